Background: an optimization exercise with open tools, aiming at small area and a short achievable clock period. Do not read the settings as production practice.
Where RTL was checked, it was by simulation tests only, not by an equivalence proof against the original.
Order is by start time. A run may have started before the one above it ended, and the first run may already hold edits.
Some runs may be left out. An edit can pass the tests and still lose a function that they never use.
No functional check of the RTL was part of runs 2 to 5, 7 and 28.
Power figures rest on the tool's default switching activity, not on a simulated workload.

<file path="flow/config.mk">
export PLATFORM = sky130hd
export DESIGN_NAME = fpe_rm
export DESIGN_NICKNAME = fpe_rm
export VERILOG_FILES = /design/flow/design.v
export SDC_FILE = /design/flow/constraint.sdc
export NUM_CORES = 8
export LEC_CHECK = 0
export CAP_MARGIN = 40
export CORE_MARGIN = 2
export CORE_UTILIZATION = 25
export PLACE_DENSITY = 0.4
export SLEW_MARGIN = 20
</file>
<file path="flow/constraint.sdc">
create_clock -name core_clock -period 10.0 [get_ports {clk}]
set_input_delay 2.0000 -clock core_clock [delete_from_list [all_inputs] [get_ports {clk}]]
set_output_delay 2.0000 -clock core_clock [all_outputs]
set_load 0.01 [all_outputs]
</file>
<file path="flow/design.v">
module fpe_regmap #(
  parameter MAP_SIZE = 64
) (
  input  wire         clk,
  input  wire         rst,
  input  wire         acc_wen,
  input  wire [7:0]   acc_addr,
  input  wire [4:0]   acc_len,
  input  wire [127:0] acc_wdata,
  output wire [127:0] rd_data
);
  reg  [8*MAP_SIZE-1:0] cells;
  wire [7:0] wbyte [0:15];
  localparam [8:0] MAP_END = MAP_SIZE;
  wire [8:0] acc_end = {1'b0, acc_addr} + {4'b0, acc_len};
  genvar k, a;
  generate
    for (k = 0; k < 16; k = k + 1) begin : g_rd
      localparam [8:0] K = k;
      wire [8:0] idx   = {1'b0, acc_addr} + K;
      wire       inwin = (K[4:0] < acc_len) && (idx < MAP_END);
      assign rd_data[8*k +: 8] = inwin ? cells[{idx[5:0], 3'b000} +: 8] : 8'h00;
      assign wbyte[k] = acc_wdata[8*k +: 8];
    end
  endgenerate
  generate
    for (a = 0; a < MAP_SIZE; a = a + 1) begin : g_wr
      localparam [8:0] POS = a;
      wire       hit = (POS >= {1'b0, acc_addr}) && (POS < acc_end);
      wire [3:0] off = POS[3:0] - acc_addr[3:0];
      always @(posedge clk) begin
        if (rst)
          cells[8*a +: 8] <= 8'h00;
        else if (acc_wen && hit)
          cells[8*a +: 8] <= wbyte[off];
      end
    end
  endgenerate
endmodule
module fpe_engine #(
  parameter MAP_SIZE = 64
) (
  input  wire         clk,
  input  wire         rst,
  input  wire         link_rst,
  input  wire         rx_valid,
  input  wire [7:0]   rx_data,
  output wire         rx_ready,
  output wire         tx_valid,
  output reg  [7:0]   tx_data,
  input  wire         tx_ready,
  output wire         commit_req,    
  output wire         commit_wr,     
  input  wire         commit_go,     
  output wire [7:0]   eng_addr,
  output wire [4:0]   eng_len,
  output wire [127:0] eng_wdata,
  input  wire [127:0] map_rdata,     
  output reg          diag_valid,
  output reg  [2:0]   diag_code
);
  localparam [2:0] S_HDR        = 3'd0,
                   S_RD_CSUM    = 3'd1,
                   S_WR_PAYLOAD = 3'd2,
                   S_WR_CSUM    = 3'd3,
                   S_SKIP       = 3'd4,
                   S_COMMIT_RD  = 3'd5,
                   S_COMMIT_WR  = 3'd6,
                   S_RESP       = 3'd7;
  localparam [8:0] MAP_END = MAP_SIZE;
  localparam [1:0] R_ACK = 2'd0, R_NACK = 2'd1, R_DATA = 2'd2;
  localparam [2:0] D_OUT_OF_RANGE = 3'd1,
                   D_CSUM         = 3'd2,
                   D_LEN_TOO_BIG  = 3'd3,
                   D_UNKNOWN_CMD  = 3'd4,
                   D_INCOMPLETE   = 3'd5;
  reg [2:0]   st;
  reg [4:0]   cnt;
  reg [7:0]   cmd;
  reg [7:0]   addr;
  reg [7:0]   len;
  reg [7:0]   acc;
  reg [127:0] buf_q;
  reg [1:0]   rkind;
  reg [4:0]   ridx;
  wire rx_phase = (st == S_HDR) || (st == S_RD_CSUM) || (st == S_WR_PAYLOAD) ||
                  (st == S_WR_CSUM) || (st == S_SKIP);
  assign rx_ready = rx_phase && !rst && !link_rst;
  assign tx_valid = (st == S_RESP) && !rst && !link_rst;
  wire rx_fire = rx_valid && rx_ready;
  wire tx_fire = tx_valid && tx_ready;
  assign commit_req = (st == S_COMMIT_RD) || (st == S_COMMIT_WR);
  assign commit_wr  = (st == S_COMMIT_WR);
  assign eng_addr   = addr;
  assign eng_len    = len[4:0];
  assign eng_wdata  = buf_q;
  wire [8:0] hdr_end = {1'b0, addr} + {1'b0, rx_data};
  wire       len_big = (rx_data > 8'd16);
  wire       hdr_ok  = ({1'b0, addr} < MAP_END) && (hdr_end <= MAP_END) && !len_big;
  integer i;
  reg [7:0] rd_xor;
  always @(*) begin
    rd_xor = 8'h00;
    for (i = 0; i < 16; i = i + 1)
      rd_xor = rd_xor ^ map_rdata[8*i +: 8];
  end
  wire [4:0] resp_last = (rkind == R_DATA) ? (len[4:0] + 5'd2) : 5'd2;
  wire [3:0] data_idx  = ridx[3:0] - 4'd2;
  always @(*) begin
    if (rkind == R_DATA) begin
      if (ridx == 5'd0)
        tx_data = addr;
      else if (ridx == 5'd1)
        tx_data = len;
      else if (ridx == resp_last)
        tx_data = acc;
      else
        tx_data = buf_q[{data_idx, 3'b000} +: 8];
    end else begin
      case (ridx)
        5'd0:    tx_data = addr;
        5'd1:    tx_data = (rkind == R_NACK) ? 8'hFF : 8'h00;
        default: tx_data = (rkind == R_NACK) ? (addr ^ 8'hFF) : addr;
      endcase
    end
  end
  always @(posedge clk) begin
    diag_valid <= 1'b0;
    diag_code  <= 3'd0;
    if (rst) begin
      st    <= S_HDR;
      cnt   <= 5'd0;
      cmd   <= 8'd0;
      addr  <= 8'd0;
      len   <= 8'd0;
      acc   <= 8'd0;
      buf_q <= 128'd0;
      rkind <= R_ACK;
      ridx  <= 5'd0;
    end else if (link_rst) begin
      if (st != S_HDR || cnt != 5'd0) begin
        diag_valid <= 1'b1;
        diag_code  <= D_INCOMPLETE;
      end
      st  <= S_HDR;
      cnt <= 5'd0;
    end else begin
      case (st)
        S_HDR: if (rx_fire) begin
          if (cnt == 5'd0) begin
            cmd <= rx_data;
            acc <= rx_data;
            cnt <= 5'd1;
          end else if (cnt == 5'd1) begin
            addr <= rx_data;
            acc  <= acc ^ rx_data;
            cnt  <= 5'd2;
          end else begin
            len <= rx_data;
            acc <= acc ^ rx_data;
            cnt <= 5'd0;
            if (cmd == 8'h01) begin
              if (hdr_ok) begin
                st <= S_RD_CSUM;
              end else begin
                st <= S_SKIP;
                cnt <= 5'd1;
                diag_valid <= 1'b1;
                diag_code  <= len_big ? D_LEN_TOO_BIG : D_OUT_OF_RANGE;
              end
            end else if (cmd == 8'h02) begin
              if (len_big) begin
                diag_valid <= 1'b1;
                diag_code  <= D_LEN_TOO_BIG;
              end else if (!hdr_ok) begin
                st  <= S_SKIP;
                cnt <= rx_data[4:0] + 5'd1;
                diag_valid <= 1'b1;
                diag_code  <= D_OUT_OF_RANGE;
              end else if (rx_data == 8'd0) begin
                st <= S_WR_CSUM;
              end else begin
                st <= S_WR_PAYLOAD;
              end
            end else begin
              diag_valid <= 1'b1;
              diag_code  <= D_UNKNOWN_CMD;
            end
          end
        end
        S_RD_CSUM: if (rx_fire) begin
          if (rx_data == acc) begin
            st <= S_COMMIT_RD;
          end else begin
            st <= S_HDR;
            diag_valid <= 1'b1;
            diag_code  <= D_CSUM;
          end
        end
        S_WR_PAYLOAD: if (rx_fire) begin
          buf_q[{cnt[3:0], 3'b000} +: 8] <= rx_data;
          acc <= acc ^ rx_data;
          if (cnt + 5'd1 == len[4:0])
            st <= S_WR_CSUM;
          else
            cnt <= cnt + 5'd1;
        end
        S_WR_CSUM: if (rx_fire) begin
          if (rx_data == acc) begin
            st <= S_COMMIT_WR;
          end else begin
            st    <= S_RESP;
            rkind <= R_NACK;
            ridx  <= 5'd0;
            diag_valid <= 1'b1;
            diag_code  <= D_CSUM;
          end
        end
        S_SKIP: if (rx_fire) begin
          if (cnt == 5'd1) begin
            st  <= S_HDR;
            cnt <= 5'd0;
          end else begin
            cnt <= cnt - 5'd1;
          end
        end
        S_COMMIT_RD: if (commit_go) begin
          buf_q <= map_rdata;
          acc   <= addr ^ len ^ rd_xor;
          st    <= S_RESP;
          rkind <= R_DATA;
          ridx  <= 5'd0;
        end
        S_COMMIT_WR: if (commit_go) begin
          st    <= S_RESP;
          rkind <= R_ACK;
          ridx  <= 5'd0;
        end
        S_RESP: if (tx_fire) begin
          if (ridx == resp_last) begin
            st  <= S_HDR;
            cnt <= 5'd0;
          end else begin
            ridx <= ridx + 5'd1;
          end
        end
        default: st <= S_HDR;
      endcase
    end
  end
endmodule
module fpe_rm (
  input  wire         clk,
  input  wire         rst,
  input  wire         link_rst,
  input  wire         rx_valid,
  input  wire [7:0]   rx_data,
  output wire         rx_ready,
  output wire         tx_valid,
  output wire [7:0]   tx_data,
  input  wire         tx_ready,
  input  wire [1:0]   c_req,
  input  wire [1:0]   c_op,
  input  wire [15:0]  c_addr,
  input  wire [9:0]   c_len,
  input  wire [255:0] c_wdata,
  input  wire [1:0]   c_lock,
  output reg  [1:0]   c_gnt,
  output reg  [255:0] c_rdata,
  output reg  [1:0]   c_err,
  output wire         diag_valid,
  output wire [2:0]   diag_code
);
  localparam       MAP_SIZE = 64;
  localparam [8:0] MAP_END  = MAP_SIZE;
  wire         commit_req;
  wire         commit_wr;
  wire         commit_go;
  wire [7:0]   eng_addr;
  wire [4:0]   eng_len;
  wire [127:0] eng_wdata;
  wire [127:0] map_rdata;
  fpe_engine #(.MAP_SIZE(MAP_SIZE)) u_engine (
    .clk        (clk),
    .rst        (rst),
    .link_rst   (link_rst),
    .rx_valid   (rx_valid),
    .rx_data    (rx_data),
    .rx_ready   (rx_ready),
    .tx_valid   (tx_valid),
    .tx_data    (tx_data),
    .tx_ready   (tx_ready),
    .commit_req (commit_req),
    .commit_wr  (commit_wr),
    .commit_go  (commit_go),
    .eng_addr   (eng_addr),
    .eng_len    (eng_len),
    .eng_wdata  (eng_wdata),
    .map_rdata  (map_rdata),
    .diag_valid (diag_valid),
    .diag_code  (diag_code)
  );
  reg       own_valid;
  reg       own_idx;
  wire own_free = !own_valid;
  wire [1:0] c_elig;
  assign c_elig[0] = c_req[0] && !c_gnt[0] && (own_free || own_idx == 1'b0) && !rst;
  assign c_elig[1] = c_req[1] && !c_gnt[1] && (own_free || own_idx == 1'b1) && !rst;
  assign commit_go = commit_req && own_free && !link_rst && !rst;
  wire gnt0 = !commit_go && c_elig[0];
  wire gnt1 = !commit_go && !c_elig[0] && c_elig[1];
  wire         csel    = gnt1;
  wire         c_we    = c_op[csel];
  wire [7:0]   c_a     = csel ? c_addr[15:8]    : c_addr[7:0];
  wire [4:0]   c_n     = csel ? c_len[9:5]      : c_len[4:0];
  wire [127:0] c_w     = csel ? c_wdata[255:128] : c_wdata[127:0];
  wire [8:0]   c_end   = {1'b0, c_a} + {4'b0, c_n};
  wire         c_ok    = (c_n <= 5'd16) && (c_end <= MAP_END);
  wire         acc_wen   = commit_go ? commit_wr : ((gnt0 || gnt1) && c_we && c_ok);
  wire [7:0]   acc_addr  = commit_go ? eng_addr  : c_a;
  wire [4:0]   acc_len   = commit_go ? eng_len   : c_n;
  wire [127:0] acc_wdata = commit_go ? eng_wdata : c_w;
  fpe_regmap #(.MAP_SIZE(MAP_SIZE)) u_map (
    .clk       (clk),
    .rst       (rst),
    .acc_wen   (acc_wen),
    .acc_addr  (acc_addr),
    .acc_len   (acc_len),
    .acc_wdata (acc_wdata),
    .rd_data   (map_rdata)
  );
  always @(posedge clk) begin
    if (rst) begin
      own_valid <= 1'b0;
      own_idx   <= 1'b0;
      c_gnt     <= 2'b00;
      c_err     <= 2'b00;
      c_rdata   <= 256'd0;
    end else begin
      c_gnt <= {gnt1, gnt0};
      c_err <= {gnt1 && !c_ok, gnt0 && !c_ok};
      if (gnt0)
        c_rdata[127:0]   <= c_ok ? map_rdata : 128'd0;
      if (gnt1)
        c_rdata[255:128] <= c_ok ? map_rdata : 128'd0;
      if (own_valid && !c_lock[own_idx]) begin
        own_valid <= 1'b0;
      end else if (own_free && gnt0 && c_lock[0]) begin
        own_valid <= 1'b1;
        own_idx   <= 1'b0;
      end else if (own_free && gnt1 && c_lock[1]) begin
        own_valid <= 1'b1;
        own_idx   <= 1'b1;
      end
    end
  end
endmodule
</file>
<file path="flow/run.sh">
#!/bin/bash
# synth_recipe.tcl (not shown) runs the flow's synth.tcl, then flattens the netlist and writes it again
# the make line also repeats each setting of config.mk as NAME=value (left out here)
make -C /OpenROAD-flow-scripts/flow DESIGN_CONFIG=/design/flow/config.mk WORK_HOME=/design/flow/orfs CLKGATE_MAP_FILE= SYNTH_SCRIPT=/design/flow/synth_recipe.tcl finish
</file>
==> results_dict.tcl, run 1 <==
set metrics [dict create \
    status "no timing/DRC/antenna violations" \
    netlist_top_cells_area "dfxtp_1 (21%), mux2i_1 (16%), mux4_2 (11%), nand2_1 (7.2%), a21oi_1 (6.5%)" \
    synthCells 11600 \
    fin_area_um2 112000 \
    dp_hpwl_mm 657 \
    critPathSlowestCell "mux2i_1" \
    max-vdd-ir-drop_mv 0.163 \
    dr.pass1.iters 10 \
    slew_violations 0 \
    finalCritPeriodShare_pct 88.6 \
    yosys-top-cells-count "nand2_1 (1719), nor2_1 (1543), mux2i_1 (1420), a21oi_1 (1162), dfxtp_1 (953)" \
    drc 0 \
    vias 114000 \
    grt_setup_unrepaired "no" \
    leakage_nw 41.5 \
    max_cap_viol_count 0 \
    place.gp.congestion 1.18 \
    grt_pass1_wl_mm 1080 \
    yosysWarningCount 3 \
    cts_buffer_depth 4 \
    viasPerCell 6.59 \
    drt-met1-wl_mm 317 \
    yosys.area.top_type "dfxtp_1" \
    tritoncts.num_buffers 122 \
    avgRoutedWirePerCell_um 48.9 \
    cpMostUsedCell "xnor2_1" \
    power_switching_w 0.00716 \
    area_growth_pct 25.0 \
    fin_crit_ns 8.86 \
    worstPathCellList "clkdlybuf4s50_1 > or3b_4 > a211oi_4 > buf_4 > mux2i_1 > buf_4 > and2_4 > inv_16 > buf_12 > nand3_2 > nand2_8 > buf_4 > mux4_2 > mux2i_1 > a221o_1 > xnor2_1 > xnor2_1 > xnor2_1 > xnor2_1 > a2111oi_1" \
    path_class "input pin to flip-flop" \
    clk_pin_slew_worst_paths_ns 0.07 \
    cts.sinks 953 \
    internal-power_w 0.00854 \
    fin_nets 12700 \
    ys_seq_elements 953 \
    ant_nets 0 \
    synth.avg_cell_area_um2 7.72 \
    cts-resized-gates 0 \
    start_util_pct 25.1 \
    cp.required_ns 10.76 \
    antenna_found_initial 87 \
    worstPathArrival_ns 9.62 \
    hold_class "flip-flop to flip-flop" \
    cts_root_buffer "clkbuf_16" \
    synth-edff-count 0 \
    hold_viol 0 \
    grt_start_max_net_pins 203 \
    fp.dieH_um 602 \
    numPortBuffers 574 \
    top_layer "met5" \
    die_x_um 602 \
    fmax_mhz 113 \
    finClkSkew_ns 0.127 \
    drt_first_iter_violations 19800 \
    async_flop_share_pct 0 \
    syn_area_um2 89500 \
    synthMostInstantiatedCell "nand2_1" \
    switching_share_pct 45.6 \
    postCtsSetupBuffers 0 \
    worst_slew_pin_slew_ns 1.19 \
    yosysUniqueCellTypes 112 \
    ys.flop_type "dfxtp_1" \
    fill_cells 37800 \
    crit_fanout 69 \
    setup_viol 0 \
    core_um2 356000 \
    syn-num-nets 11900 \
    p_seq_share_pct 24.4 \
    slew_headroom_pct 21.0 \
    routed-wl-met2_mm 326 \
    drive_above_1_share_pct 17.2 \
    clk_latency_ns 0.98 \
    post_dp_cell_area_um2 107000 \
    num_io_pins 575 \
    synth-seq-area-share_pct 21.3 \
    grtUsageTotal_pct 44.6 \
    finalWirelength_mm 844 \
    start_kind "input pin" \
    overflow 0 \
    combPwrFrac_pct 44.9 \
    holdBufCountCts 0 \
    rows 219 \
    slowest_delay_ns 0.71 \
    cp-end-kind "flip-flop" \
    holdWs_ns 0.453 \
    synth.top_cell.area_share_pct 21.3 \
    grt_pass1_vias 103000 \
    cts_htree_levels 3 \
    power_frac_clock_pct 30.7 \
    die-area_um2 363000 \
    cts_tree "built" \
    p_per_area_nw_per_um2 140 \
    wl_met3_mm 109 \
]
cell families after synthesis:
group / count (synthesis) / synth area share, %
adders and majority gates: 48 / 0.677
and+or+nand+nor: 4151 / 19.4
muxes: 1914 / 27.8
AOI/OAI and AO/OA: 3145 / 22.6
DFF: 953 / 21.3
xor gates and xnor gates: 231 / 2.56
buffers and inverters: 1154 / 5.61
layer usage:
metal | track usage, % | vias to the layer above
met3 | 18.8 | 2538
met1 | 53.0 | 57100
met2 | 60.9 | 9300
met5 | 0 | -
met4 | 39.2 | 34
li1 | - | 44700
layout make-up:
class | count | area, um^2 | share of cell area (%)
Tap cell | 4751 | 5940 | 5.32
Clock inverter | 58 | 798 | 0.714
Sequential cell | 953 | 19100 | 17.1
Clock buffer | 163 | 3450 | 3.08
Antenna cell | 58 | 145 | 0.130
Timing Repair Buffer | 1731 | 15600 | 14.0
Inverter | 49 | 225 | 0.201
Multi-Input combinational cell | 9489 | 66600 | 59.5
path summary, 6_finish.rpt:
path,startpoint,slack [ns],cells after the start,endpoint
min,c_rdata[62],0.45,2,c_rdata[62]
max,c_req[1],1.14,20,u_engine.acc[5]
min reg2reg,c_rdata[62],0.45,2,c_rdata[62]
max reg2reg,u_engine.st[1],1.65,16,u_engine.acc[5]
per-stage QoR:
stage / total power (W) / setup TNS [ns] / setup slack, ns / util (%) / std cells
after global routing: 0.0158 / 0 / 1.02 / 31.4 / 17200
after detailed placement: 0.0105 / 0 / 0.537 / 30.1 / 16900
after CTS: 0.0153 / 0 / 1.47 / 31.2 / 17200
after global placement: 0.0104 / -0.882 / -0.469 / 29.6 / 16800
after floorplan: 0.00690 / 0 / 0.857 / - / 11600
final: 0.0157 / 0 / 1.14 / 31.4 / 17300
worst max-delay path: cells and delay by family:
kind | cells | cell delay, ns
compound gates | 3 | 1.35
xor+xnor | 4 | 0.77
buf+inv | 6 | 2.21
mux | 3 | 1.27
simple gates | 4 | 1.81
flip-flops by register name, indices dropped and copies added, names as in the netlist, 3 cells and up:
name / count
u_map.cells: 512
c_rdata: 256
u_engine.buf_q: 128
u_engine.acc: 8
u_engine.addr: 8
u_engine.cmd: 8
u_engine.len: 8
u_engine.cnt: 5
u_engine.ridx: 5
u_engine.diag_code: 3
u_engine.st: 3
cell usage in the layout (no fill, tap or decap), drive strengths merged, types with 286 or more instances in the layout:
master	count
nand2	1720
nor2	1546
mux2i	1422
a21oi	1166
buf	1149
dfxtp	953
clkdlybuf4s50	573
o22ai	510
mux4	451
o21ai	344
nand3	286
power groups by stage:
stage	Sequential (W)	Clock [W]	Combinational, W
6_report	0.00383	0.00482	0.00704
2_1_floorplan	0.00391	0	0.00299
5_1_grt	0.00383	0.00502	0.00694
3_5_place_dp	0.00392	0	0.00657
4_1_cts	0.00383	0.00487	0.00659
3_3_place_gp	0.00392	0	0.00647
==> run 2: changes to the inputs <==
==> flow/design.v (replaced) <==
module fpe_regmap (
  input  wire         clk,
  input  wire         rst,
  input  wire [5:0]   ra,        
  input  wire [4:0]   rl,        
  input  wire [3:0]   amt,       
  input  wire [63:0]  wen,       
  input  wire         s_w0,      
  input  wire         s_w1,      
  input  wire         s_bq,      
  input  wire [127:0] w0,
  input  wire [127:0] w1,
  input  wire [127:0] bq,
  output wire [127:0] rd_out
);
  reg  [511:0] cells;
  genvar i, j, c;
  generate
    wire [8*31-1:0] f1;
    wire [8*19-1:0] f2;
    for (i = 0; i < 31; i = i + 1) begin : g_f1
      reg [7:0] m;
      always @(*) begin
        case (ra[5:4])
          2'd0:    m = cells[8*((i +  0) % 64) +: 8];
          2'd1:    m = cells[8*((i + 16) % 64) +: 8];
          2'd2:    m = cells[8*((i + 32) % 64) +: 8];
          default: m = cells[8*((i + 48) % 64) +: 8];
        endcase
      end
      assign f1[8*i +: 8] = m;
    end
    for (i = 0; i < 19; i = i + 1) begin : g_f2
      reg [7:0] m;
      always @(*) begin
        case (ra[3:2])
          2'd0:    m = f1[8*(i +  0) +: 8];
          2'd1:    m = f1[8*(i +  4) +: 8];
          2'd2:    m = f1[8*(i +  8) +: 8];
          default: m = f1[8*(i + 12) +: 8];
        endcase
      end
      assign f2[8*i +: 8] = m;
    end
    for (i = 0; i < 16; i = i + 1) begin : g_f3
      localparam [4:0] K = i;
      reg [7:0] m;
      always @(*) begin
        case (ra[1:0])
          2'd0:    m = f2[8*(i + 0) +: 8];
          2'd1:    m = f2[8*(i + 1) +: 8];
          2'd2:    m = f2[8*(i + 2) +: 8];
          default: m = f2[8*(i + 3) +: 8];
        endcase
      end
      assign rd_out[8*i +: 8] = m & {8{K < rl}};
    end
    wire [127:0] rin, t1, rot;
    for (j = 0; j < 16; j = j + 1) begin : g_rin
      assign rin[8*j +: 8] = ({8{s_w0}} & w0[8*(15-j) +: 8]) |
                             ({8{s_w1}} & w1[8*(15-j) +: 8]) |
                             ({8{s_bq}} & bq[8*(15-j) +: 8]);
    end
    for (j = 0; j < 16; j = j + 1) begin : g_rot
      reg [7:0] m;
      always @(*) begin
        case (amt[1:0])
          2'd0:    m = rin[8*j +: 8];
          2'd1:    m = rin[8*((j + 1) % 16) +: 8];
          2'd2:    m = rin[8*((j + 2) % 16) +: 8];
          default: m = rin[8*((j + 3) % 16) +: 8];
        endcase
      end
      assign t1[8*j +: 8] = m;
    end
    for (j = 0; j < 16; j = j + 1) begin : g_rot2
      reg [7:0] m;
      always @(*) begin
        case (amt[3:2])
          2'd0:    m = t1[8*j +: 8];
          2'd1:    m = t1[8*((j + 4) % 16) +: 8];
          2'd2:    m = t1[8*((j + 8) % 16) +: 8];
          default: m = t1[8*((j + 12) % 16) +: 8];
        endcase
      end
      assign rot[8*j +: 8] = m;
    end
    for (c = 0; c < 64; c = c + 1) begin : g_cell
      localparam [3:0] J = c % 16;
      wire en = rst | wen[c];
      always @(posedge clk)
        if (en)
          cells[8*c +: 8] <= rot[8*(15-J) +: 8];
    end
  endgenerate
endmodule
module fpe_window (
  input  wire [5:0]  a,
  input  wire [4:0]  len,
  output wire [63:0] hit
);
  wire [4:0] e    = {1'b0, a[3:0]} + len;    
  wire       full = len[4];
  wire       wrap = e[4];
  wire [1:0] r1   = a[5:4] + 2'd1;
  genvar j, r;
  generate
    for (j = 0; j < 16; j = j + 1) begin : g_lane
      localparam [3:0] J = j;
      wire lt    = (J < a[3:0]);
      wire lt_e  = (J < e[3:0]);
      wire lm    = full | (wrap ? (!lt | lt_e) : (!lt & lt_e));
      for (r = 0; r < 4; r = r + 1) begin : g_row
        assign hit[16*r + j] = lm & (lt ? (r1 == r) : (a[5:4] == r));
      end
    end
  endgenerate
endmodule
module fpe_engine (
  input  wire         clk,
  input  wire         rst,
  input  wire         link_rst,
  input  wire         rx_valid,
  input  wire [7:0]   rx_data,
  output wire         rx_ready,
  output wire         tx_valid,
  output reg  [7:0]   tx_data,
  input  wire         tx_ready,
  output wire         commit_req,
  output wire         commit_wr,
  input  wire         commit_go,
  input  wire         snap,          
  output wire [5:0]   eng_addr,
  output wire [4:0]   eng_len,
  output wire [127:0] eng_buf,
  output reg  [3:0]   eng_amt,       
  input  wire [127:0] rd_win,
  output reg          diag_valid,
  output reg  [2:0]   diag_code
);
  localparam [3:0] S_IDLE = 4'd0,  S_HADDR = 4'd1, S_HLEN = 4'd2,
                   S_RCS  = 4'd3,  S_WPAY  = 4'd4, S_WCS  = 4'd5,
                   S_SKIP = 4'd6,  S_CRD   = 4'd7, S_CWR  = 4'd8,
                   S_RA   = 4'd9,  S_R2    = 4'd10, S_RD  = 4'd11,
                   S_RL   = 4'd12;
  reg [3:0]   st;
  reg [4:0]   cnt;
  reg [5:0]   addr;
  reg         ahi;
  reg [4:0]   len;
  reg [7:0]   acc;
  reg         is01, is02;
  reg [127:0] buf_q;
  wire rx_phase = (st <= S_SKIP);
  wire tx_phase = (st >= S_RA);
  assign rx_ready = rx_phase && !rst && !link_rst;
  assign tx_valid = tx_phase && !rst && !link_rst;
  wire rx_fire = rx_valid && rx_ready;
  wire tx_fire = tx_valid && tx_ready;
  assign commit_req = (st == S_CRD) || (st == S_CWR);
  assign commit_wr  = (st == S_CWR);
  assign eng_addr   = addr;
  assign eng_len    = len;
  assign eng_buf    = buf_q;
  wire       len_big = (rx_data > 8'd16);
  wire [6:0] hsum    = {1'b0, addr} + {2'b0, rx_data[4:0]};
  wire       hdr_ok  = !ahi && !len_big && (hsum <= 7'd64);
  always @(*) begin
    case (st)
      S_RA:    tx_data = {2'b00, addr};
      S_R2:    tx_data = acc ^ {2'b00, addr};
      S_RD:    tx_data = buf_q[7:0];
      default: tx_data = acc;
    endcase
  end
  wire shift = (st == S_WPAY && rx_fire) || (st == S_RD && tx_fire);
  always @(posedge clk)
    if (snap)
      buf_q <= rd_win;
    else if (shift)
      buf_q <= {rx_data, buf_q[127:8]};
  always @(posedge clk) begin
    diag_valid <= 1'b0;
    if (rst) begin
      st <= S_IDLE;
    end else if (link_rst) begin
      if (st != S_IDLE) begin
        diag_valid <= 1'b1;
        diag_code  <= 3'd5;
      end
      st <= S_IDLE;
    end else begin
      case (st)
        S_IDLE: if (rx_fire) begin
          is01 <= (rx_data == 8'h01);
          is02 <= (rx_data == 8'h02);
          acc  <= rx_data;
          st   <= S_HADDR;
        end
        S_HADDR: if (rx_fire) begin
          addr <= rx_data[5:0];
          ahi  <= |rx_data[7:6];
          acc  <= acc ^ rx_data;
          st   <= S_HLEN;
        end
        S_HLEN: if (rx_fire) begin
          len <= rx_data[4:0];
          eng_amt <= addr[3:0] + rx_data[3:0];
          acc <= acc ^ rx_data;
          cnt <= rx_data[4:0];
          if (is01) begin
            if (hdr_ok) begin
              st <= S_RCS;
            end else begin
              st  <= S_SKIP;
              cnt <= 5'd1;
              diag_valid <= 1'b1;
              diag_code  <= len_big ? 3'd3 : 3'd1;
            end
          end else if (is02) begin
            if (len_big) begin
              st <= S_IDLE;
              diag_valid <= 1'b1;
              diag_code  <= 3'd3;
            end else if (!hdr_ok) begin
              st  <= S_SKIP;
              cnt <= rx_data[4:0] + 5'd1;
              diag_valid <= 1'b1;
              diag_code  <= 3'd1;
            end else if (rx_data[4:0] == 5'd0) begin
              st <= S_WCS;
            end else begin
              st <= S_WPAY;
            end
          end else begin
            st <= S_IDLE;
            diag_valid <= 1'b1;
            diag_code  <= 3'd4;
          end
        end
        S_RCS: if (rx_fire) begin
          if (rx_data == acc) begin
            st <= S_CRD;
          end else begin
            st <= S_IDLE;
            diag_valid <= 1'b1;
            diag_code  <= 3'd2;
          end
        end
        S_WPAY: if (rx_fire) begin
          acc   <= acc ^ rx_data;
          cnt   <= cnt - 5'd1;
          if (cnt == 5'd1)
            st <= S_WCS;
        end
        S_WCS: if (rx_fire) begin
          if (rx_data == acc) begin
            st <= S_CWR;
          end else begin
            st  <= S_RA;
            acc <= {2'b00, addr} ^ 8'hFF;
            diag_valid <= 1'b1;
            diag_code  <= 3'd2;
          end
        end
        S_SKIP: if (rx_fire) begin
          cnt <= cnt - 5'd1;
          if (cnt == 5'd1)
            st <= S_IDLE;
        end
        S_CRD: if (commit_go) begin
          acc   <= {2'b00, addr} ^ {3'b000, len};
          st    <= S_RA;
        end
        S_CWR: if (commit_go) begin
          acc <= {2'b00, addr};
          st  <= S_RA;
        end
        S_RA: if (tx_fire)
          st <= S_R2;
        S_R2: if (tx_fire)
          st <= (cnt != 5'd0) ? S_RD : S_RL;
        S_RD: if (tx_fire) begin
          acc   <= acc ^ buf_q[7:0];
          cnt   <= cnt - 5'd1;
          if (cnt == 5'd1)
            st <= S_RL;
        end
        S_RL: if (tx_fire)
          st <= S_IDLE;
        default: st <= S_IDLE;
      endcase
    end
  end
endmodule
module fpe_rm (
  input  wire         clk,
  input  wire         rst,
  input  wire         link_rst,
  input  wire         rx_valid,
  input  wire [7:0]   rx_data,
  output wire         rx_ready,
  output wire         tx_valid,
  output wire [7:0]   tx_data,
  input  wire         tx_ready,
  input  wire [1:0]   c_req,
  input  wire [1:0]   c_op,
  input  wire [15:0]  c_addr,
  input  wire [9:0]   c_len,
  input  wire [255:0] c_wdata,
  input  wire [1:0]   c_lock,
  output reg  [1:0]   c_gnt,
  output wire [255:0] c_rdata,
  output reg  [1:0]   c_err,
  output wire         diag_valid,
  output wire [2:0]   diag_code
);
  wire         commit_req;
  wire         commit_wr;
  wire         commit_go;
  wire [5:0]   eng_addr;
  wire [4:0]   eng_len;
  wire [127:0] eng_buf;
  wire [3:0]   eng_amt;      
  wire [127:0] rot_out;
  reg          p_er;         
  fpe_engine u_engine (
    .clk        (clk),
    .rst        (rst),
    .link_rst   (link_rst),
    .rx_valid   (rx_valid),
    .rx_data    (rx_data),
    .rx_ready   (rx_ready),
    .tx_valid   (tx_valid),
    .tx_data    (tx_data),
    .tx_ready   (tx_ready),
    .commit_req (commit_req),
    .commit_wr  (commit_wr),
    .commit_go  (commit_go),
    .snap       (p_er),
    .eng_addr   (eng_addr),
    .eng_len    (eng_len),
    .eng_buf    (eng_buf),
    .eng_amt    (eng_amt),
    .rd_win     (rdata_q),
    .diag_valid (diag_valid),
    .diag_code  (diag_code)
  );
  reg own_valid;
  reg own_idx;
  wire eng_sel = commit_req && !own_valid && !link_rst;
  assign commit_go = eng_sel && !rst;
  wire e0 = c_req[0] && !c_gnt[0] && (!own_valid || !own_idx);
  wire e1 = c_req[1] && !c_gnt[1] && (!own_valid ||  own_idx);
  wire gnt0 = !rst && !eng_sel && e0;
  wire gnt1 = !rst && !eng_sel && !e0 && e1;
  wire ok0 = !(c_len[4] && |c_len[3:0]) &&
             ({1'b0, c_addr[7:0]}  + {4'b0000, c_len[4:0]} <= 9'd64);
  wire ok1 = !(c_len[9] && |c_len[8:5]) &&
             ({1'b0, c_addr[15:8]} + {4'b0000, c_len[9:5]} <= 9'd64);
  wire eng_pre = commit_req && !own_valid;
  wire [5:0] ca   = e0 ? c_addr[5:0] : c_addr[13:8];
  wire [4:0] cl   = e0 ? c_len[4:0]  : c_len[9:5];
  wire [5:0] ra   = (eng_pre && !link_rst) ? eng_addr : ca;
  wire [4:0] rl   = (eng_pre && !link_rst) ? eng_len  : cl;
  wire [3:0] amt  = (eng_pre && !link_rst) ? eng_amt  : ca[3:0];
  wire s_bq = !rst && eng_sel && commit_wr;
  wire s_w0 = !rst && !eng_sel && e0 && c_op[0];
  wire s_w1 = !rst && !eng_sel && !e0 && c_op[1];
  wire [63:0] hit_e, hit_0, hit_1;
  fpe_window u_win_e (.a(eng_addr),     .len(eng_len),    .hit(hit_e));
  fpe_window u_win_0 (.a(c_addr[5:0]),  .len(c_len[4:0]), .hit(hit_0));
  fpe_window u_win_1 (.a(c_addr[13:8]), .len(c_len[9:5]), .hit(hit_1));
  wire w_e = commit_go && commit_wr;
  wire w_0 = gnt0 && c_op[0] && ok0;
  wire w_1 = gnt1 && c_op[1] && ok1;
  wire [63:0] wen = ({64{w_e}} & hit_e) | ({64{w_0}} & hit_0) |
                    ({64{w_1}} & hit_1);
  fpe_regmap u_map (
    .clk     (clk),
    .rst     (rst),
    .ra      (ra),
    .rl      (rl),
    .amt     (amt),
    .wen     (wen),
    .s_w0    (s_w0),
    .s_w1    (s_w1),
    .s_bq    (s_bq),
    .w0      (c_wdata[127:0]),
    .w1      (c_wdata[255:128]),
    .bq      (eng_buf),
    .rd_out  (rot_out)
  );
  reg [127:0] rdata_q;
  assign c_rdata = {rdata_q, rdata_q};
  always @(posedge clk) begin
    rdata_q <= rot_out;
    p_er    <= commit_go && !commit_wr;
  end
  always @(posedge clk) begin
    c_err <= {!ok1, !ok0};
    if (rst) begin
      own_valid <= 1'b0;
      c_gnt     <= 2'b00;
    end else begin
      c_gnt <= {gnt1, gnt0};
      if (own_valid) begin
        own_valid <= c_lock[own_idx];
      end else begin
        own_valid <= (gnt0 && c_lock[0]) || (gnt1 && c_lock[1]);
        own_idx   <= gnt1;
      end
    end
  end
endmodule
--- a/flow/config.mk
+++ b/flow/config.mk
@@ -10,3 +10,4 @@
 export CORE_UTILIZATION = 25
 export PLACE_DENSITY = 0.4
+export SETUP_SLACK_MARGIN = 5
 export SLEW_MARGIN = 20
==> results_dict.tcl, run 2 <==
set metrics [dict create \
    fp.dieH_um 470 \
    finClkSkew_ns 0.0738 \
    ys_seq_elements 814 \
    finalCritPeriodShare_pct 50.9 \
    p_per_area_nw_per_um2 203 \
    syn-num-nets 5752 \
    top_register "u_map.cells" \
    core_um2 217000 \
    fin_nets 6557 \
    holdWs_ns 0.495 \
    largest_reg_flops 512 \
    yosys-top-cells-count "edfxtp_1 (675), mux2i_1 (670), nand2_1 (420), clkbuf_1 (337), nor2_1 (335)" \
    overflow 0 \
    yosysUniqueCellTypes 91 \
    synth.top_cell.area_share_pct 37.3 \
    grtUsageTotal_pct 34.4 \
    avgRoutedWirePerCell_um 43.9 \
    num_io_pins 575 \
    slowest_delay_ns 0.59 \
    max-vdd-ir-drop_mv 0.144 \
    cts.sinks 814 \
    clk_latency_ns 0.78 \
    yosysWarningCount 3 \
    rows 171 \
    fin_setup_tns_ns 0 \
    netlist_top_cells_area "edfxtp_1 (37%), mux2i_1 (12%), dfxtp_1 (5.1%), a21oi_1 (3.1%), mux2_2 (3.0%)" \
    setup_viol 0 \
    yosys.area.top_type "edfxtp_1" \
    grt_start_max_net_pins 122 \
    ant_nets 0 \
    grt_pass1_wl_mm 516 \
    synthMostInstantiatedCell "edfxtp_1" \
    critPathSlowestCell "a221oi_2" \
    vias 58700 \
    fill_cells 21900 \
    slew_headroom_pct 27.1 \
    drc 0 \
    start_kind "input pin" \
    start_util_pct 25.1 \
    top_usage_layer "met2" \
    tritoncts.num_buffers 100 \
    synth.avg_cell_area_um2 10.0 \
    drt_first_iter_violations 11000 \
    numPortBuffers 574 \
    cp.required_ns 10.63 \
    cts_root_buffer "clkbuf_16" \
    worstPathArrival_ns 5.72 \
    r2r_setup_slack_ns 5.24 \
    status "no timing/DRC/antenna violations" \
    hold_viol 0 \
    grtUsageMet2_pct 49.6 \
    cpMostUsedCell "buf_6" \
    critPathBufInv 6 \
    leakage_nw 27.4 \
    cts_tree "built" \
    ys.flop_type "edfxtp_1" \
    final_common_cell "edfxtp_1" \
    post_dp_cell_area_um2 65300 \
    crit_fanout 21 \
    dp_hpwl_mm 303 \
    viasPerCell 6.39 \
    area_growth_pct 39.6 \
    max_cap_viol_count 0 \
    antenna_found_initial 48 \
    path_class "input pin to flip-flop" \
    path_depth 13 \
    holdPathStages 1 \
    use_met3_pct 10.5 \
    syn_area_um2 54300 \
    fin_crit_ns 5.09 \
    drive_above_1_share_pct 25.9 \
    r2r_cells 15 \
    synth-seq-area-share_pct 42.5 \
    worst_slew_pin_slew_ns 1.09 \
    fin_area_um2 75800 \
    fmax_mhz 196 \
    clk_pin_slew_worst_paths_ns 0.07 \
    worstPathCellList "clkdlybuf4s50_1 > buf_6 > nand3_1 > buf_8 > a31oi_4 > buf_4 > buf_6 > bufbuf_16 > mux2i_1 > mux2_2 > a221oi_2 > a21oi_1 > o22ai_1" \
    cp_top_family "buffers and inverters" \
    grtUsageMet1_pct 47.2 \
    grt_pass1_vias 52500 \
    async_flop_share_pct 0 \
    die_x_um 470 \
    grt_setup_unrepaired "yes" \
    place.gp.congestion 1.03 \
    finish.utilization_pct 35.0 \
    synth-edff-count 675 \
    cts_htree_levels 3 \
    cts_buffer_depth 3 \
    largestRegisters "u_map.cells: 512 flops, rdata_q: 128 flops, u_engine.buf_q: 128 flops" \
    layout_common_cells "edfxtp_1 (675), clkdlybuf4s50_1 (556), mux2i_1 (512)" \
    slew_violations 0 \
    die-area_um2 221000 \
    synthCells 5418 \
    holdBufCountCts 0 \
    finalWirelength_mm 403 \
    dr.pass1.iters 10 \
    hold_class "flip-flop to flip-flop" \
    cp-end-kind "flip-flop" \
]
## run 2: through the flow
stage	power (W)	worst slack [ns]	std cells
floorplan	0.00723	4.54	5418
global placement	0.0103	2.09	8564
detailed placement	0.0104	2.15	8670
CTS	0.0150	4.93	9060
global route	0.0156	4.96	9166
finish	0.0154	4.91	9182
## run 2: routing by layer
metal  vias to the layer above  share of wire [%]
li1                      23200                  -
met1                     30200                 41
met2                      4597                 41
met3                       748                 12
met4                        26                5.7
met5                         -              0.046
## run 2: final timing paths
check | startpoint | endpoint
worst max-delay path | c_addr[5] | rdata_q[67]
worst min-delay path | c_gnt[1] | c_gnt[1]
worst max register to register | u_engine.st[3] | u_map.cells[153]
worst min register to register | c_gnt[1] | c_gnt[1]
## run 2: kinds of logic after synthesis
kind of cell | count (synthesis) | share of synthesized area (%)
flops | 814 | 42.5
simple gates | 1203 | 9.87
xor+xnor | 70 | 1.13
mux | 816 | 15.4
fa+ha+maj | 52 | 1.17
compound gates | 1782 | 23.9
buf+inv | 681 | 6.10
## run 2: layout make-up
cell class                 instances  area, um^2  area share, %
clock buffer                     124        2750           3.63
timing repair buffer            1308       13500           17.8
multi-input combinational       3933       31900           42.1
clock inverter                    64         676          0.891
antenna                           19        47.5         0.0627
tap                             2854        3570           4.71
inverter                          66         262          0.345
sequential                       814       23100           30.4
## run 2: where the power goes
| part | total [W] | internal, W | switching, W |
|---|---|---|---|
| clock network | 0.00392 | 0.00224 | 0.00168 |
| registers | 0.00506 | 0.00438 | 0.000678 |
| logic | 0.00644 | 0.00238 | 0.00406 |
| total | 0.0154 | 0.00900 | 0.00642 |
## run 2: what timing repair did
item / in CTS / in global routing
gates resized for setup: 604 / 164
gates cloned: 21 / 11
setup buffers: 181 / 87
setup endpoints to repair: 1162 / 1062
pin swaps: 108 / 52
==> run 3: changes to the inputs <==
--- a/flow/design.v
+++ b/flow/design.v
@@ -2,8 +2,9 @@
   input  wire         clk,
   input  wire         rst,
-  input  wire [5:0]   ra,        
-  input  wire [4:0]   rl,        
+  input  wire [5:0]   a,         
+  input  wire [4:0]   len,       
   input  wire [3:0]   amt,       
-  input  wire [63:0]  wen,       
+  input  wire         wen,       
+  input  wire         s_row,     
   input  wire         s_w0,      
   input  wire         s_w1,      
@@ -12,105 +13,67 @@
   input  wire [127:0] w1,
   input  wire [127:0] bq,
-  output wire [127:0] rd_out
+  output wire [127:0] rot_out
 );
   reg  [511:0] cells;
-  genvar i, j, c;
+  wire [7:0]   rin [0:15];
+  wire [7:0]   t1  [0:15];
+  wire [15:0]  lmask;
+  wire [15:0]  lt;           
+  wire [15:0]  lt_e;         
+  wire [3:0]   rd0, rd1;     
+  wire [4:0] e    = {1'b0, a[3:0]} + len;    
+  wire       full = len[4];                  
+  wire       wrap = e[4];                    
+  wire [1:0] r0 = a[5:4];
+  wire [1:0] r1 = a[5:4] + 2'd1;
+  assign rd0 = 4'b0001 << r0;
+  assign rd1 = 4'b0001 << r1;
+  genvar j, r;
   generate
-    wire [8*31-1:0] f1;
-    wire [8*19-1:0] f2;
-    for (i = 0; i < 31; i = i + 1) begin : g_f1
-      reg [7:0] m;
-      always @(*) begin
-        case (ra[5:4])
-          2'd0:    m = cells[8*((i +  0) % 64) +: 8];
-          2'd1:    m = cells[8*((i + 16) % 64) +: 8];
-          2'd2:    m = cells[8*((i + 32) % 64) +: 8];
-          default: m = cells[8*((i + 48) % 64) +: 8];
-        endcase
-      end
-      assign f1[8*i +: 8] = m;
-    end
-    for (i = 0; i < 19; i = i + 1) begin : g_f2
-      reg [7:0] m;
-      always @(*) begin
-        case (ra[3:2])
-          2'd0:    m = f1[8*(i +  0) +: 8];
-          2'd1:    m = f1[8*(i +  4) +: 8];
-          2'd2:    m = f1[8*(i +  8) +: 8];
-          default: m = f1[8*(i + 12) +: 8];
-        endcase
-      end
-      assign f2[8*i +: 8] = m;
-    end
-    for (i = 0; i < 16; i = i + 1) begin : g_f3
-      localparam [4:0] K = i;
-      reg [7:0] m;
-      always @(*) begin
-        case (ra[1:0])
-          2'd0:    m = f2[8*(i + 0) +: 8];
-          2'd1:    m = f2[8*(i + 1) +: 8];
-          2'd2:    m = f2[8*(i + 2) +: 8];
-          default: m = f2[8*(i + 3) +: 8];
-        endcase
-      end
-      assign rd_out[8*i +: 8] = m & {8{K < rl}};
-    end
-    wire [127:0] rin, t1, rot;
-    for (j = 0; j < 16; j = j + 1) begin : g_rin
-      assign rin[8*j +: 8] = ({8{s_w0}} & w0[8*(15-j) +: 8]) |
-                             ({8{s_w1}} & w1[8*(15-j) +: 8]) |
-                             ({8{s_bq}} & bq[8*(15-j) +: 8]);
+    for (j = 0; j < 16; j = j + 1) begin : g_lane
+      localparam [3:0] J = j;
+      assign lt[j]    = (J < a[3:0]);
+      assign lt_e[j]  = (J < e[3:0]);
+      assign lmask[j] = full | (wrap ? (!lt[j] | lt_e[j]) : (!lt[j] & lt_e[j]));
+      wire [3:0] rsel = lt[j] ? rd1 : rd0;
+      wire [7:0] rs = ({8{rsel[0]}} & cells[  0 + 8*j +: 8]) |
+                      ({8{rsel[1]}} & cells[128 + 8*j +: 8]) |
+                      ({8{rsel[2]}} & cells[256 + 8*j +: 8]) |
+                      ({8{rsel[3]}} & cells[384 + 8*j +: 8]);
+      assign rin[j] = ({8{s_row & lmask[j]}} & rs) |
+                      ({8{s_w0}} & w0[8*(15-j) +: 8]) |
+                      ({8{s_w1}} & w1[8*(15-j) +: 8]) |
+                      ({8{s_bq}} & bq[8*(15-j) +: 8]);
     end
     for (j = 0; j < 16; j = j + 1) begin : g_rot
-      reg [7:0] m;
+      reg [7:0] m1;
       always @(*) begin
         case (amt[1:0])
-          2'd0:    m = rin[8*j +: 8];
-          2'd1:    m = rin[8*((j + 1) % 16) +: 8];
-          2'd2:    m = rin[8*((j + 2) % 16) +: 8];
-          default: m = rin[8*((j + 3) % 16) +: 8];
+          2'd0:    m1 = rin[j];
+          2'd1:    m1 = rin[(j + 1) % 16];
+          2'd2:    m1 = rin[(j + 2) % 16];
+          default: m1 = rin[(j + 3) % 16];
         endcase
       end
-      assign t1[8*j +: 8] = m;
+      assign t1[j] = m1;
     end
     for (j = 0; j < 16; j = j + 1) begin : g_rot2
-      reg [7:0] m;
+      reg [7:0] m2;
       always @(*) begin
         case (amt[3:2])
-          2'd0:    m = t1[8*j +: 8];
-          2'd1:    m = t1[8*((j + 4) % 16) +: 8];
-          2'd2:    m = t1[8*((j + 8) % 16) +: 8];
-          default: m = t1[8*((j + 12) % 16) +: 8];
+          2'd0:    m2 = t1[j];
+          2'd1:    m2 = t1[(j + 4) % 16];
+          2'd2:    m2 = t1[(j + 8) % 16];
+          default: m2 = t1[(j + 12) % 16];
         endcase
       end
-      assign rot[8*j +: 8] = m;
+      assign rot_out[8*j +: 8] = m2;
     end
-    for (c = 0; c < 64; c = c + 1) begin : g_cell
-      localparam [3:0] J = c % 16;
-      wire en = rst | wen[c];
-      always @(posedge clk)
-        if (en)
-          cells[8*c +: 8] <= rot[8*(15-J) +: 8];
-    end
-  endgenerate
-endmodule
-module fpe_window (
-  input  wire [5:0]  a,
-  input  wire [4:0]  len,
-  output wire [63:0] hit
-);
-  wire [4:0] e    = {1'b0, a[3:0]} + len;    
-  wire       full = len[4];
-  wire       wrap = e[4];
-  wire [1:0] r1   = a[5:4] + 2'd1;
-  genvar j, r;
-  generate
-    for (j = 0; j < 16; j = j + 1) begin : g_lane
-      localparam [3:0] J = j;
-      wire lt    = (J < a[3:0]);
-      wire lt_e  = (J < e[3:0]);
-      wire lm    = full | (wrap ? (!lt | lt_e) : (!lt & lt_e));
-      for (r = 0; r < 4; r = r + 1) begin : g_row
-        assign hit[16*r + j] = lm & (lt ? (r1 == r) : (a[5:4] == r));
+    for (r = 0; r < 4; r = r + 1) begin : g_row
+      for (j = 0; j < 16; j = j + 1) begin : g_cell
+        wire en = rst | (wen & lmask[j] & (lt[j] ? rd1[r] : rd0[r]));
+        always @(posedge clk)
+          if (en)
+            cells[128*r + 8*j +: 8] <= rot_out[8*(15-j) +: 8];
       end
     end
@@ -359,29 +322,25 @@
   wire ok1 = !(c_len[9] && |c_len[8:5]) &&
              ({1'b0, c_addr[15:8]} + {4'b0000, c_len[9:5]} <= 9'd64);
-  wire eng_pre = commit_req && !own_valid;
-  wire [5:0] ca   = e0 ? c_addr[5:0] : c_addr[13:8];
-  wire [4:0] cl   = e0 ? c_len[4:0]  : c_len[9:5];
-  wire [5:0] ra   = (eng_pre && !link_rst) ? eng_addr : ca;
-  wire [4:0] rl   = (eng_pre && !link_rst) ? eng_len  : cl;
-  wire [3:0] amt  = (eng_pre && !link_rst) ? eng_amt  : ca[3:0];
-  wire s_bq = !rst && eng_sel && commit_wr;
-  wire s_w0 = !rst && !eng_sel && e0 && c_op[0];
-  wire s_w1 = !rst && !eng_sel && !e0 && c_op[1];
-  wire [63:0] hit_e, hit_0, hit_1;
-  fpe_window u_win_e (.a(eng_addr),     .len(eng_len),    .hit(hit_e));
-  fpe_window u_win_0 (.a(c_addr[5:0]),  .len(c_len[4:0]), .hit(hit_0));
-  fpe_window u_win_1 (.a(c_addr[13:8]), .len(c_len[9:5]), .hit(hit_1));
-  wire w_e = commit_go && commit_wr;
-  wire w_0 = gnt0 && c_op[0] && ok0;
-  wire w_1 = gnt1 && c_op[1] && ok1;
-  wire [63:0] wen = ({64{w_e}} & hit_e) | ({64{w_0}} & hit_0) |
-                    ({64{w_1}} & hit_1);
+  wire         csel = !e0;
+  wire [5:0]   ca   = csel ? c_addr[13:8]      : c_addr[5:0];
+  wire [4:0]   cl   = csel ? c_len[9:5]        : c_len[4:0];
+  wire         cop  = csel ? c_op[1]           : c_op[0];
+  wire [5:0] acc_a   = eng_sel ? eng_addr : ca;
+  wire [4:0] acc_len = eng_sel ? eng_len  : cl;
+  wire [3:0] amt     = (eng_sel && commit_wr) ? eng_amt : acc_a[3:0];
+  wire s_row = !rst && (eng_sel ? !commit_wr : !cop);
+  wire s_bq  = !rst && eng_sel && commit_wr;
+  wire s_w0  = !rst && !eng_sel && !csel && c_op[0];
+  wire s_w1  = !rst && !eng_sel &&  csel && c_op[1];
+  wire wen = (commit_go && commit_wr) || (gnt0 && c_op[0] && ok0) ||
+             (gnt1 && c_op[1] && ok1);
   fpe_regmap u_map (
     .clk     (clk),
     .rst     (rst),
-    .ra      (ra),
-    .rl      (rl),
+    .a       (acc_a),
+    .len     (acc_len),
     .amt     (amt),
     .wen     (wen),
+    .s_row   (s_row),
     .s_w0    (s_w0),
     .s_w1    (s_w1),
@@ -390,5 +349,5 @@
     .w1      (c_wdata[255:128]),
     .bq      (eng_buf),
-    .rd_out  (rot_out)
+    .rot_out (rot_out)
   );
   reg [127:0] rdata_q;
==> results_dict.tcl, run 3 <==
set metrics [dict create \
    status "no timing/DRC/antenna violations" \
    numPortBuffers 574 \
    cts.sinks 814 \
    cts_tree "built" \
    leakage_nw 22.7 \
    ys.flop_type "edfxtp_1" \
    core_um2 178000 \
    worstPathArrival_ns 6.14 \
    grt_pass1_vias 40400 \
    avgRoutedWirePerCell_um 36.6 \
    netlist_top_cells_area "edfxtp_1 (45%), dfxtp_1 (6.2%), mux2_2 (5.3%), o21ai_0 (3.2%), mux2i_1 (3.0%)" \
    cp.required_ns 10.43 \
    max_cap_viol_count 0 \
    yosys-top-cells-count "edfxtp_1 (675), nand2_1 (336), o21ai_0 (289), clkbuf_1 (215), mux2_2 (211)" \
    holdWs_ns 0.472 \
    holdBufCountCts 0 \
    synth.top_cell.area_share_pct 45.2 \
    start_util_pct 25.1 \
    fin_cells 7275 \
    place.gp.congestion 0.973 \
    fmax_mhz 175 \
    antenna_found_initial 16 \
    drive_above_1_share_pct 33.4 \
    synthMostInstantiatedCell "edfxtp_1" \
    drc 0 \
    fin_setup_tns_ns 0 \
    viasPerCell 5.77 \
    die_x_um 427 \
    tritoncts.num_buffers 95 \
    overflow 0 \
    total_power_w 0.0133 \
    fin_nets 5164 \
    cts_buffer_depth 3 \
    fp.dieH_um 427 \
    p_per_area_nw_per_um2 202 \
    cp_top_family "compound AO/OA/AOI/OAI gates" \
    dr.pass1.iters 8 \
    finalCritPeriodShare_pct 57.1 \
    largest_reg_flops 512 \
    ant_nets 0 \
    syn-num-nets 4400 \
    finalWirelength_mm 267 \
    yosys.area.top_type "edfxtp_1" \
    synth-seq-area-share_pct 51.4 \
    worstPathCellList "buf_8 > nor2b_4 > buf_6 > nand2_4 > mux2i_1 > o21ai_2 > ha_4 > and2_4 > a2111o_2 > a2111oi_4 > nor4_4 > buf_4 > buf_6 > o211ai_1 > buf_4 > buf_6 > a31oi_4 > a22o_1 > mux2_4 > mux2_4" \
    yosysWarningCount 3 \
    critPathBufInv 6 \
    hold_viol 0 \
    drt_first_iter_violations 4726 \
    critPathSlowestCell "a2111o_2" \
    area_growth_pct 47.1 \
    slew_headroom_pct 16.5 \
    hold_class "flip-flop to flip-flop" \
    clk_latency_ns 0.75 \
    cts_htree_levels 3 \
    synthCells 4069 \
    slew_violations 0 \
    grtUsageTotal_pct 28.1 \
    yosysUniqueCellTypes 95 \
    max-vdd-ir-drop_mv 0.129 \
    final_common_cell "edfxtp_1" \
    setup_viol 0 \
    finClkSkew_ns 0.0482 \
    vias 42000 \
    grt_start_max_net_pins 85 \
    cp-end-kind "flip-flop" \
    fin_area_um2 65900 \
    grt_pass1_wl_mm 353 \
    clk_pin_slew_worst_paths_ns 0.06 \
    post_dp_cell_area_um2 54600 \
    grt_setup_unrepaired "yes" \
    cpMostUsedCell "buf_6" \
    dp_hpwl_mm 199 \
    ys_seq_elements 814 \
    slowest_delay_ns 0.51 \
    synth.avg_cell_area_um2 11.0 \
    crit_fanout 6 \
    layout_common_cells "edfxtp_1 (675), clkdlybuf4s50_1 (548), buf_4 (343)" \
    largestRegisters "u_map.cells: 512 flops, rdata_q: 128 flops, u_engine.buf_q: 128 flops" \
    place_inst 6793 \
    synth-edff-count 675 \
    path_class "input pin to flip-flop" \
    syn_area_um2 44800 \
    cts_root_buffer "clkbuf_16" \
    rows 155 \
    worst_slew_pin_slew_ns 1.25 \
    die-area_um2 183000 \
    fin_crit_ns 5.71 \
    start_kind "input pin" \
    top_register "u_map.cells" \
    async_flop_share_pct 0 \
    num_io_pins 575 \
]
## run 3: cell count changes after synthesis, sizes merged, moves of 85 or more
cell / delta
a21oi: -166
a221oi: -131
a22o: -96
clkbuf: -122
mux2i: -534
nand2: -85
nor2: -147
nor3: -99
o21ai: +108
o22ai: -197
## run 3: cell families after synthesis
group,Yosys count,synth area share [%]
xor gates and xnor gates,37,0.723
DFF,814,51.4
muxes,356,8.74
AOI/OAI and AO/OA,1469,24.1
adders and majority gates,35,1.00
and+or+nand+nor,832,8.39
buffers and inverters,526,5.62
## run 3: worst paths after layout
kind / depth (start not counted) / endpoint / slack (ns) / startpoint
setup / recovery: 20 / u_map.cells[125] / 4.29 / c_req[0]
hold / removal: 1 / c_gnt[1] / 0.47 / c_gnt[1]
setup reg to reg: 19 / u_map.cells[125] / 4.40 / u_engine.st[0]
hold reg to reg: 1 / c_gnt[1] / 0.47 / c_gnt[1]
## run 3: layer usage
layer	up-vias	global-route usage, %	wire (um)
li1	17800	-	-
met1	21600	36.4	108000
met2	2170	44.9	122000
met3	483	5.06	19800
met4	2	13.9	16500
met5	-	0.159	13
## run 3: report_power, final
group | switching, W | internal, W | total [W]
registers | 0.000401 | 0.00436 | 0.00476
clock network | 0.00155 | 0.00206 | 0.00360
logic | 0.00291 | 0.00202 | 0.00493
## run 3: final cells by class
| cell class | count | area, um^2 |
|---|---|---|
| sequential | 814 | 23100 |
| inverter | 98 | 407 |
| antenna | 6 | 15.0 |
| tap | 2355 | 2950 |
| clock inverter | 53 | 628 |
| timing repair buffer | 1089 | 11000 |
| clock buffer | 125 | 2590 |
| fill | 17400 | 112000 |
| multi-input combinational | 2735 | 25300 |
## run 3: metrics by stage
step | utilization (%) | worst slack, ns
finish | 37.0 | 4.29
global route | 37.0 | 4.25
CTS | 35.8 | 4.39
detailed placement | 30.6 | 1.06
global placement | 30.4 | 1.13
floorplan | - | 3.89
## run 3: repair_timing
| item | in CTS | in global routing |
|---|---|---|
| setup buffers | 198 | 77 |
| setup endpoints to repair | 1172 | 1117 |
| pin swaps | 150 | 114 |
| resized for setup | 778 | 231 |
| endpoints found under the hold margin | 0 | 0 |
| gates cloned | 11 | 2 |
==> run 4: changes to the inputs <==
--- a/flow/design.v
+++ b/flow/design.v
@@ -3,8 +3,8 @@
   input  wire         rst,
   input  wire [5:0]   a,         
-  input  wire [4:0]   len,       
   input  wire [3:0]   amt,       
-  input  wire         wen,       
-  input  wire         s_row,     
+  input  wire [15:0]  lmask,     
+  input  wire         rd,        
+  input  wire         wr,        
   input  wire         s_w0,      
   input  wire         s_w1,      
@@ -16,33 +16,27 @@
 );
   reg  [511:0] cells;
-  wire [7:0]   rin [0:15];
-  wire [7:0]   t1  [0:15];
-  wire [15:0]  lmask;
-  wire [15:0]  lt;           
-  wire [15:0]  lt_e;         
-  wire [3:0]   rd0, rd1;     
-  wire [4:0] e    = {1'b0, a[3:0]} + len;    
-  wire       full = len[4];                  
-  wire       wrap = e[4];                    
-  wire [1:0] r0 = a[5:4];
-  wire [1:0] r1 = a[5:4] + 2'd1;
-  assign rd0 = 4'b0001 << r0;
-  assign rd1 = 4'b0001 << r1;
+  wire [127:0] rin, t1;
+  wire [3:0]   rd0 = 4'b0001 << a[5:4];
+  wire [3:0]   rd1 = 4'b0001 << (a[5:4] + 2'd1);
   genvar j, r;
   generate
     for (j = 0; j < 16; j = j + 1) begin : g_lane
       localparam [3:0] J = j;
-      assign lt[j]    = (J < a[3:0]);
-      assign lt_e[j]  = (J < e[3:0]);
-      assign lmask[j] = full | (wrap ? (!lt[j] | lt_e[j]) : (!lt[j] & lt_e[j]));
-      wire [3:0] rsel = lt[j] ? rd1 : rd0;
-      wire [7:0] rs = ({8{rsel[0]}} & cells[  0 + 8*j +: 8]) |
-                      ({8{rsel[1]}} & cells[128 + 8*j +: 8]) |
-                      ({8{rsel[2]}} & cells[256 + 8*j +: 8]) |
-                      ({8{rsel[3]}} & cells[384 + 8*j +: 8]);
-      assign rin[j] = ({8{s_row & lmask[j]}} & rs) |
-                      ({8{s_w0}} & w0[8*(15-j) +: 8]) |
-                      ({8{s_w1}} & w1[8*(15-j) +: 8]) |
-                      ({8{s_bq}} & bq[8*(15-j) +: 8]);
+      wire       lt  = (J < a[3:0]);
+      wire [3:0] row = lt ? rd1 : rd0;      
+      wire [3:0] rs  = row & {4{rd}};
+      assign rin[8*j +: 8] = ({8{rs[0]}} & cells[  0 + 8*j +: 8]) |
+                             ({8{rs[1]}} & cells[128 + 8*j +: 8]) |
+                             ({8{rs[2]}} & cells[256 + 8*j +: 8]) |
+                             ({8{rs[3]}} & cells[384 + 8*j +: 8]) |
+                             ({8{s_w0}} & w0[8*(15-j) +: 8]) |
+                             ({8{s_w1}} & w1[8*(15-j) +: 8]) |
+                             ({8{s_bq}} & bq[8*(15-j) +: 8]);
+      for (r = 0; r < 4; r = r + 1) begin : g_cell
+        wire en = rst | (wr & lmask[j] & row[r]);
+        always @(posedge clk)
+          if (en)
+            cells[128*r + 8*j +: 8] <= rot_out[8*(15-j) +: 8];
+      end
     end
     for (j = 0; j < 16; j = j + 1) begin : g_rot
@@ -50,11 +44,11 @@
       always @(*) begin
         case (amt[1:0])
-          2'd0:    m1 = rin[j];
-          2'd1:    m1 = rin[(j + 1) % 16];
-          2'd2:    m1 = rin[(j + 2) % 16];
-          default: m1 = rin[(j + 3) % 16];
+          2'd0:    m1 = rin[8*j +: 8];
+          2'd1:    m1 = rin[8*((j + 1) % 16) +: 8];
+          2'd2:    m1 = rin[8*((j + 2) % 16) +: 8];
+          default: m1 = rin[8*((j + 3) % 16) +: 8];
         endcase
       end
-      assign t1[j] = m1;
+      assign t1[8*j +: 8] = m1;
     end
     for (j = 0; j < 16; j = j + 1) begin : g_rot2
@@ -62,19 +56,29 @@
       always @(*) begin
         case (amt[3:2])
-          2'd0:    m2 = t1[j];
-          2'd1:    m2 = t1[(j + 4) % 16];
-          2'd2:    m2 = t1[(j + 8) % 16];
-          default: m2 = t1[(j + 12) % 16];
+          2'd0:    m2 = t1[8*j +: 8];
+          2'd1:    m2 = t1[8*((j + 4) % 16) +: 8];
+          2'd2:    m2 = t1[8*((j + 8) % 16) +: 8];
+          default: m2 = t1[8*((j + 12) % 16) +: 8];
         endcase
       end
       assign rot_out[8*j +: 8] = m2;
     end
-    for (r = 0; r < 4; r = r + 1) begin : g_row
-      for (j = 0; j < 16; j = j + 1) begin : g_cell
-        wire en = rst | (wen & lmask[j] & (lt[j] ? rd1[r] : rd0[r]));
-        always @(posedge clk)
-          if (en)
-            cells[128*r + 8*j +: 8] <= rot_out[8*(15-j) +: 8];
-      end
+  endgenerate
+endmodule
+module fpe_lanes (
+  input  wire [3:0]  a,
+  input  wire [4:0]  len,
+  output wire [15:0] lmask
+);
+  wire [4:0] e    = {1'b0, a} + len;
+  wire       full = len[4];
+  wire       wrap = e[4];
+  genvar j;
+  generate
+    for (j = 0; j < 16; j = j + 1) begin : g_lane
+      localparam [3:0] J = j;
+      wire lt   = (J < a);
+      wire lt_e = (J < e[3:0]);
+      assign lmask[j] = full | (wrap ? (!lt | lt_e) : (!lt & lt_e));
     end
   endgenerate
@@ -102,9 +106,9 @@
   output reg  [2:0]   diag_code
 );
-  localparam [3:0] S_IDLE = 4'd0,  S_HADDR = 4'd1, S_HLEN = 4'd2,
-                   S_RCS  = 4'd3,  S_WPAY  = 4'd4, S_WCS  = 4'd5,
-                   S_SKIP = 4'd6,  S_CRD   = 4'd7, S_CWR  = 4'd8,
-                   S_RA   = 4'd9,  S_R2    = 4'd10, S_RD  = 4'd11,
-                   S_RL   = 4'd12;
+  localparam [3:0] S_IDLE = 4'd0,  S_HADDR = 4'd1,  S_HLEN = 4'd2,
+                   S_RCS  = 4'd3,  S_WPAY  = 4'd4,  S_WCS  = 4'd5,
+                   S_SKIP = 4'd6,  S_CRD   = 4'd8,  S_CWR  = 4'd9,
+                   S_RA   = 4'd12, S_R2    = 4'd13, S_RD   = 4'd14,
+                   S_RL   = 4'd15;
   reg [3:0]   st;
   reg [4:0]   cnt;
@@ -115,12 +119,12 @@
   reg         is01, is02;
   reg [127:0] buf_q;
-  wire rx_phase = (st <= S_SKIP);
-  wire tx_phase = (st >= S_RA);
+  wire rx_phase = !st[3];
+  wire tx_phase = st[3] && st[2];
   assign rx_ready = rx_phase && !rst && !link_rst;
   assign tx_valid = tx_phase && !rst && !link_rst;
   wire rx_fire = rx_valid && rx_ready;
   wire tx_fire = tx_valid && tx_ready;
-  assign commit_req = (st == S_CRD) || (st == S_CWR);
-  assign commit_wr  = (st == S_CWR);
+  assign commit_req = st[3] && !st[2];
+  assign commit_wr  = st[0];
   assign eng_addr   = addr;
   assign eng_len    = len;
@@ -169,5 +173,5 @@
         S_HLEN: if (rx_fire) begin
           len <= rx_data[4:0];
-          eng_amt <= addr[3:0] + rx_data[3:0];
+          eng_amt <= addr[3:0] + (is02 ? rx_data[3:0] : 4'd0);
           acc <= acc ^ rx_data;
           cnt <= rx_data[4:0];
@@ -322,25 +326,29 @@
   wire ok1 = !(c_len[9] && |c_len[8:5]) &&
              ({1'b0, c_addr[15:8]} + {4'b0000, c_len[9:5]} <= 9'd64);
-  wire         csel = !e0;
-  wire [5:0]   ca   = csel ? c_addr[13:8]      : c_addr[5:0];
-  wire [4:0]   cl   = csel ? c_len[9:5]        : c_len[4:0];
-  wire         cop  = csel ? c_op[1]           : c_op[0];
-  wire [5:0] acc_a   = eng_sel ? eng_addr : ca;
-  wire [4:0] acc_len = eng_sel ? eng_len  : cl;
-  wire [3:0] amt     = (eng_sel && commit_wr) ? eng_amt : acc_a[3:0];
-  wire s_row = !rst && (eng_sel ? !commit_wr : !cop);
-  wire s_bq  = !rst && eng_sel && commit_wr;
-  wire s_w0  = !rst && !eng_sel && !csel && c_op[0];
-  wire s_w1  = !rst && !eng_sel &&  csel && c_op[1];
-  wire wen = (commit_go && commit_wr) || (gnt0 && c_op[0] && ok0) ||
-             (gnt1 && c_op[1] && ok1);
+  wire eng_pre = commit_req && !own_valid;
+  wire eng_a   = eng_pre && !link_rst;
+  wire [5:0] ca  = e0 ? c_addr[5:0] : c_addr[13:8];
+  wire [4:0] cl  = e0 ? c_len[4:0]  : c_len[9:5];
+  wire [5:0] ra  = eng_a ? eng_addr : ca;
+  wire [4:0] rl  = eng_a ? eng_len  : cl;
+  wire [3:0] amt = eng_a ? eng_amt  : ca[3:0];
+  wire [15:0] lm_e, lm_c;
+  fpe_lanes u_lanes_e (.a(eng_addr[3:0]), .len(eng_len), .lmask(lm_e));
+  fpe_lanes u_lanes_c (.a(ca[3:0]),       .len(cl),      .lmask(lm_c));
+  wire [15:0] lmask = eng_a ? lm_e : lm_c;
+  wire rd   = eng_a ? !commit_wr : (e0 ? !c_op[0] : !c_op[1]);
+  wire s_bq = !rst && eng_sel && commit_wr;
+  wire s_w0 = !rst && !eng_sel && e0 && c_op[0];
+  wire s_w1 = !rst && !eng_sel && !e0 && c_op[1];
+  wire wr = (commit_go && commit_wr) || (gnt0 && c_op[0] && ok0) ||
+            (gnt1 && c_op[1] && ok1);
   fpe_regmap u_map (
     .clk     (clk),
     .rst     (rst),
-    .a       (acc_a),
-    .len     (acc_len),
+    .a       (ra),
     .amt     (amt),
-    .wen     (wen),
-    .s_row   (s_row),
+    .lmask   (lmask),
+    .rd      (rd && !rst),
+    .wr      (wr),
     .s_w0    (s_w0),
     .s_w1    (s_w1),
@@ -351,8 +359,15 @@
     .rot_out (rot_out)
   );
+  wire [127:0] rmask;
+  genvar k;
+  generate
+    for (k = 0; k < 16; k = k + 1) begin : g_rmask
+      assign rmask[8*k +: 8] = {8{k < rl}};
+    end
+  endgenerate
   reg [127:0] rdata_q;
   assign c_rdata = {rdata_q, rdata_q};
   always @(posedge clk) begin
-    rdata_q <= rot_out;
+    rdata_q <= rot_out & rmask;
     p_er    <= commit_go && !commit_wr;
   end
==> flow/flow/run.sh (new file) <==
#!/bin/bash
# Layout flow: the standard flow (standard.sh), with two changes:
#  * synthesis maps the logic with an area-oriented ABC script
#    (flow/abc_area.abc) in place of ORFS's delay-oriented one; the rest of
#    synthesis is the standard flow's own synth_recipe.tcl, unchanged, so the registers
#    are the standard synthesis's;
#  * the port buffers that buffer_ports inserts are sky130_fd_sc_hd__buf_2.
# Each tool's output is in ORFS's logs (orfs/logs/...); make's own output
# goes to flow_make.log.
set -euo pipefail
W=$PWD
{
  cat <<'EOT'
# ABC with the script in OWN_ABC_SCRIPT instead of the one synth.tcl names
proc abc {args} {
  set i [lsearch -exact $args -script]
  if {$i >= 0} {
    set args [lreplace $args [expr {$i + 1}] [expr {$i + 1}] $::env(OWN_ABC_SCRIPT)]
  }
  yosys abc {*}$args
}
EOT
  cat "$W/synth_recipe.tcl"
} > "$W/own_synth.tcl"
export OWN_ABC_SCRIPT="$W/flow/abc_area.abc"
bash "$W/standard.sh" SYNTH_SCRIPT="$W/own_synth.tcl" \
  "BUFFER_PORTS_ARGS=-buffer_cell sky130_fd_sc_hd__buf_2" finish > "$W/flow_make.log" 2>&1
==> flow/flow/abc_area.abc (new file) <==
strash
dch
map -a
topo
stime -c
==> flow/standard.sh (new file) <==
#!/bin/bash
# synth_recipe.tcl (not shown) runs the flow's synth.tcl, then flattens the netlist and writes it again
# the make line also repeats each setting of config.mk as NAME=value (left out here)
make -C /OpenROAD-flow-scripts/flow DESIGN_CONFIG=/design/flow/config.mk WORK_HOME=/design/flow/orfs CLKGATE_MAP_FILE= SYNTH_SCRIPT=/design/flow/synth_recipe.tcl "${@:-finish}"
--- a/flow/config.mk
+++ b/flow/config.mk
@@ -8,6 +8,6 @@
 export CAP_MARGIN = 40
 export CORE_MARGIN = 2
-export CORE_UTILIZATION = 25
-export PLACE_DENSITY = 0.4
+export CORE_UTILIZATION = 45
+export PLACE_DENSITY = 0.55
 export SETUP_SLACK_MARGIN = 5
 export SLEW_MARGIN = 20
removed: flow/run.sh
==> results_dict.tcl, run 4 <==
set metrics [dict create \
    tritoncts.num_buffers 88 \
    leakage_nw 27.0 \
    vias 47800 \
    max_cap_viol_count 0 \
    async_flop_share_pct 0 \
    grtUsageTotal_pct 46.3 \
    slew_headroom_pct 4.10 \
    drt_first_iter_violations 7411 \
    top_register "u_map.cells" \
    dr.pass1.iters 17 \
    worst_slew_pin_slew_ns 1.43 \
    setup_viol 0 \
    max-vdd-ir-drop_mv 0.141 \
    viasPerCell 6.50 \
    post_dp_cell_area_um2 47600 \
    slew_violations 0 \
    synth.avg_cell_area_um2 9.23 \
    netlist_top_cells_area "edfxtp_1 (48%), nand2_1 (12%), dfxtp_1 (6.6%), o21ai_0 (4.2%), a22oi_1 (3.8%)" \
    cts_tree "built" \
    fin_setup_tns_ns 0 \
    drive_above_1_share_pct 51.0 \
    synth.top_cell.area_share_pct 48.4 \
    finalCritPeriodShare_pct 57.1 \
    area_growth_pct 63.0 \
    status "no timing/DRC/antenna violations" \
    layout_setup_ws_ns 4.29 \
    rows 111 \
    cts_htree_levels 3 \
    r2r_setup_slack_ns 4.59 \
    path_class "input pin to flip-flop" \
    drc 0 \
    clk_latency_ns 0.72 \
    ant_nets 0 \
    largestRegisters "u_map.cells: 512 flops, rdata_q: 128 flops, u_engine.buf_q: 128 flops" \
    finalWirelength_mm 239 \
    num_io_pins 575 \
    crit_fanout 12 \
    fin_crit_ns 5.71 \
    fin_nets 6365 \
    start_util_pct 45.5 \
    synth-seq-area-share_pct 55.1 \
    fin_area_um2 68200 \
    clk_pin_slew_worst_paths_ns 0.06 \
    grt_pass1_vias 42300 \
    ys.flop_type "edfxtp_1" \
    die-area_um2 95500 \
    hold_class "flip-flop to flip-flop" \
    layout_common_cells "nand2_1 (1001), edfxtp_1 (675), buf_2 (575)" \
    fmax_mhz 175 \
    place.gp.congestion 1.09 \
    ys_seq_elements 814 \
    largest_reg_flops 512 \
    synthMostInstantiatedCell "nand2_1" \
    dp_slack_ns 1.35 \
    grt_setup_unrepaired "yes" \
    final_common_cell "nand2_1" \
    hold_viol 0 \
    cp.required_ns 10.58 \
    synth-edff-count 675 \
    worstPathArrival_ns 6.29 \
    cts_buffer_depth 3 \
    syn_area_um2 41900 \
    syn-num-nets 4877 \
    yosysUniqueCellTypes 48 \
    numPortBuffers 574 \
    start_kind "input pin" \
    cp-end-kind "flip-flop" \
    grt_pass1_wl_mm 311 \
    holdBufCountCts 0 \
    finClkSkew_ns 0.0405 \
    yosys.area.top_type "edfxtp_1" \
    p_per_area_nw_per_um2 203 \
    dp_hpwl_mm 156 \
    die_x_um 309 \
    antenna_found_initial 18 \
    synthCells 4536 \
    avgRoutedWirePerCell_um 32.6 \
    cts_root_buffer "clkbuf_16" \
    yosysWarningCount 3 \
    overflow 0 \
    grt_start_max_net_pins 72 \
    cts.sinks 814 \
    fp.dieH_um 309 \
    core_um2 91900 \
    yosys-top-cells-count "nand2_1 (1324), edfxtp_1 (675), nor2_1 (388), o21ai_0 (349), clkinv_1 (334)" \
]
[run 4: cells by family after synthesis]
group / Yosys count / synth area share, %
compound gates: 1265 / 19.5
xor+xnor: 25 / 0.523
fa+ha+maj: 41 / 1.31
buf+inv: 464 / 5.31
flops: 814 / 55.1
mux: 2 / 0.0478
simple gates: 1925 / 18.2
[run 4: worst paths after layout]
| check | start | end | depth (start not counted) |
|---|---|---|---|
| worst max-delay path | c_req[0] | rdata_q[97] | 16 |
| worst min-delay path | c_gnt[1] | c_gnt[1] | 1 |
| worst max register to register | u_engine.st[3] | u_map.cells[416] | 26 |
| worst min register to register | c_gnt[1] | c_gnt[1] | 1 |
[run 4: final cells by class]
cell class              count  area, um^2
multi-input cells        3260       26000
fillers                  6274       23700
flip-flops and latches    814       23100
repair buffers           1524       12800
clock buffers             121        2470
inverters                 334        1840
well taps                1243        1560
clock inverters            43         443
diodes                     14        35.0
repair inverters            2        32.5
[run 4: stage by stage]
stage                     total power [W]  utilization [%]  instances  hold WS (ns)
after CTS                          0.0125             67.2       7038         0.494
final                              0.0138             74.2       7355         0.506
after global placement            0.00772             51.4       6364         0.489
after detailed placement          0.00775             51.7       6400         0.474
after floorplan                   0.00623                -       4536         0.468
after global routing               0.0140             74.2       7343         0.539
[run 4: layer usage]
| layer | global-route usage (%) | up-vias | part of all wire (%) |
|---|---|---|---|
| li1 | - | 19500 | - |
| met1 | 56.4 | 23000 | 34 |
| met2 | 67.1 | 4021 | 41 |
| met3 | 18.4 | 1276 | 14 |
| met4 | 31.9 | 26 | 9.9 |
| met5 | 0 | - | 0.28 |
[run 4: worst max-delay path, cell delays in order]
cell and delay (ns):
buf_8 0.10, clkinv_4 0.04, nor3_4 0.03, buf_6 0.15, clkinv_8 0.08, buf_12 0.10
buf_4 0.10, nand2_1 0.05, o21ai_1 0.17, nand2_1 0.12, o21ai_1 0.77, clkinvlp_4 0.97
o31ai_2 0.94, buf_4 0.40, a41oi_2 0.07, buf_6 0.17
[run 4: power by group]
| group | switching (W) | leakage [nW] | internal (W) | total (W) |
|---|---|---|---|---|
| registers | 0.000306 | 7.82 | 0.00439 | 0.00470 |
| logic | 0.00360 | 17.7 | 0.00219 | 0.00579 |
| clock network | 0.00144 | 1.44 | 0.00190 | 0.00333 |
| total | 0.00534 | 27.0 | 0.00848 | 0.0138 |
[run 4: timing repair]
item | 4_1_cts | 5_1_grt
hold endpoints to repair | 0 | 0
setup endpoints to repair | 1128 | 1152
gates cloned | 9 | 4
gates resized for setup | 1682 | 851
pin swaps | 385 | 437
setup buffers | 465 | 292
==> run 5: changes to the inputs <==
--- a/flow/flow/run.sh
+++ b/flow/flow/run.sh
@@ -1,6 +1,6 @@
 #!/bin/bash
 # Layout flow: the standard flow (standard.sh), with two changes:
-#  * synthesis maps the logic with an area-oriented ABC script
-#    (flow/abc_area.abc) in place of ORFS's delay-oriented one; the rest of
+#  * synthesis maps the logic with an ABC script without ORFS's SOP balancing, buffering and sizing
+#    (flow/abc_nf.abc: delay-aware mapping with area recovery) in place of ORFS's; the rest of
 #    synthesis is the standard flow's own synth_recipe.tcl, unchanged, so the registers
 #    are the standard synthesis's;
@@ -23,5 +23,5 @@
   cat "$W/synth_recipe.tcl"
 } > "$W/own_synth.tcl"
-export OWN_ABC_SCRIPT="$W/flow/abc_area.abc"
+export OWN_ABC_SCRIPT="$W/flow/abc_nf.abc"
 bash "$W/standard.sh" SYNTH_SCRIPT="$W/own_synth.tcl" \
   "BUFFER_PORTS_ARGS=-buffer_cell sky130_fd_sc_hd__buf_2" finish > "$W/flow_make.log" 2>&1
==> flow/flow/abc_nf.abc (new file) <==
strash
&get -n
&st
&dch
&nf
&put
topo
stime -c
--- a/flow/config.mk
+++ b/flow/config.mk
@@ -8,6 +8,6 @@
 export CAP_MARGIN = 40
 export CORE_MARGIN = 2
-export CORE_UTILIZATION = 45
-export PLACE_DENSITY = 0.55
-export SETUP_SLACK_MARGIN = 5
+export CORE_UTILIZATION = 40
+export PLACE_DENSITY = 0.5
+export SETUP_SLACK_MARGIN = 3.5
 export SLEW_MARGIN = 20
removed: flow/flow/abc_area.abc
==> results_dict.tcl, run 5 <==
set metrics [dict create \
    post_dp_cell_area_um2 47300 \
    worstPathArrival_ns 7.14 \
    fin_area_um2 51500 \
    die_x_um 327 \
    antenna_found_initial 11 \
    rows 118 \
    grt_pass1_wl_mm 288 \
    fill_cells 9649 \
    p_per_area_nw_per_um2 219 \
    critPathBufInv 4 \
    drive_above_1_share_pct 24.4 \
    largestRegisters "u_map.cells: 512 flops, rdata_q: 128 flops, u_engine.buf_q: 128 flops" \
    clk_pin_slew_worst_paths_ns 0.06 \
    synth.avg_cell_area_um2 11.4 \
    worstPathCellList "buf_2 > or4b_4 > buf_4 > o21ai_0 > nand2_1 > buf_4 > o31ai_1 > buf_2 > a211oi_1 > a222oi_1 > nand3_1 > a222oi_1 > a21o_1 > nor2_1 > or3_1 > and2_0" \
    cts_root_buffer "clkbuf_16" \
    fin_nets 4783 \
    start_util_pct 40.4 \
    core_um2 104000 \
    cp-end-kind "flip-flop" \
    drc 0 \
    status "no timing/DRC/antenna violations" \
    synth-seq-area-share_pct 55.1 \
    grtUsageTotal_pct 38.0 \
    synthMostInstantiatedCell "edfxtp_1" \
    cts.sinks 814 \
    grt_start_max_net_pins 104 \
    syn_area_um2 41800 \
    start_kind "input pin" \
    place_inst 5693 \
    grt_setup_unrepaired "yes" \
    vias 39500 \
    finalWirelength_mm 211 \
    leakage_nw 19.6 \
    numPortBuffers 574 \
    worst_slew_pin_slew_ns 1.04 \
    ant_nets 0 \
    fin_cells 5907 \
    top_register "u_map.cells" \
    place.gp.congestion 1.05 \
    hold_viol 0 \
    final_common_cell "edfxtp_1" \
    avgRoutedWirePerCell_um 35.6 \
    dp_hpwl_mm 159 \
    synthCells 3666 \
    cts_htree_levels 3 \
    holdBufCountCts 0 \
    async_flop_share_pct 0 \
    max_cap_viol_count 0 \
    max-vdd-ir-drop_mv 0.136 \
    cp_top_family "compound AO/OA/AOI/OAI gates" \
    yosysWarningCount 3 \
    ys_seq_elements 814 \
    clk_latency_ns 0.72 \
    synth.top_cell.area_share_pct 48.5 \
    drt_first_iter_violations 6786 \
    dr.pass1.iters 10 \
    cp.required_ns 10.57 \
    setup_viol 0 \
    fin_setup_tns_ns 0 \
    fp.dieH_um 327 \
    largest_reg_flops 512 \
    multi_input_area_um2 18400 \
    ff_latch_area_um2 23100 \
    crit_fanout 25 \
    syn-num-nets 4007 \
    ys.flop_type "edfxtp_1" \
    netlist_top_cells_area "edfxtp_1 (48%), a222oi_1 (6.7%), dfxtp_1 (6.7%), mux2_1 (3.5%), nand2_1 (3.5%)" \
    fmax_mhz 152 \
    grt_pass1_vias 36600 \
    cts_tree "built" \
    slew_headroom_pct 30.1 \
    finClkSkew_ns 0.0458 \
    tritoncts.num_buffers 91 \
    die-area_um2 107000 \
    critPathSlowestCell "a222oi_1" \
    area_growth_pct 23.1 \
    layout_common_cells "edfxtp_1 (675), buf_2 (602), nand2_1 (371)" \
    synth-edff-count 675 \
    yosys-top-cells-count "edfxtp_1 (675), nand2_1 (389), nor2_1 (291), a222oi_1 (280), a21oi_1 (201)" \
    cts_buffer_depth 3 \
    num_io_pins 575 \
    slew_violations 0 \
    yosysUniqueCellTypes 73 \
    fin_crit_ns 6.57 \
    slowest_delay_ns 0.86 \
    finalCritPeriodShare_pct 65.7 \
    path_class "input pin to flip-flop" \
    yosys.area.top_type "edfxtp_1" \
    hold_class "flip-flop to flip-flop" \
    viasPerCell 6.69 \
    overflow 0 \
]
==> run 5: cell types whose count changed after synthesis, moves of 46 or more <==
| cell | previous run | this run |
|---|---|---|
| o21ai_0 | 349 | 156 |
| a21o_1 | 0 | 46 |
| a221oi_1 | 119 | 39 |
| a22oi_1 | 211 | 35 |
| mux2_1 | 0 | 130 |
| nand2_1 | 1324 | 389 |
| and3_1 | 0 | 57 |
| a21oi_1 | 258 | 201 |
| a211oi_1 | 6 | 62 |
| nor2_1 | 388 | 291 |
| clkinv_1 | 334 | 60 |
| a222oi_1 | 0 | 280 |
| and2_0 | 0 | 76 |
==> run 5: final timing paths <==
check | to | startpoint | cells after the start | slack (ns)
max | rdata_q[124] | link_rst | 16 | 3.43
min | u_engine.buf_q[39] | u_engine.buf_q[47] | 1 | 0.57
max reg2reg | rdata_q[73] | own_valid | 16 | 4.18
min reg2reg | u_engine.buf_q[39] | u_engine.buf_q[47] | 1 | 0.57
==> run 5: through the flow <==
step	util [%]	hold WS, ns	worst slack [ns]	power (W)
after CTS	49.2	0.562	3.43	0.0111
after global routing	49.7	0.585	3.43	0.0115
after global placement	45.3	0.553	1.57	0.00737
after detailed placement	45.7	0.553	2.14	0.00739
final	49.7	0.565	3.43	0.0113
after floorplan	-	0.525	3.50	0.00595
==> run 5: what timing repair did <==
item / 4_1_cts / 5_1_grt
setup buffers: 15 / 14
cloned: 1 / 0
pin swaps: 12 / 14
gates resized for setup: 52 / 69
endpoints found under the setup margin: 506 / 570
==> run 5: layer usage <==
layer | up-vias | GRT usage, % | wire length, um
li1 | 16600 | - | -
met1 | 19700 | 51.6 | 83800
met2 | 2716 | 56.5 | 91100
met3 | 491 | 8.84 | 22800
met4 | 2 | 20.3 | 12800
met5 | - | 0 | 13
==> run 5: where the power goes <==
group | internal [W] | switching [W]
Combinational | 0.000849 | 0.00217
Sequential | 0.00431 | 0.000232
Clock | 0.00223 | 0.00147
==> run 5: area by class of cell <==
cell class | instances | area share, %
Antenna cell | 7 | 0.0340
Inverter | 60 | 0.437
Clock inverter | 45 | 1.35
Clock buffer | 126 | 5.18
Timing Repair Buffer | 810 | 9.19
Sequential cell | 814 | 44.8
Tap cell | 1380 | 3.35
Multi-Input combinational cell | 2665 | 35.7
==> run 5: logic make-up after synthesis <==
group           count (synthesis)  share of synthesized area, %
fa+ha+maj                      55                          1.65
simple gates                 1197                          13.5
compound gates               1219                          22.0
buf+inv                       188                          2.84
mux                           149                          3.95
xor+xnor                       44                         0.921
flops                         814                          55.1
==> run 6: changes to the inputs <==
--- a/flow/design.v
+++ b/flow/design.v
@@ -2,5 +2,5 @@
   input  wire         clk,
   input  wire         rst,
-  input  wire [5:0]   a,         
+  input  wire [63:0]  row,       
   input  wire [3:0]   amt,       
   input  wire [15:0]  lmask,     
@@ -17,13 +17,8 @@
   reg  [511:0] cells;
   wire [127:0] rin, t1;
-  wire [3:0]   rd0 = 4'b0001 << a[5:4];
-  wire [3:0]   rd1 = 4'b0001 << (a[5:4] + 2'd1);
   genvar j, r;
   generate
     for (j = 0; j < 16; j = j + 1) begin : g_lane
-      localparam [3:0] J = j;
-      wire       lt  = (J < a[3:0]);
-      wire [3:0] row = lt ? rd1 : rd0;      
-      wire [3:0] rs  = row & {4{rd}};
+      wire [3:0] rs  = {row[48 + j], row[32 + j], row[16 + j], row[j]} & {4{rd}};
       assign rin[8*j +: 8] = ({8{rs[0]}} & cells[  0 + 8*j +: 8]) |
                              ({8{rs[1]}} & cells[128 + 8*j +: 8]) |
@@ -34,5 +29,5 @@
                              ({8{s_bq}} & bq[8*(15-j) +: 8]);
       for (r = 0; r < 4; r = r + 1) begin : g_cell
-        wire en = rst | (wr & lmask[j] & row[r]);
+        wire en = rst | (wr & lmask[j] & row[16*r + j]);
         always @(posedge clk)
           if (en)
@@ -40,29 +35,7 @@
       end
     end
-    for (j = 0; j < 16; j = j + 1) begin : g_rot
-      reg [7:0] m1;
-      always @(*) begin
-        case (amt[1:0])
-          2'd0:    m1 = rin[8*j +: 8];
-          2'd1:    m1 = rin[8*((j + 1) % 16) +: 8];
-          2'd2:    m1 = rin[8*((j + 2) % 16) +: 8];
-          default: m1 = rin[8*((j + 3) % 16) +: 8];
-        endcase
-      end
-      assign t1[8*j +: 8] = m1;
-    end
-    for (j = 0; j < 16; j = j + 1) begin : g_rot2
-      reg [7:0] m2;
-      always @(*) begin
-        case (amt[3:2])
-          2'd0:    m2 = t1[8*j +: 8];
-          2'd1:    m2 = t1[8*((j + 4) % 16) +: 8];
-          2'd2:    m2 = t1[8*((j + 8) % 16) +: 8];
-          default: m2 = t1[8*((j + 12) % 16) +: 8];
-        endcase
-      end
-      assign rot_out[8*j +: 8] = m2;
-    end
   endgenerate
+  fpe_rot4 #(.STEP(1)) u_rot1 (.s(amt[1:0]), .d(rin), .y(t1));
+  fpe_rot4 #(.STEP(4)) u_rot2 (.s(amt[3:2]), .d(t1),  .y(rot_out));
 endmodule
 module fpe_lanes (
@@ -84,4 +57,43 @@
   endgenerate
 endmodule
+module fpe_rot4 #(
+  parameter STEP = 1
+) (
+  input  wire [1:0]   s,
+  input  wire [127:0] d,
+  output wire [127:0] y
+);
+  genvar k;
+  generate
+    for (k = 0; k < 16; k = k + 1) begin : g_byte
+      reg [7:0] m;
+      always @(*) begin
+        case (s)
+          2'd0:    m = d[8*k +: 8];
+          2'd1:    m = d[8*((k +   STEP) % 16) +: 8];
+          2'd2:    m = d[8*((k + 2*STEP) % 16) +: 8];
+          default: m = d[8*((k + 3*STEP) % 16) +: 8];
+        endcase
+      end
+      assign y[8*k +: 8] = m;
+    end
+  endgenerate
+endmodule
+module fpe_rows (
+  input  wire [5:0]  a,
+  output wire [15:0] lt,
+  output wire [3:0]  rd0,
+  output wire [3:0]  rd1
+);
+  assign rd0 = 4'b0001 << a[5:4];
+  assign rd1 = 4'b0001 << (a[5:4] + 2'd1);
+  genvar j;
+  generate
+    for (j = 0; j < 16; j = j + 1) begin : g_lane
+      localparam [3:0] J = j;
+      assign lt[j] = (J < a[3:0]);
+    end
+  endgenerate
+endmodule
 module fpe_engine (
   input  wire         clk,
@@ -330,5 +342,4 @@
   wire [5:0] ca  = e0 ? c_addr[5:0] : c_addr[13:8];
   wire [4:0] cl  = e0 ? c_len[4:0]  : c_len[9:5];
-  wire [5:0] ra  = eng_a ? eng_addr : ca;
   wire [4:0] rl  = eng_a ? eng_len  : cl;
   wire [3:0] amt = eng_a ? eng_amt  : ca[3:0];
@@ -337,4 +348,21 @@
   fpe_lanes u_lanes_c (.a(ca[3:0]),       .len(cl),      .lmask(lm_c));
   wire [15:0] lmask = eng_a ? lm_e : lm_c;
+  wire [15:0] lt_e, lt_0, lt_1;
+  wire [3:0]  rd0_e, rd0_0, rd0_1, rd1_e, rd1_0, rd1_1;
+  fpe_rows u_rows_e (.a(eng_addr),     .lt(lt_e), .rd0(rd0_e), .rd1(rd1_e));
+  fpe_rows u_rows_0 (.a(c_addr[5:0]),  .lt(lt_0), .rd0(rd0_0), .rd1(rd1_0));
+  fpe_rows u_rows_1 (.a(c_addr[13:8]), .lt(lt_1), .rd0(rd0_1), .rd1(rd1_1));
+  wire [15:0] lt  = eng_a ? lt_e  : (e0 ? lt_0  : lt_1);
+  wire [3:0]  rd0 = eng_a ? rd0_e : (e0 ? rd0_0 : rd0_1);
+  wire [3:0]  rd1 = eng_a ? rd1_e : (e0 ? rd1_0 : rd1_1);
+  wire [63:0] row;
+  genvar jj, rr;
+  generate
+    for (jj = 0; jj < 16; jj = jj + 1) begin : g_row_l
+      for (rr = 0; rr < 4; rr = rr + 1) begin : g_row_r
+        assign row[16*rr + jj] = lt[jj] ? rd1[rr] : rd0[rr];
+      end
+    end
+  endgenerate
   wire rd   = eng_a ? !commit_wr : (e0 ? !c_op[0] : !c_op[1]);
   wire s_bq = !rst && eng_sel && commit_wr;
@@ -346,5 +374,5 @@
     .clk     (clk),
     .rst     (rst),
-    .a       (ra),
+    .row     (row),
     .amt     (amt),
     .lmask   (lmask),
--- a/flow/config.mk
+++ b/flow/config.mk
@@ -10,4 +10,6 @@
 export CORE_UTILIZATION = 40
 export PLACE_DENSITY = 0.5
-export SETUP_SLACK_MARGIN = 3.5
+export SETUP_SLACK_MARGIN = 4
 export SLEW_MARGIN = 20
+export SYNTH_HIERARCHICAL = 1
+export SYNTH_MINIMUM_KEEP_SIZE = 0
==> results_dict.tcl, run 6 <==
set metrics [dict create \
    status "no timing/DRC/antenna violations" \
    clk_latency_ns 0.69 \
    cts_buffer_depth 3 \
    synth.avg_cell_area_um2 14.2 \
    total_power_w 0.0107 \
    die-area_um2 109000 \
    drt_first_iter_violations 5027 \
    drc 0 \
    dr.pass1.iters 24 \
    finalWirelength_mm 181 \
    slowest_delay_ns 0.69 \
    yosysWarningCount 11 \
    cp.required_ns 10.54 \
    dp_hpwl_mm 135 \
    worstPathCellList "buf_2 > buf_6 > buf_8 > nor3_1 > a31o_4 > buf_12 > and2_1 > a32oi_1 > nand3_1 > mux4_2 > mux4_2 > and2_0" \
    drive_above_1_share_pct 30.5 \
    ant_nets 0 \
    largest_reg_flops 512 \
    async_flop_share_pct 0 \
    setup_viol 0 \
    cts.sinks 814 \
    largestRegisters "u_map.cells: 512 flops, rdata_q: 128 flops, u_engine.buf_q: 128 flops" \
    yosysUniqueCellTypes 57 \
    overflow 0 \
    slew_violations 0 \
    vias 33900 \
    synth.top_cell.area_share_pct 47.6 \
    yosys-top-cells-count "edfxtp_1 (675), mux4_2 (256), a32oi_1 (240), nand2_1 (200), nand3_1 (155)" \
    yosys.area.top_type "edfxtp_1" \
    start_kind "input pin" \
    cpMostUsedCell "mux4_2" \
    avgRoutedWirePerCell_um 35.5 \
    syn_area_um2 42600 \
    max-vdd-ir-drop_mv 0.133 \
    place.gp.congestion 0.927 \
    worst_slew_pin_slew_ns 1.27 \
    hold_viol 0 \
    top_register "u_map.cells" \
    hold_class "flip-flop to flip-flop" \
    crit_fanout 147 \
    synthMostInstantiatedCell "edfxtp_1" \
    clk_pin_slew_worst_paths_ns 0.06 \
    grt_pass1_vias 32100 \
    fin_cells 5102 \
    fp.dieH_um 330 \
    grt_pass1_wl_mm 249 \
    tritoncts.num_buffers 91 \
    fin_nets 3967 \
    viasPerCell 6.64 \
    critPathSlowestCell "mux4_2" \
    path_class "input pin to flip-flop" \
    antenna_found_initial 13 \
    cts_root_buffer "clkbuf_16" \
    slew_headroom_pct 15.1 \
    synth-seq-area-share_pct 54.1 \
    worstPathArrival_ns 6.61 \
    fmax_mhz 165 \
    final_common_cell "edfxtp_1" \
    cts_tree "built" \
    synth-edff-count 675 \
    synthCells 3001 \
    rows 119 \
    grt_start_max_net_pins 151 \
    cp-end-kind "flip-flop" \
    syn-num-nets 3344 \
    grtUsageTotal_pct 32.5 \
    leakage_nw 18.9 \
    core_um2 105000 \
    area_growth_pct 18.8 \
    start_util_pct 40.4 \
    die_x_um 330 \
    cp_top_family "multiplexers" \
    p_per_area_nw_per_um2 211 \
    cts_htree_levels 3 \
    finalCritPeriodShare_pct 60.7 \
    holdBufCountCts 0 \
    fin_crit_ns 6.07 \
    numPortBuffers 574 \
    place_inst 4900 \
    finClkSkew_ns 0.0339 \
    ys_seq_elements 814 \
    num_io_pins 575 \
    netlist_top_cells_area "edfxtp_1 (48%), mux4_2 (14%), dfxtp_1 (6.5%), a32oi_1 (4.9%), mux2_1 (3.5%)" \
    post_dp_cell_area_um2 47000 \
    max_cap_viol_count 0 \
    ys.flop_type "edfxtp_1" \
    fin_setup_tns_ns 0 \
    grt_setup_unrepaired "yes" \
    critPathBufInv 4 \
    layout_common_cells "edfxtp_1 (675), buf_2 (579), mux4_2 (256)" \
    fin_area_um2 50600 \
]
==> run 6: cell types whose count changed after synthesis, sizes merged, moves of 55 or more <==
cell,previous run,this run
o22ai,71,13
a222oi,280,128
a21oi,201,70
nand2,389,200
nor2,291,106
o21ai,156,80
a32oi,5,240
a31o,12,69
mux2i,19,74
nand4,86,0
mux4,0,256
==> run 6: worst paths after layout <==
check	slack (ns)	cells past startpoint	from	end
hold reg to reg	0.55	1	u_engine.buf_q[11]	u_engine.buf_q[3]
hold / removal	0.55	1	u_engine.buf_q[11]	u_engine.buf_q[3]
setup / recovery	3.93	12	rst	rdata_q[97]
setup reg to reg	4.54	13	u_engine.st[3]	rdata_q[26]
==> run 6: cells by family after synthesis <==
| family | Yosys count | synth area share (%) |
|---|---|---|
| buffers and inverters | 179 | 2.86 |
| multiplexers | 461 | 18.7 |
| AO/OA/AOI/OAI | 718 | 13.5 |
| AND/OR/NAND/NOR | 740 | 8.57 |
| XOR/XNOR | 44 | 0.905 |
| other | 3 | 0.0264 |
| flip-flops | 814 | 54.1 |
| adder cells (fa/ha/maj) | 42 | 1.34 |
==> run 6: power breakdown <==
group / switching, W / internal, W
clock network: 0.00145 / 0.00209
registers: 0.000251 / 0.00433
logic: 0.00167 / 0.000886
==> run 6: cell type report <==
class	count	area (um^2)
Fill cell	9275	54800
Sequential cell	814	23100
Multi-Input combinational cell	2008	18700
Timing Repair Buffer	674	3770
Clock buffer	114	2500
Tap cell	1391	1740
Clock inverter	58	688
Inverter	33	139
Antenna cell	8	20.0
Timing Repair inverter	2	17.5
==> run 6: metrics by stage <==
| step | hold WS, ns | utilization (%) | worst slack, ns |
|---|---|---|---|
| floorplan | 0.530 | - | 3.55 |
| global placement | 0.541 | 44.3 | 2.88 |
| detailed placement | 0.546 | 44.6 | 2.90 |
| CTS | 0.560 | 47.7 | 4.00 |
| global route | 0.578 | 48.0 | 3.97 |
| finish | 0.554 | 48.0 | 3.93 |
==> run 6: Yosys stat by module (local to each module, per instance), excerpt <==
module	copies in the design	cells
fpe_rm	1	755
fpe_lanes	2	87
fpe_engine	1	580
fpe_regmap	1	1134
fpe_rows	3	34
==> run 6: worst register-to-register path, cell delays in order (launching register included) <==
cell and delay (ns):
dfxtp_1 0.60, nand2b_1 0.18, clkinv_1 0.13, or3b_2 0.48
nand2_1 0.24, nor2_1 0.15, nand2_4 0.25, clkinv_8 0.26
buf_6 0.35, a222oi_1 0.59, nand3_1 0.52, mux4_2 0.67
mux4_2 0.61, nor2b_1 0.25
==> run 6: repair_timing <==
action / in CTS / in global routing
gates cloned: 2 / 0
setup endpoints to repair: 946 / 883
setup buffers: 0 / 2
resized for setup: 15 / 27
pin swaps: 3 / 15
==> run 6: per-layer routing <==
layer | global-route usage [%] | vias up | part of all wire [%]
li1 | - | 13900 | -
met1 | 45.4 | 17500 | 41
met2 | 50.5 | 2153 | 46
met3 | 6.93 | 262 | 10
met4 | 10.6 | 0 | 3.6
met5 | 0 | - | 0
==> run 7: changes to the inputs <==
--- a/flow/design.v
+++ b/flow/design.v
@@ -36,6 +36,9 @@
     end
   endgenerate
-  fpe_rot4 #(.STEP(1)) u_rot1 (.s(amt[1:0]), .d(rin), .y(t1));
-  fpe_rot4 #(.STEP(4)) u_rot2 (.s(amt[3:2]), .d(t1),  .y(rot_out));
+  wire [127:0] t2, t3;
+  fpe_rot2i #(.STEP(1)) u_rot1 (.s(amt[0]), .d(rin), .y(t1));
+  fpe_rot2i #(.STEP(2)) u_rot2 (.s(amt[1]), .d(t1),  .y(t2));
+  fpe_rot2i #(.STEP(4)) u_rot3 (.s(amt[2]), .d(t2),  .y(t3));
+  fpe_rot2i #(.STEP(8)) u_rot4 (.s(amt[3]), .d(t3),  .y(rot_out));
 endmodule
 module fpe_lanes (
@@ -57,8 +60,8 @@
   endgenerate
 endmodule
-module fpe_rot4 #(
+module fpe_rot2i #(
   parameter STEP = 1
 ) (
-  input  wire [1:0]   s,
+  input  wire         s,
   input  wire [127:0] d,
   output wire [127:0] y
@@ -67,14 +70,5 @@
   generate
     for (k = 0; k < 16; k = k + 1) begin : g_byte
-      reg [7:0] m;
-      always @(*) begin
-        case (s)
-          2'd0:    m = d[8*k +: 8];
-          2'd1:    m = d[8*((k +   STEP) % 16) +: 8];
-          2'd2:    m = d[8*((k + 2*STEP) % 16) +: 8];
-          default: m = d[8*((k + 3*STEP) % 16) +: 8];
-        endcase
-      end
-      assign y[8*k +: 8] = m;
+      assign y[8*k +: 8] = ~(s ? d[8*((k + STEP) % 16) +: 8] : d[8*k +: 8]);
     end
   endgenerate
==> results_dict.tcl, run 7 <==
set metrics [dict create \
    syn-num-nets 3597 \
    netlist_top_cells_area "edfxtp_1 (48%), mux2i_1 (14%), dfxtp_1 (6.6%), a32oi_1 (5.0%), mux2_1 (3.5%)" \
    largest_reg_flops 512 \
    clk_latency_ns 0.69 \
    core_um2 104000 \
    dp_slack_ns 3.04 \
    critPathSlowestCell "or3b_4" \
    fin_crit_ns 6.10 \
    viasPerCell 6.24 \
    cts_root_buffer "clkbuf_16" \
    finClkSkew_ns 0.0322 \
    holdPathStages 1 \
    layout_common_cells "edfxtp_1 (675), buf_2 (583), mux2i_1 (559)" \
    worstPathArrival_ns 6.69 \
    yosysWarningCount 9 \
    finalWirelength_mm 175 \
    crit_fanout 71 \
    slowest_delay_ns 0.57 \
    max-vdd-ir-drop_mv 0.124 \
    synthCells 3254 \
    dr.pass1.iters 9 \
    r2r-end "u_map.cells[308]" \
    hold_class "flip-flop to flip-flop" \
    grtUsageTotal_pct 31.2 \
    start_util_pct 40.4 \
    ys_seq_elements 814 \
    max_cap_viol_count 0 \
    avgRoutedWirePerCell_um 32.5 \
    place.gp.congestion 0.944 \
    final_common_cell "edfxtp_1" \
    largestRegisters "u_map.cells: 512 flops, rdata_q: 128 flops, u_engine.buf_q: 128 flops" \
    fp.dieH_um 328 \
    drt_first_iter_violations 4188 \
    numPortBuffers 574 \
    fin_setup_tns_ns 0 \
    synth-edff-count 675 \
    critPathBufInv 3 \
    tritoncts.num_buffers 89 \
    vias 33600 \
    ant_nets 0 \
    rows 118 \
    r2r_start "u_engine.st[2]" \
    status "no timing/DRC/antenna violations" \
    finish.utilization_pct 48.3 \
    ys.flop_type "edfxtp_1" \
    synth-seq-area-share_pct 54.9 \
    overflow 0 \
    slew_headroom_pct 25.2 \
    r2r_cells 14 \
    hold_start "u_engine.buf_q[38]" \
    drive_above_1_share_pct 24.1 \
    top_register "u_map.cells" \
    cts_tree "built" \
    grt_setup_unrepaired "no" \
    worst_slew_pin_slew_ns 1.12 \
    async_flop_share_pct 0 \
    drc 0 \
    start_kind "input pin" \
    cts.sinks 814 \
    yosys-top-cells-count "edfxtp_1 (675), mux2i_1 (586), a32oi_1 (240), nand2_1 (194), nand3_1 (152)" \
    synth.avg_cell_area_um2 12.9 \
    path_class "input pin to flip-flop" \
    cts_buffer_depth 3 \
    cp.required_ns 10.59 \
    fin_nets 4265 \
    clk_pin_slew_worst_paths_ns 0.06 \
    cp-end-kind "flip-flop" \
    slew_violations 0 \
    cp_top_family "simple AND/OR/NAND/NOR gates" \
    num_io_pins 575 \
    syn_area_um2 42000 \
    finalCritPeriodShare_pct 61.0 \
    multi_input_area_um2 18200 \
    p_per_area_nw_per_um2 206 \
    yosys.area.top_type "edfxtp_1" \
    yosysUniqueCellTypes 56 \
    antenna_found_initial 6 \
    die_x_um 328 \
    ff_latch_area_um2 23100 \
    fmax_mhz 164 \
    grt_pass1_wl_mm 240 \
    r2r_setup_slack_ns 4.42 \
    crit_path_start "link_rst" \
    dp_hpwl_mm 132 \
    grt_pass1_vias 32000 \
    grt_start_max_net_pins 159 \
    die-area_um2 108000 \
    synth.top_cell.area_share_pct 48.3 \
    layout_setup_ws_ns 3.90 \
    leakage_nw 20.0 \
    cpMostUsedCell "mux2i_1" \
    worstPathCellList "buf_2 > or3b_4 > nor2_1 > nand2_1 > bufinv_8 > buf_12 > a222oi_1 > nand3_1 > mux2i_1 > mux2i_1 > mux2i_1 > mux2i_2 > nor2b_1" \
    setup_viol 0 \
    cts_htree_levels 3 \
    fill_cells 9273 \
    area_growth_pct 19.6 \
    hold_viol 0 \
    holdPathEnd "u_engine.buf_q[30]" \
    synthMostInstantiatedCell "edfxtp_1" \
]
-- run 7: cell count changes in the layout (fill, tap and decap cells not counted), sizes merged, moves of 6 or more --
cell,previous run,this run
a21oi,70,76
buf,661,709
bufinv,12,5
clkbuf,127,135
clkinv,71,63
diode,8,2
mux2i,74,586
mux4,256,0
nand2,200,194
-- run 7: worst max-delay path by stage --
stage,end,depth (start not counted),slack (ns)
6_report,rdata_q[18],13,3.90
5_1_grt,rdata_q[98],16,3.98
4_1_cts,rdata_q[23],13,3.95
3_5_place_dp,rdata_q[26],14,3.04
3_3_place_gp,rdata_q[26],14,1.97
2_1_floorplan,u_map.cells[100],10,3.72
-- run 7: cell type report --
cell class / instances / share of cell area, %
inverter: 33 / 0.279
sequential: 814 / 45.9
antenna: 2 / 0.00997
clock buffer: 123 / 4.92
multi-input combinational: 2263 / 36.2
clock inverter: 43 / 0.755
tap: 1380 / 3.44
timing repair buffer: 721 / 8.46
-- run 7: timing repair --
item | in CTS | in global routing
pin swaps | 6 | 7
setup endpoints to repair | 454 | 825
resized for setup | 24 | 40
cloned | 1 | 2
setup buffers | 2 | 3
hold buffers | 0 | 0
-- run 7: cell families (layout without fill, tap and decap cells) --
family / count (synthesis) / after routing / synth area share, %
flops: 814 / 814 / 54.9
fa+ha+maj: 42 / 42 / 1.36
buf+inv: 179 / 920 / 2.91
compound gates: 724 / 725 / 13.7
mux: 717 / 717 / 17.5
xor+xnor: 44 / 44 / 0.918
simple gates: 731 / 732 / 8.63
other cells: 3 / 5 / 0.0268
-- run 7: where the power goes --
group	internal (W)	switching, W	leakage (nW)	total [W]
clock	0.00184	0.00139	1.39	0.00323
combinational	0.000807	0.00174	10.7	0.00255
sequential	0.00433	0.000232	7.85	0.00456
-- run 7: metal layers --
metal,GRT usage (%),share of wire [%],vias to the layer above,routed length (um)
met3,5.83,8.0,235,14100
met2,50.5,47,1660,82200
met4,9.20,3.3,2,5700
met5,0,0.0074,-,13
met1,42.5,42,17100,73100
li1,-,-,14600,-
-- run 7: Yosys stat by module, one instance, submodules excluded, excerpt --
module	flip-flops and latches	times used	cells	area, um^2
fpe_lanes	0	2	87	524
fpe_engine	167	1	580	8210
fpe_rm	135	1	755	6720
fpe_regmap	512	1	1134	20300
fpe_rows	0	3	33	174
-- run 7: per-stage QoR --
step,hold slack [ns],cells,cell area [um^2],power (W)
3_5_place_dp,0.548,5187,46800,0.00707
6_report,0.562,5379,50200,0.0103
5_1_grt,0.582,5377,50200,0.0107
2_1_floorplan,0.530,3254,42100,0.00589
3_3_place_gp,0.540,5121,46200,0.00697
4_1_cts,0.564,5356,49800,0.0103
==> run 8: changes to the inputs <==
--- a/flow/design.v
+++ b/flow/design.v
@@ -333,13 +333,30 @@
              ({1'b0, c_addr[15:8]} + {4'b0000, c_len[9:5]} <= 9'd64);
   wire eng_pre = commit_req && !own_valid;
-  wire eng_a   = eng_pre && !link_rst;
+  wire pre0    = !c_gnt[0] && (!own_valid || !own_idx);
+  wire [2:0] ag;
+  wire rd, s_w0, s_w1, s_bq;
+  fpe_pick u_pick (
+    .rst      (rst),
+    .link_rst (link_rst),
+    .eng_pre  (eng_pre),
+    .eng_wr   (commit_wr),
+    .req0     (c_req[0]),
+    .pre0     (pre0),
+    .op       (c_op),
+    .ag       (ag),
+    .s_row    (rd),
+    .s_w0     (s_w0),
+    .s_w1     (s_w1),
+    .s_bq     (s_bq)
+  );
   wire [5:0] ca  = e0 ? c_addr[5:0] : c_addr[13:8];
   wire [4:0] cl  = e0 ? c_len[4:0]  : c_len[9:5];
-  wire [4:0] rl  = eng_a ? eng_len  : cl;
-  wire [3:0] amt = eng_a ? eng_amt  : ca[3:0];
+  wire [4:0] rl  = ({5{ag[0]}} & eng_len) | ({5{!ag[0]}} & cl);
+  wire [3:0] amt = ({4{ag[0]}} & eng_amt) | ({4{ag[1]}} & c_addr[3:0]) |
+                   ({4{ag[2]}} & c_addr[11:8]);
   wire [15:0] lm_e, lm_c;
   fpe_lanes u_lanes_e (.a(eng_addr[3:0]), .len(eng_len), .lmask(lm_e));
   fpe_lanes u_lanes_c (.a(ca[3:0]),       .len(cl),      .lmask(lm_c));
-  wire [15:0] lmask = eng_a ? lm_e : lm_c;
+  wire [15:0] lmask = ({16{ag[0]}} & lm_e) | ({16{!ag[0]}} & lm_c);
   wire [15:0] lt_e, lt_0, lt_1;
   wire [3:0]  rd0_e, rd0_0, rd0_1, rd1_e, rd1_0, rd1_1;
@@ -347,7 +364,7 @@
   fpe_rows u_rows_0 (.a(c_addr[5:0]),  .lt(lt_0), .rd0(rd0_0), .rd1(rd1_0));
   fpe_rows u_rows_1 (.a(c_addr[13:8]), .lt(lt_1), .rd0(rd0_1), .rd1(rd1_1));
-  wire [15:0] lt  = eng_a ? lt_e  : (e0 ? lt_0  : lt_1);
-  wire [3:0]  rd0 = eng_a ? rd0_e : (e0 ? rd0_0 : rd0_1);
-  wire [3:0]  rd1 = eng_a ? rd1_e : (e0 ? rd1_0 : rd1_1);
+  wire [15:0] lt  = ({16{ag[0]}} & lt_e) | ({16{ag[1]}} & lt_0) | ({16{ag[2]}} & lt_1);
+  wire [3:0]  rd0 = ({4{ag[0]}} & rd0_e) | ({4{ag[1]}} & rd0_0) | ({4{ag[2]}} & rd0_1);
+  wire [3:0]  rd1 = ({4{ag[0]}} & rd1_e) | ({4{ag[1]}} & rd1_0) | ({4{ag[2]}} & rd1_1);
   wire [63:0] row;
   genvar jj, rr;
@@ -359,8 +376,4 @@
     end
   endgenerate
-  wire rd   = eng_a ? !commit_wr : (e0 ? !c_op[0] : !c_op[1]);
-  wire s_bq = !rst && eng_sel && commit_wr;
-  wire s_w0 = !rst && !eng_sel && e0 && c_op[0];
-  wire s_w1 = !rst && !eng_sel && !e0 && c_op[1];
   wire wr = (commit_go && commit_wr) || (gnt0 && c_op[0] && ok0) ||
             (gnt1 && c_op[1] && ok1);
@@ -371,5 +384,5 @@
     .amt     (amt),
     .lmask   (lmask),
-    .rd      (rd && !rst),
+    .rd      (rd),
     .wr      (wr),
     .s_w0    (s_w0),
@@ -410,2 +423,24 @@
   end
 endmodule
+module fpe_pick (
+  input  wire       rst,
+  input  wire       link_rst,
+  input  wire       eng_pre,
+  input  wire       eng_wr,
+  input  wire       req0,
+  input  wire       pre0,
+  input  wire [1:0] op,
+  output wire [2:0] ag,
+  output wire       s_row,
+  output wire       s_w0,
+  output wire       s_w1,
+  output wire       s_bq
+);
+  wire e  = eng_pre && !link_rst;
+  wire e0 = req0 && pre0;
+  assign ag    = {!e && !e0, !e && e0, e};
+  assign s_bq  = !rst && e && eng_wr;
+  assign s_w0  = !rst && ag[1] && op[0];
+  assign s_w1  = !rst && ag[2] && op[1];
+  assign s_row = !rst && ((e && !eng_wr) || (ag[1] && !op[0]) || (ag[2] && !op[1]));
+endmodule
==> results_dict.tcl, run 8 <==
set metrics [dict create \
    rows 118 \
    finalCritPeriodShare_pct 60.8 \
    critPathSlowestCell "nor2_4" \
    leakage_nw 19.8 \
    avgRoutedWirePerCell_um 32.8 \
    top_register "u_map.cells" \
    overflow 0 \
    cpMostUsedCell "mux2i_1" \
    grt_pass1_wl_mm 241 \
    setup_viol 0 \
    finalWirelength_mm 173 \
    largestRegisters "u_map.cells: 512 flops, rdata_q: 128 flops, u_engine.buf_q: 128 flops" \
    crit_fanout 165 \
    synthCells 3155 \
    die-area_um2 107000 \
    fill_cells 9403 \
    yosysUniqueCellTypes 53 \
    syn_area_um2 41900 \
    async_flop_share_pct 0 \
    fin_crit_ns 6.08 \
    syn-num-nets 3498 \
    cp.required_ns 10.55 \
    slew_headroom_pct 23.1 \
    vias 33100 \
    dp_slack_ns 3.17 \
    start_util_pct 40.4 \
    die_x_um 328 \
    cp-end-kind "flip-flop" \
    hold_class "flip-flop to flip-flop" \
    cts.sinks 814 \
    numPortBuffers 574 \
    cts_buffer_depth 3 \
    drc 0 \
    drive_above_1_share_pct 24.0 \
    path_class "input pin to flip-flop" \
    holdWs_ns 0.567 \
    max_cap_viol_count 0 \
    clk_latency_ns 0.70 \
    num_io_pins 575 \
    r2r_cells 17 \
    yosys.area.top_type "edfxtp_1" \
    status "no timing/DRC/antenna violations" \
    holdPathStages 1 \
    cts_root_buffer "clkbuf_16" \
    synth-edff-count 675 \
    synth.top_cell.area_share_pct 48.4 \
    clk_pin_slew_worst_paths_ns 0.06 \
    cts_tree "built" \
    cts_htree_levels 3 \
    dp_hpwl_mm 132 \
    total_power_w 0.0107 \
    netlist_top_cells_area "edfxtp_1 (48%), mux2i_1 (14%), dfxtp_1 (6.6%), a32oi_1 (5.0%), mux2_1 (3.9%)" \
    tritoncts.num_buffers 90 \
    fin_setup_tns_ns 0 \
    final_common_cell "edfxtp_1" \
    hold_start "u_engine.buf_q[127]" \
    worst_slew_pin_slew_ns 1.15 \
    p_per_area_nw_per_um2 213 \
    synth.avg_cell_area_um2 13.3 \
    area_growth_pct 19.7 \
    dr.pass1.iters 9 \
    ys.flop_type "edfxtp_1" \
    antenna_found_initial 6 \
    r2r_setup_slack_ns 4.41 \
    worstPathArrival_ns 6.63 \
    r2r_start "u_engine.st[2]" \
    multi_input_area_um2 17800 \
    place.gp.congestion 0.921 \
    synthMostInstantiatedCell "edfxtp_1" \
    ant_nets 0 \
    ff_latch_area_um2 23100 \
    grt_setup_unrepaired "no" \
    hold_viol 0 \
    yosysWarningCount 9 \
    fin_nets 4162 \
    grt_pass1_vias 31900 \
    largest_reg_flops 512 \
    worstPathCellList "buf_2 > nand2_1 > nor2_4 > a221oi_4 > buf_16 > and2_1 > a32oi_1 > nand3_1 > mux2i_1 > mux2i_1 > mux2i_1 > mux2i_1 > buf_4 > nor2b_1" \
    holdPathEnd "u_engine.buf_q[119]" \
    start_kind "input pin" \
    grt_start_max_net_pins 166 \
    core_um2 104000 \
    slew_violations 0 \
    slowest_delay_ns 0.63 \
    max-vdd-ir-drop_mv 0.152 \
    drt_first_iter_violations 4082 \
    fmax_mhz 164 \
    r2r-end "rdata_q[94]" \
    finClkSkew_ns 0.0414 \
    viasPerCell 6.27 \
    ys_seq_elements 814 \
    layout_setup_ws_ns 3.92 \
    fp.dieH_um 328 \
    yosys-top-cells-count "edfxtp_1 (675), mux2i_1 (585), a32oi_1 (240), a222oi_1 (156), nand3_1 (149)" \
    layout_common_cells "edfxtp_1 (675), buf_2 (581), mux2i_1 (566)" \
    synth-seq-area-share_pct 55.1 \
    grtUsageTotal_pct 31.2 \
]
-- run 8: cell count changes after synthesis, sizes merged, moves of 3 or more --
| cell | delta |
|---|---|
| o31a | +3 |
| a222oi | +28 |
| o31ai | +3 |
| o21ai | -33 |
| mux2 | +15 |
| nand2 | -88 |
| clkinv | +3 |
| a21oi | -13 |
| nor4 | +3 |
| nand3 | -3 |
| nor2b | +3 |
| nor2 | -21 |
-- run 8: timing repair --
action | 4_1_cts | 5_1_grt
hold buffers | 0 | 0
resized for setup | 3 | 22
pin swaps | 1 | 3
setup buffers | 0 | 3
cloned | 1 | 1
endpoints found under the setup margin | 21 | 310
-- run 8: per-stage QoR --
stage	cells	utilization [%]	area, um^2
2_1_floorplan	3155	-	41900
3_3_place_gp	5036	44.5	46100
3_5_place_dp	5078	44.9	46500
4_1_cts	5248	48.0	49800
5_1_grt	5276	48.3	50100
6_report	5282	48.3	50100
-- run 8: worst max path at each step --
stage / start / end / slack, ns / depth (start not counted)
floorplan: link_rst / u_map.cells[0] / 0.44 / 10
global placement: link_rst / u_map.cells[282] / 2.66 / 11
detailed placement: link_rst / rdata_q[94] / 3.17 / 13
CTS: link_rst / rdata_q[30] / 3.91 / 14
global route: c_req[0] / u_map.cells[267] / 4.00 / 13
finish: c_req[0] / rdata_q[62] / 3.92 / 14
-- run 8: area by class of cell --
type                       count  area share (%)
clock buffer                 130            5.46
sequential                   814            46.0
clock inverter                39           0.962
multi-input combinational   2160            35.6
timing repair buffer         717            8.18
inverter                      36           0.310
tap                         1380            3.45
antenna                        6          0.0300
-- run 8: report_power, final --
part / switching (W) / internal (W) / total, W / leakage [nW]
Combinational: 0.00174 / 0.000808 / 0.00255 / 10.4
Sequential: 0.000247 / 0.00435 / 0.00459 / 7.85
Clock: 0.00142 / 0.00212 / 0.00354 / 1.58
Total: 0.00340 / 0.00728 / 0.0107 / 19.8
-- run 8: routing by layer --
layer | vias up | GRT usage [%] | wire length, um | share of wire [%]
met5 | - | 0 | 0 | 0
met4 | 0 | 8.48 | 5230 | 3.0
met3 | 238 | 4.42 | 12300 | 7.1
met2 | 1622 | 51.3 | 81900 | 47
met1 | 16900 | 43.1 | 74100 | 43
li1 | 14400 | - | - | -
-- run 8: cell families after synthesis --
family	after synthesis	synth area share, %
mux	731	17.9
simple gates	625	7.72
fa+ha+maj	42	1.36
buf+inv	183	2.96
xor+xnor	43	0.900
other cells	3	0.0269
flops	814	55.1
compound gates	714	14.1
-- run 8: worst max-delay path: cells and delay by family --
family / cells / cell delay (ns)
compound gates: 2 / 0.47
buf+inv: 3 / 0.74
mux: 4 / 1.26
simple gates: 5 / 1.84
-- run 8: modules after synthesis, one instance, submodules excluded, excerpt --
module,flops+latches,copies in the design,cells,area [um^2]
fpe_rm,135,1,645,6550
fpe_engine,167,1,580,8210
fpe_lanes,0,2,87,524
fpe_rows,0,3,33,174
fpe_pick,0,1,11,67.6
fpe_regmap,512,1,1134,20300
==> run 9: changes to the inputs <==
--- a/flow/config.mk
+++ b/flow/config.mk
@@ -10,5 +10,5 @@
 export CORE_UTILIZATION = 40
 export PLACE_DENSITY = 0.5
-export SETUP_SLACK_MARGIN = 4
+export SETUP_SLACK_MARGIN = 4.5
 export SLEW_MARGIN = 20
 export SYNTH_HIERARCHICAL = 1
==> results_dict.tcl, run 9 <==
set metrics [dict create \
    slowest_delay_ns 0.52 \
    holdWs_ns 0.569 \
    cp.required_ns 10.56 \
    grt_pass1_vias 32200 \
    fin_nets 4157 \
    fin_setup_tns_ns 0 \
    drc 0 \
    synth-edff-count 675 \
    ant_nets 0 \
    numPortBuffers 574 \
    synth-seq-area-share_pct 55.1 \
    clk_pin_slew_worst_paths_ns 0.06 \
    status "no timing/DRC/antenna violations" \
    path_class "input pin to flip-flop" \
    fp.dieH_um 328 \
    hold_start "u_engine.buf_q[127]" \
    drive_above_1_share_pct 27.1 \
    finClkSkew_ns 0.0413 \
    overflow 0 \
    grt_setup_unrepaired "yes" \
    start_util_pct 40.4 \
    holdPathStages 1 \
    synth.avg_cell_area_um2 13.3 \
    cp-end-kind "flip-flop" \
    leakage_nw 20.0 \
    layout_setup_ws_ns 4.39 \
    fin_area_um2 50900 \
    fin_crit_ns 5.61 \
    max-vdd-ir-drop_mv 0.152 \
    grt_pass1_wl_mm 244 \
    fmax_mhz 178 \
    start_kind "input pin" \
    ys.flop_type "edfxtp_1" \
    clk_latency_ns 0.70 \
    dr.pass1.iters 8 \
    p_per_area_nw_per_um2 212 \
    synthMostInstantiatedCell "edfxtp_1" \
    worstPathArrival_ns 6.16 \
    avgRoutedWirePerCell_um 33.5 \
    r2r_start "own_valid" \
    grtUsageTotal_pct 31.6 \
    syn_area_um2 41900 \
    cts.sinks 814 \
    die_x_um 328 \
    yosysUniqueCellTypes 53 \
    cts_buffer_depth 3 \
    drt_first_iter_violations 4144 \
    finish.utilization_pct 49.1 \
    critPathBufInv 3 \
    r2r_cells 15 \
    die-area_um2 107000 \
    yosysWarningCount 9 \
    finalCritPeriodShare_pct 56.1 \
    hold_viol 0 \
    final_common_cell "edfxtp_1" \
    area_growth_pct 21.7 \
    worst_slew_pin_slew_ns 1.06 \
    largestRegisters "u_map.cells: 512 flops, rdata_q: 128 flops, u_engine.buf_q: 128 flops" \
    core_um2 104000 \
    place.gp.congestion 0.921 \
    grt_start_max_net_pins 84 \
    antenna_found_initial 9 \
    layout_common_cells "edfxtp_1 (675), buf_2 (579), mux2i_1 (474)" \
    critPathSlowestCell "mux2i_2" \
    dp_hpwl_mm 132 \
    tritoncts.num_buffers 90 \
    worstPathCellList "buf_2 > nor2b_4 > a21oi_4 > a222oi_1 > buf_4 > mux2i_1 > buf_4 > a32oi_1 > nand3_1 > mux2i_1 > mux2i_1 > mux2i_1 > mux2i_2 > nor2b_1" \
    hold_class "flip-flop to flip-flop" \
    slew_headroom_pct 29.6 \
    r2r-end "rdata_q[17]" \
    dp_slack_ns 3.17 \
    cpMostUsedCell "mux2i_1" \
    cts_root_buffer "clkbuf_16" \
    yosys-top-cells-count "edfxtp_1 (675), mux2i_1 (585), a32oi_1 (240), a222oi_1 (156), nand3_1 (149)" \
    crit_fanout 17 \
    netlist_top_cells_area "edfxtp_1 (48%), mux2i_1 (14%), dfxtp_1 (6.6%), a32oi_1 (5.0%), mux2_1 (3.9%)" \
    slew_violations 0 \
    holdPathEnd "u_engine.buf_q[119]" \
    syn-num-nets 3498 \
    post_dp_cell_area_um2 46500 \
    max_cap_viol_count 0 \
    rows 118 \
    async_flop_share_pct 0 \
    viasPerCell 6.34 \
    finalWirelength_mm 177 \
    vias 33500 \
    top_register "u_map.cells" \
    r2r_setup_slack_ns 4.68 \
    cp_top_family "multiplexers" \
    cts_tree "built" \
    synthCells 3155 \
    holdBufCountCts 0 \
    cts_htree_levels 3 \
    synth.top_cell.area_share_pct 48.4 \
    setup_viol 0 \
    ys_seq_elements 814 \
    yosys.area.top_type "edfxtp_1" \
    num_io_pins 575 \
    largest_reg_flops 512 \
]
==> run 9: how the worst max path moves through the flow <==
stage / startpoint / to / slack [ns] / depth (start not counted)
CTS: link_rst / rdata_q[62] / 4.46 / 15
detailed placement: link_rst / rdata_q[94] / 3.17 / 13
global route: link_rst / rdata_q[73] / 4.37 / 14
floorplan: link_rst / u_map.cells[0] / 0.44 / 10
global placement: link_rst / u_map.cells[282] / 2.66 / 11
finish: link_rst / rdata_q[17] / 4.39 / 14
==> run 9: worst reg2reg max path, delay by kind of cell (launching register included) <==
kind | cells | cell delay, ns
multiplexers | 5 | 1.61
buffers and inverters | 3 | 1.01
AND/OR/NAND/NOR | 4 | 1.14
flip-flops | 1 | 0.45
AO/OA/AOI/OAI | 3 | 0.98
==> run 9: repair_timing <==
| action | in CTS | in global routing |
|---|---|---|
| pin swaps | 9 | 12 |
| gates cloned | 6 | 2 |
| setup buffers | 11 | 1 |
| endpoints found under the setup margin | 770 | 938 |
| gates resized for setup | 91 | 125 |
| endpoints found under the hold margin | 0 | 0 |
==> run 9: where the power goes <==
part	internal [W]	switching (W)
Combinational	0.000866	0.00179
Clock	0.00213	0.00142
Sequential	0.00435	0.000247
==> run 9: per-layer routing <==
layer / GRT usage, % / vias up / share of wire [%]
met5: 0 / - / 0.0074
met4: 8.48 / 2 / 3.1
met3: 4.50 / 260 / 7.6
met2: 52.0 / 1695 / 47
met1: 43.8 / 17100 / 42
li1: - / 14400 / -
==> run 9: cells by family after synthesis <==
family	count (synthesis)	share of synthesized area [%]
AOI/OAI and AO/OA	714	14.1
xor gates and xnor gates	43	0.900
adders and majority gates	42	1.36
buffers and inverters	183	2.96
DFF	814	55.1
muxes	731	17.9
other	3	0.0269
and+or+nand+nor	625	7.72
==> run 9: final cells by class <==
class	instances	area, um^2
Sequential cell	814	23100
Tap cell	1380	1730
Inverter	36	155
Fill cell	9344	52700
Antenna cell	6	15.0
Timing Repair Buffer	708	4270
Clock buffer	130	2740
Clock inverter	39	482
Multi-Input combinational cell	2164	18500
==> run 9: modules after synthesis, one instance, submodules excluded, a selection <==
module	cell area (um^2)	cells	times used
fpe_engine	8210	580	1
fpe_lanes	524	87	2
fpe_pick	67.6	11	1
fpe_regmap	20300	1134	1
fpe_rm	6550	645	1
fpe_rows	174	33	3
==> run 9: metrics by stage <==
step / total power, W / cells
finish: 0.0108 / 5277
detailed placement: 0.00711 / 5078
floorplan: 0.00602 / 3155
global route: 0.0111 / 5272
global placement: 0.00703 / 5036
CTS: 0.0107 / 5264
==> run 10: changes to the inputs <==
--- a/flow/config.mk
+++ b/flow/config.mk
@@ -8,6 +8,6 @@
 export CAP_MARGIN = 40
 export CORE_MARGIN = 2
-export CORE_UTILIZATION = 40
-export PLACE_DENSITY = 0.5
+export CORE_UTILIZATION = 55
+export PLACE_DENSITY = 0.65
 export SETUP_SLACK_MARGIN = 4.5
 export SLEW_MARGIN = 20
==> results_dict.tcl, run 10 <==
set metrics [dict create \
    grt_setup_unrepaired "yes" \
    slew_headroom_pct 34.5 \
    yosysWarningCount 9 \
    fin_nets 4156 \
    dr.pass1.iters 9 \
    cts_htree_levels 3 \
    dp_hpwl_mm 118 \
    start_util_pct 55.3 \
    grt_pass1_vias 31600 \
    hold_viol 0 \
    largest_reg_flops 512 \
    crit_fanout 16 \
    cp-end-kind "flip-flop" \
    overflow 0 \
    path_class "input pin to flip-flop" \
    synth.avg_cell_area_um2 13.3 \
    cts.sinks 814 \
    layout_common_cells "edfxtp_1 (675), buf_2 (579), mux2i_1 (466)" \
    yosys.area.top_type "edfxtp_1" \
    holdPathEnd "u_engine.buf_q[79]" \
    async_flop_share_pct 0 \
    core_um2 75700 \
    internal-power_w 0.00708 \
    fin_crit_ns 5.63 \
    vias 34000 \
    drc 0 \
    hold_start "u_engine.buf_q[87]" \
    place.gp.congestion 0.961 \
    finalCritPeriodShare_pct 56.3 \
    ys.flop_type "edfxtp_1" \
    grt_start_max_net_pins 90 \
    holdPathStages 1 \
    cts_root_buffer "clkbuf_16" \
    synth.top_cell.area_share_pct 48.4 \
    r2r_start "u_engine.st[3]" \
    clk_pin_slew_worst_paths_ns 0.06 \
    max-vdd-ir-drop_mv 0.168 \
    tritoncts.num_buffers 84 \
    worst_slew_pin_slew_ns 0.982 \
    cts_tree "built" \
    largestRegisters "u_map.cells: 512 flops, rdata_q: 128 flops, u_engine.buf_q: 128 flops" \
    fin_setup_tns_ns 0 \
    ant_nets 0 \
    synthMostInstantiatedCell "edfxtp_1" \
    synth-seq-area-share_pct 55.1 \
    avgRoutedWirePerCell_um 33.0 \
    hold_class "flip-flop to flip-flop" \
    yosys-top-cells-count "edfxtp_1 (675), mux2i_1 (585), a32oi_1 (240), a222oi_1 (156), nand3_1 (149)" \
    antenna_found_initial 3 \
    syn-num-nets 3498 \
    switching_share_pct 32.4 \
    area_growth_pct 19.6 \
    status "no timing/DRC/antenna violations" \
    start_kind "input pin" \
    synth-edff-count 675 \
    top_register "u_map.cells" \
    r2r_setup_slack_ns 4.65 \
    grt_pass1_wl_mm 223 \
    worstPathArrival_ns 6.20 \
    cp.required_ns 10.57 \
    cts_buffer_depth 3 \
    syn_area_um2 41900 \
    ys_seq_elements 814 \
    num_io_pins 575 \
    power_frac_clock_pct 31.1 \
    fmax_mhz 178 \
    drt_first_iter_violations 5057 \
    finClkSkew_ns 0.0538 \
    clk_latency_ns 0.68 \
    viasPerCell 6.99 \
    setup_viol 0 \
    leakage_nw 19.7 \
    rows 101 \
    combPwrFrac_pct 25.2 \
    synthCells 3155 \
    fp.dieH_um 280 \
    die-area_um2 78300 \
    total_power_w 0.0105 \
    drive_above_1_share_pct 26.6 \
    die_x_um 280 \
    p_seq_share_pct 43.8 \
    max_cap_viol_count 0 \
    numPortBuffers 574 \
    p_per_area_nw_per_um2 209 \
    yosysUniqueCellTypes 53 \
    slew_violations 0 \
    power_switching_w 0.00340 \
    netlist_top_cells_area "edfxtp_1 (48%), mux2i_1 (14%), dfxtp_1 (6.6%), a32oi_1 (5.0%), mux2_1 (3.9%)" \
    r2r-end "u_map.cells[26]" \
    grtUsageTotal_pct 39.4 \
    final_common_cell "edfxtp_1" \
    finalWirelength_mm 161 \
    r2r_cells 15 \
]
[run 10: cell counts after synthesis]
Identical to the previous run, type by type.
[run 10: cells by family (layout without fill, tap and decap cells)]
group,after synthesis,in the layout,synth area share (%)
muxes,731,731,17.9
xor gates and xnor gates,43,43,0.900
buffers and inverters,183,908,2.96
adders and majority gates,42,42,1.36
DFF,814,814,55.1
AOI/OAI and AO/OA,714,715,14.1
and+or+nand+nor,625,629,7.72
other,3,4,0.0269
[run 10: worst max-delay path by stage]
stage	slack, ns	startpoint	to
final	4.37	c_req[0]	rdata_q[18]
after global routing	4.37	c_req[0]	rdata_q[18]
after CTS	4.50	link_rst	rdata_q[127]
after detailed placement	2.82	link_rst	u_map.cells[218]
after global placement	2.70	link_rst	u_map.cells[280]
after floorplan	0.44	link_rst	u_map.cells[0]
[run 10: layout make-up]
type,instances,area [um^2]
multi-input cells,2163,18500
inverters,36,155
repair buffers,714,4230
clock buffers,114,2310
clock inverters,44,573
flip-flops and latches,814,23100
fillers,5641,25600
diodes,1,2.50
well taps,978,1220
[run 10: critical path, cell delays in order]
cell and delay (ns):
buf_2 0.26, nand2_1 0.26, nor2_4 0.42, a222oi_1 0.19, bufbuf_16 0.35, mux2i_2 0.57
a32oi_1 0.21, nand3_1 0.33, mux2i_1 0.19, mux2i_1 0.37, mux2i_1 0.17, mux2i_1 0.32
buf_4 0.24, nor2b_1 0.25
[run 10: metrics by stage]
stage          area, um^2  hold WS, ns  util, %  setup slack, ns  std cells
2_1_floorplan       41900        0.517        -            0.444       3155
3_3_place_gp        45500        0.537     60.1             2.70       4623
3_5_place_dp        45900        0.550     60.7             2.82       4673
4_1_cts             49300        0.548     65.2             4.50       4845
5_1_grt             50100        0.576     66.1             4.37       4864
6_report            50100        0.542     66.1             4.37       4864
[run 10: repair_timing]
action / 4_1_cts / 5_1_grt
endpoints found under the hold margin: 0 / 0
gates cloned: 5 / 1
resized for setup: 107 / 117
setup buffers: 9 / 8
pin swaps: 5 / 8
hold buffers: 0 / 0
endpoints found under the setup margin: 770 / 684
[run 10: power by group through the flow]
stage	combinational [W]	sequential [W]	clock, W
final	0.00264	0.00459	0.00325
after global routing	0.00271	0.00463	0.00340
after CTS	0.00246	0.00458	0.00327
after detailed placement	0.00236	0.00465	0
after global placement	0.00227	0.00463	0
after floorplan	0.00139	0.00463	0
[run 10: metal layers]
metal / vias up / track usage [%] / wire length (um)
li1: 14300 / - / -
met1: 16900 / 52.9 / 61300
met2: 2361 / 61.6 / 72400
met3: 350 / 9.33 / 18700
met4: 2 / 16.6 / 8160
met5: - / 0 / 12
[run 10: per-module statistics from Yosys (local to each module, per instance), a selection]
module | times used | flip-flops and latches | cells
fpe_regmap | 1 | 512 | 1134
fpe_engine | 1 | 167 | 580
fpe_rm | 1 | 135 | 645
fpe_lanes | 2 | 0 | 87
fpe_rows | 3 | 0 | 33
fpe_pick | 1 | 0 | 11
==> run 11: changes to the inputs <==
--- a/flow/config.mk
+++ b/flow/config.mk
@@ -8,7 +8,7 @@
 export CAP_MARGIN = 40
 export CORE_MARGIN = 2
-export CORE_UTILIZATION = 55
-export PLACE_DENSITY = 0.65
-export SETUP_SLACK_MARGIN = 4.5
+export CORE_UTILIZATION = 40
+export PLACE_DENSITY = 0.5
+export SETUP_SLACK_MARGIN = 5
 export SLEW_MARGIN = 20
 export SYNTH_HIERARCHICAL = 1
==> results_dict.tcl, run 11 <==
set metrics [dict create \
    status "no timing/DRC/antenna violations" \
    die_x_um 328 \
    max_cap_viol_count 0 \
    grt_pass1_vias 32800 \
    cts_root_buffer "clkbuf_16" \
    drive_above_1_share_pct 37.6 \
    ys_seq_elements 814 \
    path_class "input pin to flip-flop" \
    largestRegisters "u_map.cells: 512 flops, rdata_q: 128 flops, u_engine.buf_q: 128 flops" \
    worst_slew_pin_slew_ns 1.05 \
    dp_hpwl_mm 132 \
    leakage_nw 20.9 \
    finalCritPeriodShare_pct 51.7 \
    numPortBuffers 574 \
    grt_setup_unrepaired "yes" \
    viasPerCell 6.33 \
    hold_viol 0 \
    finClkSkew_ns 0.0233 \
    slew_headroom_pct 29.8 \
    syn_area_um2 41900 \
    p_per_area_nw_per_um2 206 \
    die-area_um2 107000 \
    holdBufCountCts 0 \
    cts_tree "built" \
    fmax_mhz 194 \
    grt_start_max_net_pins 98 \
    layout_common_cells "edfxtp_1 (675), buf_2 (575), mux2i_1 (307)" \
    yosysUniqueCellTypes 53 \
    ys.flop_type "edfxtp_1" \
    drt_first_iter_violations 4918 \
    yosys.area.top_type "edfxtp_1" \
    core_um2 104000 \
    ant_nets 0 \
    fp.dieH_um 328 \
    crit_fanout 57 \
    async_flop_share_pct 0 \
    cp-end-kind "flip-flop" \
    grtUsageMet1_pct 43.5 \
    synth-edff-count 675 \
    overflow 0 \
    top_usage_layer "met2" \
    synthMostInstantiatedCell "edfxtp_1" \
    rows 118 \
    synthCells 3155 \
    fin_crit_ns 5.17 \
    drc 0 \
    hold_class "flip-flop to flip-flop" \
    place.gp.congestion 0.937 \
    tritoncts.num_buffers 89 \
    clk_pin_slew_worst_paths_ns 0.06 \
    area_growth_pct 29.9 \
    avgRoutedWirePerCell_um 33.0 \
    finalWirelength_mm 178 \
    synth.top_cell.area_share_pct 48.4 \
    fin_nets 4288 \
    max-vdd-ir-drop_mv 0.128 \
    cp.required_ns 10.42 \
    slew_violations 0 \
    dr.pass1.iters 12 \
    yosysWarningCount 9 \
    largest_reg_flops 512 \
    clk_latency_ns 0.68 \
    cts_htree_levels 3 \
    worstPathArrival_ns 5.59 \
    yosys-top-cells-count "edfxtp_1 (675), mux2i_1 (585), a32oi_1 (240), a222oi_1 (156), nand3_1 (149)" \
    grt_pass1_wl_mm 245 \
    antenna_found_initial 6 \
    top_register "u_map.cells" \
    setup_viol 0 \
    final_common_cell "edfxtp_1" \
    synth.avg_cell_area_um2 13.3 \
    synth-seq-area-share_pct 55.1 \
    vias 34200 \
    start_kind "input pin" \
    cts.sinks 814 \
    grtUsageTotal_pct 31.8 \
    holdWs_ns 0.568 \
    netlist_top_cells_area "edfxtp_1 (48%), mux2i_1 (14%), dfxtp_1 (6.6%), a32oi_1 (5.0%), mux2_1 (3.9%)" \
    fin_setup_tns_ns 0 \
    cts_buffer_depth 3 \
    start_util_pct 40.4 \
    syn-num-nets 3498 \
    use_met3_pct 5.46 \
    r2r_cells 16 \
    holdPathStages 1 \
    grtUsageMet2_pct 51.8 \
    num_io_pins 575 \
]
run 11: cell types whose count changed in the layout (fill, tap and decap cells not counted), sizes merged, moves of 2 or more:
cell	previous run	this run
buf	706	825
clkbuf	117	122
clkinv	63	59
bufinv	8	11
mux2i	585	588
nor2	83	85
nor2b	68	70
run 11: power breakdown:
group	total, W	internal, W	switching, W	leakage (nW)
clock network	0.00341	0.00202	0.00138	1.50
registers	0.00459	0.00434	0.000245	7.85
logic	0.00320	0.00121	0.00200	11.6
run 11: metrics by stage:
step	cells	setup slack (ns)	utilization, %	instance area [um^2]	power (W)
detailed placement	5101	2.51	45.0	46700	0.00712
global route	5398	4.79	52.5	54400	0.0115
CTS	5346	4.90	50.5	52300	0.0109
finish	5399	4.83	52.5	54400	0.0112
floorplan	3155	0.444	-	42000	0.00602
global placement	5043	2.18	44.6	46200	0.00703
run 11: repair_timing:
| action | CTS | global route |
|---|---|---|
| gates cloned | 16 | 2 |
| resized for setup | 377 | 353 |
| hold endpoints to repair | 0 | 0 |
| setup buffers | 65 | 47 |
| pin swaps | 45 | 14 |
| endpoints found under the setup margin | 1144 | 1058 |
run 11: critical path, cell delays in order:
cell	delay (ns)
buf_12	0.12
nor2b_4	0.14
buf_12	0.16
a21oi_4	0.08
and3b_4	0.29
buf_12	0.19
a222oi_1	0.94
nand3_1	0.14
buf_4	0.21
mux2i_1	0.23
mux2i_1	0.17
mux2i_1	0.33
mux2i_1	0.18
buf_4	0.24
run 11: layout make-up:
class	instances	area [um^2]
multi-input cells	2171	20800
clock inverters	44	549
flip-flops and latches	814	23100
clock buffers	120	2500
fillers	8840	49300
inverters	36	180
well taps	1380	1730
repair buffers	833	5550
diodes	1	2.50
run 11: kinds of logic after synthesis:
group / Yosys count / share of synthesized area, %
AO/OA/AOI/OAI: 714 / 14.1
XOR/XNOR: 43 / 0.900
adder cells (fa/ha/maj): 42 / 1.36
buffers and inverters: 183 / 2.96
flip-flops: 814 / 55.1
multiplexers: 731 / 17.9
other: 3 / 0.0269
AND/OR/NAND/NOR: 625 / 7.72
run 11: metal layers:
metal / vias up / part of all wire, %
met3: 258 / 8.2
met5: - / 0
met1: 17500 / 41
met4: 0 / 3.4
met2: 1798 / 47
li1: 14700 / -
run 11: worst paths after layout:
check / startpoint / end / slack [ns]
min: u_engine.buf_q[9] / u_engine.buf_q[1] / 0.57
max reg2reg: u_engine.st[3] / u_map.cells[87] / 5.02
min reg2reg: u_engine.buf_q[9] / u_engine.buf_q[1] / 0.57
max: link_rst / u_map.cells[87] / 4.83
run 11: Yosys stat by module, one instance, submodules excluded, excerpt:
module | area [um^2] | copies in the design
fpe_regmap | 20300 | 1
fpe_engine | 8210 | 1
fpe_rm | 6550 | 1
fpe_lanes | 524 | 2
fpe_rows | 174 | 3
fpe_pick | 67.6 | 1
==> run 12: changes to the inputs <==
--- a/flow/config.mk
+++ b/flow/config.mk
@@ -8,6 +8,6 @@
 export CAP_MARGIN = 40
 export CORE_MARGIN = 2
-export CORE_UTILIZATION = 40
-export PLACE_DENSITY = 0.5
+export CORE_UTILIZATION = 55
+export PLACE_DENSITY = 0.65
 export SETUP_SLACK_MARGIN = 5
 export SLEW_MARGIN = 20
==> results_dict.tcl, run 12 <==
set metrics [dict create \
    cts.sinks 814 \
    crit_fanout 8 \
    internal-power_w 0.00726 \
    worstPathArrival_ns 5.78 \
    syn_area_um2 41900 \
    vias 34700 \
    fmax_mhz 192 \
    cp-end-kind "flip-flop" \
    synth-edff-count 675 \
    viasPerCell 7.07 \
    fin_nets 4200 \
    dr.pass1.iters 11 \
    yosysUniqueCellTypes 53 \
    fin_setup_tns_ns 0 \
    r2r-end "rdata_q[103]" \
    drive_above_1_share_pct 35.5 \
    place.gp.congestion 0.988 \
    numPortBuffers 574 \
    final_common_cell "edfxtp_1" \
    ys.flop_type "edfxtp_1" \
    diodes 0 \
    largest_reg_flops 512 \
    synth.top_cell.area_share_pct 48.4 \
    yosysWarningCount 9 \
    fin_area_um2 52800 \
    die-area_um2 78300 \
    grt_setup_unrepaired "yes" \
    grtUsageTotal_pct 39.9 \
    top_register "u_map.cells" \
    setup_viol 0 \
    worst_slew_pin_slew_ns 1.05 \
    drc 0 \
    cts_buffer_depth 3 \
    yosys-top-cells-count "edfxtp_1 (675), mux2i_1 (585), a32oi_1 (240), a222oi_1 (156), nand3_1 (149)" \
    holdPathStages 1 \
    synth.avg_cell_area_um2 13.3 \
    status "no timing/DRC/antenna violations" \
    p_per_area_nw_per_um2 204 \
    cts_htree_levels 3 \
    power_frac_clock_pct 29.5 \
    yosys.area.top_type "edfxtp_1" \
    p_seq_share_pct 42.6 \
    power_switching_w 0.00351 \
    layout_common_cells "edfxtp_1 (675), buf_2 (579), mux2i_1 (295)" \
    cts_root_buffer "clkbuf_16" \
    holdPathEnd "u_engine.buf_q[47]" \
    fill_cells 5341 \
    leakage_nw 20.4 \
    synth-seq-area-share_pct 55.1 \
    hold_start "rdata_q[47]" \
    finalWirelength_mm 164 \
    overflow 0 \
    antenna_found_initial 6 \
    drt_first_iter_violations 5145 \
    syn-num-nets 3498 \
    netlist_top_cells_area "edfxtp_1 (48%), mux2i_1 (14%), dfxtp_1 (6.6%), a32oi_1 (5.0%), mux2_1 (3.9%)" \
    grt_pass1_wl_mm 226 \
    slew_headroom_pct 30.3 \
    path_class "input pin to flip-flop" \
    num_io_pins 575 \
    fin_crit_ns 5.20 \
    grt_start_max_net_pins 82 \
    combPwrFrac_pct 27.8 \
    hold_viol 0 \
    hold_class "flip-flop to flip-flop" \
    max_cap_viol_count 0 \
    cts_tree "built" \
    synthCells 3155 \
    switching_share_pct 32.6 \
    r2r_cells 16 \
    clk_latency_ns 0.65 \
    rows 101 \
    r2r_setup_slack_ns 4.99 \
    r2r_start "u_engine.st[3]" \
    ys_seq_elements 814 \
    finClkSkew_ns 0.0316 \
    largestRegisters "u_map.cells: 512 flops, rdata_q: 128 flops, u_engine.buf_q: 128 flops" \
    ant_nets 0 \
    finalCritPeriodShare_pct 52.0 \
    cp.required_ns 10.58 \
    fp.dieH_um 280 \
    avgRoutedWirePerCell_um 33.4 \
    grt_pass1_vias 32200 \
    area_growth_pct 26.1 \
    clk_pin_slew_worst_paths_ns 0.06 \
    die_x_um 280 \
    start_util_pct 55.3 \
    async_flop_share_pct 0 \
    holdBufCountCts 0 \
    max-vdd-ir-drop_mv 0.165 \
    core_um2 75700 \
    dp_hpwl_mm 118 \
    tritoncts.num_buffers 83 \
    slew_violations 0 \
    start_kind "input pin" \
    post_dp_cell_area_um2 45800 \
    synthMostInstantiatedCell "edfxtp_1" \
]
## run 12: power groups by stage
stage | clock network (W) | registers, W | logic (W)
after global routing | 0.00332 | 0.00463 | 0.00308
after CTS | 0.00320 | 0.00458 | 0.00267
final | 0.00318 | 0.00459 | 0.00300
after global placement | 0 | 0.00463 | 0.00226
after floorplan | 0 | 0.00463 | 0.00139
after detailed placement | 0 | 0.00465 | 0.00233
## run 12: logic make-up after synthesis
| kind of cell | after synthesis | share of synthesized area (%) |
|---|---|---|
| other | 3 | 0.0269 |
| adder cells (fa/ha/maj) | 42 | 1.36 |
| flip-flops | 814 | 55.1 |
| buffers and inverters | 183 | 2.96 |
| AO/OA/AOI/OAI | 714 | 14.1 |
| XOR/XNOR | 43 | 0.900 |
| multiplexers | 731 | 17.9 |
| AND/OR/NAND/NOR | 625 | 7.72 |
## run 12: layout make-up
class | instances | area (um^2) | share of cell area [%]
Multi-Input combinational cell | 2167 | 20700 | 39.2
Clock inverter | 33 | 439 | 0.832
Clock buffer | 121 | 2350 | 4.45
Inverter | 36 | 170 | 0.322
Tap cell | 978 | 1220 | 2.32
Timing Repair Buffer | 755 | 4860 | 9.21
Sequential cell | 814 | 23100 | 43.7
## run 12: metrics by stage
stage	instances	hold slack (ns)	util, %	total power (W)	worst slack [ns]
2_1_floorplan	3155	0.517	-	0.00602	0.444
4_1_cts	4856	0.569	67.3	0.0104	4.92
6_report	4904	0.565	69.7	0.0108	4.80
3_5_place_dp	4657	0.552	60.6	0.00698	2.87
5_1_grt	4904	0.580	69.7	0.0110	4.83
3_3_place_gp	4618	0.545	60.1	0.00689	2.54
## run 12: worst max-delay path, stage by stage
cell       delay, ns
buf_12          0.09
nor2b_4         0.04
buf_12          0.14
buf_12          0.14
buf_16          0.13
a222oi_1        0.61
bufbuf_16       0.43
buf_4           0.15
mux2i_4         0.29
a31oi_1         0.14
nand3_2         0.20
mux2i_2         0.12
mux2i_2         0.36
mux2i_1         0.18
mux2i_1         0.27
buf_4           0.24
nor2b_4         0.18
## run 12: worst max-delay path by stage
stage               cells past startpoint        endpoint      from  slack, ns
CTS                                    14     rdata_q[22]  link_rst       4.92
detailed placement                     12     rdata_q[23]  link_rst       2.87
global placement                       12     rdata_q[98]  link_rst       2.54
floorplan                              10  u_map.cells[0]  link_rst       0.44
finish                                 17     rdata_q[22]  link_rst       4.80
global route                           17     rdata_q[66]  link_rst       4.83
## run 12: timing repair
item,CTS,global route
gates cloned,12,3
gates resized for setup,369,307
pin swaps,27,18
setup buffers,33,40
setup endpoints to repair,1146,1152
## run 12: modules after synthesis (local to each module, per instance), a selection
module | cells inside | area [um^2] | flip-flops and latches | times used
fpe_pick | 11 | 67.6 | 0 | 1
fpe_rows | 33 | 174 | 0 | 3
fpe_regmap | 1134 | 20300 | 512 | 1
fpe_lanes | 87 | 524 | 0 | 2
fpe_rm | 645 | 6550 | 135 | 1
fpe_engine | 580 | 8210 | 167 | 1
## run 12: per-layer routing
metal	vias to the layer above	global-route usage (%)	share of wire [%]
met3	385	9.01	12
met4	2	17.6	4.9
met5	-	0	0.0079
met2	2535	63.1	46
met1	17300	52.9	37
li1	14500	-	-
==> run 13: changes to the inputs <==
--- a/flow/config.mk
+++ b/flow/config.mk
@@ -9,4 +9,5 @@
 export CORE_MARGIN = 2
 export CORE_UTILIZATION = 55
+export CTS_BUF_LIST = sky130_fd_sc_hd__clkbuf_4 sky130_fd_sc_hd__clkbuf_8
 export PLACE_DENSITY = 0.65
 export SETUP_SLACK_MARGIN = 5
==> results_dict.tcl, run 13 <==
set metrics [dict create \
    status "no timing/DRC/antenna violations" \
    r2r_setup_slack_ns 4.91 \
    numPortBuffers 574 \
    yosys.area.top_type "edfxtp_1" \
    tritoncts.num_buffers 135 \
    rows 101 \
    worst_slew_pin_slew_ns 1.07 \
    grt_setup_unrepaired "yes" \
    grt_pass1_vias 32500 \
    cp-end-kind "flip-flop" \
    avgRoutedWirePerCell_um 33.1 \
    cts_htree_levels 4 \
    r2r-end "rdata_q[108]" \
    max-vdd-ir-drop_mv 0.150 \
    holdPathStages 1 \
    synth.avg_cell_area_um2 13.3 \
    die-area_um2 78300 \
    largestRegisters "u_map.cells: 512 flops, rdata_q: 128 flops, u_engine.buf_q: 128 flops" \
    max_cap_viol_count 0 \
    drc 0 \
    fin_nets 4242 \
    grt_pass1_wl_mm 225 \
    viasPerCell 6.98 \
    grtUsageMet2_pct 62.2 \
    dr.pass1.iters 12 \
    r2r_cells 16 \
    vias 34900 \
    cts.sinks 814 \
    async_flop_share_pct 0 \
    top_register "u_map.cells" \
    finalCritPeriodShare_pct 52.1 \
    top_usage_layer "met2" \
    p_per_area_nw_per_um2 204 \
    netlist_top_cells_area "edfxtp_1 (48%), mux2i_1 (14%), dfxtp_1 (6.6%), a32oi_1 (5.0%), mux2_1 (3.9%)" \
    layout_common_cells "edfxtp_1 (675), buf_2 (579), mux2i_1 (320)" \
    holdPathEnd "u_engine.buf_q[47]" \
    ys.flop_type "edfxtp_1" \
    die_x_um 280 \
    synth.top_cell.area_share_pct 48.4 \
    cp.required_ns 10.73 \
    leakage_nw 20.4 \
    slew_headroom_pct 28.6 \
    finClkSkew_ns 0.0680 \
    drt_first_iter_violations 5588 \
    grtUsageMet1_pct 52.7 \
    synth-seq-area-share_pct 55.1 \
    clk_pin_slew_worst_paths_ns 0.06 \
    ys_seq_elements 814 \
    finalWirelength_mm 165 \
    path_class "input pin to flip-flop" \
    ant_nets 0 \
    clk_latency_ns 0.84 \
    place.gp.congestion 0.988 \
    final_common_cell "edfxtp_1" \
    synth-edff-count 675 \
    drive_above_1_share_pct 36.2 \
    yosys-top-cells-count "edfxtp_1 (675), mux2i_1 (585), a32oi_1 (240), a222oi_1 (156), nand3_1 (149)" \
    worstPathArrival_ns 5.94 \
    synthCells 3155 \
    place_inst 4657 \
    total_power_w 0.0107 \
    slew_violations 0 \
    holdWs_ns 0.566 \
    grtUsageTotal_pct 39.9 \
    fp.dieH_um 280 \
    setup_viol 0 \
    fin_cells 4996 \
    cts_tree "built" \
    yosysUniqueCellTypes 53 \
    syn_area_um2 41900 \
    core_um2 75700 \
    fmax_mhz 192 \
    largest_reg_flops 512 \
    hold_start "rdata_q[47]" \
    grt_start_max_net_pins 82 \
    syn-num-nets 3498 \
    crit_fanout 10 \
    start_util_pct 55.3 \
    fin_crit_ns 5.21 \
    dp_hpwl_mm 118 \
    overflow 0 \
    area_growth_pct 25.3 \
    use_met3_pct 9.47 \
    num_io_pins 575 \
    yosysWarningCount 9 \
    synthMostInstantiatedCell "edfxtp_1" \
    hold_class "flip-flop to flip-flop" \
    fin_setup_tns_ns 0 \
    start_kind "input pin" \
    antenna_found_initial 7 \
    cts_root_buffer "clkbuf_8" \
    r2r_start "u_engine.st[3]" \
    hold_viol 0 \
    cts_buffer_depth 3 \
]
-- run 13: routing by layer --
layer / vias to the layer above / wire, um / part of all wire, %
li1: 14600 / - / -
met1: 17400 / 62000 / 37
met2: 2507 / 75400 / 46
met3: 423 / 19100 / 12
met4: 2 / 8870 / 5.4
met5: - / 17 / 0.010
-- run 13: per-module statistics from Yosys, one instance, submodules excluded, excerpt --
module,copies in the design,cells,cell area (um^2)
fpe_regmap,1,1134,20300
fpe_engine,1,580,8210
fpe_lanes,2,87,524
fpe_rm,1,645,6550
fpe_rows,3,33,174
fpe_pick,1,11,67.6
-- run 13: logic make-up (layout without fill, tap and decap cells) --
family | after synthesis | after routing | synth area share [%]
buf+inv | 183 | 1035 | 2.96
fa+ha+maj | 42 | 42 | 1.36
flops | 814 | 814 | 55.1
xor+xnor | 43 | 43 | 0.900
other cells | 3 | 8 | 0.0269
compound gates | 714 | 715 | 14.1
mux | 731 | 734 | 17.9
simple gates | 625 | 627 | 7.72
-- run 13: through the flow --
stage / instance area [um^2] / util (%) / setup WS (ns)
floorplan: 42000 / - / 0.444
global placement: 45500 / 60.1 / 2.54
detailed placement: 45800 / 60.6 / 2.87
CTS: 50400 / 66.6 / 4.91
global route: 52400 / 69.3 / 4.82
finish: 52500 / 69.3 / 4.79
-- run 13: what timing repair did --
item | CTS | global route
setup buffers | 23 | 42
hold buffers | 0 | 0
setup endpoints to repair | 1123 | 1104
cloned | 6 | 8
gates resized for setup | 286 | 323
pin swaps | 16 | 17
-- run 13: layout make-up --
cell class                 instances  area (um^2)
inverter                          36          169
antenna                            5         12.5
tap                              978         1220
fill                            5430        23200
timing repair buffer             748         4690
sequential                       814        23100
multi-input combinational       2164        20400
clock buffer                     195         2410
clock inverter                    56          526
-- run 13: worst max-delay path: stages --
cell	delay [ns]
buf_6	0.15
nor2b_4	0.06
buf_12	0.14
buf_12	0.13
buf_4	0.16
a222oi_1	0.39
buf_4	0.21
bufbuf_16	0.30
mux2i_1	0.11
and2_1	0.29
a32oi_1	0.20
nand3_1	0.34
mux2i_2	0.35
mux2i_1	0.16
mux2i_1	0.38
mux2i_1	0.16
buf_4	0.23
and2_0	0.16
-- run 13: worst max-delay path by stage --
stage,start,end,slack [ns],cells past startpoint
2_1_floorplan,link_rst,u_map.cells[0],0.44,10
3_3_place_gp,link_rst,rdata_q[98],2.54,12
3_5_place_dp,link_rst,rdata_q[23],2.87,12
4_1_cts,link_rst,rdata_q[24],4.91,15
5_1_grt,link_rst,rdata_q[108],4.82,18
6_report,link_rst,rdata_q[108],4.79,18
-- run 13: where the power goes --
| part | leakage, nW | switching, W | internal [W] |
|---|---|---|---|
| logic | 11.0 | 0.00190 | 0.00104 |
| clock network | 1.56 | 0.00145 | 0.00171 |
| registers | 7.85 | 0.000250 | 0.00435 |
==> run 14: changes to the inputs <==
--- a/flow/config.mk
+++ b/flow/config.mk
@@ -9,5 +9,6 @@
 export CORE_MARGIN = 2
 export CORE_UTILIZATION = 55
-export CTS_BUF_LIST = sky130_fd_sc_hd__clkbuf_4 sky130_fd_sc_hd__clkbuf_8
+export CTS_BUF_LIST = sky130_fd_sc_hd__clkbuf_8
+export CTS_CLUSTER_SIZE = 30
 export PLACE_DENSITY = 0.65
 export SETUP_SLACK_MARGIN = 5
==> results_dict.tcl, run 14 <==
set metrics [dict create \
    status "no timing/DRC/antenna violations" \
    r2r_start "u_engine.st[2]" \
    start_util_pct 55.3 \
    ys_seq_elements 814 \
    synth.avg_cell_area_um2 13.3 \
    area_growth_pct 22.9 \
    viasPerCell 6.97 \
    grtUsageTotal_pct 40.0 \
    largestRegisters "u_map.cells: 512 flops, rdata_q: 128 flops, u_engine.buf_q: 128 flops" \
    final_common_cell "edfxtp_1" \
    cp.required_ns 10.54 \
    yosys.area.top_type "edfxtp_1" \
    cts_buffer_depth 3 \
    yosysUniqueCellTypes 53 \
    fin_crit_ns 5.11 \
    slew_violations 0 \
    cpMostUsedCell "mux2i_1" \
    place.gp.congestion 0.988 \
    cts_root_buffer "clkbuf_8" \
    drt_first_iter_violations 5193 \
    worstPathArrival_ns 5.65 \
    hold_class "flip-flop to flip-flop" \
    fin_nets 4207 \
    largest_reg_flops 512 \
    layout_common_cells "edfxtp_1 (675), buf_2 (579), mux2i_1 (358)" \
    start_kind "input pin" \
    slowest_delay_ns 0.89 \
    dr.pass1.iters 9 \
    cts_htree_levels 4 \
    max_cap_viol_count 0 \
    path_class "input pin to flip-flop" \
    synth-seq-area-share_pct 55.1 \
    core_um2 75700 \
    num_io_pins 575 \
    clk_pin_slew_worst_paths_ns 0.06 \
    drive_above_1_share_pct 32.4 \
    avgRoutedWirePerCell_um 32.7 \
    hold_start "rdata_q[47]" \
    crit_path_start "link_rst" \
    holdBufCountCts 0 \
    synth.top_cell.area_share_pct 48.4 \
    slew_headroom_pct 29.3 \
    async_flop_share_pct 0 \
    clk_latency_ns 0.84 \
    cp_top_family "compound AO/OA/AOI/OAI gates" \
    rows 101 \
    antenna_found_initial 6 \
    synth-edff-count 675 \
    netlist_top_cells_area "edfxtp_1 (48%), mux2i_1 (14%), dfxtp_1 (6.6%), a32oi_1 (5.0%), mux2_1 (3.9%)" \
    top_register "u_map.cells" \
    holdWs_ns 0.565 \
    layout_setup_ws_ns 4.89 \
    fp.dieH_um 280 \
    yosys-top-cells-count "edfxtp_1 (675), mux2i_1 (585), a32oi_1 (240), a222oi_1 (156), nand3_1 (149)" \
    grt_setup_unrepaired "yes" \
    critPathBufInv 4 \
    dp_hpwl_mm 118 \
    hold_viol 0 \
    max-vdd-ir-drop_mv 0.148 \
    fill_cells 5509 \
    fin_setup_tns_ns 0 \
    vias 34500 \
    fmax_mhz 196 \
    cp-end-kind "flip-flop" \
    die_x_um 280 \
    critPathSlowestCell "a222oi_1" \
    cts_tree "built" \
    grt_pass1_vias 32500 \
    grt_pass1_wl_mm 226 \
    overflow 0 \
    synthMostInstantiatedCell "edfxtp_1" \
    drc 0 \
    p_per_area_nw_per_um2 202 \
    synthCells 3155 \
    tritoncts.num_buffers 135 \
    finClkSkew_ns 0.0610 \
    crit_fanout 61 \
    finalCritPeriodShare_pct 51.1 \
    ant_nets 0 \
    syn-num-nets 3498 \
    grt_start_max_net_pins 82 \
    worst_slew_pin_slew_ns 1.06 \
    finalWirelength_mm 162 \
    dp_slack_ns 2.87 \
    cts.sinks 814 \
    leakage_nw 20.1 \
    setup_viol 0 \
    yosysWarningCount 9 \
    die-area_um2 78300 \
    ys.flop_type "edfxtp_1" \
    syn_area_um2 41900 \
    worstPathCellList "buf_8 > nor2b_4 > buf_12 > a21oi_4 > and3b_4 > buf_4 > a222oi_1 > nand3_1 > mux2i_2 > mux2i_1 > mux2i_1 > mux2i_1 > buf_4" \
    numPortBuffers 574 \
]
==> run 14: cell types whose count changed in the layout (fill, tap and decap cells not counted), moves of 21 or more <==
cell	previous run	this run
mux2i_2	168	147
clkbuf_4	44	1
mux2i_1	320	358
nand3_1	83	111
buf_4	128	101
nand3_2	62	37
inv_1	0	43
==> run 14: power breakdown <==
part,total (W),internal (W),switching [W]
Sequential,0.00459,0.00434,0.000244
Combinational,0.00283,0.000983,0.00185
Clock,0.00300,0.00155,0.00145
==> run 14: worst reg2reg max path, stage by stage (launching register included) <==
cell and delay, ns:
dfxtp_1 0.40, nand2b_1 0.24, clkinv_1 0.12, nor2b_1 0.31, nor2b_4 0.23, buf_12 0.16
a21oi_4 0.10, and3b_4 0.27, buf_4 0.29, a222oi_1 0.99, nand3_1 0.35, mux2i_2 0.30
mux2i_1 0.17, mux2i_1 0.33, mux2i_1 0.18, buf_4 0.23
==> run 14: worst paths after layout <==
kind / slack [ns] / to / depth (start not counted)
hold reg to reg: 0.56 / u_engine.buf_q[47] / 1
setup reg to reg: 5.03 / u_map.cells[364] / 15
setup / recovery: 4.89 / u_map.cells[364] / 13
hold / removal: 0.56 / u_engine.buf_q[47] / 1
==> run 14: repair_timing <==
| action | 4_1_cts | 5_1_grt |
|---|---|---|
| setup endpoints to repair | 1123 | 1120 |
| cloned | 9 | 1 |
| setup buffers | 25 | 7 |
| pin swaps | 20 | 11 |
| gates resized for setup | 289 | 210 |
==> run 14: cells by family (layout without fill, tap and decap cells) <==
group	after synthesis	count (layout)	share of synthesized area [%]
and+or+nand+nor	625	628	7.72
buffers and inverters	183	1000	2.96
adders and majority gates	42	42	1.36
AOI/OAI and AO/OA	714	715	14.1
xor gates and xnor gates	43	43	0.900
muxes	731	733	17.9
DFF	814	814	55.1
other	3	4	0.0269
==> run 14: final cells by class <==
type                    instances  area (um^2)  area share, %
well taps                     978         1220           2.38
flip-flops and latches        814        23100           44.8
diodes                          1         2.50        0.00486
clock inverters                99          687           1.34
repair buffers                713         4450           8.64
multi-input cells            2164        19800           38.4
inverters                      36          169          0.328
clock buffers                 152         2090           4.07
==> run 14: stage by stage <==
stage	util (%)	instances	power, W	cell area [um^2]
detailed placement	60.6	4657	0.00698	45800
finish	68.0	4957	0.0104	51500
global route	68.0	4957	0.0107	51500
global placement	60.1	4618	0.00689	45500
CTS	66.5	4942	0.0102	50300
floorplan	-	3155	0.00602	42000
==> run 14: Yosys stat by module, one instance, submodules excluded, excerpt <==
module,times used,area (um^2),flip-flops and latches
fpe_pick,1,67.6,0
fpe_lanes,2,524,0
fpe_rm,1,6550,135
fpe_regmap,1,20300,512
fpe_rows,3,174,0
fpe_engine,1,8210,167
==> run 14: per-layer routing <==
| layer | track usage [%] | part of all wire [%] | vias up | wire length (um) |
|---|---|---|---|---|
| li1 | - | - | 14500 | - |
| met1 | 52.7 | 37 | 17100 | 60500 |
| met2 | 62.3 | 46 | 2565 | 74600 |
| met3 | 9.77 | 12 | 396 | 19200 |
| met4 | 19.2 | 4.8 | 4 | 7850 |
| met5 | 0 | 0.017 | - | 27 |
==> run 15: changes to the inputs <==
--- a/flow/config.mk
+++ b/flow/config.mk
@@ -9,6 +9,6 @@
 export CORE_MARGIN = 2
 export CORE_UTILIZATION = 55
-export CTS_BUF_LIST = sky130_fd_sc_hd__clkbuf_8
-export CTS_CLUSTER_SIZE = 30
+export CTS_BUF_LIST = sky130_fd_sc_hd__clkbuf_4
+export CTS_CLUSTER_SIZE = 20
 export PLACE_DENSITY = 0.65
 export SETUP_SLACK_MARGIN = 5
==> results_dict.tcl, run 15 <==
set metrics [dict create \
    status "no timing/DRC/antenna violations" \
    dp_slack_ns 2.87 \
    synth-edff-count 675 \
    path_class "input pin to flip-flop" \
    die_x_um 280 \
    yosysWarningCount 9 \
    cts_htree_levels 4 \
    grt_pass1_wl_mm 224 \
    fin_nets 4258 \
    ys_seq_elements 814 \
    avgRoutedWirePerCell_um 31.7 \
    largestRegisters "u_map.cells: 512 flops, rdata_q: 128 flops, u_engine.buf_q: 128 flops" \
    dp_hpwl_mm 118 \
    setup_viol 0 \
    synth-seq-area-share_pct 55.1 \
    hold_class "flip-flop to flip-flop" \
    ant_nets 0 \
    viasPerCell 6.84 \
    yosys-top-cells-count "edfxtp_1 (675), mux2i_1 (585), a32oi_1 (240), a222oi_1 (156), nand3_1 (149)" \
    slew_headroom_pct 31.6 \
    clk_latency_ns 1.08 \
    place_inst 4657 \
    cp-end-kind "flip-flop" \
    finish.utilization_pct 66.6 \
    cp_top_family "multiplexers" \
    synth.top_cell.area_share_pct 48.4 \
    drive_above_1_share_pct 31.9 \
    cp.required_ns 10.76 \
    grtUsageTotal_pct 39.6 \
    holdBufCountCts 0 \
    synthCells 3155 \
    place.gp.congestion 0.988 \
    num_io_pins 575 \
    fmax_mhz 194 \
    syn-num-nets 3498 \
    final_common_cell "edfxtp_1" \
    finClkSkew_ns 0.0987 \
    largest_reg_flops 512 \
    die-area_um2 78300 \
    core_um2 75700 \
    tritoncts.num_buffers 201 \
    finalWirelength_mm 161 \
    grt_setup_unrepaired "yes" \
    p_per_area_nw_per_um2 202 \
    start_kind "input pin" \
    cpMostUsedCell "mux2i_1" \
    slew_violations 0 \
    clk_pin_slew_worst_paths_ns 0.06 \
    area_growth_pct 20.4 \
    fin_cells 5070 \
    vias 34700 \
    cts_root_buffer "clkbuf_4" \
    cts.sinks 814 \
    drc 0 \
    ys.flop_type "edfxtp_1" \
    fin_setup_tns_ns 0 \
    rows 101 \
    dr.pass1.iters 13 \
    yosys.area.top_type "edfxtp_1" \
    start_util_pct 55.3 \
    grt_pass1_vias 32700 \
    worst_slew_pin_slew_ns 1.03 \
    antenna_found_initial 6 \
    netlist_top_cells_area "edfxtp_1 (48%), mux2i_1 (14%), dfxtp_1 (6.6%), a32oi_1 (5.0%), mux2_1 (3.9%)" \
    finalCritPeriodShare_pct 51.4 \
    hold_viol 0 \
    fp.dieH_um 280 \
    top_register "u_map.cells" \
    critPathBufInv 5 \
    max-vdd-ir-drop_mv 0.133 \
    yosysUniqueCellTypes 53 \
    fin_area_um2 50400 \
    slowest_delay_ns 0.62 \
    drt_first_iter_violations 4907 \
    crit_fanout 37 \
    grt_start_max_net_pins 82 \
    synth.avg_cell_area_um2 13.3 \
    critPathSlowestCell "a222oi_1" \
    syn_area_um2 41900 \
    worstPathArrival_ns 5.90 \
    layout_common_cells "edfxtp_1 (675), buf_2 (579), mux2i_1 (423)" \
    cts_tree "built" \
    leakage_nw 19.9 \
    synthMostInstantiatedCell "edfxtp_1" \
    cts_buffer_depth 3 \
    worstPathCellList "clkbuf_4 > nor2b_4 > buf_12 > buf_4 > buf_6 > a222oi_1 > buf_4 > mux2i_4 > and3_1 > a31oi_1 > nand3_1 > mux2i_1 > mux2i_1 > mux2i_1 > mux2i_2" \
    async_flop_share_pct 0 \
    numPortBuffers 574 \
    overflow 0 \
    fin_crit_ns 5.14 \
    post_dp_cell_area_um2 45800 \
    layout_setup_ws_ns 4.86 \
    max_cap_viol_count 0 \
]
## run 15: final timing paths
| kind | startpoint | depth (start not counted) | slack [ns] | end |
|---|---|---|---|---|
| max | link_rst | 15 | 4.86 | u_map.cells[81] |
| min | rdata_q[113] | 1 | 0.54 | u_engine.buf_q[113] |
| max reg2reg | u_engine.st[2] | 17 | 4.92 | u_map.cells[81] |
| min reg2reg | rdata_q[113] | 1 | 0.54 | u_engine.buf_q[113] |
## run 15: kinds of logic (layout without fill, tap and decap cells)
kind of cell	Yosys count	in the layout	synth area share [%]
AOI/OAI and AO/OA	714	715	14.1
xor gates and xnor gates	43	43	0.900
adders and majority gates	42	42	1.36
buffers and inverters	183	1112	2.96
DFF	814	814	55.1
muxes	731	731	17.9
other	3	7	0.0269
and+or+nand+nor	625	628	7.72
## run 15: modules after synthesis (local to each module, per instance), a selection
| module | area [um^2] | flops+latches |
|---|---|---|
| fpe_rows | 174 | 0 |
| fpe_engine | 8210 | 167 |
| fpe_rm | 6550 | 135 |
| fpe_pick | 67.6 | 0 |
| fpe_lanes | 524 | 0 |
| fpe_regmap | 20300 | 512 |
## run 15: worst reg2reg max path: cells and delay by family (launching register included)
family / cells / cell delay [ns]
AND/OR/NAND/NOR: 5 / 1.11
AO/OA/AOI/OAI: 2 / 0.69
buffers and inverters: 5 / 1.02
multiplexers: 5 / 1.51
flip-flops: 1 / 0.43
## run 15: per-stage QoR
stage | power [W] | hold slack [ns]
CTS | 0.00997 | 0.531
global route | 0.0105 | 0.571
global placement | 0.00689 | 0.545
detailed placement | 0.00698 | 0.552
finish | 0.0102 | 0.545
floorplan | 0.00602 | 0.517
## run 15: power by group
group / total (W) / switching, W / internal, W
combinational: 0.00266 / 0.00177 / 0.000894
clock: 0.00291 / 0.00142 / 0.00149
sequential: 0.00459 / 0.000243 / 0.00434
## run 15: layout make-up
cell class                 count  area [um^2]
antenna                        4         10.0
inverter                      36          184
sequential                   814        23100
multi-input combinational   2162        19000
fill                        5730        25300
tap                          978         1220
clock buffer                 304         2280
timing repair buffer         700         4190
clock inverter                72          465
## run 15: routing by layer
layer	track usage (%)	routed length (um)
met5	0	30
met4	17.0	7480
met3	9.22	18600
met2	62.8	74200
met1	52.4	60500
## run 15: timing repair
item	CTS	global route
setup buffers	15	5
pin swaps	8	6
cloned	3	3
endpoints found under the setup margin	994	958
gates resized for setup	121	199
endpoints found under the hold margin	0	0
==> run 16: changes to the inputs <==
--- a/flow/config.mk
+++ b/flow/config.mk
@@ -9,6 +9,6 @@
 export CORE_MARGIN = 2
 export CORE_UTILIZATION = 55
-export CTS_BUF_LIST = sky130_fd_sc_hd__clkbuf_4
-export CTS_CLUSTER_SIZE = 20
+export CTS_BUF_LIST = sky130_fd_sc_hd__clkbuf_8
+export CTS_CLUSTER_SIZE = 40
 export PLACE_DENSITY = 0.65
 export SETUP_SLACK_MARGIN = 5
==> results_dict.tcl, run 16 <==
set metrics [dict create \
    dp_slack_ns 2.87 \
    num_io_pins 575 \
    finish.utilization_pct 69.5 \
    grt_pass1_wl_mm 225 \
    clk_pin_slew_worst_paths_ns 0.07 \
    wl_met3_mm 18.8 \
    yosys.area_share.simple_pct 7.72 \
    layout_common_cells "edfxtp_1 (675), buf_2 (579), mux2i_1 (279)" \
    synth.avg_cell_area_um2 13.3 \
    grtUsageTotal_pct 39.8 \
    cp-end-kind "flip-flop" \
    muxShareOfSynthArea_pct 17.9 \
    yosysWarningCount 9 \
    slew_violations 0 \
    drt-met1-wl_mm 61.4 \
    r2r_cells 20 \
    yosys.area_share.xor_xnor_pct 0.900 \
    synth-compound-area-share_pct 14.1 \
    fin_nets 4243 \
    drc 0 \
    place.gp.congestion 0.988 \
    drt_first_iter_violations 5195 \
    synth_comb_area_leader "multiplexers" \
    leakage_nw 20.5 \
    cts_root_buffer "clkbuf_8" \
    largestRegisters "u_map.cells: 512 flops, rdata_q: 128 flops, u_engine.buf_q: 128 flops" \
    cpMostUsedCell "buf_4" \
    top_register "u_map.cells" \
    worstPathCellList "buf_4 > nor2b_4 > buf_12 > buf_6 > a222oi_1 > buf_4 > buf_4 > mux2i_2 > and3_1 > a31oi_1 > nand3_1 > mux2i_2 > mux2i_1 > mux2i_2 > buf_4 > mux2i_4 > nor2b_4" \
    tritoncts.num_buffers 135 \
    fp.dieH_um 280 \
    slowest_delay_ns 0.67 \
    max-vdd-ir-drop_mv 0.148 \
    viasPerCell 6.98 \
    netlist_top_cells_area "edfxtp_1 (48%), mux2i_1 (14%), dfxtp_1 (6.6%), a32oi_1 (5.0%), mux2_1 (3.9%)" \
    slew_headroom_pct 28.3 \
    async_flop_share_pct 0 \
    start_util_pct 55.3 \
    finalCritPeriodShare_pct 51.3 \
    synth-edff-count 675 \
    holdWs_ns 0.565 \
    largest_reg_flops 512 \
    ant_nets 0 \
    cts_tree "built" \
    synth_fa_ha_area_share_pct 1.36 \
    fin_setup_tns_ns 0 \
    core_um2 75700 \
    max_cap_viol_count 0 \
    status "no timing/DRC/antenna violations" \
    crit_fanout 37 \
    clk_latency_ns 0.85 \
    dr.pass1.iters 14 \
    grt_start_max_net_pins 82 \
    synth-seq-area-share_pct 55.1 \
    synthCells 3155 \
    synth.top_cell.area_share_pct 48.4 \
    syn_area_um2 41900 \
    hold_class "flip-flop to flip-flop" \
    critPathSlowestCell "a222oi_1" \
    numPortBuffers 574 \
    antenna_found_initial 7 \
    cts_buffer_depth 3 \
    yosysUniqueCellTypes 53 \
    finClkSkew_ns 0.0722 \
    vias 34900 \
    final_common_cell "edfxtp_1" \
    grt_setup_unrepaired "yes" \
    rows 101 \
    holdPathStages 1 \
    layout_setup_ws_ns 4.87 \
    path_class "input pin to flip-flop" \
    yosys.area.top_type "edfxtp_1" \
    holdBufCountCts 0 \
    cp.required_ns 10.75 \
    setup_viol 0 \
    finalWirelength_mm 164 \
    drive_above_1_share_pct 36.8 \
    synthMostInstantiatedCell "edfxtp_1" \
    fin_crit_ns 5.13 \
    worstPathArrival_ns 5.88 \
    routed-wl-met2_mm 75.1 \
    fill_cells 5416 \
    worst_slew_pin_slew_ns 1.08 \
    syn-num-nets 3498 \
    die-area_um2 78300 \
    dp_hpwl_mm 118 \
    ys_seq_elements 814 \
    fmax_mhz 195 \
    cts.sinks 814 \
    yosys-top-cells-count "edfxtp_1 (675), mux2i_1 (585), a32oi_1 (240), a222oi_1 (156), nand3_1 (149)" \
    overflow 0 \
    grt_pass1_vias 32400 \
    cts_htree_levels 4 \
    avgRoutedWirePerCell_um 32.8 \
    top_layer "met5" \
    p_per_area_nw_per_um2 201 \
    hold_viol 0 \
    area_growth_pct 25.7 \
    start_kind "input pin" \
    ys.flop_type "edfxtp_1" \
    die_x_um 280 \
]
## run 16: cell counts after synthesis
No cell type changed its count.
## run 16: path summary, 6_finish.rpt
path                      startpoint  slack, ns                  to
setup / recovery            link_rst       4.87         rdata_q[23]
hold / removal    u_engine.buf_q[56]       0.56  u_engine.buf_q[48]
setup reg to reg      u_engine.st[3]       4.93         rdata_q[23]
hold reg to reg   u_engine.buf_q[56]       0.56  u_engine.buf_q[48]
## run 16: logic make-up (layout without fill, tap and decap cells)
group,Yosys count,after routing
buf+inv,183,1038
flops,814,814
fa+ha+maj,42,42
mux,731,732
other cells,3,5
compound gates,714,715
xor+xnor,43,43
simple gates,625,627
## run 16: report_power, final
group | total [W] | switching, W | leakage [nW] | internal [W]
logic | 0.00299 | 0.00192 | 11.1 | 0.00107
registers | 0.00459 | 0.000248 | 7.85 | 0.00435
clock network | 0.00300 | 0.00146 | 1.59 | 0.00155
total | 0.0106 | 0.00362 | 20.5 | 0.00697
## run 16: per-layer routing
layer  vias to the layer above  global-route usage (%)
met1                     17400                    52.9
met2                      2513                    62.6
met3                       407                    8.72
met4                         6                    18.3
met5                         -                   0.125
li1                      14600                       -
## run 16: what timing repair did
item	4_1_cts	5_1_grt
cloned	7	2
setup buffers	23	47
pin swaps	10	34
resized for setup	251	430
endpoints found under the setup margin	1123	1144
## run 16: area by class of cell
class | instances | area, um^2 | area share (%)
Sequential cell | 814 | 23100 | 43.8
Multi-Input combinational cell | 2162 | 20700 | 39.3
Timing Repair Buffer | 751 | 4700 | 8.93
Clock buffer | 152 | 2090 | 3.98
Tap cell | 978 | 1220 | 2.33
Clock inverter | 99 | 687 | 1.31
Inverter | 36 | 171 | 0.326
Antenna cell | 2 | 5.00 | 0.00951
## run 16: per-module statistics from Yosys (local to each module, per instance), excerpt
module | flip-flops and latches | cells | area, um^2
fpe_rows | 0 | 33 | 174
fpe_pick | 0 | 11 | 67.6
fpe_lanes | 0 | 87 | 524
fpe_rm | 135 | 645 | 6550
fpe_regmap | 512 | 1134 | 20300
fpe_engine | 167 | 580 | 8210
## run 16: per-stage QoR
step	cell area, um^2	total power, W	std cells
finish	52600	0.0106	4994
detailed placement	45800	0.00698	4657
global route	52600	0.0109	4993
floorplan	42000	0.00602	3155
global placement	45500	0.00689	4618
CTS	50100	0.0102	4938
## run 16: worst max-delay path, delay by kind of cell
family	cells	cell delay, ns
AOI/OAI and AO/OA	2	0.71
buffers and inverters	6	1.23
muxes	5	1.16
and+or+nand+nor	4	0.75
==> run 17: changes to the inputs <==
--- a/flow/flow/run.sh
+++ b/flow/flow/run.sh
@@ -5,5 +5,5 @@
 #    synthesis is the standard flow's own synth_recipe.tcl, unchanged, so the registers
 #    are the standard synthesis's;
-#  * the port buffers that buffer_ports inserts are sky130_fd_sc_hd__buf_2.
+#  * the port buffers that buffer_ports inserts are sky130_fd_sc_hd__buf_1.
 # Each tool's output is in ORFS's logs (orfs/logs/...); make's own output
 # goes to flow_make.log.
@@ -25,3 +25,3 @@
 export OWN_ABC_SCRIPT="$W/flow/abc_nf.abc"
 bash "$W/standard.sh" SYNTH_SCRIPT="$W/own_synth.tcl" \
-  "BUFFER_PORTS_ARGS=-buffer_cell sky130_fd_sc_hd__buf_2" finish > "$W/flow_make.log" 2>&1
+  "BUFFER_PORTS_ARGS=-buffer_cell sky130_fd_sc_hd__buf_1" finish > "$W/flow_make.log" 2>&1
--- a/flow/config.mk
+++ b/flow/config.mk
@@ -9,6 +9,6 @@
 export CORE_MARGIN = 2
 export CORE_UTILIZATION = 55
-export CTS_BUF_LIST = sky130_fd_sc_hd__clkbuf_8
-export CTS_CLUSTER_SIZE = 40
+export CTS_BUF_LIST = sky130_fd_sc_hd__clkbuf_4
+export CTS_CLUSTER_SIZE = 20
 export PLACE_DENSITY = 0.65
 export SETUP_SLACK_MARGIN = 5
==> results_dict.tcl, run 17 <==
set metrics [dict create \
    status "no timing/DRC/antenna violations" \
    layout_common_cells "edfxtp_1 (675), buf_1 (567), mux2i_1 (361)" \
    tritoncts.num_buffers 201 \
    fin_cells 5099 \
    dp_hpwl_mm 121 \
    synthMostInstantiatedCell "edfxtp_1" \
    slowest_delay_ns 0.47 \
    grt_start_max_net_pins 80 \
    top_register "u_map.cells" \
    dr.pass1.iters 13 \
    start_kind "input pin" \
    area_growth_pct 20.6 \
    p_per_area_nw_per_um2 203 \
    clk_pin_slew_worst_paths_ns 0.06 \
    synth-edff-count 675 \
    synth_comb_area_leader "multiplexers" \
    syn_area_um2 41900 \
    grt_pass1_vias 32900 \
    place.gp.congestion 1.01 \
    cp.required_ns 10.90 \
    synth_fa_ha_area_share_pct 1.36 \
    cts_buffer_depth 3 \
    largestRegisters "u_map.cells: 512 flops, rdata_q: 128 flops, u_engine.buf_q: 128 flops" \
    rows 101 \
    yosysUniqueCellTypes 53 \
    fin_crit_ns 5.16 \
    drc 0 \
    ys_seq_elements 814 \
    vias 34900 \
    fin_area_um2 50500 \
    drt_first_iter_violations 5345 \
    numPortBuffers 574 \
    max-vdd-ir-drop_mv 0.160 \
    slew_headroom_pct 18.9 \
    max_cap_viol_count 0 \
    yosys.area_share.simple_pct 7.72 \
    synth.avg_cell_area_um2 13.3 \
    final_common_cell "edfxtp_1" \
    cts_htree_levels 4 \
    hold_class "flip-flop to flip-flop" \
    path_class "input pin to flip-flop" \
    overflow 0 \
    clk_latency_ns 1.09 \
    setup_viol 0 \
    yosys-top-cells-count "edfxtp_1 (675), mux2i_1 (585), a32oi_1 (240), a222oi_1 (156), nand3_1 (149)" \
    hold_viol 0 \
    async_flop_share_pct 0 \
    die_x_um 280 \
    p_seq_share_pct 44.9 \
    layout_setup_ws_ns 4.84 \
    yosys.area.top_type "edfxtp_1" \
    num_io_pins 575 \
    internal-power_w 0.00669 \
    core_um2 75700 \
    netlist_top_cells_area "edfxtp_1 (48%), mux2i_1 (14%), dfxtp_1 (6.6%), a32oi_1 (5.0%), mux2_1 (3.9%)" \
    dp_slack_ns 2.64 \
    place_inst 4663 \
    post_dp_cell_area_um2 45200 \
    cts_tree "built" \
    synth.top_cell.area_share_pct 48.4 \
    ant_nets 0 \
    worstPathCellList "clkbuf_4 > nor2b_4 > buf_12 > buf_4 > buf_4 > buf_4 > a222oi_1 > bufbuf_16 > mux2i_1 > buf_4 > a32oi_1 > nand3_1 > mux2i_1 > mux2i_1 > mux2i_2 > mux2i_2 > and2_0" \
    fp.dieH_um 280 \
    drive_above_1_share_pct 21.3 \
    start_util_pct 55.3 \
    holdBufCountCts 0 \
    leakage_nw 18.4 \
    largest_reg_flops 512 \
    synth-seq-area-share_pct 55.1 \
    yosys.area_share.xor_xnor_pct 0.900 \
    grt_pass1_wl_mm 228 \
    slew_violations 0 \
    avgRoutedWirePerCell_um 32.4 \
    yosysWarningCount 9 \
    power_switching_w 0.00354 \
    finalCritPeriodShare_pct 51.6 \
    finish.utilization_pct 66.7 \
    cts_root_buffer "clkbuf_4" \
    fin_nets 4280 \
    ys.flop_type "edfxtp_1" \
    cp-end-kind "flip-flop" \
    synthCells 3155 \
    die-area_um2 78300 \
    fin_setup_tns_ns 0 \
    finalWirelength_mm 165 \
    power_frac_clock_pct 28.5 \
    switching_share_pct 34.6 \
    grtUsageTotal_pct 40.5 \
    critPathSlowestCell "bufbuf_16" \
    muxShareOfSynthArea_pct 17.9 \
    cts.sinks 814 \
    cpMostUsedCell "buf_4" \
    fmax_mhz 194 \
    combPwrFrac_pct 26.6 \
    syn-num-nets 3498 \
    worst_slew_pin_slew_ns 1.22 \
    finClkSkew_ns 0.101 \
    antenna_found_initial 8 \
    crit_fanout 16 \
    viasPerCell 6.84 \
    synth-compound-area-share_pct 14.1 \
    grt_setup_unrepaired "yes" \
    worstPathArrival_ns 6.06 \
]
-- run 17: changes by cell type in the layout (fill, tap and decap cells not counted), sizes merged --
cell,change
clkinv,+32
buf,-33
bufinv,-2
diode,+3
mux2i,-1
clkbuf,+153
bufbuf,+1
inv,-47
clkinvlp,-1
-- run 17: per-module statistics from Yosys (local to each module, per instance), a selection --
module / cells / flops+latches
fpe_regmap: 1134 / 512
fpe_engine: 580 / 167
fpe_rm: 645 / 135
fpe_lanes: 87 / 0
fpe_rows: 33 / 0
fpe_pick: 11 / 0
-- run 17: worst paths after layout --
| check | end | startpoint | slack (ns) | cells past startpoint |
|---|---|---|---|---|
| hold / removal | u_engine.st[2] | u_engine.st[2] | 0.54 | 2 |
| hold reg to reg | u_engine.st[2] | u_engine.st[2] | 0.54 | 2 |
| setup / recovery | rdata_q[67] | link_rst | 4.84 | 17 |
| setup reg to reg | rdata_q[67] | u_engine.st[2] | 4.97 | 19 |
-- run 17: worst max-delay path: cells and delay by family --
kind,cells,cell delay (ns)
AO/OA/AOI/OAI,2,0.58
AND/OR/NAND/NOR,3,0.66
multiplexers,5,1.27
buffers and inverters,7,1.49
-- run 17: kinds of logic (layout without fill, tap and decap cells) --
group / after synthesis / in the layout
simple gates: 625 / 627
xor+xnor: 43 / 43
fa+ha+maj: 42 / 42
other cells: 3 / 8
mux: 731 / 731
compound gates: 714 / 715
flops: 814 / 814
buf+inv: 183 / 1141
-- run 17: metal layers --
metal	up-vias	part of all wire, %	global-route usage [%]
met5	-	0.029	0
met4	6	5.9	21.2
met3	444	12	10.7
met2	2448	44	61.3
met1	17200	38	53.5
li1	14800	-	-
-- run 17: cell type report --
cell class	instances	area, um^2
antenna	5	12.5
clock buffer	301	2260
clock inverter	81	519
fill	5781	25200
inverter	36	181
multi-input combinational	2161	19500
sequential	814	23100
tap	978	1220
timing repair buffer	723	3670
-- run 17: power by group through the flow --
stage	combinational [W]	clock, W	sequential, W
2_1_floorplan	0.00139	0	0.00463
3_3_place_gp	0.00221	0	0.00464
3_5_place_dp	0.00228	0	0.00466
4_1_cts	0.00241	0.00296	0.00459
5_1_grt	0.00279	0.00313	0.00463
6_report	0.00272	0.00292	0.00460
-- run 17: per-stage QoR --
step	power, W	hold WS (ns)
finish	0.0102	0.542
global route	0.0106	0.541
CTS	0.00996	0.525
detailed placement	0.00694	0.547
global placement	0.00685	0.547
floorplan	0.00602	0.517
-- run 17: what timing repair did --
item / in CTS / in global routing
setup endpoints to repair: 1128 / 926
pin swaps: 10 / 13
gates resized for setup: 169 / 298
cloned: 5 / 1
setup buffers: 14 / 26
hold endpoints to repair: 0 / 0
==> run 18: changes to the inputs <==
--- a/flow/config.mk
+++ b/flow/config.mk
@@ -8,8 +8,8 @@
 export CAP_MARGIN = 40
 export CORE_MARGIN = 2
-export CORE_UTILIZATION = 55
+export CORE_UTILIZATION = 65
 export CTS_BUF_LIST = sky130_fd_sc_hd__clkbuf_4
 export CTS_CLUSTER_SIZE = 20
-export PLACE_DENSITY = 0.65
+export PLACE_DENSITY = 0.75
 export SETUP_SLACK_MARGIN = 5
 export SLEW_MARGIN = 20
==> results_dict.tcl, run 18 <==
set metrics [dict create \
    status "no timing/DRC/antenna violations" \
    fin_nets 4256 \
    yosys.area_share.xor_xnor_pct 0.900 \
    syn-num-nets 3498 \
    vias 35500 \
    overflow 0 \
    grt_start_max_net_pins 80 \
    finClkSkew_ns 0.116 \
    max_cap_viol_count 0 \
    hold_class "flip-flop to flip-flop" \
    hold_start "rdata_q[121]" \
    drive_above_1_share_pct 17.0 \
    largest_reg_flops 512 \
    finalWirelength_mm 158 \
    switching_share_pct 34.3 \
    dr.pass1.iters 14 \
    fin_setup_tns_ns 0 \
    yosys.area_share.simple_pct 7.72 \
    synth-edff-count 675 \
    cts_htree_levels 4 \
    cp.required_ns 10.98 \
    fp.dieH_um 258 \
    synthCells 3155 \
    internal-power_w 0.00657 \
    start_util_pct 65.3 \
    numPortBuffers 574 \
    grtUsageTotal_pct 46.1 \
    synth-compound-area-share_pct 14.1 \
    syn_area_um2 41900 \
    crit_path_start "link_rst" \
    start_kind "input pin" \
    slew_headroom_pct 33.0 \
    ys_seq_elements 814 \
    worst_slew_pin_slew_ns 1.01 \
    synth_comb_area_leader "multiplexers" \
    max-vdd-ir-drop_mv 0.210 \
    r2r_setup_slack_ns 4.98 \
    crit_fanout 53 \
    tritoncts.num_buffers 193 \
    clk_latency_ns 1.10 \
    yosys-top-cells-count "edfxtp_1 (675), mux2i_1 (585), a32oi_1 (240), a222oi_1 (156), nand3_1 (149)" \
    viasPerCell 7.20 \
    core_um2 64100 \
    fill_cells 4025 \
    fin_crit_ns 5.16 \
    hold_viol 0 \
    netlist_top_cells_area "edfxtp_1 (48%), mux2i_1 (14%), dfxtp_1 (6.6%), a32oi_1 (5.0%), mux2_1 (3.9%)" \
    cts_tree "built" \
    grt_pass1_vias 33800 \
    slew_violations 0 \
    synth-seq-area-share_pct 55.1 \
    worstPathArrival_ns 6.14 \
    antenna_found_initial 8 \
    yosysWarningCount 9 \
    power_frac_clock_pct 28.3 \
    clk_pin_slew_worst_paths_ns 0.07 \
    drt_first_iter_violations 6263 \
    finalCritPeriodShare_pct 51.6 \
    setup_viol 0 \
    top_register "u_map.cells" \
    ant_nets 0 \
    p_seq_share_pct 46.0 \
    synth_fa_ha_area_share_pct 1.36 \
    async_flop_share_pct 0 \
    cp-end-kind "flip-flop" \
    p_per_area_nw_per_um2 203 \
    power_switching_w 0.00343 \
    dp_hpwl_mm 114 \
    final_common_cell "edfxtp_1" \
    cts_buffer_depth 3 \
    num_io_pins 575 \
    synth.top_cell.area_share_pct 48.4 \
    largestRegisters "u_map.cells: 512 flops, rdata_q: 128 flops, u_engine.buf_q: 128 flops" \
    synthMostInstantiatedCell "edfxtp_1" \
    synth.avg_cell_area_um2 13.3 \
    fin_area_um2 49200 \
    die-area_um2 66500 \
    fmax_mhz 194 \
    place.gp.congestion 1.00 \
    path_class "input pin to flip-flop" \
    avgRoutedWirePerCell_um 32.0 \
    yosysUniqueCellTypes 53 \
    post_dp_cell_area_um2 45000 \
    cts.sinks 814 \
    yosys.area.top_type "edfxtp_1" \
    r2r_start "u_engine.st[2]" \
    ys.flop_type "edfxtp_1" \
    layout_common_cells "edfxtp_1 (675), buf_1 (568), mux2i_1 (445)" \
    grt_pass1_wl_mm 224 \
    area_growth_pct 17.5 \
    combPwrFrac_pct 25.7 \
    drc 0 \
    grt_setup_unrepaired "yes" \
    die_x_um 258 \
    cts_root_buffer "clkbuf_4" \
    rows 93 \
    leakage_nw 18.0 \
    muxShareOfSynthArea_pct 17.9 \
]
-- run 18: kinds of logic (layout without fill, tap and decap cells) --
logic type                 after synthesis  after routing
AOI/OAI and AO/OA                      714            715
xor gates and xnor gates                43             43
adders and majority gates               42             42
buffers and inverters                  183           1104
DFF                                    814            814
muxes                                  731            731
other                                    3              6
and+or+nand+nor                        625            628
-- run 18: per-layer routing --
layer	wire length, um	vias to the layer above	GRT usage, %
li1	-	14700	-
met1	54800	17100	60.0
met2	69500	3235	69.1
met3	22800	574	13.0
met4	10700	4	27.6
met5	22	-	0
-- run 18: worst paths after layout --
kind,to,depth (start not counted)
max reg2reg,rdata_q[28],17
max,rdata_q[28],15
min,u_engine.buf_q[121],2
min reg2reg,u_engine.buf_q[121],2
-- run 18: cell type report --
cell class	instances	area [um^2]	area share [%]
inverter	36	169	0.343
sequential	814	23100	46.9
timing repair buffer	706	3520	7.16
antenna	3	7.51	0.0153
tap	855	1070	2.17
clock buffer	281	2110	4.29
multi-input combinational	2162	18700	38.1
clock inverter	81	523	1.06
-- run 18: power by group through the flow --
stage / clock network, W / logic [W] / registers, W
3_5_place_dp: 0 / 0.00222 / 0.00465
3_3_place_gp: 0 / 0.00214 / 0.00461
4_1_cts: 0.00283 / 0.00234 / 0.00458
5_1_grt: 0.00300 / 0.00263 / 0.00462
6_report: 0.00283 / 0.00257 / 0.00459
2_1_floorplan: 0 / 0.00139 / 0.00463
-- run 18: Yosys stat by module, one instance, submodules excluded, excerpt --
module / times used / cells / area, um^2 / flip-flops and latches
fpe_rm: 1 / 645 / 6550 / 135
fpe_engine: 1 / 580 / 8210 / 167
fpe_pick: 1 / 11 / 67.6 / 0
fpe_lanes: 2 / 87 / 524 / 0
fpe_regmap: 1 / 1134 / 20300 / 512
fpe_rows: 3 / 33 / 174 / 0
-- run 18: repair_timing --
action	4_1_cts	5_1_grt
setup buffers	14	6
resized for setup	115	163
gates cloned	7	0
pin swaps	9	5
endpoints found under the setup margin	1079	1097
hold buffers	0	0
-- run 18: metrics by stage --
stage	setup slack (ns)	util, %	hold slack [ns]	cells	total power [W]
final	4.84	76.7	0.529	4938	0.00999
after global routing	4.97	76.7	0.569	4938	0.0103
after CTS	4.92	75.3	0.517	4922	0.00975
after floorplan	0.444	-	0.517	3155	0.00602
after detailed placement	3.01	70.1	0.544	4539	0.00687
after global placement	2.86	69.7	0.544	4503	0.00676
-- run 18: worst max-delay path, cell delays in order --
cell and delay, ns:
buf_2 0.20, nor2b_4 0.07, buf_12 0.15, buf_12 0.19, a222oi_1 0.75, buf_4 0.33
mux2i_1 0.36, buf_4 0.26, a32oi_1 0.14, nand3_2 0.23, mux2i_1 0.18, mux2i_1 0.28
mux2i_1 0.18, mux2i_2 0.52, nor2b_1 0.25
==> run 19: changes to the inputs <==
--- a/flow/config.mk
+++ b/flow/config.mk
@@ -9,6 +9,4 @@
 export CORE_MARGIN = 2
 export CORE_UTILIZATION = 65
-export CTS_BUF_LIST = sky130_fd_sc_hd__clkbuf_4
-export CTS_CLUSTER_SIZE = 20
 export PLACE_DENSITY = 0.75
 export SETUP_SLACK_MARGIN = 5
==> results_dict.tcl, run 19 <==
set metrics [dict create \
    drc 0 \
    p_per_area_nw_per_um2 207 \
    synth.top_cell.area_share_pct 48.4 \
    post_dp_cell_area_um2 45000 \
    cts_buffer_depth 3 \
    dr.pass1.iters 14 \
    antenna_found_initial 8 \
    status "no timing/DRC/antenna violations" \
    fin_nets 4254 \
    max-vdd-ir-drop_mv 0.258 \
    dp_hpwl_mm 114 \
    largest_reg_flops 512 \
    ant_nets 0 \
    cts_root_buffer "clkbuf_16" \
    fp.dieH_um 258 \
    ys.flop_type "edfxtp_1" \
    setup_viol 0 \
    overflow 0 \
    r2r_start "own_valid" \
    synth-seq-area-share_pct 55.1 \
    synth.avg_cell_area_um2 13.3 \
    leakage_nw 19.0 \
    syn-num-nets 3498 \
    yosys.area.top_type "edfxtp_1" \
    hold_class "flip-flop to flip-flop" \
    yosysUniqueCellTypes 53 \
    synthCells 3155 \
    place.gp.congestion 1.00 \
    drt_first_iter_violations 7206 \
    hold_start "u_engine.buf_q[15]" \
    holdPathStages 1 \
    netlist_top_cells_area "edfxtp_1 (48%), mux2i_1 (14%), dfxtp_1 (6.6%), a32oi_1 (5.0%), mux2_1 (3.9%)" \
    cts_tree "built" \
    die_x_um 258 \
    cts.sinks 814 \
    hold_viol 0 \
    numPortBuffers 574 \
    rows 93 \
    r2r_cells 17 \
    total_power_w 0.0111 \
    viasPerCell 7.68 \
    finalCritPeriodShare_pct 53.8 \
    grt_pass1_vias 33600 \
    grt_pass1_wl_mm 229 \
    drive_above_1_share_pct 25.4 \
    worst_slew_pin_slew_ns 1.03 \
    synthMostInstantiatedCell "edfxtp_1" \
    start_util_pct 65.3 \
    vias 37200 \
    slew_violations 0 \
    yosys-top-cells-count "edfxtp_1 (675), mux2i_1 (585), a32oi_1 (240), a222oi_1 (156), nand3_1 (149)" \
    ys_seq_elements 814 \
    top_register "u_map.cells" \
    area_growth_pct 28.0 \
    num_io_pins 575 \
    largestRegisters "u_map.cells: 512 flops, rdata_q: 128 flops, u_engine.buf_q: 128 flops" \
    final_common_cell "edfxtp_1" \
    grtUsageTotal_pct 47.2 \
    finClkSkew_ns 0.0367 \
    cp-end-kind "flip-flop" \
    fin_area_um2 53600 \
    grt_start_max_net_pins 80 \
    fin_setup_tns_ns 0 \
    core_um2 64100 \
    slew_headroom_pct 31.4 \
    r2r_setup_slack_ns 4.80 \
    fmax_mhz 186 \
    finish.utilization_pct 83.6 \
    clk_latency_ns 0.67 \
    crit_fanout 15 \
    cp.required_ns 10.55 \
    synth-edff-count 675 \
    grt_setup_unrepaired "yes" \
    path_class "input pin to flip-flop" \
    layout_common_cells "edfxtp_1 (675), buf_1 (564), mux2i_1 (222)" \
    holdBufCountCts 0 \
    syn_area_um2 41900 \
    crit_path_start "link_rst" \
    cts_htree_levels 3 \
    start_kind "input pin" \
    die-area_um2 66500 \
    finalWirelength_mm 173 \
    worstPathArrival_ns 5.93 \
    tritoncts.num_buffers 82 \
    async_flop_share_pct 0 \
    fin_crit_ns 5.38 \
    avgRoutedWirePerCell_um 35.7 \
    yosysWarningCount 9 \
    clk_pin_slew_worst_paths_ns 0.06 \
    max_cap_viol_count 0 \
]
==> run 19: cell counts after synthesis <==
Identical to the previous run, type by type.
==> run 19: critical path, cell delays in order <==
cell and delay (ns):
buf_12 0.11, nor2b_4 0.13, buf_12 0.16, a21oi_4 0.05, buf_12 0.16, a222oi_1 0.41, bufbuf_16 0.42, mux2i_1 0.11
and2_1 0.29, a32oi_2 0.30, nand3_2 0.36, mux2i_2 0.38, mux2i_1 0.16, mux2i_1 0.25, mux2i_1 0.17, buf_4 0.25
and2_0 0.17
==> run 19: layout make-up <==
cell class / count / area (um^2)
sequential: 814 / 23100
multi-input combinational: 2165 / 21700
fill: 3219 / 10500
timing repair buffer: 812 / 4760
clock buffer: 105 / 2240
tap: 855 / 1070
clock inverter: 48 / 582
inverter: 36 / 178
antenna: 2 / 5.00
==> run 19: logic make-up after synthesis <==
family / count (synthesis) / synth area share [%]
adder cells (fa/ha/maj): 42 / 1.36
flip-flops: 814 / 55.1
buffers and inverters: 183 / 2.96
multiplexers: 731 / 17.9
AO/OA/AOI/OAI: 714 / 14.1
AND/OR/NAND/NOR: 625 / 7.72
other: 3 / 0.0269
XOR/XNOR: 43 / 0.900
==> run 19: path summary, 6_finish.rpt <==
| kind | endpoint |
|---|---|
| worst max-delay path | rdata_q[33] |
| worst min-delay path | u_engine.buf_q[7] |
| worst max register to register | u_map.cells[112] |
| worst min register to register | u_engine.buf_q[7] |
==> run 19: routing by layer <==
layer,GRT usage [%],part of all wire (%),vias to the layer above
li1,-,-,14600
met1,61.0,32,17800
met2,70.9,44,3877
met3,13.4,15,857
met4,29.0,8.3,6
met5,0,0.028,-
==> run 19: report_power, final <==
| part | switching (W) | internal (W) |
|---|---|---|
| Combinational | 0.00209 | 0.00115 |
| Clock | 0.00141 | 0.00180 |
| Sequential | 0.000284 | 0.00435 |
| Total | 0.00379 | 0.00730 |
==> run 19: modules after synthesis (local to each module, per instance), excerpt <==
module | cells | cell area [um^2]
fpe_lanes | 87 | 524
fpe_engine | 580 | 8210
fpe_rm | 645 | 6550
fpe_regmap | 1134 | 20300
fpe_rows | 33 | 174
fpe_pick | 11 | 67.6
==> run 19: per-stage QoR <==
step	setup slack [ns]	std cells	hold WS, ns
after global placement	2.86	4503	0.544
final	4.62	4837	0.558
after global routing	4.66	4836	0.582
after floorplan	0.444	3155	0.517
after detailed placement	3.01	4539	0.544
after CTS	4.95	4739	0.559
==> run 19: timing repair <==
action,4_1_cts,5_1_grt
pin swaps,23,35
gates cloned,11,7
setup endpoints to repair,1154,1154
setup buffers,36,81
gates resized for setup,394,502
==> run 20: changes to the inputs <==
==> flow/flow/abc_nf.abc (replaced) <==
strash
&get -n
&st
&dch
&nf -R 1000
&put
topo
stime -c
--- a/flow/config.mk
+++ b/flow/config.mk
@@ -8,6 +8,8 @@
 export CAP_MARGIN = 40
 export CORE_MARGIN = 2
-export CORE_UTILIZATION = 65
-export PLACE_DENSITY = 0.75
+export CORE_UTILIZATION = 60
+export CTS_BUF_LIST = sky130_fd_sc_hd__clkbuf_8 sky130_fd_sc_hd__clkbuf_16
+export CTS_CLUSTER_SIZE = 30
+export PLACE_DENSITY = 0.7
 export SETUP_SLACK_MARGIN = 5
 export SLEW_MARGIN = 20
==> results_dict.tcl, run 20 <==
set metrics [dict create \
    antenna_found_initial 5 \
    p_seq_share_pct 40.9 \
    cp_top_family "buffers and inverters" \
    grt_setup_unrepaired "yes" \
    worst_slew_pin_slew_ns 1.05 \
    yosysWarningCount 9 \
    max_cap_viol_count 0 \
    grt_pass1_wl_mm 221 \
    die_x_um 267 \
    fin_setup_tns_ns 0 \
    slew_headroom_pct 29.9 \
    hold_viol 0 \
    p_per_area_nw_per_um2 209 \
    layout_common_cells "edfxtp_1 (675), buf_1 (560), a222oi_1 (244)" \
    fp.dieH_um 267 \
    synth-edff-count 675 \
    synthMostInstantiatedCell "edfxtp_1" \
    synth.top_cell.area_share_pct 48.8 \
    synth-seq-area-share_pct 55.5 \
    ys.flop_type "edfxtp_1" \
    grt_pass1_vias 31900 \
    cts_tree "built" \
    cts_buffer_depth 3 \
    slew_violations 0 \
    combPwrFrac_pct 28.7 \
    fill_cells 4133 \
    ys_seq_elements 814 \
    rows 96 \
    numPortBuffers 574 \
    slowest_delay_ns 0.57 \
    status "no timing/DRC/antenna violations" \
    area_growth_pct 29.6 \
    drive_above_1_share_pct 26.5 \
    cts_htree_levels 3 \
    largest_reg_flops 512 \
    critPathSlowestCell "a222oi_1" \
    power_frac_clock_pct 30.5 \
    top_register "u_map.cells" \
    grtUsageTotal_pct 42.9 \
    start_util_pct 60.6 \
    dr.pass1.iters 15 \
    synthCells 3203 \
    dp_hpwl_mm 115 \
    fin_crit_ns 5.32 \
    fin_area_um2 53900 \
    ant_nets 0 \
    grt_start_max_net_pins 77 \
    die-area_um2 71400 \
    holdWs_ns 0.557 \
    cp.required_ns 10.51 \
    internal-power_w 0.00758 \
    worstPathArrival_ns 5.83 \
    fmax_mhz 188 \
    leakage_nw 19.4 \
    clk_latency_ns 0.67 \
    path_class "input pin to flip-flop" \
    vias 35300 \
    worstPathCellList "buf_12 > nor2b_4 > buf_12 > a21oi_4 > a222oi_1 > bufbuf_16 > mux2i_1 > and2_4 > a222oi_1 > nand3_2 > buf_6 > mux2i_4 > mux2i_4 > mux2i_1 > mux2i_1 > buf_4 > nor2b_4" \
    holdBufCountCts 0 \
    finalWirelength_mm 163 \
    fin_nets 4319 \
    place.gp.congestion 1.04 \
    switching_share_pct 32.7 \
    syn_area_um2 41600 \
    crit_fanout 16 \
    critPathBufInv 5 \
    start_kind "input pin" \
    max-vdd-ir-drop_mv 0.194 \
    async_flop_share_pct 0 \
    avgRoutedWirePerCell_um 32.8 \
    yosys-top-cells-count "edfxtp_1 (675), mux2i_1 (586), a222oi_1 (244), nand3_1 (207), nand2_1 (200)" \
    core_um2 68600 \
    cp-end-kind "flip-flop" \
    finalCritPeriodShare_pct 53.2 \
    overflow 0 \
    yosysUniqueCellTypes 51 \
    final_common_cell "edfxtp_1" \
    clk_pin_slew_worst_paths_ns 0.06 \
    viasPerCell 7.09 \
    tritoncts.num_buffers 82 \
    cts.sinks 814 \
    cpMostUsedCell "mux2i_1" \
    syn-num-nets 3546 \
    post_dp_cell_area_um2 44900 \
    power_switching_w 0.00368 \
    setup_viol 0 \
    largestRegisters "u_map.cells: 512 flops, rdata_q: 128 flops, u_engine.buf_q: 128 flops" \
    cts_root_buffer "clkbuf_16" \
    num_io_pins 575 \
    drt_first_iter_violations 7348 \
    finClkSkew_ns 0.0464 \
    yosys.area.top_type "edfxtp_1" \
    hold_class "flip-flop to flip-flop" \
    drc 0 \
    synth.avg_cell_area_um2 13.0 \
    netlist_top_cells_area "edfxtp_1 (49%), mux2i_1 (14%), dfxtp_1 (6.7%), a222oi_1 (5.9%), mux2_1 (4.0%)" \
]
[run 20: cell types whose count changed after synthesis, sizes merged, moves of 16 or more]
cell / delta
nand3: +58
a222oi: +88
a221oi: +39
nand2: +94
a32oi: -240
and3: +28
o21ai: +22
a31oi: -16
and2: +34
[run 20: area by class of cell]
cell class                      count  area [um^2]  share of cell area (%)
Sequential cell                   814        23100                    42.8
Multi-Input combinational cell   2207        21800                    40.4
Timing Repair Buffer              827         4630                    8.60
Clock buffer                       91         2180                    4.04
Tap cell                          931         1160                    2.16
Clock inverter                     62          876                    1.63
Inverter                           41          198                   0.367
Timing Repair inverter              3         16.3                  0.0302
Antenna cell                        1         2.50                 0.00464
[run 20: path summary, 6_finish.rpt]
path / start / endpoint / slack, ns / cells after the start
setup / recovery: link_rst / rdata_q[30] / 4.68 / 17
hold / removal: c_gnt[1] / c_gnt[1] / 0.56 / 2
hold reg to reg: c_gnt[1] / c_gnt[1] / 0.56 / 2
setup reg to reg: u_engine.st[3] / rdata_q[30] / 4.89 / 20
[run 20: Yosys stat by module, one instance, submodules excluded, excerpt]
module      flops+latches  cell area, um^2  cells inside
fpe_engine            167             8160           587
fpe_lanes               0              518            89
fpe_pick                0             58.8            12
fpe_regmap            512            20200          1182
fpe_rm                135             6460           633
fpe_rows                0              174            33
[run 20: cell families (layout without fill, tap and decap cells)]
logic type | Yosys count | in the layout | share of synthesized area [%]
simple gates | 823 | 827 | 9.98
xor+xnor | 43 | 43 | 0.906
other cells | 3 | 4 | 0.0271
fa+ha+maj | 48 | 48 | 1.52
buf+inv | 188 | 1024 | 3.02
mux | 732 | 732 | 18.1
flops | 814 | 814 | 55.5
compound gates | 552 | 554 | 11.0
[run 20: worst register-to-register path: stages, from the launching register on]
cell and delay [ns]:
dfxtp_1 0.46, nand2b_1 0.21, clkinv_1 0.12, nand2b_1 0.16, clkinv_1 0.19, nor2b_4 0.18, buf_12 0.14, buf_6 0.14
a222oi_1 0.44, bufbuf_16 0.45, mux2i_1 0.15, and2_4 0.22, a222oi_1 0.57, nand3_2 0.17, buf_6 0.19, mux2i_4 0.20
mux2i_4 0.15, mux2i_1 0.24, mux2i_1 0.16, buf_4 0.24, nor2b_4 0.17
[run 20: repair_timing]
action                                   CTS  global route
endpoints found under the setup margin  1154          1137
resized for setup                        411           571
pin swaps                                 68           100
setup buffers                             69            88
cloned                                    12             2
[run 20: through the flow]
stage          utilization [%]  std cells  total power, W  setup WS [ns]
2_1_floorplan                -       3203         0.00591           4.71
3_3_place_gp              65.0       4614         0.00677           2.53
3_5_place_dp              65.5       4646         0.00686           2.76
4_1_cts                   73.3       4880          0.0106           4.96
5_1_grt                   78.6       4977          0.0115           4.66
6_report                  78.6       4977          0.0113           4.68
[run 20: routing by layer]
layer	track usage (%)	part of all wire, %
met1	57.7	35
met2	64.3	44
met3	10.4	14
met4	24.0	7.2
met5	0	0.043
[run 20: power groups by stage]
stage                     sequential, W  combinational (W)  clock, W
after global placement          0.00463            0.00213         0
after floorplan                 0.00462            0.00129         0
after detailed placement        0.00465            0.00221         0
after CTS                       0.00459            0.00254   0.00344
after global routing            0.00463            0.00328   0.00357
final                           0.00460            0.00323   0.00343
==> run 21: changes to the inputs <==
--- a/flow/config.mk
+++ b/flow/config.mk
@@ -8,8 +8,8 @@
 export CAP_MARGIN = 40
 export CORE_MARGIN = 2
-export CORE_UTILIZATION = 60
+export CORE_UTILIZATION = 55
 export CTS_BUF_LIST = sky130_fd_sc_hd__clkbuf_8 sky130_fd_sc_hd__clkbuf_16
 export CTS_CLUSTER_SIZE = 30
-export PLACE_DENSITY = 0.7
+export PLACE_DENSITY = 0.65
 export SETUP_SLACK_MARGIN = 5
 export SLEW_MARGIN = 20
==> results_dict.tcl, run 21 <==
set metrics [dict create \
    area_growth_pct 32.3 \
    start_util_pct 55.7 \
    largest_reg_flops 512 \
    slowest_delay_ns 0.80 \
    fill_cells 4930 \
    cp-end-kind "flip-flop" \
    clk_pin_slew_worst_paths_ns 0.06 \
    yosysWarningCount 9 \
    ys.flop_type "edfxtp_1" \
    layout_common_cells "edfxtp_1 (675), buf_1 (565), buf_4 (255)" \
    hold_class "flip-flop to flip-flop" \
    status "no timing/DRC/antenna violations" \
    grt_pass1_vias 32700 \
    finClkSkew_ns 0.0427 \
    largestRegisters "u_map.cells: 512 flops, rdata_q: 128 flops, u_engine.buf_q: 128 flops" \
    fin_nets 4395 \
    grtUsageTotal_pct 40.9 \
    finalCritPeriodShare_pct 54.1 \
    vias 35600 \
    syn_area_um2 41600 \
    critPathBufInv 5 \
    grt_start_max_net_pins 75 \
    worst_slew_pin_slew_ns 1.24 \
    cpMostUsedCell "mux2i_4" \
    fin_crit_ns 5.41 \
    synth.top_cell.area_share_pct 48.8 \
    yosys-top-cells-count "edfxtp_1 (675), mux2i_1 (586), a222oi_1 (244), nand3_1 (207), nand2_1 (200)" \
    max-vdd-ir-drop_mv 0.163 \
    yosysUniqueCellTypes 51 \
    num_io_pins 575 \
    core_um2 74700 \
    clk_latency_ns 0.66 \
    fp.dieH_um 279 \
    syn-num-nets 3546 \
    cts_buffer_depth 3 \
    antenna_found_initial 8 \
    numPortBuffers 574 \
    slew_violations 0 \
    cts_tree "built" \
    avgRoutedWirePerCell_um 33.0 \
    slew_headroom_pct 17.1 \
    cp.required_ns 10.35 \
    worstPathCellList "buf_12 > nor2b_4 > buf_12 > nor2_4 > a222oi_1 > buf_4 > buf_8 > mux2i_4 > and2_4 > a221oi_4 > nand3_4 > mux2i_4 > mux2i_2 > mux2i_2 > buf_4 > mux2i_4" \
    overflow 0 \
    async_flop_share_pct 0 \
    finalWirelength_mm 168 \
    tritoncts.num_buffers 84 \
    final_common_cell "edfxtp_1" \
    leakage_nw 19.7 \
    critPathSlowestCell "a222oi_1" \
    drive_above_1_share_pct 28.9 \
    cp_top_family "compound AO/OA/AOI/OAI gates" \
    worstPathArrival_ns 5.77 \
    top_register "u_map.cells" \
    rows 100 \
    die-area_um2 77800 \
    dr.pass1.iters 15 \
    dp_slack_ns 2.47 \
    cts_htree_levels 3 \
    dp_hpwl_mm 121 \
    netlist_top_cells_area "edfxtp_1 (49%), mux2i_1 (14%), dfxtp_1 (6.7%), a222oi_1 (5.9%), mux2_1 (4.0%)" \
    max_cap_viol_count 0 \
    drt_first_iter_violations 6105 \
    fmax_mhz 185 \
    path_class "input pin to flip-flop" \
    grt_setup_unrepaired "yes" \
    ys_seq_elements 814 \
    layout_setup_ws_ns 4.59 \
    synth-seq-area-share_pct 55.5 \
    hold_viol 0 \
    start_kind "input pin" \
    cts_root_buffer "clkbuf_16" \
    die_x_um 279 \
    setup_viol 0 \
    synthCells 3203 \
    grt_pass1_wl_mm 231 \
    cts.sinks 814 \
    drc 0 \
    fin_setup_tns_ns 0 \
    p_per_area_nw_per_um2 205 \
    synthMostInstantiatedCell "edfxtp_1" \
    crit_fanout 8 \
    synth-edff-count 675 \
    yosys.area.top_type "edfxtp_1" \
    viasPerCell 6.98 \
    ant_nets 0 \
    synth.avg_cell_area_um2 13.0 \
    place.gp.congestion 0.962 \
]
-- run 21: final cells by class --
cell class | instances | area [um^2] | share of cell area (%)
multi-input combinational | 2207 | 22400 | 40.8
clock inverter | 67 | 652 | 1.19
antenna | 6 | 15.0 | 0.0273
inverter | 41 | 181 | 0.330
clock buffer | 91 | 2210 | 4.02
sequential | 814 | 23100 | 41.9
timing repair buffer | 902 | 5240 | 9.53
timing repair inverter | 2 | 13.8 | 0.0250
tap | 969 | 1210 | 2.20
-- run 21: tightest hold or removal path, stage by stage, from the launching register on --
cell      delay (ns)
dfxtp_1         0.32
nand4b_1        0.13
nor3_1          0.05
-- run 21: cells by family (layout without fill, tap and decap cells) --
| family | count (synthesis) | count (layout) | share of synthesized area [%] |
|---|---|---|---|
| compound gates | 552 | 554 | 11.0 |
| xor+xnor | 43 | 43 | 0.906 |
| fa+ha+maj | 48 | 48 | 1.52 |
| buf+inv | 188 | 1103 | 3.02 |
| flops | 814 | 814 | 55.5 |
| mux | 732 | 732 | 18.1 |
| other cells | 3 | 9 | 0.0271 |
| simple gates | 823 | 827 | 9.98 |
-- run 21: per-stage QoR --
step / std cells / area (um^2) / total power (W) / hold WS (ns) / util (%)
final: 5099 / 55000 / 0.0113 / 0.546 / 73.6
after global routing: 5096 / 55000 / 0.0115 / 0.579 / 73.6
after CTS: 5027 / 52700 / 0.0108 / 0.541 / 70.5
after detailed placement: 4705 / 45200 / 0.00690 / 0.531 / 60.5
after global placement: 4668 / 44800 / 0.00682 / 0.529 / 60.0
after floorplan: 3203 / 42000 / 0.00591 / 0.529 / -
-- run 21: per-module statistics from Yosys (local to each module, per instance), a selection --
module,cell area (um^2),times used,flip-flops and latches
fpe_lanes,518,2,0
fpe_rows,174,3,0
fpe_pick,58.8,1,0
fpe_rm,6460,1,135
fpe_engine,8160,1,167
fpe_regmap,20200,1,512
-- run 21: power by group --
| part | internal (W) | switching [W] |
|---|---|---|
| sequential | 0.00434 | 0.000257 |
| clock | 0.00184 | 0.00137 |
| combinational | 0.00133 | 0.00213 |
-- run 21: path summary, 6_finish.rpt --
| check | start | end | slack (ns) | cells past startpoint |
|---|---|---|---|---|
| min reg2reg | c_gnt[1] | c_gnt[1] | 0.55 | 2 |
| max | link_rst | u_map.cells[90] | 4.59 | 16 |
| min | c_gnt[1] | c_gnt[1] | 0.55 | 2 |
| max reg2reg | u_engine.st[2] | u_map.cells[473] | 4.86 | 18 |
-- run 21: metal layers --
| layer | global-route usage (%) | wire [um] | vias to the layer above |
|---|---|---|---|
| met2 | 63.8 | 76500 | 2752 |
| met4 | 19.6 | 9960 | 4 |
| met3 | 8.83 | 20000 | 489 |
| li1 | - | - | 14600 |
| met1 | 54.9 | 61800 | 17700 |
| met5 | 0 | 26 | - |
-- run 21: repair_timing --
item,4_1_cts,5_1_grt
gates resized for setup,756,365
pin swaps,86,72
setup buffers,152,61
endpoints found under the setup margin,1152,1151
gates cloned,12,0
hold buffers,0,0
==> run 22: changes to the inputs <==
==> flow/flow/abc_nf.abc (replaced) <==
strash
&get -n
&st
&dch
&nf
&put
topo
stime -c
--- a/flow/config.mk
+++ b/flow/config.mk
@@ -9,5 +9,5 @@
 export CORE_MARGIN = 2
 export CORE_UTILIZATION = 55
-export CTS_BUF_LIST = sky130_fd_sc_hd__clkbuf_8 sky130_fd_sc_hd__clkbuf_16
+export CTS_BUF_LIST = sky130_fd_sc_hd__clkbuf_8
 export CTS_CLUSTER_SIZE = 30
 export PLACE_DENSITY = 0.65
==> results_dict.tcl, run 22 <==
set metrics [dict create \
    cp_top_family "multiplexers" \
    grt_pass1_vias 32600 \
    worstPathArrival_ns 5.76 \
    leakage_nw 18.4 \
    fin_nets 4216 \
    fin_setup_tns_ns 0 \
    fin_crit_ns 5.08 \
    yosys.area_share.simple_pct 7.72 \
    cts_buffer_depth 3 \
    num_io_pins 575 \
    critPathBufInv 3 \
    yosys-top-cells-count "edfxtp_1 (675), mux2i_1 (585), a32oi_1 (240), a222oi_1 (156), nand3_1 (149)" \
    synth.avg_cell_area_um2 13.3 \
    grt_start_max_net_pins 80 \
    crit_fanout 14 \
    max_cap_viol_count 0 \
    ys.flop_type "edfxtp_1" \
    synth-edff-count 675 \
    synthCells 3155 \
    fp.dieH_um 280 \
    yosysWarningCount 9 \
    die_x_um 280 \
    netlist_top_cells_area "edfxtp_1 (48%), mux2i_1 (14%), dfxtp_1 (6.6%), a32oi_1 (5.0%), mux2_1 (3.9%)" \
    worst_slew_pin_slew_ns 1.19 \
    ys_seq_elements 814 \
    slowest_delay_ns 0.53 \
    finClkSkew_ns 0.0545 \
    overflow 0 \
    largestRegisters "u_map.cells: 512 flops, rdata_q: 128 flops, u_engine.buf_q: 128 flops" \
    cp-end-kind "flip-flop" \
    layout_common_cells "edfxtp_1 (675), buf_1 (564), mux2i_1 (385)" \
    start_util_pct 55.3 \
    drt_first_iter_violations 5393 \
    clk_pin_slew_worst_paths_ns 0.06 \
    viasPerCell 6.99 \
    p_per_area_nw_per_um2 202 \
    yosys.area_share.xor_xnor_pct 0.900 \
    cts.sinks 814 \
    clk_latency_ns 0.83 \
    finish.utilization_pct 66.9 \
    synth_fa_ha_area_share_pct 1.36 \
    syn_area_um2 41900 \
    path_class "input pin to flip-flop" \
    finalWirelength_mm 166 \
    numPortBuffers 574 \
    top_register "u_map.cells" \
    tritoncts.num_buffers 135 \
    final_common_cell "edfxtp_1" \
    synthMostInstantiatedCell "edfxtp_1" \
    fmax_mhz 197 \
    cts_tree "built" \
    finalCritPeriodShare_pct 50.8 \
    place.gp.congestion 1.01 \
    cts_root_buffer "clkbuf_8" \
    syn-num-nets 3498 \
    setup_viol 0 \
    async_flop_share_pct 0 \
    grt_setup_unrepaired "yes" \
    ant_nets 0 \
    hold_viol 0 \
    synth-compound-area-share_pct 14.1 \
    grtUsageTotal_pct 40.4 \
    critPathSlowestCell "a222oi_1" \
    cp.required_ns 10.68 \
    start_kind "input pin" \
    cpMostUsedCell "mux2i_1" \
    hold_class "flip-flop to flip-flop" \
    max-vdd-ir-drop_mv 0.188 \
    cts_htree_levels 4 \
    muxShareOfSynthArea_pct 17.9 \
    rows 101 \
    holdBufCountCts 0 \
    yosys.area.top_type "edfxtp_1" \
    area_growth_pct 21.0 \
    avgRoutedWirePerCell_um 33.4 \
    status "no timing/DRC/antenna violations" \
    synth-seq-area-share_pct 55.1 \
    dr.pass1.iters 9 \
    antenna_found_initial 9 \
    synth_comb_area_leader "multiplexers" \
    die-area_um2 78300 \
    core_um2 75700 \
    dp_hpwl_mm 121 \
    largest_reg_flops 512 \
    synth.top_cell.area_share_pct 48.4 \
    fill_cells 5650 \
    grt_pass1_wl_mm 228 \
    vias 34700 \
    slew_violations 0 \
    worstPathCellList "clkbuf_4 > nand2_2 > nor2_4 > a222oi_1 > buf_4 > mux2i_1 > and2_2 > a32oi_1 > nand3_1 > mux2i_1 > mux2i_1 > mux2i_2 > mux2i_1 > buf_4 > and2_0" \
    slew_headroom_pct 20.5 \
    drc 0 \
    drive_above_1_share_pct 17.3 \
    yosysUniqueCellTypes 53 \
]
## run 22: cell count changes after synthesis, sizes merged, moves of 22 or more
cell / delta
a32oi: +240
nand2: -94
a222oi: -88
nand3: -58
a221oi: -39
and2: -34
and3: -28
o21ai: -22
## run 22: final timing paths
path / startpoint / end / slack, ns / cells after the start
max: c_req[0] / rdata_q[101] / 4.92 / 15
min: u_engine.buf_q[9] / u_engine.buf_q[1] / 0.55 / 1
max reg2reg: u_engine.st[2] / rdata_q[101] / 5.06 / 18
min reg2reg: u_engine.buf_q[9] / u_engine.buf_q[1] / 0.55 / 1
## run 22: what timing repair did
| action | in CTS | in global routing |
|---|---|---|
| setup buffers | 16 | 19 |
| endpoints found under the setup margin | 1158 | 1153 |
| pin swaps | 15 | 18 |
| cloned | 6 | 5 |
| resized for setup | 286 | 211 |
## run 22: area by class of cell
cell class / instances / area [um^2] / share of cell area, %
Clock inverter: 102 / 663 / 1.31
Timing Repair Buffer: 723 / 3850 / 7.60
Multi-Input combinational cell: 2163 / 19600 / 38.8
Clock buffer: 147 / 2020 / 3.99
Antenna cell: 4 / 10.0 / 0.0198
Sequential cell: 814 / 23100 / 45.5
Tap cell: 978 / 1220 / 2.42
Inverter: 36 / 188 / 0.371
## run 22: report_power, final
| part | total (W) | internal, W | switching (W) | leakage [nW] |
|---|---|---|---|---|
| logic | 0.00275 | 0.000889 | 0.00186 | 8.93 |
| clock network | 0.00290 | 0.00149 | 0.00141 | 1.57 |
| registers | 0.00460 | 0.00435 | 0.000253 | 7.85 |
| total | 0.0103 | 0.00673 | 0.00352 | 18.4 |
## run 22: routing by layer
layer	vias up	wire, um	share of wire, %	global-route usage [%]
met5	-	27	0.016	0
met4	2	9700	5.8	21.0
met3	467	19900	12	10.9
met2	2582	74200	45	61.2
met1	17200	62200	37	53.6
li1	14500	-	-	-
## run 22: per-stage QoR
stage / std cells / cell area [um^2] / setup WS [ns] / hold WS [ns] / power, W
after floorplan: 3155 / 42000 / 0.444 / 0.517 / 0.00602
after global placement: 4626 / 44800 / 2.38 / 0.547 / 0.00685
after detailed placement: 4663 / 45200 / 2.64 / 0.547 / 0.00694
after CTS: 4934 / 49400 / 4.96 / 0.555 / 0.0100
after global routing: 4967 / 50600 / 4.93 / 0.585 / 0.0105
final: 4967 / 50600 / 4.92 / 0.551 / 0.0103
## run 22: cell families after synthesis
group	Yosys count
fa+ha+maj	42
xor+xnor	43
other cells	3
mux	731
flops	814
compound gates	714
simple gates	625
buf+inv	183
## run 22: modules after synthesis (local to each module, per instance), a selection
module	cells	cell area [um^2]
fpe_pick	11	67.6
fpe_engine	580	8210
fpe_regmap	1134	20300
fpe_rm	645	6550
fpe_lanes	87	524
fpe_rows	33	174
==> run 23: changes to the inputs <==
--- a/flow/config.mk
+++ b/flow/config.mk
@@ -9,5 +9,5 @@
 export CORE_MARGIN = 2
 export CORE_UTILIZATION = 55
-export CTS_BUF_LIST = sky130_fd_sc_hd__clkbuf_8
+export CTS_BUF_LIST = sky130_fd_sc_hd__clkbuf_8 sky130_fd_sc_hd__clkbuf_16
 export CTS_CLUSTER_SIZE = 30
 export PLACE_DENSITY = 0.65
==> results_dict.tcl, run 23 <==
set metrics [dict create \
    status "no timing/DRC/antenna violations" \
    critPathSlowestCell "a222oi_1" \
    holdWs_ns 0.571 \
    fin_setup_tns_ns 0 \
    dr.pass1.iters 10 \
    synth-seq-area-share_pct 55.1 \
    yosysWarningCount 9 \
    cts_root_buffer "clkbuf_16" \
    slew_headroom_pct 19.1 \
    die-area_um2 78300 \
    synthMostInstantiatedCell "edfxtp_1" \
    p_seq_share_pct 42.7 \
    fmax_mhz 192 \
    drive_above_1_share_pct 21.3 \
    grt_pass1_wl_mm 228 \
    synth.top_cell.area_share_pct 48.4 \
    final_common_cell "edfxtp_1" \
    synth.avg_cell_area_um2 13.3 \
    layout_setup_ws_ns 4.79 \
    syn-num-nets 3498 \
    grtUsageTotal_pct 40.4 \
    total_power_w 0.0108 \
    largest_reg_flops 512 \
    dp_hpwl_mm 121 \
    fp.dieH_um 280 \
    power_switching_w 0.00360 \
    top_register "u_map.cells" \
    synth-edff-count 675 \
    grt_pass1_vias 32400 \
    switching_share_pct 33.4 \
    finClkSkew_ns 0.0356 \
    start_util_pct 55.3 \
    slew_violations 0 \
    yosys.area.top_type "edfxtp_1" \
    avgRoutedWirePerCell_um 34.1 \
    cts_buffer_depth 3 \
    yosys-top-cells-count "edfxtp_1 (675), mux2i_1 (585), a32oi_1 (240), a222oi_1 (156), nand3_1 (149)" \
    hold_class "flip-flop to flip-flop" \
    drc 0 \
    rows 101 \
    max-vdd-ir-drop_mv 0.170 \
    cp.required_ns 10.42 \
    setup_viol 0 \
    largestRegisters "u_map.cells: 512 flops, rdata_q: 128 flops, u_engine.buf_q: 128 flops" \
    dp_slack_ns 2.64 \
    fin_crit_ns 5.21 \
    p_per_area_nw_per_um2 206 \
    grt_setup_unrepaired "yes" \
    die_x_um 280 \
    ys.flop_type "edfxtp_1" \
    max_cap_viol_count 0 \
    tritoncts.num_buffers 85 \
    cp-end-kind "flip-flop" \
    cpMostUsedCell "buf_12" \
    slowest_delay_ns 0.69 \
    start_kind "input pin" \
    place.gp.congestion 1.01 \
    combPwrFrac_pct 27.9 \
    finalCritPeriodShare_pct 52.1 \
    vias 35100 \
    clk_latency_ns 0.66 \
    layout_common_cells "edfxtp_1 (675), buf_1 (563), mux2i_1 (290)" \
    worstPathCellList "buf_8 > nor2b_4 > buf_12 > a21oi_4 > and3b_4 > buf_12 > a222oi_1 > nand3_1 > mux2i_4 > mux2i_1 > mux2i_2 > mux2i_4 > buf_12 > buf_4" \
    worst_slew_pin_slew_ns 1.21 \
    syn_area_um2 41900 \
    finalWirelength_mm 168 \
    critPathBufInv 5 \
    async_flop_share_pct 0 \
    crit_fanout 69 \
    numPortBuffers 574 \
    fill_cells 5373 \
    grt_start_max_net_pins 80 \
    path_class "input pin to flip-flop" \
    num_io_pins 575 \
    ant_nets 0 \
    ys_seq_elements 814 \
    area_growth_pct 25.3 \
    viasPerCell 7.09 \
    cts.sinks 814 \
    leakage_nw 18.7 \
    hold_viol 0 \
    cts_tree "built" \
    power_frac_clock_pct 29.4 \
    holdBufCountCts 0 \
    clk_pin_slew_worst_paths_ns 0.06 \
    synthCells 3155 \
    core_um2 75700 \
    internal-power_w 0.00719 \
    cp_top_family "multiplexers" \
    overflow 0 \
    yosysUniqueCellTypes 53 \
    drt_first_iter_violations 5765 \
    cts_htree_levels 3 \
    netlist_top_cells_area "edfxtp_1 (48%), mux2i_1 (14%), dfxtp_1 (6.6%), a32oi_1 (5.0%), mux2_1 (3.9%)" \
    worstPathArrival_ns 5.63 \
    fin_nets 4229 \
    antenna_found_initial 4 \
]
## run 23: cell counts after synthesis
No cell type changed its count.
## run 23: final timing paths
path | startpoint | endpoint | slack [ns] | cells past startpoint
min | u_engine.buf_q[33] | u_engine.buf_q[25] | 0.57 | 1
max reg2reg | u_engine.st[3] | u_map.cells[354] | 4.95 | 16
max | link_rst | u_map.cells[354] | 4.79 | 14
min reg2reg | u_engine.buf_q[33] | u_engine.buf_q[25] | 0.57 | 1
## run 23: power by group through the flow
| stage | Sequential (W) | Clock, W | Combinational [W] |
|---|---|---|---|
| final | 0.00460 | 0.00317 | 0.00301 |
| after global routing | 0.00464 | 0.00331 | 0.00307 |
| after CTS | 0.00459 | 0.00318 | 0.00261 |
| after detailed placement | 0.00466 | 0 | 0.00228 |
| after global placement | 0.00464 | 0 | 0.00221 |
| after floorplan | 0.00463 | 0 | 0.00139 |
## run 23: cell type report
type / instances / area (um^2) / share of cell area (%)
inverters: 36 / 190 / 0.362
repair buffers: 785 / 4520 / 8.62
flip-flops and latches: 814 / 23100 / 43.9
clock inverters: 70 / 632 / 1.20
multi-input cells: 2164 / 20600 / 39.3
diodes: 5 / 12.5 / 0.0238
clock buffers: 90 / 2210 / 4.21
well taps: 978 / 1220 / 2.33
## run 23: layer usage
layer	up-vias	GRT usage, %	wire (um)
met2	2728	61.6	75500
met3	477	8.57	20100
met5	-	0	0
met4	0	21.3	9890
li1	14500	-	-
met1	17300	54.4	62900
## run 23: through the flow
step / cell area (um^2) / instances / util, %
floorplan: 42000 / 3155 / -
global placement: 44800 / 4626 / 59.2
detailed placement: 45200 / 4663 / 59.7
CTS: 50200 / 4861 / 66.3
global route: 52500 / 4940 / 69.3
finish: 52500 / 4942 / 69.3
## run 23: cell families (layout without fill, tap and decap cells)
| family | Yosys count | count (layout) | share of synthesized area [%] |
|---|---|---|---|
| buffers and inverters | 183 | 981 | 2.96 |
| multiplexers | 731 | 732 | 17.9 |
| AND/OR/NAND/NOR | 625 | 629 | 7.72 |
| other | 3 | 8 | 0.0269 |
| flip-flops | 814 | 814 | 55.1 |
| AO/OA/AOI/OAI | 714 | 715 | 14.1 |
| adder cells (fa/ha/maj) | 42 | 42 | 1.36 |
| XOR/XNOR | 43 | 43 | 0.900 |
## run 23: what timing repair did
action	CTS	global route
gates cloned	7	7
pin swaps	23	30
gates resized for setup	402	300
setup buffers	31	64
setup endpoints to repair	1158	1138
## run 23: modules after synthesis (local to each module, per instance), a selection
module / cells / flops+latches / area (um^2)
fpe_engine: 580 / 167 / 8210
fpe_lanes: 87 / 0 / 524
fpe_pick: 11 / 0 / 67.6
fpe_regmap: 1134 / 512 / 20300
fpe_rm: 645 / 135 / 6550
fpe_rows: 33 / 0 / 174
==> run 24: changes to the inputs <==
--- a/flow/config.mk
+++ b/flow/config.mk
@@ -8,8 +8,8 @@
 export CAP_MARGIN = 40
 export CORE_MARGIN = 2
-export CORE_UTILIZATION = 55
-export CTS_BUF_LIST = sky130_fd_sc_hd__clkbuf_8 sky130_fd_sc_hd__clkbuf_16
+export CORE_UTILIZATION = 60
+export CTS_BUF_LIST = sky130_fd_sc_hd__clkbuf_8
 export CTS_CLUSTER_SIZE = 30
-export PLACE_DENSITY = 0.65
+export PLACE_DENSITY = 0.7
 export SETUP_SLACK_MARGIN = 5
 export SLEW_MARGIN = 20
==> results_dict.tcl, run 24 <==
set metrics [dict create \
    synth-edff-count 675 \
    dr.pass1.iters 11 \
    die-area_um2 71900 \
    yosys-top-cells-count "edfxtp_1 (675), mux2i_1 (585), a32oi_1 (240), a222oi_1 (156), nand3_1 (149)" \
    r2r_setup_slack_ns 4.97 \
    path_class "input pin to flip-flop" \
    clk_pin_slew_worst_paths_ns 0.06 \
    synth-seq-area-share_pct 55.1 \
    grt_pass1_vias 32500 \
    fill_cells 4491 \
    largestRegisters "u_map.cells: 512 flops, rdata_q: 128 flops, u_engine.buf_q: 128 flops" \
    grt_start_max_net_pins 92 \
    crit_fanout 79 \
    r2r-end "rdata_q[106]" \
    yosys.area_share.simple_pct 7.72 \
    layout_common_cells "edfxtp_1 (675), buf_1 (564), mux2i_1 (291)" \
    cts.sinks 814 \
    rows 96 \
    fin_nets 4254 \
    synth_comb_area_leader "multiplexers" \
    yosys.area_share.xor_xnor_pct 0.900 \
    final_common_cell "edfxtp_1" \
    largest_reg_flops 512 \
    finClkSkew_ns 0.0456 \
    syn_area_um2 41900 \
    die_x_um 268 \
    tritoncts.num_buffers 131 \
    start_kind "input pin" \
    holdBufCountCts 0 \
    viasPerCell 7.21 \
    synth.avg_cell_area_um2 13.3 \
    cp-end-kind "flip-flop" \
    worst_slew_pin_slew_ns 1.10 \
    overflow 0 \
    finalWirelength_mm 165 \
    synth-compound-area-share_pct 14.1 \
    synth.top_cell.area_share_pct 48.4 \
    place_inst 4605 \
    layout_setup_ws_ns 4.87 \
    muxShareOfSynthArea_pct 17.9 \
    async_flop_share_pct 0 \
    hold_viol 0 \
    clk_latency_ns 0.81 \
    holdWs_ns 0.564 \
    vias 35700 \
    total_power_w 0.0103 \
    slew_violations 0 \
    worstPathArrival_ns 5.81 \
    drive_above_1_share_pct 21.8 \
    max_cap_viol_count 0 \
    grt_setup_unrepaired "yes" \
    place.gp.congestion 1.01 \
    ant_nets 0 \
    drc 0 \
    dp_slack_ns 2.64 \
    cts_root_buffer "clkbuf_8" \
    area_growth_pct 23.4 \
    holdPathEnd "u_engine.buf_q[1]" \
    cts_htree_levels 4 \
    synthMostInstantiatedCell "edfxtp_1" \
    hold_start "u_engine.buf_q[9]" \
    dp_hpwl_mm 116 \
    core_um2 68800 \
    r2r_start "u_engine.st[2]" \
    netlist_top_cells_area "edfxtp_1 (48%), mux2i_1 (14%), dfxtp_1 (6.6%), a32oi_1 (5.0%), mux2_1 (3.9%)" \
    synth_fa_ha_area_share_pct 1.36 \
    numPortBuffers 574 \
    ys.flop_type "edfxtp_1" \
    cts_tree "built" \
    slew_headroom_pct 26.5 \
    fin_crit_ns 5.13 \
    hold_class "flip-flop to flip-flop" \
    fin_setup_tns_ns 0 \
    setup_viol 0 \
    yosysUniqueCellTypes 53 \
    holdPathStages 1 \
    cp.required_ns 10.68 \
    start_util_pct 60.8 \
    grt_pass1_wl_mm 223 \
    synthCells 3155 \
    num_io_pins 575 \
    ys_seq_elements 814 \
    antenna_found_initial 8 \
    yosys.area.top_type "edfxtp_1" \
    yosysWarningCount 9 \
    leakage_nw 18.6 \
    cts_buffer_depth 3 \
    syn-num-nets 3498 \
    drt_first_iter_violations 6041 \
    fmax_mhz 195 \
    status "no timing/DRC/antenna violations" \
    max-vdd-ir-drop_mv 0.153 \
    r2r_cells 19 \
    grtUsageTotal_pct 43.2 \
    fin_cells 4953 \
    avgRoutedWirePerCell_um 33.3 \
    finalCritPeriodShare_pct 51.3 \
    fp.dieH_um 268 \
    p_per_area_nw_per_um2 200 \
    top_register "u_map.cells" \
]
[run 24: cell types whose count changed in the layout (fill, tap and decap cells not counted), sizes merged, moves of 5 or more]
cell / delta
clkinvlp: -5
buf: -23
bufinv: -7
inv: +23
clkbuf: +57
clkinv: +9
[run 24: area by class of cell]
type / count / area (um^2) / area share, %
flip-flops and latches: 814 / 23100 / 44.6
multi-input cells: 2165 / 20500 / 39.7
repair buffers: 763 / 4220 / 8.17
clock buffers: 147 / 2020 / 3.92
well taps: 931 / 1160 / 2.25
clock inverters: 90 / 541 / 1.05
inverters: 36 / 163 / 0.315
diodes: 7 / 17.5 / 0.0339
[run 24: modules after synthesis (local to each module, per instance), excerpt]
module,times used,cells inside,cell area [um^2],flops+latches
fpe_rows,3,33,174,0
fpe_rm,1,645,6550,135
fpe_regmap,1,1134,20300,512
fpe_engine,1,580,8210,167
fpe_pick,1,11,67.6,0
fpe_lanes,2,87,524,0
[run 24: power by group]
part	internal, W	total [W]	switching (W)	leakage [nW]
combinational	0.000987	0.00292	0.00193	9.26
clock	0.00142	0.00282	0.00139	1.47
sequential	0.00435	0.00460	0.000250	7.85
total	0.00676	0.0103	0.00358	18.6
[run 24: logic make-up (layout without fill, tap and decap cells)]
group	count (synthesis)	in the layout
multiplexers	731	731
XOR/XNOR	43	43
other	3	10
buffers and inverters	183	1036
AO/OA/AOI/OAI	714	715
AND/OR/NAND/NOR	625	631
adder cells (fa/ha/maj)	42	42
flip-flops	814	814
[run 24: timing repair]
action                                 4_1_cts  5_1_grt
endpoints found under the hold margin        0        0
gates resized for setup                    349      315
setup endpoints to repair                 1160     1157
pin swaps                                   14       15
cloned                                       8        4
setup buffers                               21       61
[run 24: worst max-delay path by stage]
| stage | cells after the start | startpoint | slack [ns] | end |
|---|---|---|---|---|
| finish | 17 | link_rst | 4.87 | rdata_q[106] |
| detailed placement | 12 | link_rst | 2.64 | rdata_q[28] |
| floorplan | 10 | link_rst | 0.44 | u_map.cells[0] |
| CTS | 15 | link_rst | 4.95 | rdata_q[31] |
| global route | 17 | link_rst | 4.84 | rdata_q[92] |
| global placement | 11 | link_rst | 2.41 | u_map.cells[282] |
[run 24: routing by layer]
layer,up-vias,wire length [um],track usage [%]
li1,14600,-,-
met1,17500,59000,57.6
met2,3078,73400,65.0
met3,501,22800,11.7
met4,4,9570,23.0
met5,-,32,0
[run 24: critical path: stages]
cell and delay [ns]:
buf_6 0.15, nor2b_4 0.06, buf_12 0.14, a21oi_4 0.42, a221oi_4 0.12, buf_4 0.19, buf_4 0.18, buf_16 0.19
and2_2 0.35, a32oi_1 0.21, nand3_2 0.28, mux2i_2 0.31, mux2i_1 0.16, mux2i_1 0.29, mux2i_2 0.19, buf_4 0.22
and2_0 0.18
[run 24: through the flow]
step                area, um^2  util, %
floorplan                42000        -
global placement         44700     64.9
detailed placement       45000     65.4
CTS                      49400     71.8
global route             51700     75.1
finish                   51700     75.1
==> run 25: changes to the inputs <==
--- a/flow/config.mk
+++ b/flow/config.mk
@@ -9,5 +9,5 @@
 export CORE_MARGIN = 2
 export CORE_UTILIZATION = 60
-export CTS_BUF_LIST = sky130_fd_sc_hd__clkbuf_8
+export CTS_BUF_LIST = sky130_fd_sc_hd__clkbuf_8 sky130_fd_sc_hd__clkbuf_16
 export CTS_CLUSTER_SIZE = 30
 export PLACE_DENSITY = 0.7
==> results_dict.tcl, run 25 <==
set metrics [dict create \
    status "no timing/DRC/antenna violations" \
    worst_slew_pin_slew_ns 1.17 \
    grt_pass1_vias 32600 \
    setup_viol 0 \
    final_common_cell "edfxtp_1" \
    yosys-top-cells-count "edfxtp_1 (675), mux2i_1 (585), a32oi_1 (240), a222oi_1 (156), nand3_1 (149)" \
    synthMostInstantiatedCell "edfxtp_1" \
    r2r_cells 18 \
    holdBufCountCts 0 \
    drt_first_iter_violations 6573 \
    holdPathStages 1 \
    clk_latency_ns 0.67 \
    hold_class "flip-flop to flip-flop" \
    synthCells 3155 \
    drc 0 \
    fin_setup_tns_ns 0 \
    yosysWarningCount 9 \
    hold_viol 0 \
    fp.dieH_um 268 \
    top_register "u_map.cells" \
    drive_above_1_share_pct 24.4 \
    die_x_um 268 \
    hold_start "rdata_q[48]" \
    synth.top_cell.area_share_pct 48.4 \
    num_io_pins 575 \
    synth.avg_cell_area_um2 13.3 \
    synth-edff-count 675 \
    core_um2 68800 \
    dp_hpwl_mm 116 \
    r2r-end "rdata_q[100]" \
    largest_reg_flops 512 \
    start_util_pct 60.8 \
    max_cap_viol_count 0 \
    cp.required_ns 10.56 \
    cts_root_buffer "clkbuf_16" \
    place.gp.congestion 1.01 \
    largestRegisters "u_map.cells: 512 flops, rdata_q: 128 flops, u_engine.buf_q: 128 flops" \
    syn-num-nets 3498 \
    syn_area_um2 41900 \
    finalWirelength_mm 169 \
    cts_tree "built" \
    ys.flop_type "edfxtp_1" \
    grtUsageTotal_pct 43.8 \
    async_flop_share_pct 0 \
    synth-seq-area-share_pct 55.1 \
    slew_headroom_pct 22.3 \
    cts.sinks 814 \
    finalCritPeriodShare_pct 51.4 \
    cts_htree_levels 3 \
    fin_nets 4217 \
    path_class "input pin to flip-flop" \
    place_inst 4605 \
    fill_cells 4141 \
    r2r_start "u_engine.st[3]" \
    grt_start_max_net_pins 92 \
    crit_fanout 11 \
    antenna_found_initial 7 \
    netlist_top_cells_area "edfxtp_1 (48%), mux2i_1 (14%), dfxtp_1 (6.6%), a32oi_1 (5.0%), mux2_1 (3.9%)" \
    finClkSkew_ns 0.0423 \
    yosys.area.top_type "edfxtp_1" \
    fin_crit_ns 5.14 \
    clk_pin_slew_worst_paths_ns 0.06 \
    avgRoutedWirePerCell_um 34.5 \
    holdPathEnd "u_engine.buf_q[48]" \
    r2r_setup_slack_ns 4.97 \
    layout_common_cells "edfxtp_1 (675), buf_1 (563), mux2i_1 (248)" \
    area_growth_pct 26.8 \
    p_per_area_nw_per_um2 203 \
    cts_buffer_depth 3 \
    leakage_nw 18.9 \
    start_kind "input pin" \
    rows 96 \
    dr.pass1.iters 10 \
    fmax_mhz 195 \
    vias 35900 \
    max-vdd-ir-drop_mv 0.224 \
    numPortBuffers 574 \
    grt_pass1_wl_mm 226 \
    ys_seq_elements 814 \
    tritoncts.num_buffers 82 \
    die-area_um2 71900 \
    cp-end-kind "flip-flop" \
    slew_violations 0 \
    viasPerCell 7.36 \
    yosysUniqueCellTypes 53 \
    overflow 0 \
    worstPathArrival_ns 5.69 \
    ant_nets 0 \
    grt_setup_unrepaired "yes" \
    fin_cells 4881 \
]
-- run 25: cell counts after synthesis --
Identical to the previous run, type by type.
-- run 25: worst max-delay path, cell delays in order --
cell and delay, ns:
buf_6 0.14, nor2b_4 0.13, buf_12 0.16, nor2_4 0.08
a222oi_1 0.40, bufbuf_16 0.41, mux2i_1 0.12, and2_2 0.29
a32oi_1 0.30, nand3_2 0.30, mux2i_4 0.26, mux2i_1 0.16
mux2i_2 0.29, mux2i_2 0.20, buf_4 0.25, and2_0 0.17
-- run 25: how the worst max path moves through the flow --
stage          startpoint  slack [ns]                to
2_1_floorplan    link_rst        0.44    u_map.cells[0]
6_report         link_rst        4.86      rdata_q[100]
3_3_place_gp     link_rst        2.41  u_map.cells[282]
3_5_place_dp     link_rst        2.64       rdata_q[28]
5_1_grt          link_rst        4.78      rdata_q[100]
4_1_cts          c_req[0]        4.96  u_map.cells[153]
-- run 25: modules after synthesis (local to each module, per instance), excerpt --
module,flops+latches,cells inside,copies in the design,area [um^2]
fpe_regmap,512,1134,1,20300
fpe_engine,167,580,1,8210
fpe_rm,135,645,1,6550
fpe_lanes,0,87,2,524
fpe_rows,0,33,3,174
fpe_pick,0,11,1,67.6
-- run 25: layer usage --
layer | share of wire (%) | wire length [um] | track usage, % | vias up
met3 | 15 | 25100 | 10.4 | 589
met4 | 6.5 | 11000 | 23.1 | 2
met2 | 44 | 74700 | 66.3 | 3246
met1 | 34 | 57700 | 59.0 | 17600
li1 | - | - | - | 14500
met5 | 0.0071 | 12 | 0 | -
-- run 25: cells by family (layout without fill, tap and decap cells) --
family          after synthesis  in the layout  share of synthesized area (%)
simple gates                625            631                           7.72
flops                       814            814                           55.1
mux                         731            732                           17.9
compound gates              714            716                           14.1
buf+inv                     183            963                           2.96
fa+ha+maj                    42             42                           1.36
xor+xnor                     43             43                          0.900
other cells                   3              9                         0.0269
-- run 25: layout make-up --
type / count / area (um^2) / share of cell area (%)
multi-input cells: 2167 / 21600 / 40.6
diodes: 6 / 15.0 / 0.0283
clock buffers: 97 / 2260 / 4.25
inverters: 36 / 170 / 0.320
repair buffers: 773 / 4370 / 8.22
well taps: 931 / 1160 / 2.19
clock inverters: 57 / 488 / 0.919
flip-flops and latches: 814 / 23100 / 43.4
-- run 25: metrics by stage --
| step | utilization, % | cell area (um^2) | total power, W | setup WS, ns | hold WS, ns |
|---|---|---|---|---|---|
| CTS | 73.9 | 50900 | 0.0103 | 4.96 | 0.558 |
| detailed placement | 65.4 | 45000 | 0.00689 | 2.64 | 0.549 |
| global route | 77.1 | 53100 | 0.0110 | 4.78 | 0.576 |
| floorplan | - | 42000 | 0.00602 | 0.444 | 0.517 |
| global placement | 64.9 | 44700 | 0.00679 | 2.41 | 0.545 |
| finish | 77.2 | 53100 | 0.0108 | 4.86 | 0.559 |
-- run 25: repair_timing --
action | CTS | global route
endpoints found under the setup margin | 1157 | 1159
resized for setup | 554 | 320
setup buffers | 60 | 30
pin swaps | 29 | 26
cloned | 11 | 6
-- run 25: report_power, final --
group,switching [W],internal [W]
combinational,0.00202,0.00106
sequential,0.000264,0.00435
clock,0.00137,0.00173
total,0.00365,0.00714
==> run 26: changes to the inputs <==
--- a/flow/config.mk
+++ b/flow/config.mk
@@ -8,8 +8,8 @@
 export CAP_MARGIN = 40
 export CORE_MARGIN = 2
-export CORE_UTILIZATION = 60
-export CTS_BUF_LIST = sky130_fd_sc_hd__clkbuf_8 sky130_fd_sc_hd__clkbuf_16
+export CORE_UTILIZATION = 55
+export CTS_BUF_LIST = sky130_fd_sc_hd__clkbuf_8
 export CTS_CLUSTER_SIZE = 30
-export PLACE_DENSITY = 0.7
+export PLACE_DENSITY = 0.6
 export SETUP_SLACK_MARGIN = 5
 export SLEW_MARGIN = 20
==> results_dict.tcl, run 26 <==
set metrics [dict create \
    use_met3_pct 10.6 \
    top_usage_layer "met2" \
    finish.utilization_pct 69.2 \
    cts_root_buffer "clkbuf_8" \
    core_um2 75700 \
    status "no timing/DRC/antenna violations" \
    avgRoutedWirePerCell_um 33.8 \
    worstPathArrival_ns 5.85 \
    tritoncts.num_buffers 135 \
    cts_buffer_depth 3 \
    yosysWarningCount 9 \
    worst_slew_pin_slew_ns 1.11 \
    crit_fanout 10 \
    leakage_nw 19.0 \
    synth-edff-count 675 \
    fin_area_um2 52400 \
    fp.dieH_um 280 \
    async_flop_share_pct 0 \
    die-area_um2 78300 \
    place_inst 4674 \
    dr.pass1.iters 10 \
    die_x_um 280 \
    area_growth_pct 25.1 \
    largestRegisters "u_map.cells: 512 flops, rdata_q: 128 flops, u_engine.buf_q: 128 flops" \
    syn_area_um2 41900 \
    viasPerCell 7.07 \
    yosys-top-cells-count "edfxtp_1 (675), mux2i_1 (585), a32oi_1 (240), a222oi_1 (156), nand3_1 (149)" \
    cts_tree "built" \
    synth.top_cell.area_share_pct 48.4 \
    cts.sinks 814 \
    slowest_delay_ns 0.65 \
    antenna_found_initial 5 \
    num_io_pins 575 \
    drc 0 \
    cp_top_family "multiplexers" \
    critPathSlowestCell "a222oi_1" \
    grt_setup_unrepaired "yes" \
    clk_pin_slew_worst_paths_ns 0.06 \
    largest_reg_flops 512 \
    grtUsageTotal_pct 41.2 \
    cts_htree_levels 4 \
    grtUsageMet2_pct 62.2 \
    grtUsageMet1_pct 55.8 \
    fin_setup_tns_ns 0 \
    ys.flop_type "edfxtp_1" \
    fin_cells 5026 \
    fin_crit_ns 5.11 \
    finClkSkew_ns 0.0595 \
    final_common_cell "edfxtp_1" \
    numPortBuffers 574 \
    finalCritPeriodShare_pct 51.1 \
    critPathBufInv 4 \
    layout_common_cells "edfxtp_1 (675), buf_1 (563), mux2i_1 (297)" \
    slew_headroom_pct 25.7 \
    overflow 0 \
    synth-seq-area-share_pct 55.1 \
    max-vdd-ir-drop_mv 0.144 \
    synthCells 3155 \
    ant_nets 0 \
    post_dp_cell_area_um2 45200 \
    place.gp.congestion 0.979 \
    yosys.area.top_type "edfxtp_1" \
    start_kind "input pin" \
    grt_pass1_vias 32900 \
    slew_violations 0 \
    fmax_mhz 196 \
    drt_first_iter_violations 5381 \
    p_per_area_nw_per_um2 203 \
    clk_latency_ns 0.82 \
    fin_nets 4275 \
    hold_viol 0 \
    grt_start_max_net_pins 108 \
    rows 101 \
    syn-num-nets 3498 \
    start_util_pct 55.3 \
    finalWirelength_mm 170 \
    drive_above_1_share_pct 23.3 \
    cp.required_ns 10.74 \
    yosysUniqueCellTypes 53 \
    ys_seq_elements 814 \
    worstPathCellList "clkbuf_4 > nor2b_4 > buf_12 > nor2_2 > a222oi_1 > buf_4 > mux2i_1 > and2_4 > a32oi_1 > nand3_1 > mux2i_2 > mux2i_2 > mux2i_1 > buf_4 > mux2i_4 > and2_0" \
    top_register "u_map.cells" \
    path_class "input pin to flip-flop" \
    max_cap_viol_count 0 \
    grt_pass1_wl_mm 232 \
    synth.avg_cell_area_um2 13.3 \
    synthMostInstantiatedCell "edfxtp_1" \
    dp_hpwl_mm 121 \
    vias 35500 \
    setup_viol 0 \
    netlist_top_cells_area "edfxtp_1 (48%), mux2i_1 (14%), dfxtp_1 (6.6%), a32oi_1 (5.0%), mux2_1 (3.9%)" \
    cp-end-kind "flip-flop" \
    hold_class "flip-flop to flip-flop" \
]
run 26: repair_timing:
action	4_1_cts	5_1_grt
setup buffers	36	44
gates cloned	8	4
setup endpoints to repair	1149	1146
resized for setup	285	414
hold buffers	0	0
pin swaps	29	36
run 26: modules after synthesis, one instance, submodules excluded, a selection:
module / area (um^2) / copies in the design
fpe_regmap: 20300 / 1
fpe_rows: 174 / 3
fpe_rm: 6550 / 1
fpe_pick: 67.6 / 1
fpe_lanes: 524 / 2
fpe_engine: 8210 / 1
run 26: through the flow:
stage                     hold WS [ns]  power (W)  setup slack, ns
after floorplan                  0.517    0.00602            0.444
after global placement           0.535    0.00685             2.27
after detailed placement         0.556    0.00695             2.80
after CTS                        0.558     0.0102             4.88
after global routing             0.560     0.0109             4.91
final                            0.549     0.0106             4.89
run 26: logic make-up (layout without fill, tap and decap cells):
family,count (synthesis),after routing,synth area share [%]
buf+inv,183,1067,2.96
other cells,3,6,0.0269
compound gates,714,715,14.1
simple gates,625,630,7.72
fa+ha+maj,42,42,1.36
mux,731,731,17.9
xor+xnor,43,43,0.900
flops,814,814,55.1
run 26: metal layers:
| metal | up-vias | wire (um) |
|---|---|---|
| met5 | - | 84 |
| met3 | 477 | 21200 |
| met2 | 2776 | 75400 |
| met4 | 2 | 9320 |
| li1 | 14700 | - |
| met1 | 17600 | 63700 |
run 26: area by class of cell:
class | count | area (um^2)
Inverter | 36 | 169
Clock inverter | 94 | 673
Multi-Input combinational cell | 2164 | 20800
Clock buffer | 156 | 2150
Antenna cell | 3 | 7.51
Timing Repair Buffer | 781 | 4290
Sequential cell | 814 | 23100
Fill cell | 5432 | 23300
Tap cell | 978 | 1220
run 26: path summary, 6_finish.rpt:
check | end | start | slack, ns | depth (start not counted)
hold reg to reg | u_engine.buf_q[25] | u_engine.buf_q[33] | 0.55 | 1
setup reg to reg | rdata_q[38] | u_engine.st[3] | 5.15 | 18
hold / removal | u_engine.buf_q[25] | u_engine.buf_q[33] | 0.55 | 1
setup / recovery | rdata_q[38] | link_rst | 4.89 | 16
run 26: report_power, final:
part | switching [W] | internal, W
Clock | 0.00145 | 0.00159
Combinational | 0.00198 | 0.00101
Sequential | 0.000251 | 0.00435
==> run 27: changes to the inputs <==
--- a/flow/config.mk
+++ b/flow/config.mk
@@ -10,6 +10,6 @@
 export CORE_UTILIZATION = 55
 export CTS_BUF_LIST = sky130_fd_sc_hd__clkbuf_8
-export CTS_CLUSTER_SIZE = 30
-export PLACE_DENSITY = 0.6
+export CTS_CLUSTER_SIZE = 25
+export PLACE_DENSITY = 0.65
 export SETUP_SLACK_MARGIN = 5
 export SLEW_MARGIN = 20
==> results_dict.tcl, run 27 <==
set metrics [dict create \
    status "no timing/DRC/antenna violations" \
    critPathBufInv 3 \
    avgRoutedWirePerCell_um 33.4 \
    top_register "u_map.cells" \
    largest_reg_flops 512 \
    fmax_mhz 197 \
    slowest_delay_ns 0.53 \
    netlist_top_cells_area "edfxtp_1 (48%), mux2i_1 (14%), dfxtp_1 (6.6%), a32oi_1 (5.0%), mux2_1 (3.9%)" \
    rows 101 \
    ys.flop_type "edfxtp_1" \
    slew_violations 0 \
    yosys.area.top_type "edfxtp_1" \
    worst_slew_pin_slew_ns 1.19 \
    fill_cells 5650 \
    cts_tree "built" \
    critPathSlowestCell "a222oi_1" \
    cts_root_buffer "clkbuf_8" \
    holdWs_ns 0.551 \
    grt_pass1_vias 32600 \
    largestRegisters "u_map.cells: 512 flops, rdata_q: 128 flops, u_engine.buf_q: 128 flops" \
    drt_first_iter_violations 5393 \
    holdBufCountCts 0 \
    antenna_found_initial 9 \
    finalCritPeriodShare_pct 50.8 \
    yosys-top-cells-count "edfxtp_1 (675), mux2i_1 (585), a32oi_1 (240), a222oi_1 (156), nand3_1 (149)" \
    tritoncts.num_buffers 135 \
    fin_setup_tns_ns 0 \
    power_frac_clock_pct 28.3 \
    area_growth_pct 21.0 \
    grt_start_max_net_pins 80 \
    fp.dieH_um 280 \
    drc 0 \
    worstPathCellList "clkbuf_4 > nand2_2 > nor2_4 > a222oi_1 > buf_4 > mux2i_1 > and2_2 > a32oi_1 > nand3_1 > mux2i_1 > mux2i_1 > mux2i_2 > mux2i_1 > buf_4 > and2_0" \
    cts_htree_levels 4 \
    grt_pass1_wl_mm 228 \
    leakage_nw 18.4 \
    switching_share_pct 34.4 \
    grtUsageMet1_pct 53.6 \
    hold_class "flip-flop to flip-flop" \
    finClkSkew_ns 0.0545 \
    die_x_um 280 \
    finalWirelength_mm 166 \
    synth.top_cell.area_share_pct 48.4 \
    yosysWarningCount 9 \
    dr.pass1.iters 9 \
    grtUsageMet2_pct 61.2 \
    slew_headroom_pct 20.5 \
    cp_top_family "multiplexers" \
    cts.sinks 814 \
    post_dp_cell_area_um2 45200 \
    place.gp.congestion 1.01 \
    grt_setup_unrepaired "yes" \
    finish.utilization_pct 66.9 \
    cp.required_ns 10.68 \
    internal-power_w 0.00673 \
    start_util_pct 55.3 \
    synth-seq-area-share_pct 55.1 \
    final_common_cell "edfxtp_1" \
    drive_above_1_share_pct 17.3 \
    num_io_pins 575 \
    p_per_area_nw_per_um2 202 \
    use_met3_pct 10.9 \
    synthCells 3155 \
    clk_latency_ns 0.83 \
    max_cap_viol_count 0 \
    core_um2 75700 \
    vias 34700 \
    dp_hpwl_mm 121 \
    fin_crit_ns 5.08 \
    fin_area_um2 50600 \
    synth-edff-count 675 \
    synthMostInstantiatedCell "edfxtp_1" \
    synth.avg_cell_area_um2 13.3 \
    p_seq_share_pct 44.9 \
    async_flop_share_pct 0 \
    setup_viol 0 \
    grtUsageTotal_pct 40.4 \
    syn_area_um2 41900 \
    yosysUniqueCellTypes 53 \
    top_usage_layer "met2" \
    cp-end-kind "flip-flop" \
    hold_viol 0 \
    combPwrFrac_pct 26.8 \
    syn-num-nets 3498 \
    ant_nets 0 \
    overflow 0 \
    total_power_w 0.0103 \
    path_class "input pin to flip-flop" \
    fin_nets 4216 \
    clk_pin_slew_worst_paths_ns 0.06 \
    die-area_um2 78300 \
    cts_buffer_depth 3 \
    crit_fanout 14 \
    layout_common_cells "edfxtp_1 (675), buf_1 (564), mux2i_1 (385)" \
    start_kind "input pin" \
    ys_seq_elements 814 \
    max-vdd-ir-drop_mv 0.188 \
    numPortBuffers 574 \
    worstPathArrival_ns 5.76 \
    viasPerCell 6.99 \
    power_switching_w 0.00352 \
    cpMostUsedCell "mux2i_1" \
]
-- run 27: cell types whose count changed in the layout (fill, tap and decap cells not counted), moves of 32 or more --
cell	previous run	this run
a32oi_1	204	238
mux2i_2	176	119
mux2i_1	297	385
a32oi_2	34	2
buf_4	154	113
nand3_2	73	29
nand3_1	70	118
-- run 27: through the flow --
step	cells	worst slack (ns)
2_1_floorplan	3155	0.444
3_3_place_gp	4626	2.38
3_5_place_dp	4663	2.64
4_1_cts	4934	4.96
5_1_grt	4967	4.93
6_report	4967	4.92
-- run 27: per-layer routing --
| layer | part of all wire [%] | vias to the layer above |
|---|---|---|
| li1 | - | 14500 |
| met2 | 45 | 2582 |
| met1 | 37 | 17200 |
| met3 | 12 | 467 |
| met4 | 5.8 | 2 |
| met5 | 0.016 | - |
-- run 27: final timing paths --
path | slack [ns] | end | startpoint | cells past startpoint
worst max-delay path | 4.92 | rdata_q[101] | c_req[0] | 15
worst min-delay path | 0.55 | u_engine.buf_q[1] | u_engine.buf_q[9] | 1
worst max register to register | 5.06 | rdata_q[101] | u_engine.st[2] | 18
worst min register to register | 0.55 | u_engine.buf_q[1] | u_engine.buf_q[9] | 1
-- run 27: modules after synthesis, one instance, submodules excluded, excerpt --
module	area, um^2	flops+latches
fpe_pick	67.6	0
fpe_lanes	524	0
fpe_engine	8210	167
fpe_rows	174	0
fpe_regmap	20300	512
fpe_rm	6550	135
-- run 27: area by class of cell --
| class | instances | area [um^2] | area share (%) |
|---|---|---|---|
| inverter | 36 | 188 | 0.371 |
| clock inverter | 102 | 663 | 1.31 |
| antenna | 4 | 10.0 | 0.0198 |
| sequential | 814 | 23100 | 45.5 |
| timing repair buffer | 723 | 3850 | 7.60 |
| multi-input combinational | 2163 | 19600 | 38.8 |
| clock buffer | 147 | 2020 | 3.99 |
| tap | 978 | 1220 | 2.42 |
-- run 27: power groups by stage --
stage	Sequential [W]	Clock [W]	Combinational, W
floorplan	0.00463	0	0.00139
global placement	0.00464	0	0.00221
detailed placement	0.00466	0	0.00228
CTS	0.00459	0.00293	0.00250
global route	0.00464	0.00308	0.00282
finish	0.00460	0.00290	0.00275
-- run 27: logic make-up after synthesis --
group	Yosys count	share of synthesized area [%]
DFF	814	55.1
muxes	731	17.9
AOI/OAI and AO/OA	714	14.1
and+or+nand+nor	625	7.72
buffers and inverters	183	2.96
xor gates and xnor gates	43	0.900
adders and majority gates	42	1.36
other	3	0.0269
-- run 27: timing repair --
item                                     CTS  global route
cloned                                     6             5
resized for setup                        286           211
endpoints found under the setup margin  1158          1153
setup buffers                             16            19
pin swaps                                 15            18
==> run 28: changes to the inputs <==
--- a/flow/design.v
+++ b/flow/design.v
@@ -21,11 +21,16 @@
     for (j = 0; j < 16; j = j + 1) begin : g_lane
       wire [3:0] rs  = {row[48 + j], row[32 + j], row[16 + j], row[j]} & {4{rd}};
-      assign rin[8*j +: 8] = ({8{rs[0]}} & cells[  0 + 8*j +: 8]) |
-                             ({8{rs[1]}} & cells[128 + 8*j +: 8]) |
-                             ({8{rs[2]}} & cells[256 + 8*j +: 8]) |
-                             ({8{rs[3]}} & cells[384 + 8*j +: 8]) |
-                             ({8{s_w0}} & w0[8*(15-j) +: 8]) |
-                             ({8{s_w1}} & w1[8*(15-j) +: 8]) |
-                             ({8{s_bq}} & bq[8*(15-j) +: 8]);
+      fpe_rin u_rin (
+        .rs (rs),
+        .c0 (cells[  0 + 8*j +: 8]),
+        .c1 (cells[128 + 8*j +: 8]),
+        .c2 (cells[256 + 8*j +: 8]),
+        .c3 (cells[384 + 8*j +: 8]),
+        .sw ({s_bq, s_w1, s_w0}),
+        .w0 (w0[8*(15-j) +: 8]),
+        .w1 (w1[8*(15-j) +: 8]),
+        .w2 (bq[8*(15-j) +: 8]),
+        .y  (rin[8*j +: 8])
+      );
       for (r = 0; r < 4; r = r + 1) begin : g_cell
         wire en = rst | (wr & lmask[j] & row[16*r + j]);
@@ -90,4 +95,15 @@
   endgenerate
 endmodule
+module fpe_rin (
+  input  wire [3:0] rs,
+  input  wire [7:0] c0, c1, c2, c3,
+  input  wire [2:0] sw,
+  input  wire [7:0] w0, w1, w2,
+  output wire [7:0] y
+);
+  assign y = ({8{rs[0]}} & c0) | ({8{rs[1]}} & c1) | ({8{rs[2]}} & c2) |
+             ({8{rs[3]}} & c3) | ({8{sw[0]}} & w0) | ({8{sw[1]}} & w1) |
+             ({8{sw[2]}} & w2);
+endmodule
 module fpe_engine (
   input  wire         clk,
@@ -297,4 +313,5 @@
   wire [3:0]   eng_amt;      
   wire [127:0] rot_out;
+  reg  [127:0] rdata_q;      
   reg          p_er;         
   fpe_engine u_engine (
@@ -401,5 +418,4 @@
     end
   endgenerate
-  reg [127:0] rdata_q;
   assign c_rdata = {rdata_q, rdata_q};
   always @(posedge clk) begin
--- a/flow/config.mk
+++ b/flow/config.mk
@@ -10,5 +10,5 @@
 export CORE_UTILIZATION = 55
 export CTS_BUF_LIST = sky130_fd_sc_hd__clkbuf_8
-export CTS_CLUSTER_SIZE = 25
+export CTS_CLUSTER_SIZE = 30
 export PLACE_DENSITY = 0.65
 export SETUP_SLACK_MARGIN = 5
==> results_dict.tcl, run 28 <==
set metrics [dict create \
    status "no timing/DRC/antenna violations" \
    wl_met3_mm 19.7 \
    synth.avg_cell_area_um2 13.1 \
    synth.top_cell.area_share_pct 48.6 \
    slew_violations 0 \
    cts_buffer_depth 3 \
    synthMostInstantiatedCell "edfxtp_1" \
    path_class "input pin to flip-flop" \
    fin_crit_ns 5.15 \
    vias 34400 \
    yosys-top-cells-count "edfxtp_1 (675), mux2i_1 (585), a22oi_1 (261), and2_0 (157), a222oi_1 (156)" \
    grt_setup_unrepaired "yes" \
    drt-met1-wl_mm 60.8 \
    area_growth_pct 23.9 \
    cp.required_ns 10.74 \
    cts_tree "built" \
    grt_start_max_net_pins 74 \
    grt_pass1_vias 32300 \
    finClkSkew_ns 0.0494 \
    dr.pass1.iters 10 \
    grt_pass1_wl_mm 227 \
    power_frac_clock_pct 27.4 \
    switching_share_pct 34.3 \
    core_um2 74700 \
    numPortBuffers 574 \
    max-vdd-ir-drop_mv 0.138 \
    drt_first_iter_violations 5508 \
    finalCritPeriodShare_pct 51.5 \
    cts.sinks 814 \
    r2r_start "u_engine.st[2]" \
    fin_setup_tns_ns 0 \
    drive_above_1_share_pct 22.5 \
    power_switching_w 0.00356 \
    fp.dieH_um 279 \
    crit_path_start "link_rst" \
    start_kind "input pin" \
    die_x_um 279 \
    netlist_top_cells_area "edfxtp_1 (49%), mux2i_1 (14%), dfxtp_1 (6.7%), a22oi_1 (4.7%), mux2_1 (3.9%)" \
    overflow 0 \
    p_seq_share_pct 44.3 \
    fin_cells 5032 \
    fill_cells 5392 \
    yosysUniqueCellTypes 52 \
    cp-end-kind "flip-flop" \
    clk_pin_slew_worst_paths_ns 0.06 \
    combPwrFrac_pct 28.3 \
    antenna_found_initial 9 \
    syn-num-nets 3516 \
    r2r_setup_slack_ns 4.95 \
    slew_headroom_pct 34.9 \
    fmax_mhz 194 \
    yosys.area.top_type "edfxtp_1" \
    ys_seq_elements 814 \
    avgRoutedWirePerCell_um 32.7 \
    largestRegisters "u_map.cells: 512 flops, rdata_q: 128 flops, u_engine.buf_q: 128 flops" \
    die-area_um2 78000 \
    p_per_area_nw_per_um2 201 \
    synth-edff-count 675 \
    final_common_cell "edfxtp_1" \
    ys.flop_type "edfxtp_1" \
    worstPathArrival_ns 5.89 \
    hold_start "u_engine.buf_q[64]" \
    grtUsageTotal_pct 40.4 \
    yosysWarningCount 9 \
    clk_latency_ns 0.83 \
    synthCells 3173 \
    ff_latch_area_um2 23100 \
    num_io_pins 575 \
    layout_common_cells "edfxtp_1 (675), buf_1 (563), mux2i_1 (306)" \
    cts_htree_levels 4 \
    hold_class "flip-flop to flip-flop" \
    max_cap_viol_count 0 \
    start_util_pct 55.8 \
    multi_input_area_um2 20200 \
    place.gp.congestion 0.986 \
    synth-seq-area-share_pct 55.3 \
    internal-power_w 0.00680 \
    top_register "u_map.cells" \
    r2r_cells 20 \
    cts_root_buffer "clkbuf_8" \
    r2r-end "rdata_q[26]" \
    tritoncts.num_buffers 131 \
    crit_fanout 8 \
    async_flop_share_pct 0 \
    drc 0 \
    largest_reg_flops 512 \
    ant_nets 0 \
    viasPerCell 6.83 \
    holdBufCountCts 0 \
    place_inst 4678 \
    routed-wl-met2_mm 75.4 \
    setup_viol 0 \
    dp_hpwl_mm 121 \
    syn_area_um2 41700 \
    fin_nets 4296 \
    hold_viol 0 \
    leakage_nw 18.9 \
    finalWirelength_mm 165 \
    rows 100 \
    top_layer "met4" \
    setup.worst_path.end "rdata_q[26]" \
    worst_slew_pin_slew_ns 0.976 \
]
==> run 28: cell types whose count changed in the layout (fill, tap and decap cells not counted), moves of 30 or more <==
cell,previous run,this run
buf_4,113,172
and2_4,1,31
a32oi_1,238,0
mux2i_1,385,306
mux2i_2,119,170
nand3_2,29,82
a22oi_1,5,260
nand3_1,118,67
==> run 28: layer usage <==
layer | vias up | GRT usage, %
li1 | 14400 | -
met1 | 17000 | 53.4
met2 | 2506 | 63.0
met3 | 412 | 9.37
met4 | 0 | 20.1
met5 | - | 0
==> run 28: kinds of logic after synthesis <==
group                    Yosys count  share of synthesized area [%]
flip-flops                       814                           55.3
multiplexers                     731                           18.0
adder cells (fa/ha/maj)           42                           1.37
XOR/XNOR                          43                          0.903
AO/OA/AOI/OAI                    714                           13.4
buffers and inverters            183                           2.97
other                              3                         0.0270
AND/OR/NAND/NOR                  643                           8.02
==> run 28: worst min-delay path by stage <==
stage,endpoint,slack (ns),cells past startpoint
after global routing,u_engine.buf_q[63],0.58,1
after floorplan,own_valid,0.52,2
after CTS,u_engine.buf_q[33],0.57,1
final,u_engine.buf_q[56],0.56,1
after detailed placement,u_engine.buf_q[65],0.55,1
after global placement,u_engine.buf_q[54],0.55,1
==> run 28: modules after synthesis (local to each module, per instance), a selection <==
module | flops+latches | area, um^2 | cells | times used
fpe_regmap | 512 | 16300 | 640 | 1
fpe_rm | 135 | 6550 | 645 | 1
fpe_rows | 0 | 174 | 33 | 3
fpe_lanes | 0 | 524 | 87 | 2
fpe_pick | 0 | 67.6 | 11 | 1
fpe_rin | 0 | 240 | 32 | 16
fpe_engine | 167 | 8210 | 580 | 1
==> run 28: repair_timing <==
| action | 4_1_cts | 5_1_grt |
|---|---|---|
| pin swaps | 68 | 61 |
| setup buffers | 40 | 58 |
| gates cloned | 3 | 4 |
| endpoints found under the setup margin | 1153 | 1154 |
| gates resized for setup | 380 | 356 |
==> run 28: area by class of cell <==
class	instances	area share [%]
Tap cell	969	2.35
Antenna cell	1	0.00484
Sequential cell	814	44.6
Inverter	36	0.349
Multi-Input combinational cell	2177	39.1
Timing Repair Buffer	793	8.53
Clock inverter	97	1.16
Clock buffer	145	3.86
==> run 28: metrics by stage <==
stage          cell area [um^2]  hold slack [ns]  setup WS [ns]  utilization, %  total power [W]
2_1_floorplan             41800            0.517           3.38               -          0.00593
3_3_place_gp              44600            0.547           2.49            59.7          0.00680
5_1_grt                   51700            0.583           4.86            69.2           0.0106
3_5_place_dp              45000            0.553           2.62            60.2          0.00691
6_report                  51700            0.565           4.85            69.2           0.0104
4_1_cts                   49500            0.571           4.96            66.3          0.00998
==> run 28: critical path, cell delays in order <==
cell       delay (ns)
buf_12           0.11
nor2b_4          0.25
a21oi_4          0.09
buf_12           0.14
clkbuf_16        0.15
a222oi_1         0.46
buf_4            0.30
buf_4            0.14
mux2i_1          0.22
and2_4           0.25
a22oi_1          0.10
nand3_1          0.21
mux2i_1          0.16
mux2i_1          0.31
mux2i_1          0.17
mux2i_1          0.34
buf_4            0.26
nor2b_1          0.22
==> run 28: power by group through the flow <==
stage,sequential (W),combinational [W],clock (W)
after floorplan,0.00462,0.00131,0
after global placement,0.00463,0.00217,0
after detailed placement,0.00466,0.00225,0
after CTS,0.00459,0.00254,0.00285
after global routing,0.00463,0.00300,0.00301
final,0.00459,0.00293,0.00283
==> run 29: changes to the inputs <==
--- a/flow/design.v
+++ b/flow/design.v
@@ -21,16 +21,11 @@
     for (j = 0; j < 16; j = j + 1) begin : g_lane
       wire [3:0] rs  = {row[48 + j], row[32 + j], row[16 + j], row[j]} & {4{rd}};
-      fpe_rin u_rin (
-        .rs (rs),
-        .c0 (cells[  0 + 8*j +: 8]),
-        .c1 (cells[128 + 8*j +: 8]),
-        .c2 (cells[256 + 8*j +: 8]),
-        .c3 (cells[384 + 8*j +: 8]),
-        .sw ({s_bq, s_w1, s_w0}),
-        .w0 (w0[8*(15-j) +: 8]),
-        .w1 (w1[8*(15-j) +: 8]),
-        .w2 (bq[8*(15-j) +: 8]),
-        .y  (rin[8*j +: 8])
-      );
+      assign rin[8*j +: 8] = ({8{rs[0]}} & cells[  0 + 8*j +: 8]) |
+                             ({8{rs[1]}} & cells[128 + 8*j +: 8]) |
+                             ({8{rs[2]}} & cells[256 + 8*j +: 8]) |
+                             ({8{rs[3]}} & cells[384 + 8*j +: 8]) |
+                             ({8{s_w0}} & w0[8*(15-j) +: 8]) |
+                             ({8{s_w1}} & w1[8*(15-j) +: 8]) |
+                             ({8{s_bq}} & bq[8*(15-j) +: 8]);
       for (r = 0; r < 4; r = r + 1) begin : g_cell
         wire en = rst | (wr & lmask[j] & row[16*r + j]);
@@ -95,15 +90,4 @@
   endgenerate
 endmodule
-module fpe_rin (
-  input  wire [3:0] rs,
-  input  wire [7:0] c0, c1, c2, c3,
-  input  wire [2:0] sw,
-  input  wire [7:0] w0, w1, w2,
-  output wire [7:0] y
-);
-  assign y = ({8{rs[0]}} & c0) | ({8{rs[1]}} & c1) | ({8{rs[2]}} & c2) |
-             ({8{rs[3]}} & c3) | ({8{sw[0]}} & w0) | ({8{sw[1]}} & w1) |
-             ({8{sw[2]}} & w2);
-endmodule
 module fpe_engine (
   input  wire         clk,
@@ -313,5 +297,4 @@
   wire [3:0]   eng_amt;      
   wire [127:0] rot_out;
-  reg  [127:0] rdata_q;      
   reg          p_er;         
   fpe_engine u_engine (
@@ -418,4 +401,5 @@
     end
   endgenerate
+  reg [127:0] rdata_q;
   assign c_rdata = {rdata_q, rdata_q};
   always @(posedge clk) begin
--- a/flow/config.mk
+++ b/flow/config.mk
@@ -6,5 +6,5 @@
 export NUM_CORES = 8
 export LEC_CHECK = 0
-export CAP_MARGIN = 40
+export CAP_MARGIN = 20
 export CORE_MARGIN = 2
 export CORE_UTILIZATION = 55
==> results_dict.tcl, run 29 <==
set metrics [dict create \
    cts_tree "built" \
    finalCritPeriodShare_pct 51.7 \
    final_common_cell "edfxtp_1" \
    die-area_um2 78300 \
    fin_nets 4177 \
    overflow 0 \
    start_util_pct 55.3 \
    fmax_mhz 194 \
    cp-end-kind "flip-flop" \
    grt_pass1_vias 32400 \
    place.gp.congestion 1.01 \
    ant_nets 0 \
    synthCells 3155 \
    die_x_um 280 \
    worst_slew_pin_slew_ns 1.20 \
    grt_pass1_wl_mm 228 \
    post_dp_cell_area_um2 44800 \
    cp.required_ns 10.72 \
    power_switching_w 0.00360 \
    syn_area_um2 41900 \
    clk_latency_ns 0.82 \
    rows 101 \
    num_io_pins 575 \
    cts_root_buffer "clkbuf_8" \
    core_um2 75700 \
    area_growth_pct 21.5 \
    grt_setup_unrepaired "yes" \
    status "no timing/DRC/antenna violations" \
    synthMostInstantiatedCell "edfxtp_1" \
    ys.flop_type "edfxtp_1" \
    top_register "u_map.cells" \
    fin_crit_ns 5.17 \
    fin_setup_tns_ns 0 \
    synth-edff-count 675 \
    largestRegisters "u_map.cells: 512 flops, rdata_q: 128 flops, u_engine.buf_q: 128 flops" \
    numPortBuffers 574 \
    yosys-top-cells-count "edfxtp_1 (675), mux2i_1 (585), a32oi_1 (240), a222oi_1 (156), nand3_1 (149)" \
    p_seq_share_pct 44.2 \
    fin_area_um2 50900 \
    cts_htree_levels 4 \
    finClkSkew_ns 0.0576 \
    synth-seq-area-share_pct 55.1 \
    netlist_top_cells_area "edfxtp_1 (48%), mux2i_1 (14%), dfxtp_1 (6.6%), a32oi_1 (5.0%), mux2_1 (3.9%)" \
    async_flop_share_pct 0 \
    clk_pin_slew_worst_paths_ns 0.06 \
    dp_hpwl_mm 120 \
    yosysUniqueCellTypes 53 \
    antenna_found_initial 10 \
    slew_violations 0 \
    grtUsageTotal_pct 40.7 \
    total_power_w 0.0104 \
    worstPathArrival_ns 5.89 \
    yosysWarningCount 9 \
    slowest_delay_ns 0.51 \
    path_class "input pin to flip-flop" \
    cts_buffer_depth 3 \
    yosys.area.top_type "edfxtp_1" \
    switching_share_pct 34.6 \
    grt_start_max_net_pins 80 \
    avgRoutedWirePerCell_um 33.7 \
    internal-power_w 0.00681 \
    layout_common_cells "edfxtp_1 (675), buf_1 (564), mux2i_1 (289)" \
    max_cap_viol_count 0 \
    fp.dieH_um 280 \
    syn-num-nets 3498 \
    drive_above_1_share_pct 19.4 \
    vias 34700 \
    setup_viol 0 \
    finalWirelength_mm 166 \
    dr.pass1.iters 11 \
    hold_viol 0 \
    critPathSlowestCell "a222oi_1" \
    max-vdd-ir-drop_mv 0.168 \
    p_per_area_nw_per_um2 205 \
    crit_fanout 14 \
    holdWs_ns 0.562 \
    worstPathCellList "clkbuf_4 > nand2_2 > nor2_4 > a222oi_1 > buf_4 > mux2i_2 > and3_1 > a31oi_1 > nand3_1 > mux2i_1 > mux2i_1 > mux2i_2 > mux2i_4 > nor2b_1" \
    tritoncts.num_buffers 135 \
    power_frac_clock_pct 28.7 \
    hold_class "flip-flop to flip-flop" \
    start_kind "input pin" \
    synth.top_cell.area_share_pct 48.4 \
    largest_reg_flops 512 \
    combPwrFrac_pct 27.1 \
    viasPerCell 7.04 \
    leakage_nw 18.0 \
    ys_seq_elements 814 \
    synth.avg_cell_area_um2 13.3 \
    cts.sinks 814 \
    drt_first_iter_violations 5062 \
    drc 0 \
    slew_headroom_pct 19.9 \
]
run 29: power by group through the flow:
stage | clock network (W) | logic (W) | registers, W
after detailed placement | 0 | 0.00223 | 0.00466
after floorplan | 0 | 0.00139 | 0.00463
final | 0.00298 | 0.00282 | 0.00460
after CTS | 0.00301 | 0.00250 | 0.00459
after global placement | 0 | 0.00221 | 0.00464
after global routing | 0.00315 | 0.00289 | 0.00463
run 29: final cells by class:
| class | instances | area, um^2 |
|---|---|---|
| Tap cell | 978 | 1220 |
| Clock buffer | 152 | 2090 |
| Sequential cell | 814 | 23100 |
| Antenna cell | 5 | 12.5 |
| Timing Repair Buffer | 682 | 3330 |
| Inverter | 36 | 193 |
| Fill cell | 5611 | 24800 |
| Multi-Input combinational cell | 2165 | 20300 |
| Clock inverter | 100 | 704 |
run 29: final timing paths:
check	start	endpoint	slack [ns]	cells after the start
max	c_req[0]	rdata_q[28]	4.83	14
min	rdata_q[55]	u_engine.buf_q[55]	0.56	1
max reg2reg	u_engine.st[2]	rdata_q[0]	4.98	17
min reg2reg	rdata_q[55]	u_engine.buf_q[55]	0.56	1
run 29: timing repair:
item / in CTS / in global routing
gates resized for setup: 312 / 296
setup endpoints to repair: 1150 / 1154
setup buffers: 21 / 16
pin swaps: 20 / 18
hold buffers: 0 / 0
cloned: 9 / 2
run 29: layer usage:
layer	global-route usage (%)	share of wire (%)	up-vias
li1	-	-	14500
met1	54.0	37	17200
met2	61.2	44	2622
met3	10.7	12	474
met4	22.3	6.4	6
met5	0	0.020	-
run 29: worst max-delay path, delay by kind of cell:
family / cells / cell delay, ns
multiplexers: 5 / 1.69
AO/OA/AOI/OAI: 2 / 0.58
buffers and inverters: 2 / 0.54
AND/OR/NAND/NOR: 5 / 1.05
run 29: per-module statistics from Yosys, one instance, submodules excluded, a selection:
module,cell area [um^2],copies in the design
fpe_rows,174,3
fpe_lanes,524,2
fpe_regmap,20300,1
fpe_rm,6550,1
fpe_pick,67.6,1
fpe_engine,8210,1
run 29: logic make-up after synthesis:
| kind of cell | share of synthesized area (%) |
|---|---|
| mux | 17.9 |
| flops | 55.1 |
| fa+ha+maj | 1.36 |
| xor+xnor | 0.900 |
| buf+inv | 2.96 |
| other cells | 0.0269 |
| compound gates | 14.1 |
| simple gates | 7.72 |
run 29: metrics by stage:
step           utilization (%)  worst slack (ns)  std cells
4_1_cts                   65.2              4.96       4909
5_1_grt                   67.2              4.85       4931
6_report                  67.2              4.83       4932
3_5_place_dp              59.2              2.48       4627
2_1_floorplan                -             0.444       3155
3_3_place_gp              59.2              2.38       4626
==> run 30: changes to the inputs <==
--- a/flow/config.mk
+++ b/flow/config.mk
@@ -6,5 +6,5 @@
 export NUM_CORES = 8
 export LEC_CHECK = 0
-export CAP_MARGIN = 20
+export CAP_MARGIN = 10
 export CORE_MARGIN = 2
 export CORE_UTILIZATION = 55
@@ -13,5 +13,5 @@
 export PLACE_DENSITY = 0.65
 export SETUP_SLACK_MARGIN = 5
-export SLEW_MARGIN = 20
+export SLEW_MARGIN = 10
 export SYNTH_HIERARCHICAL = 1
 export SYNTH_MINIMUM_KEEP_SIZE = 0
==> results_dict.tcl, run 30 <==
set metrics [dict create \
    synth.top_cell.area_share_pct 48.4 \
    muxShareOfSynthArea_pct 17.9 \
    grt_pass1_wl_mm 228 \
    max_cap_viol_count 0 \
    r2r_setup_slack_ns 4.98 \
    tritoncts.num_buffers 136 \
    layout_common_cells "edfxtp_1 (675), buf_1 (564), mux2i_1 (241)" \
    cts_htree_levels 4 \
    r2r_cells 18 \
    largest_reg_flops 512 \
    setup.worst_path.end "rdata_q[86]" \
    drc 0 \
    finClkSkew_ns 0.0568 \
    syn_area_um2 41900 \
    cp.required_ns 10.71 \
    synthCells 3155 \
    p_per_area_nw_per_um2 204 \
    rows 101 \
    dp_hpwl_mm 120 \
    grtUsageMet2_pct 61.6 \
    cts_root_buffer "clkbuf_8" \
    async_flop_share_pct 0 \
    antenna_found_initial 6 \
    die_x_um 280 \
    grt_pass1_vias 32600 \
    path_class "input pin to flip-flop" \
    crit_fanout 16 \
    synthMostInstantiatedCell "edfxtp_1" \
    slew_violations 0 \
    cts_buffer_depth 3 \
    top_register "u_map.cells" \
    synth-edff-count 675 \
    grt_setup_unrepaired "yes" \
    place.gp.congestion 1.01 \
    clk_pin_slew_worst_paths_ns 0.06 \
    top_usage_layer "met2" \
    avgRoutedWirePerCell_um 33.9 \
    worstPathArrival_ns 5.87 \
    synth_fa_ha_area_share_pct 1.36 \
    use_met3_pct 9.45 \
    yosysWarningCount 9 \
    cts_tree "built" \
    finalCritPeriodShare_pct 51.6 \
    drive_above_1_share_pct 22.2 \
    cts.sinks 814 \
    dr.pass1.iters 10 \
    ys_seq_elements 814 \
    largestRegisters "u_map.cells: 512 flops, rdata_q: 128 flops, u_engine.buf_q: 128 flops" \
    area_growth_pct 23.9 \
    clk_latency_ns 0.84 \
    synth-compound-area-share_pct 14.1 \
    grtUsageMet1_pct 54.5 \
    worst_slew_pin_slew_ns 1.20 \
    holdBufCountCts 0 \
    yosys.area.top_type "edfxtp_1" \
    grt_start_max_net_pins 80 \
    cp-end-kind "flip-flop" \
    r2r-end "rdata_q[86]" \
    hold_class "flip-flop to flip-flop" \
    yosys.area_share.simple_pct 7.72 \
    leakage_nw 18.4 \
    overflow 0 \
    die-area_um2 78300 \
    setup_viol 0 \
    fmax_mhz 194 \
    yosys.area_share.xor_xnor_pct 0.900 \
    fp.dieH_um 280 \
    num_io_pins 575 \
    fin_nets 4191 \
    start_kind "input pin" \
    max-vdd-ir-drop_mv 0.174 \
    grtUsageTotal_pct 40.7 \
    status "no timing/DRC/antenna violations" \
    ant_nets 0 \
    syn-num-nets 3498 \
    final_common_cell "edfxtp_1" \
    hold_viol 0 \
    numPortBuffers 574 \
    holdWs_ns 0.566 \
    viasPerCell 7.03 \
    vias 34800 \
    synth_comb_area_leader "multiplexers" \
    r2r_start "u_engine.st[2]" \
    ys.flop_type "edfxtp_1" \
    fin_setup_tns_ns 0 \
    yosys-top-cells-count "edfxtp_1 (675), mux2i_1 (585), a32oi_1 (240), a222oi_1 (156), nand3_1 (149)" \
    core_um2 75700 \
    finalWirelength_mm 168 \
    drt_first_iter_violations 5699 \
    start_util_pct 55.3 \
    yosysUniqueCellTypes 53 \
    fin_crit_ns 5.16 \
    synth-seq-area-share_pct 55.1 \
    synth.avg_cell_area_um2 13.3 \
    slew_headroom_pct 19.8 \
    netlist_top_cells_area "edfxtp_1 (48%), mux2i_1 (14%), dfxtp_1 (6.6%), a32oi_1 (5.0%), mux2_1 (3.9%)" \
    crit_path_start "link_rst" \
]
[run 30: cells by family after synthesis]
| group | count (synthesis) |
|---|---|
| other | 3 |
| AO/OA/AOI/OAI | 714 |
| flip-flops | 814 |
| AND/OR/NAND/NOR | 625 |
| XOR/XNOR | 43 |
| multiplexers | 731 |
| adder cells (fa/ha/maj) | 42 |
| buffers and inverters | 183 |
[run 30: per-layer routing]
| layer | part of all wire [%] | vias to the layer above |
|---|---|---|
| li1 | - | 14500 |
| met4 | 6.1 | 4 |
| met3 | 12 | 470 |
| met2 | 44 | 2635 |
| met1 | 37 | 17100 |
| met5 | 0.017 | - |
[run 30: stage by stage]
stage	power, W	utilization, %	cells	worst slack [ns]	cell area, um^2
after global placement	0.00685	59.2	4626	2.38	44800
final	0.0106	68.5	4944	4.84	51900
after CTS	0.0101	65.4	4907	4.90	49500
after global routing	0.0108	68.5	4942	4.82	51900
after floorplan	0.00602	-	3155	0.444	42000
after detailed placement	0.00689	59.2	4627	2.18	44800
[run 30: where the power goes]
group	internal (W)	switching (W)	leakage [nW]	total, W
Clock	0.00156	0.00144	1.61	0.00300
Sequential	0.00435	0.000258	7.85	0.00461
Combinational	0.000985	0.00197	8.91	0.00296
[run 30: critical path, stage by stage]
cell	delay (ns)
buf_6	0.15
nor2b_4	0.06
buf_12	0.15
buf_4	0.14
buf_4	0.13
a222oi_1	0.39
bufbuf_16	0.43
mux2i_1	0.12
and2_2	0.28
a32oi_1	0.22
nand3_1	0.33
mux2i_2	0.38
mux2i_1	0.19
mux2i_2	0.29
mux2i_1	0.29
and2_0	0.29
[run 30: area by class of cell]
class,instances,area (um^2)
timing repair buffer,696,3530
antenna,4,10.0
clock inverter,95,644
sequential,814,23100
tap,978,1220
multi-input combinational,2164,21100
clock buffer,157,2160
fill,5463,23800
inverter,36,193
[run 30: worst min-delay path by stage]
| stage | startpoint | endpoint | slack (ns) | depth (start not counted) |
|---|---|---|---|---|
| finish | rdata_q[44] | u_engine.buf_q[44] | 0.57 | 1 |
| global route | u_engine.buf_q[41] | u_engine.buf_q[33] | 0.58 | 1 |
| CTS | u_engine.buf_q[41] | u_engine.buf_q[33] | 0.55 | 1 |
| detailed placement | u_engine.buf_q[37] | u_engine.buf_q[29] | 0.55 | 1 |
| global placement | u_engine.buf_q[12] | u_engine.buf_q[4] | 0.55 | 1 |
| floorplan | own_valid | own_valid | 0.52 | 2 |
[run 30: timing repair]
| action | in CTS | in global routing |
|---|---|---|
| setup buffers | 21 | 30 |
| gates resized for setup | 335 | 422 |
| pin swaps | 17 | 12 |
| setup endpoints to repair | 1150 | 1153 |
| gates cloned | 7 | 3 |
[run 30: Yosys stat by module, one instance, submodules excluded, a selection]
module / copies in the design / cell area (um^2)
fpe_lanes: 2 / 524
fpe_engine: 1 / 8210
fpe_pick: 1 / 67.6
fpe_rm: 1 / 6550
fpe_rows: 3 / 174
fpe_regmap: 1 / 20300

## afterwards: timing with drivers on the ports
No port has a modelled driver above. Below, the same layouts with a new extraction and two added sets of constraints.
Step 1 (the two cells are an assumption about what drives the block):
set clk [get_ports {clk}]
set_driving_cell -lib_cell sky130_fd_sc_hd__clkbuf_16 $clk
set_driving_cell -lib_cell sky130_fd_sc_hd__buf_2 [delete_from_list [all_inputs] $clk]
Step 2, shift: input delay + t, output delay - t, t = (earliest + latest rising clock arrival at the registers) / 2. This alone moves slack from input paths to output paths.
Slacks: ideal / step 1 / step 2; pairs: ideal / step 1.
run | t, ns | setup WS [ns] | worst setup path at the end | worst data-port slew with drivers (ns)
run 1 | 1.036 | 1.138 / 1.210 / 0.174 | input to register | 0.15
run 2 | 0.837 | 4.910 / 4.976 / 4.139 | input to register | 0.23
run 3 | 0.820 | 4.290 / 4.324 / 3.504 | input to register | 0.09
run 4 | 0.782 | 4.289 / 4.327 / 3.545 | input to register | 0.08
run 5 | 0.780 | 3.433 / 3.478 / 2.698 | input to register | 0.07
run 6 | 0.746 | 3.935 / 3.979 / 3.233 | input to register | 0.08
run 7 | 0.747 | 3.902 / 3.954 / 3.207 | input to register | 0.08
run 8 | 0.751 | 3.919 / 3.967 / 3.216 | input to register | 0.06
run 9 | 0.754 | 4.393 / 4.444 / 3.690 | input to register | 0.06
run 10 | 0.720 | 4.369 / 4.355 / 3.634 | input to register | 0.08
run 11 | 0.748 | 4.832 / 4.852 / 4.104 | input to register | 0.07
run 12 | 0.708 | 4.798 / 4.805 / 4.098 | input to register | 0.07
run 13 | 0.880 | 4.792 / 4.822 / 3.942 | input to register | 0.07
run 14 | 0.881 | 4.893 / 4.917 / 4.035 | input to register | 0.07
run 15 | 1.104 | 4.857 / 4.901 / 3.797 | input to register | 0.07
run 16 | 0.885 | 4.871 / 4.916 / 4.031 | input to register | 0.07
run 17 | 1.110 | 4.841 / 4.885 / 3.775 | input to register | 0.08
run 18 | 1.109 | 4.841 / 4.884 / 3.774 | input to register | 0.07
run 19 | 0.718 | 4.623 / 4.645 / 3.927 | input to register | 0.07
run 20 | 0.718 | 4.679 / 4.703 / 3.985 | input to register | 0.07
run 21 | 0.716 | 4.586 / 4.609 / 3.893 | input to register | 0.10
run 22 | 0.875 | 4.917 / 4.931 / 4.056 | input to register | 0.08
run 23 | 0.717 | 4.792 / 4.823 / 4.106 | input to register | 0.08
run 24 | 0.856 | 4.874 / 4.907 / 4.051 | input to register | 0.08
run 25 | 0.720 | 4.865 / 4.901 / 4.181 | input to register | 0.08
run 26 | 0.863 | 4.886 / 4.929 / 4.066 | input to register | 0.08
run 27 | 0.875 | 4.917 / 4.931 / 4.056 | input to register | 0.08
run 28 | 0.873 | 4.850 / 4.874 / 4.000 | input to register | 0.06
run 29 | 0.861 | 4.833 / 4.844 / 3.983 | input to register | 0.08
run 30 | 0.877 | 4.840 / 4.869 / 3.992 | input to register | 0.08
After both steps setup and hold are still met in every run listed. For run 18, which loses most, drivers alone change the setup slack by +0.043 ns; drivers and shift together by -1.067 ns.
